Source: an optimization exercise on an open RTL-to-GDS flow (aim: small area, a short achievable clock period and few clock cycles). Production flows keep margins and buffers that such runs may drop. At most, simulation tests tie the RTL to the original design; equivalence was not proved. The runs stand in the order in which they began. Some may have run side by side, so a run need not build on the results above it, and the first need not be the original design. Not every run is shown, and edits may drop behaviour that the tests do not exercise. Only the layout flow was run in runs 2 to 7, 16 to 18, 22 to 24, 27 to 29, 31 to 33, 35 to 37, 39, 41, 42, 47 and 48; the RTL was not checked for function there. Power figures rest on the tool's default switching activity, not on a simulated workload.

==> design/flow/design.v <==
module rk_gpio_bank (
    input             clk,
    input             rst,
    input      [31:0] env,           
    input             we_dir,     input [31:0] nv_dir,
    input             we_dr,      input [31:0] nv_dr,
    input             we_inten,   input [31:0] nv_inten,
    input             we_inttype, input [31:0] nv_inttype,
    input             we_intpol,  input [31:0] nv_intpol,
    input             we_pull,    input [31:0] nv_pull,
    input             we_tmask,   input [31:0] nv_tmask,
    input             we_wake,    input [31:0] nv_wake,
    input      [31:0] latch_clr,     
    input             do_suspend,
    input             do_resume,
    output reg [31:0] dir,
    output reg [31:0] dr,
    output reg [31:0] inten,
    output reg [31:0] inttype,
    output reg [31:0] intpol,
    output reg [31:0] pull,
    output reg [31:0] tmask,
    output reg [31:0] wake,
    output reg        clk_on,
    output     [31:0] pad,
    output     [31:0] intstatus
);
    reg [31:0] latch;        
    reg [31:0] s_prev;       
    reg [31:0] saved_en;     
    wire [31:0] s_now     = ~(pad ^ intpol);
    wire [31:0] new_edge  = {32{clk_on}} & inten & inttype & ~s_prev & s_now;
    wire [31:0] eff_latch = latch | new_edge;
    assign pad       = (dir & dr) | (~dir & env);
    assign intstatus = inten & ((inttype & eff_latch) | (~inttype & s_now));
    always @(posedge clk) begin
        if (rst) begin
            dir      <= 32'd0;
            dr       <= 32'd0;
            inten    <= 32'd0;
            inttype  <= 32'd0;
            intpol   <= 32'd0;
            pull     <= 32'd0;
            tmask    <= 32'd0;
            wake     <= 32'd0;
            saved_en <= 32'd0;
            latch    <= 32'd0;
            s_prev   <= 32'd0;
            clk_on   <= 1'b1;
        end else begin
            s_prev <= s_now;
            latch  <= eff_latch & ~latch_clr;
            if (we_dir)     dir     <= nv_dir;
            if (we_dr)      dr      <= nv_dr;
            if (we_inten)   inten   <= nv_inten;
            if (we_inttype) inttype <= nv_inttype;
            if (we_intpol)  intpol  <= nv_intpol;
            if (we_pull)    pull    <= nv_pull;
            if (we_tmask)   tmask   <= nv_tmask;
            if (we_wake)    wake    <= nv_wake;
            if (do_suspend && clk_on) begin
                saved_en <= inten;
                inten    <= wake;
                if (wake == 32'd0)
                    clk_on <= 1'b0;
            end
            if (do_resume) begin
                clk_on <= 1'b1;
                inten  <= saved_en | (intstatus & wake);
            end
        end
    end
endmodule
module rk_gpio (
    input              clk,
    input              rst,
    input              cmd_valid,
    output             cmd_ready,
    input      [31:0]  cmd_desc,
    input      [31:0]  cmd_data,
    output             rsp_valid,
    output reg [2:0]   rsp_status,
    output reg [31:0]  rsp_data,
    output             disp_valid,
    output     [7:0]   disp_irq,
    output             disp_exit,
    input      [63:0]  pad_in,
    output     [63:0]  pad_out,
    output     [63:0]  pad_oe,
    output     [63:0]  pull_en,
    output     [1:0]   bank_irq
);
    localparam OP_REG_READ  = 8'h01, OP_REG_WRITE = 8'h02, OP_SET_BITS = 8'h03,
               OP_WM_WRITE  = 8'h04, OP_WM_READ   = 8'h05,
               OP_SET_DIR   = 8'h10, OP_SET_LEVEL = 8'h11, OP_GET_LEVEL = 8'h12,
               OP_SET_PULL  = 8'h13, OP_SET_TRIG  = 8'h14, OP_REQUEST   = 8'h15,
               OP_TO_IRQ    = 8'h16,
               OP_IRQ_EN    = 8'h20, OP_IRQ_DIS   = 8'h21, OP_IRQ_ACK   = 8'h22,
               OP_SET_WAKE  = 8'h23,
               OP_DEMUX     = 8'h30, OP_SUSPEND   = 8'h40, OP_RESUME    = 8'h41;
    localparam R_DIR = 4'd0, R_DR = 4'd1, R_EXT = 4'd2, R_INTEN = 4'd3,
               R_INTTYPE = 4'd4, R_INTPOL = 4'd5, R_INTSTATUS = 4'd6,
               R_EOI = 4'd7, R_PULL1 = 4'd8;
    localparam ST_OK = 3'd0, ST_RANGE = 3'd1, ST_TRIG = 3'd2, ST_PULL = 3'd3,
               ST_MALFORMED = 3'd5, ST_INVREG = 3'd6, ST_GATED = 3'd7;
    localparam S_IDLE = 3'd0, S_EXEC = 3'd1, S_SCAN = 3'd2, S_UPD = 3'd3,
               S_REST = 3'd4, S_RESP = 3'd5;
    reg [2:0] state;
    reg [31:0] desc_q, data_q;
    reg        dm_bank;
    reg [31:0] dm_rem, dm_ilr, dm_tmask, dm_lvl, dm_newpol, dm_saved;
    reg        dm_acked, dm_need;
    wire [7:0]  op   = desc_q[31:24];
    wire [3:0]  fa   = desc_q[23:20];
    wire [3:0]  fz   = desc_q[19:16];
    wire [15:0] pin  = desc_q[15:0];
    wire [7:0]  fb   = desc_q[15:8];
    wire [7:0]  fr   = desc_q[7:0];
    wire is_reg_op  = (op == OP_REG_READ) || (op == OP_REG_WRITE) || (op == OP_SET_BITS);
    wire is_wm_op   = (op == OP_WM_WRITE) || (op == OP_WM_READ);
    wire is_pin_op  = (op >= OP_SET_DIR && op <= OP_TO_IRQ) || (op >= OP_IRQ_EN && op <= OP_SET_WAKE);
    wire flag_a     = (op == OP_SET_BITS) || (op == OP_SET_DIR) || (op == OP_SET_LEVEL) ||
                      (op == OP_SET_WAKE);
    wire code_a     = (op == OP_SET_PULL) || (op == OP_SET_TRIG) || is_wm_op;
    wire known_op   = is_reg_op || is_wm_op || is_pin_op || (op == OP_DEMUX) ||
                      (op == OP_SUSPEND) || (op == OP_RESUME);
    reg malformed;
    always @* begin
        malformed = 1'b0;
        if (!known_op) malformed = 1'b1;
        if (fz != 4'd0) malformed = 1'b1;
        if (flag_a && fa > 4'd1) malformed = 1'b1;
        if (!flag_a && !code_a && fa != 4'd0) malformed = 1'b1;
        if (is_wm_op && fa >= 4'd3) malformed = 1'b1;
        if (op == OP_DEMUX && fr != 8'd0) malformed = 1'b1;
        if ((op == OP_SUSPEND || op == OP_RESUME) && pin != 16'd0) malformed = 1'b1;
    end
    wire       pin_ok  = (pin < 16'd64);
    wire       pbank   = pin[5];
    wire [4:0] poff    = pin[4:0];
    wire [31:0] pmask  = 32'd1 << poff;
    wire       bank_ok = (fb < 8'd2);
    wire       rbank   = is_pin_op ? pbank : fb[0];
    wire       reg_ok  = bank_ok && (fr <= 8'd8);
    wire [31:0] k_dir [0:1], k_dr [0:1], k_inten [0:1], k_inttype [0:1], k_intpol [0:1];
    wire [31:0] k_pull [0:1], k_tmask [0:1], k_wake [0:1], k_pad [0:1], k_ist [0:1];
    wire [1:0]  k_clk_on;
    reg         we_dir, we_dr, we_inten, we_inttype, we_intpol, we_pull, we_tmask, we_wake;
    reg  [31:0] nv_dir, nv_dr, nv_inten, nv_inttype, nv_intpol, nv_pull, nv_tmask, nv_wake;
    reg  [31:0] clr;
    reg         do_suspend, do_resume;
    wire        wb = (state == S_EXEC) ? rbank : dm_bank;
    genvar g;
    generate
        for (g = 0; g < 2; g = g + 1) begin : gen_bank
            wire sel = (wb == g);
            rk_gpio_bank u_bank (
                .clk(clk), .rst(rst), .env(pad_in[g*32 +: 32]),
                .we_dir(we_dir && sel),         .nv_dir(nv_dir),
                .we_dr(we_dr && sel),           .nv_dr(nv_dr),
                .we_inten(we_inten && sel),     .nv_inten(nv_inten),
                .we_inttype(we_inttype && sel), .nv_inttype(nv_inttype),
                .we_intpol(we_intpol && sel),   .nv_intpol(nv_intpol),
                .we_pull(we_pull && sel),       .nv_pull(nv_pull),
                .we_tmask(we_tmask && sel),     .nv_tmask(nv_tmask),
                .we_wake(we_wake && sel),       .nv_wake(nv_wake),
                .latch_clr(sel ? clr : 32'd0),
                .do_suspend(do_suspend), .do_resume(do_resume),
                .dir(k_dir[g]), .dr(k_dr[g]), .inten(k_inten[g]), .inttype(k_inttype[g]),
                .intpol(k_intpol[g]), .pull(k_pull[g]), .tmask(k_tmask[g]), .wake(k_wake[g]),
                .clk_on(k_clk_on[g]), .pad(k_pad[g]), .intstatus(k_ist[g])
            );
            assign pad_out[g*32 +: 32] = k_dr[g];
            assign pad_oe[g*32 +: 32]  = k_dir[g];
            assign pull_en[g*32 +: 32] = k_pull[g];
            assign bank_irq[g]         = |k_ist[g];
        end
    endgenerate
    wire [31:0] b_dir     = k_dir[rbank];
    wire [31:0] b_dr      = k_dr[rbank];
    wire [31:0] b_inten   = k_inten[rbank];
    wire [31:0] b_inttype = k_inttype[rbank];
    wire [31:0] b_intpol  = k_intpol[rbank];
    wire [31:0] b_pull    = k_pull[rbank];
    wire [31:0] b_pad     = k_pad[rbank];
    wire [31:0] b_env     = pad_in[rbank*32 +: 32];
    wire [31:0] b_ist     = k_ist[rbank];
    wire [31:0] b_tmask   = k_tmask[rbank];
    wire [31:0] b_wake    = k_wake[rbank];
    wire        gated     = !k_clk_on[rbank];
    reg [31:0] rval;
    always @* begin
        case (fr[3:0])
            R_DIR:       rval = b_dir;
            R_DR:        rval = b_dr;
            R_EXT:       rval = b_pad;
            R_INTEN:     rval = b_inten;
            R_INTTYPE:   rval = b_inttype;
            R_INTPOL:    rval = b_intpol;
            R_INTSTATUS: rval = b_ist;
            R_PULL1:     rval = b_pull;
            default:     rval = 32'd0;
        endcase
    end
    wire [31:0] wval = (op == OP_REG_WRITE) ? data_q :
                       (fa[0] ? (rval | data_q) : (rval & ~data_q));
    reg [2:0]  ex_status;
    reg [31:0] ex_data;
    reg        ex_demux;
    always @* begin
        we_dir = 1'b0;  we_dr = 1'b0;  we_inten = 1'b0;  we_inttype = 1'b0;
        we_intpol = 1'b0;  we_pull = 1'b0;  we_tmask = 1'b0;  we_wake = 1'b0;
        nv_dir = b_dir;  nv_dr = b_dr;  nv_inten = b_inten;  nv_inttype = b_inttype;
        nv_intpol = b_intpol;  nv_pull = b_pull;  nv_tmask = b_tmask;  nv_wake = b_wake;
        clr = 32'd0;
        do_suspend = 1'b0;
        do_resume  = 1'b0;
        ex_status  = ST_OK;
        ex_data    = 32'd0;
        ex_demux   = 1'b0;
        case (state)
            S_EXEC: begin
                if (malformed) begin
                    ex_status = ST_MALFORMED;
                end else if (is_reg_op) begin
                    if (!reg_ok)
                        ex_status = ST_INVREG;
                    else if (gated)
                        ex_status = ST_GATED;
                    else if (op == OP_REG_READ)
                        ex_data = rval;
                    else begin
                        case (fr[3:0])
                            R_DIR:     begin we_dir = 1'b1;     nv_dir = wval;     end
                            R_DR:      begin we_dr = 1'b1;      nv_dr = wval;      end
                            R_INTEN:   begin we_inten = 1'b1;   nv_inten = wval;   end
                            R_INTTYPE: begin we_inttype = 1'b1; nv_inttype = wval; end
                            R_INTPOL:  begin we_intpol = 1'b1;  nv_intpol = wval;  end
                            R_PULL1:   begin we_pull = 1'b1;    nv_pull = wval;    end
                            R_EOI:     clr = wval;
                            default: ;
                        endcase
                    end
                end else if (is_wm_op) begin
                    ex_status = ST_INVREG;
                end else if (is_pin_op) begin
                    if (!pin_ok)
                        ex_status = ST_RANGE;
                    else if (op == OP_SET_PULL && (fa == 4'd1 || fa == 4'd2 || fa > 4'd3))
                        ex_status = ST_PULL;
                    else if (op == OP_SET_TRIG && fa > 4'd4)
                        ex_status = ST_TRIG;
                    else if (op == OP_TO_IRQ)
                        ex_data = 32'd64 + {16'd0, pin};
                    else if (op == OP_REQUEST)
                        ex_status = ST_OK;
                    else if (op == OP_SET_WAKE) begin
                        we_wake = 1'b1;
                        nv_wake = fa[0] ? (b_wake | pmask) : (b_wake & ~pmask);
                    end else if (gated)
                        ex_status = ST_GATED;
                    else begin
                        case (op)
                            OP_SET_DIR: begin
                                we_dir = 1'b1;
                                nv_dir = fa[0] ? (b_dir | pmask) : (b_dir & ~pmask);
                            end
                            OP_SET_LEVEL: begin
                                we_dr = 1'b1;
                                nv_dr = fa[0] ? (b_dr | pmask) : (b_dr & ~pmask);
                            end
                            OP_GET_LEVEL:
                                ex_data = {31'd0, b_pad[poff]};
                            OP_SET_PULL: begin
                                we_pull = 1'b1;
                                nv_pull = (fa == 4'd3) ? (b_pull | pmask) : (b_pull & ~pmask);
                            end
                            OP_SET_TRIG: begin
                                we_dir = 1'b1;  we_inttype = 1'b1;  we_intpol = 1'b1;  we_tmask = 1'b1;
                                nv_dir = b_dir & ~pmask;
                                case (fa)
                                    4'd0: begin    
                                        nv_inttype = b_inttype & ~pmask;
                                        nv_intpol  = b_intpol & ~pmask;
                                        nv_tmask   = b_tmask & ~pmask;
                                    end
                                    4'd1: begin    
                                        nv_inttype = b_inttype & ~pmask;
                                        nv_intpol  = b_intpol | pmask;
                                        nv_tmask   = b_tmask & ~pmask;
                                    end
                                    4'd2: begin    
                                        nv_inttype = b_inttype | pmask;
                                        nv_intpol  = b_intpol | pmask;
                                        nv_tmask   = b_tmask & ~pmask;
                                    end
                                    4'd3: begin    
                                        nv_inttype = b_inttype | pmask;
                                        nv_intpol  = b_intpol & ~pmask;
                                        nv_tmask   = b_tmask & ~pmask;
                                    end
                                    default: begin
                                        nv_inttype = b_inttype | pmask;
                                        nv_intpol  = b_env[poff] ? (b_intpol & ~pmask)
                                                                 : (b_intpol | pmask);
                                        nv_tmask   = b_tmask | pmask;
                                    end
                                endcase
                            end
                            OP_IRQ_EN: begin
                                we_inten = 1'b1;
                                nv_inten = b_inten | pmask;
                            end
                            OP_IRQ_DIS: begin
                                we_inten = 1'b1;
                                nv_inten = b_inten & ~pmask;
                            end
                            OP_IRQ_ACK:
                                clr = pmask;
                            default: ;
                        endcase
                    end
                end else if (op == OP_DEMUX) begin
                    if (!bank_ok)
                        ex_status = ST_INVREG;
                    else if (gated)
                        ex_status = ST_GATED;
                    else begin
                        ex_data  = b_ist;
                        ex_demux = 1'b1;
                    end
                end else if (op == OP_SUSPEND) begin
                    do_suspend = 1'b1;
                    if (k_clk_on != 2'b11)
                        ex_status = ST_GATED;
                end else begin
                    do_resume = 1'b1;
                end
            end
            S_UPD: begin
                we_inten  = 1'b1;  nv_inten  = 32'd0;
                we_intpol = 1'b1;  nv_intpol = dm_newpol;
            end
            S_REST: begin
                we_inten = 1'b1;  nv_inten = dm_saved;
            end
            default: ;
        endcase
    end
    reg [4:0] dm_cur;
    integer k;
    always @* begin
        dm_cur = 5'd0;
        for (k = 0; k < 32; k = k + 1)
            if (dm_rem[k]) dm_cur = k[4:0];
    end
    assign cmd_ready  = (state == S_IDLE);
    assign rsp_valid  = (state == S_RESP);
    assign disp_valid = (state == S_SCAN) && (dm_rem != 32'd0);
    assign disp_irq   = 8'd64 + {2'b0, dm_bank, dm_cur};
    assign disp_exit  = disp_valid && dm_ilr[dm_cur] && !dm_acked;
    always @(posedge clk) begin
        if (rst) begin
            state      <= S_IDLE;
            rsp_status <= ST_OK;
            rsp_data   <= 32'd0;
        end else begin
            case (state)
                S_IDLE: begin
                    if (cmd_valid) begin
                        desc_q <= cmd_desc;
                        data_q <= cmd_data;
                        state  <= S_EXEC;
                    end
                end
                S_EXEC: begin
                    rsp_status <= ex_status;
                    rsp_data   <= ex_data;
                    state      <= S_RESP;
                    if (ex_demux) begin
                        dm_bank   <= rbank;
                        dm_rem    <= b_ist;
                        dm_ilr    <= b_inttype;
                        dm_tmask  <= b_tmask;
                        dm_lvl    <= b_pad;
                        dm_newpol <= b_intpol;
                        dm_acked  <= 1'b0;
                        dm_need   <= 1'b0;
                        state     <= S_SCAN;
                    end
                end
                S_SCAN: begin
                    if (dm_rem == 32'd0) begin
                        state <= dm_need ? S_UPD : S_RESP;
                    end else begin
                        if (dm_ilr[dm_cur])
                            dm_acked <= 1'b1;
                        if (dm_tmask[dm_cur]) begin
                            dm_newpol[dm_cur] <= ~dm_lvl[dm_cur];
                            dm_need           <= 1'b1;
                        end
                        dm_rem[dm_cur] <= 1'b0;
                    end
                end
                S_UPD: begin
                    dm_saved <= k_inten[dm_bank];
                    state    <= S_REST;
                end
                S_REST: begin
                    state <= S_RESP;
                end
                default: begin
                    state <= S_IDLE;
                end
            endcase
        end
    end
endmodule
==> design/flow/run.sh <==
#!/bin/bash
# synth_recipe.tcl (not shown) runs the flow's synth.tcl, then flattens the netlist and writes it again
# the make line also repeats each setting of config.mk as NAME=value (left out here)
make -C /OpenROAD-flow-scripts/flow DESIGN_CONFIG=/design/flow/config.mk WORK_HOME=/design/flow/orfs CLKGATE_MAP_FILE= SYNTH_SCRIPT=/design/flow/synth_recipe.tcl finish
==> design/flow/config.mk <==
export PLATFORM = sky130hd
export DESIGN_NAME = rk_gpio
export DESIGN_NICKNAME = rk_gpio
export VERILOG_FILES = /design/flow/design.v
export SDC_FILE = /design/flow/constraint.sdc
export NUM_CORES = 8
export LEC_CHECK = 0
export CAP_MARGIN = 40
export CORE_MARGIN = 2
export CORE_UTILIZATION = 25
export SLEW_MARGIN = 20
==> design/flow/constraint.sdc <==
create_clock -name core_clock -period 10.0 [get_ports {clk}]
set_input_delay 2.0000 -clock core_clock [delete_from_list [all_inputs] [get_ports {clk}]]
set_output_delay 2.0000 -clock core_clock [all_outputs]
set_load 0.01 [all_outputs]
==> results.py, run 1 <==
metrics = {
    "worst_setup_path": {
        "crit_chain": "clkdlybuf4s50_1, mux2i_1, xnor2_1, o21ai_0, buf_4, nand2_1, nand4_1, nor4_1, buf_2, nand4_1, clkdlybuf4s50_1",
        "cpMaxStageDelayCell": "clkdlybuf4s50_1",
        "path_max_fanout": 3,
        "arrival_ps": 6490,
        "cp-end-kind": "output port",
        "slowest_delay_ps": 760,
        "cp-start-kind": "primary input",
        "crit_required_ps": 8000,
        "path_class": "in2out",
    },
    "timing": {
        "fin_crit_ps": 8490,
        "tns_ps": 0,
        "finalMaxSlewViolations": 0,
        "maxSlewHeadroom_pct": 18.3,
        "final-setup-viol-count": 0,
        "hold_slack_ps": 450,
        "clock_skew_ps": 50.2,
        "setup_ws_ps": 1510,
        "tightest_slew_ps": 1230,
        "report.final.hold_viol_count": 0,
        "period_share_pct": 84.9,
        "rsz0062_at_grt": "no",
        "fmax_mhz": 118,
    },
    "synthesis": {
        "syn-instance-count": 7362,
        "synth_xor_area_share_pct": 1.06,
        "ys_dominant_reg_cell": "dfxtp_1",
        "synth_fp_nets": 7499,
        "synthMuxAreaShare_pct": 8.33,
        "synth_simple_gate_area_share_pct": 20.2,
        "synth-compound-area-share_pct": 27.3,
        "syn-mean-instance-area_um2": 8.06,
        "syn_area_um2": 59300,
        "synth-adder-area-share_pct": 0.127,
        "ys_seq_area_share_pct": 38.2,
        "synth_comb_area_leader": "compound AO/OA/AOI/OAI gates",
        "ys_ff_latch": 1003,
        "synth_edf_count": 259,
        "ys_warn_count": 2,
        "ys_types": 116,
        "synthArstFlopShare_pct": 0,
    },
    "grt": {
        "grt_pass1_vias": 65300,
        "grt_max_degree": 158,
        "grt_usage_pct": 42.4,
        "antenna_found_initial": 95,
        "grt_overflow": 0,
        "grt_pass1_wl_mm": 679,
    },
    "cts": {
        "cts_buffers": 135,
        "insertion_delay_ps": 850,
        "clkSlewWorstSetupHoldPaths_ps": 60,
        "cts-resized-gates": 0,
        "post_cts_buffers": 0,
        "htree_levels": 4,
        "cts_hold_buf": 0,
        "cts-root-buf": "clkbuf_16",
        "cts_num_sinks": 1003,
        "clockBufferDepth": 3,
        "cts_tree": "built",
    },
    "power": {
        "irDropWorstVdd_mv": 0.146,
        "leakagePower_nw": 25.4,
        "finalPower_mw": 10.7,
        "power_density_nw_per_um2": 143,
    },
    "cells_and_area": {
        "layout_commonest_cell": "nand2_1",
        "utilization_pct": 31.7,
        "finalNonFillerCells": 11200,
        "area_growth_syn_to_layout_pct": 25.9,
        "fin_area_um2": 74700,
        "final_cell_mix": "1,319 x nand2_1, 743 x dfxtp_1, 736 x a21oi_1",
        "drive_gt1_share_pct": 14.1,
        "fill_cells": 24900,
        "nets": 7983,
    },
    "floorplanning": {
        "boundaryPins": 372,
        "num_rows": 178,
        "start_util_pct": 25.2,
        "die_w_um": 491,
        "die_area_um2": 241000,
        "die_h_um": 491,
        "core-area_um2": 236000,
    },
    "placement": {
        "port_buffers": 369,
        "dp_cells": 10800,
        "place_ws_ps": 1860,
        "hpwl_mm": 404,
        "place_congestion": 1.12,
        "placed_area_um2": 69800,
    },
    "detailed_routing": {
        "drtIter0Drc": 14500,
        "wl_per_cell_um": 47.9,
        "ant_nets": 0,
        "routed_wl_mm": 535,
        "drcViolationCount": 0,
        "viasPerCell": 6.56,
        "drtPass1Iterations": 15,
        "vias": 73300,
    },
    "run_status": {
        "outcome": "finished clean",
    },
    "min_path": {
        "hp-class": "reg2reg",
    },
    "run": {
        "cap_violations": 0,
    },
}
kinds of logic (layout without fill, tap and decap cells):
kind of cell | after synthesis | in the layout
flip-flops | 1003 | 1003
adder cells (fa/ha/maj) | 6 | 6
XOR/XNOR | 72 | 72
AND/OR/NAND/NOR | 2732 | 2732
buffers and inverters | 664 | 1262
multiplexers | 447 | 447
other | 2 | 61
AO/OA/AOI/OAI | 2436 | 2436
power by group:
part           total [mW]  switching [mW]  internal, mW
clock network        5.10            2.22          2.88
logic                1.32           0.991         0.325
registers            4.28          0.0752          4.20
total                10.7            3.28          7.41
cells in the mapped netlist, types with 29 or more instances:
library cell  count  share of area (%)
and3_1           48               0.51
o31ai_1          70               0.89
edfxtp_1        259                 13
buf_2           110               0.93
a211oi_1        191                2.4
nand2_1        1326                8.4
dfxtp_1         744                 25
nor2b_1          29               0.31
buf_1            43               0.27
nor3_1          133                1.1
nand2b_1         76               0.80
xor2_1           29               0.43
o22ai_1         128                1.3
clkbuf_1        385                2.4
o21ai_0         407                3.4
a31oi_1         104                1.1
a221oi_1         69                1.0
mux2_2           86                1.6
and2_1           75               0.79
inv_1            76               0.48
nand4_1          36               0.38
or3_1            30               0.32
o211ai_1         56               0.71
a21oi_1         746                6.3
a22oi_1         130                1.6
mux2i_1         332                5.6
nand3_1         141                1.2
nor4_1           46               0.48
a22o_1           76                1.1
nor2_1          685                4.3
xnor2_1          43               0.63
registers in the layout, summed over array words and instances, names as in the netlist, 32 cells and up:
| signal | flops |
|---|---|
| gen_bank.u_bank.dr | 64 |
| gen_bank.u_bank.saved_en | 64 |
| dm_lvl | 32 |
| dm_saved | 32 |
| dm_rem | 32 |
| gen_bank.u_bank.inttype | 64 |
| gen_bank.u_bank.latch | 64 |
| gen_bank.u_bank.pull | 64 |
| dm_newpol | 32 |
| gen_bank.u_bank.wake | 64 |
| gen_bank.u_bank.dir | 64 |
| gen_bank.u_bank.s_prev | 64 |
| desc_q | 32 |
| rsp_data | 32 |
| dm_tmask | 32 |
| gen_bank.u_bank.tmask | 64 |
| data_q | 32 |
| dm_ilr | 32 |
| gen_bank.u_bank.intpol | 64 |
| gen_bank.u_bank.inten | 64 |
area by class of cell:
cell class / instances / area (um2) / area share (%)
Clock inverter: 64 / 707 / 0.946
Inverter: 85 / 334 / 0.447
Clock buffer: 187 / 3750 / 5.02
Tap cell: 3150 / 3940 / 5.28
Multi-Input combinational cell: 5695 / 34500 / 46.2
Antenna cell: 59 / 148 / 0.198
Sequential cell: 1003 / 22700 / 30.4
Timing Repair Buffer: 926 / 8610 / 11.5
worst max-delay path, delay by kind of cell:
| kind | cells | cell delay (ps) |
|---|---|---|
| and+or+nand+nor | 4 | 1890 |
| muxes | 1 | 220 |
| buffers and inverters | 4 | 1910 |
| AOI/OAI and AO/OA | 1 | 160 |
| xor gates and xnor gates | 1 | 280 |
per-layer routing:
layer  part of all wire [%]  global-route usage (%)  up-vias
li1                       -                       -    28300
met1                     37                    50.0    36400
met2                     38                    56.6     6792
met3                     15                    21.0     1800
met4                     10                    35.3       46
met5                   0.15                    1.90        -
worst paths after layout:
| path | startpoint | to | slack, ps | cells past startpoint |
|---|---|---|---|---|
| worst max register to register | desc_q[28] | gen_bank[1].u_bank.pull[9] | 3060 | 13 |
| worst max-delay path | pad_in[56] | bank_irq[1] | 1510 | 11 |
| worst min-delay path | gen_bank[0].u_bank.tmask[11] | gen_bank[0].u_bank.tmask[11] | 450 | 2 |
| worst min register to register | gen_bank[0].u_bank.tmask[11] | gen_bank[0].u_bank.tmask[11] | 450 | 2 |
Testbench counts, summed over its fixed seeds: cycles 12,337.
==> run 2, diff against run 1 <==
==> design/flow/design.v (replaced) <==
module rk_gpio (
    input              clk,
    input              rst,
    input              cmd_valid,
    output             cmd_ready,
    input      [31:0]  cmd_desc,
    input      [31:0]  cmd_data,
    output             rsp_valid,
    output     [2:0]   rsp_status,
    output     [31:0]  rsp_data,
    output             disp_valid,
    output     [7:0]   disp_irq,
    output             disp_exit,
    input      [63:0]  pad_in,
    output     [63:0]  pad_out,
    output     [63:0]  pad_oe,
    output     [63:0]  pull_en,
    output     [1:0]   bank_irq
);
    localparam ST_OK = 3'd0, ST_RANGE = 3'd1, ST_TRIG = 3'd2, ST_PULL = 3'd3,
               ST_MALFORMED = 3'd5, ST_INVREG = 3'd6, ST_GATED = 3'd7;
    reg [63:0] dir, dr, inten, inttype, intpol, pull, tmask, wake, saved, latch;
    reg [1:0]  clk_on;
    reg [63:0] env_q;            
    reg        ready_q;          
    reg        v_q;              
    reg [31:0] dq, dd;           
    reg        eng_act;          
    reg        eng_bank, eng_acked;
    reg [4:0]  eng_ptr;          
    reg        rsp_v;
    reg [2:0]  rsp_st;
    reg [31:0] rsp_d;
    reg        dsp_v, dsp_x;
    reg [5:0]  dsp_i;
    reg [1:0]  birq_q;
    wire [63:0] pad = (dir & dr) | (~dir & env_q);
    wire [63:0] s   = ~(pad ^ intpol);
    wire [63:0] isr = inten & ((inttype & latch) | (~inttype & s));
    wire [7:0]  op  = dq[31:24];
    wire [3:0]  fa  = dq[23:20];
    wire [3:0]  fz  = dq[19:16];
    wire [15:0] pin = dq[15:0];
    wire [7:0]  fb  = dq[15:8];
    wire [7:0]  fr  = dq[7:0];
    wire o_rd   = (op == 8'h01), o_wr  = (op == 8'h02), o_sb  = (op == 8'h03);
    wire o_wm   = (op == 8'h04) | (op == 8'h05);
    wire o_sdir = (op == 8'h10), o_slev = (op == 8'h11), o_glev = (op == 8'h12);
    wire o_pull = (op == 8'h13), o_trig = (op == 8'h14), o_req  = (op == 8'h15);
    wire o_toirq = (op == 8'h16);
    wire o_ien  = (op == 8'h20), o_idis = (op == 8'h21), o_iack = (op == 8'h22);
    wire o_wake = (op == 8'h23);
    wire o_dmx  = (op == 8'h30), o_susp = (op == 8'h40), o_res  = (op == 8'h41);
    wire o_reg  = o_rd | o_wr | o_sb;
    wire o_pin  = o_sdir | o_slev | o_glev | o_pull | o_trig | o_req | o_toirq |
                  o_ien | o_idis | o_iack | o_wake;
    wire known  = o_reg | o_wm | o_pin | o_dmx | o_susp | o_res;
    wire flag_a = o_sb | o_sdir | o_slev | o_wake;
    wire code_a = o_pull | o_trig | o_wm;
    wire a_nz   = |fa;
    wire a_gt1  = |fa[3:1];
    wire malformed = ~known | (|fz) | (flag_a & a_gt1) | (~flag_a & ~code_a & a_nz) |
                     (o_wm & (fa >= 4'd3)) | (o_dmx & (|fr)) |
                     ((o_susp | o_res) & (|pin));
    wire hi_nz  = |pin[15:6];                        
    wire b_bad  = |fb[7:1];                          
    wire r_bad  = (|fr[7:4]) | (fr[3] & (|fr[2:0]));  
    wire rb     = fb[0];
    wire pb     = pin[5];
    wire [4:0] off = pin[4:0];
    wire pull_bad = o_pull & (fa != 4'd0) & (fa != 4'd3);
    wire trig_bad = o_trig & (fa > 4'd4);
    wire ungated  = o_req | o_toirq | o_wake;
    wire clk_r = rb ? clk_on[1] : clk_on[0];
    wire clk_p = pb ? clk_on[1] : clk_on[0];
    wire exec_go = v_q & ~eng_act;
    reg [2:0] ex_st;
    always @* begin
        if (malformed)            ex_st = ST_MALFORMED;
        else if (o_reg)           ex_st = (b_bad | r_bad) ? ST_INVREG : (~clk_r ? ST_GATED : ST_OK);
        else if (o_wm)            ex_st = ST_INVREG;
        else if (o_pin)           ex_st = hi_nz ? ST_RANGE : pull_bad ? ST_PULL : trig_bad ? ST_TRIG :
                                          (~ungated & ~clk_p) ? ST_GATED : ST_OK;
        else if (o_dmx)           ex_st = b_bad ? ST_INVREG : (~clk_r ? ST_GATED : ST_OK);
        else if (o_susp)          ex_st = (clk_on != 2'b11) ? ST_GATED : ST_OK;
        else                      ex_st = ST_OK;
    end
    wire ok_reg  = exec_go & ~malformed & o_reg & ~b_bad & ~r_bad & clk_r;
    wire ok_pinr = exec_go & ~malformed & o_pin & ~hi_nz & ~pull_bad & ~trig_bad;
    wire ok_pin  = ok_pinr & clk_p;
    wire ok_dmx  = exec_go & ~malformed & o_dmx & ~b_bad & clk_r;
    wire ok_susp = exec_go & ~malformed & o_susp;
    wire ok_res  = exec_go & ~malformed & o_res;
    wire ok_wr   = ok_reg & ~o_rd;
    wire [31:0] pm = 32'd1 << off;
    wire        dbank = eng_act ? eng_bank : rb;
    wire [31:0] isr_s = dbank ? isr[63:32] : isr[31:0];
    wire [31:0] ilr_s = dbank ? inttype[63:32] : inttype[31:0];
    wire [31:0] below = (32'd1 << eng_ptr) - 32'd1;
    wire [31:0] cand  = eng_act ? (isr_s & below) : isr_s;
    wire        dmx_go = ok_dmx | eng_act;
    reg  [4:0] top;
    reg        any;
    integer k;
    always @* begin
        top = 5'd0;
        any = 1'b0;
        for (k = 0; k < 32; k = k + 1)
            if (cand[k]) begin top = k[4:0]; any = 1'b1; end
    end
    wire [31:0] rest  = cand & ~(32'd1 << top);
    wire        multi = |rest;
    wire        dmx_last = dmx_go & ~multi;       
    wire [31:0] b_dir  = rb ? dir[63:32]     : dir[31:0];
    wire [31:0] b_dr   = rb ? dr[63:32]      : dr[31:0];
    wire [31:0] b_pad  = rb ? pad[63:32]     : pad[31:0];
    wire [31:0] b_ien  = rb ? inten[63:32]   : inten[31:0];
    wire [31:0] b_ity  = rb ? inttype[63:32] : inttype[31:0];
    wire [31:0] b_ipl  = rb ? intpol[63:32]  : intpol[31:0];
    wire [31:0] b_isr  = rb ? isr[63:32]     : isr[31:0];
    wire [31:0] b_pul  = rb ? pull[63:32]    : pull[31:0];
    reg  [31:0] rval;
    always @* begin
        case (fr[3:0])
            4'd0:    rval = b_dir;
            4'd1:    rval = b_dr;
            4'd2:    rval = b_pad;
            4'd3:    rval = b_ien;
            4'd4:    rval = b_ity;
            4'd5:    rval = b_ipl;
            4'd6:    rval = b_isr;
            4'd8:    rval = b_pul;
            default: rval = 32'd0;
        endcase
    end
    wire [63:0] pad_p = pb ? {32'd0, pad[63:32]} : {32'd0, pad[31:0]};
    wire        glev  = pad_p[off];
    reg [31:0] ex_d;
    always @* begin
        ex_d = 32'd0;
        if (ok_reg & o_rd)           ex_d = rval;
        if (ok_pin & o_glev)         ex_d = {31'd0, glev};
        if (ok_pinr & o_toirq)       ex_d = {25'd0, 1'b1, pin[5:0]};
    end
    reg [63:0] n_dir, n_dr, n_inten, n_inttype, n_intpol, n_pull, n_tmask, n_wake,
               n_saved, n_latch, clr, n_ipl_cmd;
    reg [1:0]  n_clk_on;
    integer b;
    always @* begin
        n_dir = dir;  n_dr = dr;  n_inten = inten;  n_inttype = inttype;
        n_intpol = intpol;  n_pull = pull;  n_tmask = tmask;  n_wake = wake;
        n_saved = saved;  n_clk_on = clk_on;  clr = 64'd0;
        for (b = 0; b < 2; b = b + 1) begin
            if (ok_wr && rb == b) begin
                case (fr[3:0])
                    4'd0: n_dir[b*32 +: 32]     = o_wr ? dd : fa[0] ? (dir[b*32 +: 32] | dd)     : (dir[b*32 +: 32] & ~dd);
                    4'd1: n_dr[b*32 +: 32]      = o_wr ? dd : fa[0] ? (dr[b*32 +: 32] | dd)      : (dr[b*32 +: 32] & ~dd);
                    4'd3: n_inten[b*32 +: 32]   = o_wr ? dd : fa[0] ? (inten[b*32 +: 32] | dd)   : (inten[b*32 +: 32] & ~dd);
                    4'd4: n_inttype[b*32 +: 32] = o_wr ? dd : fa[0] ? (inttype[b*32 +: 32] | dd) : (inttype[b*32 +: 32] & ~dd);
                    4'd5: n_intpol[b*32 +: 32]  = o_wr ? dd : fa[0] ? (intpol[b*32 +: 32] | dd)  : (intpol[b*32 +: 32] & ~dd);
                    4'd7: clr[b*32 +: 32]       = (o_wr | fa[0]) ? dd : 32'd0;
                    4'd8: n_pull[b*32 +: 32]    = o_wr ? dd : fa[0] ? (pull[b*32 +: 32] | dd)    : (pull[b*32 +: 32] & ~dd);
                    default: ;
                endcase
            end
            if (ok_pinr && o_wake && pb == b)
                n_wake[b*32 +: 32] = fa[0] ? (wake[b*32 +: 32] | pm) : (wake[b*32 +: 32] & ~pm);
            if (ok_pin && pb == b) begin
                if (o_sdir) n_dir[b*32 +: 32] = fa[0] ? (dir[b*32 +: 32] | pm) : (dir[b*32 +: 32] & ~pm);
                if (o_slev) n_dr[b*32 +: 32]  = fa[0] ? (dr[b*32 +: 32] | pm)  : (dr[b*32 +: 32] & ~pm);
                if (o_pull) n_pull[b*32 +: 32] = fa[0] ? (pull[b*32 +: 32] | pm) : (pull[b*32 +: 32] & ~pm);
                if (o_trig) begin
                    n_dir[b*32 +: 32]     = dir[b*32 +: 32] & ~pm;
                    n_inttype[b*32 +: 32] = (fa[2] | fa[1]) ? (inttype[b*32 +: 32] | pm) : (inttype[b*32 +: 32] & ~pm);
                    n_intpol[b*32 +: 32]  = (fa[2] ? ~env_q[b*32 + off] : (fa[1] ^ fa[0]))
                                            ? (intpol[b*32 +: 32] | pm) : (intpol[b*32 +: 32] & ~pm);
                    n_tmask[b*32 +: 32]   = fa[2] ? (tmask[b*32 +: 32] | pm) : (tmask[b*32 +: 32] & ~pm);
                end
                if (o_ien)  n_inten[b*32 +: 32] = inten[b*32 +: 32] | pm;
                if (o_idis) n_inten[b*32 +: 32] = inten[b*32 +: 32] & ~pm;
                if (o_iack) clr[b*32 +: 32] = pm;
            end
            if (ok_susp && clk_on[b]) begin
                n_saved[b*32 +: 32] = inten[b*32 +: 32];
                n_inten[b*32 +: 32] = wake[b*32 +: 32];
                n_clk_on[b]         = |wake[b*32 +: 32];
            end
            if (ok_res) begin
                n_clk_on[b]         = 1'b1;
                n_inten[b*32 +: 32] = saved[b*32 +: 32] | (isr[b*32 +: 32] & wake[b*32 +: 32]);
            end
        end
        n_ipl_cmd = n_intpol;
        for (b = 0; b < 2; b = b + 1)
            if (dmx_last && dbank == b)
                n_intpol[b*32 +: 32] = (intpol[b*32 +: 32] & ~(isr[b*32 +: 32] & tmask[b*32 +: 32])) |
                                       (~pad[b*32 +: 32] & isr[b*32 +: 32] & tmask[b*32 +: 32]);
    end
    wire [63:0] pad_n = (n_dir & n_dr) | (~n_dir & env_q);
    wire [63:0] s_n   = ~(pad_n ^ n_ipl_cmd);
    wire [63:0] e_cmd = inten & n_inttype & ~s & s_n;
    wire [63:0] con   = {{32{clk_on[1]}}, {32{clk_on[0]}}};
    wire [63:0] e_pad = con & inten & inttype & ~dir & ~(pad_in ^ intpol) & (pad_in ^ env_q);
    always @* n_latch = (latch & ~clr) | e_cmd | e_pad;
    wire v_n   = ready_q ? cmd_valid : (v_q & ~exec_go);
    wire eng_n = dmx_go & multi;
    always @(posedge clk) begin
        env_q <= pad_in;
        if (ready_q) begin
            dq <= cmd_desc;
            dd <= cmd_data;
        end
        rsp_st <= dmx_go ? ST_OK : ex_st;
        rsp_d  <= dmx_go ? isr_s : ex_d;
        dsp_x  <= (ilr_s[top]) & ~(eng_act & eng_acked);
        dsp_i  <= {dbank, top};
        if (dmx_go) begin
            eng_bank  <= dbank;
            eng_ptr   <= top;
            eng_acked <= (eng_act & eng_acked) | ilr_s[top];
        end
        if (rst) begin
            dir <= 64'd0;  dr <= 64'd0;  inten <= 64'd0;  inttype <= 64'd0;
            intpol <= 64'd0;  pull <= 64'd0;  tmask <= 64'd0;  wake <= 64'd0;
            saved <= 64'd0;  latch <= 64'd0;  clk_on <= 2'b11;
            ready_q <= 1'b1;
            v_q     <= 1'b0;
            eng_act <= 1'b0;
            rsp_v   <= 1'b0;
            dsp_v   <= 1'b0;
            birq_q  <= 2'b00;
        end else begin
            dir <= n_dir;  dr <= n_dr;  inten <= n_inten;  inttype <= n_inttype;
            intpol <= n_intpol;  pull <= n_pull;  tmask <= n_tmask;  wake <= n_wake;
            saved <= n_saved;  latch <= n_latch;  clk_on <= n_clk_on;
            v_q     <= v_n;
            eng_act <= eng_n;
            ready_q <= ~(eng_n & v_n);
            rsp_v   <= (exec_go & ~(ok_dmx & multi)) | (eng_act & ~multi);
            dsp_v   <= dmx_go & any;
            birq_q  <= {|isr[63:32], |isr[31:0]};
        end
    end
    assign cmd_ready  = ready_q;
    assign rsp_valid  = rsp_v;
    assign rsp_status = rsp_st;
    assign rsp_data   = rsp_d;
    assign disp_valid = dsp_v;
    assign disp_irq   = {2'b01, dsp_i};
    assign disp_exit  = dsp_x;
    assign pad_out    = dr;
    assign pad_oe     = dir;
    assign pull_en    = pull;
    assign bank_irq   = birq_q;
endmodule
==> results.py, run 2 <==
metrics = {
    "power": {
        "power_density_nw_per_um2": 125,
        "irDropWorstVdd_mv": 0.167,
        "finalPower_mw": 8.28,
        "leakagePower_nw": 22.1,
    },
    "worst_setup_path": {
        "cp-start-kind": "flop",
        "rr_worst_depth": 21,
        "cp-end-kind": "flop",
        "path_max_fanout": 25,
        "crit_required_ps": 10650,
        "cp-startpoint": "eng_ptr[1]",
        "arrival_ps": 8480,
        "r2r_slack_ps": 2180,
        "r2r-start": "eng_ptr[1]",
        "path_class": "reg2reg",
    },
    "timing": {
        "fin_crit_ps": 7820,
        "tightest_slew_ps": 998,
        "rsz0062_at_grt": "no",
        "clock_skew_ps": 120,
        "period_share_pct": 78.2,
        "final-setup-viol-count": 0,
        "finalMaxSlewViolations": 0,
        "report.final.hold_viol_count": 0,
        "maxSlewHeadroom_pct": 31.6,
        "fmax_mhz": 128,
        "tns_ps": 0,
    },
    "cts": {
        "post_cts_buffers": 0,
        "cts_hold_buf": 0,
        "cts_buffers": 105,
        "clockBufferDepth": 3,
        "cts_num_sinks": 826,
        "cts-resized-gates": 0,
        "htree_levels": 3,
        "clkSlewWorstSetupHoldPaths_ps": 70,
        "insertion_delay_ps": 870,
        "cts-root-buf": "clkbuf_16",
        "cts_tree": "built",
    },
    "detailed_routing": {
        "drcViolationCount": 0,
        "drtIter0Drc": 13100,
        "wl_per_cell_um": 38.1,
        "viasPerCell": 6.59,
        "ant_nets": 0,
        "drtPass1Iterations": 14,
        "routed_wl_mm": 411,
        "vias": 71100,
    },
    "floorplanning": {
        "start_util_pct": 25.1,
        "boundaryPins": 372,
        "num_rows": 171,
        "core-area_um2": 217000,
        "die_area_um2": 222000,
        "die_h_um": 471,
        "die_w_um": 471,
    },
    "synthesis": {
        "yosysMostFrequentCell": "a21oi_1",
        "ys_dominant_reg_cell": "dfxtp_1",
        "syn-mean-instance-area_um2": 7.13,
        "ys_ff_latch": 826,
        "ys_warn_count": 1,
        "synth_top_cell_by_area": "dfxtp_1",
        "syn_area_um2": 54600,
        "synth_common_cells": "1,324 x a21oi_1, 963 x o21ai_0, 910 x nand2_1",
        "synth_fp_nets": 7788,
        "ys_seq_area_share_pct": 31.6,
        "syn-instance-count": 7654,
        "synthArstFlopShare_pct": 0,
        "ys_types": 105,
        "ys_top_cells_by_area": "dfxtp_1 28%, a21oi_1 12%, o21ai_0 8.8%",
        "synth_top_area_share_pct": 27.7,
        "synth_edf_count": 71,
    },
    "cells_and_area": {
        "finalNonFillerCells": 10800,
        "fill_cells": 23300,
        "regArea_um2": 17300,
        "multi_input_area_um2": 34700,
        "area_growth_syn_to_layout_pct": 21.9,
        "nets": 7934,
        "final_cell_mix": "1,324 x a21oi_1, 955 x o21ai_0, 892 x nand2_1",
        "drive_gt1_share_pct": 9.53,
        "layout_commonest_cell": "a21oi_1",
    },
    "grt": {
        "grt_usage_pct": 35.1,
        "antenna_found_initial": 65,
        "grt_overflow": 0,
        "grt_pass1_vias": 63200,
        "grt_max_degree": 133,
        "grt_pass1_wl_mm": 544,
    },
    "min_path": {
        "hp-class": "reg2reg",
        "hp-start": "saved[4]",
        "holdPathStages": 2,
    },
    "run_status": {
        "outcome": "finished clean",
    },
    "run": {
        "cap_violations": 0,
    },
    "placement": {
        "place_congestion": 1.07,
        "dp_cells": 10500,
        "port_buffers": 369,
        "hpwl_mm": 287,
    },
}
## run 2: cells by family (layout without fill, tap and decap cells)
family | after synthesis | after routing | share of synthesized area, %
flops | 826 | 826 | 31.6
fa+ha+maj | 3 | 3 | 0.0688
mux | 336 | 336 | 7.33
other cells | 2 | 56 | 0.0138
simple gates | 2396 | 2396 | 19.7
compound gates | 3163 | 3163 | 33.6
xor+xnor | 129 | 129 | 2.07
buf+inv | 799 | 1034 | 5.65
## run 2: where the power goes
part	total, mW	internal [mW]	switching, mW
clock network	4.13	2.30	1.83
registers	3.43	3.36	0.0706
logic	0.723	0.190	0.533
total	8.28	5.85	2.43
## run 2: critical path, cell delays in order, from the launching register on
cell,delay (ps)
edfxtp_1,360
buf_4,230
or3_1,490
nor3_1,240
inv_1,70
ha_1,480
nand2_1,410
o21ai_0,150
a311o_1,410
o21ai_2,190
nor4b_1,560
nand4b_1,240
o22ai_2,250
inv_1,90
nor3_1,620
a221oi_1,200
or4_4,600
or4_1,540
buf_4,330
nor3_4,360
buf_4,370
mux2_2,370
## run 2: metal layers
layer | global-route usage, % | part of all wire, %
met5 | 0.216 | 0.10
met2 | 47.6 | 39
met3 | 16.2 | 15
met4 | 28.5 | 9.8
met1 | 41.9 | 36
## run 2: area by class of cell
class                      instances  area share, %
antenna                           54          0.203
clock buffer                     150           4.60
clock inverter                    46          0.813
inverter                         103          0.583
multi-input combinational       6029           52.1
sequential                       826           25.9
tap                             2854           5.37
timing repair buffer             735           10.4
## run 2: final timing paths
check	endpoint
setup reg to reg	intpol[29]
setup / recovery	intpol[29]
hold reg to reg	saved[4]
hold / removal	saved[4]
## run 2: stage by stage
| step | hold WS (ps) | utilization, % | area, um2 | worst slack, ps |
|---|---|---|---|---|
| 4_1_cts | 451 | 30.5 | 66100 | 2020 |
| 5_1_grt | 464 | 30.6 | 66400 | 1950 |
| 6_report | 455 | 30.7 | 66500 | 2180 |
| 3_5_place_dp | 444 | 28.8 | 62500 | 2140 |
| 3_3_place_gp | 438 | 28.4 | 61600 | 1970 |
| 2_1_floorplan | 432 | - | 54600 | 3960 |
## Run 3: large edit since run 2, in outline
design/flow/design.v: 255 -> 280 lines; modules unchanged: 0
  rk_gpio: edited, 255 -> 280 lines, shown in part
==> module rk_gpio, changes in run 3, first 41 of 309 lines <==
@@ -24,3 +24,7 @@
     reg [63:0] env_q;            
+    reg [63:0] s_prev;           
+    reg [1:0]  sup;              
+    reg        rst_q;            
     reg        ready_q;          
+    reg        ld_q;             
     reg        v_q;              
@@ -32,3 +36,3 @@
     reg [2:0]  rsp_st;
-    reg [31:0] rsp_d;
+    reg [31:0] rsp_d;            
     reg        dsp_v, dsp_x;
@@ -38,3 +42,5 @@
     wire [63:0] s   = ~(pad ^ intpol);
-    wire [63:0] isr = inten & ((inttype & latch) | (~inttype & s));
+    wire [63:0] con = {{32{clk_on[1] & ~sup[1]}}, {32{clk_on[0] & ~sup[0]}}};
+    wire [63:0] lte = latch | (con & inten & inttype & ~s_prev & s);
+    wire [63:0] isr = inten & ((inttype & lte) | (~inttype & s));
     wire [7:0]  op  = dq[31:24];
@@ -70,2 +76,3 @@
     wire [4:0] off = pin[4:0];
+    wire [3:0] R   = fr[3:0];
     wire pull_bad = o_pull & (fa != 4'd0) & (fa != 4'd3);
@@ -94,112 +101,128 @@
     wire ok_wr   = ok_reg & ~o_rd;
-    wire [31:0] pm = 32'd1 << off;
+    wire ok_rd   = ok_reg & o_rd;
+    wire        rq = rst_q;
+    wire [31:0] pm = (32'd1 << off) | {32{rq}};                   
+    wire [31:0] md = {32{o_wr | rq}} | dd;                        
+    wire [31:0] vd = o_wr ? dd : {32{fa[0]}};                     
+    wire [31:0] ce = ({32{o_wr | fa[0]}} & dd) | {32{rq}};        
+    wire [63:0] env_sh = env_q >> pin[5:0];
+    wire v_pin  = ~o_trig & (o_ien | (~o_idis & fa[0]));   
+    wire v_ity  = fa[2] | fa[1];
+    wire v_ipl  = fa[2] ? ~env_sh[0] : (fa[1] ^ fa[0]);
+    wire [31:0] V_sh  = {32{~rq}} & (o_reg ? vd : {32{v_pin}});
+    wire [31:0] V_ity = {32{~rq}} & (o_reg ? vd : {32{v_ity}});
+    wire [31:0] V_ipl = {32{~rq}} & (o_reg ? vd : {32{v_ipl}});
+    wire [31:0] b_isr = rb ? isr[63:32] : isr[31:0];
--- a/design/flow/config.mk
+++ b/design/flow/config.mk
@@ -10,2 +10,3 @@
 export CORE_UTILIZATION = 25
+export SETUP_SLACK_MARGIN = 5
 export SLEW_MARGIN = 20
==> results.py, run 3 <==
metrics = {
    "run_status": {
        "outcome": "finished clean",
    },
    "power": {
        "p_switching_mw": 3.09,
        "leakagePower_nw": 21.3,
        "p_int_mw": 7.26,
        "power_density_nw_per_um2": 175,
        "power_frac_comb_pct": 15.1,
        "irDropWorstVdd_mv": 0.141,
        "seqPwrFrac_pct": 44.0,
        "p_clk_share_pct": 40.9,
        "p_sw_share_pct": 29.8,
    },
    "floorplanning": {
        "num_rows": 160,
        "core-area_um2": 190000,
        "boundaryPins": 372,
        "die_area_um2": 194000,
        "die_w_um": 440,
        "start_util_pct": 25.1,
        "die_h_um": 440,
    },
    "grt": {
        "grt_max_degree": 67,
        "grt_usage_pct": 28.4,
        "grt_overflow": 0,
        "grt_pass1_wl_mm": 380,
        "grt_pass1_vias": 45100,
        "antenna_found_initial": 26,
    },
    "cells_and_area": {
        "area_growth_syn_to_layout_pct": 24.4,
        "nets": 5076,
        "fill_cells": 19400,
        "layout_commonest_cell": "edfxtp_1",
        "utilization_pct": 31.2,
        "drive_gt1_share_pct": 13.1,
        "final_cell_mix": "682 x edfxtp_1, 462 x nor2_1, 369 x clkdlybuf4s50_1",
    },
    "synthesis": {
        "synth_top_cell_by_area": "edfxtp_1",
        "synth_comb_area_leader": "compound AO/OA/AOI/OAI gates",
        "ys_types": 95,
        "synth-adder-area-share_pct": 0.0526,
        "synth_simple_gate_area_share_pct": 15.5,
        "syn-mean-instance-area_um2": 10.3,
        "yosysMostFrequentCell": "edfxtp_1",
        "ys_seq_area_share_pct": 51.9,
        "ys_top_cells_by_area": "edfxtp_1 43%, dfxtp_1 8.9%, nor2_1 3.7%",
        "synth_xor_area_share_pct": 1.18,
        "ys_dominant_reg_cell": "edfxtp_1",
        "syn-instance-count": 4613,
        "syn_area_um2": 47600,
        "synthMuxAreaShare_pct": 5.14,
        "synth_common_cells": "682 x edfxtp_1, 467 x nor2_1, 361 x nand2_1",
        "synth_top_area_share_pct": 43.1,
        "synth_edf_count": 682,
        "ys_warn_count": 1,
        "synth_fp_nets": 4746,
        "synth-compound-area-share_pct": 22.5,
        "ys_ff_latch": 893,
        "synthArstFlopShare_pct": 0,
    },
    "worst_setup_path": {
        "arrival_ps": 5580,
        "crit_required_ps": 10460,
        "path_class": "reg2reg",
        "cp-end-kind": "flop",
        "r2r_slack_ps": 4890,
        "cp-start-kind": "flop",
        "path_max_fanout": 22,
    },
    "timing": {
        "tns_ps": 0,
        "period_share_pct": 51.1,
        "fin_crit_ps": 5110,
        "tightest_slew_ps": 1040,
        "setup_ws_ps": 4890,
        "clock_skew_ps": 31.7,
        "fmax_mhz": 196,
        "report.final.hold_viol_count": 0,
        "finalMaxSlewViolations": 0,
        "final-setup-viol-count": 0,
        "rsz0062_at_grt": "no",
        "maxSlewHeadroom_pct": 30.3,
    },
    "placement": {
        "place_congestion": 1.04,
        "hpwl_mm": 198,
        "place_ws_ps": 4550,
        "port_buffers": 369,
    },
    "run": {
        "cap_violations": 0,
    },
    "cts": {
        "clkSlewWorstSetupHoldPaths_ps": 60,
        "clockBufferDepth": 3,
        "cts_num_sinks": 893,
        "cts_tree": "built",
        "cts-root-buf": "clkbuf_16",
        "htree_levels": 3,
        "insertion_delay_ps": 790,
        "cts_buffers": 109,
    },
    "detailed_routing": {
        "vias": 47900,
        "wl_per_cell_um": 37.9,
        "ant_nets": 0,
        "drtPass1Iterations": 7,
        "drtIter0Drc": 8521,
        "drcViolationCount": 0,
        "viasPerCell": 6.33,
        "routed_wl_mm": 287,
    },
    "min_path": {
        "hp-class": "reg2reg",
    },
}
[run 3: changes by cell type in the layout (fill, tap and decap cells not counted), moves of 105 or more]
| cell | delta |
|---|---|
| dfxtp_1 | -545 |
| nor2_1 | -229 |
| buf_4 | -132 |
| o21ai_0 | -767 |
| nand3_1 | -168 |
| nand2_1 | -534 |
| mux2i_1 | -105 |
| a211oi_1 | -126 |
| a21oi_1 | -1095 |
| edfxtp_1 | +611 |
| o22ai_1 | +160 |
[run 3: critical path: stages (launching register included)]
cell and delay, ps:
dfxtp_2 990, nand2b_1 230, buf_4 530, nor2_1 130
o221a_2 390, a221oi_1 870, and2_1 380, and3_1 360
o211ai_1 260, a311o_1 600
[run 3: area by class of cell]
| type | instances | area [um2] | share of cell area, % |
|---|---|---|---|
| flip-flops and latches | 893 | 24700 | 41.8 |
| multi-input cells | 3288 | 21500 | 36.4 |
| repair buffers | 583 | 5780 | 9.76 |
| well taps | 2511 | 3140 | 5.31 |
| clock buffers | 150 | 3120 | 5.27 |
| clock inverters | 56 | 599 | 1.01 |
| inverters | 68 | 258 | 0.435 |
| diodes | 19 | 47.5 | 0.0803 |
[run 3: path summary, 6_finish.rpt]
path              cells after the start    endpoint      start
setup / recovery                      9  eng_ptr[0]     sup[0]
hold / removal                        2   latch[51]  latch[51]
setup reg to reg                      9  eng_ptr[0]     sup[0]
hold reg to reg                       2   latch[51]  latch[51]
[run 3: stage by stage]
step / area (um2) / hold slack [ps] / cells / power [mW]
floorplan: 47600 / 448 / 4613 / 5.27
global placement: 54400 / 461 / 7275 / 6.07
detailed placement: 55100 / 478 / 7324 / 6.11
CTS: 58900 / 494 / 7532 / 10.3
global route: 59100 / 505 / 7550 / 10.5
finish: 59200 / 501 / 7568 / 10.3
[run 3: routing by layer]
layer  vias to the layer above  track usage (%)  routed length (um)
li1                      18700                -                   -
met1                     23500             33.0               97400
met2                      4502             42.4              122000
met3                      1264             9.22               38600
met4                        22             24.2               28300
met5                         -                0                 142
[run 3: repair_timing]
item / CTS / global route
hold buffers: 0 / 0
gates resized for setup: 5 / 6
endpoints found under the setup margin: 56 / 203
pin swaps: 1 / 1
endpoints found under the hold margin: 0 / 0
setup buffers: 2 / 2
[run 3: power groups by stage]
stage                     Clock, mW  Sequential (mW)  Combinational, mW
after detailed placement          0             4.62               1.49
after global placement            0             4.61               1.45
after floorplan                   0             4.51              0.768
after global routing           4.37             4.57               1.60
final                          4.23             4.55               1.57
after CTS                      4.25             4.54               1.50
==> run 4, diff against run 3 <==
--- a/design/flow/config.mk
+++ b/design/flow/config.mk
@@ -7,5 +7,5 @@
 export LEC_CHECK = 0
-export CAP_MARGIN = 40
+export CAP_MARGIN = 20
 export CORE_MARGIN = 2
-export CORE_UTILIZATION = 25
+export CORE_UTILIZATION = 50
 export SETUP_SLACK_MARGIN = 5
==> results.py, run 4 <==
metrics = {
    "grt": {
        "grt_max_degree": 71,
        "antenna_found_initial": 15,
        "grt_pass1_vias": 44400,
        "grt_usage_pct": 51.2,
        "grt_overflow": 0,
        "grt_pass1_wl_mm": 350,
    },
    "cells_and_area": {
        "area_growth_syn_to_layout_pct": 18.8,
        "multi_input_area_um2": 21600,
        "nets": 5016,
        "fill_cells": 7990,
        "layout_commonest_cell": "edfxtp_1",
        "finalNonFillerCells": 6254,
        "utilization_pct": 59.7,
        "drive_gt1_share_pct": 12.0,
        "final_cell_mix": "682 x edfxtp_1, 461 x nor2_1, 369 x clkdlybuf4s50_1",
        "regArea_um2": 24700,
    },
    "cts": {
        "cts_tree": "built",
        "htree_levels": 3,
        "insertion_delay_ps": 740,
        "cts_buffers": 100,
        "cts_hold_buf": 0,
        "cts_num_sinks": 893,
        "clockBufferDepth": 3,
        "cts-root-buf": "clkbuf_16",
        "clkSlewWorstSetupHoldPaths_ps": 60,
    },
    "detailed_routing": {
        "vias": 48200,
        "wl_per_cell_um": 41.1,
        "drtIter0Drc": 9791,
        "ant_nets": 0,
        "routed_wl_mm": 257,
        "drtPass1Iterations": 10,
        "viasPerCell": 7.71,
        "drcViolationCount": 0,
    },
    "floorplanning": {
        "boundaryPins": 372,
        "start_util_pct": 50.3,
        "die_area_um2": 97600,
        "core-area_um2": 94600,
        "die_w_um": 312,
        "die_h_um": 312,
        "num_rows": 113,
    },
    "synthesis": {
        "synth_common_cells": "682 x edfxtp_1, 467 x nor2_1, 361 x nand2_1",
        "synth_fp_nets": 4746,
        "synthArstFlopShare_pct": 0,
        "syn_area_um2": 47600,
        "ys_ff_latch": 893,
        "ys_warn_count": 1,
        "synth_edf_count": 682,
        "ys_types": 95,
        "syn-instance-count": 4613,
        "yosysMostFrequentCell": "edfxtp_1",
        "synth_top_cell_by_area": "edfxtp_1",
        "ys_dominant_reg_cell": "edfxtp_1",
        "synth_top_area_share_pct": 43.1,
        "ys_top_cells_by_area": "edfxtp_1 43%, dfxtp_1 8.9%, nor2_1 3.7%",
        "syn-mean-instance-area_um2": 10.3,
        "ys_seq_area_share_pct": 51.9,
    },
    "power": {
        "power_density_nw_per_um2": 176,
        "irDropWorstVdd_mv": 0.150,
        "leakagePower_nw": 20.8,
    },
    "timing": {
        "rsz0062_at_grt": "yes",
        "maxSlewHeadroom_pct": 12.0,
        "final-setup-viol-count": 0,
        "setup_ws_ps": 4830,
        "fmax_mhz": 194,
        "tns_ps": 0,
        "period_share_pct": 51.7,
        "report.final.hold_viol_count": 0,
        "fin_crit_ps": 5170,
        "tightest_slew_ps": 1320,
        "finalMaxSlewViolations": 0,
        "clock_skew_ps": 26.3,
    },
    "min_path": {
        "hp-class": "reg2reg",
    },
    "placement": {
        "port_buffers": 369,
        "dp_cells": 6041,
        "place_ws_ps": 4400,
        "hpwl_mm": 169,
        "place_congestion": 1.08,
    },
    "worst_setup_path": {
        "path_max_fanout": 28,
        "crit_required_ps": 10440,
        "cp-start-kind": "flop",
        "arrival_ps": 5600,
        "cp-end-kind": "flop",
        "path_class": "reg2reg",
    },
    "run": {
        "cap_violations": 0,
    },
    "run_status": {
        "outcome": "finished clean",
    },
}
## run 4: changes by cell type in the layout (fill, tap and decap cells not counted), moves of 7 or more
cell      before  now
buf_16        12    1
buf_12        12    0
clkinv_2      21   14
buf_6         16    2
clkbuf_8      13   20
## run 4: path summary, 6_finish.rpt
path / endpoint / from / slack [ps] / cells past startpoint
worst max register to register: flop / dq[29] / 4830 / 9
worst min register to register: latch[51] / latch[51] / 490 / 2
worst max-delay path: flop / dq[29] / 4830 / 9
worst min-delay path: latch[51] / latch[51] / 490 / 2
## run 4: layout make-up
| class | count | share of cell area [%] |
|---|---|---|
| Tap cell | 1265 | 2.80 |
| Timing Repair Buffer | 532 | 8.75 |
| Clock inverter | 34 | 0.558 |
| Clock buffer | 155 | 5.45 |
| Multi-Input combinational cell | 3288 | 38.2 |
| Sequential cell | 893 | 43.7 |
| Inverter | 68 | 0.454 |
| Antenna cell | 19 | 0.0841 |
## run 4: cell families (layout without fill, tap and decap cells)
| kind of cell | count (synthesis) | after routing | synth area share (%) |
|---|---|---|---|
| simple gates | 1503 | 1503 | 15.5 |
| compound gates | 1518 | 1518 | 22.5 |
| other cells | 2 | 21 | 0.0158 |
| buf+inv | 432 | 789 | 3.62 |
| fa+ha+maj | 2 | 2 | 0.0526 |
| xor+xnor | 64 | 64 | 1.18 |
| mux | 199 | 199 | 5.14 |
| flops | 893 | 893 | 51.9 |
## run 4: critical path, cell delays in order (launching register included)
cell	delay (ps)
edfxtp_1	510
or4b_1	730
a311oi_2	390
nor2_1	100
a31o_1	420
nor4b_4	580
nand3_2	920
nor2_1	330
nor3_1	220
o31ai_2	650
## run 4: per-stage QoR
stage | hold WS (ps) | instance area (um2) | power (mW)
floorplan | 448 | 47600 | 5.27
global placement | 457 | 52900 | 6.01
detailed placement | 470 | 53000 | 6.02
CTS | 486 | 56400 | 9.80
global route | 500 | 56500 | 10.1
finish | 487 | 56500 | 9.93
## run 4: metal layers
layer / global-route usage, % / part of all wire, % / wire (um) / vias to the layer above
li1: - / - / - / 18500
met1: 63.3 / 33 / 85800 / 23100
met2: 71.0 / 40 / 102000 / 5151
met3: 20.6 / 17 / 43400 / 1393
met4: 39.4 / 9.8 / 25200 / 16
met5: 0.580 / 0.072 / 184 / -
## run 4: where the power goes
group	leakage [nW]	internal (mW)	total, mW	switching [mW]
logic	10.5	0.545	1.54	0.990
registers	8.63	4.28	4.52	0.241
clock network	1.67	2.24	3.88	1.63
total	20.8	7.07	9.93	2.86
## run 4: what timing repair did
action,in CTS,in global routing
setup buffers,1,2
gates resized for setup,2,11
pin swaps,1,0
endpoints found under the setup margin,85,287
--- run 5: outline of the changes from run 4 ---
design/flow/design.v: 280 -> 322 lines; modules unchanged: 0
  rk_gpio: edited, 280 -> 322 lines, shown in part
==> module rk_gpio, changes in run 5, first 34 of 315 lines <==
@@ -21,2 +21,103 @@
                ST_MALFORMED = 3'd5, ST_INVREG = 3'd6, ST_GATED = 3'd7;
+    wire [7:0]  op  = cmd_desc[31:24];
+    wire [3:0]  fa  = cmd_desc[23:20];
+    wire [3:0]  fz  = cmd_desc[19:16];
+    wire [15:0] pin = cmd_desc[15:0];
+    wire [7:0]  fb  = cmd_desc[15:8];
+    wire [7:0]  fr  = cmd_desc[7:0];
+    wire o_rd   = (op == 8'h01), o_wr  = (op == 8'h02), o_sb  = (op == 8'h03);
+    wire o_wm   = (op == 8'h04) | (op == 8'h05);
+    wire o_sdir = (op == 8'h10), o_slev = (op == 8'h11), o_glev = (op == 8'h12);
+    wire o_pull = (op == 8'h13), o_trig = (op == 8'h14), o_req  = (op == 8'h15);
+    wire o_toirq = (op == 8'h16);
+    wire o_ien  = (op == 8'h20), o_idis = (op == 8'h21), o_iack = (op == 8'h22);
+    wire o_wake = (op == 8'h23);
+    wire o_dmx  = (op == 8'h30), o_susp = (op == 8'h40), o_res  = (op == 8'h41);
+    wire o_reg  = o_rd | o_wr | o_sb;
+    wire o_pin  = o_sdir | o_slev | o_glev | o_pull | o_trig | o_req | o_toirq |
+                  o_ien | o_idis | o_iack | o_wake;
+    wire known  = o_reg | o_wm | o_pin | o_dmx | o_susp | o_res;
+    wire flag_a = o_sb | o_sdir | o_slev | o_wake;
+    wire code_a = o_pull | o_trig | o_wm;
+    wire hi_nz  = |pin[15:6];                             
+    wire b_bad  = |fb[7:1];                               
+    wire r_bad  = (|fr[7:4]) | (fr[3] & (|fr[2:0]));      
+    wire z_ok   = (fz == 4'd0);
+    wire a0     = (fa == 4'd0);
+    wire a01    = ~(|fa[3:1]);
+    wire p_ok   = z_ok & ~hi_nz;
+    wire mal1 = ~known;
+    wire mal2 = ~z_ok | (flag_a & ~a01) | (~flag_a & ~code_a & ~a0) | (o_wm & (fa >= 4'd3));
+    wire mal3 = (o_dmx & (|fr)) | ((o_susp | o_res) & (|pin));
+    wire inv  = (o_reg & (b_bad | r_bad)) | o_wm | (o_dmx & b_bad);
+    wire rng  = o_pin & hi_nz;
==> results.py, run 5 <==
metrics = {
    "placement": {
        "place_ws_ps": 5240,
        "hpwl_mm": 154,
        "place_congestion": 1.04,
        "dp_cells": 5978,
        "port_buffers": 369,
        "placed_area_um2": 52300,
    },
    "power": {
        "p_clk_share_pct": 39.9,
        "power_frac_comb_pct": 13.4,
        "p_sw_share_pct": 27.9,
        "power_density_nw_per_um2": 173,
        "finalPower_mw": 9.65,
        "leakagePower_nw": 19.8,
        "irDropWorstVdd_mv": 0.124,
        "seqPwrFrac_pct": 46.7,
        "p_int_mw": 6.96,
        "p_switching_mw": 2.69,
    },
    "timing": {
        "clock_skew_ps": 30.4,
        "fmax_mhz": 208,
        "maxSlewHeadroom_pct": 13.4,
        "fin_crit_ps": 4810,
        "rsz0062_at_grt": "no",
        "tightest_slew_ps": 1300,
        "setup_ws_ps": 5190,
        "hold_slack_ps": 484,
        "period_share_pct": 48.1,
        "tns_ps": 0,
        "final-setup-viol-count": 0,
        "finalMaxSlewViolations": 0,
        "report.final.hold_viol_count": 0,
    },
    "synthesis": {
        "syn-mean-instance-area_um2": 10.2,
        "synth_top_cell_by_area": "edfxtp_1",
        "ys_seq_area_share_pct": 53.5,
        "synth_simple_gate_area_share_pct": 15.1,
        "ys_types": 96,
        "syn_area_um2": 47000,
        "synth-adder-area-share_pct": 0.117,
        "synth-compound-area-share_pct": 22.6,
        "syn-instance-count": 4596,
        "yosysMostFrequentCell": "edfxtp_1",
        "ys_top_cells_by_area": "edfxtp_1 45%, dfxtp_1 9.0%, o22ai_1 6.7%",
        "synth_top_area_share_pct": 44.5,
        "synthArstFlopShare_pct": 0,
        "ys_warn_count": 1,
        "synth_edf_count": 697,
        "ys_dominant_reg_cell": "edfxtp_1",
        "synth_xor_area_share_pct": 1.19,
        "synthMuxAreaShare_pct": 3.44,
        "synth_common_cells": "697 x edfxtp_1, 503 x o22ai_1, 421 x nor2_1",
        "synth_fp_nets": 4729,
        "ys_ff_latch": 908,
        "synth_comb_area_leader": "compound AO/OA/AOI/OAI gates",
    },
    "floorplanning": {
        "start_util_pct": 50.4,
        "die_w_um": 311,
        "core-area_um2": 93200,
        "num_rows": 112,
        "die_h_um": 311,
        "boundaryPins": 372,
        "die_area_um2": 96400,
    },
    "cts": {
        "cts-root-buf": "clkbuf_16",
        "cts_tree": "built",
        "clkSlewWorstSetupHoldPaths_ps": 70,
        "htree_levels": 3,
        "clockBufferDepth": 3,
        "insertion_delay_ps": 710,
        "cts_hold_buf": 0,
        "cts_buffers": 101,
        "cts_num_sinks": 908,
    },
    "detailed_routing": {
        "drtIter0Drc": 9265,
        "routed_wl_mm": 235,
        "drtPass1Iterations": 7,
        "wl_per_cell_um": 38.0,
        "ant_nets": 0,
        "vias": 46600,
        "viasPerCell": 7.56,
        "drcViolationCount": 0,
    },
    "worst_setup_path": {
        "cpMaxStageDelayCell": "dfxtp_1",
        "crit_cells": 11,
        "slowest_delay_ps": 930,
        "path_max_fanout": 21,
        "cp-end-kind": "flop",
        "cp_top_family": "compound AO/OA/AOI/OAI gates",
        "crit_chain": "nand2b_4, buf_4, o21ai_0, a31oi_2, o211ai_1, a211o_1, nor4_2, and2_1, inv_2, a2111oi_0, o21ai_1",
        "arrival_ps": 5240,
        "path_class": "reg2reg",
        "path_buf_inv": 2,
        "rr_worst_depth": 11,
        "cp-start-kind": "flop",
        "crit_required_ps": 10430,
    },
    "min_path": {
        "hp-class": "reg2reg",
        "holdPathStages": 2,
    },
    "cells_and_area": {
        "area_growth_syn_to_layout_pct": 18.4,
        "utilization_pct": 59.7,
        "final_cell_mix": "697 x edfxtp_1, 503 x o22ai_1, 411 x nor2_1",
        "finalNonFillerCells": 6174,
        "layout_commonest_cell": "edfxtp_1",
        "nets": 4960,
        "fin_area_um2": 55600,
        "drive_gt1_share_pct": 10.3,
    },
    "grt": {
        "antenna_found_initial": 13,
        "grt_overflow": 0,
        "grt_pass1_vias": 43100,
        "grt_max_degree": 67,
        "grt_usage_pct": 46.8,
        "grt_pass1_wl_mm": 324,
    },
    "run_status": {
        "outcome": "finished clean",
    },
    "run": {
        "cap_violations": 0,
    },
}
## run 5: kinds of logic after synthesis
group                    count (synthesis)
adder cells (fa/ha/maj)                  5
AO/OA/AOI/OAI                         1587
multiplexers                           141
flip-flops                             908
XOR/XNOR                                64
buffers and inverters                  492
AND/OR/NAND/NOR                       1397
other                                    2
## run 5: area by class of cell
class	count	area, um2
Fill cell	7882	37500
Sequential cell	908	25200
Multi-Input combinational cell	3196	20400
Timing Repair Buffer	517	4800
Clock buffer	130	2790
Tap cell	1254	1570
Clock inverter	61	549
Inverter	103	387
Antenna cell	5	12.5
## run 5: final timing paths
path                   from        end  slack, ps
setup reg to reg     sup[0]  eng_acked       5190
setup / recovery     sup[0]  eng_acked       5190
hold / removal    latch[55]  latch[55]        480
hold reg to reg   latch[55]  latch[55]        480
## run 5: power by group through the flow
stage | sequential, mW | combinational, mW | clock, mW
floorplan | 4.50 | 0.676 | 0
global placement | 4.57 | 1.22 | 0
detailed placement | 4.56 | 1.23 | 0
CTS | 4.49 | 1.24 | 3.82
global route | 4.51 | 1.33 | 3.97
finish | 4.50 | 1.30 | 3.85
## run 5: what timing repair did
| action | in CTS | in global routing |
|---|---|---|
| setup endpoints to repair | 0 | 2 |
| gates resized for setup | 0 | 1 |
| setup buffers | 0 | 0 |
| endpoints found under the hold margin | 0 | 0 |
## run 5: worst min-delay path: stages (launching register included)
cell and delay, ps:
dfxtp_1 340, a41oi_1 50, nor2_1 70
## run 5: per-layer routing
layer,wire [um],GRT usage [%],part of all wire [%]
met3,39900,17.0,17
met1,81500,61.0,35
met4,17300,28.5,7.4
met2,95700,66.1,41
met5,125,0,0.053
==> run 6, diff against run 5 <==
==> design/flow/flow/run.sh (new file) <==
#!/bin/bash
# The standard layout (standard.sh, unchanged synthesis), with a timing
# repair target below the clock period, port buffers that are plain buffers,
# and cell sizing not held to the same footprint.
set -euo pipefail
bash standard.sh synth > synth.log 2>&1
bash standard.sh SETUP_SLACK_MARGIN=6.5 MATCH_CELL_FOOTPRINT=0 \
    "BUFFER_PORTS_ARGS=-buffer_cell sky130_fd_sc_hd__buf_2" finish > layout.log 2>&1
==> design/flow/standard.sh (new file) <==
#!/bin/bash
# synth_recipe.tcl (not shown) runs the flow's synth.tcl, then flattens the netlist and writes it again
# the make line also repeats each setting of config.mk as NAME=value (left out here)
make -C /OpenROAD-flow-scripts/flow DESIGN_CONFIG=/design/flow/config.mk WORK_HOME=/design/flow/orfs CLKGATE_MAP_FILE= SYNTH_SCRIPT=/design/flow/synth_recipe.tcl "${@:-finish}"
--- a/design/flow/config.mk
+++ b/design/flow/config.mk
@@ -10,3 +10,2 @@
 export CORE_UTILIZATION = 50
-export SETUP_SLACK_MARGIN = 5
 export SLEW_MARGIN = 20
removed: design/flow/run.sh
==> results.py, run 6 <==
metrics = {
    "run_status": {
        "outcome": "finished clean",
    },
    "cts": {
        "cts_num_sinks": 908,
        "insertion_delay_ps": 710,
        "cts-root-buf": "clkbuf_16",
        "clkSlewWorstSetupHoldPaths_ps": 60,
        "clockBufferDepth": 3,
        "cts_tree": "built",
        "cts_hold_buf": 0,
        "htree_levels": 3,
        "cts_buffers": 100,
    },
    "synthesis": {
        "syn-instance-count": 4596,
        "syn-mean-instance-area_um2": 10.2,
        "yosysMostFrequentCell": "edfxtp_1",
        "ys_warn_count": 1,
        "synth_fp_nets": 4729,
        "synthArstFlopShare_pct": 0,
        "ys_types": 96,
        "synth_top_cell_by_area": "edfxtp_1",
        "ys_seq_area_share_pct": 53.5,
        "synth_top_area_share_pct": 44.5,
        "ys_ff_latch": 908,
        "ys_top_cells_by_area": "edfxtp_1 45%, dfxtp_1 9.0%, o22ai_1 6.7%",
        "ys_dominant_reg_cell": "edfxtp_1",
        "syn_area_um2": 47000,
        "synth_edf_count": 697,
        "synth_common_cells": "697 x edfxtp_1, 503 x o22ai_1, 421 x nor2_1",
    },
    "floorplanning": {
        "core-area_um2": 93200,
        "die_w_um": 311,
        "die_h_um": 311,
        "boundaryPins": 372,
        "die_area_um2": 96400,
        "num_rows": 112,
        "start_util_pct": 50.4,
    },
    "worst_setup_path": {
        "crit_end": "rsp_d[0]",
        "reg2reg_to": "rsp_d[0]",
        "slowest_delay_ps": 670,
        "cp-end-kind": "flop",
        "cp_top_family": "compound AO/OA/AOI/OAI gates",
        "cp-startpoint": "c_off[1]",
        "arrival_ps": 4090,
        "path_common_cell": "buf_4",
        "rr_worst_depth": 10,
        "r2r-start": "c_off[1]",
        "cp-start-kind": "flop",
        "path_max_fanout": 26,
        "r2r_slack_ps": 6340,
        "path_buf_inv": 4,
        "path_class": "reg2reg",
        "cpMaxStageDelayCell": "a221oi_1",
        "crit_cells": 10,
        "crit_required_ps": 10440,
        "crit_chain": "buf_4, inv_1, buf_4, nor3_2, buf_4, a221oi_1, a32o_1, o211ai_1, a32oi_1, o21ai_0",
    },
    "placement": {
        "dp_cells": 5976,
        "place_congestion": 1.06,
        "port_buffers": 369,
        "hpwl_mm": 157,
        "place_ws_ps": 5410,
    },
    "detailed_routing": {
        "vias": 47100,
        "drtIter0Drc": 9043,
        "routed_wl_mm": 239,
        "ant_nets": 0,
        "drtPass1Iterations": 9,
        "wl_per_cell_um": 38.4,
        "viasPerCell": 7.58,
        "drcViolationCount": 0,
    },
    "cells_and_area": {
        "area_growth_syn_to_layout_pct": 16.4,
        "fill_cells": 8076,
        "regArea_um2": 25200,
        "finalNonFillerCells": 6215,
        "nets": 5001,
        "multi_input_area_um2": 20900,
        "final_cell_mix": "697 x edfxtp_1, 503 x o22ai_1, 410 x nor2_1",
        "layout_commonest_cell": "edfxtp_1",
        "drive_gt1_share_pct": 19.7,
    },
    "grt": {
        "antenna_found_initial": 7,
        "grt_overflow": 0,
        "grt_max_degree": 65,
        "grt_pass1_vias": 43300,
        "grt_pass1_wl_mm": 326,
        "grt_usage_pct": 47.3,
    },
    "power": {
        "power_density_nw_per_um2": 173,
        "p_sw_share_pct": 28.5,
        "leakagePower_nw": 20.2,
        "finalPower_mw": 9.48,
        "p_clk_share_pct": 39.0,
        "seqPwrFrac_pct": 47.5,
        "irDropWorstVdd_mv": 0.148,
        "p_switching_mw": 2.70,
        "power_frac_comb_pct": 13.5,
        "p_int_mw": 6.78,
    },
    "timing": {
        "tns_ps": 0,
        "period_share_pct": 36.6,
        "finalMaxSlewViolations": 0,
        "setup_ws_ps": 6340,
        "fin_crit_ps": 3660,
        "clock_skew_ps": 36.5,
        "fmax_mhz": 273,
        "tightest_slew_ps": 1310,
        "report.final.hold_viol_count": 0,
        "final-setup-viol-count": 0,
        "maxSlewHeadroom_pct": 12.5,
        "rsz0062_at_grt": "yes",
        "hold_slack_ps": 476,
    },
    "min_path": {
        "hp-class": "reg2reg",
    },
    "run": {
        "cap_violations": 0,
    },
}
run 6: cell counts after synthesis:
No cell type changed its count.
run 6: per-layer routing:
metal	vias to the layer above	part of all wire [%]	global-route usage, %
met3	1086	17	17.4
met4	4	8.3	31.6
met1	22700	35	61.6
met2	4775	40	65.8
li1	18500	-	-
met5	-	0.0059	0
run 6: worst min path at each step:
stage                     slack (ps)      start         to  depth (start not counted)
after global routing             500  latch[37]  latch[37]                          2
final                            480  latch[48]  latch[48]                          2
after floorplan                  430  latch[48]  latch[48]                          2
after global placement           450  latch[48]  latch[48]                          2
after CTS                        470  latch[48]  latch[48]                          2
after detailed placement         450  latch[55]  latch[55]                          2
run 6: power groups by stage:
stage | clock [mW] | combinational (mW) | sequential [mW]
after floorplan | 0 | 0.676 | 4.50
after detailed placement | 0 | 1.16 | 4.56
after global placement | 0 | 1.15 | 4.56
after global routing | 3.81 | 1.32 | 4.51
final | 3.69 | 1.28 | 4.51
after CTS | 3.67 | 1.19 | 4.49
run 6: kinds of logic after synthesis:
family / count (synthesis) / synth area share [%]
DFF: 908 / 53.5
muxes: 141 / 3.44
and+or+nand+nor: 1397 / 15.1
xor gates and xnor gates: 64 / 1.19
AOI/OAI and AO/OA: 1587 / 22.6
adders and majority gates: 5 / 0.117
buffers and inverters: 492 / 4.03
other: 2 / 0.0160
run 6: final cells by class:
type / instances / area share (%)
clock inverter: 54 / 0.718
multi-input combinational: 3198 / 38.3
antenna: 8 / 0.0366
tap: 1254 / 2.87
timing repair buffer: 557 / 6.30
clock buffer: 133 / 5.06
sequential: 908 / 46.0
inverter: 103 / 0.707
run 6: timing repair:
| action | CTS | global route |
|---|---|---|
| setup buffers | 22 | 17 |
| endpoints found under the setup margin | 166 | 78 |
| resized for setup | 80 | 50 |
| cloned | 2 | 2 |
| pin swaps | 8 | 18 |
run 6: through the flow:
step                      cell area, um2  util, %
after CTS                          54200     58.2
final                              54700     58.7
after global placement             50400     54.1
after floorplan                    47000        -
after detailed placement           50400     54.1
after global routing               54700     58.7
run 6: tightest hold or removal path: cells and delay by family (launching register included):
| kind | cells | cell delay [ps] |
|---|---|---|
| compound gates | 1 | 50 |
| flops | 1 | 320 |
| simple gates | 1 | 70 |
==> run 7, diff against run 6 <==
--- a/design/flow/flow/run.sh
+++ b/design/flow/flow/run.sh
@@ -6,3 +6,3 @@
 bash standard.sh synth > synth.log 2>&1
-bash standard.sh SETUP_SLACK_MARGIN=6.5 MATCH_CELL_FOOTPRINT=0 \
+bash standard.sh SETUP_SLACK_MARGIN=6.8 MATCH_CELL_FOOTPRINT=0 \
     "BUFFER_PORTS_ARGS=-buffer_cell sky130_fd_sc_hd__buf_2" finish > layout.log 2>&1
==> results.py, run 7 <==
metrics = {
    "synthesis": {
        "ys_dominant_reg_cell": "edfxtp_1",
        "ys_ff_latch": 908,
        "synthArstFlopShare_pct": 0,
        "synth_fp_nets": 4729,
        "ys_types": 96,
        "syn-instance-count": 4596,
        "synth_top_area_share_pct": 44.5,
        "synth_edf_count": 697,
        "ys_warn_count": 1,
        "ys_top_cells_by_area": "edfxtp_1 45%, dfxtp_1 9.0%, o22ai_1 6.7%",
        "syn-mean-instance-area_um2": 10.2,
        "yosysMostFrequentCell": "edfxtp_1",
        "synth_common_cells": "697 x edfxtp_1, 503 x o22ai_1, 421 x nor2_1",
        "syn_area_um2": 47000,
        "synth_top_cell_by_area": "edfxtp_1",
        "ys_seq_area_share_pct": 53.5,
    },
    "cells_and_area": {
        "fin_area_um2": 57900,
        "fill_cells": 7678,
        "final_cell_mix": "697 x edfxtp_1, 502 x o22ai_1, 442 x buf_4",
        "drive_gt1_share_pct": 25.6,
        "area_growth_syn_to_layout_pct": 23.3,
        "multi_input_area_um2": 21600,
        "regArea_um2": 25200,
        "layout_commonest_cell": "edfxtp_1",
        "nets": 5296,
    },
    "cts": {
        "insertion_delay_ps": 720,
        "cts_hold_buf": 0,
        "cts_tree": "built",
        "cts_buffers": 100,
        "clkSlewWorstSetupHoldPaths_ps": 70,
        "htree_levels": 3,
        "cts-root-buf": "clkbuf_16",
        "cts_num_sinks": 908,
        "clockBufferDepth": 3,
    },
    "timing": {
        "clock_skew_ps": 26.6,
        "finalMaxSlewViolations": 0,
        "tns_ps": 0,
        "fin_crit_ps": 3510,
        "maxSlewHeadroom_pct": 8.16,
        "fmax_mhz": 285,
        "rsz0062_at_grt": "yes",
        "period_share_pct": 35.1,
        "tightest_slew_ps": 1380,
        "final-setup-viol-count": 0,
        "hold_slack_ps": 474,
        "setup_ws_ps": 6490,
        "report.final.hold_viol_count": 0,
    },
    "placement": {
        "placed_area_um2": 50500,
        "port_buffers": 369,
        "place_congestion": 1.07,
        "hpwl_mm": 157,
        "place_ws_ps": 5540,
    },
    "grt": {
        "grt_pass1_vias": 45400,
        "grt_pass1_wl_mm": 331,
        "grt_overflow": 0,
        "grt_max_degree": 125,
        "grt_usage_pct": 47.7,
        "antenna_found_initial": 8,
    },
    "run_status": {
        "outcome": "finished clean",
    },
    "detailed_routing": {
        "viasPerCell": 7.50,
        "drtIter0Drc": 9199,
        "ant_nets": 0,
        "vias": 48800,
        "drtPass1Iterations": 9,
        "wl_per_cell_um": 37.1,
        "routed_wl_mm": 242,
        "drcViolationCount": 0,
    },
    "worst_setup_path": {
        "cp-end-kind": "output port",
        "cpMaxStageDelayCell": "edfxtp_1",
        "cp-startpoint": "rsp_d[12]",
        "cp_top_family": "flip-flops",
        "cp-start-kind": "flop",
        "crit_chain": "buf_2",
        "r2r_slack_ps": 6620,
        "path_buf_inv": 1,
        "rr_worst_depth": 6,
        "path_max_fanout": 2,
        "crit_required_ps": 8000,
        "arrival_ps": 1510,
        "slowest_delay_ps": 560,
        "path_class": "reg2out",
        "r2r-start": "v_q",
    },
    "power": {
        "leakagePower_nw": 21.9,
        "irDropWorstVdd_mv": 0.138,
        "power_density_nw_per_um2": 168,
    },
    "min_path": {
        "hp-class": "reg2reg",
        "holdPathStages": 2,
        "hp-start": "latch[18]",
        "holdPathEnd": "latch[18]",
    },
    "floorplanning": {
        "boundaryPins": 372,
        "start_util_pct": 50.4,
        "die_w_um": 311,
        "num_rows": 112,
        "core-area_um2": 93200,
        "die_area_um2": 96400,
        "die_h_um": 311,
    },
    "run": {
        "cap_violations": 0,
    },
}
run 7: cell counts after synthesis:
Identical to the previous run, type by type.
run 7: final cells by class:
| type | instances | area share, % |
|---|---|---|
| diodes | 8 | 0.0346 |
| clock buffers | 143 | 4.83 |
| clock inverters | 45 | 0.735 |
| inverters | 103 | 0.680 |
| multi-input cells | 3201 | 37.2 |
| flip-flops and latches | 908 | 43.5 |
| well taps | 1254 | 2.71 |
| repair buffers | 849 | 10.2 |
run 7: repair_timing:
action	4_1_cts	5_1_grt
setup endpoints to repair	700	497
setup buffers	281	51
gates cloned	6	4
resized for setup	227	87
pin swaps	28	37
endpoints found under the hold margin	0	0
run 7: kinds of logic (layout without fill, tap and decap cells):
logic type | Yosys count | in the layout | share of synthesized area, %
mux | 141 | 141 | 3.44
flops | 908 | 908 | 53.5
xor+xnor | 64 | 64 | 1.19
simple gates | 1397 | 1402 | 15.1
other cells | 2 | 10 | 0.0160
fa+ha+maj | 5 | 5 | 0.117
buf+inv | 492 | 1140 | 4.03
compound gates | 1587 | 1587 | 22.6
run 7: metrics by stage:
stage	std cells	utilization, %	power (mW)
2_1_floorplan	4596	-	5.17
3_5_place_dp	5972	54.2	5.73
4_1_cts	6447	61.2	9.54
5_1_grt	6503	62.1	9.87
6_report	6511	62.2	9.71
3_3_place_gp	5971	54.1	5.71
run 7: where the power goes:
part / switching (mW) / leakage, nW / internal [mW]
registers: 0.193 / 8.93 / 4.30
clock network: 1.64 / 1.57 / 2.12
logic: 0.925 / 11.4 / 0.524
run 7: tightest hold or removal path: cells and delay by family (launching register included):
family	cells	cell delay, ps
AO/OA/AOI/OAI	1	40
AND/OR/NAND/NOR	1	70
flip-flops	1	330
run 7: worst max-delay path by stage:
stage | endpoint | slack, ps | cells after the start
6_report | rsp_data[12] | 6490 | 1
5_1_grt | rsp_data[12] | 6490 | 1
4_1_cts | rsp_data[12] | 6540 | 1
3_5_place_dp | eng_ptr[0] | 5540 | 11
3_3_place_gp | eng_acked | 5620 | 12
2_1_floorplan | c_bank | 6540 | 7
run 7: routing by layer:
metal	up-vias	global-route usage [%]	share of wire, %	wire length, um
met3	1200	17.6	17	40900
met1	23500	61.0	34	82100
met5	-	0.148	0.044	107
met2	4989	67.8	41	98300
met4	16	31.6	8.4	20300
li1	19100	-	-	-
==> run 8, diff against run 7 <==
--- a/design/flow/design.v
+++ b/design/flow/design.v
@@ -70,3 +70,3 @@
     wire a_res  = o_res & z_ok & a0 & (pin == 16'd0);
-    wire [3:0] R = fr[3:0];
+    wire [31:0] a_pm = 32'd1 << pin[4:0];
     reg        ready_q;          
@@ -75,11 +75,10 @@
     reg        c_rgok;           
+    reg        c_pgok;           
     reg [7:0]  c_rd;             
-    reg [6:0]  c_wr;             
+    reg [8:0]  c_w;              
     reg        c_wall;           
-    reg        c_sdir, c_slev, c_glev, c_pull, c_trig, c_toirq, c_ien, c_iack, c_wake;
-    reg        c_dmx, c_susp, c_res;
+    reg        c_glev, c_toirq, c_dmx, c_susp, c_res;
     reg        c_bank;
-    reg [4:0]  c_off;
-    reg        c_a0, c_vpin, c_vity, c_vipl, c_vtm;
-    reg [31:0] dd;               
+    reg        c_v, c_vity, c_vipl, c_vtm, c_cm;
+    reg [31:0] dm;               
     wire        ld;              
@@ -95,16 +94,16 @@
             c_rgok  <= a_reg;
+            c_pgok  <= a_sdir | a_slev | a_glev | a_pull | a_trig | a_ien | a_iack;
             c_rd    <= {8{a_rdok}} & {fr == 8'd8, fr == 8'd6, fr == 8'd5, fr == 8'd4,
                                       fr == 8'd3, fr == 8'd2, fr == 8'd1, fr == 8'd0};
-            c_wr    <= {7{a_wrok}} & {fr == 8'd8, fr == 8'd7, fr == 8'd5, fr == 8'd4,
-                                      fr == 8'd3, fr == 8'd1, fr == 8'd0};
+            c_w     <= {a_wake, a_trig,
+                        (a_wrok & (fr == 8'd7)) | a_iack,
+                        (a_wrok & (fr == 8'd8)) | a_pull,
+                        (a_wrok & (fr == 8'd5)) | a_trig,
+                        (a_wrok & (fr == 8'd4)) | a_trig,
+                        (a_wrok & (fr == 8'd3)) | a_ien,
+                        (a_wrok & (fr == 8'd1)) | a_slev,
+                        (a_wrok & (fr == 8'd0)) | a_sdir | a_trig};
             c_wall  <= o_wr;
-            c_sdir  <= a_sdir;
-            c_slev  <= a_slev;
             c_glev  <= a_glev;
-            c_pull  <= a_pull;
-            c_trig  <= a_trig;
             c_toirq <= a_toirq;
-            c_ien   <= a_ien;
-            c_iack  <= a_iack;
-            c_wake  <= a_wake;
             c_dmx   <= a_dmx;
@@ -113,9 +112,8 @@
             c_bank  <= o_pin ? pin[5] : fb[0];
-            c_off   <= pin[4:0];
-            c_a0    <= fa[0];
-            c_vpin  <= ~o_trig & (o_ien | (~o_idis & fa[0]));    
-            c_vity  <= fa[2] | fa[1];
-            c_vipl  <= fa[1] ^ fa[0];
+            c_v     <= ~o_trig & (o_ien | (~o_idis & fa[0]));    
+            c_vity  <= o_reg ? fa[0] : (fa[2] | fa[1]);
+            c_vipl  <= o_reg ? fa[0] : (fa[1] ^ fa[0]);
             c_vtm   <= fa[2];
-            dd      <= cmd_data;
+            c_cm    <= o_wr | fa[0] | o_iack;
+            dm      <= o_reg ? cmd_data : o_toirq ? {25'd0, 1'b1, pin[5:0]} : a_pm;
         end
@@ -144,3 +142,3 @@
     wire bon   = c_bank ? clk_on[1] : clk_on[0];       
-    wire gchk  = c_rgok | c_sdir | c_slev | c_glev | c_pull | c_trig | c_ien | c_iack | c_dmx;
+    wire gchk  = c_rgok | c_pgok | c_dmx;
     wire gated = (gchk & ~bon) | (c_susp & ~(&clk_on));
@@ -151,9 +149,6 @@
     wire        rq = rst_q;
-    wire [31:0] pm = (32'd1 << c_off) | {32{rq}};                 
-    wire [31:0] md = {32{c_wall | rq}} | dd;                      
-    wire [31:0] vd = c_wall ? dd : {32{c_a0}};                    
-    wire [31:0] ce = ({32{c_wall | c_a0}} & dd) | {32{rq}};       
-    wire        c_any_wr = |c_wr;
-    wire [31:0] V_sh  = {32{~rq}} & (c_any_wr ? vd : {32{c_vpin}});
-    wire [31:0] V_ity = {32{~rq}} & (c_any_wr ? vd : {32{c_vity}});
+    wire [31:0] md    = {32{c_wall | rq}} | dm;                   
+    wire [31:0] ce    = ({32{c_cm}} & dm) | {32{rq}};             
+    wire [31:0] V_sh  = {32{~rq}} & (c_wall ? dm : {32{c_v}});
+    wire [31:0] V_ity = {32{~rq}} & (c_wall ? dm : {32{c_vity}});
     wire        dbank = eng_act ? eng_bank : c_bank;
@@ -207,3 +202,5 @@
     wire [1:0] r_pul = {2{c_rd[7]}} & bsel;
+    wire [1:0] r_lev = {2{c_glev}} & bsel;
     reg  [31:0] rval;
+    reg         glev;
     integer j;
@@ -211,3 +208,4 @@
         rval = 32'd0;
-        for (j = 0; j < 2; j = j + 1)
+        glev = 1'b0;
+        for (j = 0; j < 2; j = j + 1) begin
             rval = rval | ({32{r_dir[j]}} & dir[j*32 +: 32]) | ({32{r_dr[j]}} & dr[j*32 +: 32]) |
@@ -216,6 +214,6 @@
                           ({32{r_isr[j]}} & isr[j*32 +: 32]) | ({32{r_pul[j]}} & pull[j*32 +: 32]);
+            glev = glev | (r_lev[j] & (|(pad[j*32 +: 32] & dm)));
+        end
     end
-    wire [63:0] pad_sh = pad >> {c_bank, c_off};
-    wire [31:0] ex_d = rval | {25'd0, c_toirq, {6{c_toirq}} & {c_bank, c_off}} |
-                       {31'd0, c_glev & bon & pad_sh[0]};
+    wire [31:0] ex_d = rval | ({32{c_toirq}} & dm) | {31'd0, glev};
     wire [63:0] n_dir, n_dr, n_inten, n_inttype, n_intpol, n_pull, n_tmask,
@@ -225,16 +223,16 @@
         for (g = 0; g < 2; g = g + 1) begin : gb
-            wire bg    = (c_bank == g);
-            wire sel_r = go & bg & clk_on[g];             
-            wire w_dir = (sel_r & c_wr[0]) | rq, p_dir = sel_r & (c_sdir | c_trig);
-            wire w_dr  = (sel_r & c_wr[1]) | rq, p_dr  = sel_r & c_slev;
-            wire w_ien = (sel_r & c_wr[2]) | rq, p_ien = sel_r & c_ien;
-            wire w_ity = (sel_r & c_wr[3]) | rq, p_ity = sel_r & c_trig;
-            wire w_ipl = (sel_r & c_wr[4]) | rq, p_ipl = sel_r & c_trig;
-            wire w_eoi = (sel_r & c_wr[5]) | rq, p_ack = sel_r & c_iack;
-            wire w_pul = (sel_r & c_wr[6]) | rq, p_pul = sel_r & c_pull;
-            wire p_tm  = (sel_r & c_trig) | rq;
-            wire p_wk  = (go & bg & c_wake) | rq;
+            wire sel   = go & (c_bank == g);
+            wire gsel  = sel & clk_on[g];                 
+            wire w_dir = (gsel & c_w[0]) | rq;
+            wire w_dr  = (gsel & c_w[1]) | rq;
+            wire w_ien = (gsel & c_w[2]) | rq;
+            wire w_ity = (gsel & c_w[3]) | rq;
+            wire w_ipl = (gsel & c_w[4]) | rq;
+            wire w_pul = (gsel & c_w[5]) | rq;
+            wire w_clr = (gsel & c_w[6]) | rq;
+            wire w_tm  = (gsel & c_w[7]) | rq;
+            wire w_wk  = (sel  & c_w[8]) | rq;
             wire susp  = go & c_susp & clk_on[g];
             wire res   = go & c_res;
-            wire dmx   = x_dmx & bg;
+            wire dmx   = x_dmx & (c_bank == g);
             wire [31:0] q_dir = dir[g*32 +: 32],   q_dr  = dr[g*32 +: 32];
@@ -245,14 +243,14 @@
             wire [31:0] q_pad = pad[g*32 +: 32],   q_isr = isr[g*32 +: 32];
-            wire [31:0] m_dir = ({32{w_dir}} & md) | ({32{p_dir}} & pm);
-            wire [31:0] m_dr  = ({32{w_dr}}  & md) | ({32{p_dr}}  & pm);
-            wire [31:0] m_ien = ({32{w_ien}} & md) | ({32{p_ien}} & pm);
-            wire [31:0] m_ity = ({32{w_ity}} & md) | ({32{p_ity}} & pm);
-            wire [31:0] m_ipl = ({32{w_ipl}} & md) | ({32{p_ipl}} & pm);
-            wire [31:0] m_pul = ({32{w_pul}} & md) | ({32{p_pul}} & pm);
-            wire [31:0] m_tm  = {32{p_tm}} & pm;
-            wire [31:0] m_wk  = {32{p_wk}} & pm;
+            wire [31:0] q_env = env_q[g*32 +: 32];
+            wire [31:0] m_dir = {32{w_dir}} & md;
+            wire [31:0] m_dr  = {32{w_dr}}  & md;
+            wire [31:0] m_ien = {32{w_ien}} & md;
+            wire [31:0] m_ity = {32{w_ity}} & md;
+            wire [31:0] m_ipl = {32{w_ipl}} & md;
+            wire [31:0] m_pul = {32{w_pul}} & md;
+            wire [31:0] m_tm  = {32{w_tm}}  & md;
+            wire [31:0] m_wk  = {32{w_wk}}  & md;
             wire [31:0] m_dmx = {32{dmx}} & q_isr & q_tm;
-            wire [31:0] clr   = ({32{w_eoi}} & ce) | ({32{p_ack}} & pm);
-            wire [31:0] V_ipl = {32{~rq}} & (c_any_wr ? vd :
-                                             c_vtm ? ~env_q[g*32 +: 32] : {32{c_vipl}});
+            wire [31:0] clr   = {32{w_clr}} & ce;
+            wire [31:0] V_ipl = {32{~rq}} & (c_wall ? dm : c_vtm ? ~q_env : {32{c_vipl}});
             wire [31:0] d_icm = (m_ipl & V_ipl) | (~m_ipl & q_ipl);
@@ -264,3 +262,3 @@
             assign n_tmask[g*32 +: 32]   = (m_tm & {32{c_vtm & ~rq}}) | (~m_tm & q_tm);
-            assign n_wake[g*32 +: 32]    = (m_wk & {32{c_a0 & ~rq}}) | (~m_wk & q_wk);
+            assign n_wake[g*32 +: 32]    = (m_wk & V_sh) | (~m_wk & q_wk);
             assign n_inten[g*32 +: 32]   = susp ? q_wk :
--- a/design/flow/flow/run.sh
+++ b/design/flow/flow/run.sh
@@ -6,3 +6,3 @@
 bash standard.sh synth > synth.log 2>&1
-bash standard.sh SETUP_SLACK_MARGIN=6.8 MATCH_CELL_FOOTPRINT=0 \
+bash standard.sh SETUP_SLACK_MARGIN=6.5 MATCH_CELL_FOOTPRINT=0 \
     "BUFFER_PORTS_ARGS=-buffer_cell sky130_fd_sc_hd__buf_2" finish > layout.log 2>&1
--- a/design/flow/config.mk
+++ b/design/flow/config.mk
@@ -10,2 +10,5 @@
 export CORE_UTILIZATION = 50
+export CTS_BUF_LIST = sky130_fd_sc_hd__clkbuf_16
+export CTS_CLUSTER_DIAMETER = 100
+export CTS_CLUSTER_SIZE = 24
 export SLEW_MARGIN = 20
==> results.py, run 8 <==
metrics = {
    "worst_setup_path": {
        "rr_worst_depth": 10,
        "path_class": "reg2reg",
        "r2r_slack_ps": 6440,
        "crit_required_ps": 10560,
        "crit_chain": "mux2_2, xnor2_1, o221a_4, a222oi_1, buf_4, a2bb2oi_1, nand4_1, a2111oi_4, nand4_1, o211a_1",
        "path_max_fanout": 6,
        "slowest_delay_ps": 500,
        "cp-start-kind": "flop",
        "reg2reg_to": "eng_act",
        "cp-end-kind": "flop",
        "cpMaxStageDelayCell": "mux2_2",
        "arrival_ps": 4120,
        "path_common_cell": "nand4_1",
    },
    "cells_and_area": {
        "final_cell_mix": "688 x edfxtp_1, 568 x nor2_1, 416 x o21ai_0",
        "fill_cells": 7933,
        "layout_commonest_cell": "edfxtp_1",
        "fin_area_um2": 49900,
        "multi_input_area_um2": 18900,
        "drive_gt1_share_pct": 17.4,
        "nets": 4781,
        "regArea_um2": 24900,
        "area_growth_syn_to_layout_pct": 11.4,
    },
    "timing": {
        "clock_skew_ps": 24.7,
        "tns_ps": 0,
        "period_share_pct": 35.6,
        "rsz0062_at_grt": "yes",
        "setup_ws_ps": 6440,
        "report.final.hold_viol_count": 0,
        "fmax_mhz": 281,
        "maxSlewHeadroom_pct": 10.7,
        "fin_crit_ps": 3560,
        "tightest_slew_ps": 1340,
        "final-setup-viol-count": 0,
        "finalMaxSlewViolations": 0,
    },
    "grt": {
        "grt_usage_pct": 46.8,
        "grt_pass1_wl_mm": 301,
        "grt_pass1_vias": 39500,
        "antenna_found_initial": 18,
        "grt_overflow": 0,
        "grt_max_degree": 101,
    },
    "detailed_routing": {
        "ant_nets": 0,
        "viasPerCell": 7.34,
        "drtIter0Drc": 8152,
        "drcViolationCount": 0,
        "wl_per_cell_um": 37.9,
        "vias": 43000,
        "routed_wl_mm": 222,
        "drtPass1Iterations": 9,
    },
    "floorplanning": {
        "num_rows": 109,
        "die_h_um": 303,
        "die_w_um": 303,
        "die_area_um2": 92000,
        "core-area_um2": 88600,
        "start_util_pct": 50.6,
        "boundaryPins": 372,
    },
    "cts": {
        "cts-root-buf": "clkbuf_16",
        "insertion_delay_ps": 670,
        "cts_num_sinks": 899,
        "cts_buffers": 44,
        "htree_levels": 2,
        "clkSlewWorstSetupHoldPaths_ps": 110,
        "cts_hold_buf": 0,
        "cts_tree": "built",
        "clockBufferDepth": 3,
    },
    "power": {
        "power_frac_comb_pct": 14.1,
        "power_density_nw_per_um2": 153,
        "seqPwrFrac_pct": 57.7,
        "p_sw_share_pct": 29.3,
        "p_int_mw": 5.42,
        "p_switching_mw": 2.24,
        "irDropWorstVdd_mv": 0.146,
        "p_clk_share_pct": 28.2,
        "leakagePower_nw": 18.3,
    },
    "placement": {
        "hpwl_mm": 149,
        "place_congestion": 1.08,
        "placed_area_um2": 47800,
        "port_buffers": 369,
        "place_ws_ps": 5600,
    },
    "synthesis": {
        "syn_area_um2": 44800,
        "synth_top_cell_by_area": "edfxtp_1",
        "ys_dominant_reg_cell": "edfxtp_1",
        "synth_top_area_share_pct": 46.1,
        "ys_seq_area_share_pct": 55.5,
        "ys_ff_latch": 899,
        "syn-instance-count": 4452,
        "yosysMostFrequentCell": "edfxtp_1",
        "synth_fp_nets": 4585,
        "synthArstFlopShare_pct": 0,
        "ys_warn_count": 1,
        "synth_common_cells": "688 x edfxtp_1, 592 x nor2_1, 418 x o21ai_0",
        "ys_types": 95,
        "ys_top_cells_by_area": "edfxtp_1 46%, dfxtp_1 9.4%, nor2_1 5.0%",
        "synth_edf_count": 688,
        "syn-mean-instance-area_um2": 10.1,
    },
    "min_path": {
        "hp-class": "reg2reg",
        "holdPathEnd": "latch[27]",
        "holdPathStages": 2,
        "hp-start": "latch[27]",
    },
    "run": {
        "cap_violations": 0,
    },
    "run_status": {
        "outcome": "finished clean",
    },
}
## run 8: cell types whose count changed after synthesis, moves of 44 or more
cell      change
a21oi_1      +97
a22oi_1      +44
a32oi_1      -64
mux2i_1      -46
nand2b_1     -82
nor2_1      +171
nor3_1       +68
o21ai_0     +197
o22ai_1     -439
## run 8: logic make-up after synthesis
logic type,synth area share [%]
AND/OR/NAND/NOR,15.7
AO/OA/AOI/OAI,21.2
flip-flops,55.5
buffers and inverters,3.93
multiplexers,2.36
XOR/XNOR,1.25
adder cells (fa/ha/maj),0.0558
other,0.0168
## run 8: power groups by stage
stage / Clock [mW] / Sequential, mW / Combinational [mW]
after floorplan: 0 / 4.41 / 0.569
after global routing: 2.25 / 4.43 / 1.12
after detailed placement: 0 / 4.49 / 0.993
final: 2.16 / 4.42 / 1.08
after CTS: 2.14 / 4.40 / 1.01
after global placement: 0 / 4.49 / 0.985
## run 8: worst max-delay path, delay by kind of cell (launching register included)
family | cells | cell delay (ps)
AND/OR/NAND/NOR | 2 | 490
AO/OA/AOI/OAI | 5 | 1650
buffers and inverters | 1 | 190
multiplexers | 1 | 500
XOR/XNOR | 1 | 220
flip-flops | 1 | 410
## run 8: through the flow
step                      utilization [%]  instances  hold slack, ps  power (mW)
after floorplan                         -       4452             456        4.98
after global placement               54.0       5726             472        5.47
after detailed placement             54.0       5726             479        5.48
after CTS                            55.8       5825             501        7.55
after global routing                 56.3       5848             528        7.80
final                                56.3       5858             503        7.66
## run 8: layout make-up
class,instances,share of cell area (%)
Inverter,101,0.767
Clock buffer,45,2.26
Timing Repair Buffer,501,5.93
Sequential cell,899,49.9
Antenna cell,11,0.0552
Multi-Input combinational cell,3101,37.8
Clock inverter,35,0.371
Tap cell,1165,2.92
## run 8: worst max path at each step
| stage | cells past startpoint | startpoint | endpoint | slack [ps] |
|---|---|---|---|---|
| 6_report | 10 | flop | eng_act | 6440 |
| 5_1_grt | 10 | flop | eng_act | 6410 |
| 4_1_cts | 9 | clk_on[0] | eng_acked | 6400 |
| 3_5_place_dp | 10 | sup[0] | eng_acked | 5600 |
| 3_3_place_gp | 7 | cmd_desc[29] | dm[31] | 5620 |
| 2_1_floorplan | 6 | cmd_desc[29] | dm[10] | 6450 |
## run 8: layer usage
metal | GRT usage, % | vias up | part of all wire (%)
met2 | 66.5 | 4094 | 41
met4 | 31.9 | 14 | 8.7
met5 | 0 | - | 0.044
li1 | - | 17200 | -
met3 | 16.8 | 1021 | 16
met1 | 59.5 | 20700 | 34
## run 8: repair_timing
action,CTS,global route
endpoints found under the setup margin,242,75
cloned,1,2
endpoints found under the hold margin,0,0
pin swaps,6,6
resized for setup,43,31
setup buffers,18,15
Testbench counts for the RTL of run 8, summed over its fixed seeds: cycles 5,593.
==> run 9, diff against run 8 <==
--- a/design/flow/config.mk
+++ b/design/flow/config.mk
@@ -10,5 +10,5 @@
 export CORE_UTILIZATION = 50
-export CTS_BUF_LIST = sky130_fd_sc_hd__clkbuf_16
-export CTS_CLUSTER_DIAMETER = 100
-export CTS_CLUSTER_SIZE = 24
+export CTS_BUF_LIST = sky130_fd_sc_hd__clkbuf_8
+export CTS_CLUSTER_DIAMETER = 60
+export CTS_CLUSTER_SIZE = 12
 export SLEW_MARGIN = 20
==> results.py, run 9 <==
metrics = {
    "placement": {
        "place_congestion": 1.08,
        "placed_area_um2": 47800,
        "hpwl_mm": 149,
        "port_buffers": 369,
        "dp_cells": 5726,
    },
    "cts": {
        "clockBufferDepth": 3,
        "insertion_delay_ps": 850,
        "clkSlewWorstSetupHoldPaths_ps": 90,
        "cts_num_sinks": 899,
        "cts_buffers": 94,
        "cts-root-buf": "clkbuf_8",
        "htree_levels": 3,
        "cts_tree": "built",
        "cts_hold_buf": 0,
    },
    "timing": {
        "clock_skew_ps": 66.6,
        "report.final.hold_viol_count": 0,
        "finalMaxSlewViolations": 0,
        "period_share_pct": 36.4,
        "fin_crit_ps": 3640,
        "maxSlewHeadroom_pct": 7.02,
        "tns_ps": 0,
        "fmax_mhz": 275,
        "tightest_slew_ps": 1390,
        "final-setup-viol-count": 0,
        "rsz0062_at_grt": "yes",
        "hold_slack_ps": 497,
    },
    "worst_setup_path": {
        "arrival_ps": 1640,
        "crit_chain": "buf_6",
        "cp-start-kind": "flop",
        "crit_required_ps": 8000,
        "cp-end-kind": "output port",
        "cp_top_family": "flip-flops",
        "slowest_delay_ps": 580,
        "path_max_fanout": 2,
        "path_class": "reg2out",
        "path_buf_inv": 1,
        "cpMaxStageDelayCell": "edfxtp_1",
    },
    "synthesis": {
        "yosysMostFrequentCell": "edfxtp_1",
        "synth-compound-area-share_pct": 21.2,
        "synth_comb_area_leader": "compound AO/OA/AOI/OAI gates",
        "ys_ff_latch": 899,
        "syn-mean-instance-area_um2": 10.1,
        "synth_xor_area_share_pct": 1.25,
        "synth_fp_nets": 4585,
        "syn_area_um2": 44800,
        "synth_common_cells": "688 x edfxtp_1, 592 x nor2_1, 418 x o21ai_0",
        "synth_top_cell_by_area": "edfxtp_1",
        "ys_warn_count": 1,
        "synth-adder-area-share_pct": 0.0558,
        "synthArstFlopShare_pct": 0,
        "synth_edf_count": 688,
        "ys_seq_area_share_pct": 55.5,
        "syn-instance-count": 4452,
        "synthMuxAreaShare_pct": 2.36,
        "ys_types": 95,
        "synth_top_area_share_pct": 46.1,
        "synth_simple_gate_area_share_pct": 15.7,
        "ys_dominant_reg_cell": "edfxtp_1",
        "ys_top_cells_by_area": "edfxtp_1 46%, dfxtp_1 9.4%, nor2_1 5.0%",
    },
    "run_status": {
        "outcome": "finished clean",
    },
    "power": {
        "finalPower_mw": 8.11,
        "irDropWorstVdd_mv": 0.107,
        "power_density_nw_per_um2": 159,
        "leakagePower_nw": 18.9,
    },
    "cells_and_area": {
        "final_cell_mix": "688 x edfxtp_1, 565 x nor2_1, 416 x o21ai_0",
        "nets": 4877,
        "layout_commonest_cell": "edfxtp_1",
        "fin_area_um2": 50900,
        "drive_gt1_share_pct": 19.4,
        "multi_input_area_um2": 18900,
        "fill_cells": 7881,
        "regArea_um2": 24900,
        "finalNonFillerCells": 6000,
        "area_growth_syn_to_layout_pct": 13.6,
    },
    "floorplanning": {
        "start_util_pct": 50.6,
        "die_h_um": 303,
        "core-area_um2": 88600,
        "die_w_um": 303,
        "die_area_um2": 92000,
        "num_rows": 109,
        "boundaryPins": 372,
    },
    "grt": {
        "antenna_found_initial": 16,
        "grt_max_degree": 101,
        "grt_pass1_vias": 40000,
        "grt_overflow": 0,
        "grt_usage_pct": 47.1,
        "grt_pass1_wl_mm": 303,
    },
    "detailed_routing": {
        "drcViolationCount": 0,
        "drtIter0Drc": 8338,
        "ant_nets": 0,
        "wl_met3_mm": 35.6,
        "wl_met1_mm": 77.3,
        "viasPerCell": 7.30,
        "routed_wl_mm": 224,
        "highest_layer": "met5",
        "drtPass1Iterations": 8,
        "wl_per_cell_um": 37.3,
        "vias": 43800,
        "wl_met2_mm": 91.8,
    },
    "min_path": {
        "hp-class": "reg2reg",
    },
    "run": {
        "cap_violations": 0,
    },
}
==> run 9: cell counts after synthesis <==
No cell type changed its count.
==> run 9: kinds of logic (layout without fill, tap and decap cells) <==
logic type	after synthesis	count (layout)
AOI/OAI and AO/OA	1456	1457
xor gates and xnor gates	64	64
adders and majority gates	2	2
buffers and inverters	455	822
DFF	899	899
muxes	96	96
other	2	15
and+or+nand+nor	1478	1480
==> run 9: path summary, 6_finish.rpt <==
| path | from | to | slack, ps | cells after the start |
|---|---|---|---|---|
| worst max register to register | clk_on[1] | eng_acked | 6420 | 9 |
| worst min-delay path | latch[27] | latch[27] | 500 | 2 |
| worst max-delay path | rsp_d[2] | rsp_data[2] | 6360 | 1 |
| worst min register to register | latch[27] | latch[27] | 500 | 2 |
==> run 9: area by class of cell <==
| cell class | instances | area share (%) |
|---|---|---|
| tap | 1165 | 2.86 |
| multi-input combinational | 3101 | 37.0 |
| clock inverter | 72 | 1.02 |
| antenna | 13 | 0.0639 |
| timing repair buffer | 547 | 6.65 |
| clock buffer | 102 | 2.76 |
| inverter | 101 | 0.752 |
| sequential | 899 | 48.9 |
==> run 9: per-stage QoR <==
stage,util [%],worst slack [ps]
floorplan,-,6450
global placement,54.0,5620
finish,57.5,6360
global route,57.4,6360
detailed placement,54.0,5600
CTS,56.8,6370
==> run 9: repair_timing <==
| item | 4_1_cts | 5_1_grt |
|---|---|---|
| cloned | 1 | 3 |
| pin swaps | 5 | 9 |
| endpoints found under the setup margin | 342 | 82 |
| gates resized for setup | 45 | 36 |
| setup buffers | 49 | 30 |
==> run 9: layer usage <==
layer / track usage [%] / up-vias
li1: - / 17400
met1: 60.3 / 21100
met2: 67.4 / 4196
met5: 0 / -
met4: 31.9 / 14
met3: 15.9 / 1075
==> run 9: report_power, final <==
part / switching (mW) / internal [mW]
Sequential: 0.191 / 4.22
Clock: 1.47 / 1.13
Combinational: 0.757 / 0.336
==> run 10, diff against run 9 <==
--- a/design/flow/config.mk
+++ b/design/flow/config.mk
@@ -10,5 +10,6 @@
 export CORE_UTILIZATION = 50
-export CTS_BUF_LIST = sky130_fd_sc_hd__clkbuf_8
-export CTS_CLUSTER_DIAMETER = 60
-export CTS_CLUSTER_SIZE = 12
+export CTS_BUF_LIST = sky130_fd_sc_hd__clkbuf_16
+export CTS_CLUSTER_DIAMETER = 100
+export CTS_CLUSTER_SIZE = 20
 export SLEW_MARGIN = 20
+export TNS_END_PERCENT = 0
==> results.py, run 10 <==
metrics = {
    "run_status": {
        "outcome": "finished clean",
    },
    "detailed_routing": {
        "routed_wl_mm": 220,
        "vias": 42800,
        "drcViolationCount": 0,
        "viasPerCell": 7.30,
        "wl_per_cell_um": 37.5,
        "drtIter0Drc": 8114,
        "drtPass1Iterations": 9,
        "ant_nets": 0,
    },
    "synthesis": {
        "ys_seq_area_share_pct": 55.5,
        "syn-mean-instance-area_um2": 10.1,
        "synthMuxAreaShare_pct": 2.36,
        "synth_top_area_share_pct": 46.1,
        "synth_top_cell_by_area": "edfxtp_1",
        "ys_top_cells_by_area": "edfxtp_1 46%, dfxtp_1 9.4%, nor2_1 5.0%",
        "yosysMostFrequentCell": "edfxtp_1",
        "syn_area_um2": 44800,
        "synth-compound-area-share_pct": 21.2,
        "synth-adder-area-share_pct": 0.0558,
        "synth_comb_area_leader": "compound AO/OA/AOI/OAI gates",
        "syn-instance-count": 4452,
        "synth_simple_gate_area_share_pct": 15.7,
        "synth_common_cells": "688 x edfxtp_1, 592 x nor2_1, 418 x o21ai_0",
        "synth_edf_count": 688,
        "ys_warn_count": 1,
        "synth_fp_nets": 4585,
        "ys_types": 95,
        "ys_ff_latch": 899,
        "ys_dominant_reg_cell": "edfxtp_1",
        "synthArstFlopShare_pct": 0,
        "synth_xor_area_share_pct": 1.25,
    },
    "grt": {
        "grt_max_degree": 106,
        "grt_usage_pct": 46.9,
        "grt_pass1_vias": 39800,
        "antenna_found_initial": 22,
        "grt_pass1_wl_mm": 302,
        "grt_overflow": 0,
    },
    "timing": {
        "maxSlewHeadroom_pct": 10.1,
        "rsz0062_at_grt": "yes",
        "report.final.hold_viol_count": 0,
        "tns_ps": 0,
        "clock_skew_ps": 42.8,
        "setup_ws_ps": 6290,
        "fin_crit_ps": 3710,
        "tightest_slew_ps": 1350,
        "period_share_pct": 37.1,
        "hold_slack_ps": 501,
        "finalMaxSlewViolations": 0,
        "final-setup-viol-count": 0,
        "fmax_mhz": 269,
    },
    "placement": {
        "place_congestion": 1.08,
        "dp_cells": 5737,
        "placed_area_um2": 47900,
        "place_ws_ps": 5470,
        "hpwl_mm": 149,
        "port_buffers": 369,
    },
    "floorplanning": {
        "die_h_um": 303,
        "num_rows": 109,
        "die_w_um": 303,
        "core-area_um2": 88600,
        "die_area_um2": 92000,
        "start_util_pct": 50.6,
        "boundaryPins": 372,
    },
    "cells_and_area": {
        "layout_commonest_cell": "edfxtp_1",
        "finalNonFillerCells": 5865,
        "nets": 4781,
        "area_growth_syn_to_layout_pct": 11.5,
        "final_cell_mix": "688 x edfxtp_1, 578 x nor2_1, 415 x o21ai_0",
        "drive_gt1_share_pct": 16.7,
        "utilization_pct": 56.4,
        "fin_area_um2": 50000,
    },
    "run": {
        "cap_violations": 0,
    },
    "worst_setup_path": {
        "arrival_ps": 4170,
        "cp-start-kind": "flop",
        "crit_required_ps": 10460,
        "path_max_fanout": 6,
        "cp-end-kind": "flop",
        "path_class": "reg2reg",
    },
    "power": {
        "irDropWorstVdd_mv": 0.173,
        "finalPower_mw": 7.81,
        "leakagePower_nw": 18.4,
        "power_density_nw_per_um2": 156,
    },
    "cts": {
        "cts_tree": "built",
        "clkSlewWorstSetupHoldPaths_ps": 100,
        "cts-root-buf": "clkbuf_16",
        "cts_buffers": 51,
        "htree_levels": 2,
        "insertion_delay_ps": 720,
        "clockBufferDepth": 3,
        "cts_num_sinks": 899,
        "cts_hold_buf": 0,
    },
    "min_path": {
        "hp-class": "reg2reg",
    },
}
run 10: cell count changes in the layout (fill, tap and decap cells not counted), moves of 5 or more:
| cell | previous run | this run |
|---|---|---|
| buf_2 | 362 | 369 |
| buf_4 | 161 | 113 |
| buf_6 | 17 | 4 |
| bufinv_16 | 7 | 0 |
| clkbuf_16 | 1 | 53 |
| clkbuf_8 | 102 | 0 |
| clkinvlp_4 | 10 | 0 |
| inv_1 | 143 | 138 |
| nor2_1 | 565 | 578 |
| nor2_2 | 24 | 11 |
run 10: cell families (layout without fill, tap and decap cells):
family | after synthesis | after routing
AOI/OAI and AO/OA | 1456 | 1456
xor gates and xnor gates | 64 | 64
adders and majority gates | 2 | 2
buffers and inverters | 455 | 693
DFF | 899 | 899
muxes | 96 | 96
other | 2 | 12
and+or+nand+nor | 1478 | 1478
run 10: worst max-delay path, stage by stage (launching register included):
cell	delay, ps
edfxtp_1	400
mux2_2	410
nand2_1	280
o21ai_0	420
a221oi_1	1070
nand3_1	150
nor4_1	280
o21ai_0	130
a221o_1	350
run 10: path summary, 6_finish.rpt:
check | start | endpoint | slack [ps] | cells past startpoint
max | flop | rsp_d[0] | 6290 | 8
min reg2reg | latch[58] | latch[58] | 500 | 2
max reg2reg | flop | rsp_d[0] | 6290 | 8
min | latch[58] | latch[58] | 500 | 2
run 10: power breakdown:
part	switching, mW	total (mW)	internal (mW)
sequential	0.184	4.41	4.22
combinational	0.744	1.08	0.332
clock	1.36	2.32	0.966
run 10: timing repair:
| action | in CTS | in global routing |
|---|---|---|
| gates resized for setup | 31 | 17 |
| setup buffers | 9 | 3 |
| pin swaps | 4 | 2 |
| setup endpoints to repair | 112 | 115 |
run 10: final cells by class:
class                           count  area (um2)
Antenna cell                       10        25.0
Clock buffer                       53        1330
Clock inverter                     42         173
Fill cell                        7931       38700
Inverter                          101         380
Multi-Input combinational cell   3098       18700
Sequential cell                   899       24900
Tap cell                         1165        1460
Timing Repair Buffer              497        3020
run 10: per-layer routing:
metal | vias to the layer above | wire, um | global-route usage, %
met5 | - | 170 | 0
met4 | 24 | 17600 | 30.6
met3 | 948 | 34300 | 17.1
met2 | 3872 | 91300 | 67.3
met1 | 20800 | 76800 | 59.5
li1 | 17200 | - | -
==> run 11, diff against run 10 <==
--- a/design/flow/flow/run.sh
+++ b/design/flow/flow/run.sh
@@ -7,2 +7,2 @@
 bash standard.sh SETUP_SLACK_MARGIN=6.5 MATCH_CELL_FOOTPRINT=0 \
-    "BUFFER_PORTS_ARGS=-buffer_cell sky130_fd_sc_hd__buf_2" finish > layout.log 2>&1
+    "BUFFER_PORTS_ARGS=-buffer_cell sky130_fd_sc_hd__buf_1" finish > layout.log 2>&1
--- a/design/flow/config.mk
+++ b/design/flow/config.mk
@@ -7,3 +7,3 @@
 export LEC_CHECK = 0
-export CAP_MARGIN = 20
+export CAP_MARGIN = 10
 export CORE_MARGIN = 2
@@ -13,3 +13,2 @@
 export CTS_CLUSTER_SIZE = 20
-export SLEW_MARGIN = 20
-export TNS_END_PERCENT = 0
+export SLEW_MARGIN = 10
==> results.py, run 11 <==
metrics = {
    "grt": {
        "grt_overflow": 0,
        "grt_usage_pct": 47.3,
        "grt_max_degree": 73,
        "antenna_found_initial": 16,
        "grt_pass1_vias": 39400,
        "grt_pass1_wl_mm": 304,
    },
    "timing": {
        "maxSlewHeadroom_pct": 13.0,
        "tns_ps": 0,
        "rsz0062_at_grt": "yes",
        "period_share_pct": 35.8,
        "fin_crit_ps": 3580,
        "fmax_mhz": 279,
        "tightest_slew_ps": 1310,
        "final-setup-viol-count": 0,
        "clock_skew_ps": 28.3,
        "finalMaxSlewViolations": 0,
        "report.final.hold_viol_count": 0,
    },
    "cells_and_area": {
        "fin_area_um2": 49700,
        "area_growth_syn_to_layout_pct": 10.8,
        "fill_cells": 8080,
        "drive_gt1_share_pct": 9.63,
        "final_cell_mix": "688 x edfxtp_1, 582 x nor2_1, 416 x o21ai_0",
        "utilization_pct": 56.0,
        "layout_commonest_cell": "edfxtp_1",
        "nets": 4796,
    },
    "worst_setup_path": {
        "path_max_fanout": 18,
        "cp-start-kind": "flop",
        "cp-startpoint": "v_q",
        "cp-end-kind": "flop",
        "cpMaxStageDelayCell": "and3b_2",
        "crit_chain": "nor2b_2, and2_2, and3b_2, buf_4, and3_1, mux2_2",
        "path_buf_inv": 1,
        "crit_required_ps": 10550,
        "arrival_ps": 4130,
        "path_class": "reg2reg",
        "r2r-start": "v_q",
        "cp_top_family": "simple AND/OR/NAND/NOR gates",
        "slowest_delay_ps": 730,
    },
    "cts": {
        "cts_num_sinks": 899,
        "clkSlewWorstSetupHoldPaths_ps": 100,
        "cts-root-buf": "clkbuf_16",
        "cts_tree": "built",
        "clockBufferDepth": 3,
        "htree_levels": 2,
        "cts_buffers": 51,
        "insertion_delay_ps": 690,
    },
    "floorplanning": {
        "core-area_um2": 88600,
        "die_h_um": 303,
        "boundaryPins": 372,
        "die_w_um": 303,
        "start_util_pct": 50.6,
        "num_rows": 109,
        "die_area_um2": 92000,
    },
    "synthesis": {
        "synth_simple_gate_area_share_pct": 15.7,
        "ys_top_cells_by_area": "edfxtp_1 46%, dfxtp_1 9.4%, nor2_1 5.0%",
        "synth-adder-area-share_pct": 0.0558,
        "synth_edf_count": 688,
        "synth-compound-area-share_pct": 21.2,
        "synth_top_area_share_pct": 46.1,
        "synth_comb_area_leader": "compound AO/OA/AOI/OAI gates",
        "synth_xor_area_share_pct": 1.25,
        "synth_fp_nets": 4585,
        "ys_seq_area_share_pct": 55.5,
        "yosysMostFrequentCell": "edfxtp_1",
        "ys_ff_latch": 899,
        "synth_top_cell_by_area": "edfxtp_1",
        "syn-instance-count": 4452,
        "synthMuxAreaShare_pct": 2.36,
        "ys_dominant_reg_cell": "edfxtp_1",
        "synthArstFlopShare_pct": 0,
        "synth_common_cells": "688 x edfxtp_1, 592 x nor2_1, 418 x o21ai_0",
        "syn_area_um2": 44800,
        "ys_warn_count": 1,
        "ys_types": 95,
        "syn-mean-instance-area_um2": 10.1,
    },
    "power": {
        "power_density_nw_per_um2": 157,
        "leakagePower_nw": 17.4,
        "finalPower_mw": 7.80,
        "irDropWorstVdd_mv": 0.134,
    },
    "run_status": {
        "outcome": "finished clean",
    },
    "detailed_routing": {
        "vias": 43300,
        "routed_wl_mm": 224,
        "viasPerCell": 7.37,
        "drtIter0Drc": 7657,
        "wl_per_cell_um": 38.2,
        "ant_nets": 0,
        "drtPass1Iterations": 9,
        "drcViolationCount": 0,
    },
    "min_path": {
        "hp-start": "latch[58]",
        "hp-class": "reg2reg",
    },
    "placement": {
        "placed_area_um2": 47400,
        "place_congestion": 1.05,
        "hpwl_mm": 150,
        "port_buffers": 369,
    },
    "run": {
        "cap_violations": 0,
    },
}
[run 11: cell counts after synthesis]
No cell type changed its count.
[run 11: tightest hold or removal path: cells and delay by family, from the launching register on]
kind	cells	cell delay, ps
flip-flops	1	330
AO/OA/AOI/OAI	2	150
[run 11: cells by family after synthesis]
kind of cell | Yosys count
AND/OR/NAND/NOR | 1478
AO/OA/AOI/OAI | 1456
multiplexers | 96
buffers and inverters | 455
flip-flops | 899
adder cells (fa/ha/maj) | 2
other | 2
XOR/XNOR | 64
[run 11: path summary, 6_finish.rpt]
check / slack, ps / cells past startpoint / end
worst max-delay path: 6420 / 6 / flop
worst min-delay path: 510 / 2 / latch[58]
worst max register to register: 6420 / 6 / flop
worst min register to register: 510 / 2 / latch[58]
[run 11: layout make-up]
type	count	area, um2	share of cell area [%]
clock buffer	53	1330	2.67
timing repair buffer	510	2600	5.23
clock inverter	39	158	0.317
tap	1165	1460	2.93
multi-input combinational	3100	18800	37.9
inverter	101	379	0.763
sequential	899	24900	50.1
antenna	5	12.5	0.0252
[run 11: per-stage QoR]
stage,hold WS [ps],cells,worst slack [ps]
floorplan,456,4452,6450
global placement,475,5729,5620
detailed placement,481,5730,5560
CTS,503,5848,6400
global route,540,5867,6490
finish,507,5872,6420
[run 11: where the power goes]
part | leakage [nW] | total (mW) | internal [mW] | switching (mW)
registers | 8.69 | 4.41 | 4.22 | 0.185
logic | 7.82 | 1.09 | 0.319 | 0.769
clock network | 0.854 | 2.30 | 0.964 | 1.34
total | 17.4 | 7.80 | 5.51 | 2.29
[run 11: what timing repair did]
item	CTS	global route
setup buffers	25	16
resized for setup	38	54
endpoints found under the hold margin	0	0
pin swaps	5	7
endpoints found under the setup margin	295	111
gates cloned	1	1
hold buffers	0	0
[run 11: metal layers]
metal  global-route usage, %  wire [um]
met4                    29.0      17700
met3                    14.1      34100
met1                    61.8      79200
met5                       0        124
met2                    69.2      92900
==> run 12, diff against run 11 <==
--- a/design/flow/flow/run.sh
+++ b/design/flow/flow/run.sh
@@ -7,2 +7,2 @@
 bash standard.sh SETUP_SLACK_MARGIN=6.5 MATCH_CELL_FOOTPRINT=0 \
-    "BUFFER_PORTS_ARGS=-buffer_cell sky130_fd_sc_hd__buf_1" finish > layout.log 2>&1
+    "BUFFER_PORTS_ARGS=-buffer_cell sky130_fd_sc_hd__buf_2" finish > layout.log 2>&1
--- a/design/flow/config.mk
+++ b/design/flow/config.mk
@@ -7,3 +7,3 @@
 export LEC_CHECK = 0
-export CAP_MARGIN = 10
+export CAP_MARGIN = 20
 export CORE_MARGIN = 2
@@ -13,2 +13,2 @@
 export CTS_CLUSTER_SIZE = 20
-export SLEW_MARGIN = 10
+export SLEW_MARGIN = 20
==> results.py, run 12 <==
metrics = {
    "grt": {
        "grt_max_degree": 102,
        "grt_pass1_wl_mm": 303,
        "grt_pass1_vias": 39700,
        "antenna_found_initial": 18,
        "grt_usage_pct": 47.1,
        "grt_overflow": 0,
    },
    "cts": {
        "insertion_delay_ps": 720,
        "clkSlewWorstSetupHoldPaths_ps": 100,
        "cts_hold_buf": 0,
        "htree_levels": 2,
        "cts_num_sinks": 899,
        "cts_tree": "built",
        "clockBufferDepth": 3,
        "cts_buffers": 50,
        "cts-root-buf": "clkbuf_16",
    },
    "synthesis": {
        "ys_warn_count": 1,
        "syn_area_um2": 44800,
        "ys_dominant_reg_cell": "edfxtp_1",
        "syn-instance-count": 4452,
        "syn-mean-instance-area_um2": 10.1,
        "synth_top_cell_by_area": "edfxtp_1",
        "ys_types": 95,
        "ys_ff_latch": 899,
        "synth_fp_nets": 4585,
        "ys_seq_area_share_pct": 55.5,
        "yosysMostFrequentCell": "edfxtp_1",
        "ys_top_cells_by_area": "edfxtp_1 46%, dfxtp_1 9.4%, nor2_1 5.0%",
        "synth_edf_count": 688,
        "synth_common_cells": "688 x edfxtp_1, 592 x nor2_1, 418 x o21ai_0",
        "synthArstFlopShare_pct": 0,
        "synth_top_area_share_pct": 46.1,
    },
    "power": {
        "p_sw_share_pct": 29.4,
        "p_clk_share_pct": 29.0,
        "p_switching_mw": 2.27,
        "leakagePower_nw": 18.4,
        "irDropWorstVdd_mv": 0.154,
        "power_density_nw_per_um2": 155,
        "power_frac_comb_pct": 13.9,
        "finalPower_mw": 7.75,
        "seqPwrFrac_pct": 57.1,
        "p_int_mw": 5.47,
    },
    "worst_setup_path": {
        "crit_required_ps": 10600,
        "r2r_slack_ps": 6420,
        "path_class": "reg2reg",
        "rr_worst_depth": 12,
        "cp-start-kind": "flop",
        "r2r-start": "clk_on[1]",
        "arrival_ps": 4180,
        "cp-end-kind": "flop",
        "reg2reg_to": "eng_act",
        "path_max_fanout": 28,
    },
    "floorplanning": {
        "die_area_um2": 92000,
        "start_util_pct": 50.6,
        "die_h_um": 303,
        "die_w_um": 303,
        "num_rows": 109,
        "boundaryPins": 372,
        "core-area_um2": 88600,
    },
    "cells_and_area": {
        "regArea_um2": 24900,
        "layout_commonest_cell": "edfxtp_1",
        "final_cell_mix": "688 x edfxtp_1, 568 x nor2_1, 416 x o21ai_0",
        "nets": 4788,
        "drive_gt1_share_pct": 17.3,
        "multi_input_area_um2": 18800,
        "utilization_pct": 56.4,
        "fill_cells": 7938,
        "area_growth_syn_to_layout_pct": 11.6,
    },
    "min_path": {
        "hp-class": "reg2reg",
        "holdPathEnd": "latch[27]",
        "hp-start": "latch[27]",
        "holdPathStages": 2,
    },
    "timing": {
        "maxSlewHeadroom_pct": 15.6,
        "rsz0062_at_grt": "yes",
        "fin_crit_ps": 3580,
        "fmax_mhz": 280,
        "tightest_slew_ps": 1260,
        "tns_ps": 0,
        "period_share_pct": 35.8,
        "finalMaxSlewViolations": 0,
        "final-setup-viol-count": 0,
        "clock_skew_ps": 53.2,
        "report.final.hold_viol_count": 0,
    },
    "detailed_routing": {
        "wl_per_cell_um": 37.8,
        "drtIter0Drc": 8502,
        "drtPass1Iterations": 7,
        "ant_nets": 0,
        "viasPerCell": 7.35,
        "vias": 43100,
        "routed_wl_mm": 222,
        "drcViolationCount": 0,
    },
    "placement": {
        "port_buffers": 369,
        "place_congestion": 1.08,
        "hpwl_mm": 149,
    },
    "run_status": {
        "outcome": "finished clean",
    },
    "run": {
        "cap_violations": 0,
    },
}
-- run 12: cell families after synthesis --
logic type	Yosys count	share of synthesized area, %
buf+inv	455	3.93
other cells	2	0.0168
compound gates	1456	21.2
xor+xnor	64	1.25
flops	899	55.5
simple gates	1478	15.7
fa+ha+maj	2	0.0558
mux	96	2.36
-- run 12: layer usage --
layer	GRT usage (%)	part of all wire, %	up-vias
li1	-	-	17200
met1	60.2	35	20900
met2	67.3	41	4011
met3	16.6	16	1034
met4	31.5	8.5	20
met5	0	0.063	-
-- run 12: worst max-delay path: stages, from the launching register on --
cell and delay, ps:
dfxtp_1 310, buf_4 210, nand2b_4 210, buf_12 270, nor2_1 90, o221a_2 370
a222oi_1 310, buf_4 190, a2bb2oi_1 250, nand4_1 270, a2111oi_4 440, nand4_1 200
o211a_1 260
-- run 12: timing repair --
item,in CTS,in global routing
setup buffers,21,15
pin swaps,5,8
gates resized for setup,41,26
endpoints found under the setup margin,235,51
cloned,2,1
-- run 12: power groups by stage --
stage	clock, mW	sequential, mW	combinational (mW)
3_3_place_gp	0	4.49	0.985
2_1_floorplan	0	4.41	0.569
5_1_grt	2.35	4.43	1.12
6_report	2.25	4.42	1.08
4_1_cts	2.22	4.40	1.01
3_5_place_dp	0	4.49	0.993
-- run 12: how the worst max path moves through the flow --
stage                       startpoint         to  slack (ps)  cells past startpoint
after detailed placement        sup[0]  eng_acked        5600                     10
after floorplan           cmd_desc[29]     dm[10]        6450                      6
after global placement    cmd_desc[29]     dm[31]        5620                      7
after CTS                    clk_on[0]  eng_acked        6410                      9
after global routing         clk_on[1]  eng_acked        6370                     11
final                        clk_on[1]    eng_act        6420                     12
-- run 12: area by class of cell --
class | count | area share, %
multi-input cells | 3101 | 37.7
diodes | 10 | 0.0500
inverters | 101 | 0.766
well taps | 1165 | 2.91
repair buffers | 502 | 5.94
flip-flops and latches | 899 | 49.8
clock inverters | 44 | 0.375
clock buffers | 50 | 2.50
-- run 12: stage by stage --
step	instance area [um2]	cells	setup slack, ps	hold slack [ps]
after floorplan	44900	4452	6450	456
after global placement	47800	5726	5620	472
after detailed placement	47800	5726	5600	479
after CTS	49600	5843	6410	499
after global routing	50000	5863	6370	540
final	50000	5872	6420	509
==> run 13, diff against run 12 <==
==> design/flow/flow/run.sh (replaced) <==
#!/bin/bash
# The standard layout (standard.sh, unchanged synthesis), with a timing
# repair target below the clock period, port buffers that are plain buffers,
# and cell sizing not held to the same footprint.
set -euo pipefail
bash standard.sh synth > synth.log 2>&1
bash standard.sh SETUP_SLACK_MARGIN=6.5 MATCH_CELL_FOOTPRINT=0 RECOVER_POWER=100 \
    "BUFFER_PORTS_ARGS=-buffer_cell sky130_fd_sc_hd__buf_1" finish > layout.log 2>&1
--- a/design/flow/config.mk
+++ b/design/flow/config.mk
@@ -7,3 +7,3 @@
 export LEC_CHECK = 0
-export CAP_MARGIN = 20
+export CAP_MARGIN = 10
 export CORE_MARGIN = 2
@@ -13,2 +13,2 @@
 export CTS_CLUSTER_SIZE = 20
-export SLEW_MARGIN = 20
+export SLEW_MARGIN = 10
==> results.py, run 13 <==
metrics = {
    "run_status": {
        "outcome": "failed layout checks",
        "so.violations": "capacitance limit, slew limit",
    },
    "worst_setup_path": {
        "r2r-start": "eng_act",
        "slowest_delay_ps": 2960,
        "cp-end-kind": "flop",
        "crit_chain": "clkbuf_1, clkinv_1, clkbuf_1, nor2_1, a31o_2, a211oi_1, o21ai_0, a211o_1, a211oi_1, o221ai_1",
        "path_class": "reg2reg",
        "path_buf_inv": 3,
        "cp-startpoint": "eng_act",
        "cp-start-kind": "flop",
        "crit_required_ps": 10350,
        "cp_top_family": "buffers and inverters",
        "path_max_fanout": 42,
        "arrival_ps": 7310,
        "cpMaxStageDelayCell": "clkbuf_1",
    },
    "detailed_routing": {
        "wl_per_cell_um": 38.1,
        "viasPerCell": 7.34,
        "vias": 43200,
        "drcViolationCount": 0,
        "routed_wl_mm": 224,
        "ant_nets": 0,
        "drtPass1Iterations": 7,
        "drtIter0Drc": 7605,
    },
    "synthesis": {
        "ys_ff_latch": 899,
        "ys_warn_count": 1,
        "synth_common_cells": "688 x edfxtp_1, 592 x nor2_1, 418 x o21ai_0",
        "synth_top_cell_by_area": "edfxtp_1",
        "syn-mean-instance-area_um2": 10.1,
        "yosysMostFrequentCell": "edfxtp_1",
        "synth_edf_count": 688,
        "synthArstFlopShare_pct": 0,
        "syn_area_um2": 44800,
        "ys_dominant_reg_cell": "edfxtp_1",
        "ys_seq_area_share_pct": 55.5,
        "synth_top_area_share_pct": 46.1,
        "syn-instance-count": 4452,
        "ys_top_cells_by_area": "edfxtp_1 46%, dfxtp_1 9.4%, nor2_1 5.0%",
        "ys_types": 95,
        "synth_fp_nets": 4585,
    },
    "cells_and_area": {
        "finalNonFillerCells": 5876,
        "area_growth_syn_to_layout_pct": 9.64,
        "drive_gt1_share_pct": 6.91,
        "nets": 4796,
        "final_cell_mix": "688 x edfxtp_1, 584 x nor2_1, 416 x o21ai_0",
        "layout_commonest_cell": "edfxtp_1",
        "fin_area_um2": 49100,
        "utilization_pct": 55.4,
    },
    "timing": {
        "clock_skew_ps": 24.6,
        "report.final.hold_viol_count": 0,
        "tns_ps": 0,
        "maxSlewHeadroom_pct": -192,
        "finalMaxSlewViolations": 974,
        "fmax_mhz": 144,
        "final-setup-viol-count": 0,
        "tightest_slew_ps": 4390,
        "period_share_pct": 69.6,
        "rsz0062_at_grt": "yes",
        "fin_crit_ps": 6960,
    },
    "grt": {
        "grtUsageMet3_pct": 14.1,
        "grt_overflow": 0,
        "grt_usage_pct": 47.3,
        "grt_use_met1_pct": 61.8,
        "antenna_found_initial": 16,
        "met2_usage_pct": 69.2,
        "busiest_layer": "met2",
        "grt_max_degree": 73,
        "grt_pass1_wl_mm": 304,
        "grt_pass1_vias": 39400,
    },
    "placement": {
        "dp_cells": 5730,
        "port_buffers": 369,
        "placed_area_um2": 47400,
        "hpwl_mm": 150,
        "place_congestion": 1.05,
    },
    "floorplanning": {
        "start_util_pct": 50.6,
        "boundaryPins": 372,
        "num_rows": 109,
        "die_h_um": 303,
        "core-area_um2": 88600,
        "die_w_um": 303,
        "die_area_um2": 92000,
    },
    "cts": {
        "htree_levels": 2,
        "cts_tree": "built",
        "cts-root-buf": "clkbuf_16",
        "clockBufferDepth": 3,
        "clkSlewWorstSetupHoldPaths_ps": 100,
        "insertion_delay_ps": 680,
        "cts_buffers": 51,
        "cts_num_sinks": 899,
    },
    "power": {
        "leakagePower_nw": 17.2,
        "seqPwrFrac_pct": 56.7,
        "p_sw_share_pct": 29.4,
        "power_density_nw_per_um2": 158,
        "p_int_mw": 5.50,
        "power_frac_comb_pct": 13.7,
        "p_switching_mw": 2.28,
        "irDropWorstVdd_mv": 0.135,
        "p_clk_share_pct": 29.6,
    },
    "min_path": {
        "hp-start": "latch[58]",
        "hp-class": "reg2reg",
    },
    "run": {
        "cap_violations": 36,
    },
}
run 13: cell counts after synthesis:
Identical to the previous run, type by type.
run 13: cell families (layout without fill, tap and decap cells):
group           count (synthesis)  in the layout  synth area share [%]
simple gates                 1478           1479                  15.7
compound gates               1456           1457                  21.2
flops                         899            899                  55.5
buf+inv                       455            703                  3.93
mux                            96             96                  2.36
xor+xnor                       64             64                  1.25
fa+ha+maj                       2              2                0.0558
other cells                     2             11                0.0168
run 13: power by group through the flow:
stage / Sequential [mW] / Clock [mW] / Combinational [mW]
finish: 4.41 / 2.30 / 1.07
global route: 4.42 / 2.40 / 1.10
CTS: 4.40 / 2.28 / 1.01
detailed placement: 4.48 / 0 / 0.993
global placement: 4.48 / 0 / 0.984
floorplan: 4.41 / 0 / 0.569
run 13: final cells by class:
cell class                 count  area (um2)
clock inverter                39         158
timing repair buffer         510        2410
sequential                   899       24900
tap                         1165        1460
fill                        8166       39500
inverter                     101         379
antenna                        9        22.5
multi-input combinational   3100       18500
clock buffer                  53        1330
run 13: stage by stage:
stage / hold slack, ps / setup WS [ps] / total power, mW
2_1_floorplan: 456 / 6450 / 4.98
3_3_place_gp: 475 / 5620 / 5.47
3_5_place_dp: 481 / 5560 / 5.47
4_1_cts: 503 / 6400 / 7.69
5_1_grt: 540 / 3260 / 7.92
6_report: 506 / 3040 / 7.78
run 13: per-layer routing:
metal  wire [um]  vias to the layer above
met5         138                        -
met4       18200                       20
met3       33400                      949
met2       92700                     3835
met1       79700                    21100
li1            -                    17200
run 13: repair_timing:
action	CTS	global route
resized for setup	38	54
hold buffers	0	0
setup endpoints to repair	295	111
endpoints found under the hold margin	0	0
cloned	1	1
pin swaps	5	7
setup buffers	25	16
run 13: worst paths after layout:
kind	to	slack [ps]	cells past startpoint
max reg2reg	eng_ptr[1]	3040	10
max	eng_ptr[1]	3040	10
min	latch[58]	510	2
min reg2reg	latch[58]	510	2
run 13: tightest hold or removal path: cells and delay by family, from the launching register on:
kind	cells	cell delay [ps]
flip-flops	1	330
AO/OA/AOI/OAI	2	130
==> run 14, diff against run 13 <==
--- a/design/flow/flow/run.sh
+++ b/design/flow/flow/run.sh
@@ -6,3 +6,3 @@
 bash standard.sh synth > synth.log 2>&1
-bash standard.sh SETUP_SLACK_MARGIN=6.5 MATCH_CELL_FOOTPRINT=0 RECOVER_POWER=100 \
+bash standard.sh SETUP_SLACK_MARGIN=6.2 MATCH_CELL_FOOTPRINT=0 \
     "BUFFER_PORTS_ARGS=-buffer_cell sky130_fd_sc_hd__buf_1" finish > layout.log 2>&1
==> results.py, run 14 <==
metrics = {
    "run_status": {
        "outcome": "finished clean",
    },
    "min_path": {
        "hp-class": "reg2reg",
        "holdPathStages": 2,
        "holdPathEnd": "latch[8]",
        "hp-start": "latch[8]",
    },
    "grt": {
        "grt_max_degree": 97,
        "grt_usage_pct": 46.1,
        "grt_overflow": 0,
        "grt_pass1_wl_mm": 298,
        "grt_pass1_vias": 39300,
        "antenna_found_initial": 16,
    },
    "synthesis": {
        "synth_fp_nets": 4585,
        "yosysMostFrequentCell": "edfxtp_1",
        "ys_ff_latch": 899,
        "ys_seq_area_share_pct": 55.5,
        "syn_area_um2": 44800,
        "synthArstFlopShare_pct": 0,
        "synth_edf_count": 688,
        "ys_dominant_reg_cell": "edfxtp_1",
        "syn-instance-count": 4452,
        "ys_top_cells_by_area": "edfxtp_1 46%, dfxtp_1 9.4%, nor2_1 5.0%",
        "ys_warn_count": 1,
        "ys_types": 95,
        "synth_top_area_share_pct": 46.1,
        "synth_common_cells": "688 x edfxtp_1, 592 x nor2_1, 418 x o21ai_0",
        "synth_top_cell_by_area": "edfxtp_1",
        "syn-mean-instance-area_um2": 10.1,
    },
    "worst_setup_path": {
        "r2r_slack_ps": 6120,
        "cp-end-kind": "flop",
        "path_max_fanout": 26,
        "cp-start-kind": "flop",
        "arrival_ps": 4310,
        "path_class": "reg2reg",
        "reg2reg_to": "eng_acked",
        "crit_required_ps": 10430,
        "r2r-start": "sup[1]",
        "rr_worst_depth": 10,
    },
    "power": {
        "leakagePower_nw": 17.2,
        "finalPower_mw": 7.74,
        "irDropWorstVdd_mv": 0.128,
        "power_density_nw_per_um2": 157,
    },
    "floorplanning": {
        "start_util_pct": 50.6,
        "boundaryPins": 372,
        "die_w_um": 303,
        "num_rows": 109,
        "core-area_um2": 88600,
        "die_area_um2": 92000,
        "die_h_um": 303,
    },
    "timing": {
        "hold_slack_ps": 513,
        "setup_ws_ps": 6120,
        "tightest_slew_ps": 1310,
        "fin_crit_ps": 3880,
        "report.final.hold_viol_count": 0,
        "finalMaxSlewViolations": 0,
        "maxSlewHeadroom_pct": 12.3,
        "clock_skew_ps": 24.8,
        "rsz0062_at_grt": "yes",
        "period_share_pct": 38.8,
        "final-setup-viol-count": 0,
        "tns_ps": 0,
        "fmax_mhz": 257,
    },
    "cells_and_area": {
        "utilization_pct": 55.5,
        "finalNonFillerCells": 5866,
        "nets": 4771,
        "area_growth_syn_to_layout_pct": 9.71,
        "final_cell_mix": "688 x edfxtp_1, 586 x nor2_1, 418 x o21ai_0",
        "layout_commonest_cell": "edfxtp_1",
        "fin_area_um2": 49200,
        "drive_gt1_share_pct": 8.18,
    },
    "detailed_routing": {
        "wl_per_cell_um": 37.1,
        "routed_wl_mm": 217,
        "vias": 43000,
        "ant_nets": 0,
        "drtIter0Drc": 7825,
        "viasPerCell": 7.33,
        "drcViolationCount": 0,
        "drtPass1Iterations": 10,
    },
    "cts": {
        "cts_buffers": 51,
        "insertion_delay_ps": 690,
        "clockBufferDepth": 3,
        "htree_levels": 2,
        "cts_tree": "built",
        "cts_num_sinks": 899,
        "cts-root-buf": "clkbuf_16",
        "cts_hold_buf": 0,
        "clkSlewWorstSetupHoldPaths_ps": 100,
    },
    "placement": {
        "place_congestion": 1.06,
        "dp_cells": 5735,
        "placed_area_um2": 47400,
        "port_buffers": 369,
        "place_ws_ps": 5330,
        "hpwl_mm": 146,
    },
    "run": {
        "cap_violations": 0,
    },
}
-- run 14: worst max-delay path, stage by stage, from the launching register on --
cell and delay, ps:
dfxtp_1 480, nand2b_4 380, buf_6 430, nor2_1 110
o221a_2 370, o21ai_0 160, and4_1 360, nand4_1 370
nand2b_2 390, a2111oi_4 420, o31ai_1 130
-- run 14: power breakdown --
part / switching [mW] / internal [mW]
registers: 0.186 / 4.22
clock network: 1.33 / 0.965
logic: 0.732 / 0.301
-- run 14: metal layers --
layer	vias to the layer above	GRT usage, %	share of wire, %
met5	-	0.104	0.027
met4	10	29.5	7.8
met3	914	15.9	15
met2	3932	66.3	42
met1	21000	59.5	35
li1	17200	-	-
-- run 14: kinds of logic after synthesis --
group | after synthesis | share of synthesized area (%)
simple gates | 1478 | 15.7
compound gates | 1456 | 21.2
flops | 899 | 55.5
buf+inv | 455 | 3.93
mux | 96 | 2.36
xor+xnor | 64 | 1.25
fa+ha+maj | 2 | 0.0558
other cells | 2 | 0.0168
-- run 14: timing repair --
item	4_1_cts	5_1_grt
gates cloned	1	0
pin swaps	0	2
setup buffers	1	11
setup endpoints to repair	18	145
resized for setup	11	12
-- run 14: worst max-delay path by stage --
stage           endpoint          from  cells after the start  slack (ps)
5_1_grt        eng_acked        sup[1]                     10        6070
3_3_place_gp   eng_acked        sup[0]                     10        5400
2_1_floorplan     c_vipl  cmd_desc[28]                      6        6270
3_5_place_dp   eng_acked        sup[0]                     10        5330
6_report       eng_acked        sup[1]                     10        6120
4_1_cts        eng_acked        c_bank                     11        6120
-- run 14: area by class of cell --
cell class	instances	area [um2]
fill	8139	39500
timing repair buffer	486	2310
multi-input combinational	3099	18600
tap	1165	1460
inverter	101	379
sequential	899	24900
clock buffer	53	1330
antenna	21	52.6
clock inverter	42	170
==> run 15, diff against run 14 <==
--- a/design/flow/design.v
+++ b/design/flow/design.v
@@ -73,2 +73,3 @@
     reg        v_q;              
+    reg [1:0]  v_b;              
     reg        c_mal1, c_mal2, c_mal3, c_inv, c_rng, c_pul, c_trg;
@@ -223,3 +224,3 @@
         for (g = 0; g < 2; g = g + 1) begin : gb
-            wire sel   = go & (c_bank == g);
+            wire sel   = v_b[g] & ~eng_act;
             wire gsel  = sel & clk_on[g];                 
@@ -273,2 +274,3 @@
     wire v_n   = ready_q ? cmd_valid : (v_q & ~go);
+    wire bank_n = ld ? (o_pin ? pin[5] : fb[0]) : c_bank;
     wire eng_n = dmx_go & multi;
@@ -297,2 +299,3 @@
             v_q     <= 1'b0;
+            v_b     <= 2'b00;
             eng_act <= 1'b0;
@@ -302,2 +305,3 @@
             v_q     <= v_n;
+            v_b     <= {v_n & bank_n, v_n & ~bank_n};
             eng_act <= eng_n;
--- a/design/flow/flow/run.sh
+++ b/design/flow/flow/run.sh
@@ -6,3 +6,3 @@
 bash standard.sh synth > synth.log 2>&1
-bash standard.sh SETUP_SLACK_MARGIN=6.2 MATCH_CELL_FOOTPRINT=0 \
+bash standard.sh SETUP_SLACK_MARGIN=6.5 MATCH_CELL_FOOTPRINT=0 \
     "BUFFER_PORTS_ARGS=-buffer_cell sky130_fd_sc_hd__buf_1" finish > layout.log 2>&1
--- a/design/flow/config.mk
+++ b/design/flow/config.mk
@@ -13,2 +13,3 @@
 export CTS_CLUSTER_SIZE = 20
+export PLACE_DENSITY = 0.75
 export SLEW_MARGIN = 10
==> results.py, run 15 <==
metrics = {
    "floorplanning": {
        "start_util_pct": 50.4,
        "num_rows": 109,
        "boundaryPins": 372,
        "core-area_um2": 88200,
        "die_h_um": 302,
        "die_area_um2": 91400,
        "die_w_um": 302,
    },
    "detailed_routing": {
        "drcViolationCount": 0,
        "routed_wl_mm": 202,
        "ant_nets": 0,
        "drtIter0Drc": 8996,
        "vias": 42600,
        "viasPerCell": 7.33,
        "drtPass1Iterations": 9,
        "wl_per_cell_um": 34.8,
    },
    "timing": {
        "final-setup-viol-count": 0,
        "fin_crit_ps": 3710,
        "tightest_slew_ps": 1580,
        "period_share_pct": 37.1,
        "tns_ps": 0,
        "rsz0062_at_grt": "yes",
        "fmax_mhz": 269,
        "maxSlewHeadroom_pct": -5.52,
        "finalMaxSlewViolations": 17,
        "report.final.hold_viol_count": 0,
        "clock_skew_ps": 38.4,
    },
    "cells_and_area": {
        "fill_cells": 7607,
        "utilization_pct": 55.6,
        "final_cell_mix": "687 x edfxtp_1, 580 x nor2_1, 411 x o21ai_0",
        "multi_input_area_um2": 18500,
        "area_growth_syn_to_layout_pct": 10.3,
        "layout_commonest_cell": "edfxtp_1",
        "regArea_um2": 24900,
        "nets": 4724,
        "drive_gt1_share_pct": 9.02,
    },
    "synthesis": {
        "synth_edf_count": 687,
        "ys_ff_latch": 901,
        "ys_top_cells_by_area": "edfxtp_1 46%, dfxtp_1 9.6%, nor2_1 5.0%",
        "ys_warn_count": 1,
        "syn_area_um2": 44500,
        "syn-instance-count": 4393,
        "synthArstFlopShare_pct": 0,
        "synth_top_area_share_pct": 46.3,
        "ys_seq_area_share_pct": 56.0,
        "ys_types": 104,
        "synth_fp_nets": 4526,
        "synth_top_cell_by_area": "edfxtp_1",
        "syn-mean-instance-area_um2": 10.1,
        "ys_dominant_reg_cell": "edfxtp_1",
        "yosysMostFrequentCell": "edfxtp_1",
        "synth_common_cells": "687 x edfxtp_1, 594 x nor2_1, 413 x o21ai_0",
    },
    "grt": {
        "grt_pass1_wl_mm": 280,
        "antenna_found_initial": 17,
        "grt_overflow": 0,
        "grt_max_degree": 82,
        "grt_pass1_vias": 39300,
        "grt_usage_pct": 42.8,
    },
    "power": {
        "leakagePower_nw": 17.0,
        "irDropWorstVdd_mv": 0.178,
        "power_density_nw_per_um2": 156,
    },
    "cts": {
        "clockBufferDepth": 3,
        "cts_buffers": 52,
        "cts_hold_buf": 0,
        "cts_tree": "built",
        "insertion_delay_ps": 680,
        "clkSlewWorstSetupHoldPaths_ps": 100,
        "cts_num_sinks": 901,
        "cts-root-buf": "clkbuf_16",
        "htree_levels": 2,
    },
    "run": {
        "cap_violations": 1,
    },
    "worst_setup_path": {
        "cp-startpoint": "clk_on[0]",
        "path_common_cell": "buf_4",
        "crit_required_ps": 10550,
        "cp-start-kind": "flop",
        "path_max_fanout": 19,
        "cp-end-kind": "flop",
        "path_class": "reg2reg",
        "crit_chain": "buf_4, nor2b_1, and2_2, buf_4, a221oi_1, and3_1, nand4_1, a221o_1",
        "arrival_ps": 4260,
        "path_buf_inv": 2,
        "slowest_delay_ps": 840,
        "cpMaxStageDelayCell": "and2_2",
        "cp_top_family": "simple AND/OR/NAND/NOR gates",
        "r2r-start": "clk_on[0]",
    },
    "placement": {
        "hpwl_mm": 138,
        "port_buffers": 369,
        "place_congestion": 1.09,
    },
    "run_status": {
        "so.violations": "capacitance limit, slew limit",
        "outcome": "failed layout checks",
    },
    "min_path": {
        "hp-class": "reg2reg",
        "hp-start": "eng_acked",
    },
}
## run 15: cell types whose count changed in the layout (fill, tap and decap cells not counted), sizes merged, moves of 10 or more
cell	before	now
a221o	35	21
a221oi	60	45
a22oi	145	181
and3	57	47
diode	21	10
inv	143	127
nand2	240	224
nand3	104	117
xnor2	49	59
xor2	15	5
## run 15: logic make-up (layout without fill, tap and decap cells)
family,Yosys count,after routing,synth area share (%)
xor+xnor,64,64,1.29
compound gates,1424,1424,20.7
flops,901,901,56.0
fa+ha+maj,3,3,0.0787
buf+inv,432,670,3.78
simple gates,1465,1467,15.6
other cells,2,12,0.0169
mux,102,102,2.52
## run 15: worst reg2reg max path, stage by stage (launching register included)
cell and delay (ps):
dfxtp_1 340, buf_4 330, nor2b_1 780, and2_2 840, buf_4 570, a221oi_1 220, and3_1 240, nand4_1 150
a221o_1 130
## run 15: what timing repair did
item | CTS | global route
resized for setup | 20 | 31
gates cloned | 3 | 0
pin swaps | 3 | 6
endpoints found under the setup margin | 51 | 64
setup buffers | 21 | 13
## run 15: layout make-up
class | instances | share of cell area, %
flip-flops and latches | 901 | 50.8
well taps | 1165 | 2.97
multi-input cells | 3062 | 37.6
repair buffers | 485 | 4.78
inverters | 88 | 0.688
repair inverters | 1 | 0.0102
clock inverters | 43 | 0.443
diodes | 10 | 0.0510
clock buffers | 53 | 2.70
## run 15: routing by layer
metal  global-route usage, %  share of wire (%)
met3                    16.8                 17
met1                    53.7                 33
met2                    60.2                 41
met4                    30.3                9.0
met5                       0              0.071
## run 15: per-stage QoR
stage               hold slack [ps]  total power, mW  area, um2  std cells  setup slack, ps
global route                    483             7.80      49100       5799             6430
CTS                             459             7.56      48800       5785             6390
detailed placement              464             5.34      47000       5665             5480
global placement                453             5.32      47000       5665             5610
finish                          466             7.66      49100       5808             6290
floorplan                       430             4.93      44600       4393             6460
## run 15: power breakdown
group	switching, mW	total [mW]	internal [mW]
registers	0.180	4.40	4.22
logic	0.665	0.947	0.282
clock network	1.32	2.31	0.997
## run 15: worst paths after layout
check	to	slack (ps)	cells past startpoint
worst max-delay path	rsp_d[8]	6290	8
worst min register to register	dsp_x	470	1
worst min-delay path	dsp_x	470	1
worst max register to register	rsp_d[8]	6290	8
Testbench counts for the RTL of run 15, summed over its fixed seeds: cycles 5,593.
==> run 16, diff against run 15 <==
--- a/design/flow/design.v
+++ b/design/flow/design.v
@@ -125,5 +125,5 @@
     reg [63:0] s_prev;           
-    reg [1:0]  sup;              
     reg        rst_q;            
     reg        eng_act;          
+    reg        eng_idle;         
     reg        eng_bank, eng_acked;
@@ -138,4 +138,3 @@
     wire [63:0] s   = ~(pad ^ intpol);
-    wire [63:0] con = {{32{clk_on[1] & ~sup[1]}}, {32{clk_on[0] & ~sup[0]}}};
-    wire [63:0] lte = latch | (con & inten & inttype & ~s_prev & s);
+    wire [63:0] lte = latch | (inten & inttype & ~s_prev & s);
     wire [63:0] isr = inten & ((inttype & lte) | (~inttype & s));
@@ -221,6 +220,6 @@
                 n_wake, n_saved, n_latch;
-    wire [1:0]  n_clk_on, n_sup;
+    wire [1:0]  n_clk_on, no_edge;
     generate
         for (g = 0; g < 2; g = g + 1) begin : gb
-            wire sel   = v_b[g] & ~eng_act;
+            wire sel   = v_b[g] & eng_idle;
             wire gsel  = sel & clk_on[g];                 
@@ -270,3 +269,3 @@
             assign n_clk_on[g] = rq | res | (susp ? (|q_wk) : clk_on[g]);
-            assign n_sup[g]    = dmx;
+            assign no_edge[g]  = dmx | ~clk_on[g];
         end
@@ -279,3 +278,3 @@
         env_q  <= pad_in;
-        s_prev <= s;
+        s_prev <= s | {{32{no_edge[1]}}, {32{no_edge[0]}}};
         rst_q  <= rst;
@@ -284,3 +283,3 @@
         intpol <= n_intpol;  pull <= n_pull;  tmask <= n_tmask;  wake <= n_wake;
-        saved <= n_saved;  latch <= n_latch;  clk_on <= n_clk_on;  sup <= n_sup;
+        saved <= n_saved;  latch <= n_latch;  clk_on <= n_clk_on;
         if (!eng_act) begin
@@ -301,2 +300,3 @@
             eng_act <= 1'b0;
+            eng_idle <= 1'b1;
             rsp_v   <= 1'b0;
@@ -307,2 +307,3 @@
             eng_act <= eng_n;
+            eng_idle <= ~eng_n;
             ready_q <= ~(eng_n & v_n);
--- a/design/flow/config.mk
+++ b/design/flow/config.mk
@@ -13,3 +13,2 @@
 export CTS_CLUSTER_SIZE = 20
-export PLACE_DENSITY = 0.75
 export SLEW_MARGIN = 10
==> results.py, run 16 <==
metrics = {
    "synthesis": {
        "ys_warn_count": 1,
        "synth_edf_count": 687,
        "syn-mean-instance-area_um2": 9.84,
        "syn-instance-count": 4610,
        "ys_seq_area_share_pct": 54.9,
        "synth_top_cell_by_area": "edfxtp_1",
        "synth_top_area_share_pct": 45.5,
        "ys_dominant_reg_cell": "edfxtp_1",
        "synth_common_cells": "687 x edfxtp_1, 574 x nor2_1, 433 x o21ai_0",
        "synth_fp_nets": 4743,
        "ys_top_cells_by_area": "edfxtp_1 45%, dfxtp_1 9.4%, o21ai_0 4.8%",
        "ys_ff_latch": 900,
        "syn_area_um2": 45400,
        "ys_types": 102,
        "synthArstFlopShare_pct": 0,
        "yosysMostFrequentCell": "edfxtp_1",
    },
    "placement": {
        "hpwl_mm": 149,
        "dp_cells": 5905,
        "port_buffers": 369,
        "place_congestion": 1.08,
    },
    "worst_setup_path": {
        "r2r-start": "eng_act",
        "rr_worst_depth": 7,
        "cp-startpoint": "eng_act",
        "cp-end-kind": "flop",
        "cp-start-kind": "flop",
        "r2r_slack_ps": 6390,
        "path_class": "reg2reg",
        "path_max_fanout": 27,
        "crit_required_ps": 10530,
        "arrival_ps": 4140,
    },
    "grt": {
        "grt_pass1_wl_mm": 307,
        "antenna_found_initial": 18,
        "grt_usage_pct": 46.7,
        "grt_pass1_vias": 40000,
        "grt_overflow": 0,
        "grt_max_degree": 90,
    },
    "floorplanning": {
        "die_w_um": 305,
        "boundaryPins": 372,
        "die_area_um2": 93200,
        "start_util_pct": 50.4,
        "core-area_um2": 90000,
        "num_rows": 110,
        "die_h_um": 305,
    },
    "detailed_routing": {
        "drtPass1Iterations": 10,
        "ant_nets": 0,
        "drcViolationCount": 0,
        "vias": 44400,
        "drtIter0Drc": 8215,
        "viasPerCell": 7.35,
        "routed_wl_mm": 225,
        "wl_per_cell_um": 37.3,
    },
    "timing": {
        "tightest_slew_ps": 1420,
        "finalMaxSlewViolations": 0,
        "maxSlewHeadroom_pct": 4.55,
        "rsz0062_at_grt": "yes",
        "final-setup-viol-count": 0,
        "period_share_pct": 36.1,
        "fmax_mhz": 277,
        "tns_ps": 0,
        "clock_skew_ps": 34.5,
        "report.final.hold_viol_count": 0,
        "fin_crit_ps": 3610,
    },
    "power": {
        "irDropWorstVdd_mv": 0.140,
        "power_density_nw_per_um2": 155,
        "leakagePower_nw": 17.8,
    },
    "cts": {
        "cts_num_sinks": 900,
        "cts-root-buf": "clkbuf_16",
        "clkSlewWorstSetupHoldPaths_ps": 100,
        "cts_tree": "built",
        "htree_levels": 2,
        "clockBufferDepth": 3,
        "cts_hold_buf": 0,
        "cts_buffers": 51,
        "insertion_delay_ps": 710,
    },
    "run": {
        "cap_violations": 0,
    },
    "cells_and_area": {
        "layout_commonest_cell": "edfxtp_1",
        "finalNonFillerCells": 6044,
        "nets": 4943,
        "drive_gt1_share_pct": 8.45,
        "area_growth_syn_to_layout_pct": 10.5,
        "final_cell_mix": "687 x edfxtp_1, 561 x nor2_1, 427 x o21ai_0",
    },
    "min_path": {
        "hp-start": "latch[62]",
        "hp-class": "reg2reg",
        "holdPathEnd": "latch[62]",
        "holdPathStages": 1,
    },
    "run_status": {
        "outcome": "finished clean",
    },
}
-- run 16: cell types whose count changed in the layout (fill, tap and decap cells not counted), moves of 37 or more --
| cell | previous run | this run |
|---|---|---|
| nor3_1 | 98 | 153 |
| a22oi_1 | 181 | 137 |
| a21oi_1 | 359 | 293 |
| o22a_1 | 0 | 60 |
| nand2_1 | 222 | 393 |
| a41oi_1 | 37 | 0 |
-- run 16: cells by family (layout without fill, tap and decap cells) --
logic type	count (synthesis)	count (layout)	synth area share (%)
simple gates	1670	1671	17.2
compound gates	1367	1367	19.3
flops	900	900	54.9
buf+inv	464	705	3.95
mux	138	138	3.32
xor+xnor	67	67	1.29
fa+ha+maj	2	2	0.0551
other cells	2	18	0.0166
-- run 16: final cells by class --
class                           count  area, um2
Clock buffer                       51       1280
Antenna cell                       16       40.0
Tap cell                         1176       1470
Multi-Input combinational cell   3247      19400
Clock inverter                     44        189
Timing Repair Buffer              499       2410
Sequential cell                   900      24900
Fill cell                        8308      39900
Inverter                          111        419
-- run 16: critical path, stage by stage, from the launching register on --
cell	delay [ps]
dfxtp_4	420
inv_2	360
buf_4	730
nand3_1	950
buf_4	590
nor2_1	150
o21ai_0	90
o21ai_0	120
-- run 16: what timing repair did --
action                                  in CTS  in global routing
resized for setup                           26                 55
setup buffers                                7                 19
cloned                                       1                  0
endpoints found under the setup margin      96                 73
pin swaps                                    1                 10
-- run 16: per-layer routing --
metal	GRT usage, %	routed length [um]	vias up
met5	0.672	133	-
met4	32.4	19600	18
met1	59.5	78000	21300
li1	-	-	17700
met2	64.7	89700	4353
met3	18.8	38000	1056
-- run 16: how the worst max path moves through the flow --
stage | end | slack, ps | cells after the start
3_5_place_dp | dm[31] | 5550 | 8
6_report | flop | 6390 | 7
3_3_place_gp | dm[31] | 5610 | 8
5_1_grt | c_pgok | 6400 | 8
2_1_floorplan | c_pgok | 6000 | 7
4_1_cts | eng_ptr[0] | 6370 | 11
-- run 16: power by group --
part	leakage, nW	switching (mW)	internal [mW]
clock network	0.851	1.35	0.937
registers	8.71	0.203	4.23
logic	8.27	0.757	0.304
-- run 16: per-stage QoR --
stage          setup slack [ps]  utilization [%]  power [mW]  hold WS [ps]  cell area [um2]
2_1_floorplan              6000                -        4.99           431            45400
5_1_grt                    6400             55.6        7.91           493            50100
3_3_place_gp               5610             53.4        5.46           446            48000
6_report                   6390             55.7        7.78           478            50100
4_1_cts                    6370             55.2        7.67           473            49700
3_5_place_dp               5550             53.4        5.47           451            48000
==> run 17, diff against run 16 <==
--- a/design/flow/design.v
+++ b/design/flow/design.v
@@ -140,3 +140,3 @@
     wire [63:0] isr = inten & ((inttype & lte) | (~inttype & s));
-    wire go    = v_q & ~eng_act;
+    wire go    = v_q & eng_idle;
     wire bon   = c_bank ? clk_on[1] : clk_on[0];       
--- a/design/flow/config.mk
+++ b/design/flow/config.mk
@@ -7,3 +7,3 @@
 export LEC_CHECK = 0
-export CAP_MARGIN = 10
+export CAP_MARGIN = 15
 export CORE_MARGIN = 2
@@ -13,2 +13,2 @@
 export CTS_CLUSTER_SIZE = 20
-export SLEW_MARGIN = 10
+export SLEW_MARGIN = 15
==> results.py, run 17 <==
metrics = {
    "detailed_routing": {
        "ant_nets": 0,
        "drtIter0Drc": 7414,
        "drcViolationCount": 0,
        "vias": 43900,
        "viasPerCell": 7.30,
        "routed_wl_mm": 227,
        "wl_per_cell_um": 37.9,
        "drtPass1Iterations": 7,
    },
    "cells_and_area": {
        "drive_gt1_share_pct": 8.99,
        "layout_commonest_cell": "edfxtp_1",
        "utilization_pct": 55.9,
        "fill_cells": 8247,
        "nets": 4909,
        "area_growth_syn_to_layout_pct": 11.1,
        "final_cell_mix": "687 x edfxtp_1, 552 x nor2_1, 460 x nand2_1",
    },
    "power": {
        "p_switching_mw": 2.31,
        "power_top_consumer": "registers",
        "p_int_mw": 5.54,
        "p_sw_share_pct": 29.5,
        "leakagePower_nw": 17.9,
        "finalPower_mw": 7.85,
        "p_clk_share_pct": 29.8,
        "power_frac_comb_pct": 13.8,
        "seqPwrFrac_pct": 56.4,
        "p_seq_mw": 4.43,
        "pg_clk_mw": 2.34,
        "power_density_nw_per_um2": 156,
        "pg_comb_mw": 1.09,
        "irDropWorstVdd_mv": 0.131,
    },
    "synthesis": {
        "synthArstFlopShare_pct": 0,
        "ys_types": 100,
        "ys_top_cells_by_area": "edfxtp_1 46%, dfxtp_1 9.4%, o21ai_0 5.1%",
        "syn-mean-instance-area_um2": 9.90,
        "syn-instance-count": 4564,
        "ys_ff_latch": 900,
        "yosysMostFrequentCell": "edfxtp_1",
        "synth_top_cell_by_area": "edfxtp_1",
        "synth_top_area_share_pct": 45.7,
        "synth_common_cells": "687 x edfxtp_1, 569 x nor2_1, 465 x nand2_1",
        "ys_warn_count": 1,
        "synth_fp_nets": 4697,
        "syn_area_um2": 45200,
        "synth_edf_count": 687,
        "ys_seq_area_share_pct": 55.1,
        "ys_dominant_reg_cell": "edfxtp_1",
    },
    "placement": {
        "port_buffers": 369,
        "hpwl_mm": 153,
        "place_congestion": 1.08,
    },
    "grt": {
        "grt_usage_pct": 47.5,
        "antenna_found_initial": 15,
        "grt_pass1_vias": 40400,
        "grt_max_degree": 103,
        "grt_overflow": 0,
        "grt_pass1_wl_mm": 311,
    },
    "cts": {
        "insertion_delay_ps": 710,
        "cts_hold_buf": 0,
        "cts_buffers": 51,
        "clkSlewWorstSetupHoldPaths_ps": 90,
        "cts_num_sinks": 900,
        "cts_tree": "built",
        "cts-root-buf": "clkbuf_16",
        "clockBufferDepth": 3,
        "htree_levels": 2,
    },
    "floorplanning": {
        "die_h_um": 305,
        "core-area_um2": 89700,
        "die_w_um": 305,
        "die_area_um2": 92800,
        "start_util_pct": 50.3,
        "num_rows": 110,
        "boundaryPins": 372,
    },
    "worst_setup_path": {
        "arrival_ps": 4220,
        "slowest_delay_ps": 600,
        "cp-start-kind": "flop",
        "crit_required_ps": 10600,
        "path_class": "reg2reg",
        "path_max_fanout": 5,
        "cp-end-kind": "flop",
        "cpMaxStageDelayCell": "or4_4",
        "crit_chain": "buf_4, o21a_1, o211ai_1, o31a_1, a21boi_1, o22ai_1, a2111oi_1, nand4_1, or4_4, o41ai_2",
    },
    "timing": {
        "fin_crit_ps": 3620,
        "report.final.hold_viol_count": 0,
        "maxSlewHeadroom_pct": 6.83,
        "clock_skew_ps": 27.6,
        "final-setup-viol-count": 0,
        "tns_ps": 0,
        "fmax_mhz": 276,
        "tightest_slew_ps": 1390,
        "period_share_pct": 36.2,
        "rsz0062_at_grt": "yes",
        "finalMaxSlewViolations": 0,
    },
    "min_path": {
        "hp-class": "reg2reg",
    },
    "run_status": {
        "outcome": "finished clean",
    },
    "run": {
        "cap_violations": 0,
    },
}
==> run 17: changes by cell type in the layout (fill, tap and decap cells not counted), sizes merged, moves of 12 or more <==
cell / previous run / this run
nand2: 396 / 465
nor3: 160 / 95
a21oi: 313 / 268
inv: 152 / 124
o21ai: 435 / 461
a22o: 26 / 48
and2: 32 / 50
o22ai: 50 / 34
a22oi: 138 / 152
nand4: 124 / 112
==> run 17: path summary, 6_finish.rpt <==
kind                                  from         to  slack [ps]  cells past startpoint
worst max-delay path            eng_ptr[2]      rsp_v        6380                     10
worst min-delay path             latch[62]  latch[62]         460                      2
worst max register to register  eng_ptr[2]      rsp_v        6380                     10
worst min register to register   latch[62]  latch[62]         460                      2
==> run 17: stage by stage <==
step	setup slack, ps	hold WS (ps)	instances	cell area [um2]
2_1_floorplan	6450	428	4564	45200
3_3_place_gp	5520	440	5860	47800
3_5_place_dp	5530	443	5860	47800
4_1_cts	6490	460	5980	49800
5_1_grt	6320	483	5994	50200
6_report	6380	462	6007	50200
==> run 17: critical path, delay by kind of cell (launching register included) <==
family | cells | cell delay, ps
AO/OA/AOI/OAI | 7 | 2180
AND/OR/NAND/NOR | 2 | 750
flip-flops | 1 | 420
buffers and inverters | 1 | 180
==> run 17: area by class of cell <==
cell class                 instances  area, um2  area share, %
antenna                           13       32.5         0.0648
clock buffer                      53       1330           2.64
timing repair buffer             505       2480           4.95
sequential                       900      24900           49.6
tap                             1176       1470           2.93
clock inverter                    42        198          0.394
inverter                          87        330          0.658
multi-input combinational       3231      19500           38.8
==> run 17: logic make-up (layout without fill, tap and decap cells) <==
family	Yosys count	after routing	share of synthesized area, %
buffers and inverters	434	687	3.72
adders and majority gates	4	4	0.0997
xor gates and xnor gates	67	67	1.32
muxes	145	145	3.47
DFF	900	900	55.1
other	2	15	0.0166
AOI/OAI and AO/OA	1365	1365	19.6
and+or+nand+nor	1647	1648	16.7
==> run 17: repair_timing <==
action | CTS | global route
pin swaps | 8 | 6
gates cloned | 2 | 0
resized for setup | 57 | 46
setup endpoints to repair | 106 | 62
setup buffers | 23 | 11
==> run 17: layer usage <==
metal | routed length (um) | GRT usage, % | up-vias
li1 | - | - | 17500
met1 | 79400 | 60.4 | 21400
met2 | 93300 | 68.3 | 3976
met3 | 34100 | 15.3 | 1045
met4 | 20600 | 34.1 | 14
met5 | 115 | 0.310 | -
==> run 18, diff against run 17 <==
--- a/design/flow/design.v
+++ b/design/flow/design.v
@@ -155,3 +155,2 @@
     wire [31:0] b_isr = c_bank ? isr[63:32] : isr[31:0];
-    wire [31:0] ilr_s = dbank ? inttype[63:32] : inttype[31:0];
     reg  [31:0] below;
@@ -159,29 +158,32 @@
     always @* for (k = 0; k < 32; k = k + 1) below[k] = (k < eng_ptr);
-    wire [31:0] cand   = eng_act ? (rsp_d & below) : b_isr;
     wire        dmx_go = x_dmx | eng_act;
-    wire [31:0] t_any [0:5];
-    wire [31:0] t_mul [0:5];
-    wire [31:0] t_ex  [0:5];
-    wire [4:0]  t_ix  [0:5][0:31];
-    genvar g, h;
+    wire [31:0] t_any [0:1][0:5];
+    wire [31:0] t_mul [0:1][0:5];
+    wire [31:0] t_ex  [0:1][0:5];
+    wire [4:0]  t_ix  [0:1][0:5][0:31];
+    wire [31:0] ilr_b = c_bank ? inttype[63:32] : inttype[31:0];
+    wire [31:0] ilr_e = eng_bank ? inttype[63:32] : inttype[31:0];
+    genvar g, h, t;
     generate
-        for (h = 0; h < 32; h = h + 1) begin : leaf
-            assign t_any[0][h] = cand[h];
-            assign t_mul[0][h] = 1'b0;
-            assign t_ex[0][h]  = ilr_s[h];
-            assign t_ix[0][h]  = 5'd0;
-        end
-        for (g = 1; g <= 5; g = g + 1) begin : lvl
-            for (h = 0; h < (32 >> g); h = h + 1) begin : node
-                wire aH = t_any[g-1][2*h+1], aL = t_any[g-1][2*h];
-                assign t_any[g][h] = aH | aL;
-                assign t_mul[g][h] = t_mul[g-1][2*h+1] | t_mul[g-1][2*h] | (aH & aL);
-                assign t_ex[g][h]  = aH ? t_ex[g-1][2*h+1] : t_ex[g-1][2*h];
-                assign t_ix[g][h]  = aH ? (t_ix[g-1][2*h+1] | (5'd1 << (g-1))) : t_ix[g-1][2*h];
+        for (t = 0; t < 2; t = t + 1) begin : tree
+            for (h = 0; h < 32; h = h + 1) begin : leaf
+                assign t_any[t][0][h] = t ? (rsp_d[h] & below[h]) : b_isr[h];
+                assign t_mul[t][0][h] = 1'b0;
+                assign t_ex[t][0][h]  = t ? ilr_e[h] : ilr_b[h];
+                assign t_ix[t][0][h]  = 5'd0;
             end
-            for (h = (32 >> g); h < 32; h = h + 1) begin : pad0
-                assign t_any[g][h] = 1'b0;
-                assign t_mul[g][h] = 1'b0;
-                assign t_ex[g][h]  = 1'b0;
-                assign t_ix[g][h]  = 5'd0;
+            for (g = 1; g <= 5; g = g + 1) begin : lvl
+                for (h = 0; h < (32 >> g); h = h + 1) begin : node
+                    wire aH = t_any[t][g-1][2*h+1], aL = t_any[t][g-1][2*h];
+                    assign t_any[t][g][h] = aH | aL;
+                    assign t_mul[t][g][h] = t_mul[t][g-1][2*h+1] | t_mul[t][g-1][2*h] | (aH & aL);
+                    assign t_ex[t][g][h]  = aH ? t_ex[t][g-1][2*h+1] : t_ex[t][g-1][2*h];
+                    assign t_ix[t][g][h]  = aH ? (t_ix[t][g-1][2*h+1] | (5'd1 << (g-1))) : t_ix[t][g-1][2*h];
+                end
+                for (h = (32 >> g); h < 32; h = h + 1) begin : pad0
+                    assign t_any[t][g][h] = 1'b0;
+                    assign t_mul[t][g][h] = 1'b0;
+                    assign t_ex[t][g][h]  = 1'b0;
+                    assign t_ix[t][g][h]  = 5'd0;
+                end
             end
@@ -189,6 +191,6 @@
     endgenerate
-    wire       any   = t_any[5][0];
-    wire       multi = t_mul[5][0];
-    wire [4:0] top   = t_ix[5][0];
-    wire       top_x = t_ex[5][0];
+    wire       any   = eng_act ? t_any[1][5][0] : t_any[0][5][0];
+    wire       multi = eng_act ? t_mul[1][5][0] : t_mul[0][5][0];
+    wire [4:0] top   = eng_act ? t_ix[1][5][0]  : t_ix[0][5][0];
+    wire       top_x = eng_act ? t_ex[1][5][0]  : t_ex[0][5][0];
     wire [1:0] bsel = {c_bank & clk_on[1], ~c_bank & clk_on[0]};
==> results.py, run 18 <==
metrics = {
    "floorplanning": {
        "core-area_um2": 91500,
        "boundaryPins": 372,
        "die_w_um": 308,
        "start_util_pct": 50.5,
        "die_h_um": 308,
        "num_rows": 111,
        "die_area_um2": 94800,
    },
    "run": {
        "cap_violations": 0,
    },
    "cts": {
        "insertion_delay_ps": 740,
        "clockBufferDepth": 3,
        "htree_levels": 2,
        "cts_buffers": 52,
        "cts-root-buf": "clkbuf_16",
        "clkSlewWorstSetupHoldPaths_ps": 90,
        "cts_num_sinks": 900,
        "cts_tree": "built",
    },
    "grt": {
        "grt_usage_pct": 49.1,
        "grt_pass1_wl_mm": 323,
        "antenna_found_initial": 27,
        "grt_pass1_vias": 41600,
        "grt_max_degree": 72,
        "grt_overflow": 0,
    },
    "cells_and_area": {
        "layout_commonest_cell": "edfxtp_1",
        "final_cell_mix": "687 x edfxtp_1, 675 x nor2_1, 394 x nand2_1",
        "nets": 5106,
        "area_growth_syn_to_layout_pct": 11.7,
        "fill_cells": 8246,
        "drive_gt1_share_pct": 9.51,
    },
    "synthesis": {
        "syn-mean-instance-area_um2": 9.77,
        "ys_top_cells_by_area": "edfxtp_1 45%, dfxtp_1 9.2%, nor2_1 5.6%",
        "ys_dominant_reg_cell": "edfxtp_1",
        "synth_common_cells": "694 x nor2_1, 687 x edfxtp_1, 395 x nand2_1",
        "synth_top_area_share_pct": 44.7,
        "synthArstFlopShare_pct": 0,
        "synth_top_cell_by_area": "edfxtp_1",
        "ys_seq_area_share_pct": 53.9,
        "ys_ff_latch": 900,
        "synth_edf_count": 687,
        "yosysMostFrequentCell": "nor2_1",
        "syn_area_um2": 46200,
        "ys_types": 90,
        "synth_fp_nets": 4861,
        "syn-instance-count": 4728,
        "ys_warn_count": 1,
    },
    "placement": {
        "hpwl_mm": 156,
        "port_buffers": 369,
        "place_congestion": 1.05,
    },
    "detailed_routing": {
        "ant_nets": 0,
        "vias": 46200,
        "drcViolationCount": 0,
        "routed_wl_mm": 240,
        "wl_per_cell_um": 38.6,
        "drtIter0Drc": 9132,
        "viasPerCell": 7.43,
        "drtPass1Iterations": 9,
    },
    "timing": {
        "finalMaxSlewViolations": 0,
        "tightest_slew_ps": 1240,
        "report.final.hold_viol_count": 0,
        "rsz0062_at_grt": "yes",
        "clock_skew_ps": 70.2,
        "tns_ps": 0,
        "fmax_mhz": 280,
        "period_share_pct": 35.8,
        "maxSlewHeadroom_pct": 17.2,
        "fin_crit_ps": 3580,
        "hold_slack_ps": 465,
        "final-setup-viol-count": 0,
    },
    "power": {
        "p_sw_share_pct": 29.9,
        "leakagePower_nw": 18.2,
        "power_density_nw_per_um2": 152,
        "p_switching_mw": 2.35,
        "seqPwrFrac_pct": 56.1,
        "power_frac_comb_pct": 13.8,
        "p_clk_share_pct": 30.1,
        "p_int_mw": 5.51,
        "irDropWorstVdd_mv": 0.147,
    },
    "run_status": {
        "outcome": "finished clean",
    },
    "worst_setup_path": {
        "arrival_ps": 1580,
        "path_max_fanout": 2,
        "cp-end-kind": "output port",
        "crit_required_ps": 8000,
        "r2r_slack_ps": 6420,
        "cp-start-kind": "flop",
        "path_class": "reg2out",
    },
    "min_path": {
        "hp-class": "reg2reg",
    },
}
## run 18: cell count changes in the layout (fill, tap and decap cells not counted), moves of 51 or more
cell / previous run / this run
o21ai_0: 449 / 338
inv_1: 122 / 173
nand4_1: 112 / 49
a21oi_1: 244 / 329
o2111ai_1: 13 / 66
nand2_1: 460 / 394
nor2_1: 552 / 675
## run 18: cell type report
type / instances / area [um2] / area share, %
timing repair buffer: 544 / 2800 / 5.44
multi-input combinational: 3337 / 20300 / 39.4
antenna: 13 / 32.5 / 0.0631
inverter: 138 / 518 / 1.00
sequential: 900 / 24900 / 48.3
tap: 1186 / 1480 / 2.88
clock inverter: 44 / 206 / 0.400
clock buffer: 53 / 1330 / 2.57
## run 18: cell families after synthesis
kind of cell	synth area share (%)
buffers and inverters	4.02
other	0.0163
xor gates and xnor gates	1.25
adders and majority gates	0.0975
DFF	53.9
muxes	3.73
AOI/OAI and AO/OA	20.0
and+or+nand+nor	17.0
## run 18: worst max-delay path, stage by stage, from the launching register on
cell      delay (ps)
edfxtp_1         420
buf_4            150
buf_1            310
## run 18: repair_timing
item / in CTS / in global routing
setup endpoints to repair: 390 / 48
setup buffers: 18 / 23
pin swaps: 3 / 8
gates cloned: 0 / 1
hold buffers: 0 / 0
resized for setup: 47 / 52
## run 18: path summary, 6_finish.rpt
| check | end | from | cells past startpoint |
|---|---|---|---|
| setup / recovery | pad_oe[63] | flop | 2 |
| hold / removal | latch[40] | latch[40] | 1 |
| setup reg to reg | rsp_d[0] | flop | 9 |
| hold reg to reg | latch[40] | latch[40] | 1 |
## run 18: power groups by stage
stage	registers (mW)	clock network [mW]	logic (mW)
6_report	4.41	2.36	1.08
4_1_cts	4.39	2.33	0.997
3_5_place_dp	4.48	0	0.977
5_1_grt	4.42	2.45	1.11
3_3_place_gp	4.48	0	0.964
2_1_floorplan	4.41	0	0.536
## run 18: metrics by stage
stage                     instances  utilization [%]  total power [mW]  cell area [um2]  setup slack, ps
after global routing           6205             56.3              7.98            51600             6440
after detailed placement       6057             53.6              5.45            49100             5460
after CTS                      6172             55.8              7.72            51000             6440
after floorplan                4728                -              4.95            46200             6500
after global placement         6056             53.6              5.44            49100             5440
final                          6215             56.4              7.86            51600             6420
## run 18: per-layer routing
| metal | track usage, % | vias to the layer above | wire length [um] | part of all wire (%) |
|---|---|---|---|---|
| met1 | 63.8 | 22300 | 83100 | 35 |
| li1 | - | 18200 | - | - |
| met5 | 0 | - | 218 | 0.091 |
| met3 | 19.3 | 1115 | 41700 | 17 |
| met2 | 67.8 | 4641 | 96100 | 40 |
| met4 | 31.6 | 32 | 19000 | 7.9 |
==> run 19, diff against run 18 <==
==> design/flow/design.v: back to that of run 15 <==
--- a/design/flow/config.mk
+++ b/design/flow/config.mk
@@ -7,3 +7,3 @@
 export LEC_CHECK = 0
-export CAP_MARGIN = 15
+export CAP_MARGIN = 10
 export CORE_MARGIN = 2
@@ -13,2 +13,2 @@
 export CTS_CLUSTER_SIZE = 20
-export SLEW_MARGIN = 15
+export SLEW_MARGIN = 10
==> results.py, run 19 <==
metrics = {
    "floorplanning": {
        "die_h_um": 302,
        "die_area_um2": 91400,
        "core-area_um2": 88200,
        "num_rows": 109,
        "start_util_pct": 50.4,
        "boundaryPins": 372,
        "die_w_um": 302,
    },
    "synthesis": {
        "synth_edf_count": 687,
        "syn-mean-instance-area_um2": 10.1,
        "synthArstFlopShare_pct": 0,
        "ys_warn_count": 1,
        "ys_dominant_reg_cell": "edfxtp_1",
        "ys_top_cells_by_area": "edfxtp_1 46%, dfxtp_1 9.6%, nor2_1 5.0%",
        "yosysMostFrequentCell": "edfxtp_1",
        "synth_fp_nets": 4526,
        "ys_seq_area_share_pct": 56.0,
        "syn_area_um2": 44500,
        "synth_common_cells": "687 x edfxtp_1, 594 x nor2_1, 413 x o21ai_0",
        "synth_top_cell_by_area": "edfxtp_1",
        "syn-instance-count": 4393,
        "synth_top_area_share_pct": 46.3,
        "ys_types": 104,
        "ys_ff_latch": 901,
    },
    "timing": {
        "report.final.hold_viol_count": 0,
        "fin_crit_ps": 3550,
        "clock_skew_ps": 35.3,
        "fmax_mhz": 282,
        "rsz0062_at_grt": "yes",
        "final-setup-viol-count": 0,
        "period_share_pct": 35.5,
        "hold_slack_ps": 466,
        "tightest_slew_ps": 1190,
        "tns_ps": 0,
        "maxSlewHeadroom_pct": 20.2,
        "finalMaxSlewViolations": 0,
    },
    "cells_and_area": {
        "utilization_pct": 55.7,
        "regArea_um2": 24900,
        "final_cell_mix": "687 x edfxtp_1, 574 x nor2_1, 411 x o21ai_0",
        "nets": 4730,
        "area_growth_syn_to_layout_pct": 10.5,
        "fill_cells": 8035,
        "multi_input_area_um2": 18500,
        "drive_gt1_share_pct": 9.57,
        "layout_commonest_cell": "edfxtp_1",
    },
    "grt": {
        "grt_overflow": 0,
        "grt_pass1_wl_mm": 298,
        "grt_max_degree": 72,
        "antenna_found_initial": 14,
        "grt_pass1_vias": 38800,
        "grt_usage_pct": 46.5,
    },
    "detailed_routing": {
        "drtPass1Iterations": 9,
        "wl_per_cell_um": 37.7,
        "wl_met1_mm": 76.4,
        "ant_nets": 0,
        "drcViolationCount": 0,
        "highest_layer": "met5",
        "wl_met2_mm": 90.9,
        "vias": 42400,
        "wl_met3_mm": 33.8,
        "routed_wl_mm": 219,
        "drtIter0Drc": 7265,
        "viasPerCell": 7.29,
    },
    "placement": {
        "hpwl_mm": 145,
        "place_congestion": 1.03,
        "port_buffers": 369,
    },
    "cts": {
        "htree_levels": 2,
        "clkSlewWorstSetupHoldPaths_ps": 100,
        "insertion_delay_ps": 700,
        "cts_tree": "built",
        "clockBufferDepth": 3,
        "cts_hold_buf": 0,
        "cts_num_sinks": 901,
        "cts_buffers": 51,
        "cts-root-buf": "clkbuf_16",
    },
    "run_status": {
        "outcome": "finished clean",
    },
    "power": {
        "leakagePower_nw": 17.0,
        "irDropWorstVdd_mv": 0.147,
        "power_density_nw_per_um2": 157,
        "finalPower_mw": 7.70,
    },
    "min_path": {
        "holdPathStages": 1,
        "hp-class": "reg2reg",
    },
    "worst_setup_path": {
        "crit_chain": "buf_4, and2b_1, a21oi_2, buf_8, inv_1, buf_6, mux2i_1, mux2_2, mux2i_1, o211a_1, o211ai_1, o311ai_2, a21o_1",
        "slowest_delay_ps": 470,
        "cp-end-kind": "flop",
        "cp-start-kind": "flop",
        "arrival_ps": 4010,
        "r2r_slack_ps": 6450,
        "r2r-start": "c_bank",
        "cp-startpoint": "c_bank",
        "crit_required_ps": 10470,
        "rr_worst_depth": 13,
        "cpMaxStageDelayCell": "buf_6",
        "reg2reg_to": "eng_acked",
        "crit_end": "eng_acked",
        "path_max_fanout": 30,
        "path_class": "reg2reg",
        "path_common_cell": "mux2i_1",
    },
    "run": {
        "cap_violations": 0,
    },
}
[run 19: power breakdown]
group | total, mW | internal [mW] | switching [mW]
combinational | 0.997 | 0.288 | 0.709
sequential | 4.39 | 4.22 | 0.172
clock | 2.31 | 0.966 | 1.35
total | 7.70 | 5.47 | 2.23
[run 19: area by class of cell]
type,instances,share of cell area [%]
diodes,9,0.0458
clock buffers,53,2.70
clock inverters,41,0.349
inverters,88,0.679
multi-input cells,3062,37.7
flip-flops and latches,901,50.7
well taps,1165,2.96
repair buffers,493,4.88
[run 19: per-stage QoR]
step                cell area (um2)  worst slack (ps)  std cells
floorplan                     44600              6460       4393
global placement              47000              5520       5674
detailed placement            47000              5430       5674
CTS                           48900              6460       5787
global route                  49100              6390       5803
finish                        49200              6450       5812
[run 19: cells by family (layout without fill, tap and decap cells)]
family | Yosys count | in the layout | share of synthesized area (%)
AOI/OAI and AO/OA | 1424 | 1424 | 20.7
muxes | 102 | 102 | 2.52
adders and majority gates | 3 | 3 | 0.0787
xor gates and xnor gates | 64 | 64 | 1.29
DFF | 901 | 901 | 56.0
buffers and inverters | 432 | 675 | 3.78
other | 2 | 11 | 0.0169
and+or+nand+nor | 1465 | 1467 | 15.6
[run 19: per-layer routing]
layer	vias to the layer above	GRT usage (%)
met5	-	0
met4	18	30.8
met3	891	14.7
met2	3856	66.9
met1	20600	60.3
li1	17000	-
[run 19: worst max-delay path, delay by kind of cell (launching register included)]
family	cells	cell delay, ps
flip-flops	1	350
multiplexers	3	660
buffers and inverters	4	1080
AO/OA/AOI/OAI	5	960
AND/OR/NAND/NOR	1	220
[run 19: what timing repair did]
action	4_1_cts	5_1_grt
resized for setup	44	35
setup buffers	18	15
pin swaps	6	10
endpoints found under the setup margin	566	228
gates cloned	1	1
[run 19: how the worst min path moves through the flow]
stage                    from     to
floorplan           eng_acked  dsp_x
global placement    eng_acked  dsp_x
detailed placement  eng_acked  dsp_x
CTS                 eng_acked  dsp_x
global route        eng_acked  dsp_x
finish              eng_acked  dsp_x
Testbench counts for the RTL of run 19, summed over its fixed seeds: cycles 5,593.
==> run 20, diff against run 19 <==
--- a/design/flow/flow/run.sh
+++ b/design/flow/flow/run.sh
@@ -6,3 +6,3 @@
 bash standard.sh synth > synth.log 2>&1
-bash standard.sh SETUP_SLACK_MARGIN=6.5 MATCH_CELL_FOOTPRINT=0 \
+bash standard.sh SETUP_SLACK_MARGIN=6.6 MATCH_CELL_FOOTPRINT=0 \
     "BUFFER_PORTS_ARGS=-buffer_cell sky130_fd_sc_hd__buf_1" finish > layout.log 2>&1
==> results.py, run 20 <==
metrics = {
    "run_status": {
        "outcome": "finished clean",
    },
    "cts": {
        "cts_buffers": 52,
        "clockBufferDepth": 3,
        "cts_hold_buf": 0,
        "cts-root-buf": "clkbuf_16",
        "cts_num_sinks": 901,
        "cts_tree": "built",
        "insertion_delay_ps": 690,
        "htree_levels": 2,
        "clkSlewWorstSetupHoldPaths_ps": 100,
    },
    "floorplanning": {
        "core-area_um2": 88200,
        "die_h_um": 302,
        "boundaryPins": 372,
        "die_w_um": 302,
        "die_area_um2": 91400,
        "num_rows": 109,
        "start_util_pct": 50.4,
    },
    "cells_and_area": {
        "nets": 4769,
        "area_growth_syn_to_layout_pct": 12.1,
        "utilization_pct": 56.6,
        "drive_gt1_share_pct": 10.7,
        "final_cell_mix": "687 x edfxtp_1, 575 x nor2_1, 398 x o21ai_0",
        "fill_cells": 7915,
        "fin_area_um2": 49900,
        "layout_commonest_cell": "edfxtp_1",
    },
    "timing": {
        "clock_skew_ps": 38.3,
        "tightest_slew_ps": 1350,
        "period_share_pct": 34.5,
        "final-setup-viol-count": 0,
        "maxSlewHeadroom_pct": 8.95,
        "rsz0062_at_grt": "yes",
        "finalMaxSlewViolations": 0,
        "fmax_mhz": 290,
        "report.final.hold_viol_count": 0,
        "fin_crit_ps": 3450,
        "tns_ps": 0,
    },
    "synthesis": {
        "synth_comb_area_leader": "compound AO/OA/AOI/OAI gates",
        "synth_top_cell_by_area": "edfxtp_1",
        "yosysMostFrequentCell": "edfxtp_1",
        "ys_ff_latch": 901,
        "synth_top_area_share_pct": 46.3,
        "synth_common_cells": "687 x edfxtp_1, 594 x nor2_1, 413 x o21ai_0",
        "ys_seq_area_share_pct": 56.0,
        "synth_edf_count": 687,
        "synth_xor_area_share_pct": 1.29,
        "ys_top_cells_by_area": "edfxtp_1 46%, dfxtp_1 9.6%, nor2_1 5.0%",
        "ys_types": 104,
        "synth_simple_gate_area_share_pct": 15.6,
        "ys_dominant_reg_cell": "edfxtp_1",
        "syn-instance-count": 4393,
        "syn-mean-instance-area_um2": 10.1,
        "ys_warn_count": 1,
        "synthMuxAreaShare_pct": 2.52,
        "synth_fp_nets": 4526,
        "synth-compound-area-share_pct": 20.7,
        "synth-adder-area-share_pct": 0.0787,
        "synthArstFlopShare_pct": 0,
        "syn_area_um2": 44500,
    },
    "worst_setup_path": {
        "r2r-start": "eng_act",
        "crit_required_ps": 10510,
        "r2r_slack_ps": 6550,
        "path_class": "reg2reg",
        "cp-start-kind": "flop",
        "cp-end-kind": "flop",
        "rr_worst_depth": 8,
        "arrival_ps": 3960,
        "path_max_fanout": 35,
    },
    "detailed_routing": {
        "ant_nets": 0,
        "wl_per_cell_um": 37.2,
        "viasPerCell": 7.30,
        "drtIter0Drc": 7897,
        "drtPass1Iterations": 7,
        "routed_wl_mm": 218,
        "vias": 42800,
        "drcViolationCount": 0,
    },
    "power": {
        "leakagePower_nw": 17.4,
        "irDropWorstVdd_mv": 0.134,
        "finalPower_mw": 7.74,
        "power_density_nw_per_um2": 155,
    },
    "placement": {
        "placed_area_um2": 47200,
        "port_buffers": 369,
        "hpwl_mm": 145,
        "place_congestion": 1.03,
    },
    "min_path": {
        "holdPathEnd": "dsp_x",
        "hp-class": "reg2reg",
        "holdPathStages": 1,
        "hp-start": "eng_acked",
    },
    "grt": {
        "busiest_layer": "met2",
        "antenna_found_initial": 18,
        "grt_use_met1_pct": 60.7,
        "met2_usage_pct": 67.1,
        "grt_pass1_vias": 39000,
        "grtUsageMet3_pct": 14.2,
        "grt_usage_pct": 46.3,
        "grt_max_degree": 85,
        "grt_overflow": 0,
        "grt_pass1_wl_mm": 297,
    },
    "run": {
        "cap_violations": 0,
    },
}
[run 20: worst max-delay path by stage]
stage                       startpoint   endpoint  slack [ps]  cells after the start
final                          eng_act       flop        6550                      8
after global routing              flop  eng_acked        6510                     11
after CTS                      eng_act  eng_acked        6470                     13
after detailed placement        sup[0]  eng_acked        5390                     12
after global placement          sup[0]  eng_acked        5490                     12
after floorplan           cmd_desc[29]      dm[3]        6430                      8
[run 20: layout make-up]
cell class / instances / area, um2 / area share, %
inverters: 88 / 338 / 0.677
flip-flops and latches: 901 / 24900 / 50.0
clock buffers: 53 / 1330 / 2.66
repair buffers: 531 / 2900 / 5.81
multi-input cells: 3062 / 18700 / 37.5
clock inverters: 45 / 206 / 0.414
diodes: 19 / 47.5 / 0.0953
well taps: 1165 / 1460 / 2.92
[run 20: per-stage QoR]
step                instances  hold WS, ps  setup WS (ps)
floorplan                4393          430           6430
global placement         5676          456           5490
detailed placement       5676          458           5390
CTS                      5825          476           6470
global route             5845          491           6510
finish                   5864          477           6550
[run 20: kinds of logic (layout without fill, tap and decap cells)]
group | Yosys count | after routing
muxes | 102 | 102
AOI/OAI and AO/OA | 1424 | 1424
DFF | 901 | 901
adders and majority gates | 3 | 3
and+or+nand+nor | 1465 | 1467
xor gates and xnor gates | 64 | 64
buffers and inverters | 432 | 717
other | 2 | 21
[run 20: what timing repair did]
action | CTS | global route
gates resized for setup | 46 | 55
cloned | 2 | 0
setup buffers | 49 | 19
setup endpoints to repair | 609 | 233
hold endpoints to repair | 0 | 0
pin swaps | 16 | 10
[run 20: power breakdown]
| part | total, mW | internal (mW) | switching [mW] |
|---|---|---|---|
| clock network | 2.33 | 0.975 | 1.35 |
| logic | 1.02 | 0.303 | 0.713 |
| registers | 4.40 | 4.22 | 0.178 |
| total | 7.74 | 5.50 | 2.24 |
[run 20: worst max-delay path, stage by stage (launching register included)]
cell	delay [ps]
dfxtp_4	370
buf_8	170
clkinvlp_4	220
buf_12	350
and3_2	570
and3b_2	660
buf_4	500
nand4_1	150
o21ai_0	140
[run 20: metal layers]
| metal | vias to the layer above | wire (um) |
|---|---|---|
| met5 | - | 60 |
| met4 | 6 | 17000 |
| met3 | 887 | 32800 |
| met2 | 4002 | 90600 |
| met1 | 20800 | 77600 |
| li1 | 17100 | - |
==> run 21, diff against run 20 <==
--- a/design/flow/flow/run.sh
+++ b/design/flow/flow/run.sh
@@ -6,3 +6,3 @@
 bash standard.sh synth > synth.log 2>&1
-bash standard.sh SETUP_SLACK_MARGIN=6.6 MATCH_CELL_FOOTPRINT=0 \
+bash standard.sh SETUP_SLACK_MARGIN=6.7 MATCH_CELL_FOOTPRINT=0 \
     "BUFFER_PORTS_ARGS=-buffer_cell sky130_fd_sc_hd__buf_1" finish > layout.log 2>&1
==> results.py, run 21 <==
metrics = {
    "synthesis": {
        "ys_dominant_reg_cell": "edfxtp_1",
        "synth_top_cell_by_area": "edfxtp_1",
        "syn-instance-count": 4393,
        "synth_edf_count": 687,
        "ys_warn_count": 1,
        "synth-compound-area-share_pct": 20.7,
        "synth_fp_nets": 4526,
        "synth_simple_gate_area_share_pct": 15.6,
        "synth_top_area_share_pct": 46.3,
        "synthMuxAreaShare_pct": 2.52,
        "syn_area_um2": 44500,
        "ys_seq_area_share_pct": 56.0,
        "yosysMostFrequentCell": "edfxtp_1",
        "ys_top_cells_by_area": "edfxtp_1 46%, dfxtp_1 9.6%, nor2_1 5.0%",
        "synth_common_cells": "687 x edfxtp_1, 594 x nor2_1, 413 x o21ai_0",
        "synth_comb_area_leader": "compound AO/OA/AOI/OAI gates",
        "ys_ff_latch": 901,
        "synth-adder-area-share_pct": 0.0787,
        "synthArstFlopShare_pct": 0,
        "synth_xor_area_share_pct": 1.29,
        "syn-mean-instance-area_um2": 10.1,
        "ys_types": 104,
    },
    "cells_and_area": {
        "nets": 4854,
        "final_cell_mix": "687 x edfxtp_1, 576 x nor2_1, 395 x o21ai_0",
        "layout_commonest_cell": "edfxtp_1",
        "fill_cells": 7913,
        "drive_gt1_share_pct": 13.1,
        "area_growth_syn_to_layout_pct": 13.3,
    },
    "worst_setup_path": {
        "arrival_ps": 1410,
        "crit_required_ps": 8000,
        "crit_chain": "buf_1",
        "cp_top_family": "flip-flops",
        "path_buf_inv": 1,
        "slowest_delay_ps": 550,
        "cp-end-kind": "output port",
        "path_max_fanout": 2,
        "cp-start-kind": "flop",
        "path_class": "reg2out",
        "cpMaxStageDelayCell": "edfxtp_1",
    },
    "power": {
        "p_clk_share_pct": 29.8,
        "seqPwrFrac_pct": 56.9,
        "power_density_nw_per_um2": 153,
        "p_sw_share_pct": 28.8,
        "p_int_mw": 5.50,
        "p_switching_mw": 2.23,
        "irDropWorstVdd_mv": 0.150,
        "power_frac_comb_pct": 13.3,
        "leakagePower_nw": 17.9,
    },
    "cts": {
        "clockBufferDepth": 3,
        "cts_tree": "built",
        "cts-root-buf": "clkbuf_16",
        "cts_buffers": 51,
        "htree_levels": 2,
        "cts_hold_buf": 0,
        "cts_num_sinks": 901,
        "clkSlewWorstSetupHoldPaths_ps": 100,
        "insertion_delay_ps": 670,
    },
    "timing": {
        "clock_skew_ps": 31.0,
        "final-setup-viol-count": 0,
        "tns_ps": 0,
        "period_share_pct": 34.1,
        "report.final.hold_viol_count": 0,
        "rsz0062_at_grt": "yes",
        "finalMaxSlewViolations": 0,
        "maxSlewHeadroom_pct": 10.1,
        "fmax_mhz": 293,
        "tightest_slew_ps": 1340,
        "fin_crit_ps": 3410,
        "hold_slack_ps": 471,
    },
    "grt": {
        "grt_usage_pct": 46.1,
        "grt_overflow": 0,
        "grt_pass1_wl_mm": 297,
        "grt_max_degree": 81,
        "antenna_found_initial": 16,
        "grt_pass1_vias": 39300,
    },
    "min_path": {
        "hp-class": "reg2reg",
    },
    "floorplanning": {
        "die_area_um2": 91400,
        "die_h_um": 302,
        "core-area_um2": 88200,
        "num_rows": 109,
        "die_w_um": 302,
        "start_util_pct": 50.4,
        "boundaryPins": 372,
    },
    "placement": {
        "place_congestion": 1.03,
        "hpwl_mm": 148,
        "port_buffers": 369,
    },
    "detailed_routing": {
        "wl_met2_mm": 89.3,
        "drcViolationCount": 0,
        "wl_met3_mm": 33.7,
        "highest_layer": "met5",
        "routed_wl_mm": 218,
        "wl_met1_mm": 79.4,
        "drtPass1Iterations": 9,
        "viasPerCell": 7.23,
        "drtIter0Drc": 7359,
        "wl_per_cell_um": 36.7,
        "vias": 42900,
        "ant_nets": 0,
    },
    "run": {
        "cap_violations": 0,
    },
    "run_status": {
        "outcome": "finished clean",
    },
}
==> run 21: cell count changes in the layout (fill, tap and decap cells not counted), sizes merged <==
| cell | previous run | this run |
|---|---|---|
| clkbuf | 57 | 74 |
| inv | 130 | 127 |
| clkinvlp | 2 | 1 |
| clkinv | 1 | 2 |
| diode | 19 | 8 |
| buf | 527 | 597 |
| nand2b | 32 | 31 |
==> run 21: power groups by stage <==
| stage | clock network [mW] | registers, mW | logic [mW] |
|---|---|---|---|
| 6_report | 2.30 | 4.40 | 1.03 |
| 3_3_place_gp | 0 | 4.47 | 0.907 |
| 3_5_place_dp | 0 | 4.47 | 0.917 |
| 5_1_grt | 2.40 | 4.41 | 1.07 |
| 4_1_cts | 2.28 | 4.38 | 0.941 |
| 2_1_floorplan | 0 | 4.41 | 0.531 |
==> run 21: worst paths after layout <==
| check | slack (ps) | cells after the start | end | start |
|---|---|---|---|---|
| worst min-delay path | 470 | 1 | dsp_x | eng_acked |
| worst min register to register | 470 | 1 | dsp_x | eng_acked |
| worst max-delay path | 6590 | 1 | rsp_data[0] | rsp_d[0] |
| worst max register to register | 6610 | 6 | flop | eng_act |
==> run 21: final cells by class <==
| cell class | count | area (um2) | area share [%] |
|---|---|---|---|
| antenna | 8 | 20.0 | 0.0397 |
| clock buffer | 53 | 1330 | 2.63 |
| timing repair buffer | 618 | 3400 | 6.75 |
| multi-input combinational | 3061 | 18800 | 37.2 |
| sequential | 901 | 24900 | 49.5 |
| inverter | 88 | 334 | 0.662 |
| clock inverter | 42 | 170 | 0.337 |
| tap | 1165 | 1460 | 2.89 |
==> run 21: logic make-up after synthesis <==
group / after synthesis
AND/OR/NAND/NOR: 1465
XOR/XNOR: 64
buffers and inverters: 432
flip-flops: 901
other: 2
AO/OA/AOI/OAI: 1424
adder cells (fa/ha/maj): 3
multiplexers: 102
==> run 21: routing by layer <==
metal	global-route usage, %	vias to the layer above
met5	0.104	-
met4	25.5	12
met3	14.8	839
met2	66.1	3896
met1	61.8	21000
li1	-	17200
==> run 21: metrics by stage <==
step,instance area [um2],utilization (%),setup WS [ps],std cells,power [mW]
final,50400,57.2,6590,5936,7.73
after global routing,50400,57.1,6610,5928,7.87
after CTS,49400,56.0,6610,5844,7.60
after detailed placement,47200,53.4,5580,5680,5.39
after global placement,47200,53.4,5720,5680,5.38
after floorplan,44600,-,6430,4393,4.94
==> run 21: repair_timing <==
| item | in CTS | in global routing |
|---|---|---|
| resized for setup | 68 | 92 |
| cloned | 1 | 0 |
| setup buffers | 68 | 83 |
| endpoints found under the setup margin | 805 | 212 |
| pin swaps | 12 | 27 |
==> run 22, diff against run 21 <==
--- a/design/flow/design.v
+++ b/design/flow/design.v
@@ -128,2 +128,4 @@
     reg        eng_act;          
+    reg        eng_idle;         
+    reg        eng_more;         
     reg        eng_bank, eng_acked;
@@ -141,3 +143,3 @@
     wire [63:0] isr = inten & ((inttype & lte) | (~inttype & s));
-    wire go    = v_q & ~eng_act;
+    wire go    = v_q & eng_idle;
     wire bon   = c_bank ? clk_on[1] : clk_on[0];       
@@ -163,5 +165,8 @@
     wire [31:0] t_any [0:5];
-    wire [31:0] t_mul [0:5];
+    wire [31:0] t_ge2 [0:5];
+    wire [31:0] t_ge3 [0:5];
     wire [31:0] t_ex  [0:5];
     wire [4:0]  t_ix  [0:5][0:31];
+    wire [31:0] f_any [0:5];
+    wire [31:0] f_mul [0:5];
     genvar g, h;
@@ -170,5 +175,8 @@
             assign t_any[0][h] = cand[h];
-            assign t_mul[0][h] = 1'b0;
+            assign t_ge2[0][h] = 1'b0;
+            assign t_ge3[0][h] = 1'b0;
             assign t_ex[0][h]  = ilr_s[h];
             assign t_ix[0][h]  = 5'd0;
+            assign f_any[0][h] = b_isr[h];
+            assign f_mul[0][h] = 1'b0;
         end
@@ -178,5 +186,10 @@
                 assign t_any[g][h] = aH | aL;
-                assign t_mul[g][h] = t_mul[g-1][2*h+1] | t_mul[g-1][2*h] | (aH & aL);
+                assign t_ge2[g][h] = t_ge2[g-1][2*h+1] | t_ge2[g-1][2*h] | (aH & aL);
+                assign t_ge3[g][h] = t_ge3[g-1][2*h+1] | t_ge3[g-1][2*h] |
+                                     (t_ge2[g-1][2*h+1] & aL) | (aH & t_ge2[g-1][2*h]);
                 assign t_ex[g][h]  = aH ? t_ex[g-1][2*h+1] : t_ex[g-1][2*h];
                 assign t_ix[g][h]  = aH ? (t_ix[g-1][2*h+1] | (5'd1 << (g-1))) : t_ix[g-1][2*h];
+                wire fH = f_any[g-1][2*h+1], fL = f_any[g-1][2*h];
+                assign f_any[g][h] = fH | fL;
+                assign f_mul[g][h] = f_mul[g-1][2*h+1] | f_mul[g-1][2*h] | (fH & fL);
             end
@@ -184,5 +197,8 @@
                 assign t_any[g][h] = 1'b0;
-                assign t_mul[g][h] = 1'b0;
+                assign t_ge2[g][h] = 1'b0;
+                assign t_ge3[g][h] = 1'b0;
                 assign t_ex[g][h]  = 1'b0;
                 assign t_ix[g][h]  = 5'd0;
+                assign f_any[g][h] = 1'b0;
+                assign f_mul[g][h] = 1'b0;
             end
@@ -190,4 +206,5 @@
     endgenerate
-    wire       any   = t_any[5][0];
-    wire       multi = t_mul[5][0];
+    wire       any   = eng_act | f_any[5][0];       
+    wire       multi = eng_act ? eng_more : f_mul[5][0];
+    wire       ge3   = t_ge3[5][0];                 
     wire [4:0] top   = t_ix[5][0];
@@ -224,3 +241,3 @@
         for (g = 0; g < 2; g = g + 1) begin : gb
-            wire sel   = v_b[g] & ~eng_act;
+            wire sel   = v_b[g] & eng_idle;
             wire gsel  = sel & clk_on[g];                 
@@ -291,2 +308,3 @@
         dsp_i  <= {dbank, top};
+        eng_more <= ge3;
         if (dmx_go) begin
@@ -301,2 +319,3 @@
             eng_act <= 1'b0;
+            eng_idle <= 1'b1;
             rsp_v   <= 1'b0;
@@ -307,2 +326,3 @@
             eng_act <= eng_n;
+            eng_idle <= ~eng_n;
             ready_q <= ~(eng_n & v_n);
--- a/design/flow/flow/run.sh
+++ b/design/flow/flow/run.sh
@@ -6,3 +6,3 @@
 bash standard.sh synth > synth.log 2>&1
-bash standard.sh SETUP_SLACK_MARGIN=6.7 MATCH_CELL_FOOTPRINT=0 \
+bash standard.sh SETUP_SLACK_MARGIN=6.6 MATCH_CELL_FOOTPRINT=0 \
     "BUFFER_PORTS_ARGS=-buffer_cell sky130_fd_sc_hd__buf_1" finish > layout.log 2>&1
==> results.py, run 22 <==
metrics = {
    "run_status": {
        "outcome": "finished clean",
    },
    "placement": {
        "placed_area_um2": 48600,
        "hpwl_mm": 151,
        "port_buffers": 369,
        "place_congestion": 1.03,
    },
    "worst_setup_path": {
        "reg2reg_to": "rsp_d[31]",
        "path_buf_inv": 3,
        "rr_worst_depth": 9,
        "cp_top_family": "simple AND/OR/NAND/NOR gates",
        "path_max_fanout": 17,
        "r2r-start": "clk_on[0]",
        "cpMaxStageDelayCell": "and2_2",
        "crit_required_ps": 10570,
        "crit_chain": "buf_12, clkbuf_16, nor2b_2, and2_2, buf_4, a22oi_1, and3_1, nand4_1, a221o_1",
        "arrival_ps": 4100,
        "cp-end-kind": "flop",
        "path_class": "reg2reg",
        "slowest_delay_ps": 970,
        "r2r_slack_ps": 6470,
        "cp-start-kind": "flop",
    },
    "synthesis": {
        "synth_fp_nets": 4722,
        "ys_types": 88,
        "ys_top_cells_by_area": "edfxtp_1 45%, dfxtp_1 9.4%, nor2_1 5.5%",
        "synth_top_area_share_pct": 45.0,
        "synth_top_cell_by_area": "edfxtp_1",
        "syn-instance-count": 4589,
        "ys_seq_area_share_pct": 54.4,
        "syn-mean-instance-area_um2": 9.99,
        "synth_edf_count": 687,
        "ys_warn_count": 1,
        "synthArstFlopShare_pct": 0,
        "ys_dominant_reg_cell": "edfxtp_1",
        "synth_common_cells": "687 x edfxtp_1, 670 x nor2_1, 406 x nand2_1",
        "syn_area_um2": 45800,
        "yosysMostFrequentCell": "edfxtp_1",
        "ys_ff_latch": 903,
    },
    "timing": {
        "period_share_pct": 35.3,
        "clock_skew_ps": 36.2,
        "rsz0062_at_grt": "yes",
        "report.final.hold_viol_count": 0,
        "tns_ps": 0,
        "fmax_mhz": 283,
        "maxSlewHeadroom_pct": 10.3,
        "tightest_slew_ps": 1340,
        "fin_crit_ps": 3530,
        "finalMaxSlewViolations": 0,
        "final-setup-viol-count": 0,
    },
    "floorplanning": {
        "die_area_um2": 94100,
        "boundaryPins": 372,
        "die_h_um": 307,
        "core-area_um2": 91200,
        "die_w_um": 307,
        "num_rows": 111,
        "start_util_pct": 50.2,
    },
    "cts": {
        "cts_num_sinks": 903,
        "cts_tree": "built",
        "clkSlewWorstSetupHoldPaths_ps": 100,
        "htree_levels": 2,
        "cts_buffers": 51,
        "cts-root-buf": "clkbuf_16",
        "insertion_delay_ps": 710,
        "cts_hold_buf": 0,
        "clockBufferDepth": 3,
    },
    "cells_and_area": {
        "drive_gt1_share_pct": 12.5,
        "fin_area_um2": 52000,
        "fill_cells": 8114,
        "layout_commonest_cell": "edfxtp_1",
        "nets": 5014,
        "regArea_um2": 25000,
        "multi_input_area_um2": 20400,
        "area_growth_syn_to_layout_pct": 13.3,
        "utilization_pct": 56.9,
        "final_cell_mix": "687 x edfxtp_1, 649 x nor2_1, 387 x nand2_1",
    },
    "min_path": {
        "hp-class": "reg2reg",
        "hp-start": "eng_acked",
        "holdPathStages": 1,
        "holdPathEnd": "dsp_x",
    },
    "grt": {
        "grt_max_degree": 72,
        "grt_usage_pct": 47.6,
        "grt_pass1_vias": 41200,
        "grt_pass1_wl_mm": 314,
        "antenna_found_initial": 15,
        "grt_overflow": 0,
    },
    "detailed_routing": {
        "drtIter0Drc": 8348,
        "drcViolationCount": 0,
        "ant_nets": 0,
        "viasPerCell": 7.37,
        "vias": 45100,
        "drtPass1Iterations": 13,
        "routed_wl_mm": 233,
        "wl_per_cell_um": 38.0,
    },
    "power": {
        "irDropWorstVdd_mv": 0.150,
        "leakagePower_nw": 18.5,
        "power_density_nw_per_um2": 153,
    },
    "run": {
        "cap_violations": 0,
    },
}
[run 22: cell count changes after synthesis, moves of 39 or more]
cell,change
o21ai_0,-39
nor3_1,-49
or3b_1,+40
a21oi_1,-49
nand2_1,+183
o22ai_1,-48
o2111ai_1,+54
nor2_1,+76
a22o_1,+67
nand4_1,-54
[run 22: cells by family after synthesis]
logic type / Yosys count / synth area share (%)
other: 2 / 0.0164
and+or+nand+nor: 1609 / 16.0
xor gates and xnor gates: 64 / 1.22
DFF: 903 / 54.4
AOI/OAI and AO/OA: 1504 / 22.4
muxes: 95 / 2.34
adders and majority gates: 7 / 0.164
buffers and inverters: 405 / 3.38
[run 22: metal layers]
metal / up-vias / wire length (um) / GRT usage [%]
li1: 17900 / - / -
met1: 21900 / 80800 / 61.0
met2: 4256 / 94200 / 67.1
met3: 1061 / 37100 / 17.1
met4: 18 / 20000 / 32.1
met5: - / 498 / 2.38
[run 22: through the flow]
step	hold WS (ps)	power (mW)	std cells	setup slack, ps
3_5_place_dp	452	5.58	5901	5410
6_report	469	7.97	6126	6470
2_1_floorplan	430	5.08	4589	6150
5_1_grt	491	8.10	6115	6420
3_3_place_gp	447	5.57	5900	5610
4_1_cts	464	7.82	6050	6580
[run 22: what timing repair did]
| item | CTS | global route |
|---|---|---|
| endpoints found under the setup margin | 548 | 176 |
| gates resized for setup | 89 | 112 |
| pin swaps | 18 | 27 |
| setup buffers | 53 | 55 |
| cloned | 1 | 3 |
[run 22: worst register-to-register path: stages (launching register included)]
cell	delay [ps]
dfxtp_4	440
buf_12	140
clkbuf_16	170
nor2b_2	440
and2_2	970
buf_4	550
a22oi_1	200
and3_1	260
nand4_1	100
a221o_1	130
[run 22: area by class of cell]
class,count,area share (%)
inverters,56,0.414
multi-input cells,3281,39.3
flip-flops and latches,903,48.1
clock buffers,53,2.55
repair buffers,588,6.43
well taps,1186,2.86
diodes,17,0.0819
clock inverters,42,0.323
[run 22: how the worst max path moves through the flow]
stage | start | end | slack [ps] | depth (start not counted)
after global placement | clk_on[0] | flop | 5610 | 8
final | clk_on[0] | rsp_d[31] | 6470 | 9
after detailed placement | clk_on[0] | flop | 5410 | 8
after CTS | rsp_d[28] | rsp_data[28] | 6580 | 1
after global routing | flop | eng_more | 6420 | 11
after floorplan | cmd_desc[12] | c_res | 6150 | 6
[run 22: report_power, final]
group	switching, mW	internal (mW)	total [mW]
sequential	0.192	4.25	4.44
combinational	0.846	0.378	1.22
clock	1.34	0.964	2.30
total	2.38	5.59	7.97
==> run 23, diff against run 22 <==
--- a/design/flow/design.v
+++ b/design/flow/design.v
@@ -74,2 +74,3 @@
     reg [1:0]  v_b;              
+    reg        v_susp, v_res, v_dmx;    
     reg        c_mal1, c_mal2, c_mal3, c_inv, c_rng, c_pul, c_trg;
@@ -129,3 +130,2 @@
     reg        eng_idle;         
-    reg        eng_more;         
     reg        eng_bank, eng_acked;
@@ -150,3 +150,3 @@
                        gated ? ST_GATED : ST_OK;
-    wire x_dmx = go & c_dmx & bon;
+    wire x_dmx = v_dmx & eng_idle & bon;
     wire        rq = rst_q;
@@ -165,8 +165,5 @@
     wire [31:0] t_any [0:5];
-    wire [31:0] t_ge2 [0:5];
-    wire [31:0] t_ge3 [0:5];
+    wire [31:0] t_mul [0:5];
     wire [31:0] t_ex  [0:5];
     wire [4:0]  t_ix  [0:5][0:31];
-    wire [31:0] f_any [0:5];
-    wire [31:0] f_mul [0:5];
     genvar g, h;
@@ -175,8 +172,5 @@
             assign t_any[0][h] = cand[h];
-            assign t_ge2[0][h] = 1'b0;
-            assign t_ge3[0][h] = 1'b0;
+            assign t_mul[0][h] = 1'b0;
             assign t_ex[0][h]  = ilr_s[h];
             assign t_ix[0][h]  = 5'd0;
-            assign f_any[0][h] = b_isr[h];
-            assign f_mul[0][h] = 1'b0;
         end
@@ -186,10 +180,5 @@
                 assign t_any[g][h] = aH | aL;
-                assign t_ge2[g][h] = t_ge2[g-1][2*h+1] | t_ge2[g-1][2*h] | (aH & aL);
-                assign t_ge3[g][h] = t_ge3[g-1][2*h+1] | t_ge3[g-1][2*h] |
-                                     (t_ge2[g-1][2*h+1] & aL) | (aH & t_ge2[g-1][2*h]);
+                assign t_mul[g][h] = t_mul[g-1][2*h+1] | t_mul[g-1][2*h] | (aH & aL);
                 assign t_ex[g][h]  = aH ? t_ex[g-1][2*h+1] : t_ex[g-1][2*h];
                 assign t_ix[g][h]  = aH ? (t_ix[g-1][2*h+1] | (5'd1 << (g-1))) : t_ix[g-1][2*h];
-                wire fH = f_any[g-1][2*h+1], fL = f_any[g-1][2*h];
-                assign f_any[g][h] = fH | fL;
-                assign f_mul[g][h] = f_mul[g-1][2*h+1] | f_mul[g-1][2*h] | (fH & fL);
             end
@@ -197,8 +186,5 @@
                 assign t_any[g][h] = 1'b0;
-                assign t_ge2[g][h] = 1'b0;
-                assign t_ge3[g][h] = 1'b0;
+                assign t_mul[g][h] = 1'b0;
                 assign t_ex[g][h]  = 1'b0;
                 assign t_ix[g][h]  = 5'd0;
-                assign f_any[g][h] = 1'b0;
-                assign f_mul[g][h] = 1'b0;
             end
@@ -206,5 +192,4 @@
     endgenerate
-    wire       any   = eng_act | f_any[5][0];       
-    wire       multi = eng_act ? eng_more : f_mul[5][0];
-    wire       ge3   = t_ge3[5][0];                 
+    wire       any   = t_any[5][0];
+    wire       multi = t_mul[5][0];
     wire [4:0] top   = t_ix[5][0];
@@ -252,4 +237,4 @@
             wire w_wk  = (sel  & c_w[8]) | rq;
-            wire susp  = go & c_susp & clk_on[g];
-            wire res   = go & c_res;
+            wire susp  = v_susp & eng_idle & clk_on[g];
+            wire res   = v_res & eng_idle;
             wire dmx   = x_dmx & (c_bank == g);
@@ -308,3 +293,2 @@
         dsp_i  <= {dbank, top};
-        eng_more <= ge3;
         if (dmx_go) begin
@@ -318,2 +302,5 @@
             v_b     <= 2'b00;
+            v_susp  <= 1'b0;
+            v_res   <= 1'b0;
+            v_dmx   <= 1'b0;
             eng_act <= 1'b0;
@@ -325,2 +312,5 @@
             v_b     <= {v_n & bank_n, v_n & ~bank_n};
+            v_susp  <= v_n & (ld ? a_susp : c_susp);
+            v_res   <= v_n & (ld ? a_res : c_res);
+            v_dmx   <= v_n & (ld ? a_dmx : c_dmx);
             eng_act <= eng_n;
--- a/design/flow/flow/run.sh
+++ b/design/flow/flow/run.sh
@@ -6,3 +6,3 @@
 bash standard.sh synth > synth.log 2>&1
-bash standard.sh SETUP_SLACK_MARGIN=6.6 MATCH_CELL_FOOTPRINT=0 \
+bash standard.sh SETUP_SLACK_MARGIN=6.8 MATCH_CELL_FOOTPRINT=0 \
     "BUFFER_PORTS_ARGS=-buffer_cell sky130_fd_sc_hd__buf_1" finish > layout.log 2>&1
==> results.py, run 23 <==
metrics = {
    "run_status": {
        "outcome": "finished clean",
    },
    "cts": {
        "cts_hold_buf": 0,
        "insertion_delay_ps": 710,
        "cts_num_sinks": 905,
        "cts_buffers": 51,
        "clkSlewWorstSetupHoldPaths_ps": 90,
        "cts-root-buf": "clkbuf_16",
        "clockBufferDepth": 3,
        "cts_tree": "built",
        "htree_levels": 2,
    },
    "worst_setup_path": {
        "path_class": "reg2out",
        "arrival_ps": 1450,
        "path_max_fanout": 2,
        "crit_required_ps": 8000,
        "crit_chain": "buf_1",
        "slowest_delay_ps": 550,
        "cp_top_family": "flip-flops",
        "cpMaxStageDelayCell": "edfxtp_1",
        "cp-end-kind": "output port",
        "cp-start-kind": "flop",
        "path_buf_inv": 1,
    },
    "synthesis": {
        "syn-mean-instance-area_um2": 10.1,
        "synth_top_cell_by_area": "edfxtp_1",
        "ys_types": 91,
        "synth_fp_nets": 4534,
        "ys_top_cells_by_area": "edfxtp_1 46%, dfxtp_1 10%, nor2_1 5.0%",
        "synth_top_area_share_pct": 46.2,
        "synth_common_cells": "684 x edfxtp_1, 597 x nor2_1, 404 x o21ai_0",
        "ys_seq_area_share_pct": 56.1,
        "syn_area_um2": 44500,
        "synth_edf_count": 684,
        "ys_dominant_reg_cell": "edfxtp_1",
        "ys_warn_count": 1,
        "ys_ff_latch": 905,
        "yosysMostFrequentCell": "edfxtp_1",
        "synthArstFlopShare_pct": 0,
        "syn-instance-count": 4401,
    },
    "cells_and_area": {
        "drive_gt1_share_pct": 21.0,
        "layout_commonest_cell": "edfxtp_1",
        "nets": 5019,
        "final_cell_mix": "684 x edfxtp_1, 562 x nor2_1, 386 x buf_4",
        "fill_cells": 7773,
        "area_growth_syn_to_layout_pct": 18.0,
        "finalNonFillerCells": 6107,
        "utilization_pct": 59.4,
    },
    "grt": {
        "grt_pass1_wl_mm": 303,
        "grt_usage_pct": 47.4,
        "grt_pass1_vias": 40100,
        "grt_overflow": 0,
        "grt_max_degree": 77,
        "antenna_found_initial": 15,
    },
    "power": {
        "power_frac_comb_pct": 15.0,
        "power_density_nw_per_um2": 152,
        "p_sw_share_pct": 29.4,
        "irDropWorstVdd_mv": 0.167,
        "p_int_mw": 5.61,
        "p_switching_mw": 2.34,
        "seqPwrFrac_pct": 55.9,
        "p_clk_share_pct": 29.1,
        "leakagePower_nw": 19.4,
    },
    "detailed_routing": {
        "routed_wl_mm": 223,
        "wl_per_cell_um": 36.5,
        "ant_nets": 0,
        "drcViolationCount": 0,
        "vias": 44100,
        "drtPass1Iterations": 7,
        "drtIter0Drc": 7828,
        "viasPerCell": 7.23,
    },
    "timing": {
        "fin_crit_ps": 3450,
        "fmax_mhz": 290,
        "maxSlewHeadroom_pct": 7.66,
        "tns_ps": 0,
        "hold_slack_ps": 474,
        "setup_ws_ps": 6550,
        "finalMaxSlewViolations": 0,
        "clock_skew_ps": 27.3,
        "final-setup-viol-count": 0,
        "report.final.hold_viol_count": 0,
        "rsz0062_at_grt": "yes",
        "period_share_pct": 34.5,
        "tightest_slew_ps": 1380,
    },
    "floorplanning": {
        "core-area_um2": 88200,
        "die_h_um": 302,
        "boundaryPins": 372,
        "die_w_um": 302,
        "num_rows": 109,
        "start_util_pct": 50.4,
        "die_area_um2": 91300,
    },
    "placement": {
        "hpwl_mm": 144,
        "place_congestion": 1.03,
        "dp_cells": 5682,
        "place_ws_ps": 5760,
        "port_buffers": 369,
    },
    "run": {
        "cap_violations": 0,
    },
    "min_path": {
        "hp-class": "reg2reg",
    },
}
run 23: per-layer routing:
metal	up-vias	track usage (%)	wire length (um)
met5	-	0.414	139
met3	973	14.4	35100
met4	12	32.1	18600
li1	17600	-	-
met1	21400	62.2	77900
met2	4181	67.3	91300
run 23: per-stage QoR:
step | power (mW) | instance area, um2
after CTS | 7.80 | 51200
final | 7.95 | 52400
after detailed placement | 5.48 | 47200
after global routing | 8.10 | 52400
after global placement | 5.48 | 47200
after floorplan | 5.01 | 44700
run 23: worst register-to-register path: stages, from the launching register on:
cell      delay, ps
dfxtp_4         390
buf_12          150
buf_4           180
nor2b_2         440
and2_2          760
buf_4           560
a22o_1          300
a221oi_1         70
nand4_1         250
a221o_1         160
run 23: worst paths after layout:
kind | startpoint | endpoint | slack [ps] | cells past startpoint
min | eng_acked | dsp_x | 470 | 1
max reg2reg | clk_on[0] | rsp_d[2] | 6620 | 9
min reg2reg | eng_acked | dsp_x | 470 | 1
max | rsp_d[30] | rsp_data[30] | 6550 | 1
run 23: power by group through the flow:
stage / registers [mW] / clock network, mW / logic, mW
final: 4.44 / 2.32 / 1.19
after global routing: 4.45 / 2.41 / 1.24
after CTS: 4.42 / 2.29 / 1.08
after detailed placement: 4.52 / 0 / 0.967
after global placement: 4.52 / 0 / 0.959
after floorplan: 4.45 / 0 / 0.565
run 23: kinds of logic after synthesis:
family / Yosys count / synth area share (%)
muxes: 89 / 2.23
and+or+nand+nor: 1494 / 15.9
xor gates and xnor gates: 64 / 1.26
DFF: 905 / 56.1
AOI/OAI and AO/OA: 1415 / 20.6
adders and majority gates: 3 / 0.0816
buffers and inverters: 429 / 3.71
other: 2 / 0.0169
run 23: area by class of cell:
type | instances | area, um2 | share of cell area, %
Sequential cell | 905 | 25000 | 47.7
Multi-Input combinational cell | 3069 | 19100 | 36.5
Timing Repair Buffer | 779 | 5020 | 9.58
Tap cell | 1165 | 1460 | 2.78
Clock buffer | 51 | 1280 | 2.43
Inverter | 80 | 303 | 0.577
Clock inverter | 43 | 198 | 0.377
Antenna cell | 15 | 37.5 | 0.0716
run 23: timing repair:
action	CTS	global route
setup buffers	241	70
gates resized for setup	285	193
gates cloned	2	3
setup endpoints to repair	472	349
pin swaps	20	29
==> run 24, diff against run 23 <==
--- a/design/flow/flow/run.sh
+++ b/design/flow/flow/run.sh
@@ -6,3 +6,3 @@
 bash standard.sh synth > synth.log 2>&1
-bash standard.sh SETUP_SLACK_MARGIN=6.8 MATCH_CELL_FOOTPRINT=0 \
+bash standard.sh SETUP_SLACK_MARGIN=6.7 MATCH_CELL_FOOTPRINT=0 \
     "BUFFER_PORTS_ARGS=-buffer_cell sky130_fd_sc_hd__buf_1" finish > layout.log 2>&1
==> results.py, run 24 <==
metrics = {
    "detailed_routing": {
        "wl_per_cell_um": 36.7,
        "drcViolationCount": 0,
        "ant_nets": 0,
        "vias": 43700,
        "routed_wl_mm": 220,
        "viasPerCell": 7.28,
        "drtIter0Drc": 7837,
        "drtPass1Iterations": 8,
    },
    "synthesis": {
        "synthArstFlopShare_pct": 0,
        "yosysMostFrequentCell": "edfxtp_1",
        "ys_types": 91,
        "ys_ff_latch": 905,
        "synth_top_cell_by_area": "edfxtp_1",
        "synth_simple_gate_area_share_pct": 15.9,
        "synth_common_cells": "684 x edfxtp_1, 597 x nor2_1, 404 x o21ai_0",
        "ys_dominant_reg_cell": "edfxtp_1",
        "synth_xor_area_share_pct": 1.26,
        "ys_top_cells_by_area": "edfxtp_1 46%, dfxtp_1 10%, nor2_1 5.0%",
        "synth_edf_count": 684,
        "ys_warn_count": 1,
        "synth_fp_nets": 4534,
        "synth-compound-area-share_pct": 20.6,
        "ys_seq_area_share_pct": 56.1,
        "syn-mean-instance-area_um2": 10.1,
        "syn_area_um2": 44500,
        "synth_top_area_share_pct": 46.2,
        "synth-adder-area-share_pct": 0.0816,
        "synthMuxAreaShare_pct": 2.23,
        "syn-instance-count": 4401,
        "synth_comb_area_leader": "compound AO/OA/AOI/OAI gates",
    },
    "floorplanning": {
        "core-area_um2": 88200,
        "boundaryPins": 372,
        "die_w_um": 302,
        "start_util_pct": 50.4,
        "num_rows": 109,
        "die_area_um2": 91300,
        "die_h_um": 302,
    },
    "placement": {
        "place_ws_ps": 5690,
        "port_buffers": 369,
        "place_congestion": 1.04,
        "dp_cells": 5681,
        "hpwl_mm": 145,
    },
    "cts": {
        "htree_levels": 2,
        "clkSlewWorstSetupHoldPaths_ps": 90,
        "insertion_delay_ps": 710,
        "clockBufferDepth": 3,
        "cts_tree": "built",
        "cts_hold_buf": 0,
        "cts-root-buf": "clkbuf_16",
        "cts_buffers": 51,
        "cts_num_sinks": 905,
    },
    "power": {
        "p_int_mw": 5.57,
        "seqPwrFrac_pct": 56.6,
        "p_sw_share_pct": 29.1,
        "leakagePower_nw": 18.3,
        "power_frac_comb_pct": 14.3,
        "p_clk_share_pct": 29.2,
        "irDropWorstVdd_mv": 0.153,
        "p_switching_mw": 2.29,
        "power_density_nw_per_um2": 153,
    },
    "worst_setup_path": {
        "path_buf_inv": 1,
        "arrival_ps": 1470,
        "crit_chain": "clkbuf_2",
        "cp_top_family": "flip-flops",
        "crit_required_ps": 8000,
        "path_class": "reg2out",
        "cp-end-kind": "output port",
        "cpMaxStageDelayCell": "edfxtp_1",
        "slowest_delay_ps": 560,
        "path_max_fanout": 2,
        "cp-start-kind": "flop",
    },
    "cells_and_area": {
        "final_cell_mix": "684 x edfxtp_1, 577 x nor2_1, 386 x o21ai_0",
        "utilization_pct": 58.0,
        "area_growth_syn_to_layout_pct": 15.2,
        "nets": 4911,
        "layout_commonest_cell": "edfxtp_1",
        "drive_gt1_share_pct": 15.4,
        "finalNonFillerCells": 5997,
    },
    "timing": {
        "hold_slack_ps": 465,
        "maxSlewHeadroom_pct": 13.1,
        "setup_ws_ps": 6530,
        "fin_crit_ps": 3470,
        "report.final.hold_viol_count": 0,
        "period_share_pct": 34.7,
        "fmax_mhz": 288,
        "clock_skew_ps": 37.2,
        "finalMaxSlewViolations": 0,
        "tns_ps": 0,
        "rsz0062_at_grt": "yes",
        "tightest_slew_ps": 1300,
        "final-setup-viol-count": 0,
    },
    "grt": {
        "grt_pass1_vias": 39500,
        "grt_overflow": 0,
        "grt_usage_pct": 46.6,
        "antenna_found_initial": 21,
        "grt_max_degree": 77,
        "grt_pass1_wl_mm": 299,
    },
    "run_status": {
        "outcome": "finished clean",
    },
    "min_path": {
        "hp-class": "reg2reg",
    },
    "run": {
        "cap_violations": 0,
    },
}
run 24: cell counts after synthesis:
No cell type changed its count.
run 24: stage by stage:
| stage | cell area, um2 | power [mW] |
|---|---|---|
| after global placement | 47100 | 5.47 |
| final | 51200 | 7.86 |
| after detailed placement | 47100 | 5.48 |
| after CTS | 50100 | 7.73 |
| after global routing | 51200 | 8.00 |
| after floorplan | 44600 | 5.01 |
run 24: cells by family (layout without fill, tap and decap cells):
kind of cell,Yosys count,after routing
mux,89,89
buf+inv,429,846
simple gates,1494,1495
compound gates,1415,1415
xor+xnor,64,64
flops,905,905
other cells,2,15
fa+ha+maj,3,3
run 24: layer usage:
layer,routed length [um],up-vias,GRT usage [%]
li1,-,17400,-
met1,76300,21100,60.1
met2,90400,4138,66.7
met3,34800,1049,15.6
met4,18900,14,31.4
met5,105,-,0
run 24: layout make-up:
class,count,area (um2)
Timing Repair Buffer,672,3980
Fill cell,7756,37000
Antenna cell,13,32.5
Inverter,80,307
Multi-Input combinational cell,3068,19000
Clock inverter,41,159
Clock buffer,53,1330
Sequential cell,905,25000
Tap cell,1165,1460
run 24: path summary, 6_finish.rpt:
check | start | end | slack (ps) | cells after the start
min reg2reg | c_res | c_res | 470 | 2
min | c_res | c_res | 470 | 2
max | rsp_d[30] | rsp_data[30] | 6530 | 1
max reg2reg | c_wall | flop | 6580 | 5
run 24: power groups by stage:
| stage | Combinational [mW] | Clock [mW] | Sequential [mW] |
|---|---|---|---|
| after CTS | 1.02 | 2.27 | 4.43 |
| after global routing | 1.16 | 2.39 | 4.46 |
| after detailed placement | 0.959 | 0 | 4.52 |
| after global placement | 0.950 | 0 | 4.52 |
| after floorplan | 0.565 | 0 | 4.45 |
| final | 1.12 | 2.29 | 4.45 |
run 24: what timing repair did:
item / in CTS / in global routing
gates resized for setup: 134 / 136
setup endpoints to repair: 263 / 301
cloned: 1 / 3
setup buffers: 141 / 64
pin swaps: 16 / 40
run 24: worst register-to-register path: stages, from the launching register on:
cell and delay (ps):
edfxtp_1 350, buf_6 560, or2_2 250, buf_4 880, nor2_1 700, o21ai_0 370
==> run 25, diff against run 24 <==
--- a/design/flow/design.v
+++ b/design/flow/design.v
@@ -74,3 +74,2 @@
     reg [1:0]  v_b;              
-    reg        v_susp, v_res, v_dmx;    
     reg        c_mal1, c_mal2, c_mal3, c_inv, c_rng, c_pul, c_trg;
@@ -129,3 +128,2 @@
     reg        eng_act;          
-    reg        eng_idle;         
     reg        eng_bank, eng_acked;
@@ -143,3 +141,3 @@
     wire [63:0] isr = inten & ((inttype & lte) | (~inttype & s));
-    wire go    = v_q & eng_idle;
+    wire go    = v_q & ~eng_act;
     wire bon   = c_bank ? clk_on[1] : clk_on[0];       
@@ -150,3 +148,3 @@
                        gated ? ST_GATED : ST_OK;
-    wire x_dmx = v_dmx & eng_idle & bon;
+    wire x_dmx = go & c_dmx & bon;
     wire        rq = rst_q;
@@ -226,3 +224,3 @@
         for (g = 0; g < 2; g = g + 1) begin : gb
-            wire sel   = v_b[g] & eng_idle;
+            wire sel   = v_b[g] & ~eng_act;
             wire gsel  = sel & clk_on[g];                 
@@ -237,4 +235,4 @@
             wire w_wk  = (sel  & c_w[8]) | rq;
-            wire susp  = v_susp & eng_idle & clk_on[g];
-            wire res   = v_res & eng_idle;
+            wire susp  = go & c_susp & clk_on[g];
+            wire res   = go & c_res;
             wire dmx   = x_dmx & (c_bank == g);
@@ -302,7 +300,3 @@
             v_b     <= 2'b00;
-            v_susp  <= 1'b0;
-            v_res   <= 1'b0;
-            v_dmx   <= 1'b0;
             eng_act <= 1'b0;
-            eng_idle <= 1'b1;
             rsp_v   <= 1'b0;
@@ -312,7 +306,3 @@
             v_b     <= {v_n & bank_n, v_n & ~bank_n};
-            v_susp  <= v_n & (ld ? a_susp : c_susp);
-            v_res   <= v_n & (ld ? a_res : c_res);
-            v_dmx   <= v_n & (ld ? a_dmx : c_dmx);
             eng_act <= eng_n;
-            eng_idle <= ~eng_n;
             ready_q <= ~(eng_n & v_n);
--- a/design/flow/config.mk
+++ b/design/flow/config.mk
@@ -12,3 +12,3 @@
 export CTS_CLUSTER_DIAMETER = 100
-export CTS_CLUSTER_SIZE = 20
+export CTS_CLUSTER_SIZE = 24
 export SLEW_MARGIN = 10
==> results.py, run 25 <==
metrics = {
    "run_status": {
        "outcome": "finished clean",
    },
    "min_path": {
        "holdPathStages": 1,
        "hp-start": "eng_acked",
        "hp-class": "reg2reg",
        "holdPathEnd": "dsp_x",
    },
    "power": {
        "irDropWorstVdd_mv": 0.168,
        "power_frac_comb_pct": 13.6,
        "seqPwrFrac_pct": 57.1,
        "finalPower_mw": 7.70,
        "p_switching_mw": 2.24,
        "power_density_nw_per_um2": 152,
        "p_sw_share_pct": 29.1,
        "p_clk_share_pct": 29.3,
        "leakagePower_nw": 18.1,
        "p_int_mw": 5.46,
    },
    "synthesis": {
        "yosysMostFrequentCell": "edfxtp_1",
        "syn-instance-count": 4393,
        "synth_edf_count": 687,
        "ys_ff_latch": 901,
        "synthArstFlopShare_pct": 0,
        "ys_seq_area_share_pct": 56.0,
        "ys_warn_count": 1,
        "synth_fp_nets": 4526,
        "ys_types": 104,
        "ys_top_cells_by_area": "edfxtp_1 46%, dfxtp_1 9.6%, nor2_1 5.0%",
        "synth_top_area_share_pct": 46.3,
        "syn_area_um2": 44500,
        "synth_common_cells": "687 x edfxtp_1, 594 x nor2_1, 413 x o21ai_0",
        "syn-mean-instance-area_um2": 10.1,
        "ys_dominant_reg_cell": "edfxtp_1",
        "synth_top_cell_by_area": "edfxtp_1",
    },
    "cells_and_area": {
        "nets": 4896,
        "drive_gt1_share_pct": 14.2,
        "final_cell_mix": "687 x edfxtp_1, 577 x nor2_1, 392 x o21ai_0",
        "multi_input_area_um2": 18800,
        "layout_commonest_cell": "edfxtp_1",
        "fill_cells": 7879,
        "finalNonFillerCells": 5975,
        "regArea_um2": 25000,
        "area_growth_syn_to_layout_pct": 14.0,
    },
    "grt": {
        "grt_pass1_wl_mm": 297,
        "grt_pass1_vias": 39200,
        "grt_overflow": 0,
        "antenna_found_initial": 12,
        "grt_usage_pct": 46.2,
        "grt_max_degree": 81,
    },
    "placement": {
        "port_buffers": 369,
        "hpwl_mm": 148,
        "dp_cells": 5680,
        "place_congestion": 1.03,
    },
    "cts": {
        "htree_levels": 2,
        "cts_num_sinks": 901,
        "clockBufferDepth": 3,
        "cts-root-buf": "clkbuf_16",
        "cts_buffers": 46,
        "cts_tree": "built",
        "clkSlewWorstSetupHoldPaths_ps": 110,
        "cts_hold_buf": 0,
        "insertion_delay_ps": 680,
    },
    "worst_setup_path": {
        "cp-end-kind": "output port",
        "path_buf_inv": 1,
        "arrival_ps": 1420,
        "r2r_slack_ps": 6600,
        "slowest_delay_ps": 550,
        "cp_top_family": "flip-flops",
        "cp-start-kind": "flop",
        "cpMaxStageDelayCell": "edfxtp_1",
        "crit_required_ps": 8000,
        "rr_worst_depth": 8,
        "reg2reg_to": "rsp_d[15]",
        "crit_chain": "buf_1",
        "path_class": "reg2out",
        "path_max_fanout": 2,
        "r2r-start": "c_bank",
    },
    "timing": {
        "fmax_mhz": 292,
        "rsz0062_at_grt": "yes",
        "final-setup-viol-count": 0,
        "tightest_slew_ps": 1310,
        "report.final.hold_viol_count": 0,
        "period_share_pct": 34.2,
        "tns_ps": 0,
        "clock_skew_ps": 27.9,
        "fin_crit_ps": 3420,
        "maxSlewHeadroom_pct": 12.3,
        "finalMaxSlewViolations": 0,
    },
    "floorplanning": {
        "die_area_um2": 91400,
        "boundaryPins": 372,
        "num_rows": 109,
        "core-area_um2": 88200,
        "die_h_um": 302,
        "start_util_pct": 50.4,
        "die_w_um": 302,
    },
    "detailed_routing": {
        "routed_wl_mm": 218,
        "drcViolationCount": 0,
        "viasPerCell": 7.20,
        "vias": 43000,
        "drtPass1Iterations": 9,
        "drtIter0Drc": 7572,
        "ant_nets": 0,
        "wl_per_cell_um": 36.6,
    },
    "run": {
        "cap_violations": 0,
    },
}
-- run 25: cell types whose count changed in the layout (fill, tap and decap cells not counted), sizes merged, moves of 11 or more --
cell and delta:
mux2i +16, a21oi +12, nand3 +11, buf +14, o21ai +14, clkbuf -25, nand2 -35, nand4 -14
nand2b +15
-- run 25: routing by layer --
| layer | wire [um] | track usage (%) |
|---|---|---|
| met1 | 80000 | 62.4 |
| met2 | 90100 | 66.3 |
| met3 | 32800 | 13.7 |
| met4 | 15500 | 25.8 |
| met5 | 158 | 0.259 |
-- run 25: power groups by stage --
stage | combinational, mW | clock [mW] | sequential [mW]
2_1_floorplan | 0.531 | 0 | 4.41
3_3_place_gp | 0.907 | 0 | 4.47
3_5_place_dp | 0.917 | 0 | 4.47
4_1_cts | 0.945 | 2.24 | 4.38
5_1_grt | 1.08 | 2.35 | 4.40
6_report | 1.05 | 2.26 | 4.39
-- run 25: timing repair --
item,in CTS,in global routing
setup endpoints to repair,825,267
pin swaps,12,32
setup buffers,86,113
resized for setup,68,106
gates cloned,1,0
hold endpoints to repair,0,0
-- run 25: logic make-up after synthesis --
group	after synthesis	share of synthesized area, %
AOI/OAI and AO/OA	1424	20.7
muxes	102	2.52
adders and majority gates	3	0.0787
and+or+nand+nor	1465	15.6
buffers and inverters	432	3.78
xor gates and xnor gates	64	1.29
DFF	901	56.0
other	2	0.0169
-- run 25: how the worst max path moves through the flow --
stage | startpoint | endpoint | slack (ps) | cells past startpoint
final | rsp_d[0] | rsp_data[0] | 6580 | 1
after global placement | clk_on[0] | eng_acked | 5720 | 10
after floorplan | cmd_desc[29] | dm[3] | 6430 | 8
after detailed placement | clk_on[1] | eng_acked | 5580 | 10
after global routing | rsp_d[30] | rsp_data[30] | 6570 | 2
after CTS | rsp_d[30] | rsp_data[30] | 6590 | 1
-- run 25: area by class of cell --
type | instances | area share, %
sequential | 901 | 49.2
multi-input combinational | 3061 | 37.0
timing repair buffer | 665 | 7.43
tap | 1165 | 2.87
clock buffer | 49 | 2.42
inverter | 88 | 0.659
clock inverter | 36 | 0.392
antenna | 10 | 0.0493
-- run 25: through the flow --
step	util, %	hold slack [ps]	area [um2]	worst slack (ps)
floorplan	-	430	44600	6430
global route	57.5	509	50700	6570
finish	57.5	478	50700	6580
global placement	53.4	451	47200	5720
detailed placement	53.4	460	47200	5580
CTS	56.1	467	49500	6590
Testbench counts for the RTL of run 25, summed over its fixed seeds: cycles 5,593.
==> run 26, diff against run 25 <==
--- a/design/flow/config.mk
+++ b/design/flow/config.mk
@@ -9,6 +9,6 @@
 export CORE_MARGIN = 2
-export CORE_UTILIZATION = 50
+export CORE_UTILIZATION = 55
 export CTS_BUF_LIST = sky130_fd_sc_hd__clkbuf_16
 export CTS_CLUSTER_DIAMETER = 100
-export CTS_CLUSTER_SIZE = 24
+export CTS_CLUSTER_SIZE = 20
 export SLEW_MARGIN = 10
==> results.py, run 26 <==
metrics = {
    "run_status": {
        "outcome": "finished clean",
    },
    "timing": {
        "setup_ws_ps": 6550,
        "fmax_mhz": 290,
        "tns_ps": 0,
        "report.final.hold_viol_count": 0,
        "rsz0062_at_grt": "yes",
        "hold_slack_ps": 477,
        "tightest_slew_ps": 1310,
        "clock_skew_ps": 35.5,
        "finalMaxSlewViolations": 0,
        "fin_crit_ps": 3450,
        "final-setup-viol-count": 0,
        "period_share_pct": 34.5,
        "maxSlewHeadroom_pct": 12.6,
    },
    "worst_setup_path": {
        "cp-start-kind": "flop",
        "path_buf_inv": 1,
        "path_max_fanout": 2,
        "path_class": "reg2out",
        "slowest_delay_ps": 580,
        "crit_chain": "clkbuf_2",
        "cpMaxStageDelayCell": "edfxtp_1",
        "cp_top_family": "flip-flops",
        "crit_required_ps": 8000,
        "cp-end-kind": "output port",
        "arrival_ps": 1450,
    },
    "placement": {
        "dp_cells": 5563,
        "place_congestion": 1.06,
        "place_ws_ps": 5640,
        "port_buffers": 369,
        "hpwl_mm": 139,
    },
    "synthesis": {
        "ys_seq_area_share_pct": 56.0,
        "synthArstFlopShare_pct": 0,
        "synth_common_cells": "687 x edfxtp_1, 594 x nor2_1, 413 x o21ai_0",
        "yosysMostFrequentCell": "edfxtp_1",
        "ys_warn_count": 1,
        "synthMuxAreaShare_pct": 2.52,
        "synth_simple_gate_area_share_pct": 15.6,
        "syn-instance-count": 4393,
        "synth_edf_count": 687,
        "ys_types": 104,
        "synth-compound-area-share_pct": 20.7,
        "synth_xor_area_share_pct": 1.29,
        "synth_comb_area_leader": "compound AO/OA/AOI/OAI gates",
        "synth-adder-area-share_pct": 0.0787,
        "synth_top_cell_by_area": "edfxtp_1",
        "ys_ff_latch": 901,
        "syn_area_um2": 44500,
        "ys_top_cells_by_area": "edfxtp_1 46%, dfxtp_1 9.6%, nor2_1 5.0%",
        "synth_fp_nets": 4526,
        "synth_top_area_share_pct": 46.3,
        "syn-mean-instance-area_um2": 10.1,
        "ys_dominant_reg_cell": "edfxtp_1",
    },
    "cells_and_area": {
        "drive_gt1_share_pct": 12.3,
        "fill_cells": 6840,
        "layout_commonest_cell": "edfxtp_1",
        "area_growth_syn_to_layout_pct": 12.6,
        "final_cell_mix": "687 x edfxtp_1, 572 x nor2_1, 398 x o21ai_0",
        "finalNonFillerCells": 5785,
        "nets": 4808,
    },
    "cts": {
        "htree_levels": 2,
        "clockBufferDepth": 3,
        "insertion_delay_ps": 670,
        "cts_buffers": 51,
        "cts_tree": "built",
        "cts_num_sinks": 901,
        "cts-root-buf": "clkbuf_16",
        "clkSlewWorstSetupHoldPaths_ps": 100,
    },
    "power": {
        "power_density_nw_per_um2": 154,
        "leakagePower_nw": 17.7,
        "irDropWorstVdd_mv": 0.148,
        "finalPower_mw": 7.74,
    },
    "run": {
        "cap_violations": 0,
    },
    "detailed_routing": {
        "drcViolationCount": 0,
        "vias": 42900,
        "drtIter0Drc": 8267,
        "viasPerCell": 7.42,
        "routed_wl_mm": 212,
        "drtPass1Iterations": 9,
        "ant_nets": 0,
        "wl_per_cell_um": 36.7,
    },
    "floorplanning": {
        "start_util_pct": 55.4,
        "die_h_um": 288,
        "boundaryPins": 372,
        "core-area_um2": 80300,
        "die_w_um": 288,
        "die_area_um2": 83200,
        "num_rows": 104,
    },
    "grt": {
        "grt_overflow": 0,
        "grt_usage_pct": 49.4,
        "grt_pass1_wl_mm": 289,
        "grt_pass1_vias": 39000,
        "antenna_found_initial": 13,
        "grt_max_degree": 103,
    },
    "min_path": {
        "hp-class": "reg2reg",
    },
}
==> run 26: kinds of logic (layout without fill, tap and decap cells) <==
logic type / count (synthesis) / in the layout
xor gates and xnor gates: 64 / 64
other: 2 / 11
and+or+nand+nor: 1465 / 1466
DFF: 901 / 901
adders and majority gates: 3 / 3
AOI/OAI and AO/OA: 1424 / 1425
muxes: 102 / 102
buffers and inverters: 432 / 753
==> run 26: final timing paths <==
kind | startpoint | endpoint | slack, ps | cells after the start
max | rsp_d[30] | rsp_data[30] | 6550 | 1
min reg2reg | eng_acked | dsp_x | 480 | 1
max reg2reg | eng_ptr[0] | eng_acked | 6600 | 11
min | eng_acked | dsp_x | 480 | 1
==> run 26: routing by layer <==
| metal | GRT usage, % | vias up | routed length (um) |
|---|---|---|---|
| li1 | - | 17100 | - |
| met1 | 64.5 | 20400 | 72500 |
| met2 | 69.5 | 4310 | 85800 |
| met3 | 16.9 | 1070 | 35200 |
| met4 | 32.9 | 18 | 18700 |
| met5 | 0.682 | - | 141 |
==> run 26: power breakdown <==
group / total, mW / internal (mW) / leakage [nW] / switching, mW
clock network: 2.32 / 1.00 / 0.883 / 1.32
logic: 1.03 / 0.308 / 8.03 / 0.720
registers: 4.39 / 4.22 / 8.74 / 0.169
total: 7.74 / 5.53 / 17.7 / 2.21
==> run 26: timing repair <==
action	CTS	global route
gates resized for setup	72	94
pin swaps	13	18
endpoints found under the setup margin	782	226
setup buffers	75	40
hold buffers	0	0
gates cloned	3	1
==> run 26: metrics by stage <==
stage | instance area (um2) | util (%)
3_3_place_gp | 46900 | 58.5
3_5_place_dp | 46900 | 58.5
6_report | 50100 | 62.5
2_1_floorplan | 44600 | -
5_1_grt | 50100 | 62.4
4_1_cts | 49400 | 61.6
==> run 26: area by class of cell <==
cell class	instances	area (um2)	share of cell area, %
Clock inverter	40	181	0.362
Multi-Input combinational cell	3062	18800	37.5
Inverter	88	340	0.679
Timing Repair Buffer	571	3160	6.31
Clock buffer	54	1350	2.69
Sequential cell	901	24900	49.7
Antenna cell	9	22.5	0.0449
Tap cell	1060	1330	2.64
==> run 27, diff against run 26 <==
--- a/design/flow/design.v
+++ b/design/flow/design.v
@@ -128,4 +128,3 @@
     reg        eng_act;          
-    reg        eng_bank, eng_acked;
-    reg [4:0]  eng_ptr;          
+    reg        eng_acked;
     reg        rsp_v;
@@ -134,3 +133,3 @@
     reg        dsp_v, dsp_x;
-    reg [5:0]  dsp_i;
+    reg [5:0]  dsp_i;            
     reg [1:0]  birq_q;
@@ -154,3 +153,3 @@
     wire [31:0] V_ity = {32{~rq}} & (c_wall ? dm : {32{c_vity}});
-    wire        dbank = eng_act ? eng_bank : c_bank;
+    wire        dbank = eng_act ? dsp_i[5] : c_bank;
     wire [31:0] b_isr = c_bank ? isr[63:32] : isr[31:0];
@@ -159,3 +158,3 @@
     integer k;
-    always @* for (k = 0; k < 32; k = k + 1) below[k] = (k < eng_ptr);
+    always @* for (k = 0; k < 32; k = k + 1) below[k] = (k < dsp_i[4:0]);
     wire [31:0] cand   = eng_act ? (rsp_d & below) : b_isr;
@@ -285,13 +284,8 @@
         saved <= n_saved;  latch <= n_latch;  clk_on <= n_clk_on;  sup <= n_sup;
-        if (!eng_act) begin
-            rsp_st <= ex_st;
+        rsp_st <= eng_act ? ST_OK : ex_st;
+        if (!eng_act)
             rsp_d  <= ex_d;
-        end
         dsp_x  <= top_x & ~(eng_act & eng_acked);
         dsp_i  <= {dbank, top};
-        if (dmx_go) begin
-            eng_bank  <= dbank;
-            eng_ptr   <= top;
-            eng_acked <= (eng_act & eng_acked) | top_x;
-        end
+        eng_acked <= (eng_act & eng_acked) | top_x;
         if (rst) begin
==> results.py, run 27 <==
metrics = {
    "timing": {
        "report.final.hold_viol_count": 0,
        "finalMaxSlewViolations": 2,
        "fmax_mhz": 285,
        "period_share_pct": 35.1,
        "tightest_slew_ps": 1500,
        "fin_crit_ps": 3510,
        "rsz0062_at_grt": "yes",
        "final-setup-viol-count": 0,
        "hold_slack_ps": 465,
        "tns_ps": 0,
        "maxSlewHeadroom_pct": -1.14,
        "clock_skew_ps": 34.7,
    },
    "synthesis": {
        "ys_top_cells_by_area": "edfxtp_1 45%, dfxtp_1 9.7%, nor2_1 5.1%",
        "ys_warn_count": 1,
        "synth_top_area_share_pct": 45.4,
        "yosysMostFrequentCell": "edfxtp_1",
        "ys_ff_latch": 895,
        "syn-instance-count": 4441,
        "synth_top_cell_by_area": "edfxtp_1",
        "synth_common_cells": "677 x edfxtp_1, 603 x nor2_1, 412 x o21ai_0",
        "ys_types": 103,
        "syn-mean-instance-area_um2": 10.1,
        "synth_fp_nets": 4574,
        "syn_area_um2": 44800,
        "synth_edf_count": 677,
        "synthArstFlopShare_pct": 0,
        "ys_seq_area_share_pct": 55.1,
        "ys_dominant_reg_cell": "edfxtp_1",
    },
    "power": {
        "irDropWorstVdd_mv": 0.142,
        "power_density_nw_per_um2": 157,
        "leakagePower_nw": 17.6,
        "p_clk_share_pct": 29.1,
        "p_int_mw": 5.51,
        "seqPwrFrac_pct": 56.2,
        "finalPower_mw": 7.83,
        "p_sw_share_pct": 29.6,
        "p_switching_mw": 2.32,
        "power_frac_comb_pct": 14.7,
    },
    "min_path": {
        "holdPathEnd": "eng_acked",
        "hp-start": "eng_acked",
        "hp-class": "reg2reg",
        "holdPathStages": 2,
    },
    "cells_and_area": {
        "nets": 4830,
        "area_growth_syn_to_layout_pct": 11.4,
        "fill_cells": 6915,
        "layout_commonest_cell": "edfxtp_1",
        "utilization_pct": 62.0,
        "drive_gt1_share_pct": 11.8,
        "final_cell_mix": "677 x edfxtp_1, 572 x nor2_1, 396 x o21ai_0",
    },
    "detailed_routing": {
        "wl_per_cell_um": 37.1,
        "drtIter0Drc": 8052,
        "routed_wl_mm": 216,
        "drcViolationCount": 0,
        "ant_nets": 0,
        "drtPass1Iterations": 10,
        "vias": 43700,
        "viasPerCell": 7.52,
    },
    "run_status": {
        "so.violations": "capacitance limit",
        "outcome": "failed layout checks",
    },
    "worst_setup_path": {
        "cp_top_family": "flip-flops",
        "cpMaxStageDelayCell": "edfxtp_1",
        "path_buf_inv": 1,
        "path_class": "reg2out",
        "r2r_slack_ps": 6580,
        "rr_worst_depth": 5,
        "r2r-start": "v_q",
        "slowest_delay_ps": 630,
        "cp-start-kind": "flop",
        "crit_chain": "buf_1",
        "path_max_fanout": 4,
        "cp-end-kind": "output port",
        "arrival_ps": 1510,
        "crit_required_ps": 8000,
        "reg2reg_to": "saved[9]",
    },
    "run": {
        "cap_violations": 1,
    },
    "grt": {
        "grt_usage_pct": 49.6,
        "antenna_found_initial": 19,
        "grt_max_degree": 76,
        "grt_pass1_wl_mm": 291,
        "grt_overflow": 0,
        "grt_pass1_vias": 38800,
    },
    "cts": {
        "htree_levels": 2,
        "cts_tree": "built",
        "cts_hold_buf": 0,
        "cts_num_sinks": 895,
        "clkSlewWorstSetupHoldPaths_ps": 110,
        "clockBufferDepth": 3,
        "cts_buffers": 50,
        "insertion_delay_ps": 680,
        "cts-root-buf": "clkbuf_16",
    },
    "floorplanning": {
        "die_area_um2": 83700,
        "die_h_um": 289,
        "start_util_pct": 55.6,
        "die_w_um": 289,
        "core-area_um2": 80500,
        "boundaryPins": 372,
        "num_rows": 104,
    },
    "placement": {
        "place_congestion": 1.05,
        "port_buffers": 369,
        "hpwl_mm": 141,
    },
}
run 27: worst reg2reg max path, cell delays in order (launching register included):
cell and delay (ps):
dfxtp_1 680, and3_1 420, and2_2 220, buf_6 540, or2_4 640, buf_4 510
run 27: layer usage:
layer / wire length, um / global-route usage [%]
met2: 86700 / 68.9
met1: 73000 / 64.4
met4: 18300 / 31.9
met3: 37700 / 19.5
met5: 176 / 0
run 27: cells by family after synthesis:
| group | after synthesis | synth area share [%] |
|---|---|---|
| fa+ha+maj | 2 | 0.0559 |
| other cells | 2 | 0.0168 |
| flops | 895 | 55.1 |
| xor+xnor | 64 | 1.27 |
| compound gates | 1443 | 21.2 |
| buf+inv | 434 | 3.81 |
| simple gates | 1510 | 16.3 |
| mux | 91 | 2.26 |
run 27: layout make-up:
| cell class | count | area (um2) | area share (%) |
|---|---|---|---|
| antenna | 13 | 32.5 | 0.0652 |
| clock buffer | 53 | 1330 | 2.66 |
| clock inverter | 41 | 156 | 0.313 |
| inverter | 85 | 319 | 0.639 |
| multi-input combinational | 3113 | 19100 | 38.3 |
| sequential | 895 | 24700 | 49.5 |
| tap | 1060 | 1330 | 2.66 |
| timing repair buffer | 552 | 2940 | 5.88 |
run 27: worst max-delay path by stage:
stage	startpoint	to	slack, ps	cells after the start
final	rsp_d[3]	rsp_data[3]	6490	1
after global routing	rsp_d[3]	rsp_data[3]	6580	1
after CTS	cmd_desc[12]	c_pgok	6580	8
after detailed placement	c_bank	dsp_x	5850	12
after global placement	c_bank	dsp_x	5880	12
after floorplan	cmd_desc[12]	c_res	6250	7
run 27: through the flow:
step | cells | worst slack, ps | area, um2
finish | 5812 | 6490 | 49900
detailed placement | 5619 | 5850 | 47300
CTS | 5764 | 6580 | 49300
global route | 5800 | 6580 | 49900
global placement | 5619 | 5880 | 47300
floorplan | 4441 | 6250 | 44900
run 27: power by group through the flow:
stage                     combinational (mW)  clock [mW]  sequential (mW)
final                                   1.15        2.28             4.40
after global routing                    1.18        2.36             4.41
after CTS                               1.06        2.24             4.38
after detailed placement                1.01           0             4.48
after global placement                  1.00           0             4.48
after floorplan                        0.604           0             4.41
run 27: what timing repair did:
action                                  CTS  global route
pin swaps                                 5             3
endpoints found under the setup margin  195           206
resized for setup                        62            85
cloned                                    0             2
setup buffers                            51            31
==> run 28, diff against run 27 <==
--- a/design/flow/config.mk
+++ b/design/flow/config.mk
@@ -7,3 +7,3 @@
 export LEC_CHECK = 0
-export CAP_MARGIN = 10
+export CAP_MARGIN = 20
 export CORE_MARGIN = 2
@@ -13,2 +13,2 @@
 export CTS_CLUSTER_SIZE = 20
-export SLEW_MARGIN = 10
+export SLEW_MARGIN = 20
==> results.py, run 28 <==
metrics = {
    "worst_setup_path": {
        "path_buf_inv": 1,
        "crit_chain": "buf_1",
        "cp-start-kind": "flop",
        "slowest_delay_ps": 600,
        "path_max_fanout": 3,
        "cpMaxStageDelayCell": "edfxtp_1",
        "cp_top_family": "flip-flops",
        "cp-end-kind": "output port",
        "path_class": "reg2out",
        "crit_required_ps": 8000,
        "arrival_ps": 1500,
    },
    "timing": {
        "rsz0062_at_grt": "yes",
        "finalMaxSlewViolations": 0,
        "final-setup-viol-count": 0,
        "tightest_slew_ps": 1250,
        "period_share_pct": 35.0,
        "report.final.hold_viol_count": 0,
        "fin_crit_ps": 3500,
        "fmax_mhz": 286,
        "maxSlewHeadroom_pct": 16.5,
        "clock_skew_ps": 53.8,
        "tns_ps": 0,
    },
    "synthesis": {
        "syn_area_um2": 44800,
        "synth_top_cell_by_area": "edfxtp_1",
        "synth_xor_area_share_pct": 1.27,
        "syn-instance-count": 4441,
        "syn-mean-instance-area_um2": 10.1,
        "synth_simple_gate_area_share_pct": 16.3,
        "synth-adder-area-share_pct": 0.0559,
        "synthMuxAreaShare_pct": 2.26,
        "synth_fp_nets": 4574,
        "yosysMostFrequentCell": "edfxtp_1",
        "synthArstFlopShare_pct": 0,
        "ys_seq_area_share_pct": 55.1,
        "synth-compound-area-share_pct": 21.2,
        "synth_edf_count": 677,
        "synth_comb_area_leader": "compound AO/OA/AOI/OAI gates",
        "ys_dominant_reg_cell": "edfxtp_1",
        "ys_warn_count": 1,
        "synth_common_cells": "677 x edfxtp_1, 603 x nor2_1, 412 x o21ai_0",
        "ys_types": 103,
        "synth_top_area_share_pct": 45.4,
        "ys_ff_latch": 895,
        "ys_top_cells_by_area": "edfxtp_1 45%, dfxtp_1 9.7%, nor2_1 5.1%",
    },
    "floorplanning": {
        "start_util_pct": 55.6,
        "num_rows": 104,
        "die_w_um": 289,
        "boundaryPins": 372,
        "die_area_um2": 83700,
        "die_h_um": 289,
        "core-area_um2": 80500,
    },
    "cts": {
        "clkSlewWorstSetupHoldPaths_ps": 100,
        "cts_buffers": 50,
        "cts_num_sinks": 895,
        "insertion_delay_ps": 690,
        "clockBufferDepth": 3,
        "htree_levels": 2,
        "cts_tree": "built",
        "cts-root-buf": "clkbuf_16",
        "cts_hold_buf": 0,
    },
    "detailed_routing": {
        "routed_wl_mm": 215,
        "drcViolationCount": 0,
        "drtPass1Iterations": 10,
        "ant_nets": 0,
        "viasPerCell": 7.49,
        "vias": 43500,
        "drtIter0Drc": 8685,
        "wl_per_cell_um": 37.0,
    },
    "cells_and_area": {
        "layout_commonest_cell": "edfxtp_1",
        "nets": 4837,
        "finalNonFillerCells": 5813,
        "area_growth_syn_to_layout_pct": 11.6,
        "final_cell_mix": "677 x edfxtp_1, 573 x nor2_1, 395 x o21ai_0",
        "drive_gt1_share_pct": 12.0,
    },
    "grt": {
        "grt_overflow": 0,
        "grt_pass1_vias": 38600,
        "antenna_found_initial": 22,
        "grt_usage_pct": 49.5,
        "busiest_layer": "met2",
        "grt_use_met1_pct": 65.2,
        "met2_usage_pct": 69.2,
        "grt_pass1_wl_mm": 291,
        "grt_max_degree": 76,
        "grtUsageMet3_pct": 19.3,
    },
    "min_path": {
        "hp-class": "reg2reg",
    },
    "power": {
        "leakagePower_nw": 17.6,
        "irDropWorstVdd_mv": 0.181,
        "finalPower_mw": 7.83,
        "power_density_nw_per_um2": 157,
    },
    "run": {
        "cap_violations": 0,
    },
    "placement": {
        "place_congestion": 1.05,
        "hpwl_mm": 140,
        "dp_cells": 5619,
        "port_buffers": 369,
    },
    "run_status": {
        "outcome": "finished clean",
    },
}
-- run 28: cell counts after synthesis --
No cell type changed its count.
-- run 28: logic make-up after synthesis --
group,count (synthesis)
other,2
XOR/XNOR,64
flip-flops,895
multiplexers,91
AO/OA/AOI/OAI,1443
AND/OR/NAND/NOR,1510
adder cells (fa/ha/maj),2
buffers and inverters,434
-- run 28: final timing paths --
kind	endpoint	cells past startpoint	slack (ps)	startpoint
worst min-delay path	eng_acked	2	470	eng_acked
worst max register to register	saved[7]	5	6590	v_q
worst max-delay path	rsp_data[3]	1	6500	rsp_d[3]
worst min register to register	eng_acked	2	470	eng_acked
-- run 28: power breakdown --
part | total [mW] | switching [mW] | leakage (nW) | internal (mW)
clock | 2.28 | 1.32 | 0.866 | 0.958
combinational | 1.15 | 0.809 | 8.12 | 0.343
sequential | 4.40 | 0.188 | 8.64 | 4.21
-- run 28: area by class of cell --
type                       instances  area [um2]
inverter                          85         319
clock buffer                      52        1300
antenna                            8        20.0
multi-input combinational       3113       19100
clock inverter                    41         173
timing repair buffer             559        3010
fill                            6919       30500
sequential                       895       24700
tap                             1060        1330
-- run 28: stage by stage --
step	hold WS, ps	worst slack (ps)	utilization, %	area [um2]
after floorplan	419	6250	-	44900
after global placement	437	5880	58.7	47300
after detailed placement	436	5870	58.7	47300
after CTS	459	6590	61.3	49300
after global routing	506	6550	62.1	50000
final	466	6500	62.1	50000
-- run 28: what timing repair did --
action / CTS / global route
resized for setup: 73 / 70
setup buffers: 52 / 38
gates cloned: 0 / 1
endpoints found under the setup margin: 211 / 193
pin swaps: 1 / 9
-- run 28: tightest hold or removal path, delay by kind of cell (launching register included) --
family	cells	cell delay (ps)
flip-flops	1	320
AND/OR/NAND/NOR	2	120
-- run 28: routing by layer --
metal	wire length, um	vias to the layer above
li1	-	17300
met1	73400	20800
met2	87000	4389
met3	38100	992
met4	16300	14
met5	84	-
==> run 29, diff against run 28 <==
--- a/design/flow/config.mk
+++ b/design/flow/config.mk
@@ -7,5 +7,5 @@
 export LEC_CHECK = 0
-export CAP_MARGIN = 20
+export CAP_MARGIN = 15
 export CORE_MARGIN = 2
-export CORE_UTILIZATION = 55
+export CORE_UTILIZATION = 50
 export CTS_BUF_LIST = sky130_fd_sc_hd__clkbuf_16
@@ -13,2 +13,2 @@
 export CTS_CLUSTER_SIZE = 20
-export SLEW_MARGIN = 20
+export SLEW_MARGIN = 15
==> results.py, run 29 <==
metrics = {
    "placement": {
        "dp_cells": 5713,
        "hpwl_mm": 143,
        "port_buffers": 369,
        "place_congestion": 1.03,
        "place_ws_ps": 5740,
    },
    "timing": {
        "fin_crit_ps": 3470,
        "hold_slack_ps": 463,
        "finalMaxSlewViolations": 0,
        "clock_skew_ps": 41.2,
        "tns_ps": 0,
        "setup_ws_ps": 6530,
        "report.final.hold_viol_count": 0,
        "period_share_pct": 34.7,
        "fmax_mhz": 288,
        "tightest_slew_ps": 1230,
        "final-setup-viol-count": 0,
        "maxSlewHeadroom_pct": 17.5,
        "rsz0062_at_grt": "yes",
    },
    "detailed_routing": {
        "viasPerCell": 7.33,
        "drcViolationCount": 0,
        "routed_wl_mm": 221,
        "drtIter0Drc": 8055,
        "wl_per_cell_um": 37.1,
        "ant_nets": 0,
        "vias": 43700,
        "drtPass1Iterations": 9,
    },
    "floorplanning": {
        "start_util_pct": 50.5,
        "die_area_um2": 92000,
        "core-area_um2": 88600,
        "boundaryPins": 372,
        "die_w_um": 303,
        "num_rows": 109,
        "die_h_um": 303,
    },
    "synthesis": {
        "ys_warn_count": 1,
        "ys_seq_area_share_pct": 55.1,
        "yosysMostFrequentCell": "edfxtp_1",
        "synth_top_cell_by_area": "edfxtp_1",
        "synth_fp_nets": 4574,
        "syn-mean-instance-area_um2": 10.1,
        "ys_types": 103,
        "ys_ff_latch": 895,
        "synth_top_area_share_pct": 45.4,
        "syn-instance-count": 4441,
        "synthArstFlopShare_pct": 0,
        "synth_edf_count": 677,
        "synth_common_cells": "677 x edfxtp_1, 603 x nor2_1, 412 x o21ai_0",
        "ys_top_cells_by_area": "edfxtp_1 45%, dfxtp_1 9.7%, nor2_1 5.1%",
        "syn_area_um2": 44800,
        "ys_dominant_reg_cell": "edfxtp_1",
    },
    "worst_setup_path": {
        "r2r-start": "v_q",
        "crit_chain": "buf_1",
        "cpMaxStageDelayCell": "edfxtp_1",
        "cp-startpoint": "rsp_d[1]",
        "cp-end-kind": "output port",
        "path_buf_inv": 1,
        "arrival_ps": 1470,
        "slowest_delay_ps": 590,
        "cp-start-kind": "flop",
        "path_class": "reg2out",
        "cp_top_family": "flip-flops",
        "crit_required_ps": 8000,
        "path_max_fanout": 2,
    },
    "power": {
        "power_density_nw_per_um2": 156,
        "leakagePower_nw": 17.8,
        "irDropWorstVdd_mv": 0.138,
    },
    "run_status": {
        "outcome": "finished clean",
    },
    "grt": {
        "grt_pass1_vias": 39400,
        "antenna_found_initial": 18,
        "grt_usage_pct": 46.5,
        "grt_pass1_wl_mm": 300,
        "grt_overflow": 0,
        "grt_max_degree": 73,
    },
    "cts": {
        "cts_tree": "built",
        "htree_levels": 2,
        "cts_hold_buf": 0,
        "cts_num_sinks": 895,
        "cts_buffers": 50,
        "cts-root-buf": "clkbuf_16",
        "clockBufferDepth": 3,
        "clkSlewWorstSetupHoldPaths_ps": 100,
        "insertion_delay_ps": 690,
    },
    "run": {
        "cap_violations": 0,
    },
    "min_path": {
        "hp-start": "eng_acked",
        "hp-class": "reg2reg",
    },
    "cells_and_area": {
        "drive_gt1_share_pct": 13.1,
        "layout_commonest_cell": "edfxtp_1",
        "final_cell_mix": "677 x edfxtp_1, 577 x nor2_1, 396 x o21ai_0",
        "fill_cells": 8048,
        "area_growth_syn_to_layout_pct": 12.7,
        "nets": 4862,
        "finalNonFillerCells": 5956,
    },
}
run 29: cell counts after synthesis:
No cell type changed its count.
run 29: per-layer routing:
metal | share of wire (%) | vias up | GRT usage (%)
li1 | - | 17400 | -
met1 | 35 | 21100 | 60.0
met2 | 40 | 4220 | 63.8
met3 | 17 | 1009 | 19.2
met4 | 7.9 | 12 | 30.5
met5 | 0.036 | - | 0.155
run 29: logic make-up (layout without fill, tap and decap cells):
| logic type | count (synthesis) | count (layout) | synth area share (%) |
|---|---|---|---|
| simple gates | 1510 | 1515 | 16.3 |
| compound gates | 1443 | 1443 | 21.2 |
| flops | 895 | 895 | 55.1 |
| buf+inv | 434 | 759 | 3.81 |
| mux | 91 | 91 | 2.26 |
| xor+xnor | 64 | 64 | 1.27 |
| fa+ha+maj | 2 | 2 | 0.0559 |
| other cells | 2 | 22 | 0.0168 |
run 29: worst paths after layout:
| check | to | slack, ps | cells past startpoint |
|---|---|---|---|
| max | rsp_data[1] | 6530 | 1 |
| min reg2reg | eng_acked | 460 | 2 |
| min | eng_acked | 460 | 2 |
| max reg2reg | flop | 6600 | 6 |
run 29: cell type report:
cell class	instances	area, um2	share of cell area, %
Antenna cell	20	50.0	0.0991
Clock buffer	53	1330	2.63
Clock inverter	41	155	0.307
Inverter	85	323	0.639
Multi-Input combinational cell	3117	19300	38.2
Sequential cell	895	24700	49.0
Tap cell	1165	1460	2.89
Timing Repair Buffer	580	3160	6.25
run 29: report_power, final:
group          switching [mW]  internal [mW]
Clock                    1.33          0.961
Sequential              0.186           4.21
Combinational           0.820          0.346
Total                    2.34           5.52
run 29: stage by stage:
stage | total power [mW] | utilization (%) | area [um2]
after floorplan | 5.01 | - | 44900
after global placement | 5.49 | 53.4 | 47300
after detailed placement | 5.50 | 53.4 | 47400
after CTS | 7.72 | 56.0 | 49700
after global routing | 7.99 | 56.9 | 50400
final | 7.86 | 57.0 | 50500
run 29: timing repair:
action	CTS	global route
setup buffers	75	48
gates resized for setup	80	92
endpoints found under the setup margin	345	207
gates cloned	3	2
pin swaps	6	11
==> run 30, diff against run 29 <==
--- a/design/flow/design.v
+++ b/design/flow/design.v
@@ -126,3 +126,2 @@
     reg [1:0]  sup;              
-    reg        rst_q;            
     reg        eng_act;          
@@ -148,3 +147,3 @@
     wire x_dmx = go & c_dmx & bon;
-    wire        rq = rst_q;
+    wire        rq = rst;
     wire [31:0] md    = {32{c_wall | rq}} | dm;                   
@@ -279,4 +278,3 @@
         s_prev <= s;
-        rst_q  <= rst;
-        birq_q <= {|isr[63:32], |isr[31:0]};
+        birq_q <= rst ? 2'b00 : {|isr[63:32], |isr[31:0]};
         dir <= n_dir;  dr <= n_dr;  inten <= n_inten;  inttype <= n_inttype;
--- a/design/flow/config.mk
+++ b/design/flow/config.mk
@@ -7,5 +7,5 @@
 export LEC_CHECK = 0
-export CAP_MARGIN = 15
+export CAP_MARGIN = 20
 export CORE_MARGIN = 2
-export CORE_UTILIZATION = 50
+export CORE_UTILIZATION = 55
 export CTS_BUF_LIST = sky130_fd_sc_hd__clkbuf_16
@@ -13,2 +13,2 @@
 export CTS_CLUSTER_SIZE = 20
-export SLEW_MARGIN = 15
+export SLEW_MARGIN = 20
==> results.py, run 30 <==
metrics = {
    "detailed_routing": {
        "wl_per_cell_um": 36.9,
        "drtPass1Iterations": 10,
        "viasPerCell": 7.50,
        "drtIter0Drc": 8598,
        "routed_wl_mm": 219,
        "vias": 44500,
        "ant_nets": 0,
        "drcViolationCount": 0,
    },
    "grt": {
        "grt_overflow": 0,
        "grt_usage_pct": 51.0,
        "grt_pass1_vias": 39900,
        "grt_max_degree": 143,
        "antenna_found_initial": 15,
        "grt_pass1_wl_mm": 296,
    },
    "placement": {
        "place_congestion": 1.05,
        "place_ws_ps": 5020,
        "dp_cells": 5590,
        "placed_area_um2": 47100,
        "hpwl_mm": 137,
        "port_buffers": 369,
    },
    "floorplanning": {
        "die_h_um": 288,
        "boundaryPins": 372,
        "start_util_pct": 55.3,
        "num_rows": 104,
        "die_area_um2": 82900,
        "die_w_um": 288,
        "core-area_um2": 80200,
    },
    "synthesis": {
        "syn-instance-count": 4415,
        "yosysMostFrequentCell": "edfxtp_1",
        "ys_ff_latch": 894,
        "ys_warn_count": 1,
        "synth_common_cells": "677 x edfxtp_1, 609 x nor2_1, 435 x o21ai_0",
        "ys_dominant_reg_cell": "edfxtp_1",
        "synthArstFlopShare_pct": 0,
        "synth_top_cell_by_area": "edfxtp_1",
        "ys_seq_area_share_pct": 55.7,
        "ys_types": 96,
        "syn-mean-instance-area_um2": 10.0,
        "synth_fp_nets": 4548,
        "synth_top_area_share_pct": 45.9,
        "synth_edf_count": 677,
        "syn_area_um2": 44300,
        "ys_top_cells_by_area": "edfxtp_1 46%, dfxtp_1 9.8%, nor2_1 5.2%",
    },
    "timing": {
        "final-setup-viol-count": 0,
        "period_share_pct": 34.9,
        "tns_ps": 0,
        "maxSlewHeadroom_pct": 9.61,
        "clock_skew_ps": 56.0,
        "fmax_mhz": 287,
        "hold_slack_ps": 408,
        "tightest_slew_ps": 1360,
        "fin_crit_ps": 3490,
        "report.final.hold_viol_count": 0,
        "finalMaxSlewViolations": 0,
        "setup_ws_ps": 6510,
        "rsz0062_at_grt": "yes",
    },
    "cells_and_area": {
        "finalNonFillerCells": 5931,
        "nets": 4948,
        "fin_area_um2": 52000,
        "final_cell_mix": "677 x edfxtp_1, 561 x nor2_1, 388 x o21ai_0",
        "drive_gt1_share_pct": 16.9,
        "layout_commonest_cell": "edfxtp_1",
        "area_growth_syn_to_layout_pct": 17.4,
    },
    "worst_setup_path": {
        "cp-start-kind": "flop",
        "arrival_ps": 1490,
        "slowest_delay_ps": 490,
        "cp-end-kind": "output port",
        "cpMaxStageDelayCell": "edfxtp_1",
        "path_max_fanout": 3,
        "crit_chain": "buf_12, buf_6",
        "crit_required_ps": 8000,
        "path_class": "reg2out",
    },
    "min_path": {
        "hp-class": "reg2reg",
    },
    "cts": {
        "cts_num_sinks": 894,
        "cts_buffers": 51,
        "clockBufferDepth": 3,
        "cts-root-buf": "clkbuf_16",
        "insertion_delay_ps": 700,
        "htree_levels": 2,
        "clkSlewWorstSetupHoldPaths_ps": 100,
        "cts_tree": "built",
        "cts_hold_buf": 0,
    },
    "run": {
        "cap_violations": 0,
    },
    "power": {
        "power_density_nw_per_um2": 155,
        "leakagePower_nw": 18.6,
        "irDropWorstVdd_mv": 0.168,
    },
    "run_status": {
        "outcome": "finished clean",
    },
}
-- run 30: cell types whose count changed in the layout (fill, tap and decap cells not counted), moves of 17 or more --
cell,previous run,this run
a21oi_1,336,319
buf_12,4,26
buf_4,191,264
buf_6,15,46
mux2_2,61,44
mux2_4,2,21
nor2_4,8,36
o21ai_1,25,49
or2_2,12,29
-- run 30: layer usage --
layer / up-vias / wire (um) / global-route usage (%) / share of wire (%)
li1: 17500 / - / - / -
met1: 21100 / 72000 / 63.7 / 33
met2: 4618 / 86200 / 69.1 / 39
met3: 1240 / 40200 / 23.5 / 18
met4: 14 / 20200 / 36.5 / 9.2
met5: - / 109 / 0.581 / 0.050
-- run 30: worst paths after layout --
check                                from          end  slack (ps)  cells past startpoint
worst max-delay path                 flop  pad_out[12]        6510                      2
worst min-delay path            eng_acked        dsp_x         410                      1
worst max register to register       flop    birq_q[0]        6600                      8
worst min register to register  eng_acked        dsp_x         410                      1
-- run 30: repair_timing --
action	in CTS	in global routing
pin swaps	21	42
endpoints found under the setup margin	1242	202
gates cloned	5	2
setup buffers	110	114
gates resized for setup	170	200
endpoints found under the hold margin	0	0
-- run 30: final cells by class --
cell class | count | area (um2)
flip-flops and latches | 894 | 24700
repair buffers | 692 | 4560
fillers | 6700 | 28100
diodes | 13 | 32.5
clock inverters | 44 | 225
multi-input cells | 3100 | 19600
well taps | 1060 | 1330
inverters | 76 | 298
clock buffers | 52 | 1300
-- run 30: critical path: cells and delay by family (launching register included) --
kind,cells,cell delay [ps]
buffers and inverters,2,300
DFF,1,490
-- run 30: kinds of logic (layout without fill, tap and decap cells) --
kind of cell / after synthesis / count (layout) / synth area share, %
xor gates and xnor gates: 64 / 64 / 1.28
and+or+nand+nor: 1506 / 1509 / 16.3
other: 2 / 15 / 0.0169
AOI/OAI and AO/OA: 1430 / 1431 / 20.7
DFF: 894 / 894 / 55.7
buffers and inverters: 425 / 864 / 3.69
muxes: 91 / 91 / 2.33
adders and majority gates: 3 / 3 / 0.0790
-- run 30: stage by stage --
stage | total power [mW] | utilization [%]
2_1_floorplan | 5.05 | -
3_3_place_gp | 5.53 | 58.7
3_5_place_dp | 5.54 | 58.8
4_1_cts | 7.82 | 62.8
5_1_grt | 8.17 | 64.9
6_report | 8.05 | 64.9
-- run 30: power breakdown --
group / switching (mW) / internal (mW)
sequential: 0.204 / 4.21
clock: 1.33 / 0.980
combinational: 0.879 / 0.448
Testbench counts for the RTL of run 30, summed over its fixed seeds: cycles 5,593.
==> run 31, diff against run 30 <==
--- a/design/flow/design.v
+++ b/design/flow/design.v
@@ -126,2 +126,3 @@
     reg [1:0]  sup;              
+    reg        rst_q;            
     reg        eng_act;          
@@ -147,3 +148,3 @@
     wire x_dmx = go & c_dmx & bon;
-    wire        rq = rst;
+    wire        rq = rst_q;
     wire [31:0] md    = {32{c_wall | rq}} | dm;                   
@@ -152,2 +153,4 @@
     wire [31:0] V_ity = {32{~rq}} & (c_wall ? dm : {32{c_vity}});
+    wire [31:0] md_o  = {32{c_wall | rst}} | dm;
+    wire [31:0] V_o   = {32{~rst}} & (c_wall ? dm : {32{c_v}});
     wire        dbank = eng_act ? dsp_i[5] : c_bank;
@@ -224,4 +227,4 @@
             wire gsel  = sel & clk_on[g];                 
-            wire w_dir = (gsel & c_w[0]) | rq;
-            wire w_dr  = (gsel & c_w[1]) | rq;
+            wire w_dir = (gsel & c_w[0]) | rst;
+            wire w_dr  = (gsel & c_w[1]) | rst;
             wire w_ien = (gsel & c_w[2]) | rq;
@@ -229,3 +232,3 @@
             wire w_ipl = (gsel & c_w[4]) | rq;
-            wire w_pul = (gsel & c_w[5]) | rq;
+            wire w_pul = (gsel & c_w[5]) | rst;
             wire w_clr = (gsel & c_w[6]) | rq;
@@ -243,4 +246,4 @@
             wire [31:0] q_env = env_q[g*32 +: 32];
-            wire [31:0] m_dir = {32{w_dir}} & md;
-            wire [31:0] m_dr  = {32{w_dr}}  & md;
+            wire [31:0] m_dir = {32{w_dir}} & md_o;
+            wire [31:0] m_dr  = {32{w_dr}}  & md_o;
             wire [31:0] m_ien = {32{w_ien}} & md;
@@ -248,3 +251,3 @@
             wire [31:0] m_ipl = {32{w_ipl}} & md;
-            wire [31:0] m_pul = {32{w_pul}} & md;
+            wire [31:0] m_pul = {32{w_pul}} & md_o;
             wire [31:0] m_tm  = {32{w_tm}}  & md;
@@ -255,7 +258,7 @@
             wire [31:0] d_icm = (m_ipl & V_ipl) | (~m_ipl & q_ipl);
-            assign n_dir[g*32 +: 32]     = (m_dir & V_sh)  | (~m_dir & q_dir);
-            assign n_dr[g*32 +: 32]      = (m_dr  & V_sh)  | (~m_dr  & q_dr);
+            assign n_dir[g*32 +: 32]     = (m_dir & V_o)   | (~m_dir & q_dir);
+            assign n_dr[g*32 +: 32]      = (m_dr  & V_o)   | (~m_dr  & q_dr);
             assign n_inttype[g*32 +: 32] = (m_ity & V_ity) | (~m_ity & q_ity);
             assign n_intpol[g*32 +: 32]  = (m_dmx & ~q_pad) | (~m_dmx & d_icm);
-            assign n_pull[g*32 +: 32]    = (m_pul & V_sh)  | (~m_pul & q_pul);
+            assign n_pull[g*32 +: 32]    = (m_pul & V_o)   | (~m_pul & q_pul);
             assign n_tmask[g*32 +: 32]   = (m_tm & {32{c_vtm & ~rq}}) | (~m_tm & q_tm);
@@ -278,3 +281,4 @@
         s_prev <= s;
-        birq_q <= rst ? 2'b00 : {|isr[63:32], |isr[31:0]};
+        rst_q  <= rst;
+        birq_q <= (rst | rst_q) ? 2'b00 : {|isr[63:32], |isr[31:0]};
         dir <= n_dir;  dr <= n_dr;  inten <= n_inten;  inttype <= n_inttype;
==> results.py, run 31 <==
metrics = {
    "synthesis": {
        "synth_top_area_share_pct": 45.0,
        "synthArstFlopShare_pct": 0,
        "ys_dominant_reg_cell": "edfxtp_1",
        "ys_types": 97,
        "syn_area_um2": 45200,
        "synth_common_cells": "705 x nor2_1, 677 x edfxtp_1, 420 x a21oi_1",
        "synth_top_cell_by_area": "edfxtp_1",
        "syn-mean-instance-area_um2": 9.90,
        "ys_ff_latch": 895,
        "yosysMostFrequentCell": "nor2_1",
        "ys_warn_count": 1,
        "ys_top_cells_by_area": "edfxtp_1 45%, dfxtp_1 9.7%, nor2_1 5.9%",
        "synth_fp_nets": 4702,
        "ys_seq_area_share_pct": 54.6,
        "synth_edf_count": 677,
        "syn-instance-count": 4569,
    },
    "floorplanning": {
        "die_w_um": 291,
        "core-area_um2": 81700,
        "num_rows": 105,
        "die_area_um2": 84500,
        "start_util_pct": 55.3,
        "die_h_um": 291,
        "boundaryPins": 372,
    },
    "cells_and_area": {
        "final_cell_mix": "688 x nor2_1, 677 x edfxtp_1, 404 x a21oi_1",
        "fill_cells": 6872,
        "layout_commonest_cell": "nor2_1",
        "nets": 5142,
        "area_growth_syn_to_layout_pct": 15.6,
        "drive_gt1_share_pct": 14.9,
    },
    "detailed_routing": {
        "routed_wl_mm": 252,
        "ant_nets": 0,
        "drcViolationCount": 0,
        "viasPerCell": 7.84,
        "drtPass1Iterations": 14,
        "vias": 48300,
        "wl_per_cell_um": 41.0,
        "drtIter0Drc": 10500,
    },
    "worst_setup_path": {
        "crit_chain": "nor2b_1, nor2_4, buf_4, o21ai_0, nand4b_1, nand2_1",
        "path_max_fanout": 28,
        "slowest_delay_ps": 780,
        "cp-end-kind": "flop",
        "crit_required_ps": 10430,
        "path_buf_inv": 1,
        "cpMaxStageDelayCell": "nor2_4",
        "cp-start-kind": "flop",
        "cp_top_family": "simple AND/OR/NAND/NOR gates",
        "path_class": "reg2reg",
        "arrival_ps": 3970,
    },
    "grt": {
        "grt_pass1_wl_mm": 336,
        "antenna_found_initial": 32,
        "grt_pass1_vias": 42700,
        "grt_usage_pct": 57.1,
        "grt_overflow": 0,
        "grt_max_degree": 73,
    },
    "cts": {
        "clkSlewWorstSetupHoldPaths_ps": 90,
        "cts-root-buf": "clkbuf_16",
        "clockBufferDepth": 3,
        "cts_buffers": 50,
        "htree_levels": 2,
        "cts_tree": "built",
        "insertion_delay_ps": 690,
        "cts_num_sinks": 895,
    },
    "timing": {
        "fin_crit_ps": 3540,
        "report.final.hold_viol_count": 0,
        "hold_slack_ps": 445,
        "final-setup-viol-count": 0,
        "maxSlewHeadroom_pct": 8.94,
        "fmax_mhz": 282,
        "clock_skew_ps": 38.1,
        "tightest_slew_ps": 1350,
        "finalMaxSlewViolations": 0,
        "rsz0062_at_grt": "yes",
        "period_share_pct": 35.4,
        "tns_ps": 0,
    },
    "placement": {
        "port_buffers": 369,
        "place_congestion": 1.09,
        "hpwl_mm": 169,
    },
    "power": {
        "leakagePower_nw": 19.2,
        "irDropWorstVdd_mv": 0.153,
        "power_density_nw_per_um2": 155,
    },
    "run": {
        "cap_violations": 0,
    },
    "min_path": {
        "hp-class": "reg2reg",
    },
    "run_status": {
        "outcome": "finished clean",
    },
}
## run 31: worst paths after layout
path                  start  endpoint  slack (ps)  depth (start not counted)
hold reg to reg   eng_acked     dsp_x         450                          1
setup reg to reg      c_vtm      flop        6460                          6
setup / recovery      c_vtm      flop        6460                          6
hold / removal    eng_acked     dsp_x         450                          1
## run 31: layout make-up
type	instances	area, um2	area share [%]
multi-input cells	3225	19700	37.7
flip-flops and latches	895	24700	47.3
inverters	119	450	0.862
diodes	38	95.1	0.182
repair buffers	718	4480	8.56
clock buffers	50	1250	2.39
clock inverters	43	210	0.402
well taps	1070	1340	2.56
## run 31: what timing repair did
action / CTS / global route
hold buffers: 0 / 0
setup endpoints to repair: 549 / 257
resized for setup: 171 / 96
setup buffers: 163 / 60
pin swaps: 13 / 16
cloned: 5 / 2
## run 31: cell families (layout without fill, tap and decap cells)
kind of cell             count (synthesis)  in the layout  synth area share [%]
AO/OA/AOI/OAI                         1482           1482                  21.3
XOR/XNOR                                64             64                  1.24
adder cells (fa/ha/maj)                  2              2                0.0553
buffers and inverters                  453            930                  4.01
flip-flops                             895            895                  54.6
multiplexers                           103            103                  2.45
other                                    2             40                0.0166
AND/OR/NAND/NOR                       1568           1572                  16.3
## run 31: stage by stage
stage	cell area, um2	setup WS (ps)	cells	power, mW	utilization [%]
after floorplan	45300	6350	4569	5.05	-
after CTS	51200	6630	6058	7.88	62.7
after global routing	52200	6580	6128	8.17	63.9
after global placement	47900	5260	5796	5.63	58.6
after detailed placement	47900	5160	5797	5.64	58.6
final	52300	6460	6158	8.12	64.0
## run 31: per-layer routing
metal / global-route usage [%] / wire length, um / part of all wire [%]
met4: 36.4 / 22100 / 8.7
met2: 71.4 / 91400 / 36
met3: 38.4 / 54200 / 21
met5: 11.9 / 2060 / 0.82
met1: 69.3 / 82600 / 33
## run 31: power by group
group / internal (mW) / switching (mW)
logic: 0.415 / 0.972
registers: 4.22 / 0.231
clock network: 0.943 / 1.34
total: 5.58 / 2.55
==> run 32, diff against run 31 <==
--- a/design/flow/design.v
+++ b/design/flow/design.v
@@ -153,4 +153,2 @@
     wire [31:0] V_ity = {32{~rq}} & (c_wall ? dm : {32{c_vity}});
-    wire [31:0] md_o  = {32{c_wall | rst}} | dm;
-    wire [31:0] V_o   = {32{~rst}} & (c_wall ? dm : {32{c_v}});
     wire        dbank = eng_act ? dsp_i[5] : c_bank;
@@ -227,4 +225,4 @@
             wire gsel  = sel & clk_on[g];                 
-            wire w_dir = (gsel & c_w[0]) | rst;
-            wire w_dr  = (gsel & c_w[1]) | rst;
+            wire w_dir = (gsel & c_w[0]) | rq;
+            wire w_dr  = (gsel & c_w[1]) | rq;
             wire w_ien = (gsel & c_w[2]) | rq;
@@ -232,3 +230,3 @@
             wire w_ipl = (gsel & c_w[4]) | rq;
-            wire w_pul = (gsel & c_w[5]) | rst;
+            wire w_pul = (gsel & c_w[5]) | rq;
             wire w_clr = (gsel & c_w[6]) | rq;
@@ -246,4 +244,4 @@
             wire [31:0] q_env = env_q[g*32 +: 32];
-            wire [31:0] m_dir = {32{w_dir}} & md_o;
-            wire [31:0] m_dr  = {32{w_dr}}  & md_o;
+            wire [31:0] m_dir = {32{w_dir}} & md;
+            wire [31:0] m_dr  = {32{w_dr}}  & md;
             wire [31:0] m_ien = {32{w_ien}} & md;
@@ -251,3 +249,3 @@
             wire [31:0] m_ipl = {32{w_ipl}} & md;
-            wire [31:0] m_pul = {32{w_pul}} & md_o;
+            wire [31:0] m_pul = {32{w_pul}} & md;
             wire [31:0] m_tm  = {32{w_tm}}  & md;
@@ -258,7 +256,7 @@
             wire [31:0] d_icm = (m_ipl & V_ipl) | (~m_ipl & q_ipl);
-            assign n_dir[g*32 +: 32]     = (m_dir & V_o)   | (~m_dir & q_dir);
-            assign n_dr[g*32 +: 32]      = (m_dr  & V_o)   | (~m_dr  & q_dr);
+            assign n_dir[g*32 +: 32]     = (m_dir & V_sh)  | (~m_dir & q_dir);
+            assign n_dr[g*32 +: 32]      = (m_dr  & V_sh)  | (~m_dr  & q_dr);
             assign n_inttype[g*32 +: 32] = (m_ity & V_ity) | (~m_ity & q_ity);
             assign n_intpol[g*32 +: 32]  = (m_dmx & ~q_pad) | (~m_dmx & d_icm);
-            assign n_pull[g*32 +: 32]    = (m_pul & V_o)   | (~m_pul & q_pul);
+            assign n_pull[g*32 +: 32]    = (m_pul & V_sh)  | (~m_pul & q_pul);
             assign n_tmask[g*32 +: 32]   = (m_tm & {32{c_vtm & ~rq}}) | (~m_tm & q_tm);
@@ -283,4 +281,4 @@
         birq_q <= (rst | rst_q) ? 2'b00 : {|isr[63:32], |isr[31:0]};
-        dir <= n_dir;  dr <= n_dr;  inten <= n_inten;  inttype <= n_inttype;
-        intpol <= n_intpol;  pull <= n_pull;  tmask <= n_tmask;  wake <= n_wake;
+        inten <= n_inten;  inttype <= n_inttype;
+        intpol <= n_intpol;  tmask <= n_tmask;  wake <= n_wake;
         saved <= n_saved;  latch <= n_latch;  clk_on <= n_clk_on;  sup <= n_sup;
@@ -307,2 +305,9 @@
         end
+    end
+    always @(posedge clk or posedge rst) begin
+        if (rst) begin
+            dir <= 64'd0;  dr <= 64'd0;  pull <= 64'd0;
+        end else begin
+            dir <= n_dir;  dr <= n_dr;  pull <= n_pull;
+        end
     end
==> results.py, run 32 <==
metrics = {
    "timing": {
        "report.final.hold_viol_count": 0,
        "setup_ws_ps": 6540,
        "rsz0062_at_grt": "yes",
        "hold_slack_ps": 477,
        "maxSlewHeadroom_pct": -0.787,
        "fin_crit_ps": 3460,
        "tightest_slew_ps": 1510,
        "period_share_pct": 34.6,
        "final-setup-viol-count": 0,
        "clock_skew_ps": 41.1,
        "tns_ps": 0,
        "finalMaxSlewViolations": 16,
        "fmax_mhz": 289,
    },
    "worst_setup_path": {
        "arrival_ps": 3780,
        "path_max_fanout": 45,
        "r2r-start": "eng_act",
        "cp-end-kind": "flop",
        "rr_worst_depth": 7,
        "path_class": "reg2reg",
        "crit_required_ps": 10310,
        "r2r_slack_ps": 6540,
        "cp-start-kind": "flop",
        "reg2reg_to": "saved[62]",
    },
    "floorplanning": {
        "num_rows": 105,
        "core-area_um2": 82100,
        "boundaryPins": 372,
        "die_area_um2": 85200,
        "start_util_pct": 55.5,
        "die_w_um": 292,
        "die_h_um": 292,
    },
    "min_path": {
        "hp-start": "eng_acked",
        "hp-class": "reg2reg",
        "holdPathEnd": "dsp_x",
        "holdPathStages": 1,
    },
    "cells_and_area": {
        "fill_cells": 6993,
        "final_cell_mix": "543 x o21ai_0, 485 x edfxtp_1, 369 x nor2_1",
        "nets": 4974,
        "area_growth_syn_to_layout_pct": 12.2,
        "utilization_pct": 62.2,
        "drive_gt1_share_pct": 13.2,
        "fin_area_um2": 51100,
        "finalNonFillerCells": 5965,
        "layout_commonest_cell": "o21ai_0",
    },
    "grt": {
        "grt_overflow": 0,
        "grt_max_degree": 99,
        "grt_pass1_vias": 41300,
        "antenna_found_initial": 16,
        "grt_usage_pct": 49.3,
        "grt_pass1_wl_mm": 301,
    },
    "cts": {
        "cts-root-buf": "clkbuf_16",
        "cts_num_sinks": 895,
        "htree_levels": 2,
        "clkSlewWorstSetupHoldPaths_ps": 100,
        "clockBufferDepth": 3,
        "cts_hold_buf": 0,
        "cts_tree": "built",
        "cts_buffers": 51,
        "insertion_delay_ps": 680,
    },
    "run_status": {
        "so.violations": "capacitance limit, slew limit",
        "outcome": "failed layout checks",
    },
    "synthesis": {
        "synthMuxAreaShare_pct": 2.61,
        "ys_dominant_reg_cell": "edfxtp_1",
        "synth-compound-area-share_pct": 25.7,
        "synthArstFlopShare_pct": 21.5,
        "syn-mean-instance-area_um2": 9.86,
        "synth_top_area_share_pct": 32.0,
        "synth_edf_count": 485,
        "ys_warn_count": 1,
        "syn_area_um2": 45600,
        "synth_comb_area_leader": "compound AO/OA/AOI/OAI gates",
        "ys_top_cells_by_area": "edfxtp_1 32%, dfrtp_1 11%, dfxtp_1 9.6%",
        "synth_top_cell_by_area": "edfxtp_1",
        "ys_ff_latch": 895,
        "synth_xor_area_share_pct": 1.25,
        "synth_common_cells": "562 x o21ai_0, 485 x edfxtp_1, 390 x nor2_1",
        "ys_seq_area_share_pct": 52.1,
        "synth_simple_gate_area_share_pct": 13.6,
        "synth-adder-area-share_pct": 0.102,
        "yosysMostFrequentCell": "o21ai_0",
        "synth_fp_nets": 4752,
        "ys_types": 111,
        "syn-instance-count": 4619,
    },
    "placement": {
        "place_congestion": 1.04,
        "place_ws_ps": 5590,
        "port_buffers": 369,
        "hpwl_mm": 141,
        "placed_area_um2": 48100,
        "dp_cells": 5756,
    },
    "run": {
        "cap_violations": 1,
    },
    "power": {
        "irDropWorstVdd_mv": 0.176,
        "leakagePower_nw": 18.7,
        "finalPower_mw": 8.15,
        "power_density_nw_per_um2": 159,
    },
    "detailed_routing": {
        "wl_per_cell_um": 36.7,
        "drcViolationCount": 0,
        "drtIter0Drc": 8510,
        "drtPass1Iterations": 11,
        "routed_wl_mm": 219,
        "viasPerCell": 7.57,
        "ant_nets": 0,
        "vias": 45200,
    },
}
==> run 32: changes by cell type in the layout (fill, tap and decap cells not counted), moves of 66 or more <==
cell,previous run,this run
o31ai_1,12,201
nand2_1,273,178
edfxtp_1,677,485
nor4_1,25,91
o21ai_0,381,543
nor2_1,688,369
dfrtp_1,0,160
a21oi_1,404,301
buf_4,315,195
==> run 32: logic make-up (layout without fill, tap and decap cells) <==
group,count (synthesis),after routing
multiplexers,106,106
buffers and inverters,542,798
adder cells (fa/ha/maj),4,4
flip-flops,895,895
AO/OA/AOI/OAI,1780,1782
other,2,14
XOR/XNOR,64,64
AND/OR/NAND/NOR,1226,1232
==> run 32: layout make-up <==
class	count	area [um2]	area share, %
Antenna cell	12	30.0	0.0588
Inverter	116	444	0.869
Tap cell	1070	1340	2.62
Timing Repair inverter	1	5.00	0.00979
Timing Repair Buffer	586	3280	6.42
Clock inverter	42	180	0.353
Multi-Input combinational cell	3190	20700	40.5
Clock buffer	53	1330	2.60
Sequential cell	895	23800	46.6
==> run 32: worst max-delay path, cell delays in order, from the launching register on <==
cell and delay, ps:
dfxtp_2 350, buf_12 190, nor2b_2 430, and3_2 260
buf_6 420, buf_4 440, or2_4 470, buf_4 480
==> run 32: metal layers <==
layer  share of wire [%]  global-route usage, %  up-vias
met2                  41                   69.5     4301
met3                  17                   17.2     1127
li1                    -                      -    18100
met1                  34                   63.7    21600
met4                 8.5                   33.3       16
met5               0.077                      0        -
==> run 32: worst max-delay path by stage <==
stage / start / endpoint / slack (ps) / cells past startpoint
2_1_floorplan: rst / eng_act / 4640 / 2
3_3_place_gp: rst / async pin / 5620 / 4
3_5_place_dp: rst / async pin / 5590 / 4
4_1_cts: rsp_d[28] / rsp_data[28] / 6630 / 1
5_1_grt: rsp_d[27] / rsp_data[27] / 6600 / 1
6_report: eng_act / saved[62] / 6540 / 7
==> run 32: repair_timing <==
action / CTS / global route
endpoints found under the setup margin: 473 / 267
cloned: 5 / 4
setup buffers: 53 / 38
pin swaps: 4 / 21
resized for setup: 107 / 85
==> run 32: power breakdown <==
group / leakage (nW) / total [mW] / internal, mW / switching (mW)
registers: 9.29 / 4.42 / 4.15 / 0.269
logic: 8.59 / 1.45 / 0.468 / 0.980
clock network: 0.872 / 2.28 / 0.966 / 1.32
total: 18.7 / 8.15 / 5.58 / 2.57
==> run 33, diff against run 32 <==
--- a/design/flow/config.mk
+++ b/design/flow/config.mk
@@ -7,3 +7,3 @@
 export LEC_CHECK = 0
-export CAP_MARGIN = 20
+export CAP_MARGIN = 30
 export CORE_MARGIN = 2
@@ -13,2 +13,2 @@
 export CTS_CLUSTER_SIZE = 20
-export SLEW_MARGIN = 20
+export SLEW_MARGIN = 30
==> results.py, run 33 <==
metrics = {
    "run_status": {
        "outcome": "finished clean",
    },
    "cells_and_area": {
        "nets": 4979,
        "multi_input_area_um2": 20700,
        "area_growth_syn_to_layout_pct": 12.4,
        "fin_area_um2": 51200,
        "drive_gt1_share_pct": 13.1,
        "final_cell_mix": "543 x o21ai_0, 485 x edfxtp_1, 371 x nor2_1",
        "fill_cells": 6928,
        "utilization_pct": 62.4,
        "regArea_um2": 23800,
        "layout_commonest_cell": "o21ai_0",
    },
    "detailed_routing": {
        "drcViolationCount": 0,
        "viasPerCell": 7.61,
        "drtIter0Drc": 8255,
        "drtPass1Iterations": 10,
        "routed_wl_mm": 218,
        "vias": 45400,
        "wl_per_cell_um": 36.6,
        "ant_nets": 0,
    },
    "synthesis": {
        "ys_dominant_reg_cell": "edfxtp_1",
        "ys_ff_latch": 895,
        "syn-mean-instance-area_um2": 9.86,
        "syn-instance-count": 4619,
        "synth_edf_count": 485,
        "syn_area_um2": 45600,
        "yosysMostFrequentCell": "o21ai_0",
        "synthArstFlopShare_pct": 21.5,
        "ys_seq_area_share_pct": 52.1,
        "synth_top_area_share_pct": 32.0,
        "ys_types": 111,
        "synth_common_cells": "562 x o21ai_0, 485 x edfxtp_1, 390 x nor2_1",
        "synth_top_cell_by_area": "edfxtp_1",
        "ys_top_cells_by_area": "edfxtp_1 32%, dfrtp_1 11%, dfxtp_1 9.6%",
        "ys_warn_count": 1,
        "synth_fp_nets": 4752,
    },
    "cts": {
        "htree_levels": 2,
        "cts_tree": "built",
        "clkSlewWorstSetupHoldPaths_ps": 90,
        "cts-root-buf": "clkbuf_16",
        "clockBufferDepth": 3,
        "cts_num_sinks": 895,
        "cts_hold_buf": 0,
        "insertion_delay_ps": 680,
        "cts_buffers": 50,
    },
    "timing": {
        "fmax_mhz": 287,
        "clock_skew_ps": 32.0,
        "fin_crit_ps": 3480,
        "final-setup-viol-count": 0,
        "maxSlewHeadroom_pct": 21.9,
        "finalMaxSlewViolations": 0,
        "rsz0062_at_grt": "yes",
        "report.final.hold_viol_count": 0,
        "tns_ps": 0,
        "hold_slack_ps": 452,
        "period_share_pct": 34.8,
        "tightest_slew_ps": 1170,
    },
    "placement": {
        "hpwl_mm": 142,
        "place_congestion": 1.04,
        "port_buffers": 369,
        "placed_area_um2": 48200,
    },
    "power": {
        "irDropWorstVdd_mv": 0.135,
        "leakagePower_nw": 18.8,
        "finalPower_mw": 8.12,
        "power_density_nw_per_um2": 159,
    },
    "grt": {
        "grt_usage_pct": 49.5,
        "grt_overflow": 0,
        "grt_max_degree": 99,
        "grt_pass1_wl_mm": 303,
        "antenna_found_initial": 20,
        "grt_pass1_vias": 41500,
    },
    "floorplanning": {
        "num_rows": 105,
        "core-area_um2": 82100,
        "boundaryPins": 372,
        "die_area_um2": 85200,
        "die_h_um": 292,
        "die_w_um": 292,
        "start_util_pct": 55.5,
    },
    "worst_setup_path": {
        "cp-start-kind": "flop",
        "cpMaxStageDelayCell": "and3b_4",
        "path_class": "reg2reg",
        "path_max_fanout": 22,
        "crit_chain": "inv_2, buf_6, and3_2, and3b_4, buf_4, and3_1, mux2_2",
        "arrival_ps": 4020,
        "slowest_delay_ps": 590,
        "cp-end-kind": "flop",
        "crit_required_ps": 10540,
    },
    "min_path": {
        "hp-class": "reg2reg",
    },
    "run": {
        "cap_violations": 0,
    },
}
[run 33: cell counts after synthesis]
No cell type changed its count.
[run 33: layer usage]
layer  vias up  wire length, um  part of all wire [%]  global-route usage, %
li1      18100                -                     -                      -
met1     21700            75000                    34                   63.9
met2      4477            88600                    41                   70.1
met3      1129            36000                    16                   17.3
met4        22            18700                   8.6                   33.4
met5         -              129                 0.059                      0
[run 33: final timing paths]
kind,start,slack [ps],cells past startpoint,end
min reg2reg,eng_acked,450,1,dsp_x
max reg2reg,eng_act,6520,7,flop
max in group asynchronous,rst,7030,4,async pin
min,eng_acked,450,1,dsp_x
max,eng_act,6520,7,flop
min in group asynchronous,rst,1860,2,async pin
[run 33: critical path, delay by kind of cell (launching register included)]
family / cells / cell delay (ps)
mux: 1 / 140
flops: 1 / 380
simple gates: 3 / 1370
buf+inv: 3 / 1410
[run 33: layout make-up]
type | instances | share of cell area, %
Inverter | 116 | 0.863
Clock buffer | 53 | 2.59
Tap cell | 1070 | 2.61
Clock inverter | 40 | 0.298
Timing Repair Buffer | 593 | 6.69
Multi-Input combinational cell | 3189 | 40.4
Antenna cell | 12 | 0.0587
Sequential cell | 895 | 46.5
Timing Repair inverter | 1 | 0.0147
[run 33: cells by family (layout without fill, tap and decap cells)]
kind of cell	after synthesis	count (layout)	share of synthesized area [%]
other	2	14	0.0165
flip-flops	895	895	52.1
XOR/XNOR	64	64	1.25
AND/OR/NAND/NOR	1226	1233	13.6
adder cells (fa/ha/maj)	4	4	0.102
buffers and inverters	542	803	4.62
multiplexers	106	106	2.61
AO/OA/AOI/OAI	1780	1780	25.7
[run 33: timing repair]
action	CTS	global route
endpoints found under the hold margin	0	0
setup endpoints to repair	400	194
setup buffers	49	43
pin swaps	3	18
gates cloned	7	2
gates resized for setup	93	90
[run 33: through the flow]
step	std cells	worst slack, ps
floorplan	4619	4640
global placement	5754	5620
detailed placement	5760	5580
CTS	5909	6560
global route	5957	6550
finish	5969	6520
[run 33: where the power goes]
group | internal (mW) | switching, mW
clock | 0.960 | 1.30
sequential | 4.15 | 0.268
combinational | 0.470 | 0.977
total | 5.58 | 2.54
==> run 34, diff against run 33 <==
--- a/design/flow/design.v
+++ b/design/flow/design.v
@@ -126,3 +126,2 @@
     reg [1:0]  sup;              
-    reg        rst_q;            
     reg        eng_act;          
@@ -148,3 +147,3 @@
     wire x_dmx = go & c_dmx & bon;
-    wire        rq = rst_q;
+    wire        rq = rst;
     wire [31:0] md    = {32{c_wall | rq}} | dm;                   
@@ -279,6 +278,5 @@
         s_prev <= s;
-        rst_q  <= rst;
-        birq_q <= (rst | rst_q) ? 2'b00 : {|isr[63:32], |isr[31:0]};
-        inten <= n_inten;  inttype <= n_inttype;
-        intpol <= n_intpol;  tmask <= n_tmask;  wake <= n_wake;
+        birq_q <= rst ? 2'b00 : {|isr[63:32], |isr[31:0]};
+        dir <= n_dir;  dr <= n_dr;  inten <= n_inten;  inttype <= n_inttype;
+        intpol <= n_intpol;  pull <= n_pull;  tmask <= n_tmask;  wake <= n_wake;
         saved <= n_saved;  latch <= n_latch;  clk_on <= n_clk_on;  sup <= n_sup;
@@ -305,9 +303,2 @@
         end
-    end
-    always @(posedge clk or posedge rst) begin
-        if (rst) begin
-            dir <= 64'd0;  dr <= 64'd0;  pull <= 64'd0;
-        end else begin
-            dir <= n_dir;  dr <= n_dr;  pull <= n_pull;
-        end
     end
--- a/design/flow/flow/run.sh
+++ b/design/flow/flow/run.sh
@@ -6,3 +6,3 @@
 bash standard.sh synth > synth.log 2>&1
-bash standard.sh SETUP_SLACK_MARGIN=6.7 MATCH_CELL_FOOTPRINT=0 \
+bash standard.sh SETUP_SLACK_MARGIN=6.6 MATCH_CELL_FOOTPRINT=0 \
     "BUFFER_PORTS_ARGS=-buffer_cell sky130_fd_sc_hd__buf_1" finish > layout.log 2>&1
--- a/design/flow/config.mk
+++ b/design/flow/config.mk
@@ -7,3 +7,3 @@
 export LEC_CHECK = 0
-export CAP_MARGIN = 30
+export CAP_MARGIN = 20
 export CORE_MARGIN = 2
@@ -13,2 +13,2 @@
 export CTS_CLUSTER_SIZE = 20
-export SLEW_MARGIN = 30
+export SLEW_MARGIN = 20
==> results.py, run 34 <==
metrics = {
    "power": {
        "p_seq_mw": 4.43,
        "pg_comb_mw": 1.23,
        "pg_clk_mw": 2.25,
        "p_sw_share_pct": 30.1,
        "power_density_nw_per_um2": 158,
        "seqPwrFrac_pct": 56.0,
        "p_switching_mw": 2.38,
        "power_top_consumer": "registers",
        "power_frac_comb_pct": 15.6,
        "p_int_mw": 5.52,
        "p_clk_share_pct": 28.4,
        "leakagePower_nw": 17.4,
        "irDropWorstVdd_mv": 0.120,
    },
    "synthesis": {
        "synth_common_cells": "677 x edfxtp_1, 609 x nor2_1, 435 x o21ai_0",
        "syn-mean-instance-area_um2": 10.0,
        "ys_types": 96,
        "synth_edf_count": 677,
        "ys_top_cells_by_area": "edfxtp_1 46%, dfxtp_1 9.8%, nor2_1 5.2%",
        "synthArstFlopShare_pct": 0,
        "synth_fp_nets": 4548,
        "synth_top_area_share_pct": 45.9,
        "ys_warn_count": 1,
        "syn_area_um2": 44300,
        "synth_top_cell_by_area": "edfxtp_1",
        "syn-instance-count": 4415,
        "ys_dominant_reg_cell": "edfxtp_1",
        "yosysMostFrequentCell": "edfxtp_1",
        "ys_ff_latch": 894,
        "ys_seq_area_share_pct": 55.7,
    },
    "detailed_routing": {
        "wl_per_cell_um": 38.5,
        "drtIter0Drc": 9360,
        "routed_wl_mm": 222,
        "viasPerCell": 7.68,
        "vias": 44400,
        "drtPass1Iterations": 10,
        "drcViolationCount": 0,
        "ant_nets": 0,
    },
    "worst_setup_path": {
        "arrival_ps": 4090,
        "cp-end-kind": "flop",
        "path_max_fanout": 9,
        "slowest_delay_ps": 1000,
        "cpMaxStageDelayCell": "a221oi_1",
        "cp-start-kind": "flop",
        "crit_chain": "a22o_1, a221oi_1, nand3_1, nor4_1, o22ai_1, nand2_1, o211ai_1",
        "crit_required_ps": 10390,
        "path_class": "reg2reg",
    },
    "min_path": {
        "hp-class": "reg2reg",
    },
    "cells_and_area": {
        "final_cell_mix": "677 x edfxtp_1, 566 x nor2_1, 424 x o21ai_0",
        "nets": 4799,
        "layout_commonest_cell": "edfxtp_1",
        "drive_gt1_share_pct": 12.3,
        "area_growth_syn_to_layout_pct": 12.6,
        "finalNonFillerCells": 5783,
        "fill_cells": 6994,
    },
    "cts": {
        "cts_hold_buf": 0,
        "insertion_delay_ps": 700,
        "clkSlewWorstSetupHoldPaths_ps": 100,
        "clockBufferDepth": 3,
        "cts_num_sinks": 894,
        "htree_levels": 2,
        "cts_tree": "built",
        "cts-root-buf": "clkbuf_16",
        "cts_buffers": 50,
    },
    "grt": {
        "antenna_found_initial": 19,
        "grt_overflow": 0,
        "grt_pass1_vias": 39400,
        "grt_pass1_wl_mm": 300,
        "grt_usage_pct": 51.8,
        "grt_max_degree": 86,
    },
    "timing": {
        "clock_skew_ps": 47.0,
        "period_share_pct": 37.0,
        "report.final.hold_viol_count": 0,
        "maxSlewHeadroom_pct": 14.1,
        "fmax_mhz": 270,
        "tns_ps": 0,
        "final-setup-viol-count": 0,
        "fin_crit_ps": 3700,
        "rsz0062_at_grt": "yes",
        "finalMaxSlewViolations": 0,
        "tightest_slew_ps": 1290,
    },
    "floorplanning": {
        "start_util_pct": 55.3,
        "boundaryPins": 372,
        "die_h_um": 288,
        "num_rows": 104,
        "die_w_um": 288,
        "die_area_um2": 82900,
        "core-area_um2": 80200,
    },
    "run_status": {
        "outcome": "finished clean",
    },
    "placement": {
        "place_congestion": 1.06,
        "port_buffers": 369,
        "dp_cells": 5580,
        "hpwl_mm": 135,
    },
    "run": {
        "cap_violations": 0,
    },
}
[run 34: cell count changes after synthesis, moves of 17 or more]
| cell | delta |
|---|---|
| nor2_1 | +219 |
| dfrtp_1 | -192 |
| edfxtp_1 | +192 |
| o31ai_1 | -189 |
| o21ai_0 | -127 |
| nor3_1 | +63 |
| nor4_1 | -63 |
| clkbuf_1 | -52 |
| a21oi_1 | +48 |
| inv_1 | -40 |
| nand2_1 | +39 |
| a21o_1 | -36 |
| a22oi_1 | -20 |
| or2_2 | +17 |
[run 34: layout make-up]
cell class              instances  area [um2]  area share [%]
flip-flops and latches        894       24700            49.5
multi-input cells            3098       19200            38.4
repair buffers                546        2950            5.91
well taps                    1060        1330            2.66
clock buffers                  51        1280            2.56
inverters                      76         288           0.577
clock inverters                42         168           0.336
diodes                         16        40.0          0.0802
[run 34: what timing repair did]
| item | CTS | global route |
|---|---|---|
| pin swaps | 5 | 29 |
| resized for setup | 88 | 101 |
| setup buffers | 24 | 64 |
| endpoints found under the hold margin | 0 | 0 |
| endpoints found under the setup margin | 909 | 138 |
| gates cloned | 4 | 0 |
[run 34: worst paths after layout]
| check | startpoint | end | slack, ps | cells after the start |
|---|---|---|---|---|
| worst min-delay path | eng_acked | dsp_x | 440 | 1 |
| worst max-delay path | dm[27] | rsp_d[0] | 6300 | 7 |
| worst max register to register | dm[27] | rsp_d[0] | 6300 | 7 |
| worst min register to register | eng_acked | dsp_x | 440 | 1 |
[run 34: logic make-up after synthesis]
| family | count (synthesis) | synth area share, % |
|---|---|---|
| and+or+nand+nor | 1506 | 16.3 |
| AOI/OAI and AO/OA | 1430 | 20.7 |
| DFF | 894 | 55.7 |
| buffers and inverters | 425 | 3.69 |
| muxes | 91 | 2.33 |
| xor gates and xnor gates | 64 | 1.28 |
| adders and majority gates | 3 | 0.0790 |
| other | 2 | 0.0169 |
[run 34: worst max-delay path: cells and delay by family (launching register included)]
family | cells | cell delay (ps)
AOI/OAI and AO/OA | 4 | 1710
DFF | 1 | 900
and+or+nand+nor | 3 | 810
[run 34: per-stage QoR]
step           setup WS [ps]  util [%]  power (mW)  hold WS, ps  instance area [um2]
3_3_place_gp            5050      58.4        5.53          428                46800
6_report                6300      62.3        7.91          443                49900
3_5_place_dp            5010      58.4        5.54          427                46800
5_1_grt                 6490      62.2        8.01          474                49900
4_1_cts                 6440      61.0        7.71          440                48900
2_1_floorplan           6350         -        5.03          411                44600
[run 34: metal layers]
layer / routed length [um] / global-route usage, %
met1: 72700 / 65.4
met2: 87600 / 70.0
met3: 41700 / 23.5
met4: 20000 / 36.0
met5: 465 / 2.38
Testbench counts for the RTL of run 34, summed over its fixed seeds: cycles 5,593.
==> run 35, diff against run 34 <==
--- a/design/flow/design.v
+++ b/design/flow/design.v
@@ -127,2 +127,3 @@
     reg        eng_act;          
+    reg        eng_idle;         
     reg        eng_acked;
@@ -152,2 +153,3 @@
     wire [31:0] V_ity = {32{~rq}} & (c_wall ? dm : {32{c_vity}});
+    wire [31:0] S_sh  = md & V_sh;                                
     wire        dbank = eng_act ? dsp_i[5] : c_bank;
@@ -255,7 +257,7 @@
             wire [31:0] d_icm = (m_ipl & V_ipl) | (~m_ipl & q_ipl);
-            assign n_dir[g*32 +: 32]     = (m_dir & V_sh)  | (~m_dir & q_dir);
-            assign n_dr[g*32 +: 32]      = (m_dr  & V_sh)  | (~m_dr  & q_dr);
+            assign n_dir[g*32 +: 32]     = ({32{w_dir}} & S_sh) | (~m_dir & q_dir);
+            assign n_dr[g*32 +: 32]      = ({32{w_dr}}  & S_sh) | (~m_dr  & q_dr);
             assign n_inttype[g*32 +: 32] = (m_ity & V_ity) | (~m_ity & q_ity);
             assign n_intpol[g*32 +: 32]  = (m_dmx & ~q_pad) | (~m_dmx & d_icm);
-            assign n_pull[g*32 +: 32]    = (m_pul & V_sh)  | (~m_pul & q_pul);
+            assign n_pull[g*32 +: 32]    = ({32{w_pul}} & S_sh) | (~m_pul & q_pul);
             assign n_tmask[g*32 +: 32]   = (m_tm & {32{c_vtm & ~rq}}) | (~m_tm & q_tm);
@@ -283,4 +285,3 @@
         rsp_st <= eng_act ? ST_OK : ex_st;
-        if (!eng_act)
-            rsp_d  <= ex_d;
+        rsp_d  <= ({32{eng_idle}} & ex_d) | ({32{eng_act}} & rsp_d);
         dsp_x  <= top_x & ~(eng_act & eng_acked);
@@ -293,2 +294,3 @@
             eng_act <= 1'b0;
+            eng_idle <= 1'b1;
             rsp_v   <= 1'b0;
@@ -299,2 +301,3 @@
             eng_act <= eng_n;
+            eng_idle <= ~eng_n;
             ready_q <= ~(eng_n & v_n);
--- a/design/flow/flow/run.sh
+++ b/design/flow/flow/run.sh
@@ -6,3 +6,3 @@
 bash standard.sh synth > synth.log 2>&1
-bash standard.sh SETUP_SLACK_MARGIN=6.6 MATCH_CELL_FOOTPRINT=0 \
+bash standard.sh SETUP_SLACK_MARGIN=6.7 MATCH_CELL_FOOTPRINT=0 \
     "BUFFER_PORTS_ARGS=-buffer_cell sky130_fd_sc_hd__buf_1" finish > layout.log 2>&1
==> results.py, run 35 <==
metrics = {
    "worst_setup_path": {
        "crit_required_ps": 10550,
        "arrival_ps": 4150,
        "cp-startpoint": "dr[61]",
        "path_max_fanout": 4,
        "cp-end-kind": "flop",
        "r2r-start": "dr[61]",
        "slowest_delay_ps": 690,
        "path_common_cell": "a22o_1",
        "path_class": "reg2reg",
        "cp-start-kind": "flop",
        "crit_chain": "buf_6, buf_4, mux2_2, a22o_1, a221oi_1, nand4_1, nor3_1, o22ai_1, nand2_1, o211ai_1, a22o_1",
        "cpMaxStageDelayCell": "a221oi_1",
    },
    "synthesis": {
        "synth_top_cell_by_area": "edfxtp_1",
        "synthArstFlopShare_pct": 0,
        "yosysMostFrequentCell": "o21ai_0",
        "ys_dominant_reg_cell": "edfxtp_1",
        "ys_types": 105,
        "syn-instance-count": 4883,
        "syn_area_um2": 44800,
        "ys_seq_area_share_pct": 50.1,
        "ys_warn_count": 1,
        "synth_top_area_share_pct": 30.4,
        "synth_edf_count": 453,
        "ys_top_cells_by_area": "edfxtp_1 30%, dfxtp_1 20%, o21ai_0 8.0%",
        "synth_common_cells": "712 x o21ai_0, 475 x nor2_1, 453 x a21oi_1, 453 x edfxtp_1, 442 x dfxtp_1",
        "ys_ff_latch": 895,
        "syn-mean-instance-area_um2": 9.17,
        "synth_fp_nets": 5016,
    },
    "grt": {
        "grt_overflow": 0,
        "antenna_found_initial": 30,
        "grt_max_degree": 77,
        "grt_pass1_wl_mm": 342,
        "grt_usage_pct": 58.9,
        "grt_pass1_vias": 44000,
    },
    "placement": {
        "place_congestion": 1.05,
        "hpwl_mm": 169,
        "dp_cells": 6064,
        "placed_area_um2": 47500,
        "port_buffers": 369,
    },
    "cts": {
        "cts-root-buf": "clkbuf_16",
        "cts_num_sinks": 895,
        "cts_hold_buf": 0,
        "htree_levels": 2,
        "clkSlewWorstSetupHoldPaths_ps": 90,
        "cts_tree": "built",
        "insertion_delay_ps": 690,
        "clockBufferDepth": 3,
        "cts_buffers": 50,
    },
    "timing": {
        "maxSlewHeadroom_pct": 12.8,
        "finalMaxSlewViolations": 0,
        "fin_crit_ps": 3600,
        "rsz0062_at_grt": "yes",
        "period_share_pct": 36.0,
        "report.final.hold_viol_count": 0,
        "final-setup-viol-count": 0,
        "tightest_slew_ps": 1300,
        "tns_ps": 0,
        "fmax_mhz": 278,
        "clock_skew_ps": 48.3,
    },
    "cells_and_area": {
        "drive_gt1_share_pct": 15.6,
        "fin_area_um2": 51100,
        "area_growth_syn_to_layout_pct": 14.1,
        "finalNonFillerCells": 6297,
        "nets": 5279,
        "utilization_pct": 63.4,
        "fill_cells": 6940,
        "final_cell_mix": "693 x o21ai_0, 453 x edfxtp_1, 434 x a21oi_1",
        "layout_commonest_cell": "o21ai_0",
    },
    "floorplanning": {
        "die_w_um": 289,
        "start_util_pct": 55.6,
        "die_area_um2": 83700,
        "core-area_um2": 80500,
        "boundaryPins": 372,
        "num_rows": 104,
        "die_h_um": 289,
    },
    "run": {
        "cap_violations": 0,
    },
    "min_path": {
        "hp-start": "eng_acked",
        "hp-class": "reg2reg",
    },
    "detailed_routing": {
        "routed_wl_mm": 259,
        "vias": 50500,
        "wl_per_cell_um": 41.1,
        "viasPerCell": 8.02,
        "drtPass1Iterations": 14,
        "ant_nets": 0,
        "drcViolationCount": 0,
        "drtIter0Drc": 11100,
    },
    "power": {
        "leakagePower_nw": 17.8,
        "power_density_nw_per_um2": 150,
        "irDropWorstVdd_mv": 0.138,
    },
    "run_status": {
        "outcome": "finished clean",
    },
}
run 35: area by class of cell:
cell class	count	area [um2]	share of cell area (%)
Clock inverter	42	185	0.362
Timing Repair Buffer	585	3670	7.18
Sequential cell	895	22800	44.5
Tap cell	1060	1330	2.60
Antenna cell	50	125	0.245
Multi-Input combinational cell	3531	21400	42.0
Clock buffer	51	1280	2.50
Inverter	83	315	0.617
run 35: layer usage:
layer	vias up	wire length [um]	GRT usage (%)
li1	18900	-	-
met1	23600	84200	70.3
met2	6143	92100	73.5
met3	1804	55600	39.6
met4	44	25300	40.5
met5	-	1760	13.1
run 35: through the flow:
stage          power, mW  hold slack (ps)  worst slack [ps]
2_1_floorplan       4.75              422              6370
3_3_place_gp        5.21              432              5160
3_5_place_dp        5.23              441              5070
4_1_cts             7.42              464              6690
5_1_grt             7.69              518              6620
6_report            7.64              461              6400
run 35: path summary, 6_finish.rpt:
check / end / cells past startpoint / slack [ps]
max: rsp_d[0] / 11 / 6400
min: eng_acked / 2 / 460
max reg2reg: rsp_d[0] / 11 / 6400
min reg2reg: eng_acked / 2 / 460
run 35: cell families after synthesis:
| family | share of synthesized area, % |
|---|---|
| fa+ha+maj | 0.0559 |
| flops | 50.1 |
| compound gates | 25.6 |
| xor+xnor | 1.25 |
| simple gates | 16.2 |
| buf+inv | 4.11 |
| other cells | 0.0168 |
| mux | 2.66 |
run 35: where the power goes:
group | switching (mW) | internal, mW | leakage, nW | total [mW]
registers | 0.185 | 4.02 | 8.29 | 4.20
clock network | 1.34 | 0.934 | 0.855 | 2.28
logic | 0.826 | 0.340 | 8.69 | 1.17
total | 2.36 | 5.29 | 17.8 | 7.64
run 35: critical path, delay by kind of cell, from the launching register on:
family / cells / cell delay [ps]
AOI/OAI and AO/OA: 5 / 1590
muxes: 1 / 390
and+or+nand+nor: 3 / 860
buffers and inverters: 2 / 310
DFF: 1 / 320
run 35: what timing repair did:
item	in CTS	in global routing
cloned	7	5
resized for setup	352	114
setup buffers	37	40
pin swaps	11	15
endpoints found under the setup margin	975	332
==> run 36, diff against run 35 <==
--- a/design/flow/config.mk
+++ b/design/flow/config.mk
@@ -9,3 +9,3 @@
 export CORE_MARGIN = 2
-export CORE_UTILIZATION = 55
+export CORE_UTILIZATION = 50
 export CTS_BUF_LIST = sky130_fd_sc_hd__clkbuf_16
==> results.py, run 36 <==
metrics = {
    "cts": {
        "clkSlewWorstSetupHoldPaths_ps": 100,
        "htree_levels": 2,
        "insertion_delay_ps": 710,
        "clockBufferDepth": 3,
        "cts-root-buf": "clkbuf_16",
        "cts_hold_buf": 0,
        "cts_num_sinks": 895,
        "cts_tree": "built",
        "cts_buffers": 50,
    },
    "synthesis": {
        "synth-adder-area-share_pct": 0.0559,
        "ys_top_cells_by_area": "edfxtp_1 30%, dfxtp_1 20%, o21ai_0 8.0%",
        "synth-compound-area-share_pct": 25.6,
        "ys_types": 105,
        "synth_top_cell_by_area": "edfxtp_1",
        "synthMuxAreaShare_pct": 2.66,
        "synth_common_cells": "712 x o21ai_0, 475 x nor2_1, 453 x a21oi_1, 453 x edfxtp_1, 442 x dfxtp_1",
        "ys_dominant_reg_cell": "edfxtp_1",
        "synth_top_area_share_pct": 30.4,
        "synth_xor_area_share_pct": 1.25,
        "synth_fp_nets": 5016,
        "synth_simple_gate_area_share_pct": 16.2,
        "synth_edf_count": 453,
        "synth_comb_area_leader": "compound AO/OA/AOI/OAI gates",
        "synthArstFlopShare_pct": 0,
        "syn_area_um2": 44800,
        "syn-mean-instance-area_um2": 9.17,
        "yosysMostFrequentCell": "o21ai_0",
        "ys_warn_count": 1,
        "ys_seq_area_share_pct": 50.1,
        "syn-instance-count": 4883,
        "ys_ff_latch": 895,
    },
    "worst_setup_path": {
        "r2r_slack_ps": 6370,
        "r2r-start": "clk_on[1]",
        "cpMaxStageDelayCell": "a22o_1",
        "cp-end-kind": "flop",
        "arrival_ps": 4270,
        "reg2reg_to": "rsp_d[12]",
        "path_class": "reg2reg",
        "slowest_delay_ps": 650,
        "crit_required_ps": 10640,
        "cp-start-kind": "flop",
        "rr_worst_depth": 11,
        "crit_chain": "clkbuf_16, and3_1, buf_4, buf_4, a22o_1, a221oi_1, nand3_1, nor2_1, o221ai_1, nand2_1, nand2_1",
        "path_max_fanout": 21,
    },
    "detailed_routing": {
        "drcViolationCount": 0,
        "routed_wl_mm": 272,
        "drtIter0Drc": 10800,
        "ant_nets": 0,
        "viasPerCell": 7.86,
        "drtPass1Iterations": 16,
        "wl_per_cell_um": 42.6,
        "vias": 50200,
    },
    "cells_and_area": {
        "drive_gt1_share_pct": 15.9,
        "layout_commonest_cell": "o21ai_0",
        "finalNonFillerCells": 6382,
        "fill_cells": 8086,
        "fin_area_um2": 51400,
        "utilization_pct": 58.1,
        "final_cell_mix": "691 x o21ai_0, 453 x edfxtp_1, 439 x a21oi_1",
        "nets": 5275,
        "area_growth_syn_to_layout_pct": 14.8,
    },
    "placement": {
        "hpwl_mm": 175,
        "dp_cells": 6168,
        "port_buffers": 369,
        "placed_area_um2": 47600,
        "place_congestion": 1.11,
    },
    "power": {
        "leakagePower_nw": 18.0,
        "p_int_mw": 5.27,
        "p_clk_share_pct": 29.8,
        "seqPwrFrac_pct": 55.0,
        "power_frac_comb_pct": 15.3,
        "irDropWorstVdd_mv": 0.127,
        "power_density_nw_per_um2": 149,
        "p_switching_mw": 2.37,
        "p_sw_share_pct": 31.1,
    },
    "timing": {
        "period_share_pct": 36.3,
        "finalMaxSlewViolations": 0,
        "tightest_slew_ps": 1360,
        "fmax_mhz": 276,
        "report.final.hold_viol_count": 0,
        "final-setup-viol-count": 0,
        "rsz0062_at_grt": "yes",
        "hold_slack_ps": 461,
        "tns_ps": 0,
        "fin_crit_ps": 3630,
        "clock_skew_ps": 60.3,
        "maxSlewHeadroom_pct": 9.12,
    },
    "min_path": {
        "hp-start": "eng_acked",
        "hp-class": "reg2reg",
        "holdPathEnd": "eng_acked",
        "holdPathStages": 2,
    },
    "floorplanning": {
        "boundaryPins": 372,
        "num_rows": 109,
        "die_area_um2": 92000,
        "core-area_um2": 88500,
        "die_w_um": 303,
        "start_util_pct": 50.6,
        "die_h_um": 303,
    },
    "run": {
        "cap_violations": 0,
    },
    "run_status": {
        "outcome": "finished clean",
    },
    "grt": {
        "grt_pass1_vias": 44200,
        "grt_pass1_wl_mm": 359,
        "grt_max_degree": 113,
        "grt_usage_pct": 56.7,
        "grt_overflow": 0,
        "antenna_found_initial": 33,
    },
}
## run 36: kinds of logic (layout without fill, tap and decap cells)
family	count (synthesis)	count (layout)
flip-flops	895	895
multiplexers	106	106
adder cells (fa/ha/maj)	2	2
AO/OA/AOI/OAI	1837	1837
other	2	36
AND/OR/NAND/NOR	1517	1521
buffers and inverters	460	756
XOR/XNOR	64	64
## run 36: layer usage
metal | up-vias | track usage (%) | wire length, um
met5 | - | 6.31 | 1310
met4 | 44 | 37.2 | 24800
met3 | 1675 | 37.0 | 56100
met2 | 5815 | 71.9 | 98600
met1 | 23800 | 68.8 | 91300
li1 | 18900 | - | -
## run 36: per-stage QoR
stage	power [mW]	setup WS (ps)
4_1_cts	7.43	6700
3_3_place_gp	5.23	4750
2_1_floorplan	4.75	6370
6_report	7.64	6370
3_5_place_dp	5.23	4750
5_1_grt	7.70	6640
## run 36: cell type report
class / count / area (um2) / share of cell area, %
sequential: 895 / 22800 / 44.3
multi-input combinational: 3532 / 21600 / 41.9
timing repair buffer: 580 / 3770 / 7.34
tap: 1165 / 1460 / 2.84
clock buffer: 50 / 1250 / 2.43
inverter: 83 / 312 / 0.606
clock inverter: 43 / 184 / 0.358
antenna: 34 / 85.1 / 0.166
## run 36: what timing repair did
action,in CTS,in global routing
setup endpoints to repair,1032,207
pin swaps,13,24
setup buffers,40,35
gates resized for setup,395,151
gates cloned,8,4
## run 36: critical path: cells and delay by family (launching register included)
kind | cells | cell delay, ps
flip-flops | 1 | 530
AO/OA/AOI/OAI | 3 | 900
AND/OR/NAND/NOR | 5 | 870
buffers and inverters | 3 | 1230
## run 36: worst max path at each step
stage / start / endpoint / slack, ps / cells past startpoint
2_1_floorplan: cmd_desc[29] / dm[31] / 6370 / 8
6_report: clk_on[1] / rsp_d[12] / 6370 / 11
3_5_place_dp: rst / pull[49] / 4750 / 7
3_3_place_gp: rst / pull[49] / 4750 / 7
4_1_cts: pull[46] / pull_en[46] / 6700 / 1
5_1_grt: eng_act / eng_act / 6640 / 13
## run 36: power groups by stage
| stage | clock network (mW) | registers [mW] | logic [mW] |
|---|---|---|---|
| after CTS | 2.21 | 4.18 | 1.03 |
| after detailed placement | 0 | 4.28 | 0.958 |
| final | 2.27 | 4.20 | 1.17 |
| after global routing | 2.34 | 4.20 | 1.16 |
| after global placement | 0 | 4.28 | 0.950 |
| after floorplan | 0 | 4.19 | 0.567 |
==> run 37, diff against run 36 <==
==> design/flow/design.v: back to that of run 31 <==
==> results.py, run 37 <==
metrics = {
    "timing": {
        "fmax_mhz": 287,
        "fin_crit_ps": 3480,
        "rsz0062_at_grt": "yes",
        "clock_skew_ps": 39.1,
        "finalMaxSlewViolations": 0,
        "final-setup-viol-count": 0,
        "maxSlewHeadroom_pct": 13.8,
        "tns_ps": 0,
        "period_share_pct": 34.8,
        "tightest_slew_ps": 1280,
        "report.final.hold_viol_count": 0,
    },
    "cts": {
        "insertion_delay_ps": 700,
        "cts_num_sinks": 895,
        "clockBufferDepth": 3,
        "cts-root-buf": "clkbuf_16",
        "cts_tree": "built",
        "cts_buffers": 51,
        "clkSlewWorstSetupHoldPaths_ps": 90,
        "cts_hold_buf": 0,
        "htree_levels": 2,
    },
    "floorplanning": {
        "num_rows": 110,
        "die_area_um2": 92800,
        "die_w_um": 305,
        "core-area_um2": 89900,
        "boundaryPins": 372,
        "start_util_pct": 50.3,
        "die_h_um": 305,
    },
    "grt": {
        "grt_usage_pct": 53.2,
        "grt_pass1_vias": 41900,
        "antenna_found_initial": 17,
        "grt_max_degree": 121,
        "grt_pass1_wl_mm": 342,
        "grt_overflow": 0,
    },
    "detailed_routing": {
        "drcViolationCount": 0,
        "ant_nets": 0,
        "routed_wl_mm": 258,
        "wl_per_cell_um": 40.9,
        "drtPass1Iterations": 13,
        "vias": 47600,
        "drtIter0Drc": 9932,
        "viasPerCell": 7.54,
    },
    "min_path": {
        "holdPathEnd": "dsp_x",
        "hp-class": "reg2reg",
        "hp-start": "eng_acked",
        "holdPathStages": 1,
    },
    "power": {
        "power_density_nw_per_um2": 156,
        "leakagePower_nw": 19.8,
        "finalPower_mw": 8.26,
        "irDropWorstVdd_mv": 0.134,
    },
    "cells_and_area": {
        "nets": 5210,
        "fill_cells": 8051,
        "multi_input_area_um2": 19800,
        "regArea_um2": 24700,
        "drive_gt1_share_pct": 17.3,
        "finalNonFillerCells": 6318,
        "area_growth_syn_to_layout_pct": 17.4,
        "layout_commonest_cell": "nor2_1",
        "final_cell_mix": "686 x nor2_1, 677 x edfxtp_1, 403 x a21oi_1",
    },
    "run": {
        "cap_violations": 0,
    },
    "synthesis": {
        "ys_types": 97,
        "yosysMostFrequentCell": "nor2_1",
        "ys_warn_count": 1,
        "syn_area_um2": 45200,
        "ys_dominant_reg_cell": "edfxtp_1",
        "ys_ff_latch": 895,
        "synth_top_cell_by_area": "edfxtp_1",
        "synth_edf_count": 677,
        "ys_seq_area_share_pct": 54.6,
        "ys_top_cells_by_area": "edfxtp_1 45%, dfxtp_1 9.7%, nor2_1 5.9%",
        "synthArstFlopShare_pct": 0,
        "synth_common_cells": "705 x nor2_1, 677 x edfxtp_1, 420 x a21oi_1",
        "synth_top_area_share_pct": 45.0,
        "syn-mean-instance-area_um2": 9.90,
        "synth_fp_nets": 4702,
        "syn-instance-count": 4569,
    },
    "worst_setup_path": {
        "cp-end-kind": "flop",
        "rr_worst_depth": 11,
        "cp-start-kind": "flop",
        "path_max_fanout": 6,
        "crit_required_ps": 10610,
        "arrival_ps": 4090,
        "reg2reg_to": "dsp_x",
        "path_class": "reg2reg",
        "r2r_slack_ps": 6520,
    },
    "placement": {
        "port_buffers": 369,
        "place_congestion": 1.09,
        "dp_cells": 5901,
        "hpwl_mm": 175,
    },
    "run_status": {
        "outcome": "finished clean",
    },
}
-- run 37: changes by cell type after synthesis, sizes merged, moves of 32 or more --
cell,change
o21ai,-327
nor2,+229
dfxtp,-224
edfxtp,+224
nand2,-107
nor3,-67
nand4,-37
a21oi,-35
inv,+35
clkbuf,-33
a22o,-32
-- run 37: cell families (layout without fill, tap and decap cells) --
logic type | Yosys count | in the layout | synth area share, %
xor+xnor | 64 | 64 | 1.24
other cells | 2 | 24 | 0.0166
simple gates | 1568 | 1572 | 16.3
mux | 103 | 103 | 2.45
compound gates | 1482 | 1482 | 21.3
flops | 895 | 895 | 54.6
fa+ha+maj | 2 | 2 | 0.0553
buf+inv | 453 | 1000 | 4.01
-- run 37: final cells by class --
type                    instances  share of cell area (%)
diodes                         22                   0.104
well taps                    1176                    2.77
repair buffers                785                    9.44
inverters                     119                   0.856
multi-input cells            3225                    37.4
clock inverters                44                   0.413
clock buffers                  52                    2.45
flip-flops and latches        895                    46.6
-- run 37: timing repair --
item / CTS / global route
gates cloned: 6 / 1
pin swaps: 23 / 27
endpoints found under the setup margin: 725 / 237
setup buffers: 223 / 69
resized for setup: 213 / 151
-- run 37: worst max-delay path by stage --
| stage | start | end |
|---|---|---|
| floorplan | cmd_desc[29] | dm[4] |
| global placement | eng_act | flop |
| detailed placement | eng_act | flop |
| CTS | flop | pad_out[32] |
| global route | flop | pull_en[4] |
| finish | flop | dsp_x |
-- run 37: where the power goes --
| part | switching, mW | total [mW] | internal (mW) |
|---|---|---|---|
| clock | 1.37 | 2.35 | 0.981 |
| combinational | 1.00 | 1.46 | 0.463 |
| sequential | 0.230 | 4.45 | 4.22 |
-- run 37: layer usage --
metal	routed length (um)	global-route usage, %	up-vias	part of all wire (%)
li1	-	-	18200	-
met1	90300	68.8	23000	35
met2	95400	68.2	5148	37
met3	52800	31.3	1294	20
met4	19200	29.1	36	7.4
met5	582	0.982	-	0.23
-- run 37: metrics by stage --
step | hold WS (ps) | cell area (um2) | setup WS [ps] | utilization (%)
6_report | 460 | 53100 | 6520 | 59.0
5_1_grt | 463 | 53000 | 6550 | 59.0
4_1_cts | 457 | 52000 | 6600 | 57.9
3_5_place_dp | 426 | 48000 | 5250 | 53.4
3_3_place_gp | 447 | 48000 | 5330 | 53.4
2_1_floorplan | 401 | 45300 | 6350 | -
-- run 37: worst max-delay path: stages, from the launching register on --
cell and delay, ps:
edfxtp_1 490, buf_4 180, mux2_2 420, xnor2_1 200, a31o_2 350, a21o_1 240
a211oi_4 430, o211ai_1 310, a221oi_1 340, mux2i_1 110, buf_4 160, a32oi_1 160
==> run 38, diff against run 37 <==
==> design/flow/design.v: back to that of run 30 <==
==> results.py, run 38 <==
metrics = {
    "run_status": {
        "outcome": "finished clean",
    },
    "detailed_routing": {
        "wl_met1_mm": 77.1,
        "drtPass1Iterations": 8,
        "drcViolationCount": 0,
        "wl_met2_mm": 89.8,
        "routed_wl_mm": 220,
        "wl_met3_mm": 35.3,
        "vias": 43700,
        "highest_layer": "met5",
        "drtIter0Drc": 7712,
        "viasPerCell": 7.24,
        "ant_nets": 0,
        "wl_per_cell_um": 36.5,
    },
    "synthesis": {
        "yosysMostFrequentCell": "edfxtp_1",
        "ys_dominant_reg_cell": "edfxtp_1",
        "syn-mean-instance-area_um2": 10.0,
        "synth_common_cells": "677 x edfxtp_1, 609 x nor2_1, 435 x o21ai_0",
        "ys_warn_count": 1,
        "synth_top_cell_by_area": "edfxtp_1",
        "ys_seq_area_share_pct": 55.7,
        "syn-instance-count": 4415,
        "ys_ff_latch": 894,
        "syn_area_um2": 44300,
        "synth_fp_nets": 4548,
        "ys_types": 96,
        "ys_top_cells_by_area": "edfxtp_1 46%, dfxtp_1 9.8%, nor2_1 5.2%",
        "synth_top_area_share_pct": 45.9,
        "synth_edf_count": 677,
        "synthArstFlopShare_pct": 0,
    },
    "cts": {
        "cts_tree": "built",
        "cts-root-buf": "clkbuf_16",
        "clockBufferDepth": 3,
        "clkSlewWorstSetupHoldPaths_ps": 90,
        "cts_buffers": 51,
        "insertion_delay_ps": 710,
        "cts_num_sinks": 894,
        "htree_levels": 2,
        "cts_hold_buf": 0,
    },
    "grt": {
        "grt_max_degree": 104,
        "grt_pass1_wl_mm": 298,
        "grt_usage_pct": 46.4,
        "grt_overflow": 0,
        "grt_pass1_vias": 39400,
        "antenna_found_initial": 20,
    },
    "cells_and_area": {
        "finalNonFillerCells": 6040,
        "area_growth_syn_to_layout_pct": 17.4,
        "fin_area_um2": 52000,
        "fill_cells": 7905,
        "utilization_pct": 59.1,
        "nets": 4958,
        "drive_gt1_share_pct": 17.4,
        "layout_commonest_cell": "edfxtp_1",
        "final_cell_mix": "677 x edfxtp_1, 561 x nor2_1, 391 x o21ai_0",
    },
    "placement": {
        "hpwl_mm": 141,
        "placed_area_um2": 47300,
        "place_ws_ps": 5130,
        "dp_cells": 5697,
        "port_buffers": 369,
        "place_congestion": 1.03,
    },
    "timing": {
        "setup_ws_ps": 6550,
        "fmax_mhz": 290,
        "finalMaxSlewViolations": 0,
        "maxSlewHeadroom_pct": 15.3,
        "tns_ps": 0,
        "final-setup-viol-count": 0,
        "clock_skew_ps": 48.8,
        "period_share_pct": 34.5,
        "rsz0062_at_grt": "yes",
        "fin_crit_ps": 3450,
        "tightest_slew_ps": 1260,
        "report.final.hold_viol_count": 0,
    },
    "floorplanning": {
        "boundaryPins": 372,
        "die_w_um": 302,
        "start_util_pct": 50.3,
        "die_h_um": 302,
        "core-area_um2": 88100,
        "num_rows": 109,
        "die_area_um2": 91100,
    },
    "worst_setup_path": {
        "crit_required_ps": 8000,
        "arrival_ps": 1450,
        "cp_top_family": "flip-flops",
        "cp-start-kind": "flop",
        "crit_chain": "clkbuf_2",
        "path_class": "reg2out",
        "path_buf_inv": 1,
        "cpMaxStageDelayCell": "edfxtp_1",
        "cp-end-kind": "output port",
        "path_max_fanout": 2,
        "slowest_delay_ps": 540,
    },
    "power": {
        "leakagePower_nw": 18.6,
        "power_density_nw_per_um2": 154,
        "irDropWorstVdd_mv": 0.145,
    },
    "min_path": {
        "hp-class": "reg2reg",
    },
    "run": {
        "cap_violations": 0,
    },
}
-- run 38: cell count changes after synthesis, moves of 43 or more --
cell | previous run | this run
a21oi_1 | 420 | 365
inv_1 | 118 | 75
nand2_1 | 280 | 228
nor2_1 | 705 | 609
nor3_1 | 35 | 103
o21ai_0 | 392 | 435
-- run 38: area by class of cell --
cell class | count | area (um2) | share of cell area [%]
tap | 1165 | 1460 | 2.80
inverter | 76 | 289 | 0.555
sequential | 894 | 24700 | 47.5
timing repair buffer | 701 | 4470 | 8.58
clock buffer | 51 | 1280 | 2.45
clock inverter | 44 | 203 | 0.389
multi-input combinational | 3101 | 19600 | 37.7
antenna | 8 | 20.0 | 0.0385
-- run 38: worst reg2reg max path, stage by stage (launching register included) --
cell and delay (ps):
dfxtp_4 380, buf_12 130, buf_4 150, o311ai_0 550, nand3_1 150, a311o_2 450
nor2_2 190, nand4_1 230, maj3_1 430, o211ai_2 200, a41oi_4 160, buf_12 190
nor3_2 100
-- run 38: through the flow --
stage	total power, mW	hold slack [ps]
6_report	8.01	434
5_1_grt	8.15	445
4_1_cts	7.83	435
3_5_place_dp	5.56	429
3_3_place_gp	5.55	426
2_1_floorplan	5.05	411
-- run 38: power by group --
group          leakage (nW)  internal (mW)  switching (mW)
logic                  9.19          0.439           0.884
clock network         0.860          0.939            1.34
registers              8.57           4.21           0.195
-- run 38: path summary, 6_finish.rpt --
kind / slack (ps) / start / cells past startpoint / end
max: 6550 / rsp_d[15] / 1 / rsp_data[15]
max reg2reg: 6620 / dsp_i[3] / 12 / rsp_v
min reg2reg: 430 / eng_acked / 1 / dsp_x
min: 430 / eng_acked / 1 / dsp_x
-- run 38: logic make-up after synthesis --
family | count (synthesis) | share of synthesized area [%]
buf+inv | 425 | 3.69
mux | 91 | 2.33
flops | 894 | 55.7
xor+xnor | 64 | 1.28
simple gates | 1506 | 16.3
compound gates | 1430 | 20.7
other cells | 2 | 0.0169
fa+ha+maj | 3 | 0.0790
-- run 38: metal layers --
layer	global-route usage, %	vias up
met3	16.1	950
met4	30.2	28
met2	66.2	4034
met1	59.9	21200
li1	-	17500
met5	0	-
-- run 38: timing repair --
action	in CTS	in global routing
pin swaps	20	41
gates resized for setup	189	171
endpoints found under the setup margin	808	222
cloned	7	3
setup buffers	118	112
Testbench counts for the RTL of run 38, summed over its fixed seeds: cycles 5,593.
==> run 39, diff against run 38 <==
--- a/design/flow/design.v
+++ b/design/flow/design.v
@@ -125,3 +125,2 @@
     reg [63:0] s_prev;           
-    reg [1:0]  sup;              
     reg        eng_act;          
@@ -136,4 +135,3 @@
     wire [63:0] s   = ~(pad ^ intpol);
-    wire [63:0] con = {{32{clk_on[1] & ~sup[1]}}, {32{clk_on[0] & ~sup[0]}}};
-    wire [63:0] lte = latch | (con & inten & inttype & ~s_prev & s);
+    wire [63:0] lte = latch | (inten & inttype & ~s_prev & s);
     wire [63:0] isr = inten & ((inttype & lte) | (~inttype & s));
@@ -219,3 +217,3 @@
                 n_wake, n_saved, n_latch;
-    wire [1:0]  n_clk_on, n_sup;
+    wire [1:0]  n_clk_on, no_edge;
     generate
@@ -268,3 +266,3 @@
             assign n_clk_on[g] = rq | res | (susp ? (|q_wk) : clk_on[g]);
-            assign n_sup[g]    = dmx;
+            assign no_edge[g]  = dmx | ~clk_on[g];
         end
@@ -277,3 +275,3 @@
         env_q  <= pad_in;
-        s_prev <= s;
+        s_prev <= s | {{32{no_edge[1]}}, {32{no_edge[0]}}};
         birq_q <= rst ? 2'b00 : {|isr[63:32], |isr[31:0]};
@@ -281,3 +279,3 @@
         intpol <= n_intpol;  pull <= n_pull;  tmask <= n_tmask;  wake <= n_wake;
-        saved <= n_saved;  latch <= n_latch;  clk_on <= n_clk_on;  sup <= n_sup;
+        saved <= n_saved;  latch <= n_latch;  clk_on <= n_clk_on;
         rsp_st <= eng_act ? ST_OK : ex_st;
==> results.py, run 39 <==
metrics = {
    "timing": {
        "tightest_slew_ps": 1290,
        "hold_slack_ps": 474,
        "report.final.hold_viol_count": 0,
        "finalMaxSlewViolations": 0,
        "fin_crit_ps": 3600,
        "final-setup-viol-count": 0,
        "tns_ps": 0,
        "clock_skew_ps": 45.7,
        "maxSlewHeadroom_pct": 13.7,
        "fmax_mhz": 278,
        "setup_ws_ps": 6400,
        "rsz0062_at_grt": "yes",
        "period_share_pct": 36.0,
    },
    "synthesis": {
        "synthArstFlopShare_pct": 0,
        "syn-mean-instance-area_um2": 9.88,
        "syn_area_um2": 44900,
        "synth_top_area_share_pct": 45.2,
        "synth_edf_count": 677,
        "ys_top_cells_by_area": "edfxtp_1 45%, dfxtp_1 9.6%, nor2_1 4.6%",
        "ys_warn_count": 1,
        "ys_dominant_reg_cell": "edfxtp_1",
        "synth_fp_nets": 4682,
        "ys_types": 96,
        "synth_top_cell_by_area": "edfxtp_1",
        "yosysMostFrequentCell": "edfxtp_1",
        "ys_ff_latch": 892,
        "ys_seq_area_share_pct": 54.8,
        "syn-instance-count": 4549,
        "synth_common_cells": "677 x edfxtp_1, 551 x nor2_1, 383 x nand2_1",
    },
    "cts": {
        "cts_tree": "built",
        "insertion_delay_ps": 710,
        "cts-root-buf": "clkbuf_16",
        "cts_buffers": 51,
        "htree_levels": 2,
        "clockBufferDepth": 3,
        "cts_num_sinks": 892,
        "clkSlewWorstSetupHoldPaths_ps": 100,
    },
    "cells_and_area": {
        "layout_commonest_cell": "edfxtp_1",
        "fill_cells": 7773,
        "fin_area_um2": 52700,
        "area_growth_syn_to_layout_pct": 17.3,
        "final_cell_mix": "677 x edfxtp_1, 495 x nor2_1, 377 x nand2_1",
        "nets": 5107,
        "drive_gt1_share_pct": 16.4,
    },
    "power": {
        "power_frac_comb_pct": 16.4,
        "finalPower_mw": 7.98,
        "p_switching_mw": 2.41,
        "power_density_nw_per_um2": 151,
        "p_sw_share_pct": 30.3,
        "leakagePower_nw": 19.1,
        "irDropWorstVdd_mv": 0.137,
        "p_int_mw": 5.56,
        "p_clk_share_pct": 28.5,
        "seqPwrFrac_pct": 55.1,
    },
    "grt": {
        "grt_pass1_vias": 41000,
        "grt_usage_pct": 47.9,
        "antenna_found_initial": 19,
        "grt_pass1_wl_mm": 313,
        "grt_max_degree": 83,
        "grt_overflow": 0,
    },
    "worst_setup_path": {
        "cpMaxStageDelayCell": "or4_4",
        "cp_top_family": "simple AND/OR/NAND/NOR gates",
        "arrival_ps": 4150,
        "path_class": "reg2reg",
        "rr_worst_depth": 11,
        "reg2reg_to": "rsp_v",
        "path_max_fanout": 29,
        "r2r-start": "eng_act",
        "path_buf_inv": 2,
        "slowest_delay_ps": 530,
        "cp-start-kind": "flop",
        "cp-end-kind": "flop",
        "r2r_slack_ps": 6400,
        "crit_chain": "buf_12, nor2_4, buf_6, o2111ai_4, o21ai_2, a221o_1, nor4_4, nor2_1, or3_1, or4_4, o31ai_4",
        "crit_required_ps": 10560,
    },
    "placement": {
        "port_buffers": 369,
        "place_ws_ps": 4880,
        "placed_area_um2": 48000,
        "hpwl_mm": 145,
        "place_congestion": 1.05,
    },
    "detailed_routing": {
        "drtIter0Drc": 8520,
        "vias": 45300,
        "wl_per_cell_um": 37.1,
        "drtPass1Iterations": 13,
        "drcViolationCount": 0,
        "ant_nets": 0,
        "routed_wl_mm": 230,
        "viasPerCell": 7.32,
    },
    "floorplanning": {
        "start_util_pct": 50.6,
        "die_w_um": 304,
        "die_h_um": 304,
        "die_area_um2": 92300,
        "core-area_um2": 88800,
        "num_rows": 109,
        "boundaryPins": 372,
    },
    "run_status": {
        "outcome": "finished clean",
    },
    "min_path": {
        "holdPathStages": 2,
        "hp-start": "eng_acked",
        "holdPathEnd": "eng_acked",
        "hp-class": "reg2reg",
    },
    "run": {
        "cap_violations": 0,
    },
}
-- run 39: cell types whose count changed after synthesis, moves of 33 or more --
cell,change
mux2i_1,+52
nor2_1,-58
nor3_1,+61
o21ai_0,-55
o22a_1,+65
a21oi_1,-49
nand2_1,+155
inv_1,+33
-- run 39: kinds of logic after synthesis --
group,after synthesis,synth area share (%)
buffers and inverters,463,3.91
AOI/OAI and AO/OA,1340,19.3
adders and majority gates,2,0.0557
xor gates and xnor gates,66,1.34
muxes,137,3.28
DFF,892,54.8
other,2,0.0167
and+or+nand+nor,1647,17.3
-- run 39: layout make-up --
class	count	area [um2]	area share (%)
antenna	12	30.0	0.0570
sequential	892	24700	46.8
inverter	109	413	0.784
timing repair buffer	721	4570	8.67
multi-input combinational	3199	20100	38.2
tap	1165	1460	2.77
clock buffer	51	1280	2.42
clock inverter	38	171	0.325
-- run 39: worst max path at each step --
| stage | startpoint | end | slack (ps) | cells past startpoint |
|---|---|---|---|---|
| floorplan | cmd_desc[12] | c_res | 6230 | 7 |
| global placement | rst | flop | 4960 | 5 |
| detailed placement | rst | flop | 4880 | 5 |
| CTS | flop | pad_oe[38] | 6490 | 2 |
| global route | flop | rsp_v | 6410 | 9 |
| finish | eng_act | rsp_v | 6400 | 11 |
-- run 39: worst min-delay path, stage by stage (launching register included) --
cell     delay [ps]
dfxtp_1         310
nand2_1          70
o21ai_1          60
-- run 39: repair_timing --
| action | CTS | global route |
|---|---|---|
| setup endpoints to repair | 978 | 294 |
| hold buffers | 0 | 0 |
| gates cloned | 8 | 1 |
| setup buffers | 187 | 56 |
| resized for setup | 229 | 122 |
| hold endpoints to repair | 0 | 0 |
| pin swaps | 24 | 11 |
-- run 39: routing by layer --
layer	wire length (um)	GRT usage (%)
met1	78500	60.3
met2	92000	66.9
met3	39300	19.8
met4	19600	33.1
met5	236	0
-- run 39: metrics by stage --
stage / instances / utilization, %
after floorplan: 4549 / -
after global placement: 5834 / 54.1
after detailed placement: 5834 / 54.1
after CTS: 6118 / 58.3
after global routing: 6178 / 59.3
final: 6187 / 59.4
-- run 39: power groups by stage --
stage	logic, mW	registers [mW]	clock network, mW
floorplan	0.612	4.40	0
global placement	1.04	4.47	0
detailed placement	1.05	4.47	0
CTS	1.19	4.38	2.26
global route	1.33	4.41	2.37
finish	1.31	4.40	2.27
==> run 40, diff against run 39 <==
--- a/design/flow/design.v
+++ b/design/flow/design.v
@@ -125,2 +125,3 @@
     reg [63:0] s_prev;           
+    reg [1:0]  sup;              
     reg        eng_act;          
@@ -135,3 +136,4 @@
     wire [63:0] s   = ~(pad ^ intpol);
-    wire [63:0] lte = latch | (inten & inttype & ~s_prev & s);
+    wire [63:0] con = {{32{clk_on[1] & ~sup[1]}}, {32{clk_on[0] & ~sup[0]}}};
+    wire [63:0] lte = latch | (con & inten & inttype & ~s_prev & s);
     wire [63:0] isr = inten & ((inttype & lte) | (~inttype & s));
@@ -217,3 +219,3 @@
                 n_wake, n_saved, n_latch;
-    wire [1:0]  n_clk_on, no_edge;
+    wire [1:0]  n_clk_on, n_sup;
     generate
@@ -266,3 +268,3 @@
             assign n_clk_on[g] = rq | res | (susp ? (|q_wk) : clk_on[g]);
-            assign no_edge[g]  = dmx | ~clk_on[g];
+            assign n_sup[g]    = dmx;
         end
@@ -275,3 +277,3 @@
         env_q  <= pad_in;
-        s_prev <= s | {{32{no_edge[1]}}, {32{no_edge[0]}}};
+        s_prev <= s;
         birq_q <= rst ? 2'b00 : {|isr[63:32], |isr[31:0]};
@@ -279,3 +281,3 @@
         intpol <= n_intpol;  pull <= n_pull;  tmask <= n_tmask;  wake <= n_wake;
-        saved <= n_saved;  latch <= n_latch;  clk_on <= n_clk_on;
+        saved <= n_saved;  latch <= n_latch;  clk_on <= n_clk_on;  sup <= n_sup;
         rsp_st <= eng_act ? ST_OK : ex_st;
--- a/design/flow/flow/run.sh
+++ b/design/flow/flow/run.sh
@@ -6,3 +6,3 @@
 bash standard.sh synth > synth.log 2>&1
-bash standard.sh SETUP_SLACK_MARGIN=6.7 MATCH_CELL_FOOTPRINT=0 \
+bash standard.sh SETUP_SLACK_MARGIN=6.8 MATCH_CELL_FOOTPRINT=0 \
     "BUFFER_PORTS_ARGS=-buffer_cell sky130_fd_sc_hd__buf_1" finish > layout.log 2>&1
==> results.py, run 40 <==
metrics = {
    "synthesis": {
        "ys_ff_latch": 894,
        "ys_warn_count": 1,
        "ys_seq_area_share_pct": 55.7,
        "synth_fp_nets": 4548,
        "syn-mean-instance-area_um2": 10.0,
        "synth_top_area_share_pct": 45.9,
        "ys_top_cells_by_area": "edfxtp_1 46%, dfxtp_1 9.8%, nor2_1 5.2%",
        "synthArstFlopShare_pct": 0,
        "syn_area_um2": 44300,
        "ys_types": 96,
        "synth_top_cell_by_area": "edfxtp_1",
        "synth_edf_count": 677,
        "synth_common_cells": "677 x edfxtp_1, 609 x nor2_1, 435 x o21ai_0",
        "ys_dominant_reg_cell": "edfxtp_1",
        "syn-instance-count": 4415,
        "yosysMostFrequentCell": "edfxtp_1",
    },
    "power": {
        "finalPower_mw": 8.06,
        "leakagePower_nw": 19.7,
        "irDropWorstVdd_mv": 0.151,
        "power_density_nw_per_um2": 151,
    },
    "grt": {
        "grt_usage_pct": 47.8,
        "grt_overflow": 0,
        "grt_pass1_wl_mm": 305,
        "grt_pass1_vias": 40600,
        "grt_max_degree": 73,
        "antenna_found_initial": 14,
    },
    "placement": {
        "hpwl_mm": 141,
        "place_congestion": 1.08,
        "dp_cells": 5705,
        "port_buffers": 369,
    },
    "worst_setup_path": {
        "path_max_fanout": 2,
        "reg2reg_to": "eng_act",
        "r2r_slack_ps": 6550,
        "path_buf_inv": 1,
        "slowest_delay_ps": 560,
        "cp-startpoint": "rsp_d[12]",
        "arrival_ps": 1450,
        "cp_top_family": "flip-flops",
        "path_class": "reg2out",
        "cp-start-kind": "flop",
        "cpMaxStageDelayCell": "edfxtp_1",
        "crit_end": "rsp_data[12]",
        "cp-end-kind": "output port",
        "crit_required_ps": 8000,
        "crit_chain": "buf_1",
        "rr_worst_depth": 10,
        "crit_cells": 1,
    },
    "floorplanning": {
        "core-area_um2": 88100,
        "die_area_um2": 91100,
        "boundaryPins": 372,
        "start_util_pct": 50.3,
        "die_h_um": 302,
        "num_rows": 109,
        "die_w_um": 302,
    },
    "detailed_routing": {
        "vias": 44800,
        "wl_met2_mm": 89.5,
        "highest_layer": "met5",
        "routed_wl_mm": 226,
        "wl_met3_mm": 39.1,
        "wl_met1_mm": 76.6,
        "viasPerCell": 7.26,
        "drtPass1Iterations": 7,
        "wl_per_cell_um": 36.7,
        "ant_nets": 0,
        "drcViolationCount": 0,
        "drtIter0Drc": 8687,
    },
    "cells_and_area": {
        "drive_gt1_share_pct": 22.8,
        "finalNonFillerCells": 6169,
        "nets": 5085,
        "final_cell_mix": "677 x edfxtp_1, 561 x nor2_1, 414 x buf_4",
        "utilization_pct": 60.6,
        "area_growth_syn_to_layout_pct": 20.3,
        "layout_commonest_cell": "edfxtp_1",
        "fill_cells": 7670,
    },
    "cts": {
        "htree_levels": 2,
        "cts-root-buf": "clkbuf_16",
        "cts_tree": "built",
        "clockBufferDepth": 3,
        "insertion_delay_ps": 690,
        "clkSlewWorstSetupHoldPaths_ps": 100,
        "cts_buffers": 51,
        "cts_num_sinks": 894,
        "cts_hold_buf": 0,
    },
    "timing": {
        "fmax_mhz": 290,
        "tightest_slew_ps": 1230,
        "final-setup-viol-count": 0,
        "period_share_pct": 34.5,
        "tns_ps": 0,
        "fin_crit_ps": 3450,
        "rsz0062_at_grt": "yes",
        "clock_skew_ps": 47.6,
        "finalMaxSlewViolations": 0,
        "maxSlewHeadroom_pct": 16.9,
        "report.final.hold_viol_count": 0,
    },
    "min_path": {
        "hp-class": "reg2reg",
    },
    "run": {
        "cap_violations": 0,
    },
    "run_status": {
        "outcome": "finished clean",
    },
}
-- run 40: cell count changes in the layout (fill, tap and decap cells not counted), moves of 32 or more --
cell      previous run  this run
a21oi_1            268       312
buf_1              299       169
buf_4              311       414
clkbuf_2            50       167
mux2i_1             57        19
nand2_1            377       223
nor2_1             495       561
nor2b_1             66        98
nor3_1             152        95
o21ai_0            331       388
o22a_1              65         0
-- run 40: worst reg2reg max path, cell delays in order (launching register included) --
cell and delay (ps):
edfxtp_1 400, mux2_2 470, xnor2_1 270, a31oi_2 320, o221a_2 330, o2111a_2 290, nand4_1 210, maj3_1 480
o211ai_4 210, a41oi_4 210, nor2b_1 190
-- run 40: cell type report --
type                    count  area [um2]  share of cell area, %
flip-flops and latches    894       24700                   46.3
multi-input cells        3100       19800                   37.1
clock buffers              51        1280                   2.39
inverters                  76         285                  0.535
diodes                     12        30.0                 0.0563
well taps                1165        1460                   2.73
clock inverters            42         184                  0.345
repair buffers            829        5630                   10.6
-- run 40: routing by layer --
layer  global-route usage (%)  up-vias
met5                        0        -
li1                         -    17700
met4                     34.3       12
met3                     19.0     1165
met2                     66.1     4505
met1                     60.7    21400
-- run 40: worst min path at each step --
stage | from | endpoint | slack (ps) | depth (start not counted)
floorplan | eng_acked | dsp_x | 410 | 1
global placement | eng_acked | dsp_x | 420 | 1
detailed placement | eng_acked | dsp_x | 430 | 1
CTS | eng_acked | dsp_x | 440 | 1
global route | eng_acked | dsp_x | 460 | 1
finish | eng_acked | dsp_x | 460 | 1
-- run 40: repair_timing --
item                                    4_1_cts  5_1_grt
setup buffers                               254       97
endpoints found under the setup margin     1149      400
gates cloned                                  5        3
gates resized for setup                     317      227
pin swaps                                    29       40
hold endpoints to repair                      0        0
-- run 40: stage by stage --
| step | worst slack [ps] | area, um2 | hold WS [ps] |
|---|---|---|---|
| 2_1_floorplan | 6350 | 45300 | 411 |
| 4_1_cts | 6610 | 51900 | 440 |
| 5_1_grt | 6520 | 53300 | 464 |
| 6_report | 6550 | 53400 | 456 |
| 3_3_place_gp | 5370 | 47500 | 420 |
| 3_5_place_dp | 5370 | 47500 | 434 |
-- run 40: kinds of logic after synthesis --
family	count (synthesis)	share of synthesized area [%]
and+or+nand+nor	1506	16.3
AOI/OAI and AO/OA	1430	20.7
DFF	894	55.7
buffers and inverters	425	3.69
muxes	91	2.33
xor gates and xnor gates	64	1.28
adders and majority gates	3	0.0790
other	2	0.0169
-- run 40: power by group --
part,internal [mW],switching [mW]
Combinational,0.476,0.903
Clock,0.936,1.33
Sequential,4.21,0.195
Testbench counts for the RTL of run 40, summed over its fixed seeds: cycles 5,593.
==> run 41, diff against run 40 <==
--- a/design/flow/design.v
+++ b/design/flow/design.v
@@ -123,2 +123,3 @@
     reg [1:0]  clk_on;
+    reg [1:0]  sv_ok;            
     reg [63:0] env_q;            
@@ -219,3 +220,3 @@
                 n_wake, n_saved, n_latch;
-    wire [1:0]  n_clk_on, n_sup;
+    wire [1:0]  n_clk_on, n_sup, n_sv_ok;
     generate
@@ -263,5 +264,6 @@
             assign n_inten[g*32 +: 32]   = susp ? q_wk :
-                                           res  ? (q_sv | (q_isr & q_wk)) :
+                                           res  ? (({32{sv_ok[g]}} & q_sv) | (q_isr & q_wk)) :
                                                   ((m_ien & V_sh) | (~m_ien & q_ien));
-            assign n_saved[g*32 +: 32]   = (susp | rq) ? (q_ien & {32{~rq}}) : q_sv;
+            assign n_saved[g*32 +: 32]   = susp ? q_ien : q_sv;
+            assign n_sv_ok[g]  = ~rq & (susp | sv_ok[g]);
             assign n_latch[g*32 +: 32]   = ~clr & q_lte;
@@ -282,2 +284,3 @@
         saved <= n_saved;  latch <= n_latch;  clk_on <= n_clk_on;  sup <= n_sup;
+        sv_ok <= n_sv_ok;
         rsp_st <= eng_act ? ST_OK : ex_st;
--- a/design/flow/flow/run.sh
+++ b/design/flow/flow/run.sh
@@ -6,3 +6,3 @@
 bash standard.sh synth > synth.log 2>&1
-bash standard.sh SETUP_SLACK_MARGIN=6.8 MATCH_CELL_FOOTPRINT=0 \
+bash standard.sh SETUP_SLACK_MARGIN=6.7 MATCH_CELL_FOOTPRINT=0 \
     "BUFFER_PORTS_ARGS=-buffer_cell sky130_fd_sc_hd__buf_1" finish > layout.log 2>&1
==> results.py, run 41 <==
metrics = {
    "cts": {
        "clkSlewWorstSetupHoldPaths_ps": 100,
        "cts_tree": "built",
        "cts_hold_buf": 0,
        "cts_num_sinks": 896,
        "insertion_delay_ps": 680,
        "cts-root-buf": "clkbuf_16",
        "clockBufferDepth": 3,
        "htree_levels": 2,
        "cts_buffers": 51,
    },
    "timing": {
        "clock_skew_ps": 42.8,
        "fin_crit_ps": 3500,
        "report.final.hold_viol_count": 0,
        "hold_slack_ps": 437,
        "period_share_pct": 35.0,
        "tightest_slew_ps": 1410,
        "fmax_mhz": 286,
        "rsz0062_at_grt": "yes",
        "finalMaxSlewViolations": 0,
        "maxSlewHeadroom_pct": 5.76,
        "final-setup-viol-count": 0,
        "tns_ps": 0,
    },
    "worst_setup_path": {
        "path_class": "reg2reg",
        "cp-startpoint": "sup[0]",
        "cp-start-kind": "flop",
        "path_max_fanout": 11,
        "crit_chain": "buf_4, nand2b_2, nor4b_1, a22oi_1, o211a_1, nand4_2, or3_4, buf_4, a21oi_2, o22ai_2, o31ai_4, buf_12, and2_1",
        "cpMaxStageDelayCell": "nand2b_2",
        "r2r-start": "sup[0]",
        "slowest_delay_ps": 490,
        "rr_worst_depth": 13,
        "cp-end-kind": "flop",
        "reg2reg_to": "rsp_v",
        "arrival_ps": 4110,
        "r2r_slack_ps": 6500,
        "path_common_cell": "buf_4",
        "crit_required_ps": 10610,
    },
    "placement": {
        "placed_area_um2": 46900,
        "place_congestion": 1.06,
        "port_buffers": 369,
        "hpwl_mm": 144,
    },
    "synthesis": {
        "ys_warn_count": 1,
        "synth_top_cell_by_area": "edfxtp_1",
        "synth_common_cells": "677 x edfxtp_1, 583 x nor2_1, 377 x o21ai_0",
        "yosysMostFrequentCell": "edfxtp_1",
        "ys_seq_area_share_pct": 56.3,
        "synthArstFlopShare_pct": 0,
        "ys_top_cells_by_area": "edfxtp_1 46%, dfxtp_1 10%, nor2_1 5.0%",
        "syn-instance-count": 4187,
        "syn-mean-instance-area_um2": 10.5,
        "synth_edf_count": 677,
        "syn_area_um2": 43900,
        "synth_fp_nets": 4320,
        "ys_ff_latch": 896,
        "ys_dominant_reg_cell": "edfxtp_1",
        "ys_types": 101,
        "synth_top_area_share_pct": 46.3,
    },
    "cells_and_area": {
        "layout_commonest_cell": "edfxtp_1",
        "area_growth_syn_to_layout_pct": 17.7,
        "drive_gt1_share_pct": 17.6,
        "fin_area_um2": 51700,
        "nets": 4722,
        "final_cell_mix": "677 x edfxtp_1, 533 x nor2_1, 319 x o21ai_0",
    },
    "detailed_routing": {
        "drcViolationCount": 0,
        "wl_per_cell_um": 38.2,
        "routed_wl_mm": 221,
        "ant_nets": 0,
        "drtIter0Drc": 7971,
        "viasPerCell": 7.45,
        "vias": 43200,
        "drtPass1Iterations": 7,
    },
    "power": {
        "p_int_mw": 5.60,
        "p_clk_share_pct": 28.7,
        "p_switching_mw": 2.38,
        "irDropWorstVdd_mv": 0.138,
        "p_sw_share_pct": 29.8,
        "leakagePower_nw": 18.4,
        "power_frac_comb_pct": 16.4,
        "finalPower_mw": 7.98,
        "power_density_nw_per_um2": 154,
        "seqPwrFrac_pct": 54.9,
    },
    "min_path": {
        "holdPathStages": 1,
        "hp-class": "reg2reg",
        "hp-start": "eng_acked",
        "holdPathEnd": "dsp_x",
    },
    "run": {
        "cap_violations": 0,
    },
    "floorplanning": {
        "die_area_um2": 90200,
        "start_util_pct": 50.5,
        "die_w_um": 300,
        "die_h_um": 300,
        "num_rows": 108,
        "boundaryPins": 372,
        "core-area_um2": 86900,
    },
    "grt": {
        "grt_pass1_wl_mm": 301,
        "grt_usage_pct": 47.2,
        "grt_max_degree": 73,
        "grt_pass1_vias": 39900,
        "grt_overflow": 0,
        "antenna_found_initial": 21,
    },
    "run_status": {
        "outcome": "finished clean",
    },
}
run 41: changes by cell type in the layout (fill, tap and decap cells not counted), sizes merged, moves of 16 or more:
cell	delta
o221ai	+50
a22oi	+68
o21a	+58
nor2b	-64
a21oi	-127
o22ai	-40
inv	-43
clkbuf	-131
nor2	-25
or2	-16
o21ai	-60
nor3	-67
run 41: kinds of logic after synthesis:
kind of cell / share of synthesized area [%]
AOI/OAI and AO/OA: 22.1
and+or+nand+nor: 14.4
DFF: 56.3
buffers and inverters: 3.30
muxes: 2.53
xor gates and xnor gates: 1.34
adders and majority gates: 0.0570
other: 0.0171
run 41: how the worst max path moves through the flow:
stage / slack (ps) / endpoint
2_1_floorplan: 6350 / c_w[2]
5_1_grt: 6500 / pad_oe[21]
4_1_cts: 6590 / rsp_data[0]
6_report: 6500 / rsp_v
3_3_place_gp: 4410 / flop
3_5_place_dp: 4340 / flop
run 41: timing repair:
action	4_1_cts	5_1_grt
pin swaps	34	37
gates cloned	8	3
gates resized for setup	215	180
endpoints found under the setup margin	1060	270
setup buffers	118	88
run 41: critical path: cells and delay by family, from the launching register on:
kind,cells,cell delay [ps]
and+or+nand+nor,5,1370
AOI/OAI and AO/OA,5,1050
DFF,1,400
buffers and inverters,3,600
run 41: through the flow:
step	setup WS [ps]	instances	util, %
2_1_floorplan	6350	4187	-
3_3_place_gp	4410	5473	54.0
3_5_place_dp	4340	5474	54.0
4_1_cts	6590	5695	57.9
5_1_grt	6500	5787	59.5
6_report	6500	5795	59.5
run 41: layout make-up:
class	count	area [um2]
Inverter	32	124
Multi-Input combinational cell	2922	19300
Tap cell	1155	1450
Fill cell	7552	35200
Clock buffer	53	1330
Antenna cell	9	22.5
Clock inverter	42	176
Timing Repair Buffer	686	4520
Sequential cell	896	24700
run 41: routing by layer:
layer	vias to the layer above	global-route usage (%)	wire, um
li1	17000	-	-
met1	20800	59.2	75100
met2	4301	66.5	89300
met3	1154	18.9	36900
met4	18	32.7	19700
met5	-	0	112
run 41: power groups by stage:
stage	clock [mW]	sequential [mW]	combinational (mW)
detailed placement	0	4.46	1.03
floorplan	0	4.40	0.617
global placement	0	4.46	1.02
global route	2.39	4.39	1.33
finish	2.29	4.38	1.31
CTS	2.26	4.37	1.16
==> run 42, diff against run 41 <==
--- a/design/flow/config.mk
+++ b/design/flow/config.mk
@@ -9,3 +9,3 @@
 export CORE_MARGIN = 2
-export CORE_UTILIZATION = 50
+export CORE_UTILIZATION = 55
 export CTS_BUF_LIST = sky130_fd_sc_hd__clkbuf_16
==> results.py, run 42 <==
metrics = {
    "synthesis": {
        "ys_ff_latch": 896,
        "syn_area_um2": 43900,
        "synth-compound-area-share_pct": 22.1,
        "ys_dominant_reg_cell": "edfxtp_1",
        "synth_comb_area_leader": "compound AO/OA/AOI/OAI gates",
        "synth_simple_gate_area_share_pct": 14.4,
        "ys_seq_area_share_pct": 56.3,
        "synth-adder-area-share_pct": 0.0570,
        "ys_types": 101,
        "syn-instance-count": 4187,
        "synth_top_cell_by_area": "edfxtp_1",
        "syn-mean-instance-area_um2": 10.5,
        "ys_warn_count": 1,
        "synth_top_area_share_pct": 46.3,
        "yosysMostFrequentCell": "edfxtp_1",
        "synthArstFlopShare_pct": 0,
        "synth_xor_area_share_pct": 1.34,
        "synth_edf_count": 677,
        "synth_fp_nets": 4320,
        "synthMuxAreaShare_pct": 2.53,
        "synth_common_cells": "677 x edfxtp_1, 583 x nor2_1, 377 x o21ai_0",
        "ys_top_cells_by_area": "edfxtp_1 46%, dfxtp_1 10%, nor2_1 5.0%",
    },
    "timing": {
        "setup_ws_ps": 6560,
        "finalMaxSlewViolations": 0,
        "tns_ps": 0,
        "clock_skew_ps": 27.0,
        "final-setup-viol-count": 0,
        "period_share_pct": 34.4,
        "rsz0062_at_grt": "yes",
        "fmax_mhz": 291,
        "fin_crit_ps": 3440,
        "maxSlewHeadroom_pct": 21.6,
        "hold_slack_ps": 444,
        "tightest_slew_ps": 1170,
        "report.final.hold_viol_count": 0,
    },
    "min_path": {
        "holdPathEnd": "dsp_x",
        "hp-start": "eng_acked",
        "hp-class": "reg2reg",
        "holdPathStages": 1,
    },
    "detailed_routing": {
        "wl_met1_mm": 71.7,
        "wl_met3_mm": 37.1,
        "drcViolationCount": 0,
        "drtPass1Iterations": 9,
        "highest_layer": "met5",
        "wl_per_cell_um": 37.7,
        "wl_met2_mm": 85.3,
        "routed_wl_mm": 213,
        "viasPerCell": 7.61,
        "drtIter0Drc": 8265,
        "vias": 43000,
        "ant_nets": 0,
    },
    "worst_setup_path": {
        "cp-end-kind": "output port",
        "crit_chain": "buf_1",
        "arrival_ps": 1440,
        "path_class": "reg2out",
        "cp_top_family": "flip-flops",
        "reg2reg_to": "birq_q[0]",
        "path_max_fanout": 2,
        "rr_worst_depth": 8,
        "cpMaxStageDelayCell": "edfxtp_1",
        "crit_required_ps": 8000,
        "r2r_slack_ps": 6600,
        "cp-start-kind": "flop",
        "path_buf_inv": 1,
        "slowest_delay_ps": 590,
    },
    "power": {
        "power_density_nw_per_um2": 156,
        "finalPower_mw": 7.93,
        "irDropWorstVdd_mv": 0.128,
        "leakagePower_nw": 18.1,
    },
    "cts": {
        "clkSlewWorstSetupHoldPaths_ps": 90,
        "insertion_delay_ps": 670,
        "cts_tree": "built",
        "htree_levels": 2,
        "cts_buffers": 50,
        "clockBufferDepth": 3,
        "cts-root-buf": "clkbuf_16",
        "cts_num_sinks": 896,
        "cts_hold_buf": 0,
    },
    "cells_and_area": {
        "fin_area_um2": 51000,
        "layout_commonest_cell": "edfxtp_1",
        "utilization_pct": 64.5,
        "final_cell_mix": "677 x edfxtp_1, 534 x nor2_1, 328 x buf_1",
        "area_growth_syn_to_layout_pct": 16.1,
        "nets": 4684,
        "drive_gt1_share_pct": 16.4,
        "finalNonFillerCells": 5649,
    },
    "grt": {
        "grt_pass1_vias": 39300,
        "grt_usage_pct": 50.0,
        "grt_overflow": 0,
        "grt_max_degree": 73,
        "antenna_found_initial": 16,
        "grt_pass1_wl_mm": 292,
    },
    "floorplanning": {
        "die_w_um": 287,
        "num_rows": 103,
        "die_area_um2": 82100,
        "core-area_um2": 79000,
        "start_util_pct": 55.6,
        "boundaryPins": 372,
        "die_h_um": 287,
    },
    "placement": {
        "placed_area_um2": 46800,
        "place_congestion": 1.06,
        "port_buffers": 369,
        "dp_cells": 5370,
        "hpwl_mm": 139,
        "place_ws_ps": 4940,
    },
    "run": {
        "cap_violations": 0,
    },
    "run_status": {
        "outcome": "finished clean",
    },
}
run 42: cell families after synthesis:
logic type | count (synthesis)
AO/OA/AOI/OAI | 1410
XOR/XNOR | 64
adder cells (fa/ha/maj) | 2
buffers and inverters | 372
flip-flops | 896
multiplexers | 99
other | 2
AND/OR/NAND/NOR | 1342
run 42: worst max-delay path by stage:
stage                 startpoint            to  slack, ps  depth (start not counted)
floorplan           cmd_desc[12]        c_w[2]       6350                          5
global placement             rst          flop       4980                          8
detailed placement           rst          flop       4940                          7
CTS                    rsp_d[30]  rsp_data[30]       6620                          1
global route                flop    pad_oe[47]       6580                          2
finish                 rsp_d[30]  rsp_data[30]       6560                          1
run 42: layout make-up:
type                            count  area (um2)
Sequential cell                   896       24800
Antenna cell                        8        20.0
Timing Repair Buffer              648        4070
Clock inverter                     38         143
Fill cell                        6604       28000
Tap cell                         1050        1310
Clock buffer                       54        1350
Inverter                           32         121
Multi-Input combinational cell   2923       19200
run 42: per-layer routing:
metal  global-route usage [%]  vias up
li1                         -    16900
met1                     65.2    20600
met2                     69.3     4340
met3                     17.9     1118
met4                     34.4       22
met5                        0        -
run 42: repair_timing:
item / 4_1_cts / 5_1_grt
gates resized for setup: 210 / 125
gates cloned: 6 / 4
setup endpoints to repair: 1022 / 208
hold endpoints to repair: 0 / 0
setup buffers: 103 / 65
pin swaps: 31 / 27
run 42: power by group:
| group | switching [mW] | total (mW) | leakage (nW) | internal (mW) |
|---|---|---|---|---|
| registers | 0.183 | 4.38 | 8.58 | 4.20 |
| logic | 0.857 | 1.28 | 8.61 | 0.419 |
| clock network | 1.30 | 2.28 | 0.868 | 0.974 |
| total | 2.34 | 7.93 | 18.1 | 5.59 |
==> run 43, diff against run 42 <==
--- a/design/flow/design.v
+++ b/design/flow/design.v
@@ -234,5 +234,5 @@
             wire w_wk  = (sel  & c_w[8]) | rq;
-            wire susp  = go & c_susp & clk_on[g];
-            wire res   = go & c_res;
-            wire dmx   = x_dmx & (c_bank == g);
+            wire susp  = go & c_susp & clk_on[g] & ~rq;
+            wire res   = go & c_res & ~rq;
+            wire dmx   = x_dmx & (c_bank == g) & ~rq;
             wire [31:0] q_dir = dir[g*32 +: 32],   q_dr  = dr[g*32 +: 32];
==> results.py, run 43 <==
metrics = {
    "timing": {
        "final-setup-viol-count": 0,
        "setup_ws_ps": 6190,
        "tightest_slew_ps": 1130,
        "fmax_mhz": 262,
        "clock_skew_ps": 19.8,
        "report.final.hold_viol_count": 0,
        "tns_ps": 0,
        "maxSlewHeadroom_pct": 24.5,
        "rsz0062_at_grt": "yes",
        "finalMaxSlewViolations": 0,
        "period_share_pct": 38.1,
        "fin_crit_ps": 3810,
    },
    "detailed_routing": {
        "drcViolationCount": 0,
        "vias": 43900,
        "ant_nets": 0,
        "viasPerCell": 7.62,
        "routed_wl_mm": 215,
        "wl_per_cell_um": 37.3,
        "drtIter0Drc": 7846,
        "drtPass1Iterations": 10,
    },
    "synthesis": {
        "synth_edf_count": 677,
        "synth_top_area_share_pct": 46.1,
        "syn_area_um2": 44100,
        "ys_dominant_reg_cell": "edfxtp_1",
        "syn-mean-instance-area_um2": 10.2,
        "synth_top_cell_by_area": "edfxtp_1",
        "synthMuxAreaShare_pct": 2.38,
        "ys_ff_latch": 896,
        "synth_simple_gate_area_share_pct": 15.4,
        "synth_fp_nets": 4433,
        "synth-compound-area-share_pct": 21.4,
        "synthArstFlopShare_pct": 0,
        "synth-adder-area-share_pct": 0.0568,
        "syn-instance-count": 4300,
        "synth_common_cells": "677 x edfxtp_1, 576 x nor2_1, 447 x o21ai_0",
        "ys_top_cells_by_area": "edfxtp_1 46%, dfxtp_1 10%, o21ai_0 5.1%",
        "ys_seq_area_share_pct": 56.1,
        "ys_types": 95,
        "synth_comb_area_leader": "compound AO/OA/AOI/OAI gates",
        "ys_warn_count": 1,
        "synth_xor_area_share_pct": 1.27,
        "yosysMostFrequentCell": "edfxtp_1",
    },
    "power": {
        "leakagePower_nw": 17.6,
        "power_density_nw_per_um2": 195,
        "irDropWorstVdd_mv": 0.164,
    },
    "worst_setup_path": {
        "path_max_fanout": 41,
        "cp-end-kind": "flop",
        "crit_required_ps": 10530,
        "cp-start-kind": "flop",
        "r2r_slack_ps": 6190,
        "cp-startpoint": "eng_act",
        "rr_worst_depth": 11,
        "reg2reg_to": "rsp_v",
        "path_class": "reg2reg",
        "crit_end": "rsp_v",
        "arrival_ps": 4340,
        "r2r-start": "eng_act",
    },
    "floorplanning": {
        "die_area_um2": 82400,
        "die_w_um": 287,
        "start_util_pct": 55.7,
        "num_rows": 103,
        "boundaryPins": 372,
        "core-area_um2": 79100,
        "die_h_um": 287,
    },
    "cts": {
        "htree_levels": 2,
        "cts_buffers": 50,
        "cts_tree": "built",
        "clockBufferDepth": 3,
        "clkSlewWorstSetupHoldPaths_ps": 90,
        "cts-root-buf": "clkbuf_16",
        "cts_num_sinks": 896,
        "insertion_delay_ps": 670,
    },
    "cells_and_area": {
        "drive_gt1_share_pct": 15.3,
        "nets": 4784,
        "final_cell_mix": "677 x edfxtp_1, 525 x nor2_1, 395 x o21ai_0",
        "area_growth_syn_to_layout_pct": 15.6,
        "layout_commonest_cell": "edfxtp_1",
    },
    "run_status": {
        "outcome": "finished clean",
    },
    "min_path": {
        "holdPathStages": 2,
        "hp-class": "reg2reg",
    },
    "placement": {
        "port_buffers": 369,
        "hpwl_mm": 136,
        "place_ws_ps": 4650,
        "place_congestion": 1.06,
    },
    "grt": {
        "grt_pass1_wl_mm": 295,
        "grt_pass1_vias": 39600,
        "grt_usage_pct": 50.6,
        "grt_max_degree": 99,
        "grt_overflow": 0,
        "antenna_found_initial": 18,
    },
    "run": {
        "cap_violations": 0,
    },
}
## run 43: layout make-up
class,count,area [um2]
fill,6607,28200
sequential,896,24700
multi-input combinational,3030,19200
timing repair buffer,634,3980
clock buffer,53,1330
tap,1050,1310
clock inverter,41,180
inverter,39,155
antenna,16,40.0
## run 43: worst max-delay path, stage by stage (launching register included)
cell	delay, ps
dfxtp_4	380
buf_8	220
nor2b_4	120
buf_8	230
nand4_1	170
nand3_1	80
a311o_2	430
a222oi_1	670
nand4_1	360
nor4_4	340
a31oi_4	230
nor4_4	350
## run 43: where the power goes
part	internal, mW	switching [mW]	leakage, nW
registers	4.45	0.414	8.56
logic	0.866	1.89	8.16
clock network	0.986	1.31	0.880
## run 43: per-stage QoR
stage                     utilization, %  power (mW)  cells  cell area (um2)  hold slack [ps]
after floorplan                        -        6.11   4300            44800              432
after global placement              59.2        7.17   5479            46900              443
after detailed placement            59.3        7.20   5482            46900              451
after CTS                           63.6        9.62   5712            50300              474
after global routing                64.3        10.1   5745            50900              496
final                               64.4        9.92   5759            50900              476
## run 43: metal layers
metal  up-vias  wire, um  global-route usage, %
li1      17100         -                      -
met1     21000     73600                   65.4
met2      4637     84500                   68.8
met3      1113     38000                   20.6
met4        11     18500                   34.8
met5         -       268                   1.16
## run 43: repair_timing
action	CTS	global route
hold buffers	0	0
pin swaps	38	24
setup buffers	129	31
cloned	7	0
gates resized for setup	194	94
setup endpoints to repair	805	169
## run 43: worst min path at each step
stage,end,start
finish,eng_acked,eng_acked
global route,eng_acked,eng_acked
global placement,eng_acked,eng_acked
CTS,eng_acked,eng_acked
floorplan,eng_acked,eng_acked
detailed placement,eng_acked,eng_acked
## run 43: cell families (layout without fill, tap and decap cells)
kind of cell             Yosys count  after routing
adder cells (fa/ha/maj)            2              2
XOR/XNOR                          64             64
flip-flops                       896            896
multiplexers                      95             95
AND/OR/NAND/NOR                 1455           1459
buffers and inverters            378            767
other                              2             18
AO/OA/AOI/OAI                   1408           1408
Testbench counts for the RTL of run 43, summed over its fixed seeds: cycles 5,593.
==> run 44, diff against run 43 <==
--- a/design/flow/config.mk
+++ b/design/flow/config.mk
@@ -9,3 +9,3 @@
 export CORE_MARGIN = 2
-export CORE_UTILIZATION = 55
+export CORE_UTILIZATION = 50
 export CTS_BUF_LIST = sky130_fd_sc_hd__clkbuf_16
==> results.py, run 44 <==
metrics = {
    "synthesis": {
        "synth_top_area_share_pct": 46.1,
        "syn-mean-instance-area_um2": 10.2,
        "synthArstFlopShare_pct": 0,
        "ys_seq_area_share_pct": 56.1,
        "synth_fp_nets": 4433,
        "ys_ff_latch": 896,
        "ys_top_cells_by_area": "edfxtp_1 46%, dfxtp_1 10%, o21ai_0 5.1%",
        "syn-instance-count": 4300,
        "syn_area_um2": 44100,
        "synth_common_cells": "677 x edfxtp_1, 576 x nor2_1, 447 x o21ai_0",
        "ys_dominant_reg_cell": "edfxtp_1",
        "ys_warn_count": 1,
        "yosysMostFrequentCell": "edfxtp_1",
        "synth_top_cell_by_area": "edfxtp_1",
        "ys_types": 95,
        "synth_edf_count": 677,
    },
    "placement": {
        "place_congestion": 1.04,
        "hpwl_mm": 139,
        "port_buffers": 369,
    },
    "grt": {
        "grt_usage_pct": 46.0,
        "antenna_found_initial": 19,
        "grt_pass1_wl_mm": 294,
        "grt_pass1_vias": 39200,
        "grt_max_degree": 73,
        "grt_overflow": 0,
    },
    "cells_and_area": {
        "final_cell_mix": "677 x edfxtp_1, 521 x nor2_1, 395 x o21ai_0",
        "fill_cells": 7725,
        "utilization_pct": 58.4,
        "drive_gt1_share_pct": 15.1,
        "area_growth_syn_to_layout_pct": 15.2,
        "layout_commonest_cell": "edfxtp_1",
        "nets": 4776,
    },
    "cts": {
        "cts_tree": "built",
        "clockBufferDepth": 3,
        "cts_buffers": 50,
        "htree_levels": 2,
        "cts-root-buf": "clkbuf_16",
        "cts_num_sinks": 896,
        "clkSlewWorstSetupHoldPaths_ps": 100,
        "insertion_delay_ps": 690,
    },
    "floorplanning": {
        "start_util_pct": 50.6,
        "boundaryPins": 372,
        "die_h_um": 301,
        "core-area_um2": 87000,
        "num_rows": 108,
        "die_area_um2": 90500,
        "die_w_um": 301,
    },
    "detailed_routing": {
        "ant_nets": 0,
        "viasPerCell": 7.36,
        "drtPass1Iterations": 9,
        "drtIter0Drc": 7552,
        "wl_per_cell_um": 36.9,
        "drcViolationCount": 0,
        "routed_wl_mm": 216,
        "vias": 43100,
    },
    "worst_setup_path": {
        "crit_end": "rsp_data[0]",
        "path_class": "reg2out",
        "crit_cells": 1,
        "arrival_ps": 1460,
        "r2r-start": "sup[1]",
        "slowest_delay_ps": 600,
        "cp-start-kind": "flop",
        "crit_required_ps": 8000,
        "r2r_slack_ps": 6580,
        "rr_worst_depth": 11,
        "cp-startpoint": "rsp_d[0]",
        "path_max_fanout": 2,
        "cp-end-kind": "output port",
        "cp_top_family": "flip-flops",
        "cpMaxStageDelayCell": "edfxtp_1",
        "reg2reg_to": "ready_q",
        "crit_chain": "buf_1",
        "path_buf_inv": 1,
    },
    "power": {
        "p_int_mw": 6.27,
        "power_density_nw_per_um2": 194,
        "seqPwrFrac_pct": 49.3,
        "power_frac_comb_pct": 27.3,
        "p_sw_share_pct": 36.4,
        "p_clk_share_pct": 23.4,
        "leakagePower_nw": 17.5,
        "p_switching_mw": 3.60,
        "irDropWorstVdd_mv": 0.157,
    },
    "timing": {
        "fmax_mhz": 289,
        "fin_crit_ps": 3460,
        "clock_skew_ps": 40.2,
        "report.final.hold_viol_count": 0,
        "rsz0062_at_grt": "yes",
        "period_share_pct": 34.6,
        "final-setup-viol-count": 0,
        "tightest_slew_ps": 1180,
        "maxSlewHeadroom_pct": 21.1,
        "finalMaxSlewViolations": 0,
        "tns_ps": 0,
    },
    "run_status": {
        "outcome": "finished clean",
    },
    "min_path": {
        "hp-class": "reg2reg",
    },
    "run": {
        "cap_violations": 0,
    },
}
run 44: cell count changes in the layout (fill, tap and decap cells not counted), sizes merged:
cell	before	now
diode	16	14
nor2	579	577
buf	609	600
clkbuf	78	82
clkinvlp	2	1
bufinv	1	0
inv	76	77
run 44: cells by family (layout without fill, tap and decap cells):
| logic type | Yosys count | in the layout | synth area share [%] |
|---|---|---|---|
| AND/OR/NAND/NOR | 1455 | 1457 | 15.4 |
| AO/OA/AOI/OAI | 1408 | 1408 | 21.4 |
| flip-flops | 896 | 896 | 56.1 |
| buffers and inverters | 378 | 761 | 3.39 |
| multiplexers | 95 | 95 | 2.38 |
| XOR/XNOR | 64 | 64 | 1.27 |
| adder cells (fa/ha/maj) | 2 | 2 | 0.0568 |
| other | 2 | 16 | 0.0170 |
run 44: how the worst min path moves through the flow:
stage | from | to | slack, ps | depth (start not counted)
6_report | eng_acked | eng_acked | 480 | 2
5_1_grt | sv_ok[0] | sv_ok[0] | 490 | 1
4_1_cts | eng_acked | eng_acked | 480 | 2
3_5_place_dp | eng_acked | eng_acked | 450 | 2
3_3_place_gp | sv_ok[0] | sv_ok[0] | 440 | 1
2_1_floorplan | eng_acked | eng_acked | 430 | 2
run 44: per-stage QoR:
step                hold WS (ps)  total power [mW]  cell area [um2]  cells  setup WS [ps]
finish                       478              9.87            50800   5854           6540
global route                 488              10.0            50700   5840           6540
CTS                          476              9.54            49900   5781           6530
detailed placement           451              7.20            47000   5587           5060
global placement             437              7.18            47000   5587           5080
floorplan                    432              6.11            44800   4300           6050
run 44: per-layer routing:
layer | GRT usage [%] | vias up | share of wire, %
met1 | 60.2 | 20800 | 35
met5 | 0 | - | 0.074
met2 | 65.1 | 4099 | 40
met3 | 16.0 | 1033 | 16
li1 | - | 17100 | -
met4 | 29.0 | 16 | 8.1
run 44: power groups by stage:
stage	registers, mW	logic [mW]	clock network [mW]
2_1_floorplan	4.76	1.35	0
3_3_place_gp	4.95	2.23	0
3_5_place_dp	4.95	2.25	0
4_1_cts	4.83	2.43	2.27
5_1_grt	4.88	2.74	2.40
6_report	4.86	2.70	2.30
run 44: final cells by class:
class,instances,area (um2),area share (%)
Multi-Input combinational cell,3028,19100,37.7
Antenna cell,14,35.0,0.0690
Timing Repair Buffer,628,3760,7.41
Clock buffer,54,1350,2.66
Inverter,39,154,0.303
Tap cell,1155,1450,2.85
Sequential cell,896,24700,48.7
Clock inverter,40,150,0.296
run 44: timing repair:
item,4_1_cts,5_1_grt
hold buffers,0,0
setup buffers,95,56
pin swaps,19,30
resized for setup,169,87
cloned,5,3
endpoints found under the setup margin,957,252
==> run 45, diff against run 44 <==
--- a/design/flow/flow/run.sh
+++ b/design/flow/flow/run.sh
@@ -6,3 +6,3 @@
 bash standard.sh synth > synth.log 2>&1
-bash standard.sh SETUP_SLACK_MARGIN=6.7 MATCH_CELL_FOOTPRINT=0 \
+bash standard.sh SETUP_SLACK_MARGIN=6.8 MATCH_CELL_FOOTPRINT=0 \
     "BUFFER_PORTS_ARGS=-buffer_cell sky130_fd_sc_hd__buf_1" finish > layout.log 2>&1
==> results.py, run 45 <==
metrics = {
    "run_status": {
        "outcome": "finished clean",
    },
    "synthesis": {
        "ys_dominant_reg_cell": "edfxtp_1",
        "syn-instance-count": 4300,
        "synth_simple_gate_area_share_pct": 15.4,
        "syn-mean-instance-area_um2": 10.2,
        "synth_xor_area_share_pct": 1.27,
        "synth_fp_nets": 4433,
        "synth_top_cell_by_area": "edfxtp_1",
        "synthArstFlopShare_pct": 0,
        "ys_top_cells_by_area": "edfxtp_1 46%, dfxtp_1 10%, o21ai_0 5.1%",
        "syn_area_um2": 44100,
        "ys_warn_count": 1,
        "synth_comb_area_leader": "compound AO/OA/AOI/OAI gates",
        "synth_top_area_share_pct": 46.1,
        "synth_edf_count": 677,
        "ys_seq_area_share_pct": 56.1,
        "synth-compound-area-share_pct": 21.4,
        "synth-adder-area-share_pct": 0.0568,
        "synthMuxAreaShare_pct": 2.38,
        "ys_ff_latch": 896,
        "synth_common_cells": "677 x edfxtp_1, 576 x nor2_1, 447 x o21ai_0",
        "yosysMostFrequentCell": "edfxtp_1",
        "ys_types": 95,
    },
    "worst_setup_path": {
        "r2r-start": "c_bank",
        "cp-startpoint": "c_bank",
        "reg2reg_to": "rsp_v",
        "rr_worst_depth": 11,
        "crit_cells": 11,
        "cp_top_family": "simple AND/OR/NAND/NOR gates",
        "path_class": "reg2reg",
        "path_buf_inv": 2,
        "cp-start-kind": "flop",
        "slowest_delay_ps": 600,
        "cpMaxStageDelayCell": "a222oi_1",
        "r2r_slack_ps": 6230,
        "path_max_fanout": 36,
        "crit_required_ps": 10510,
        "arrival_ps": 4280,
        "cp-end-kind": "flop",
        "crit_end": "rsp_v",
        "crit_chain": "buf_6, nor2_4, buf_12, nand4_1, nand3_1, a311o_2, a222oi_1, nand4_1, nor4_4, a31oi_4, nor4_4",
    },
    "timing": {
        "hold_slack_ps": 473,
        "rsz0062_at_grt": "yes",
        "maxSlewHeadroom_pct": 16.1,
        "report.final.hold_viol_count": 0,
        "final-setup-viol-count": 0,
        "tns_ps": 0,
        "finalMaxSlewViolations": 0,
        "fmax_mhz": 265,
        "clock_skew_ps": 41.3,
        "tightest_slew_ps": 1260,
        "fin_crit_ps": 3770,
        "period_share_pct": 37.7,
    },
    "detailed_routing": {
        "vias": 44000,
        "drtPass1Iterations": 10,
        "routed_wl_mm": 223,
        "drcViolationCount": 0,
        "drtIter0Drc": 8171,
        "ant_nets": 0,
        "wl_per_cell_um": 36.9,
        "viasPerCell": 7.27,
    },
    "grt": {
        "antenna_found_initial": 17,
        "grt_overflow": 0,
        "grt_usage_pct": 47.7,
        "grt_pass1_vias": 40400,
        "grt_pass1_wl_mm": 304,
        "grt_max_degree": 72,
    },
    "cts": {
        "cts_num_sinks": 896,
        "cts_hold_buf": 0,
        "cts_buffers": 50,
        "clockBufferDepth": 3,
        "cts-root-buf": "clkbuf_16",
        "htree_levels": 2,
        "cts_tree": "built",
        "clkSlewWorstSetupHoldPaths_ps": 90,
        "insertion_delay_ps": 680,
    },
    "cells_and_area": {
        "drive_gt1_share_pct": 25.4,
        "final_cell_mix": "677 x edfxtp_1, 424 x nor2_1, 383 x o21ai_0",
        "multi_input_area_um2": 19800,
        "nets": 4985,
        "regArea_um2": 24700,
        "finalNonFillerCells": 6057,
        "layout_commonest_cell": "edfxtp_1",
        "fill_cells": 7285,
        "area_growth_syn_to_layout_pct": 22.3,
    },
    "power": {
        "power_frac_comb_pct": 29.9,
        "leakagePower_nw": 19.3,
        "irDropWorstVdd_mv": 0.146,
        "p_clk_share_pct": 22.5,
        "power_density_nw_per_um2": 189,
        "p_sw_share_pct": 36.5,
        "p_int_mw": 6.47,
        "p_switching_mw": 3.71,
        "seqPwrFrac_pct": 47.6,
    },
    "floorplanning": {
        "num_rows": 108,
        "boundaryPins": 372,
        "core-area_um2": 87000,
        "die_w_um": 301,
        "start_util_pct": 50.6,
        "die_h_um": 301,
        "die_area_um2": 90500,
    },
    "min_path": {
        "hp-class": "reg2reg",
    },
    "run": {
        "cap_violations": 0,
    },
    "placement": {
        "port_buffers": 369,
        "place_congestion": 1.04,
        "hpwl_mm": 141,
        "dp_cells": 5592,
    },
}
==> run 45: logic make-up after synthesis <==
logic type,after synthesis
simple gates,1455
buf+inv,378
flops,896
xor+xnor,64
mux,95
compound gates,1408
fa+ha+maj,2
other cells,2
==> run 45: per-stage QoR <==
stage / power (mW) / setup WS [ps] / area (um2) / util, %
2_1_floorplan: 6.15 / 6050 / 45400 / -
6_report: 10.2 / 6230 / 53900 / 61.9
3_3_place_gp: 7.23 / 4520 / 47500 / 54.6
3_5_place_dp: 7.26 / 4490 / 47500 / 54.6
4_1_cts: 9.87 / 6560 / 52900 / 60.8
5_1_grt: 10.3 / 6290 / 53900 / 61.9
==> run 45: final cells by class <==
cell class	instances	area share (%)
sequential	896	45.9
multi-input combinational	3029	36.7
timing repair buffer	836	11.5
tap	1155	2.68
clock buffer	54	2.51
inverter	39	0.318
clock inverter	39	0.272
antenna	9	0.0418
==> run 45: worst min path at each step <==
stage              start  cells past startpoint  slack [ps]   endpoint
3_3_place_gp   eng_acked                      2         450  eng_acked
3_5_place_dp   eng_acked                      2         450  eng_acked
5_1_grt        eng_acked                      2         510  eng_acked
6_report       eng_acked                      2         470  eng_acked
2_1_floorplan  eng_acked                      2         430  eng_acked
4_1_cts        eng_acked                      2         470  eng_acked
==> run 45: power groups by stage <==
stage          logic (mW)  clock network, mW  registers (mW)
2_1_floorplan        1.40                  0            4.76
3_3_place_gp         2.32                  0            4.92
3_5_place_dp         2.34                  0            4.92
4_1_cts              2.79               2.26            4.81
5_1_grt              3.08               2.38            4.86
6_report             3.05               2.29            4.84
==> run 45: routing by layer <==
metal,up-vias,track usage (%),wire (um)
li1,17500,-,-
met1,21200,61.4,77900
met2,4209,66.1,89300
met3,1049,18.9,37500
met4,22,31.9,18500
met5,-,0,225
==> run 45: repair_timing <==
item | CTS | global route
pin swaps | 49 | 17
cloned | 12 | 1
resized for setup | 419 | 129
setup endpoints to repair | 1045 | 387
setup buffers | 282 | 68
==> run 45: worst min-delay path: stages, from the launching register on <==
cell	delay, ps
dfxtp_1	320
nand2_1	60
nand3_1	70
==> run 46, diff against run 45 <==
--- a/design/flow/flow/run.sh
+++ b/design/flow/flow/run.sh
@@ -6,3 +6,3 @@
 bash standard.sh synth > synth.log 2>&1
-bash standard.sh SETUP_SLACK_MARGIN=6.8 MATCH_CELL_FOOTPRINT=0 \
+bash standard.sh SETUP_SLACK_MARGIN=6.6 MATCH_CELL_FOOTPRINT=0 \
     "BUFFER_PORTS_ARGS=-buffer_cell sky130_fd_sc_hd__buf_1" finish > layout.log 2>&1
==> results.py, run 46 <==
metrics = {
    "worst_setup_path": {
        "cp-start-kind": "flop",
        "r2r_slack_ps": 6280,
        "path_common_cell": "buf_4",
        "cp-end-kind": "flop",
        "cp_top_family": "simple AND/OR/NAND/NOR gates",
        "path_class": "reg2reg",
        "arrival_ps": 4230,
        "crit_chain": "nand2b_4, buf_8, or2_2, a221oi_2, buf_4, a222oi_1, buf_4, buf_4, nand4_2, and4b_2, nor2_1, o31a_1, buf_12, nor4_4",
        "cpMaxStageDelayCell": "dfxtp_1",
        "path_buf_inv": 5,
        "slowest_delay_ps": 430,
        "crit_cells": 14,
        "path_max_fanout": 16,
        "crit_required_ps": 10510,
        "rr_worst_depth": 14,
    },
    "detailed_routing": {
        "routed_wl_mm": 214,
        "wl_met3_mm": 33.5,
        "wl_per_cell_um": 36.8,
        "vias": 42600,
        "viasPerCell": 7.34,
        "drtPass1Iterations": 9,
        "drcViolationCount": 0,
        "highest_layer": "met5",
        "wl_met1_mm": 75.9,
        "wl_met2_mm": 89.4,
        "ant_nets": 0,
        "drtIter0Drc": 7314,
    },
    "grt": {
        "grt_overflow": 0,
        "grt_pass1_wl_mm": 291,
        "antenna_found_initial": 21,
        "grt_max_degree": 73,
        "grt_usage_pct": 45.4,
        "grt_pass1_vias": 38500,
    },
    "cells_and_area": {
        "final_cell_mix": "677 x edfxtp_1, 527 x nor2_1, 401 x o21ai_0",
        "layout_commonest_cell": "edfxtp_1",
        "area_growth_syn_to_layout_pct": 14.6,
        "drive_gt1_share_pct": 13.5,
        "utilization_pct": 58.0,
        "finalNonFillerCells": 5809,
        "nets": 4735,
        "fill_cells": 7788,
        "multi_input_area_um2": 19100,
        "regArea_um2": 24700,
    },
    "cts": {
        "clockBufferDepth": 3,
        "cts_tree": "built",
        "insertion_delay_ps": 670,
        "cts_num_sinks": 896,
        "clkSlewWorstSetupHoldPaths_ps": 100,
        "cts-root-buf": "clkbuf_16",
        "htree_levels": 2,
        "cts_buffers": 50,
    },
    "synthesis": {
        "synth_comb_area_leader": "compound AO/OA/AOI/OAI gates",
        "synthMuxAreaShare_pct": 2.38,
        "synth_common_cells": "677 x edfxtp_1, 576 x nor2_1, 447 x o21ai_0",
        "synth-compound-area-share_pct": 21.4,
        "ys_ff_latch": 896,
        "ys_top_cells_by_area": "edfxtp_1 46%, dfxtp_1 10%, o21ai_0 5.1%",
        "ys_dominant_reg_cell": "edfxtp_1",
        "ys_warn_count": 1,
        "synth_edf_count": 677,
        "synth_top_cell_by_area": "edfxtp_1",
        "syn-mean-instance-area_um2": 10.2,
        "synth_simple_gate_area_share_pct": 15.4,
        "yosysMostFrequentCell": "edfxtp_1",
        "synth_top_area_share_pct": 46.1,
        "synth_fp_nets": 4433,
        "ys_seq_area_share_pct": 56.1,
        "synthArstFlopShare_pct": 0,
        "syn_area_um2": 44100,
        "syn-instance-count": 4300,
        "synth_xor_area_share_pct": 1.27,
        "ys_types": 95,
        "synth-adder-area-share_pct": 0.0568,
    },
    "power": {
        "p_sw_share_pct": 36.6,
        "irDropWorstVdd_mv": 0.148,
        "power_frac_comb_pct": 27.5,
        "power_density_nw_per_um2": 195,
        "p_clk_share_pct": 23.0,
        "seqPwrFrac_pct": 49.5,
        "p_switching_mw": 3.61,
        "p_int_mw": 6.25,
        "leakagePower_nw": 17.2,
    },
    "placement": {
        "port_buffers": 369,
        "hpwl_mm": 143,
        "place_congestion": 1.05,
        "dp_cells": 5594,
        "place_ws_ps": 4790,
    },
    "timing": {
        "tns_ps": 0,
        "tightest_slew_ps": 1270,
        "maxSlewHeadroom_pct": 15.2,
        "report.final.hold_viol_count": 0,
        "period_share_pct": 37.2,
        "fmax_mhz": 269,
        "setup_ws_ps": 6280,
        "finalMaxSlewViolations": 0,
        "fin_crit_ps": 3720,
        "clock_skew_ps": 28.5,
        "rsz0062_at_grt": "yes",
        "final-setup-viol-count": 0,
    },
    "run": {
        "cap_violations": 0,
    },
    "floorplanning": {
        "die_w_um": 301,
        "die_h_um": 301,
        "boundaryPins": 372,
        "num_rows": 108,
        "die_area_um2": 90500,
        "start_util_pct": 50.6,
        "core-area_um2": 87000,
    },
    "min_path": {
        "hp-class": "reg2reg",
        "holdPathStages": 2,
    },
    "run_status": {
        "outcome": "finished clean",
    },
}
[run 46: timing repair]
item | CTS | global route
pin swaps | 26 | 14
endpoints found under the setup margin | 823 | 228
resized for setup | 166 | 78
hold buffers | 0 | 0
endpoints found under the hold margin | 0 | 0
setup buffers | 56 | 46
gates cloned | 5 | 4
[run 46: through the flow]
| step | hold slack [ps] | cell area, um2 | power (mW) |
|---|---|---|---|
| floorplan | 432 | 44700 | 6.10 |
| global placement | 445 | 47000 | 7.21 |
| detailed placement | 454 | 47000 | 7.23 |
| CTS | 476 | 49600 | 9.57 |
| global route | 489 | 50500 | 10.0 |
| finish | 477 | 50500 | 9.86 |
[run 46: worst paths after layout]
| kind | endpoint | startpoint |
|---|---|---|
| worst max-delay path | rsp_v | sup[1] |
| worst max register to register | rsp_v | sup[1] |
| worst min-delay path | eng_acked | eng_acked |
| worst min register to register | eng_acked | eng_acked |
[run 46: cell type report]
type	instances	share of cell area, %
flip-flops and latches	896	49.0
multi-input cells	3029	37.8
repair buffers	586	7.05
well taps	1155	2.86
clock buffers	53	2.63
inverters	39	0.322
clock inverters	38	0.285
diodes	13	0.0644
[run 46: cells by family after synthesis]
group / Yosys count
simple gates: 1455
buf+inv: 378
compound gates: 1408
mux: 95
other cells: 2
xor+xnor: 64
flops: 896
fa+ha+maj: 2
[run 46: per-layer routing]
layer	up-vias	track usage [%]
met4	14	25.1
met2	3904	66.1
met5	-	0
li1	17000	-
met3	870	14.9
met1	20800	59.9
[run 46: worst register-to-register path, delay by kind of cell (launching register included)]
family,cells,cell delay [ps]
AND/OR/NAND/NOR,6,1570
buffers and inverters,5,940
AO/OA/AOI/OAI,3,640
flip-flops,1,430
[run 46: power by group through the flow]
stage / sequential [mW] / clock [mW] / combinational, mW
after detailed placement: 4.94 / 0 / 2.28
after CTS: 4.85 / 2.25 / 2.47
after floorplan: 4.76 / 0 / 1.34
after global routing: 4.89 / 2.36 / 2.76
final: 4.88 / 2.27 / 2.71
after global placement: 4.94 / 0 / 2.27
==> run 47, diff against run 46 <==
--- a/design/flow/design.v
+++ b/design/flow/design.v
@@ -126,3 +126,2 @@
     reg [63:0] s_prev;           
-    reg [1:0]  sup;              
     reg        eng_act;          
@@ -137,4 +136,3 @@
     wire [63:0] s   = ~(pad ^ intpol);
-    wire [63:0] con = {{32{clk_on[1] & ~sup[1]}}, {32{clk_on[0] & ~sup[0]}}};
-    wire [63:0] lte = latch | (con & inten & inttype & ~s_prev & s);
+    wire [63:0] lte = latch | (inten & inttype & ~s_prev & s);
     wire [63:0] isr = inten & ((inttype & lte) | (~inttype & s));
@@ -220,3 +218,3 @@
                 n_wake, n_saved, n_latch;
-    wire [1:0]  n_clk_on, n_sup, n_sv_ok;
+    wire [1:0]  n_clk_on, no_edge, n_sv_ok;
     generate
@@ -270,3 +268,3 @@
             assign n_clk_on[g] = rq | res | (susp ? (|q_wk) : clk_on[g]);
-            assign n_sup[g]    = dmx;
+            assign no_edge[g]  = dmx | ~clk_on[g];
         end
@@ -279,3 +277,3 @@
         env_q  <= pad_in;
-        s_prev <= s;
+        s_prev <= s | {{32{no_edge[1]}}, {32{no_edge[0]}}};
         birq_q <= rst ? 2'b00 : {|isr[63:32], |isr[31:0]};
@@ -283,3 +281,3 @@
         intpol <= n_intpol;  pull <= n_pull;  tmask <= n_tmask;  wake <= n_wake;
-        saved <= n_saved;  latch <= n_latch;  clk_on <= n_clk_on;  sup <= n_sup;
+        saved <= n_saved;  latch <= n_latch;  clk_on <= n_clk_on;
         sv_ok <= n_sv_ok;
--- a/design/flow/flow/run.sh
+++ b/design/flow/flow/run.sh
@@ -6,3 +6,3 @@
 bash standard.sh synth > synth.log 2>&1
-bash standard.sh SETUP_SLACK_MARGIN=6.6 MATCH_CELL_FOOTPRINT=0 \
+bash standard.sh SETUP_SLACK_MARGIN=6.7 MATCH_CELL_FOOTPRINT=0 \
     "BUFFER_PORTS_ARGS=-buffer_cell sky130_fd_sc_hd__buf_1" finish > layout.log 2>&1
==> results.py, run 47 <==
metrics = {
    "grt": {
        "grt_overflow": 0,
        "grt_pass1_vias": 40400,
        "grt_usage_pct": 47.4,
        "grt_max_degree": 73,
        "antenna_found_initial": 22,
        "grt_pass1_wl_mm": 303,
    },
    "timing": {
        "tightest_slew_ps": 1380,
        "fmax_mhz": 286,
        "tns_ps": 0,
        "final-setup-viol-count": 0,
        "report.final.hold_viol_count": 0,
        "clock_skew_ps": 27.8,
        "finalMaxSlewViolations": 0,
        "rsz0062_at_grt": "yes",
        "period_share_pct": 35.0,
        "maxSlewHeadroom_pct": 7.24,
        "fin_crit_ps": 3500,
        "setup_ws_ps": 6500,
    },
    "synthesis": {
        "synth_simple_gate_area_share_pct": 16.4,
        "synth_top_cell_by_area": "edfxtp_1",
        "synth_edf_count": 677,
        "syn_area_um2": 44500,
        "ys_warn_count": 1,
        "synth_top_area_share_pct": 45.6,
        "synth_fp_nets": 4574,
        "synth_xor_area_share_pct": 1.28,
        "ys_ff_latch": 894,
        "synth_comb_area_leader": "compound AO/OA/AOI/OAI gates",
        "syn-mean-instance-area_um2": 10.0,
        "syn-instance-count": 4441,
        "ys_dominant_reg_cell": "edfxtp_1",
        "synthMuxAreaShare_pct": 3.04,
        "ys_types": 97,
        "ys_seq_area_share_pct": 55.4,
        "yosysMostFrequentCell": "edfxtp_1",
        "ys_top_cells_by_area": "edfxtp_1 46%, dfxtp_1 9.8%, nor2_1 4.7%",
        "synth_common_cells": "677 x edfxtp_1, 558 x nor2_1, 427 x nand2_1",
        "synth-adder-area-share_pct": 0.0562,
        "synth-compound-area-share_pct": 20.3,
        "synthArstFlopShare_pct": 0,
    },
    "detailed_routing": {
        "drtPass1Iterations": 7,
        "drtIter0Drc": 8158,
        "viasPerCell": 7.34,
        "vias": 45000,
        "wl_per_cell_um": 37.3,
        "drcViolationCount": 0,
        "routed_wl_mm": 229,
        "ant_nets": 0,
    },
    "floorplanning": {
        "start_util_pct": 50.4,
        "num_rows": 109,
        "boundaryPins": 372,
        "die_h_um": 302,
        "core-area_um2": 88400,
        "die_w_um": 302,
        "die_area_um2": 91500,
    },
    "worst_setup_path": {
        "cpMaxStageDelayCell": "a2111o_1",
        "r2r-start": "dsp_i[1]",
        "cp-start-kind": "flop",
        "reg2reg_to": "rsp_v",
        "crit_required_ps": 10560,
        "crit_chain": "buf_8, or3_4, a21o_1, a32oi_2, nand4_1, o21a_1, a2111oi_4, o211ai_1, a2111o_1, o31ai_4",
        "path_max_fanout": 8,
        "arrival_ps": 4060,
        "r2r_slack_ps": 6500,
        "rr_worst_depth": 10,
        "path_class": "reg2reg",
        "slowest_delay_ps": 510,
        "cp-end-kind": "flop",
    },
    "cells_and_area": {
        "nets": 5039,
        "fill_cells": 7733,
        "drive_gt1_share_pct": 16.6,
        "area_growth_syn_to_layout_pct": 19.0,
        "layout_commonest_cell": "edfxtp_1",
        "final_cell_mix": "677 x edfxtp_1, 509 x nor2_1, 420 x nand2_1",
    },
    "cts": {
        "cts-root-buf": "clkbuf_16",
        "clkSlewWorstSetupHoldPaths_ps": 100,
        "cts_buffers": 50,
        "cts_num_sinks": 894,
        "cts_tree": "built",
        "insertion_delay_ps": 690,
        "clockBufferDepth": 3,
        "htree_levels": 2,
    },
    "power": {
        "power_density_nw_per_um2": 151,
        "leakagePower_nw": 19.3,
        "irDropWorstVdd_mv": 0.179,
    },
    "placement": {
        "place_ws_ps": 4510,
        "hpwl_mm": 143,
        "port_buffers": 369,
        "place_congestion": 1.04,
    },
    "min_path": {
        "hp-start": "latch[22]",
        "holdPathEnd": "latch[22]",
        "holdPathStages": 1,
        "hp-class": "reg2reg",
    },
    "run_status": {
        "outcome": "finished clean",
    },
    "run": {
        "cap_violations": 0,
    },
}
## run 47: logic make-up after synthesis
family / Yosys count
buffers and inverters: 416
DFF: 894
muxes: 124
xor gates and xnor gates: 65
adders and majority gates: 2
other: 2
AOI/OAI and AO/OA: 1353
and+or+nand+nor: 1585
## run 47: worst max-delay path, delay by kind of cell (launching register included)
family          cells  cell delay, ps
simple gates        2             740
flops               1             400
buf+inv             1             170
compound gates      7            2030
## run 47: final cells by class
cell class	count	area [um2]	share of cell area (%)
inverter	81	322	0.607
multi-input combinational	3134	19900	37.6
clock buffer	53	1330	2.50
tap	1165	1460	2.75
antenna	19	47.5	0.0897
clock inverter	40	151	0.286
timing repair buffer	745	5050	9.52
sequential	894	24700	46.6
## run 47: worst max path at each step
stage | startpoint | to | slack [ps]
floorplan | cmd_desc[12] | c_rd[3] | 6340
global placement | rst | flop | 4570
detailed placement | rst | flop | 4510
CTS | rsp_d[18] | rsp_data[18] | 6620
global route | flop | rsp_v | 6560
finish | dsp_i[1] | rsp_v | 6500
## run 47: power by group
group          internal, mW  switching [mW]
clock                 0.960            1.32
sequential             4.19           0.193
combinational         0.450           0.899
total                  5.60            2.41
## run 47: stage by stage
step	utilization (%)	hold WS [ps]	cell area [um2]	total power, mW	cells
4_1_cts	58.3	470	51500	7.81	6024
5_1_grt	59.9	486	53000	8.13	6114
6_report	60.0	474	53000	8.01	6131
2_1_floorplan	-	429	45200	4.99	4441
3_5_place_dp	54.1	449	47800	5.51	5762
3_3_place_gp	54.0	442	47800	5.49	5760
## run 47: what timing repair did
item                                    4_1_cts  5_1_grt
setup buffers                               162       78
pin swaps                                    34       29
hold buffers                                  0        0
endpoints found under the setup margin     1025      377
resized for setup                           240      150
hold endpoints to repair                      0        0
gates cloned                                  7       10
## run 47: per-layer routing
metal	global-route usage, %	routed length [um]	vias to the layer above
li1	-	-	17700
met5	0.155	204	-
met1	60.5	77500	21800
met2	66.7	91000	4338
met4	30.8	19900	16
met3	18.8	40200	1137
==> run 48, diff against run 47 <==
--- a/design/flow/design.v
+++ b/design/flow/design.v
@@ -126,3 +126,5 @@
     reg [63:0] s_prev;           
+    reg [1:0]  sup;              
     reg        eng_act;          
+    reg        eng_idle;         
     reg        eng_acked;
@@ -136,5 +138,6 @@
     wire [63:0] s   = ~(pad ^ intpol);
-    wire [63:0] lte = latch | (inten & inttype & ~s_prev & s);
+    wire [63:0] con = {{32{clk_on[1] & ~sup[1]}}, {32{clk_on[0] & ~sup[0]}}};
+    wire [63:0] lte = latch | (con & inten & inttype & ~s_prev & s);
     wire [63:0] isr = inten & ((inttype & lte) | (~inttype & s));
-    wire go    = v_q & ~eng_act;
+    wire go    = v_q & eng_idle;
     wire bon   = c_bank ? clk_on[1] : clk_on[0];       
@@ -218,6 +221,6 @@
                 n_wake, n_saved, n_latch;
-    wire [1:0]  n_clk_on, no_edge, n_sv_ok;
+    wire [1:0]  n_clk_on, n_sup, n_sv_ok;
     generate
         for (g = 0; g < 2; g = g + 1) begin : gb
-            wire sel   = v_b[g] & ~eng_act;
+            wire sel   = v_b[g] & eng_idle;
             wire gsel  = sel & clk_on[g];                 
@@ -268,3 +271,3 @@
             assign n_clk_on[g] = rq | res | (susp ? (|q_wk) : clk_on[g]);
-            assign no_edge[g]  = dmx | ~clk_on[g];
+            assign n_sup[g]    = dmx;
         end
@@ -277,3 +280,3 @@
         env_q  <= pad_in;
-        s_prev <= s | {{32{no_edge[1]}}, {32{no_edge[0]}}};
+        s_prev <= s;
         birq_q <= rst ? 2'b00 : {|isr[63:32], |isr[31:0]};
@@ -281,3 +284,3 @@
         intpol <= n_intpol;  pull <= n_pull;  tmask <= n_tmask;  wake <= n_wake;
-        saved <= n_saved;  latch <= n_latch;  clk_on <= n_clk_on;
+        saved <= n_saved;  latch <= n_latch;  clk_on <= n_clk_on;  sup <= n_sup;
         sv_ok <= n_sv_ok;
@@ -294,2 +297,3 @@
             eng_act <= 1'b0;
+            eng_idle <= 1'b1;
             rsp_v   <= 1'b0;
@@ -300,2 +304,3 @@
             eng_act <= eng_n;
+            eng_idle <= ~eng_n;
             ready_q <= ~(eng_n & v_n);
==> results.py, run 48 <==
metrics = {
    "cells_and_area": {
        "fill_cells": 7610,
        "drive_gt1_share_pct": 20.1,
        "final_cell_mix": "677 x edfxtp_1, 532 x nor2_1, 434 x o21ai_0",
        "nets": 4972,
        "area_growth_syn_to_layout_pct": 19.7,
        "fin_area_um2": 53200,
        "layout_commonest_cell": "edfxtp_1",
    },
    "worst_setup_path": {
        "r2r_slack_ps": 6350,
        "cp-end-kind": "flop",
        "rr_worst_depth": 10,
        "crit_end": "rsp_v",
        "crit_required_ps": 10550,
        "path_max_fanout": 13,
        "r2r-start": "dsp_i[1]",
        "cp-startpoint": "dsp_i[1]",
        "path_class": "reg2reg",
        "arrival_ps": 4200,
        "cp-start-kind": "flop",
        "reg2reg_to": "rsp_v",
    },
    "synthesis": {
        "syn_area_um2": 44400,
        "yosysMostFrequentCell": "edfxtp_1",
        "synth_common_cells": "677 x edfxtp_1, 581 x nor2_1, 454 x o21ai_0",
        "ys_seq_area_share_pct": 55.7,
        "synthArstFlopShare_pct": 0,
        "synth_top_area_share_pct": 45.8,
        "synth_fp_nets": 4483,
        "syn-instance-count": 4350,
        "syn-mean-instance-area_um2": 10.2,
        "ys_dominant_reg_cell": "edfxtp_1",
        "ys_warn_count": 1,
        "ys_types": 105,
        "synth_edf_count": 677,
        "synth_top_cell_by_area": "edfxtp_1",
        "ys_ff_latch": 897,
        "ys_top_cells_by_area": "edfxtp_1 46%, dfxtp_1 9.9%, o21ai_0 5.1%",
    },
    "cts": {
        "cts_buffers": 50,
        "cts-root-buf": "clkbuf_16",
        "insertion_delay_ps": 710,
        "cts_num_sinks": 897,
        "cts_tree": "built",
        "clockBufferDepth": 3,
        "clkSlewWorstSetupHoldPaths_ps": 100,
        "htree_levels": 2,
    },
    "placement": {
        "place_congestion": 1.04,
        "placed_area_um2": 47500,
        "hpwl_mm": 142,
        "place_ws_ps": 4370,
        "port_buffers": 369,
    },
    "power": {
        "power_density_nw_per_um2": 150,
        "irDropWorstVdd_mv": 0.147,
        "leakagePower_nw": 19.0,
    },
    "grt": {
        "grt_overflow": 0,
        "grt_max_degree": 72,
        "grt_usage_pct": 46.7,
        "grt_pass1_vias": 39900,
        "antenna_found_initial": 24,
        "grt_pass1_wl_mm": 300,
    },
    "detailed_routing": {
        "drcViolationCount": 0,
        "routed_wl_mm": 223,
        "vias": 44800,
        "viasPerCell": 7.38,
        "ant_nets": 0,
        "drtPass1Iterations": 9,
        "wl_per_cell_um": 36.8,
        "drtIter0Drc": 8176,
    },
    "timing": {
        "fmax_mhz": 274,
        "final-setup-viol-count": 0,
        "clock_skew_ps": 51.9,
        "finalMaxSlewViolations": 0,
        "tightest_slew_ps": 1190,
        "period_share_pct": 36.5,
        "report.final.hold_viol_count": 0,
        "rsz0062_at_grt": "yes",
        "maxSlewHeadroom_pct": 21.0,
        "fin_crit_ps": 3650,
        "setup_ws_ps": 6350,
        "tns_ps": 0,
    },
    "floorplanning": {
        "die_w_um": 302,
        "die_area_um2": 91200,
        "num_rows": 109,
        "core-area_um2": 88200,
        "start_util_pct": 50.3,
        "boundaryPins": 372,
        "die_h_um": 302,
    },
    "run": {
        "cap_violations": 0,
    },
    "run_status": {
        "outcome": "finished clean",
    },
    "min_path": {
        "hp-class": "reg2reg",
    },
}
## run 48: worst min path at each step
stage	from	to	slack (ps)	depth (start not counted)
after CTS	eng_acked	eng_acked	480	2
after floorplan	eng_acked	eng_acked	420	2
after detailed placement	eng_acked	eng_acked	450	2
after global routing	latch[19]	latch[19]	540	2
final	latch[3]	latch[3]	520	2
after global placement	eng_acked	eng_acked	430	2
## run 48: kinds of logic (layout without fill, tap and decap cells)
group / Yosys count / count (layout) / share of synthesized area, %
AO/OA/AOI/OAI: 1410 / 1410 / 21.2
XOR/XNOR: 64 / 64 / 1.26
buffers and inverters: 383 / 906 / 3.37
other: 2 / 24 / 0.0169
AND/OR/NAND/NOR: 1486 / 1491 / 15.7
flip-flops: 897 / 897 / 55.7
multiplexers: 105 / 105 / 2.61
adder cells (fa/ha/maj): 3 / 3 / 0.0789
## run 48: report_power, final
group / switching [mW] / leakage, nW / internal (mW) / total, mW
clock network: 1.33 / 0.837 / 0.928 / 2.26
registers: 0.185 / 8.52 / 4.20 / 4.39
logic: 0.877 / 9.62 / 0.463 / 1.34
total: 2.39 / 19.0 / 5.59 / 7.99
## run 48: timing repair
item,4_1_cts,5_1_grt
hold buffers,0,0
setup buffers,140,142
pin swaps,24,51
setup endpoints to repair,1112,409
gates resized for setup,267,202
gates cloned,12,7
endpoints found under the hold margin,0,0
## run 48: metal layers
layer	up-vias	GRT usage [%]	wire [um]
li1	17500	-	-
met1	21600	60.8	77200
met2	4512	64.7	88400
met3	1072	19.9	39800
met4	16	27.0	17300
met5	-	0.466	233
## run 48: worst max-delay path: stages, from the launching register on
cell and delay (ps):
dfxtp_4 370, buf_8 170, or3_4 420, o211a_1 230
a41o_1 240, nor3b_4 410, o22ai_2 150, or4_4 460
nor4b_4 340, nand4b_4 240, o41ai_4 450
## run 48: cell type report
type                       instances  area (um2)  area share [%]
antenna                           22        55.1           0.104
clock buffer                      51        1280            2.40
clock inverter                    40         155           0.292
inverter                          39         155           0.292
multi-input combinational       3075       19800            37.3
sequential                       897       24800            46.6
tap                             1165        1460            2.74
timing repair buffer             776        5470            10.3
## run 48: metrics by stage
stage	total power [mW]	cells	hold slack (ps)	utilization [%]
floorplan	5.02	4350	417	-
global placement	5.49	5650	430	53.9
detailed placement	5.50	5650	445	53.9
CTS	7.78	5893	476	58.1
global route	8.12	6043	536	60.2
finish	7.99	6065	516	60.3

## static timing again, ports no longer ideal
The flow's constraints put no driver on any port. The routed layouts listed below were extracted and timed again, unchanged, in two steps. Step 1: set_driving_cell puts a clkbuf_16 on clk and a buf_2 on each other input, an assumption about the parent block. Step 2, shift: input delay + t, output delay - t, t = (earliest + latest rising clock arrival at the registers) / 2. This alone moves slack from input paths to output paths. Slacks: no drivers / after step 1 / after step 2; pairs: no drivers / after step 1.
| run | t (ns) | slack for setup (ns) | hold WS [ns] | worst setup path at the end | worst register clock-pin slew, ns |
|---|---|---|---|---|---|
| run 1 | 0.925 | 1.512 / 1.490 / 1.490 | 0.450 / 0.450 / 0.450 | input to output | 0.07 / 0.07 |
| run 2 | 0.915 | 2.178 / 2.178 / 2.178 | 0.455 / 0.455 / 0.455 | register to register | 0.07 / 0.07 |
| run 3 | 0.864 | 4.887 / 4.887 / 4.887 | 0.501 / 0.501 / 0.501 | register to register | 0.07 / 0.07 |
| run 4 | 0.815 | 4.833 / 4.833 / 4.833 | 0.487 / 0.487 / 0.487 | register to register | 0.07 / 0.07 |
| run 5 | 0.778 | 5.193 / 5.193 / 5.193 | 0.484 / 0.484 / 0.484 | register to register | 0.07 / 0.07 |
| run 6 | 0.769 | 6.342 / 6.342 / 5.962 | 0.476 / 0.476 / 0.476 | input to register | 0.07 / 0.07 |
| run 7 | 0.788 | 6.494 / 6.417 / 6.168 | 0.474 / 0.474 / 0.474 | input to register | 0.07 / 0.07 |
| run 8 | 0.732 | 6.439 / 6.432 / 6.013 | 0.503 / 0.503 / 0.503 | input to register | 0.12 / 0.12 |
| run 9 | 0.893 | 6.364 / 6.290 / 5.885 | 0.497 / 0.497 / 0.497 | input to register | 0.10 / 0.10 |
| run 10 | 0.776 | 6.289 / 6.289 / 5.854 | 0.501 / 0.501 / 0.501 | input to register | 0.10 / 0.10 |
| run 11 | 0.748 | 6.420 / 6.413 / 5.954 | 0.507 / 0.507 / 0.507 | input to register | 0.10 / 0.10 |
| run 12 | 0.770 | 6.423 / 6.405 / 5.995 | 0.509 / 0.509 / 0.509 | input to register | 0.10 / 0.10 |
| run 13 | 0.748 | 3.035 / 3.035 / 3.035 | 0.506 / 0.506 / 0.506 | register to register | 0.10 / 0.10 |
| run 14 | 0.752 | 6.116 / 6.116 / 5.820 | 0.513 / 0.513 / 0.513 | input to register | 0.10 / 0.10 |
| run 15 | 0.734 | 6.287 / 6.287 / 5.906 | 0.466 / 0.466 / 0.466 | input to register | 0.10 / 0.10 |
| run 16 | 0.769 | 6.387 / 6.387 / 5.774 | 0.478 / 0.478 / 0.478 | input to register | 0.10 / 0.10 |
| run 17 | 0.766 | 6.375 / 6.375 / 5.931 | 0.462 / 0.462 / 0.462 | input to register | 0.10 / 0.10 |
| run 18 | 0.786 | 6.425 / 6.348 / 5.933 | 0.465 / 0.465 / 0.465 | input to register | 0.10 / 0.10 |
| run 19 | 0.757 | 6.454 / 6.436 / 5.947 | 0.466 / 0.466 / 0.466 | input to register | 0.11 / 0.11 |
| run 20 | 0.738 | 6.552 / 6.487 / 6.011 | 0.477 / 0.477 / 0.477 | input to register | 0.10 / 0.10 |
| run 21 | 0.726 | 6.591 / 6.516 / 6.130 | 0.471 / 0.471 / 0.471 | input to register | 0.10 / 0.10 |
| run 22 | 0.769 | 6.471 / 6.471 / 5.966 | 0.469 / 0.469 / 0.469 | input to register | 0.10 / 0.10 |
| run 23 | 0.770 | 6.552 / 6.476 / 6.188 | 0.474 / 0.474 / 0.474 | input to register | 0.10 / 0.10 |
| run 24 | 0.772 | 6.527 / 6.451 / 6.072 | 0.465 / 0.465 / 0.465 | input to register | 0.11 / 0.11 |
| run 25 | 0.738 | 6.579 / 6.505 / 6.117 | 0.478 / 0.478 / 0.478 | input to register | 0.12 / 0.12 |
| run 26 | 0.726 | 6.552 / 6.475 / 6.123 | 0.477 / 0.477 / 0.477 | input to register | 0.10 / 0.10 |
| run 27 | 0.744 | 6.493 / 6.416 / 6.044 | 0.465 / 0.465 / 0.465 | input to register | 0.11 / 0.11 |
| run 28 | 0.738 | 6.504 / 6.427 / 5.990 | 0.466 / 0.466 / 0.466 | input to register | 0.11 / 0.11 |
| run 29 | 0.748 | 6.525 / 6.450 / 6.124 | 0.463 / 0.463 / 0.463 | input to register | 0.10 / 0.10 |
| run 30 | 0.744 | 6.514 / 6.438 / 5.965 | 0.408 / 0.408 / 0.408 | input to register | 0.11 / 0.11 |
| run 31 | 0.750 | 6.456 / 6.456 / 6.009 | 0.445 / 0.445 / 0.445 | input to register | 0.11 / 0.11 |
| run 32 | 0.738 | 6.537 / 6.504 / 6.128 | 0.477 / 0.477 / 0.477 | input to register | 0.11 / 0.11 |
| run 33 | 0.734 | 6.521 / 6.485 / 6.105 | 0.452 / 0.452 / 0.452 | input to register | 0.11 / 0.11 |
| run 34 | 0.751 | 6.300 / 6.300 / 5.789 | 0.443 / 0.443 / 0.443 | input to register | 0.10 / 0.10 |
| run 35 | 0.748 | 6.397 / 6.397 / 5.963 | 0.461 / 0.461 / 0.461 | input to register | 0.10 / 0.10 |
| run 36 | 0.755 | 6.374 / 6.374 / 5.882 | 0.461 / 0.461 / 0.461 | input to register | 0.10 / 0.10 |
| run 37 | 0.765 | 6.520 / 6.445 / 6.025 | 0.460 / 0.460 / 0.460 | input to register | 0.10 / 0.10 |
| run 38 | 0.764 | 6.548 / 6.471 / 5.995 | 0.434 / 0.434 / 0.434 | input to register | 0.10 / 0.10 |
| run 39 | 0.758 | 6.402 / 6.402 / 5.956 | 0.474 / 0.474 / 0.474 | input to register | 0.10 / 0.10 |
| run 40 | 0.740 | 6.551 / 6.477 / 6.090 | 0.456 / 0.456 / 0.456 | input to register | 0.10 / 0.10 |
| run 41 | 0.730 | 6.497 / 6.452 / 5.857 | 0.437 / 0.437 / 0.437 | input to register | 0.10 / 0.10 |
| run 42 | 0.736 | 6.559 / 6.482 / 5.996 | 0.444 / 0.444 / 0.444 | input to register | 0.10 / 0.10 |
| run 43 | 0.732 | 6.190 / 6.190 / 5.923 | 0.476 / 0.476 / 0.476 | input to register | 0.10 / 0.10 |
| run 44 | 0.741 | 6.539 / 6.464 / 5.926 | 0.478 / 0.478 / 0.478 | input to register | 0.11 / 0.11 |
| run 45 | 0.731 | 6.226 / 6.226 / 5.818 | 0.473 / 0.473 / 0.473 | input to register | 0.11 / 0.11 |
| run 46 | 0.725 | 6.281 / 6.281 / 5.798 | 0.477 / 0.477 / 0.477 | input to register | 0.10 / 0.10 |
| run 47 | 0.752 | 6.498 / 6.491 / 5.777 | 0.474 / 0.474 / 0.474 | input to register | 0.10 / 0.10 |
| run 48 | 0.758 | 6.348 / 6.348 / 5.843 | 0.516 / 0.516 / 0.516 | input to register | 0.10 / 0.10 |
For run 47, which loses most, drivers alone change the setup slack by -0.007 ns; drivers and shift together by -0.721 ns.
